Context: an optimization exercise on an open-source flow, tuned for small area, a short achievable clock period and few clock cycles. The choices shown serve that exercise and are no tape-out recipe.
The RTL was checked by simulation tests, not by an equivalence proof against the original design.
Runs are listed by start time; runs that overlapped did not see each other's results, and the first one shown may already differ from the original design.
The series may have gaps, and a smaller design here may also do less where the tests do not look.
Power figures rest on the tool's default switching activity, not on a simulated workload.

`flow/run.sh`:
```
#!/bin/bash
# synth_recipe.tcl (not shown) runs the flow's synth.tcl, then flattens the netlist and writes it again
# the make line also repeats each setting of config.mk as NAME=value (left out here)
make -C /OpenROAD-flow-scripts/flow DESIGN_CONFIG=/design/flow/config.mk WORK_HOME=/design/flow/orfs CLKGATE_MAP_FILE= SYNTH_SCRIPT=/design/flow/synth_recipe.tcl finish
```
`flow/config.mk`:
```
export PLATFORM = sky130hd
export DESIGN_NAME = qpsk_isb
export DESIGN_NICKNAME = qpsk_isb
export VERILOG_FILES = /design/flow/design.v
export SDC_FILE = /design/flow/constraint.sdc
export NUM_CORES = 4
export LEC_CHECK = 0
export CAP_MARGIN = 20
export CORE_MARGIN = 2
export CORE_UTILIZATION = 40
export SLEW_MARGIN = 20
export SYNTH_MEMORY_MAX_BITS = 131072
```
`flow/constraint.sdc`:
```
create_clock -name core_clock -period 13.0 [get_ports {clk}]
set_input_delay 2.6000 -clock core_clock [delete_from_list [all_inputs] [get_ports {clk}]]
set_output_delay 2.6000 -clock core_clock [all_outputs]
set_load 0.01 [all_outputs]
```
`flow/design.v`:
```
module isb_taps (
    input  wire [6:0]   j,
    output reg  [127:0] row
);
    always @(*) begin
        case (j)
            7'd0: row = 128'h0000_0000_0000_0000_4000_0000_0000_0000;
            7'd1: row = 128'h0000_0006_ffe4_006a_3ffd_ff99_001b_fffb;
            7'd2: row = 128'hffff_000b_ffc8_00d6_3ffa_ff33_0036_fff5;
            7'd3: row = 128'hffff_0011_ffaa_0144_3ff1_fed1_0050_fff0;
            7'd4: row = 128'hfffe_0018_ff8d_01b5_3fe3_fe70_006a_ffeb;
            7'd5: row = 128'hfffe_001e_ff6f_0227_3fd3_fe12_0083_ffe6;
            7'd6: row = 128'hfffd_0024_ff50_029c_3fc0_fdb6_009b_ffe2;
            7'd7: row = 128'hfffd_002b_ff30_0314_3fa8_fd5d_00b2_ffdd;
            7'd8: row = 128'hfffc_0032_ff11_038d_3f8c_fd06_00c9_ffd9;
            7'd9: row = 128'hfffc_0039_fef0_0408_3f6d_fcb1_00e0_ffd5;
            7'd10: row = 128'hfffb_0040_fecf_0486_3f4b_fc5f_00f5_ffd1;
            7'd11: row = 128'hfffa_0047_feae_0506_3f25_fc0f_010a_ffcd;
            7'd12: row = 128'hfffa_004e_fe8c_0588_3efa_fbc2_011f_ffc9;
            7'd13: row = 128'hfff9_0056_fe6a_060b_3ecd_fb77_0132_ffc6;
            7'd14: row = 128'hfff8_005d_fe47_0691_3e9d_fb2e_0145_ffc3;
            7'd15: row = 128'hfff7_0065_fe24_0719_3e69_fae7_0158_ffbf;
            7'd16: row = 128'hfff7_006d_fe01_07a3_3e30_faa3_0169_ffbc;
            7'd17: row = 128'hfff6_0075_fddd_082f_3df2_fa62_017b_ffba;
            7'd18: row = 128'hfff5_007d_fdb9_08bc_3db4_fa23_018b_ffb7;
            7'd19: row = 128'hfff4_0086_fd94_094c_3d71_f9e6_019b_ffb4;
            7'd20: row = 128'hfff3_008e_fd6f_09dd_3d2c_f9ab_01aa_ffb2;
            7'd21: row = 128'hfff2_0097_fd4a_0a70_3ce2_f973_01b8_ffb0;
            7'd22: row = 128'hfff1_00a0_fd25_0b04_3c95_f93d_01c6_ffae;
            7'd23: row = 128'hfff0_00a8_fcff_0b9b_3c46_f909_01d3_ffac;
            7'd24: row = 128'hffef_00b1_fcd9_0c33_3bf2_f8d8_01e0_ffaa;
            7'd25: row = 128'hffee_00ba_fcb3_0ccc_3b9c_f8a9_01ec_ffa8;
            7'd26: row = 128'hffed_00c3_fc8c_0d67_3b44_f87c_01f7_ffa6;
            7'd27: row = 128'hffec_00cd_fc66_0e04_3ae6_f851_0201_ffa5;
            7'd28: row = 128'hffea_00d6_fc3f_0ea2_3a87_f829_020b_ffa4;
            7'd29: row = 128'hffe9_00df_fc18_0f41_3a24_f803_0215_ffa3;
            7'd30: row = 128'hffe8_00e9_fbf1_0fe2_39bd_f7df_021e_ffa2;
            7'd31: row = 128'hffe7_00f2_fbcb_1084_3954_f7bd_0226_ffa1;
            7'd32: row = 128'hffe5_00fc_fba4_1127_38e9_f79e_022d_ffa0;
            7'd33: row = 128'hffe4_0105_fb7d_11cc_387b_f780_0234_ff9f;
            7'd34: row = 128'hffe3_010f_fb56_1271_3808_f765_023b_ff9f;
            7'd35: row = 128'hffe1_0119_fb2f_1318_3796_f74b_0240_ff9e;
            7'd36: row = 128'hffe0_0122_fb08_13c0_371e_f734_0246_ff9e;
            7'd37: row = 128'hffdf_012c_fae1_1469_36a4_f71f_024a_ff9e;
            7'd38: row = 128'hffdd_0136_fabb_1512_3628_f70c_024f_ff9d;
            7'd39: row = 128'hffdc_0140_fa95_15bd_35a9_f6fa_0252_ff9d;
            7'd40: row = 128'hffda_0149_fa6e_1668_3529_f6eb_0255_ff9e;
            7'd41: row = 128'hffd9_0153_fa48_1714_34a4_f6de_0258_ff9e;
            7'd42: row = 128'hffd7_015d_fa23_17c1_341e_f6d2_025a_ff9e;
            7'd43: row = 128'hffd6_0166_f9fe_186e_3396_f6c9_025b_ff9e;
            7'd44: row = 128'hffd4_0170_f9d9_191c_330b_f6c1_025c_ff9f;
            7'd45: row = 128'hffd3_017a_f9b4_19ca_327e_f6bb_025d_ff9f;
            7'd46: row = 128'hffd1_0183_f990_1a79_31ef_f6b7_025d_ffa0;
            7'd47: row = 128'hffcf_018d_f96c_1b28_315f_f6b4_025d_ffa0;
            7'd48: row = 128'hffce_0196_f949_1bd8_30cb_f6b3_025c_ffa1;
            7'd49: row = 128'hffcc_01a0_f926_1c87_3036_f6b4_025b_ffa2;
            7'd50: row = 128'hffcb_01a9_f904_1d37_2f9e_f6b7_0259_ffa3;
            7'd51: row = 128'hffc9_01b2_f8e2_1de7_2f06_f6bb_0257_ffa4;
            7'd52: row = 128'hffc7_01bb_f8c1_1e97_2e6d_f6c0_0254_ffa5;
            7'd53: row = 128'hffc6_01c4_f8a1_1f47_2dcf_f6c8_0251_ffa6;
            7'd54: row = 128'hffc4_01cd_f881_1ff7_2d32_f6d0_024e_ffa7;
            7'd55: row = 128'hffc2_01d5_f862_20a6_2c95_f6da_024a_ffa8;
            7'd56: row = 128'hffc1_01de_f844_2156_2bf2_f6e6_0246_ffa9;
            7'd57: row = 128'hffbf_01e6_f826_2205_2b51_f6f3_0242_ffaa;
            7'd58: row = 128'hffbe_01ee_f80a_22b3_2aad_f701_023d_ffac;
            7'd59: row = 128'hffbc_01f6_f7ee_2362_2a08_f711_0238_ffad;
            7'd60: row = 128'hffba_01fe_f7d3_240f_2963_f722_0233_ffae;
            7'd61: row = 128'hffb9_0205_f7b9_24bd_28bb_f734_022d_ffb0;
            7'd62: row = 128'hffb7_020c_f7a0_2569_2814_f748_0227_ffb1;
            7'd63: row = 128'hffb6_0213_f789_2615_2769_f75c_0221_ffb3;
            7'd64: row = 128'hffb4_021a_f772_26c0_26c0_f772_021a_ffb4;
            7'd65: row = 128'hffb3_0221_f75c_2769_2615_f789_0213_ffb6;
            7'd66: row = 128'hffb1_0227_f748_2814_2569_f7a0_020c_ffb7;
            7'd67: row = 128'hffb0_022d_f734_28bb_24bd_f7b9_0205_ffb9;
            7'd68: row = 128'hffae_0233_f722_2963_240f_f7d3_01fe_ffba;
            7'd69: row = 128'hffad_0238_f711_2a08_2362_f7ee_01f6_ffbc;
            7'd70: row = 128'hffac_023d_f701_2aad_22b3_f80a_01ee_ffbe;
            7'd71: row = 128'hffaa_0242_f6f3_2b51_2205_f826_01e6_ffbf;
            7'd72: row = 128'hffa9_0246_f6e6_2bf2_2156_f844_01de_ffc1;
            7'd73: row = 128'hffa8_024a_f6da_2c95_20a6_f862_01d5_ffc2;
            7'd74: row = 128'hffa7_024e_f6d0_2d32_1ff7_f881_01cd_ffc4;
            7'd75: row = 128'hffa6_0251_f6c8_2dcf_1f47_f8a1_01c4_ffc6;
            7'd76: row = 128'hffa5_0254_f6c0_2e6d_1e97_f8c1_01bb_ffc7;
            7'd77: row = 128'hffa4_0257_f6bb_2f06_1de7_f8e2_01b2_ffc9;
            7'd78: row = 128'hffa3_0259_f6b7_2f9e_1d37_f904_01a9_ffcb;
            7'd79: row = 128'hffa2_025b_f6b4_3036_1c87_f926_01a0_ffcc;
            7'd80: row = 128'hffa1_025c_f6b3_30cb_1bd8_f949_0196_ffce;
            7'd81: row = 128'hffa0_025d_f6b4_315f_1b28_f96c_018d_ffcf;
            7'd82: row = 128'hffa0_025d_f6b7_31ef_1a79_f990_0183_ffd1;
            7'd83: row = 128'hff9f_025d_f6bb_327e_19ca_f9b4_017a_ffd3;
            7'd84: row = 128'hff9f_025c_f6c1_330b_191c_f9d9_0170_ffd4;
            7'd85: row = 128'hff9e_025b_f6c9_3396_186e_f9fe_0166_ffd6;
            7'd86: row = 128'hff9e_025a_f6d2_341e_17c1_fa23_015d_ffd7;
            7'd87: row = 128'hff9e_0258_f6de_34a4_1714_fa48_0153_ffd9;
            7'd88: row = 128'hff9e_0255_f6eb_3529_1668_fa6e_0149_ffda;
            7'd89: row = 128'hff9d_0252_f6fa_35a9_15bd_fa95_0140_ffdc;
            7'd90: row = 128'hff9d_024f_f70c_3628_1512_fabb_0136_ffdd;
            7'd91: row = 128'hff9e_024a_f71f_36a4_1469_fae1_012c_ffdf;
            7'd92: row = 128'hff9e_0246_f734_371e_13c0_fb08_0122_ffe0;
            7'd93: row = 128'hff9e_0240_f74b_3796_1318_fb2f_0119_ffe1;
            7'd94: row = 128'hff9f_023b_f765_3808_1271_fb56_010f_ffe3;
            7'd95: row = 128'hff9f_0234_f780_387b_11cc_fb7d_0105_ffe4;
            7'd96: row = 128'hffa0_022d_f79e_38e9_1127_fba4_00fc_ffe5;
            7'd97: row = 128'hffa1_0226_f7bd_3954_1084_fbcb_00f2_ffe7;
            7'd98: row = 128'hffa2_021e_f7df_39bd_0fe2_fbf1_00e9_ffe8;
            7'd99: row = 128'hffa3_0215_f803_3a24_0f41_fc18_00df_ffe9;
            7'd100: row = 128'hffa4_020b_f829_3a87_0ea2_fc3f_00d6_ffea;
            7'd101: row = 128'hffa5_0201_f851_3ae6_0e04_fc66_00cd_ffec;
            7'd102: row = 128'hffa6_01f7_f87c_3b44_0d67_fc8c_00c3_ffed;
            7'd103: row = 128'hffa8_01ec_f8a9_3b9c_0ccc_fcb3_00ba_ffee;
            7'd104: row = 128'hffaa_01e0_f8d8_3bf2_0c33_fcd9_00b1_ffef;
            7'd105: row = 128'hffac_01d3_f909_3c46_0b9b_fcff_00a8_fff0;
            7'd106: row = 128'hffae_01c6_f93d_3c95_0b04_fd25_00a0_fff1;
            7'd107: row = 128'hffb0_01b8_f973_3ce2_0a70_fd4a_0097_fff2;
            7'd108: row = 128'hffb2_01aa_f9ab_3d2c_09dd_fd6f_008e_fff3;
            7'd109: row = 128'hffb4_019b_f9e6_3d71_094c_fd94_0086_fff4;
            7'd110: row = 128'hffb7_018b_fa23_3db4_08bc_fdb9_007d_fff5;
            7'd111: row = 128'hffba_017b_fa62_3df2_082f_fddd_0075_fff6;
            7'd112: row = 128'hffbc_0169_faa3_3e30_07a3_fe01_006d_fff7;
            7'd113: row = 128'hffbf_0158_fae7_3e69_0719_fe24_0065_fff7;
            7'd114: row = 128'hffc3_0145_fb2e_3e9d_0691_fe47_005d_fff8;
            7'd115: row = 128'hffc6_0132_fb77_3ecd_060b_fe6a_0056_fff9;
            7'd116: row = 128'hffc9_011f_fbc2_3efa_0588_fe8c_004e_fffa;
            7'd117: row = 128'hffcd_010a_fc0f_3f25_0506_feae_0047_fffa;
            7'd118: row = 128'hffd1_00f5_fc5f_3f4b_0486_fecf_0040_fffb;
            7'd119: row = 128'hffd5_00e0_fcb1_3f6d_0408_fef0_0039_fffc;
            7'd120: row = 128'hffd9_00c9_fd06_3f8c_038d_ff11_0032_fffc;
            7'd121: row = 128'hffdd_00b2_fd5d_3fa8_0314_ff30_002b_fffd;
            7'd122: row = 128'hffe2_009b_fdb6_3fc0_029c_ff50_0024_fffd;
            7'd123: row = 128'hffe6_0083_fe12_3fd3_0227_ff6f_001e_fffe;
            7'd124: row = 128'hffeb_006a_fe70_3fe3_01b5_ff8d_0018_fffe;
            7'd125: row = 128'hfff0_0050_fed1_3ff1_0144_ffaa_0011_ffff;
            7'd126: row = 128'hfff5_0036_ff33_3ffa_00d6_ffc8_000b_ffff;
            7'd127: row = 128'hfffb_001b_ff99_3ffd_006a_ffe4_0006_0000;
            default: row = 128'h0;
        endcase
    end
endmodule
module qpsk_isb (
    input  wire        clk,
    input  wire        rst,
    input  wire        cmd_valid,
    output wire        cmd_ready,
    input  wire [7:0]  cmd_op,
    input  wire [15:0] cmd_a0,
    input  wire [15:0] cmd_a1,
    output reg         rsp_valid,
    output reg         rsp_fault,
    output reg  [2:0]  rsp_cause,
    output reg  [15:0] rsp_r0,
    output reg  [15:0] rsp_r1
);
    localparam TMAX = 16;
    localparam OP_NOP    = 8'h00;
    localparam OP_INIT   = 8'h01;
    localparam OP_PUSH   = 8'h10;
    localparam OP_INTERP = 8'h15;
    localparam C_ILLEGAL_OP     = 3'd1;
    localparam C_NOT_CONFIGURED = 3'd2;
    localparam C_BAD_CONFIG     = 3'd3;
    localparam C_WINDOW_RANGE   = 3'd5;
    reg        configured;
    reg [4:0]  t_len;                    
    reg [3:0]  wp;                       
    reg [16*2*TMAX-1:0] dli;             
    reg [16*2*TMAX-1:0] dlq;             
    reg        busy;                     
    reg [2:0]  tap_k;                    
    reg [5:0]  base;                     
    reg [6:0]  row_j;                    
    reg signed [34:0] acc_i;
    reg signed [34:0] acc_q;
    assign cmd_ready = !busy;
    wire accept = cmd_valid && cmd_ready;
    wire op_nop    = (cmd_op == OP_NOP);
    wire op_init   = (cmd_op == OP_INIT);
    wire op_push   = (cmd_op == OP_PUSH);
    wire op_interp = (cmd_op == OP_INTERP);
    wire op_legal  = op_nop || op_init || op_push || op_interp;
    wire [7:0] init_t = cmd_a0[7:0];
    wire init_ok = (init_t >= 8'd8) && (init_t <= TMAX);
    wire signed [7:0]  x_shift = cmd_a0[15:8];
    wire signed [9:0]  win_b   = $signed({6'd0, wp}) + x_shift;
    wire signed [9:0]  win_end = win_b + 10'sd7;
    wire signed [9:0]  win_max = $signed({4'd0, t_len, 1'b0}) - 10'sd1;
    wire win_ok = (win_b >= 0) && (win_end <= win_max);
    reg       f_fault;
    reg [2:0] f_cause;
    always @(*) begin
        f_fault = 1'b1;
        f_cause = 3'd0;
        if (!op_legal)
            f_cause = C_ILLEGAL_OP;
        else if ((op_push || op_interp) && !configured)
            f_cause = C_NOT_CONFIGURED;
        else if (op_init && !init_ok)
            f_cause = C_BAD_CONFIG;
        else if (op_interp && !win_ok)
            f_cause = C_WINDOW_RANGE;
        else
            f_fault = 1'b0;
    end
    wire [127:0] row;
    isb_taps u_taps (.j(row_j), .row(row));
    wire signed [15:0] tap   = row[16*tap_k +: 16];
    wire        [5:0]  raddr = base + {3'd0, tap_k};
    wire signed [15:0] smp_i = dli[16*raddr +: 16];
    wire signed [15:0] smp_q = dlq[16*raddr +: 16];
    wire signed [31:0] prod_i = tap * smp_i;
    wire signed [31:0] prod_q = tap * smp_q;
    wire signed [34:0] sum_i  = acc_i + prod_i;
    wire signed [34:0] sum_q  = acc_q + prod_q;
    function [15:0] round_sat;
        input signed [34:0] v;
        reg   signed [34:0] r;
        begin
            r = (v + 35'sd8192) >>> 14;
            if (r > 35'sd32767)
                round_sat = 16'h7fff;
            else if (r < -35'sd32768)
                round_sat = 16'h8000;
            else
                round_sat = r[15:0];
        end
    endfunction
    wire do_clear = accept && !f_fault && op_init;
    wire do_push  = accept && !f_fault && op_push;
    wire [5:0] slot_lo = {2'd0, wp};
    wire [5:0] slot_hi = {2'd0, wp} + {1'b0, t_len};
    genvar g;
    generate
        for (g = 0; g < 2*TMAX; g = g + 1) begin : g_word
            always @(posedge clk) begin
                if (do_clear) begin
                    dli[16*g +: 16] <= 16'd0;
                    dlq[16*g +: 16] <= 16'd0;
                end else if (do_push && (slot_lo == g || slot_hi == g)) begin
                    dli[16*g +: 16] <= cmd_a0;
                    dlq[16*g +: 16] <= cmd_a1;
                end
            end
        end
    endgenerate
    always @(posedge clk) begin
        if (rst) begin
            configured <= 1'b0;
            busy       <= 1'b0;
            rsp_valid  <= 1'b0;
            rsp_fault  <= 1'b0;
            rsp_cause  <= 3'd0;
            rsp_r0     <= 16'd0;
            rsp_r1     <= 16'd0;
        end else begin
            rsp_valid <= 1'b0;
            if (busy) begin
                acc_i <= sum_i;
                acc_q <= sum_q;
                tap_k <= tap_k + 3'd1;
                if (tap_k == 3'd7) begin
                    busy      <= 1'b0;
                    rsp_valid <= 1'b1;
                    rsp_fault <= 1'b0;
                    rsp_cause <= 3'd0;
                    rsp_r0    <= round_sat(sum_i);
                    rsp_r1    <= round_sat(sum_q);
                end
            end else if (accept) begin
                if (f_fault || !op_interp) begin
                    rsp_valid <= 1'b1;
                    rsp_fault <= f_fault;
                    rsp_cause <= f_cause;
                    rsp_r0    <= 16'd0;
                    rsp_r1    <= 16'd0;
                end
                if (!f_fault) begin
                    if (op_init) begin
                        configured <= 1'b1;
                        t_len      <= init_t[4:0];
                        wp         <= 4'd0;
                    end
                    if (op_push)
                        wp <= ({1'b0, wp} == t_len - 5'd1) ? 4'd0 : wp + 4'd1;
                    if (op_interp) begin
                        busy  <= 1'b1;
                        tap_k <= 3'd0;
                        base  <= win_b[5:0];
                        row_j <= cmd_a0[7:1];
                        acc_i <= 35'sd0;
                        acc_q <= 35'sd0;
                    end
                end
            end
        end
    end
endmodule
```
==> summary.txt, run 1 <==
Clock tree
  – Post-cts gate resize count: 0
  – CTS tree: done
  – Num CTS Buffers: 141
  – CTS Root Cell: clkbuf_16
  – Reg clk slew, reported paths: 0.06 ns
  – Hold buffers post-CTS: 0
  – CTS sink count: 1248
  – H-tree levels: 4
  – Clock latency on the worst-skew pair: ~0.86 ns
  – Post-CTS setup buffer count: 0
  – Clock Tree Buf Depth: 3

Routing
  – Antenna-violating nets left: 0
  – DRT iter0 DRCs: 10110
  – Vias: 78260
  – Drt drc: 0
  – First-pass iteration count of the detailed router: 8
  – Final wirelength: 363.1 mm
  – Wire per inst: 28.09 um
  – Routed vias/inst: 6.055

Floorplanning
  – Die width: 467.9 um
  – Row Count: 170
  – Die Area: 0.2189 mm^2
  – IO Pins: 81
  – Core area: 0.2142 mm^2
  – Initial Util: 40.18%
  – Die height: 467.9 um

Global route
  – Remaining Overflow, GRT: 0
  – Largest net degree at the start of global routing: 246
  – Vias in the first global route: 77200
  – Initial antenna violation count: 29
  – Total Routing Usage GR: between 30 and 40%
  – First-pass GRT wire length: 530.8 mm

Critical path
  – CP max stage delay: 1.24 ns
  – Worst Setup End Kind: flip-flop
  – Slowest-stage cell, CP: fa_4
  – Setup crit start kind: flip-flop
  – Critical path fanouts, max: 22
  – Kind of critical path: reg2reg
  – Req. time, crit path: 13.72 ns
  – WP data arrival: 12.77 ns
  – Most frequent CP cell: fa_1

STA
  – Period utilisation layout: 92.71%
  – Final Hold Fails: 0
  – Hold_ws: 0.4512 ns
  – F_max: 82.97 MHz
  – Minimum clock period after layout: 12.05 ns
  – Worst Tran Pin Value: 1.436 ns
  – Max-slew headroom: around 4.3%
  – Final setup TNS: 0 ns
  – Skew final: 0.08418 ns
  – Final setup vio count: 0
  – Slew Limit Fails: 0
  – RSZ-0062 raised after global routing: no

Synth
  – Post-synth EDFFs: 95
  – Synth area leaders: dfxtp_1, fa_1, nand2_1
  – Register area share after synthesis: 30.13%
  – Avg Cell Area, Syn: ~8.4 um^2
  – Count leader, synth: nand2_1
  – YS warnings: 2
  – Most common library cells after synthesis: nand2_1, a21oi_1, dfxtp_1
  – Post-synthesis net count: 11170
  – Share of the synthesized area in the top cell type: 26.82%
  – Post-Synthesis Cells: 10240
  – Post-Syn Area: 0.08606 mm^2
  – Distinct cells, synth: 110
  – Share of flip-flops with an asynchronous set or reset: 0%
  – Ys flop type: dfxtp_1
  – Yosys reg bits: 1248
  – Synth area leader: dfxtp_1

Placement
  – Port buffer count: 80
  – Post-DP HPWL: 247.0 mm
  – Routability cong.: around 1.1

Final layout
  – Share of cells above drive strength 1: 11.16%
  – Layout area overhead: 11.17%
  – Final-stage net count: roughly 11000

Status
  – Status: no timing/DRC/antenna violations

Worst hold path
  – Worst min path class: reg2reg

Job
  – Max-cap violations: 0
## per-layer routing
layer | wire length (um) | part of all wire (%) | track usage, %
met1 | 140800 | 39 | 41.82
met2 | 160700 | 44 | 50.23
met3 | 39630 | 11 | 9.135
met4 | 21730 | 6.0 | 16.95
met5 | 179 | 0.049 | 0
## state kept, by name, indices dropped and copies added, names as in the netlist
signal      cells
row            90
base            6
rsp_r1         16
rsp_fault       1
wp              4
t_len           5
tap_k           3
rsp_cause       3
acc_q          35
busy            1
dlq           512
configured      1
row_j           7
dli           512
rsp_r0         16
rsp_valid       1
acc_i          35
## path summary, 6_finish.rpt
path	startpoint	endpoint	slack [ns]	cells past startpoint
max	tap_k[1]	rsp_r1[9]	0.95	32
min	dli[137]	dli[137]	0.45	2
max reg2reg	tap_k[1]	rsp_r1[9]	0.95	32
min reg2reg	dli[137]	dli[137]	0.45	2
## cell type report
cell class              count  area, um^2
fillers                 20760      118500
multi-input cells        7397       54390
flip-flops and latches   1248       25940
repair buffers            466        4195
clock buffers             203        4146
well taps                2838        3551
inverters                 707        2658
clock inverters            58       774.5
diodes                      9       22.52
## cells by family after synthesis
kind of cell,synth area share [%]
AND/OR/NAND/NOR,18.36
adder cells (fa/ha/maj),18.36
XOR/XNOR,1.317
AO/OA/AOI/OAI,15.44
multiplexers,9.200
flip-flops,30.13
buffers and inverters,7.186
## cells in the final DEF, fill, tap and decap left out, types with 88 or more instances in the layout
master,count
nand2_1,2407
a21oi_1,1320
dfxtp_1,1152
inv_1,701
fa_1,623
nor2_1,558
buf_4,348
mux4_2,334
nand3_1,298
ha_1,258
o21ai_0,235
clkbuf_16,145
and2_1,122
edfxtp_1,95
nor3_1,88
## stage by stage
| step | cell area (um^2) | util, % | cells | setup WS (ns) |
|---|---|---|---|---|
| finish | 95680 | 44.67 | 12930 | 0.9472 |
| global route | 95660 | 44.66 | 12920 | 0.4190 |
| CTS | 95560 | 44.62 | 12910 | 0.9630 |
| detailed placement | 90640 | 42.32 | 12650 | 1.012 |
| global placement | 90370 | 42.19 | 12640 | 1.128 |
| floorplan | 86060 | - | 10240 | 2.279 |
## worst max-delay path, delay by kind of cell (launching register included)
kind                     cells  cell delay (ns)
AO/OA/AOI/OAI                6             2.96
AND/OR/NAND/NOR              6             1.43
XOR/XNOR                     2             0.47
buffers and inverters        8             1.09
flip-flops                   1             0.34
adder cells (fa/ha/maj)      8             4.61
multiplexers                 2             0.98
Testbench counts, summed over its fixed seeds: cycles 22,807.
Power of run 1 is not shown: the default activity estimate is doubtful for this run.
==> run 2: changes to the inputs <==
==> flow/design.v (replaced) <==
module isb_taps (
    input  wire [6:0]  j,
    input  wire [2:0]  k,
    output wire [14:0] coef
);
    wire       flip = j[6] & (j[5:0] != 6'd0);
    wire [6:0] jj   = flip ? (7'd0 - j) : j;
    wire [2:0] kk   = flip ? ~k : k;
    reg  [14:0] mag;
    always @(*) begin
        case ({kk, jj[5:0], jj[6]})
            10'd0: mag = 15'd0;
            10'd2: mag = 15'd5;
            10'd4: mag = 15'd11;
            10'd6: mag = 15'd16;
            10'd8: mag = 15'd21;
            10'd10: mag = 15'd26;
            10'd12: mag = 15'd30;
            10'd14: mag = 15'd35;
            10'd16: mag = 15'd39;
            10'd18: mag = 15'd43;
            10'd20: mag = 15'd47;
            10'd22: mag = 15'd51;
            10'd24: mag = 15'd55;
            10'd26: mag = 15'd58;
            10'd28: mag = 15'd61;
            10'd30: mag = 15'd65;
            10'd32: mag = 15'd68;
            10'd34: mag = 15'd70;
            10'd36: mag = 15'd73;
            10'd38: mag = 15'd76;
            10'd40: mag = 15'd78;
            10'd42: mag = 15'd80;
            10'd44: mag = 15'd82;
            10'd46: mag = 15'd84;
            10'd48: mag = 15'd86;
            10'd50: mag = 15'd88;
            10'd52: mag = 15'd90;
            10'd54: mag = 15'd91;
            10'd56: mag = 15'd92;
            10'd58: mag = 15'd93;
            10'd60: mag = 15'd94;
            10'd62: mag = 15'd95;
            10'd64: mag = 15'd96;
            10'd66: mag = 15'd97;
            10'd68: mag = 15'd97;
            10'd70: mag = 15'd98;
            10'd72: mag = 15'd98;
            10'd74: mag = 15'd98;
            10'd76: mag = 15'd99;
            10'd78: mag = 15'd99;
            10'd80: mag = 15'd98;
            10'd82: mag = 15'd98;
            10'd84: mag = 15'd98;
            10'd86: mag = 15'd98;
            10'd88: mag = 15'd97;
            10'd90: mag = 15'd97;
            10'd92: mag = 15'd96;
            10'd94: mag = 15'd96;
            10'd96: mag = 15'd95;
            10'd98: mag = 15'd94;
            10'd100: mag = 15'd93;
            10'd102: mag = 15'd92;
            10'd104: mag = 15'd91;
            10'd106: mag = 15'd90;
            10'd108: mag = 15'd89;
            10'd110: mag = 15'd88;
            10'd112: mag = 15'd87;
            10'd114: mag = 15'd86;
            10'd116: mag = 15'd84;
            10'd118: mag = 15'd83;
            10'd120: mag = 15'd82;
            10'd122: mag = 15'd80;
            10'd124: mag = 15'd79;
            10'd126: mag = 15'd77;
            10'd1: mag = 15'd76;
            10'd128: mag = 15'd0;
            10'd130: mag = 15'd27;
            10'd132: mag = 15'd54;
            10'd134: mag = 15'd80;
            10'd136: mag = 15'd106;
            10'd138: mag = 15'd131;
            10'd140: mag = 15'd155;
            10'd142: mag = 15'd178;
            10'd144: mag = 15'd201;
            10'd146: mag = 15'd224;
            10'd148: mag = 15'd245;
            10'd150: mag = 15'd266;
            10'd152: mag = 15'd287;
            10'd154: mag = 15'd306;
            10'd156: mag = 15'd325;
            10'd158: mag = 15'd344;
            10'd160: mag = 15'd361;
            10'd162: mag = 15'd379;
            10'd164: mag = 15'd395;
            10'd166: mag = 15'd411;
            10'd168: mag = 15'd426;
            10'd170: mag = 15'd440;
            10'd172: mag = 15'd454;
            10'd174: mag = 15'd467;
            10'd176: mag = 15'd480;
            10'd178: mag = 15'd492;
            10'd180: mag = 15'd503;
            10'd182: mag = 15'd513;
            10'd184: mag = 15'd523;
            10'd186: mag = 15'd533;
            10'd188: mag = 15'd542;
            10'd190: mag = 15'd550;
            10'd192: mag = 15'd557;
            10'd194: mag = 15'd564;
            10'd196: mag = 15'd571;
            10'd198: mag = 15'd576;
            10'd200: mag = 15'd582;
            10'd202: mag = 15'd586;
            10'd204: mag = 15'd591;
            10'd206: mag = 15'd594;
            10'd208: mag = 15'd597;
            10'd210: mag = 15'd600;
            10'd212: mag = 15'd602;
            10'd214: mag = 15'd603;
            10'd216: mag = 15'd604;
            10'd218: mag = 15'd605;
            10'd220: mag = 15'd605;
            10'd222: mag = 15'd605;
            10'd224: mag = 15'd604;
            10'd226: mag = 15'd603;
            10'd228: mag = 15'd601;
            10'd230: mag = 15'd599;
            10'd232: mag = 15'd596;
            10'd234: mag = 15'd593;
            10'd236: mag = 15'd590;
            10'd238: mag = 15'd586;
            10'd240: mag = 15'd582;
            10'd242: mag = 15'd578;
            10'd244: mag = 15'd573;
            10'd246: mag = 15'd568;
            10'd248: mag = 15'd563;
            10'd250: mag = 15'd557;
            10'd252: mag = 15'd551;
            10'd254: mag = 15'd545;
            10'd129: mag = 15'd538;
            10'd256: mag = 15'd0;
            10'd258: mag = 15'd103;
            10'd260: mag = 15'd205;
            10'd262: mag = 15'd303;
            10'd264: mag = 15'd400;
            10'd266: mag = 15'd494;
            10'd268: mag = 15'd586;
            10'd270: mag = 15'd675;
            10'd272: mag = 15'd762;
            10'd274: mag = 15'd847;
            10'd276: mag = 15'd929;
            10'd278: mag = 15'd1009;
            10'd280: mag = 15'd1086;
            10'd282: mag = 15'd1161;
            10'd284: mag = 15'd1234;
            10'd286: mag = 15'd1305;
            10'd288: mag = 15'd1373;
            10'd290: mag = 15'd1438;
            10'd292: mag = 15'd1501;
            10'd294: mag = 15'd1562;
            10'd296: mag = 15'd1621;
            10'd298: mag = 15'd1677;
            10'd300: mag = 15'd1731;
            10'd302: mag = 15'd1783;
            10'd304: mag = 15'd1832;
            10'd306: mag = 15'd1879;
            10'd308: mag = 15'd1924;
            10'd310: mag = 15'd1967;
            10'd312: mag = 15'd2007;
            10'd314: mag = 15'd2045;
            10'd316: mag = 15'd2081;
            10'd318: mag = 15'd2115;
            10'd320: mag = 15'd2146;
            10'd322: mag = 15'd2176;
            10'd324: mag = 15'd2203;
            10'd326: mag = 15'd2229;
            10'd328: mag = 15'd2252;
            10'd330: mag = 15'd2273;
            10'd332: mag = 15'd2292;
            10'd334: mag = 15'd2310;
            10'd336: mag = 15'd2325;
            10'd338: mag = 15'd2338;
            10'd340: mag = 15'd2350;
            10'd342: mag = 15'd2359;
            10'd344: mag = 15'd2367;
            10'd346: mag = 15'd2373;
            10'd348: mag = 15'd2377;
            10'd350: mag = 15'd2380;
            10'd352: mag = 15'd2381;
            10'd354: mag = 15'd2380;
            10'd356: mag = 15'd2377;
            10'd358: mag = 15'd2373;
            10'd360: mag = 15'd2368;
            10'd362: mag = 15'd2360;
            10'd364: mag = 15'd2352;
            10'd366: mag = 15'd2342;
            10'd368: mag = 15'd2330;
            10'd370: mag = 15'd2317;
            10'd372: mag = 15'd2303;
            10'd374: mag = 15'd2287;
            10'd376: mag = 15'd2270;
            10'd378: mag = 15'd2252;
            10'd380: mag = 15'd2232;
            10'd382: mag = 15'd2212;
            10'd257: mag = 15'd2190;
            10'd384: mag = 15'd16384;
            10'd386: mag = 15'd16381;
            10'd388: mag = 15'd16378;
            10'd390: mag = 15'd16369;
            10'd392: mag = 15'd16355;
            10'd394: mag = 15'd16339;
            10'd396: mag = 15'd16320;
            10'd398: mag = 15'd16296;
            10'd400: mag = 15'd16268;
            10'd402: mag = 15'd16237;
            10'd404: mag = 15'd16203;
            10'd406: mag = 15'd16165;
            10'd408: mag = 15'd16122;
            10'd410: mag = 15'd16077;
            10'd412: mag = 15'd16029;
            10'd414: mag = 15'd15977;
            10'd416: mag = 15'd15920;
            10'd418: mag = 15'd15858;
            10'd420: mag = 15'd15796;
            10'd422: mag = 15'd15729;
            10'd424: mag = 15'd15660;
            10'd426: mag = 15'd15586;
            10'd428: mag = 15'd15509;
            10'd430: mag = 15'd15430;
            10'd432: mag = 15'd15346;
            10'd434: mag = 15'd15260;
            10'd436: mag = 15'd15172;
            10'd438: mag = 15'd15078;
            10'd440: mag = 15'd14983;
            10'd442: mag = 15'd14884;
            10'd444: mag = 15'd14781;
            10'd446: mag = 15'd14676;
            10'd448: mag = 15'd14569;
            10'd450: mag = 15'd14459;
            10'd452: mag = 15'd14344;
            10'd454: mag = 15'd14230;
            10'd456: mag = 15'd14110;
            10'd458: mag = 15'd13988;
            10'd460: mag = 15'd13864;
            10'd462: mag = 15'd13737;
            10'd464: mag = 15'd13609;
            10'd466: mag = 15'd13476;
            10'd468: mag = 15'd13342;
            10'd470: mag = 15'd13206;
            10'd472: mag = 15'd13067;
            10'd474: mag = 15'd12926;
            10'd476: mag = 15'd12783;
            10'd478: mag = 15'd12639;
            10'd480: mag = 15'd12491;
            10'd482: mag = 15'd12342;
            10'd484: mag = 15'd12190;
            10'd486: mag = 15'd12038;
            10'd488: mag = 15'd11885;
            10'd490: mag = 15'd11727;
            10'd492: mag = 15'd11570;
            10'd494: mag = 15'd11413;
            10'd496: mag = 15'd11250;
            10'd498: mag = 15'd11089;
            10'd500: mag = 15'd10925;
            10'd502: mag = 15'd10760;
            10'd504: mag = 15'd10595;
            10'd506: mag = 15'd10427;
            10'd508: mag = 15'd10260;
            10'd510: mag = 15'd10089;
            10'd385: mag = 15'd9920;
            10'd512: mag = 15'd0;
            10'd514: mag = 15'd106;
            10'd516: mag = 15'd214;
            10'd518: mag = 15'd324;
            10'd520: mag = 15'd437;
            10'd522: mag = 15'd551;
            10'd524: mag = 15'd668;
            10'd526: mag = 15'd788;
            10'd528: mag = 15'd909;
            10'd530: mag = 15'd1032;
            10'd532: mag = 15'd1158;
            10'd534: mag = 15'd1286;
            10'd536: mag = 15'd1416;
            10'd538: mag = 15'd1547;
            10'd540: mag = 15'd1681;
            10'd542: mag = 15'd1817;
            10'd544: mag = 15'd1955;
            10'd546: mag = 15'd2095;
            10'd548: mag = 15'd2236;
            10'd550: mag = 15'd2380;
            10'd552: mag = 15'd2525;
            10'd554: mag = 15'd2672;
            10'd556: mag = 15'd2820;
            10'd558: mag = 15'd2971;
            10'd560: mag = 15'd3123;
            10'd562: mag = 15'd3276;
            10'd564: mag = 15'd3431;
            10'd566: mag = 15'd3588;
            10'd568: mag = 15'd3746;
            10'd570: mag = 15'd3905;
            10'd572: mag = 15'd4066;
            10'd574: mag = 15'd4228;
            10'd576: mag = 15'd4391;
            10'd578: mag = 15'd4556;
            10'd580: mag = 15'd4721;
            10'd582: mag = 15'd4888;
            10'd584: mag = 15'd5056;
            10'd586: mag = 15'd5225;
            10'd588: mag = 15'd5394;
            10'd590: mag = 15'd5565;
            10'd592: mag = 15'd5736;
            10'd594: mag = 15'd5908;
            10'd596: mag = 15'd6081;
            10'd598: mag = 15'd6254;
            10'd600: mag = 15'd6428;
            10'd602: mag = 15'd6602;
            10'd604: mag = 15'd6777;
            10'd606: mag = 15'd6952;
            10'd608: mag = 15'd7128;
            10'd610: mag = 15'd7303;
            10'd612: mag = 15'd7479;
            10'd614: mag = 15'd7655;
            10'd616: mag = 15'd7831;
            10'd618: mag = 15'd8007;
            10'd620: mag = 15'd8183;
            10'd622: mag = 15'd8358;
            10'd624: mag = 15'd8534;
            10'd626: mag = 15'd8709;
            10'd628: mag = 15'd8883;
            10'd630: mag = 15'd9058;
            10'd632: mag = 15'd9231;
            10'd634: mag = 15'd9405;
            10'd636: mag = 15'd9577;
            10'd638: mag = 15'd9749;
            10'd513: mag = 15'd9920;
            10'd640: mag = 15'd0;
            10'd642: mag = 15'd28;
            10'd644: mag = 15'd56;
            10'd646: mag = 15'd86;
            10'd648: mag = 15'd115;
            10'd650: mag = 15'd145;
            10'd652: mag = 15'd176;
            10'd654: mag = 15'd208;
            10'd656: mag = 15'd239;
            10'd658: mag = 15'd272;
            10'd660: mag = 15'd305;
            10'd662: mag = 15'd338;
            10'd664: mag = 15'd372;
            10'd666: mag = 15'd406;
            10'd668: mag = 15'd441;
            10'd670: mag = 15'd476;
            10'd672: mag = 15'd511;
            10'd674: mag = 15'd547;
            10'd676: mag = 15'd583;
            10'd678: mag = 15'd620;
            10'd680: mag = 15'd657;
            10'd682: mag = 15'd694;
            10'd684: mag = 15'd731;
            10'd686: mag = 15'd769;
            10'd688: mag = 15'd807;
            10'd690: mag = 15'd845;
            10'd692: mag = 15'd884;
            10'd694: mag = 15'd922;
            10'd696: mag = 15'd961;
            10'd698: mag = 15'd1000;
            10'd700: mag = 15'd1039;
            10'd702: mag = 15'd1077;
            10'd704: mag = 15'd1116;
            10'd706: mag = 15'd1155;
            10'd708: mag = 15'd1194;
            10'd710: mag = 15'd1233;
            10'd712: mag = 15'd1272;
            10'd714: mag = 15'd1311;
            10'd716: mag = 15'd1349;
            10'd718: mag = 15'd1387;
            10'd720: mag = 15'd1426;
            10'd722: mag = 15'd1464;
            10'd724: mag = 15'd1501;
            10'd726: mag = 15'd1538;
            10'd728: mag = 15'd1575;
            10'd730: mag = 15'd1612;
            10'd732: mag = 15'd1648;
            10'd734: mag = 15'd1684;
            10'd736: mag = 15'd1719;
            10'd738: mag = 15'd1754;
            10'd740: mag = 15'd1788;
            10'd742: mag = 15'd1822;
            10'd744: mag = 15'd1855;
            10'd746: mag = 15'd1887;
            10'd748: mag = 15'd1919;
            10'd750: mag = 15'd1950;
            10'd752: mag = 15'd1980;
            10'd754: mag = 15'd2010;
            10'd756: mag = 15'd2038;
            10'd758: mag = 15'd2066;
            10'd760: mag = 15'd2093;
            10'd762: mag = 15'd2119;
            10'd764: mag = 15'd2144;
            10'd766: mag = 15'd2167;
            10'd641: mag = 15'd2190;
            10'd768: mag = 15'd0;
            10'd770: mag = 15'd6;
            10'd772: mag = 15'd11;
            10'd774: mag = 15'd17;
            10'd776: mag = 15'd24;
            10'd778: mag = 15'd30;
            10'd780: mag = 15'd36;
            10'd782: mag = 15'd43;
            10'd784: mag = 15'd50;
            10'd786: mag = 15'd57;
            10'd788: mag = 15'd64;
            10'd790: mag = 15'd71;
            10'd792: mag = 15'd78;
            10'd794: mag = 15'd86;
            10'd796: mag = 15'd93;
            10'd798: mag = 15'd101;
            10'd800: mag = 15'd109;
            10'd802: mag = 15'd117;
            10'd804: mag = 15'd125;
            10'd806: mag = 15'd134;
            10'd808: mag = 15'd142;
            10'd810: mag = 15'd151;
            10'd812: mag = 15'd160;
            10'd814: mag = 15'd168;
            10'd816: mag = 15'd177;
            10'd818: mag = 15'd186;
            10'd820: mag = 15'd195;
            10'd822: mag = 15'd205;
            10'd824: mag = 15'd214;
            10'd826: mag = 15'd223;
            10'd828: mag = 15'd233;
            10'd830: mag = 15'd242;
            10'd832: mag = 15'd252;
            10'd834: mag = 15'd261;
            10'd836: mag = 15'd271;
            10'd838: mag = 15'd281;
            10'd840: mag = 15'd290;
            10'd842: mag = 15'd300;
            10'd844: mag = 15'd310;
            10'd846: mag = 15'd320;
            10'd848: mag = 15'd329;
            10'd850: mag = 15'd339;
            10'd852: mag = 15'd349;
            10'd854: mag = 15'd358;
            10'd856: mag = 15'd368;
            10'd858: mag = 15'd378;
            10'd860: mag = 15'd387;
            10'd862: mag = 15'd397;
            10'd864: mag = 15'd406;
            10'd866: mag = 15'd416;
            10'd868: mag = 15'd425;
            10'd870: mag = 15'd434;
            10'd872: mag = 15'd443;
            10'd874: mag = 15'd452;
            10'd876: mag = 15'd461;
            10'd878: mag = 15'd469;
            10'd880: mag = 15'd478;
            10'd882: mag = 15'd486;
            10'd884: mag = 15'd494;
            10'd886: mag = 15'd502;
            10'd888: mag = 15'd510;
            10'd890: mag = 15'd517;
            10'd892: mag = 15'd524;
            10'd894: mag = 15'd531;
            10'd769: mag = 15'd538;
            10'd896: mag = 15'd0;
            10'd898: mag = 15'd0;
            10'd900: mag = 15'd1;
            10'd902: mag = 15'd1;
            10'd904: mag = 15'd2;
            10'd906: mag = 15'd2;
            10'd908: mag = 15'd3;
            10'd910: mag = 15'd3;
            10'd912: mag = 15'd4;
            10'd914: mag = 15'd4;
            10'd916: mag = 15'd5;
            10'd918: mag = 15'd6;
            10'd920: mag = 15'd6;
            10'd922: mag = 15'd7;
            10'd924: mag = 15'd8;
            10'd926: mag = 15'd9;
            10'd928: mag = 15'd9;
            10'd930: mag = 15'd10;
            10'd932: mag = 15'd11;
            10'd934: mag = 15'd12;
            10'd936: mag = 15'd13;
            10'd938: mag = 15'd14;
            10'd940: mag = 15'd15;
            10'd942: mag = 15'd16;
            10'd944: mag = 15'd17;
            10'd946: mag = 15'd18;
            10'd948: mag = 15'd19;
            10'd950: mag = 15'd20;
            10'd952: mag = 15'd22;
            10'd954: mag = 15'd23;
            10'd956: mag = 15'd24;
            10'd958: mag = 15'd25;
            10'd960: mag = 15'd27;
            10'd962: mag = 15'd28;
            10'd964: mag = 15'd29;
            10'd966: mag = 15'd31;
            10'd968: mag = 15'd32;
            10'd970: mag = 15'd33;
            10'd972: mag = 15'd35;
            10'd974: mag = 15'd36;
            10'd976: mag = 15'd38;
            10'd978: mag = 15'd39;
            10'd980: mag = 15'd41;
            10'd982: mag = 15'd42;
            10'd984: mag = 15'd44;
            10'd986: mag = 15'd45;
            10'd988: mag = 15'd47;
            10'd990: mag = 15'd49;
            10'd992: mag = 15'd50;
            10'd994: mag = 15'd52;
            10'd996: mag = 15'd53;
            10'd998: mag = 15'd55;
            10'd1000: mag = 15'd57;
            10'd1002: mag = 15'd58;
            10'd1004: mag = 15'd60;
            10'd1006: mag = 15'd62;
            10'd1008: mag = 15'd63;
            10'd1010: mag = 15'd65;
            10'd1012: mag = 15'd66;
            10'd1014: mag = 15'd68;
            10'd1016: mag = 15'd70;
            10'd1018: mag = 15'd71;
            10'd1020: mag = 15'd73;
            10'd1022: mag = 15'd74;
            10'd897: mag = 15'd76;
            default: mag = 15'd0;
        endcase
    end
    assign coef = mag;
endmodule
module isb_mac (
    input  wire [15:0] x,
    input  wire [14:0] m,
    input  wire        ng,
    input  wire        first,
    input  wire [30:0] acc_in,
    output wire [30:0] acc_out
);
    wire [16:0] mm = {2'b0, m};
    wire b0_one = mm[0] ^ 1'b0;
    wire b0_two = (mm[1] & ~mm[0] & ~1'b0) | (~mm[1] & mm[0] & 1'b0);
    wire b0_neg = (mm[1] & ~(mm[0] & 1'b0)) ^ ng;
    wire p0_0 = ((b0_one & x[0]) | (b0_two & 1'b0)) ^ b0_neg;
    wire p0_1 = ((b0_one & x[1]) | (b0_two & x[0])) ^ b0_neg;
    wire p0_2 = ((b0_one & x[2]) | (b0_two & x[1])) ^ b0_neg;
    wire p0_3 = ((b0_one & x[3]) | (b0_two & x[2])) ^ b0_neg;
    wire p0_4 = ((b0_one & x[4]) | (b0_two & x[3])) ^ b0_neg;
    wire p0_5 = ((b0_one & x[5]) | (b0_two & x[4])) ^ b0_neg;
    wire p0_6 = ((b0_one & x[6]) | (b0_two & x[5])) ^ b0_neg;
    wire p0_7 = ((b0_one & x[7]) | (b0_two & x[6])) ^ b0_neg;
    wire p0_8 = ((b0_one & x[8]) | (b0_two & x[7])) ^ b0_neg;
    wire p0_9 = ((b0_one & x[9]) | (b0_two & x[8])) ^ b0_neg;
    wire p0_10 = ((b0_one & x[10]) | (b0_two & x[9])) ^ b0_neg;
    wire p0_11 = ((b0_one & x[11]) | (b0_two & x[10])) ^ b0_neg;
    wire p0_12 = ((b0_one & x[12]) | (b0_two & x[11])) ^ b0_neg;
    wire p0_13 = ((b0_one & x[13]) | (b0_two & x[12])) ^ b0_neg;
    wire p0_14 = ((b0_one & x[14]) | (b0_two & x[13])) ^ b0_neg;
    wire p0_15 = ((b0_one & x[15]) | (b0_two & x[14])) ^ b0_neg;
    wire p0_16 = ~(((b0_one & x[15]) | (b0_two & x[15])) ^ b0_neg);
    wire b1_one = mm[2] ^ mm[1];
    wire b1_two = (mm[3] & ~mm[2] & ~mm[1]) | (~mm[3] & mm[2] & mm[1]);
    wire b1_neg = (mm[3] & ~(mm[2] & mm[1])) ^ ng;
    wire p1_0 = ((b1_one & x[0]) | (b1_two & 1'b0)) ^ b1_neg;
    wire p1_1 = ((b1_one & x[1]) | (b1_two & x[0])) ^ b1_neg;
    wire p1_2 = ((b1_one & x[2]) | (b1_two & x[1])) ^ b1_neg;
    wire p1_3 = ((b1_one & x[3]) | (b1_two & x[2])) ^ b1_neg;
    wire p1_4 = ((b1_one & x[4]) | (b1_two & x[3])) ^ b1_neg;
    wire p1_5 = ((b1_one & x[5]) | (b1_two & x[4])) ^ b1_neg;
    wire p1_6 = ((b1_one & x[6]) | (b1_two & x[5])) ^ b1_neg;
    wire p1_7 = ((b1_one & x[7]) | (b1_two & x[6])) ^ b1_neg;
    wire p1_8 = ((b1_one & x[8]) | (b1_two & x[7])) ^ b1_neg;
    wire p1_9 = ((b1_one & x[9]) | (b1_two & x[8])) ^ b1_neg;
    wire p1_10 = ((b1_one & x[10]) | (b1_two & x[9])) ^ b1_neg;
    wire p1_11 = ((b1_one & x[11]) | (b1_two & x[10])) ^ b1_neg;
    wire p1_12 = ((b1_one & x[12]) | (b1_two & x[11])) ^ b1_neg;
    wire p1_13 = ((b1_one & x[13]) | (b1_two & x[12])) ^ b1_neg;
    wire p1_14 = ((b1_one & x[14]) | (b1_two & x[13])) ^ b1_neg;
    wire p1_15 = ((b1_one & x[15]) | (b1_two & x[14])) ^ b1_neg;
    wire p1_16 = ~(((b1_one & x[15]) | (b1_two & x[15])) ^ b1_neg);
    wire b2_one = mm[4] ^ mm[3];
    wire b2_two = (mm[5] & ~mm[4] & ~mm[3]) | (~mm[5] & mm[4] & mm[3]);
    wire b2_neg = (mm[5] & ~(mm[4] & mm[3])) ^ ng;
    wire p2_0 = ((b2_one & x[0]) | (b2_two & 1'b0)) ^ b2_neg;
    wire p2_1 = ((b2_one & x[1]) | (b2_two & x[0])) ^ b2_neg;
    wire p2_2 = ((b2_one & x[2]) | (b2_two & x[1])) ^ b2_neg;
    wire p2_3 = ((b2_one & x[3]) | (b2_two & x[2])) ^ b2_neg;
    wire p2_4 = ((b2_one & x[4]) | (b2_two & x[3])) ^ b2_neg;
    wire p2_5 = ((b2_one & x[5]) | (b2_two & x[4])) ^ b2_neg;
    wire p2_6 = ((b2_one & x[6]) | (b2_two & x[5])) ^ b2_neg;
    wire p2_7 = ((b2_one & x[7]) | (b2_two & x[6])) ^ b2_neg;
    wire p2_8 = ((b2_one & x[8]) | (b2_two & x[7])) ^ b2_neg;
    wire p2_9 = ((b2_one & x[9]) | (b2_two & x[8])) ^ b2_neg;
    wire p2_10 = ((b2_one & x[10]) | (b2_two & x[9])) ^ b2_neg;
    wire p2_11 = ((b2_one & x[11]) | (b2_two & x[10])) ^ b2_neg;
    wire p2_12 = ((b2_one & x[12]) | (b2_two & x[11])) ^ b2_neg;
    wire p2_13 = ((b2_one & x[13]) | (b2_two & x[12])) ^ b2_neg;
    wire p2_14 = ((b2_one & x[14]) | (b2_two & x[13])) ^ b2_neg;
    wire p2_15 = ((b2_one & x[15]) | (b2_two & x[14])) ^ b2_neg;
    wire p2_16 = ~(((b2_one & x[15]) | (b2_two & x[15])) ^ b2_neg);
    wire b3_one = mm[6] ^ mm[5];
    wire b3_two = (mm[7] & ~mm[6] & ~mm[5]) | (~mm[7] & mm[6] & mm[5]);
    wire b3_neg = (mm[7] & ~(mm[6] & mm[5])) ^ ng;
    wire p3_0 = ((b3_one & x[0]) | (b3_two & 1'b0)) ^ b3_neg;
    wire p3_1 = ((b3_one & x[1]) | (b3_two & x[0])) ^ b3_neg;
    wire p3_2 = ((b3_one & x[2]) | (b3_two & x[1])) ^ b3_neg;
    wire p3_3 = ((b3_one & x[3]) | (b3_two & x[2])) ^ b3_neg;
    wire p3_4 = ((b3_one & x[4]) | (b3_two & x[3])) ^ b3_neg;
    wire p3_5 = ((b3_one & x[5]) | (b3_two & x[4])) ^ b3_neg;
    wire p3_6 = ((b3_one & x[6]) | (b3_two & x[5])) ^ b3_neg;
    wire p3_7 = ((b3_one & x[7]) | (b3_two & x[6])) ^ b3_neg;
    wire p3_8 = ((b3_one & x[8]) | (b3_two & x[7])) ^ b3_neg;
    wire p3_9 = ((b3_one & x[9]) | (b3_two & x[8])) ^ b3_neg;
    wire p3_10 = ((b3_one & x[10]) | (b3_two & x[9])) ^ b3_neg;
    wire p3_11 = ((b3_one & x[11]) | (b3_two & x[10])) ^ b3_neg;
    wire p3_12 = ((b3_one & x[12]) | (b3_two & x[11])) ^ b3_neg;
    wire p3_13 = ((b3_one & x[13]) | (b3_two & x[12])) ^ b3_neg;
    wire p3_14 = ((b3_one & x[14]) | (b3_two & x[13])) ^ b3_neg;
    wire p3_15 = ((b3_one & x[15]) | (b3_two & x[14])) ^ b3_neg;
    wire p3_16 = ~(((b3_one & x[15]) | (b3_two & x[15])) ^ b3_neg);
    wire b4_one = mm[8] ^ mm[7];
    wire b4_two = (mm[9] & ~mm[8] & ~mm[7]) | (~mm[9] & mm[8] & mm[7]);
    wire b4_neg = (mm[9] & ~(mm[8] & mm[7])) ^ ng;
    wire p4_0 = ((b4_one & x[0]) | (b4_two & 1'b0)) ^ b4_neg;
    wire p4_1 = ((b4_one & x[1]) | (b4_two & x[0])) ^ b4_neg;
    wire p4_2 = ((b4_one & x[2]) | (b4_two & x[1])) ^ b4_neg;
    wire p4_3 = ((b4_one & x[3]) | (b4_two & x[2])) ^ b4_neg;
    wire p4_4 = ((b4_one & x[4]) | (b4_two & x[3])) ^ b4_neg;
    wire p4_5 = ((b4_one & x[5]) | (b4_two & x[4])) ^ b4_neg;
    wire p4_6 = ((b4_one & x[6]) | (b4_two & x[5])) ^ b4_neg;
    wire p4_7 = ((b4_one & x[7]) | (b4_two & x[6])) ^ b4_neg;
    wire p4_8 = ((b4_one & x[8]) | (b4_two & x[7])) ^ b4_neg;
    wire p4_9 = ((b4_one & x[9]) | (b4_two & x[8])) ^ b4_neg;
    wire p4_10 = ((b4_one & x[10]) | (b4_two & x[9])) ^ b4_neg;
    wire p4_11 = ((b4_one & x[11]) | (b4_two & x[10])) ^ b4_neg;
    wire p4_12 = ((b4_one & x[12]) | (b4_two & x[11])) ^ b4_neg;
    wire p4_13 = ((b4_one & x[13]) | (b4_two & x[12])) ^ b4_neg;
    wire p4_14 = ((b4_one & x[14]) | (b4_two & x[13])) ^ b4_neg;
    wire p4_15 = ((b4_one & x[15]) | (b4_two & x[14])) ^ b4_neg;
    wire p4_16 = ~(((b4_one & x[15]) | (b4_two & x[15])) ^ b4_neg);
    wire b5_one = mm[10] ^ mm[9];
    wire b5_two = (mm[11] & ~mm[10] & ~mm[9]) | (~mm[11] & mm[10] & mm[9]);
    wire b5_neg = (mm[11] & ~(mm[10] & mm[9])) ^ ng;
    wire p5_0 = ((b5_one & x[0]) | (b5_two & 1'b0)) ^ b5_neg;
    wire p5_1 = ((b5_one & x[1]) | (b5_two & x[0])) ^ b5_neg;
    wire p5_2 = ((b5_one & x[2]) | (b5_two & x[1])) ^ b5_neg;
    wire p5_3 = ((b5_one & x[3]) | (b5_two & x[2])) ^ b5_neg;
    wire p5_4 = ((b5_one & x[4]) | (b5_two & x[3])) ^ b5_neg;
    wire p5_5 = ((b5_one & x[5]) | (b5_two & x[4])) ^ b5_neg;
    wire p5_6 = ((b5_one & x[6]) | (b5_two & x[5])) ^ b5_neg;
    wire p5_7 = ((b5_one & x[7]) | (b5_two & x[6])) ^ b5_neg;
    wire p5_8 = ((b5_one & x[8]) | (b5_two & x[7])) ^ b5_neg;
    wire p5_9 = ((b5_one & x[9]) | (b5_two & x[8])) ^ b5_neg;
    wire p5_10 = ((b5_one & x[10]) | (b5_two & x[9])) ^ b5_neg;
    wire p5_11 = ((b5_one & x[11]) | (b5_two & x[10])) ^ b5_neg;
    wire p5_12 = ((b5_one & x[12]) | (b5_two & x[11])) ^ b5_neg;
    wire p5_13 = ((b5_one & x[13]) | (b5_two & x[12])) ^ b5_neg;
    wire p5_14 = ((b5_one & x[14]) | (b5_two & x[13])) ^ b5_neg;
    wire p5_15 = ((b5_one & x[15]) | (b5_two & x[14])) ^ b5_neg;
    wire p5_16 = ~(((b5_one & x[15]) | (b5_two & x[15])) ^ b5_neg);
    wire b6_one = mm[12] ^ mm[11];
    wire b6_two = (mm[13] & ~mm[12] & ~mm[11]) | (~mm[13] & mm[12] & mm[11]);
    wire b6_neg = (mm[13] & ~(mm[12] & mm[11])) ^ ng;
    wire p6_0 = ((b6_one & x[0]) | (b6_two & 1'b0)) ^ b6_neg;
    wire p6_1 = ((b6_one & x[1]) | (b6_two & x[0])) ^ b6_neg;
    wire p6_2 = ((b6_one & x[2]) | (b6_two & x[1])) ^ b6_neg;
    wire p6_3 = ((b6_one & x[3]) | (b6_two & x[2])) ^ b6_neg;
    wire p6_4 = ((b6_one & x[4]) | (b6_two & x[3])) ^ b6_neg;
    wire p6_5 = ((b6_one & x[5]) | (b6_two & x[4])) ^ b6_neg;
    wire p6_6 = ((b6_one & x[6]) | (b6_two & x[5])) ^ b6_neg;
    wire p6_7 = ((b6_one & x[7]) | (b6_two & x[6])) ^ b6_neg;
    wire p6_8 = ((b6_one & x[8]) | (b6_two & x[7])) ^ b6_neg;
    wire p6_9 = ((b6_one & x[9]) | (b6_two & x[8])) ^ b6_neg;
    wire p6_10 = ((b6_one & x[10]) | (b6_two & x[9])) ^ b6_neg;
    wire p6_11 = ((b6_one & x[11]) | (b6_two & x[10])) ^ b6_neg;
    wire p6_12 = ((b6_one & x[12]) | (b6_two & x[11])) ^ b6_neg;
    wire p6_13 = ((b6_one & x[13]) | (b6_two & x[12])) ^ b6_neg;
    wire p6_14 = ((b6_one & x[14]) | (b6_two & x[13])) ^ b6_neg;
    wire p6_15 = ((b6_one & x[15]) | (b6_two & x[14])) ^ b6_neg;
    wire p6_16 = ~(((b6_one & x[15]) | (b6_two & x[15])) ^ b6_neg);
    wire b7_one = mm[14] ^ mm[13];
    wire b7_two = (mm[15] & ~mm[14] & ~mm[13]) | (~mm[15] & mm[14] & mm[13]);
    wire b7_neg = (mm[15] & ~(mm[14] & mm[13])) ^ ng;
    wire p7_0 = ((b7_one & x[0]) | (b7_two & 1'b0)) ^ b7_neg;
    wire p7_1 = ((b7_one & x[1]) | (b7_two & x[0])) ^ b7_neg;
    wire p7_2 = ((b7_one & x[2]) | (b7_two & x[1])) ^ b7_neg;
    wire p7_3 = ((b7_one & x[3]) | (b7_two & x[2])) ^ b7_neg;
    wire p7_4 = ((b7_one & x[4]) | (b7_two & x[3])) ^ b7_neg;
    wire p7_5 = ((b7_one & x[5]) | (b7_two & x[4])) ^ b7_neg;
    wire p7_6 = ((b7_one & x[6]) | (b7_two & x[5])) ^ b7_neg;
    wire p7_7 = ((b7_one & x[7]) | (b7_two & x[6])) ^ b7_neg;
    wire p7_8 = ((b7_one & x[8]) | (b7_two & x[7])) ^ b7_neg;
    wire p7_9 = ((b7_one & x[9]) | (b7_two & x[8])) ^ b7_neg;
    wire p7_10 = ((b7_one & x[10]) | (b7_two & x[9])) ^ b7_neg;
    wire p7_11 = ((b7_one & x[11]) | (b7_two & x[10])) ^ b7_neg;
    wire p7_12 = ((b7_one & x[12]) | (b7_two & x[11])) ^ b7_neg;
    wire p7_13 = ((b7_one & x[13]) | (b7_two & x[12])) ^ b7_neg;
    wire p7_14 = ((b7_one & x[14]) | (b7_two & x[13])) ^ b7_neg;
    wire p7_15 = ((b7_one & x[15]) | (b7_two & x[14])) ^ b7_neg;
    wire p7_16 = ~(((b7_one & x[15]) | (b7_two & x[15])) ^ b7_neg);
    wire a0 = acc_in[0] & ~first;
    wire a1 = acc_in[1] & ~first;
    wire a2 = acc_in[2] & ~first;
    wire a3 = acc_in[3] & ~first;
    wire a4 = acc_in[4] & ~first;
    wire a5 = acc_in[5] & ~first;
    wire a6 = acc_in[6] & ~first;
    wire a7 = acc_in[7] & ~first;
    wire a8 = acc_in[8] & ~first;
    wire a9 = acc_in[9] & ~first;
    wire a10 = acc_in[10] & ~first;
    wire a11 = acc_in[11] & ~first;
    wire a12 = acc_in[12] & ~first;
    wire a13 = acc_in[13] & ~first;
    wire a14 = acc_in[14] & ~first;
    wire a15 = acc_in[15] & ~first;
    wire a16 = acc_in[16] & ~first;
    wire a17 = acc_in[17] & ~first;
    wire a18 = acc_in[18] & ~first;
    wire a19 = acc_in[19] & ~first;
    wire a20 = acc_in[20] & ~first;
    wire a21 = acc_in[21] & ~first;
    wire a22 = acc_in[22] & ~first;
    wire a23 = acc_in[23] & ~first;
    wire a24 = acc_in[24] & ~first;
    wire a25 = acc_in[25] & ~first;
    wire a26 = acc_in[26] & ~first;
    wire a27 = acc_in[27] & ~first;
    wire a28 = acc_in[28] & ~first;
    wire a29 = acc_in[29] & ~first;
    wire a30 = acc_in[30] & ~first;
    wire n1 = p0_14 ^ p1_12;
    wire n2 = p0_14 & p1_12;
    wire n3 = p0_15 ^ p1_13;
    wire n4 = p0_15 & p1_13;
    wire n5 = p0_16 ^ p1_14 ^ p2_12;
    wire n6 = (p0_16 & p1_14) | (p0_16 & p2_12) | (p1_14 & p2_12);
    wire n7 = p1_15 ^ p2_13;
    wire n8 = p1_15 & p2_13;
    wire n9 = p0_8 ^ p1_6;
    wire n10 = p0_8 & p1_6;
    wire n11 = p0_9 ^ p1_7;
    wire n12 = p0_9 & p1_7;
    wire n13 = p0_10 ^ p1_8 ^ p2_6;
    wire n14 = (p0_10 & p1_8) | (p0_10 & p2_6) | (p1_8 & p2_6);
    wire n15 = p3_4 ^ p4_2;
    wire n16 = p3_4 & p4_2;
    wire n17 = p0_11 ^ p1_9 ^ p2_7;
    wire n18 = (p0_11 & p1_9) | (p0_11 & p2_7) | (p1_9 & p2_7);
    wire n19 = p3_5 ^ p4_3;
    wire n20 = p3_5 & p4_3;
    wire n21 = p0_12 ^ p1_10 ^ p2_8;
    wire n22 = (p0_12 & p1_10) | (p0_12 & p2_8) | (p1_10 & p2_8);
    wire n23 = p3_6 ^ p4_4 ^ p5_2;
    wire n24 = (p3_6 & p4_4) | (p3_6 & p5_2) | (p4_4 & p5_2);
    wire n25 = p6_0 ^ b6_neg;
    wire n26 = p6_0 & b6_neg;
    wire n27 = p0_13 ^ p1_11 ^ p2_9;
    wire n28 = (p0_13 & p1_11) | (p0_13 & p2_9) | (p1_11 & p2_9);
    wire n29 = p3_7 ^ p4_5 ^ p5_3;
    wire n30 = (p3_7 & p4_5) | (p3_7 & p5_3) | (p4_5 & p5_3);
    wire n31 = p6_1 ^ a13;
    wire n32 = p6_1 & a13;
    wire n33 = n1 ^ p2_10 ^ p3_8;
    wire n34 = (n1 & p2_10) | (n1 & p3_8) | (p2_10 & p3_8);
    wire n35 = p4_6 ^ p5_4 ^ p6_2;
    wire n36 = (p4_6 & p5_4) | (p4_6 & p6_2) | (p5_4 & p6_2);
    wire n37 = p7_0 ^ b7_neg ^ a14;
    wire n38 = (p7_0 & b7_neg) | (p7_0 & a14) | (b7_neg & a14);
    wire n39 = n2 ^ n3 ^ p2_11;
    wire n40 = (n2 & n3) | (n2 & p2_11) | (n3 & p2_11);
    wire n41 = p3_9 ^ p4_7 ^ p5_5;
    wire n42 = (p3_9 & p4_7) | (p3_9 & p5_5) | (p4_7 & p5_5);
    wire n43 = p6_3 ^ p7_1 ^ a15;
    wire n44 = (p6_3 & p7_1) | (p6_3 & a15) | (p7_1 & a15);
    wire n45 = n4 ^ n5 ^ p3_10;
    wire n46 = (n4 & n5) | (n4 & p3_10) | (n5 & p3_10);
    wire n47 = p4_8 ^ p5_6 ^ p6_4;
    wire n48 = (p4_8 & p5_6) | (p4_8 & p6_4) | (p5_6 & p6_4);
    wire n49 = p7_2 ^ a16 ^ 1'b1;
    wire n50 = (p7_2 & a16) | (p7_2 & 1'b1) | (a16 & 1'b1);
    wire n51 = n6 ^ n7 ^ p3_11;
    wire n52 = (n6 & n7) | (n6 & p3_11) | (n7 & p3_11);
    wire n53 = p4_9 ^ p5_7 ^ p6_5;
    wire n54 = (p4_9 & p5_7) | (p4_9 & p6_5) | (p5_7 & p6_5);
    wire n55 = p7_3 ^ a17 ^ 1'b1;
    wire n56 = (p7_3 & a17) | (p7_3 & 1'b1) | (a17 & 1'b1);
    wire n57 = n8 ^ p1_16 ^ p2_14;
    wire n58 = (n8 & p1_16) | (n8 & p2_14) | (p1_16 & p2_14);
    wire n59 = p3_12 ^ p4_10 ^ p5_8;
    wire n60 = (p3_12 & p4_10) | (p3_12 & p5_8) | (p4_10 & p5_8);
    wire n61 = p6_6 ^ p7_4 ^ a18;
    wire n62 = (p6_6 & p7_4) | (p6_6 & a18) | (p7_4 & a18);
    wire n63 = p2_15 ^ p3_13 ^ p4_11;
    wire n64 = (p2_15 & p3_13) | (p2_15 & p4_11) | (p3_13 & p4_11);
    wire n65 = p5_9 ^ p6_7 ^ p7_5;
    wire n66 = (p5_9 & p6_7) | (p5_9 & p7_5) | (p6_7 & p7_5);
    wire n67 = a19 ^ 1'b1;
    wire n68 = a19 & 1'b1;
    wire n69 = p2_16 ^ p3_14 ^ p4_12;
    wire n70 = (p2_16 & p3_14) | (p2_16 & p4_12) | (p3_14 & p4_12);
    wire n71 = p5_10 ^ p6_8 ^ p7_6;
    wire n72 = (p5_10 & p6_8) | (p5_10 & p7_6) | (p6_8 & p7_6);
    wire n73 = p3_15 ^ p4_13 ^ p5_11;
    wire n74 = (p3_15 & p4_13) | (p3_15 & p5_11) | (p4_13 & p5_11);
    wire n75 = p6_9 ^ p7_7;
    wire n76 = p6_9 & p7_7;
    wire n77 = p3_16 ^ p4_14 ^ p5_12;
    wire n78 = (p3_16 & p4_14) | (p3_16 & p5_12) | (p4_14 & p5_12);
    wire n79 = p4_15 ^ p5_13;
    wire n80 = p4_15 & p5_13;
    wire n81 = p0_4 ^ p1_2;
    wire n82 = p0_4 & p1_2;
    wire n83 = p0_5 ^ p1_3;
    wire n84 = p0_5 & p1_3;
    wire n85 = p0_6 ^ p1_4 ^ p2_2;
    wire n86 = (p0_6 & p1_4) | (p0_6 & p2_2) | (p1_4 & p2_2);
    wire n87 = p3_0 ^ b3_neg;
    wire n88 = p3_0 & b3_neg;
    wire n89 = p0_7 ^ p1_5 ^ p2_3;
    wire n90 = (p0_7 & p1_5) | (p0_7 & p2_3) | (p1_5 & p2_3);
    wire n91 = p3_1 ^ a7;
    wire n92 = p3_1 & a7;
    wire n93 = n9 ^ p2_4 ^ p3_2;
    wire n94 = (n9 & p2_4) | (n9 & p3_2) | (p2_4 & p3_2);
    wire n95 = p4_0 ^ b4_neg ^ a8;
    wire n96 = (p4_0 & b4_neg) | (p4_0 & a8) | (b4_neg & a8);
    wire n97 = n10 ^ n11 ^ p2_5;
    wire n98 = (n10 & n11) | (n10 & p2_5) | (n11 & p2_5);
    wire n99 = p3_3 ^ p4_1 ^ a9;
    wire n100 = (p3_3 & p4_1) | (p3_3 & a9) | (p4_1 & a9);
    wire n101 = n12 ^ n13 ^ n15;
    wire n102 = (n12 & n13) | (n12 & n15) | (n13 & n15);
    wire n103 = p5_0 ^ b5_neg ^ a10;
    wire n104 = (p5_0 & b5_neg) | (p5_0 & a10) | (b5_neg & a10);
    wire n105 = n14 ^ n16 ^ n17;
    wire n106 = (n14 & n16) | (n14 & n17) | (n16 & n17);
    wire n107 = n19 ^ p5_1 ^ a11;
    wire n108 = (n19 & p5_1) | (n19 & a11) | (p5_1 & a11);
    wire n109 = n18 ^ n20 ^ n21;
    wire n110 = (n18 & n20) | (n18 & n21) | (n20 & n21);
    wire n111 = n23 ^ n25 ^ a12;
    wire n112 = (n23 & n25) | (n23 & a12) | (n25 & a12);
    wire n113 = n22 ^ n24 ^ n26;
    wire n114 = (n22 & n24) | (n22 & n26) | (n24 & n26);
    wire n115 = n27 ^ n29 ^ n31;
    wire n116 = (n27 & n29) | (n27 & n31) | (n29 & n31);
    wire n117 = n28 ^ n30 ^ n32;
    wire n118 = (n28 & n30) | (n28 & n32) | (n30 & n32);
    wire n119 = n33 ^ n35 ^ n37;
    wire n120 = (n33 & n35) | (n33 & n37) | (n35 & n37);
    wire n121 = n34 ^ n36 ^ n38;
    wire n122 = (n34 & n36) | (n34 & n38) | (n36 & n38);
    wire n123 = n39 ^ n41 ^ n43;
    wire n124 = (n39 & n41) | (n39 & n43) | (n41 & n43);
    wire n125 = n40 ^ n42 ^ n44;
    wire n126 = (n40 & n42) | (n40 & n44) | (n42 & n44);
    wire n127 = n45 ^ n47 ^ n49;
    wire n128 = (n45 & n47) | (n45 & n49) | (n47 & n49);
    wire n129 = n46 ^ n48 ^ n50;
    wire n130 = (n46 & n48) | (n46 & n50) | (n48 & n50);
    wire n131 = n51 ^ n53 ^ n55;
    wire n132 = (n51 & n53) | (n51 & n55) | (n53 & n55);
    wire n133 = n52 ^ n54 ^ n56;
    wire n134 = (n52 & n54) | (n52 & n56) | (n54 & n56);
    wire n135 = n57 ^ n59 ^ n61;
    wire n136 = (n57 & n59) | (n57 & n61) | (n59 & n61);
    wire n137 = n58 ^ n60 ^ n62;
    wire n138 = (n58 & n60) | (n58 & n62) | (n60 & n62);
    wire n139 = n63 ^ n65 ^ n67;
    wire n140 = (n63 & n65) | (n63 & n67) | (n65 & n67);
    wire n141 = n64 ^ n66 ^ n68;
    wire n142 = (n64 & n66) | (n64 & n68) | (n66 & n68);
    wire n143 = n69 ^ n71 ^ a20;
    wire n144 = (n69 & n71) | (n69 & a20) | (n71 & a20);
    wire n145 = n70 ^ n72 ^ n73;
    wire n146 = (n70 & n72) | (n70 & n73) | (n72 & n73);
    wire n147 = n75 ^ a21 ^ 1'b1;
    wire n148 = (n75 & a21) | (n75 & 1'b1) | (a21 & 1'b1);
    wire n149 = n74 ^ n76 ^ n77;
    wire n150 = (n74 & n76) | (n74 & n77) | (n76 & n77);
    wire n151 = p6_10 ^ p7_8 ^ a22;
    wire n152 = (p6_10 & p7_8) | (p6_10 & a22) | (p7_8 & a22);
    wire n153 = n78 ^ n79 ^ p6_11;
    wire n154 = (n78 & n79) | (n78 & p6_11) | (n79 & p6_11);
    wire n155 = p7_9 ^ a23 ^ 1'b1;
    wire n156 = (p7_9 & a23) | (p7_9 & 1'b1) | (a23 & 1'b1);
    wire n157 = n80 ^ p4_16 ^ p5_14;
    wire n158 = (n80 & p4_16) | (n80 & p5_14) | (p4_16 & p5_14);
    wire n159 = p6_12 ^ p7_10 ^ a24;
    wire n160 = (p6_12 & p7_10) | (p6_12 & a24) | (p7_10 & a24);
    wire n161 = p5_15 ^ p6_13 ^ p7_11;
    wire n162 = (p5_15 & p6_13) | (p5_15 & p7_11) | (p6_13 & p7_11);
    wire n163 = a25 ^ 1'b1;
    wire n164 = a25 & 1'b1;
    wire n165 = p5_16 ^ p6_14 ^ p7_12;
    wire n166 = (p5_16 & p6_14) | (p5_16 & p7_12) | (p6_14 & p7_12);
    wire n167 = p6_15 ^ p7_13;
    wire n168 = p6_15 & p7_13;
    wire n169 = p0_2 ^ p1_0;
    wire n170 = p0_2 & p1_0;
    wire n171 = p0_3 ^ p1_1;
    wire n172 = p0_3 & p1_1;
    wire n173 = n81 ^ p2_0 ^ b2_neg;
    wire n174 = (n81 & p2_0) | (n81 & b2_neg) | (p2_0 & b2_neg);
    wire n175 = n82 ^ n83 ^ p2_1;
    wire n176 = (n82 & n83) | (n82 & p2_1) | (n83 & p2_1);
    wire n177 = n84 ^ n85 ^ n87;
    wire n178 = (n84 & n85) | (n84 & n87) | (n85 & n87);
    wire n179 = n86 ^ n88 ^ n89;
    wire n180 = (n86 & n88) | (n86 & n89) | (n88 & n89);
    wire n181 = n90 ^ n92 ^ n93;
    wire n182 = (n90 & n92) | (n90 & n93) | (n92 & n93);
    wire n183 = n94 ^ n96 ^ n97;
    wire n184 = (n94 & n96) | (n94 & n97) | (n96 & n97);
    wire n185 = n98 ^ n100 ^ n101;
    wire n186 = (n98 & n100) | (n98 & n101) | (n100 & n101);
    wire n187 = n102 ^ n104 ^ n105;
    wire n188 = (n102 & n104) | (n102 & n105) | (n104 & n105);
    wire n189 = n106 ^ n108 ^ n109;
    wire n190 = (n106 & n108) | (n106 & n109) | (n108 & n109);
    wire n191 = n110 ^ n112 ^ n113;
    wire n192 = (n110 & n112) | (n110 & n113) | (n112 & n113);
    wire n193 = n114 ^ n116 ^ n117;
    wire n194 = (n114 & n116) | (n114 & n117) | (n116 & n117);
    wire n195 = n118 ^ n120 ^ n121;
    wire n196 = (n118 & n120) | (n118 & n121) | (n120 & n121);
    wire n197 = n122 ^ n124 ^ n125;
    wire n198 = (n122 & n124) | (n122 & n125) | (n124 & n125);
    wire n199 = n126 ^ n128 ^ n129;
    wire n200 = (n126 & n128) | (n126 & n129) | (n128 & n129);
    wire n201 = n130 ^ n132 ^ n133;
    wire n202 = (n130 & n132) | (n130 & n133) | (n132 & n133);
    wire n203 = n134 ^ n136 ^ n137;
    wire n204 = (n134 & n136) | (n134 & n137) | (n136 & n137);
    wire n205 = n138 ^ n140 ^ n141;
    wire n206 = (n138 & n140) | (n138 & n141) | (n140 & n141);
    wire n207 = n142 ^ n144 ^ n145;
    wire n208 = (n142 & n144) | (n142 & n145) | (n144 & n145);
    wire n209 = n146 ^ n148 ^ n149;
    wire n210 = (n146 & n148) | (n146 & n149) | (n148 & n149);
    wire n211 = n150 ^ n152 ^ n153;
    wire n212 = (n150 & n152) | (n150 & n153) | (n152 & n153);
    wire n213 = n154 ^ n156 ^ n157;
    wire n214 = (n154 & n156) | (n154 & n157) | (n156 & n157);
    wire n215 = n158 ^ n160 ^ n161;
    wire n216 = (n158 & n160) | (n158 & n161) | (n160 & n161);
    wire n217 = n162 ^ n164 ^ n165;
    wire n218 = (n162 & n164) | (n162 & n165) | (n164 & n165);
    wire n219 = n166 ^ n167 ^ a27;
    wire n220 = (n166 & n167) | (n166 & a27) | (n167 & a27);
    wire n221 = n168 ^ p6_16 ^ p7_14;
    wire n222 = (n168 & p6_16) | (n168 & p7_14) | (p6_16 & p7_14);
    wire n223 = p7_15 ^ a29;
    wire n224 = p7_15 & a29;
    wire n225 = p0_0 ^ b0_neg;
    wire n226 = p0_0 & b0_neg;
    wire n227 = p0_1 ^ a1;
    wire n228 = p0_1 & a1;
    wire n229 = n169 ^ b1_neg ^ a2;
    wire n230 = (n169 & b1_neg) | (n169 & a2) | (b1_neg & a2);
    wire n231 = n170 ^ n171 ^ a3;
    wire n232 = (n170 & n171) | (n170 & a3) | (n171 & a3);
    wire n233 = n172 ^ n173 ^ a4;
    wire n234 = (n172 & n173) | (n172 & a4) | (n173 & a4);
    wire n235 = n174 ^ n175 ^ a5;
    wire n236 = (n174 & n175) | (n174 & a5) | (n175 & a5);
    wire n237 = n176 ^ n177 ^ a6;
    wire n238 = (n176 & n177) | (n176 & a6) | (n177 & a6);
    wire n239 = n178 ^ n179 ^ n91;
    wire n240 = (n178 & n179) | (n178 & n91) | (n179 & n91);
    wire n241 = n180 ^ n181 ^ n95;
    wire n242 = (n180 & n181) | (n180 & n95) | (n181 & n95);
    wire n243 = n182 ^ n183 ^ n99;
    wire n244 = (n182 & n183) | (n182 & n99) | (n183 & n99);
    wire n245 = n184 ^ n185 ^ n103;
    wire n246 = (n184 & n185) | (n184 & n103) | (n185 & n103);
    wire n247 = n186 ^ n187 ^ n107;
    wire n248 = (n186 & n187) | (n186 & n107) | (n187 & n107);
    wire n249 = n188 ^ n189 ^ n111;
    wire n250 = (n188 & n189) | (n188 & n111) | (n189 & n111);
    wire n251 = n190 ^ n191 ^ n115;
    wire n252 = (n190 & n191) | (n190 & n115) | (n191 & n115);
    wire n253 = n192 ^ n193 ^ n119;
    wire n254 = (n192 & n193) | (n192 & n119) | (n193 & n119);
    wire n255 = n194 ^ n195 ^ n123;
    wire n256 = (n194 & n195) | (n194 & n123) | (n195 & n123);
    wire n257 = n196 ^ n197 ^ n127;
    wire n258 = (n196 & n197) | (n196 & n127) | (n197 & n127);
    wire n259 = n198 ^ n199 ^ n131;
    wire n260 = (n198 & n199) | (n198 & n131) | (n199 & n131);
    wire n261 = n200 ^ n201 ^ n135;
    wire n262 = (n200 & n201) | (n200 & n135) | (n201 & n135);
    wire n263 = n202 ^ n203 ^ n139;
    wire n264 = (n202 & n203) | (n202 & n139) | (n203 & n139);
    wire n265 = n204 ^ n205 ^ n143;
    wire n266 = (n204 & n205) | (n204 & n143) | (n205 & n143);
    wire n267 = n206 ^ n207 ^ n147;
    wire n268 = (n206 & n207) | (n206 & n147) | (n207 & n147);
    wire n269 = n208 ^ n209 ^ n151;
    wire n270 = (n208 & n209) | (n208 & n151) | (n209 & n151);
    wire n271 = n210 ^ n211 ^ n155;
    wire n272 = (n210 & n211) | (n210 & n155) | (n211 & n155);
    wire n273 = n212 ^ n213 ^ n159;
    wire n274 = (n212 & n213) | (n212 & n159) | (n213 & n159);
    wire n275 = n214 ^ n215 ^ n163;
    wire n276 = (n214 & n215) | (n214 & n163) | (n215 & n163);
    wire n277 = n216 ^ n217 ^ a26;
    wire n278 = (n216 & n217) | (n216 & a26) | (n217 & a26);
    wire n279 = n218 ^ n219 ^ 1'b1;
    wire n280 = (n218 & n219) | (n218 & 1'b1) | (n219 & 1'b1);
    wire n281 = n220 ^ n221 ^ a28;
    wire n282 = (n220 & n221) | (n220 & a28) | (n221 & a28);
    wire n283 = n222 ^ n223 ^ 1'b1;
    wire n284 = (n222 & n223) | (n222 & 1'b1) | (n223 & 1'b1);
    wire n285 = n224 ^ p7_16 ^ a30;
    wire n286 = (n224 & p7_16) | (n224 & a30) | (p7_16 & a30);
    wire [30:0] ra = {n284, n282, n280, n278, n276, n274, n272, n270, n268, n266, n264, n262, n260, n258, n256, n254, n252, n250, n248, n246, n244, n242, n240, n238, n236, n234, n232, n230, n228, n226, n225};
    wire [30:0] rb = {n285, n283, n281, n279, n277, n275, n273, n271, n269, n267, n265, n263, n261, n259, n257, n255, n253, n251, n249, n247, n245, n243, n241, n239, n237, n235, n233, n231, n229, n227, a0};
    assign acc_out = ra + rb;
endmodule
module qpsk_isb (
    input  wire        clk,
    input  wire        rst,
    input  wire        cmd_valid,
    output wire        cmd_ready,
    input  wire [7:0]  cmd_op,
    input  wire [15:0] cmd_a0,
    input  wire [15:0] cmd_a1,
    output reg         rsp_valid,
    output reg         rsp_fault,
    output reg  [2:0]  rsp_cause,
    output reg  [15:0] rsp_r0,
    output reg  [15:0] rsp_r1
);
    localparam TMAX = 16;
    localparam RLAT = 11;                
    localparam OP_NOP    = 8'h00;
    localparam OP_INIT   = 8'h01;
    localparam OP_PUSH   = 8'h10;
    localparam OP_INTERP = 8'h15;
    localparam C_ILLEGAL_OP     = 3'd1;
    localparam C_NOT_CONFIGURED = 3'd2;
    localparam C_BAD_CONFIG     = 3'd3;
    localparam C_WINDOW_RANGE   = 3'd5;
    reg        configured;
    reg [4:0]  t_len;                    
    reg [3:0]  wp;                       
    reg [16*TMAX-1:0] dli;               
    reg [16*TMAX-1:0] dlq;               
    reg        c_valid;
    reg [7:0]  c_op;
    reg [15:0] c_a0;
    reg [15:0] c_a1;
    wire stall;
    assign cmd_ready = !stall;
    always @(posedge clk) begin
        if (rst)
            c_valid <= 1'b0;
        else if (!stall)
            c_valid <= cmd_valid;
        if (!stall) begin
            c_op <= cmd_op;
            c_a0 <= cmd_a0;
            c_a1 <= cmd_a1;
        end
    end
    wire op_nop    = (c_op == OP_NOP);
    wire op_init   = (c_op == OP_INIT);
    wire op_push   = (c_op == OP_PUSH);
    wire op_interp = (c_op == OP_INTERP);
    wire op_legal  = op_nop || op_init || op_push || op_interp;
    wire [7:0] init_t  = c_a0[7:0];
    wire       init_ok = (init_t >= 8'd8) && (init_t <= TMAX);
    wire signed [9:0] win_b  = $signed({6'd0, wp}) + $signed({{2{c_a0[15]}}, c_a0[15:8]});
    wire signed [9:0] win_hi = $signed({4'd0, t_len, 1'b0}) - 10'sd8;
    wire win_ok = !win_b[9] && (win_b <= win_hi);
    reg [2:0] f_cause;
    always @(*) begin
        if (!op_legal)
            f_cause = C_ILLEGAL_OP;
        else if ((op_push || op_interp) && !configured)
            f_cause = C_NOT_CONFIGURED;
        else if (op_init && !init_ok)
            f_cause = C_BAD_CONFIG;
        else if (op_interp && !win_ok)
            f_cause = C_WINDOW_RANGE;
        else
            f_cause = 3'd0;
    end
    wire f_fault = (f_cause != 3'd0);
    reg        ln_act [0:1];             
    reg [2:0]  ln_cnt [0:1];             
    reg [2:0]  ln_k   [0:1];             
    reg [3:0]  ln_pos [0:1];             
    reg [3:0]  ln_b0  [0:1];             
    reg [6:0]  ln_j   [0:1];             
    wire free0 = !ln_act[0] || (ln_cnt[0] == 3'd7);
    wire free1 = !ln_act[1] || (ln_cnt[1] == 3'd7);
    wire busy  = ln_act[0] || ln_act[1];
    assign stall = c_valid && ((op_interp && !free0 && !free1) || (op_init && busy));
    wire issue     = c_valid && !stall;
    wire do_init   = issue && !f_fault && op_init;
    wire do_push   = issue && !f_fault && op_push;
    wire do_interp = issue && !f_fault && op_interp;
    wire [4:0] b_u   = win_b[4:0];                               
    wire [4:0] b_m   = (b_u >= t_len) ? (b_u - t_len) : b_u;     
    wire [4:0] d_raw = {1'b0, wp} - b_m;
    wire [4:0] d_wp  = d_raw[4] ? (d_raw + t_len) : d_raw;       
    wire       inarc = (d_wp <= 5'd7);
    wire [2:0] k0    = inarc ? d_wp[2:0] : 3'd0;
    wire [3:0] pos0  = inarc ? wp : b_m[3:0];
    genvar l;
    generate
        for (l = 0; l < 2; l = l + 1) begin : g_lane_ctl
            wire take = do_interp && ((l == 0) ? free0 : !free0);
            wire [3:0] pos_inc = (({1'b0, ln_pos[l]} + 5'd1) == t_len) ? 4'd0 : ln_pos[l] + 4'd1;
            always @(posedge clk) begin
                if (rst) begin
                    ln_act[l] <= 1'b0;
                end else if (take) begin
                    ln_act[l] <= 1'b1;
                end else if (ln_act[l] && ln_cnt[l] == 3'd7) begin
                    ln_act[l] <= 1'b0;
                end
                if (take) begin
                    ln_cnt[l] <= 3'd0;
                    ln_k[l]   <= k0;
                    ln_pos[l] <= pos0;
                    ln_b0[l]  <= b_m[3:0];
                    ln_j[l]   <= c_a0[7:1];
                end else begin
                    ln_cnt[l] <= ln_cnt[l] + 3'd1;
                    ln_k[l]   <= ln_k[l] + 3'd1;
                    ln_pos[l] <= (ln_k[l] == 3'd7) ? ln_b0[l] : pos_inc;
                end
            end
        end
    endgenerate
    wire [15:0] wdi = do_init ? 16'd0 : c_a0;
    wire [15:0] wdq = do_init ? 16'd0 : c_a1;
    genvar g;
    generate
        for (g = 0; g < TMAX; g = g + 1) begin : g_word
            always @(posedge clk) begin
                if (do_init || (do_push && wp == g)) begin
                    dli[16*g +: 16] <= wdi;
                    dlq[16*g +: 16] <= wdq;
                end
            end
        end
    endgenerate
    always @(posedge clk) begin
        if (rst) begin
            configured <= 1'b0;
        end else if (do_init) begin
            configured <= 1'b1;
            t_len      <= init_t[4:0];
            wp         <= 4'd0;
        end else if (do_push) begin
            wp <= ({1'b0, wp} == t_len - 5'd1) ? 4'd0 : wp + 4'd1;
        end
    end
    function [15:0] round_sat;
        input signed [30:0] v;
        reg   signed [16:0] r;
        begin
            r = (v + 31'sd8192) >>> 14;
            if (r > 17'sd32767)
                round_sat = 16'h7fff;
            else if (r < -17'sd32768)
                round_sat = 16'h8000;
            else
                round_sat = r[15:0];
        end
    endfunction
    wire        ln_done [0:1];
    wire [15:0] ln_ri   [0:1];
    wire [15:0] ln_rq   [0:1];
    generate
        for (l = 0; l < 2; l = l + 1) begin : g_lane_dp
            wire [14:0] mag;
            isb_taps u_taps (.j(ln_j[l]), .k(ln_k[l]), .coef(mag));
            wire ng = (ln_k[l] == 3'd0) | (ln_k[l] == 3'd2) | (ln_k[l] == 3'd5) | (ln_k[l] == 3'd7);
            reg [15:0] xs_i, xs_q;
            reg [14:0] cf;
            reg        cf_ng;
            reg        m_v, m_first, m_last;
            reg [30:0] acc_i, acc_q;
            reg        a_done;
            wire [30:0] sum_i, sum_q;
            isb_mac u_mac_i (.x(xs_i), .m(cf), .ng(cf_ng), .first(m_first), .acc_in(acc_i), .acc_out(sum_i));
            isb_mac u_mac_q (.x(xs_q), .m(cf), .ng(cf_ng), .first(m_first), .acc_in(acc_q), .acc_out(sum_q));
            always @(posedge clk) begin
                xs_i    <= dli[16*ln_pos[l] +: 16];
                xs_q    <= dlq[16*ln_pos[l] +: 16];
                cf      <= mag;
                cf_ng   <= ng;
                m_first <= (ln_cnt[l] == 3'd0);
                m_last  <= (ln_cnt[l] == 3'd7);
                if (rst) begin
                    m_v    <= 1'b0;
                    a_done <= 1'b0;
                end else begin
                    m_v    <= ln_act[l];
                    a_done <= m_v && m_last;
                end
                if (m_v) begin
                    acc_i <= sum_i;
                    acc_q <= sum_q;
                end
            end
            assign ln_done[l] = a_done;
            assign ln_ri[l]   = round_sat(acc_i);
            assign ln_rq[l]   = round_sat(acc_q);
        end
    endgenerate
    reg       tk_v [0:RLAT-2];
    reg [2:0] tk_c [0:RLAT-2];
    integer i;
    always @(posedge clk) begin
        if (rst) begin
            for (i = 0; i < RLAT - 1; i = i + 1)
                tk_v[i] <= 1'b0;
            rsp_valid <= 1'b0;
        end else begin
            tk_v[0] <= issue;
            for (i = 1; i < RLAT - 1; i = i + 1)
                tk_v[i] <= tk_v[i-1];
            rsp_valid <= tk_v[RLAT-2];
        end
        tk_c[0] <= f_cause;
        for (i = 1; i < RLAT - 1; i = i + 1)
            tk_c[i] <= tk_c[i-1];
        rsp_cause <= tk_c[RLAT-2];
        rsp_fault <= (tk_c[RLAT-2] != 3'd0);
        rsp_r0 <= ln_done[0] ? ln_ri[0] : ln_done[1] ? ln_ri[1] : 16'd0;
        rsp_r1 <= ln_done[0] ? ln_rq[0] : ln_done[1] ? ln_rq[1] : 16'd0;
    end
endmodule
==> summary.txt, run 2 <==
Synth
  – Post-Synthesis Cells: 7773 (-24%)
  – Synth area leaders: edfxtp_1, fa_1, mux4_2
  – Ys flop type: edfxtp_1
  – Synth area leader: edfxtp_1
  – Register area share after synthesis: 32.31% (+2.2 points)
  – Avg Cell Area, Syn: 10.09 um^2 (+20%)
  – Distinct cells, synth: 99 (-10%)
  – Count leader, synth: edfxtp_1
  – Post-Syn Area: 0.07841 mm^2 (-8.9%)
  – Share of flip-flops with an asynchronous set or reset: 0% (unchanged)
  – Post-synth EDFFs: 707 (+640%)
  – Post-synthesis net count: 8555 (-23%)
  – Yosys reg bits: 912 (-27%)
  – Most common library cells after synthesis: edfxtp_1, inv_1, clkbuf_1
  – YS warnings: 18 (+16)
  – Share of the synthesized area in the top cell type: 27.08% (+0.26 points)

Floorplanning
  – Row Count: 162 (-4.7%)
  – Die width: 446.8 um (-4.5%)
  – Die height: 446.8 um (-4.5%)
  – Initial Util: 40.26% (+0.075 points)
  – Die Area: 0.1996 mm^2 (-8.8%)
  – IO Pins: 81 (unchanged)
  – Core area: 0.1948 mm^2 (-9.1%)

STA
  – F_max: 142.6 MHz (+72%)
  – Final setup vio count: 0 (unchanged)
  – Worst Tran Pin Value: 1.267 ns (-0.1684 ns)
  – Final Hold Fails: 0 (unchanged)
  – RSZ-0062 raised after global routing: no
  – Final setup TNS: 0 ns (unchanged)
  – Skew final: 0.1138 ns (+0.02964 ns)
  – Minimum clock period after layout: 7.011 ns (-5.042 ns)
  – Hold_ws: 0.3245 ns (-0.1267 ns)
  – Max-slew headroom: 15.19% (+11 points)
  – Slew Limit Fails: 0 (unchanged)
  – Period utilisation layout: 53.93% (-39 points)

Worst hold path
  – Worst min path class: reg2reg
  – Hold Crit Depth: 0 (-2)

Critical path
  – Setup crit start kind: flip-flop
  – FF-to-FF path depth: 15 (-53%)
  – Kind of critical path: reg2reg
  – WP data arrival: 7.48 ns (-5.29 ns)
  – Worst Setup End Kind: flip-flop
  – Critical path fanouts, max: 14 (-36%)
  – Req. time, crit path: 13.47 ns (-0.25 ns)

Global route
  – Initial antenna violation count: 24 (-17%)
  – Largest net degree at the start of global routing: 67 (-73%)
  – Total Routing Usage GR: 30.80% (-1.9 points)
  – First-pass GRT wire length: 455.9 mm (-14%)
  – Vias in the first global route: 65500 (-15%)
  – Remaining Overflow, GRT: 0 (unchanged)

Routing
  – Drt drc: 0 (unchanged)
  – Max layer used: met5
  – DRT iter0 DRCs: 8248 (-18%)
  – Routed vias/inst: 6.372 (+5.2%)
  – First-pass iteration count of the detailed router: 9 (+1)
  – Final wirelength: 311.7 mm (-14%)
  – Vias: 65720 (-16%)
  – Wire per inst: 30.22 um (+7.6%)
  – WL met3: 30.60 mm (-23%)
  – WL met1: 127.2 mm (-9.7%)
  – WL met2: 139.3 mm (-13%)
  – Antenna-violating nets left: 0 (unchanged)

Final layout
  – Non-Filler Instances: 10310 (-20%)
  – Most frequent cells in the layout: edfxtp_1, inv_1, a22oi_1, fa_1, nand2_1
  – Layout area overhead: 10.00%
  – Final-stage net count: 8378 (-23%)
  – Share of cells above drive strength 1: 10.75% (-0.41 points)
  – Commonest non-fill, non-tap cell in the layout: edfxtp_1
  – Fin area: 0.08626 mm^2 (-9.8%)

Clock tree
  – Post-CTS setup buffer count: 0 (unchanged)
  – Hold buffers post-CTS: 0 (unchanged)
  – CTS sink count: 912 (-27%)
  – Clock latency on the worst-skew pair: 0.78 ns (-0.08 ns)
  – CTS Root Cell: clkbuf_16
  – Reg clk slew, reported paths: 0.06 ns (about the same)
  – Post-cts gate resize count: 0 (unchanged)
  – H-tree levels: 3 (-1)
  – Num CTS Buffers: 103 (-27%)
  – Clock Tree Buf Depth: 3 (unchanged)
  – CTS tree: done

Placement
  – Routability cong.: 1.034 (-5.4%)
  – DP Area: 0.08256 mm^2 (-8.9%)
  – Post-DP HPWL: 212.1 mm (-14%)
  – Inst Count DP: 10110 (-20%)
  – Port buffer count: 80 (unchanged)

Status
  – Status: no timing/DRC/antenna violations

Job
  – Max-cap violations: 0 (unchanged)
[run 2: worst paths after layout]
check | startpoint | endpoint | slack (ns)
setup / recovery | ln_j[1][1] | g_lane_dp[1].cf[2] | 5.99
hold / removal | tk_c[7][0] | tk_c[8][0] | 0.32
setup reg to reg | ln_j[1][1] | g_lane_dp[1].cf[2] | 5.99
hold reg to reg | tk_c[7][0] | tk_c[8][0] | 0.32
[run 2: logic make-up (layout without fill, tap and decap cells)]
logic type / after synthesis / after routing / synth area share, %
DFF: 912 / 912 / 32.31
and+or+nand+nor: 1627 / 1627 / 10.35
buffers and inverters: 1200 / 1110 / 5.824
muxes: 387 / 387 / 8.578
adders and majority gates: 739 / 739 / 16.04
xor gates and xnor gates: 808 / 808 / 9.035
other: 0 / 7 / 0
AOI/OAI and AO/OA: 2100 / 2100 / 17.87
[run 2: critical path: stages, from the launching register on]
cell      delay, ns
edfxtp_1       0.58
inv_1          0.34
ha_1           0.36
or4b_4         0.54
nor2_1         0.23
inv_1          0.09
ha_1           0.41
inv_1          0.42
nor4_1         0.13
a311oi_2       0.80
and2_1         0.91
nand2_1        0.37
a211oi_1       0.34
nor4_1         0.07
nor4_1         0.79
o221ai_1       0.39
[run 2: metrics by stage]
step | setup WS [ns] | utilization, %
2_1_floorplan | 6.382 | -
3_5_place_dp | 6.040 | 42.38
4_1_cts | 6.123 | 44.26
6_report | 5.989 | 44.28
5_1_grt | 5.629 | 44.27
3_3_place_gp | 6.218 | 42.38
[run 2: routing by layer]
layer,vias up,track usage (%)
met4,18,12.70
met3,810,7.019
met2,3745,47.90
met5,-,0
met1,33080,41.32
li1,28070,-
[run 2: area by class of cell]
cell class / count / area [um^2]
clock buffers: 156 / 3095
repair buffers: 327 / 2655
flip-flops and latches: 912 / 25380
diodes: 7 / 17.52
multi-input cells: 5661 / 49060
well taps: 2624 / 3283
inverters: 591 / 2218
fillers: 18360 / 108500
clock inverters: 36 / 553.0
Testbench counts for the RTL of run 2, summed over its fixed seeds: cycles 8,122.
Power of run 2 is left out: the tool's default activity adds up to more than one toggle a clock period on the data nets, which glitch-free logic cannot reach.
==> run 3: changes to the inputs <==
==> flow/design.v (replaced) <==
module isb_taps (
    input  wire [6:0]  j,
    input  wire [2:0]  k,
    output wire [14:0] coef
);
    wire       flip = j[6] & (j[5:0] != 6'd0);
    wire [6:0] jj   = flip ? (7'd0 - j) : j;
    wire [2:0] kk   = flip ? ~k : k;
    reg  [14:0] mag;
    always @(*) begin
        case ({kk, jj[5:0], jj[6]})
            10'd0: mag = 15'd0;
            10'd2: mag = 15'd5;
            10'd4: mag = 15'd11;
            10'd6: mag = 15'd16;
            10'd8: mag = 15'd21;
            10'd10: mag = 15'd26;
            10'd12: mag = 15'd30;
            10'd14: mag = 15'd35;
            10'd16: mag = 15'd39;
            10'd18: mag = 15'd43;
            10'd20: mag = 15'd47;
            10'd22: mag = 15'd51;
            10'd24: mag = 15'd55;
            10'd26: mag = 15'd58;
            10'd28: mag = 15'd61;
            10'd30: mag = 15'd65;
            10'd32: mag = 15'd68;
            10'd34: mag = 15'd70;
            10'd36: mag = 15'd73;
            10'd38: mag = 15'd76;
            10'd40: mag = 15'd78;
            10'd42: mag = 15'd80;
            10'd44: mag = 15'd82;
            10'd46: mag = 15'd84;
            10'd48: mag = 15'd86;
            10'd50: mag = 15'd88;
            10'd52: mag = 15'd90;
            10'd54: mag = 15'd91;
            10'd56: mag = 15'd92;
            10'd58: mag = 15'd93;
            10'd60: mag = 15'd94;
            10'd62: mag = 15'd95;
            10'd64: mag = 15'd96;
            10'd66: mag = 15'd97;
            10'd68: mag = 15'd97;
            10'd70: mag = 15'd98;
            10'd72: mag = 15'd98;
            10'd74: mag = 15'd98;
            10'd76: mag = 15'd99;
            10'd78: mag = 15'd99;
            10'd80: mag = 15'd98;
            10'd82: mag = 15'd98;
            10'd84: mag = 15'd98;
            10'd86: mag = 15'd98;
            10'd88: mag = 15'd97;
            10'd90: mag = 15'd97;
            10'd92: mag = 15'd96;
            10'd94: mag = 15'd96;
            10'd96: mag = 15'd95;
            10'd98: mag = 15'd94;
            10'd100: mag = 15'd93;
            10'd102: mag = 15'd92;
            10'd104: mag = 15'd91;
            10'd106: mag = 15'd90;
            10'd108: mag = 15'd89;
            10'd110: mag = 15'd88;
            10'd112: mag = 15'd87;
            10'd114: mag = 15'd86;
            10'd116: mag = 15'd84;
            10'd118: mag = 15'd83;
            10'd120: mag = 15'd82;
            10'd122: mag = 15'd80;
            10'd124: mag = 15'd79;
            10'd126: mag = 15'd77;
            10'd1: mag = 15'd76;
            10'd128: mag = 15'd0;
            10'd130: mag = 15'd27;
            10'd132: mag = 15'd54;
            10'd134: mag = 15'd80;
            10'd136: mag = 15'd106;
            10'd138: mag = 15'd131;
            10'd140: mag = 15'd155;
            10'd142: mag = 15'd178;
            10'd144: mag = 15'd201;
            10'd146: mag = 15'd224;
            10'd148: mag = 15'd245;
            10'd150: mag = 15'd266;
            10'd152: mag = 15'd287;
            10'd154: mag = 15'd306;
            10'd156: mag = 15'd325;
            10'd158: mag = 15'd344;
            10'd160: mag = 15'd361;
            10'd162: mag = 15'd379;
            10'd164: mag = 15'd395;
            10'd166: mag = 15'd411;
            10'd168: mag = 15'd426;
            10'd170: mag = 15'd440;
            10'd172: mag = 15'd454;
            10'd174: mag = 15'd467;
            10'd176: mag = 15'd480;
            10'd178: mag = 15'd492;
            10'd180: mag = 15'd503;
            10'd182: mag = 15'd513;
            10'd184: mag = 15'd523;
            10'd186: mag = 15'd533;
            10'd188: mag = 15'd542;
            10'd190: mag = 15'd550;
            10'd192: mag = 15'd557;
            10'd194: mag = 15'd564;
            10'd196: mag = 15'd571;
            10'd198: mag = 15'd576;
            10'd200: mag = 15'd582;
            10'd202: mag = 15'd586;
            10'd204: mag = 15'd591;
            10'd206: mag = 15'd594;
            10'd208: mag = 15'd597;
            10'd210: mag = 15'd600;
            10'd212: mag = 15'd602;
            10'd214: mag = 15'd603;
            10'd216: mag = 15'd604;
            10'd218: mag = 15'd605;
            10'd220: mag = 15'd605;
            10'd222: mag = 15'd605;
            10'd224: mag = 15'd604;
            10'd226: mag = 15'd603;
            10'd228: mag = 15'd601;
            10'd230: mag = 15'd599;
            10'd232: mag = 15'd596;
            10'd234: mag = 15'd593;
            10'd236: mag = 15'd590;
            10'd238: mag = 15'd586;
            10'd240: mag = 15'd582;
            10'd242: mag = 15'd578;
            10'd244: mag = 15'd573;
            10'd246: mag = 15'd568;
            10'd248: mag = 15'd563;
            10'd250: mag = 15'd557;
            10'd252: mag = 15'd551;
            10'd254: mag = 15'd545;
            10'd129: mag = 15'd538;
            10'd256: mag = 15'd0;
            10'd258: mag = 15'd103;
            10'd260: mag = 15'd205;
            10'd262: mag = 15'd303;
            10'd264: mag = 15'd400;
            10'd266: mag = 15'd494;
            10'd268: mag = 15'd586;
            10'd270: mag = 15'd675;
            10'd272: mag = 15'd762;
            10'd274: mag = 15'd847;
            10'd276: mag = 15'd929;
            10'd278: mag = 15'd1009;
            10'd280: mag = 15'd1086;
            10'd282: mag = 15'd1161;
            10'd284: mag = 15'd1234;
            10'd286: mag = 15'd1305;
            10'd288: mag = 15'd1373;
            10'd290: mag = 15'd1438;
            10'd292: mag = 15'd1501;
            10'd294: mag = 15'd1562;
            10'd296: mag = 15'd1621;
            10'd298: mag = 15'd1677;
            10'd300: mag = 15'd1731;
            10'd302: mag = 15'd1783;
            10'd304: mag = 15'd1832;
            10'd306: mag = 15'd1879;
            10'd308: mag = 15'd1924;
            10'd310: mag = 15'd1967;
            10'd312: mag = 15'd2007;
            10'd314: mag = 15'd2045;
            10'd316: mag = 15'd2081;
            10'd318: mag = 15'd2115;
            10'd320: mag = 15'd2146;
            10'd322: mag = 15'd2176;
            10'd324: mag = 15'd2203;
            10'd326: mag = 15'd2229;
            10'd328: mag = 15'd2252;
            10'd330: mag = 15'd2273;
            10'd332: mag = 15'd2292;
            10'd334: mag = 15'd2310;
            10'd336: mag = 15'd2325;
            10'd338: mag = 15'd2338;
            10'd340: mag = 15'd2350;
            10'd342: mag = 15'd2359;
            10'd344: mag = 15'd2367;
            10'd346: mag = 15'd2373;
            10'd348: mag = 15'd2377;
            10'd350: mag = 15'd2380;
            10'd352: mag = 15'd2381;
            10'd354: mag = 15'd2380;
            10'd356: mag = 15'd2377;
            10'd358: mag = 15'd2373;
            10'd360: mag = 15'd2368;
            10'd362: mag = 15'd2360;
            10'd364: mag = 15'd2352;
            10'd366: mag = 15'd2342;
            10'd368: mag = 15'd2330;
            10'd370: mag = 15'd2317;
            10'd372: mag = 15'd2303;
            10'd374: mag = 15'd2287;
            10'd376: mag = 15'd2270;
            10'd378: mag = 15'd2252;
            10'd380: mag = 15'd2232;
            10'd382: mag = 15'd2212;
            10'd257: mag = 15'd2190;
            10'd384: mag = 15'd16384;
            10'd386: mag = 15'd16381;
            10'd388: mag = 15'd16378;
            10'd390: mag = 15'd16369;
            10'd392: mag = 15'd16355;
            10'd394: mag = 15'd16339;
            10'd396: mag = 15'd16320;
            10'd398: mag = 15'd16296;
            10'd400: mag = 15'd16268;
            10'd402: mag = 15'd16237;
            10'd404: mag = 15'd16203;
            10'd406: mag = 15'd16165;
            10'd408: mag = 15'd16122;
            10'd410: mag = 15'd16077;
            10'd412: mag = 15'd16029;
            10'd414: mag = 15'd15977;
            10'd416: mag = 15'd15920;
            10'd418: mag = 15'd15858;
            10'd420: mag = 15'd15796;
            10'd422: mag = 15'd15729;
            10'd424: mag = 15'd15660;
            10'd426: mag = 15'd15586;
            10'd428: mag = 15'd15509;
            10'd430: mag = 15'd15430;
            10'd432: mag = 15'd15346;
            10'd434: mag = 15'd15260;
            10'd436: mag = 15'd15172;
            10'd438: mag = 15'd15078;
            10'd440: mag = 15'd14983;
            10'd442: mag = 15'd14884;
            10'd444: mag = 15'd14781;
            10'd446: mag = 15'd14676;
            10'd448: mag = 15'd14569;
            10'd450: mag = 15'd14459;
            10'd452: mag = 15'd14344;
            10'd454: mag = 15'd14230;
            10'd456: mag = 15'd14110;
            10'd458: mag = 15'd13988;
            10'd460: mag = 15'd13864;
            10'd462: mag = 15'd13737;
            10'd464: mag = 15'd13609;
            10'd466: mag = 15'd13476;
            10'd468: mag = 15'd13342;
            10'd470: mag = 15'd13206;
            10'd472: mag = 15'd13067;
            10'd474: mag = 15'd12926;
            10'd476: mag = 15'd12783;
            10'd478: mag = 15'd12639;
            10'd480: mag = 15'd12491;
            10'd482: mag = 15'd12342;
            10'd484: mag = 15'd12190;
            10'd486: mag = 15'd12038;
            10'd488: mag = 15'd11885;
            10'd490: mag = 15'd11727;
            10'd492: mag = 15'd11570;
            10'd494: mag = 15'd11413;
            10'd496: mag = 15'd11250;
            10'd498: mag = 15'd11089;
            10'd500: mag = 15'd10925;
            10'd502: mag = 15'd10760;
            10'd504: mag = 15'd10595;
            10'd506: mag = 15'd10427;
            10'd508: mag = 15'd10260;
            10'd510: mag = 15'd10089;
            10'd385: mag = 15'd9920;
            10'd512: mag = 15'd0;
            10'd514: mag = 15'd106;
            10'd516: mag = 15'd214;
            10'd518: mag = 15'd324;
            10'd520: mag = 15'd437;
            10'd522: mag = 15'd551;
            10'd524: mag = 15'd668;
            10'd526: mag = 15'd788;
            10'd528: mag = 15'd909;
            10'd530: mag = 15'd1032;
            10'd532: mag = 15'd1158;
            10'd534: mag = 15'd1286;
            10'd536: mag = 15'd1416;
            10'd538: mag = 15'd1547;
            10'd540: mag = 15'd1681;
            10'd542: mag = 15'd1817;
            10'd544: mag = 15'd1955;
            10'd546: mag = 15'd2095;
            10'd548: mag = 15'd2236;
            10'd550: mag = 15'd2380;
            10'd552: mag = 15'd2525;
            10'd554: mag = 15'd2672;
            10'd556: mag = 15'd2820;
            10'd558: mag = 15'd2971;
            10'd560: mag = 15'd3123;
            10'd562: mag = 15'd3276;
            10'd564: mag = 15'd3431;
            10'd566: mag = 15'd3588;
            10'd568: mag = 15'd3746;
            10'd570: mag = 15'd3905;
            10'd572: mag = 15'd4066;
            10'd574: mag = 15'd4228;
            10'd576: mag = 15'd4391;
            10'd578: mag = 15'd4556;
            10'd580: mag = 15'd4721;
            10'd582: mag = 15'd4888;
            10'd584: mag = 15'd5056;
            10'd586: mag = 15'd5225;
            10'd588: mag = 15'd5394;
            10'd590: mag = 15'd5565;
            10'd592: mag = 15'd5736;
            10'd594: mag = 15'd5908;
            10'd596: mag = 15'd6081;
            10'd598: mag = 15'd6254;
            10'd600: mag = 15'd6428;
            10'd602: mag = 15'd6602;
            10'd604: mag = 15'd6777;
            10'd606: mag = 15'd6952;
            10'd608: mag = 15'd7128;
            10'd610: mag = 15'd7303;
            10'd612: mag = 15'd7479;
            10'd614: mag = 15'd7655;
            10'd616: mag = 15'd7831;
            10'd618: mag = 15'd8007;
            10'd620: mag = 15'd8183;
            10'd622: mag = 15'd8358;
            10'd624: mag = 15'd8534;
            10'd626: mag = 15'd8709;
            10'd628: mag = 15'd8883;
            10'd630: mag = 15'd9058;
            10'd632: mag = 15'd9231;
            10'd634: mag = 15'd9405;
            10'd636: mag = 15'd9577;
            10'd638: mag = 15'd9749;
            10'd513: mag = 15'd9920;
            10'd640: mag = 15'd0;
            10'd642: mag = 15'd28;
            10'd644: mag = 15'd56;
            10'd646: mag = 15'd86;
            10'd648: mag = 15'd115;
            10'd650: mag = 15'd145;
            10'd652: mag = 15'd176;
            10'd654: mag = 15'd208;
            10'd656: mag = 15'd239;
            10'd658: mag = 15'd272;
            10'd660: mag = 15'd305;
            10'd662: mag = 15'd338;
            10'd664: mag = 15'd372;
            10'd666: mag = 15'd406;
            10'd668: mag = 15'd441;
            10'd670: mag = 15'd476;
            10'd672: mag = 15'd511;
            10'd674: mag = 15'd547;
            10'd676: mag = 15'd583;
            10'd678: mag = 15'd620;
            10'd680: mag = 15'd657;
            10'd682: mag = 15'd694;
            10'd684: mag = 15'd731;
            10'd686: mag = 15'd769;
            10'd688: mag = 15'd807;
            10'd690: mag = 15'd845;
            10'd692: mag = 15'd884;
            10'd694: mag = 15'd922;
            10'd696: mag = 15'd961;
            10'd698: mag = 15'd1000;
            10'd700: mag = 15'd1039;
            10'd702: mag = 15'd1077;
            10'd704: mag = 15'd1116;
            10'd706: mag = 15'd1155;
            10'd708: mag = 15'd1194;
            10'd710: mag = 15'd1233;
            10'd712: mag = 15'd1272;
            10'd714: mag = 15'd1311;
            10'd716: mag = 15'd1349;
            10'd718: mag = 15'd1387;
            10'd720: mag = 15'd1426;
            10'd722: mag = 15'd1464;
            10'd724: mag = 15'd1501;
            10'd726: mag = 15'd1538;
            10'd728: mag = 15'd1575;
            10'd730: mag = 15'd1612;
            10'd732: mag = 15'd1648;
            10'd734: mag = 15'd1684;
            10'd736: mag = 15'd1719;
            10'd738: mag = 15'd1754;
            10'd740: mag = 15'd1788;
            10'd742: mag = 15'd1822;
            10'd744: mag = 15'd1855;
            10'd746: mag = 15'd1887;
            10'd748: mag = 15'd1919;
            10'd750: mag = 15'd1950;
            10'd752: mag = 15'd1980;
            10'd754: mag = 15'd2010;
            10'd756: mag = 15'd2038;
            10'd758: mag = 15'd2066;
            10'd760: mag = 15'd2093;
            10'd762: mag = 15'd2119;
            10'd764: mag = 15'd2144;
            10'd766: mag = 15'd2167;
            10'd641: mag = 15'd2190;
            10'd768: mag = 15'd0;
            10'd770: mag = 15'd6;
            10'd772: mag = 15'd11;
            10'd774: mag = 15'd17;
            10'd776: mag = 15'd24;
            10'd778: mag = 15'd30;
            10'd780: mag = 15'd36;
            10'd782: mag = 15'd43;
            10'd784: mag = 15'd50;
            10'd786: mag = 15'd57;
            10'd788: mag = 15'd64;
            10'd790: mag = 15'd71;
            10'd792: mag = 15'd78;
            10'd794: mag = 15'd86;
            10'd796: mag = 15'd93;
            10'd798: mag = 15'd101;
            10'd800: mag = 15'd109;
            10'd802: mag = 15'd117;
            10'd804: mag = 15'd125;
            10'd806: mag = 15'd134;
            10'd808: mag = 15'd142;
            10'd810: mag = 15'd151;
            10'd812: mag = 15'd160;
            10'd814: mag = 15'd168;
            10'd816: mag = 15'd177;
            10'd818: mag = 15'd186;
            10'd820: mag = 15'd195;
            10'd822: mag = 15'd205;
            10'd824: mag = 15'd214;
            10'd826: mag = 15'd223;
            10'd828: mag = 15'd233;
            10'd830: mag = 15'd242;
            10'd832: mag = 15'd252;
            10'd834: mag = 15'd261;
            10'd836: mag = 15'd271;
            10'd838: mag = 15'd281;
            10'd840: mag = 15'd290;
            10'd842: mag = 15'd300;
            10'd844: mag = 15'd310;
            10'd846: mag = 15'd320;
            10'd848: mag = 15'd329;
            10'd850: mag = 15'd339;
            10'd852: mag = 15'd349;
            10'd854: mag = 15'd358;
            10'd856: mag = 15'd368;
            10'd858: mag = 15'd378;
            10'd860: mag = 15'd387;
            10'd862: mag = 15'd397;
            10'd864: mag = 15'd406;
            10'd866: mag = 15'd416;
            10'd868: mag = 15'd425;
            10'd870: mag = 15'd434;
            10'd872: mag = 15'd443;
            10'd874: mag = 15'd452;
            10'd876: mag = 15'd461;
            10'd878: mag = 15'd469;
            10'd880: mag = 15'd478;
            10'd882: mag = 15'd486;
            10'd884: mag = 15'd494;
            10'd886: mag = 15'd502;
            10'd888: mag = 15'd510;
            10'd890: mag = 15'd517;
            10'd892: mag = 15'd524;
            10'd894: mag = 15'd531;
            10'd769: mag = 15'd538;
            10'd896: mag = 15'd0;
            10'd898: mag = 15'd0;
            10'd900: mag = 15'd1;
            10'd902: mag = 15'd1;
            10'd904: mag = 15'd2;
            10'd906: mag = 15'd2;
            10'd908: mag = 15'd3;
            10'd910: mag = 15'd3;
            10'd912: mag = 15'd4;
            10'd914: mag = 15'd4;
            10'd916: mag = 15'd5;
            10'd918: mag = 15'd6;
            10'd920: mag = 15'd6;
            10'd922: mag = 15'd7;
            10'd924: mag = 15'd8;
            10'd926: mag = 15'd9;
            10'd928: mag = 15'd9;
            10'd930: mag = 15'd10;
            10'd932: mag = 15'd11;
            10'd934: mag = 15'd12;
            10'd936: mag = 15'd13;
            10'd938: mag = 15'd14;
            10'd940: mag = 15'd15;
            10'd942: mag = 15'd16;
            10'd944: mag = 15'd17;
            10'd946: mag = 15'd18;
            10'd948: mag = 15'd19;
            10'd950: mag = 15'd20;
            10'd952: mag = 15'd22;
            10'd954: mag = 15'd23;
            10'd956: mag = 15'd24;
            10'd958: mag = 15'd25;
            10'd960: mag = 15'd27;
            10'd962: mag = 15'd28;
            10'd964: mag = 15'd29;
            10'd966: mag = 15'd31;
            10'd968: mag = 15'd32;
            10'd970: mag = 15'd33;
            10'd972: mag = 15'd35;
            10'd974: mag = 15'd36;
            10'd976: mag = 15'd38;
            10'd978: mag = 15'd39;
            10'd980: mag = 15'd41;
            10'd982: mag = 15'd42;
            10'd984: mag = 15'd44;
            10'd986: mag = 15'd45;
            10'd988: mag = 15'd47;
            10'd990: mag = 15'd49;
            10'd992: mag = 15'd50;
            10'd994: mag = 15'd52;
            10'd996: mag = 15'd53;
            10'd998: mag = 15'd55;
            10'd1000: mag = 15'd57;
            10'd1002: mag = 15'd58;
            10'd1004: mag = 15'd60;
            10'd1006: mag = 15'd62;
            10'd1008: mag = 15'd63;
            10'd1010: mag = 15'd65;
            10'd1012: mag = 15'd66;
            10'd1014: mag = 15'd68;
            10'd1016: mag = 15'd70;
            10'd1018: mag = 15'd71;
            10'd1020: mag = 15'd73;
            10'd1022: mag = 15'd74;
            10'd897: mag = 15'd76;
            default: mag = 15'd0;
        endcase
    end
    assign coef = mag;
endmodule
module isb_benc (
    input  wire [14:0] m,
    input  wire        ng,
    output wire [7:0] one,
    output wire [7:0] two,
    output wire [7:0] neg
);
    wire [16:0] mm = {1'b0, m, 1'b0};    
    assign one[0] = mm[1] ^ mm[0];
    assign two[0] = (mm[2] & ~mm[1] & ~mm[0]) | (~mm[2] & mm[1] & mm[0]);
    assign neg[0] = (mm[2] & ~(mm[1] & mm[0])) ^ ng;
    assign one[1] = mm[3] ^ mm[2];
    assign two[1] = (mm[4] & ~mm[3] & ~mm[2]) | (~mm[4] & mm[3] & mm[2]);
    assign neg[1] = (mm[4] & ~(mm[3] & mm[2])) ^ ng;
    assign one[2] = mm[5] ^ mm[4];
    assign two[2] = (mm[6] & ~mm[5] & ~mm[4]) | (~mm[6] & mm[5] & mm[4]);
    assign neg[2] = (mm[6] & ~(mm[5] & mm[4])) ^ ng;
    assign one[3] = mm[7] ^ mm[6];
    assign two[3] = (mm[8] & ~mm[7] & ~mm[6]) | (~mm[8] & mm[7] & mm[6]);
    assign neg[3] = (mm[8] & ~(mm[7] & mm[6])) ^ ng;
    assign one[4] = mm[9] ^ mm[8];
    assign two[4] = (mm[10] & ~mm[9] & ~mm[8]) | (~mm[10] & mm[9] & mm[8]);
    assign neg[4] = (mm[10] & ~(mm[9] & mm[8])) ^ ng;
    assign one[5] = mm[11] ^ mm[10];
    assign two[5] = (mm[12] & ~mm[11] & ~mm[10]) | (~mm[12] & mm[11] & mm[10]);
    assign neg[5] = (mm[12] & ~(mm[11] & mm[10])) ^ ng;
    assign one[6] = mm[13] ^ mm[12];
    assign two[6] = (mm[14] & ~mm[13] & ~mm[12]) | (~mm[14] & mm[13] & mm[12]);
    assign neg[6] = (mm[14] & ~(mm[13] & mm[12])) ^ ng;
    assign one[7] = mm[15] ^ mm[14];
    assign two[7] = (mm[16] & ~mm[15] & ~mm[14]) | (~mm[16] & mm[15] & mm[14]);
    assign neg[7] = (mm[16] & ~(mm[15] & mm[14])) ^ ng;
endmodule
module isb_mac (
    input  wire [15:0] x,
    input  wire [7:0] one,
    input  wire [7:0] two,
    input  wire [7:0] neg,
    input  wire        first,
    input  wire [30:0] s_in,
    input  wire [30:0] c_in,
    output wire [30:0] s_out,
    output wire [30:0] c_out
);
    wire p0_0 = ((one[0] & x[0]) | (two[0] & 1'b0)) ^ neg[0];
    wire p0_1 = ((one[0] & x[1]) | (two[0] & x[0])) ^ neg[0];
    wire p0_2 = ((one[0] & x[2]) | (two[0] & x[1])) ^ neg[0];
    wire p0_3 = ((one[0] & x[3]) | (two[0] & x[2])) ^ neg[0];
    wire p0_4 = ((one[0] & x[4]) | (two[0] & x[3])) ^ neg[0];
    wire p0_5 = ((one[0] & x[5]) | (two[0] & x[4])) ^ neg[0];
    wire p0_6 = ((one[0] & x[6]) | (two[0] & x[5])) ^ neg[0];
    wire p0_7 = ((one[0] & x[7]) | (two[0] & x[6])) ^ neg[0];
    wire p0_8 = ((one[0] & x[8]) | (two[0] & x[7])) ^ neg[0];
    wire p0_9 = ((one[0] & x[9]) | (two[0] & x[8])) ^ neg[0];
    wire p0_10 = ((one[0] & x[10]) | (two[0] & x[9])) ^ neg[0];
    wire p0_11 = ((one[0] & x[11]) | (two[0] & x[10])) ^ neg[0];
    wire p0_12 = ((one[0] & x[12]) | (two[0] & x[11])) ^ neg[0];
    wire p0_13 = ((one[0] & x[13]) | (two[0] & x[12])) ^ neg[0];
    wire p0_14 = ((one[0] & x[14]) | (two[0] & x[13])) ^ neg[0];
    wire p0_15 = ((one[0] & x[15]) | (two[0] & x[14])) ^ neg[0];
    wire p0_16 = ~(((one[0] & x[15]) | (two[0] & x[15])) ^ neg[0]);
    wire p1_0 = ((one[1] & x[0]) | (two[1] & 1'b0)) ^ neg[1];
    wire p1_1 = ((one[1] & x[1]) | (two[1] & x[0])) ^ neg[1];
    wire p1_2 = ((one[1] & x[2]) | (two[1] & x[1])) ^ neg[1];
    wire p1_3 = ((one[1] & x[3]) | (two[1] & x[2])) ^ neg[1];
    wire p1_4 = ((one[1] & x[4]) | (two[1] & x[3])) ^ neg[1];
    wire p1_5 = ((one[1] & x[5]) | (two[1] & x[4])) ^ neg[1];
    wire p1_6 = ((one[1] & x[6]) | (two[1] & x[5])) ^ neg[1];
    wire p1_7 = ((one[1] & x[7]) | (two[1] & x[6])) ^ neg[1];
    wire p1_8 = ((one[1] & x[8]) | (two[1] & x[7])) ^ neg[1];
    wire p1_9 = ((one[1] & x[9]) | (two[1] & x[8])) ^ neg[1];
    wire p1_10 = ((one[1] & x[10]) | (two[1] & x[9])) ^ neg[1];
    wire p1_11 = ((one[1] & x[11]) | (two[1] & x[10])) ^ neg[1];
    wire p1_12 = ((one[1] & x[12]) | (two[1] & x[11])) ^ neg[1];
    wire p1_13 = ((one[1] & x[13]) | (two[1] & x[12])) ^ neg[1];
    wire p1_14 = ((one[1] & x[14]) | (two[1] & x[13])) ^ neg[1];
    wire p1_15 = ((one[1] & x[15]) | (two[1] & x[14])) ^ neg[1];
    wire p1_16 = ~(((one[1] & x[15]) | (two[1] & x[15])) ^ neg[1]);
    wire p2_0 = ((one[2] & x[0]) | (two[2] & 1'b0)) ^ neg[2];
    wire p2_1 = ((one[2] & x[1]) | (two[2] & x[0])) ^ neg[2];
    wire p2_2 = ((one[2] & x[2]) | (two[2] & x[1])) ^ neg[2];
    wire p2_3 = ((one[2] & x[3]) | (two[2] & x[2])) ^ neg[2];
    wire p2_4 = ((one[2] & x[4]) | (two[2] & x[3])) ^ neg[2];
    wire p2_5 = ((one[2] & x[5]) | (two[2] & x[4])) ^ neg[2];
    wire p2_6 = ((one[2] & x[6]) | (two[2] & x[5])) ^ neg[2];
    wire p2_7 = ((one[2] & x[7]) | (two[2] & x[6])) ^ neg[2];
    wire p2_8 = ((one[2] & x[8]) | (two[2] & x[7])) ^ neg[2];
    wire p2_9 = ((one[2] & x[9]) | (two[2] & x[8])) ^ neg[2];
    wire p2_10 = ((one[2] & x[10]) | (two[2] & x[9])) ^ neg[2];
    wire p2_11 = ((one[2] & x[11]) | (two[2] & x[10])) ^ neg[2];
    wire p2_12 = ((one[2] & x[12]) | (two[2] & x[11])) ^ neg[2];
    wire p2_13 = ((one[2] & x[13]) | (two[2] & x[12])) ^ neg[2];
    wire p2_14 = ((one[2] & x[14]) | (two[2] & x[13])) ^ neg[2];
    wire p2_15 = ((one[2] & x[15]) | (two[2] & x[14])) ^ neg[2];
    wire p2_16 = ~(((one[2] & x[15]) | (two[2] & x[15])) ^ neg[2]);
    wire p3_0 = ((one[3] & x[0]) | (two[3] & 1'b0)) ^ neg[3];
    wire p3_1 = ((one[3] & x[1]) | (two[3] & x[0])) ^ neg[3];
    wire p3_2 = ((one[3] & x[2]) | (two[3] & x[1])) ^ neg[3];
    wire p3_3 = ((one[3] & x[3]) | (two[3] & x[2])) ^ neg[3];
    wire p3_4 = ((one[3] & x[4]) | (two[3] & x[3])) ^ neg[3];
    wire p3_5 = ((one[3] & x[5]) | (two[3] & x[4])) ^ neg[3];
    wire p3_6 = ((one[3] & x[6]) | (two[3] & x[5])) ^ neg[3];
    wire p3_7 = ((one[3] & x[7]) | (two[3] & x[6])) ^ neg[3];
    wire p3_8 = ((one[3] & x[8]) | (two[3] & x[7])) ^ neg[3];
    wire p3_9 = ((one[3] & x[9]) | (two[3] & x[8])) ^ neg[3];
    wire p3_10 = ((one[3] & x[10]) | (two[3] & x[9])) ^ neg[3];
    wire p3_11 = ((one[3] & x[11]) | (two[3] & x[10])) ^ neg[3];
    wire p3_12 = ((one[3] & x[12]) | (two[3] & x[11])) ^ neg[3];
    wire p3_13 = ((one[3] & x[13]) | (two[3] & x[12])) ^ neg[3];
    wire p3_14 = ((one[3] & x[14]) | (two[3] & x[13])) ^ neg[3];
    wire p3_15 = ((one[3] & x[15]) | (two[3] & x[14])) ^ neg[3];
    wire p3_16 = ~(((one[3] & x[15]) | (two[3] & x[15])) ^ neg[3]);
    wire p4_0 = ((one[4] & x[0]) | (two[4] & 1'b0)) ^ neg[4];
    wire p4_1 = ((one[4] & x[1]) | (two[4] & x[0])) ^ neg[4];
    wire p4_2 = ((one[4] & x[2]) | (two[4] & x[1])) ^ neg[4];
    wire p4_3 = ((one[4] & x[3]) | (two[4] & x[2])) ^ neg[4];
    wire p4_4 = ((one[4] & x[4]) | (two[4] & x[3])) ^ neg[4];
    wire p4_5 = ((one[4] & x[5]) | (two[4] & x[4])) ^ neg[4];
    wire p4_6 = ((one[4] & x[6]) | (two[4] & x[5])) ^ neg[4];
    wire p4_7 = ((one[4] & x[7]) | (two[4] & x[6])) ^ neg[4];
    wire p4_8 = ((one[4] & x[8]) | (two[4] & x[7])) ^ neg[4];
    wire p4_9 = ((one[4] & x[9]) | (two[4] & x[8])) ^ neg[4];
    wire p4_10 = ((one[4] & x[10]) | (two[4] & x[9])) ^ neg[4];
    wire p4_11 = ((one[4] & x[11]) | (two[4] & x[10])) ^ neg[4];
    wire p4_12 = ((one[4] & x[12]) | (two[4] & x[11])) ^ neg[4];
    wire p4_13 = ((one[4] & x[13]) | (two[4] & x[12])) ^ neg[4];
    wire p4_14 = ((one[4] & x[14]) | (two[4] & x[13])) ^ neg[4];
    wire p4_15 = ((one[4] & x[15]) | (two[4] & x[14])) ^ neg[4];
    wire p4_16 = ~(((one[4] & x[15]) | (two[4] & x[15])) ^ neg[4]);
    wire p5_0 = ((one[5] & x[0]) | (two[5] & 1'b0)) ^ neg[5];
    wire p5_1 = ((one[5] & x[1]) | (two[5] & x[0])) ^ neg[5];
    wire p5_2 = ((one[5] & x[2]) | (two[5] & x[1])) ^ neg[5];
    wire p5_3 = ((one[5] & x[3]) | (two[5] & x[2])) ^ neg[5];
    wire p5_4 = ((one[5] & x[4]) | (two[5] & x[3])) ^ neg[5];
    wire p5_5 = ((one[5] & x[5]) | (two[5] & x[4])) ^ neg[5];
    wire p5_6 = ((one[5] & x[6]) | (two[5] & x[5])) ^ neg[5];
    wire p5_7 = ((one[5] & x[7]) | (two[5] & x[6])) ^ neg[5];
    wire p5_8 = ((one[5] & x[8]) | (two[5] & x[7])) ^ neg[5];
    wire p5_9 = ((one[5] & x[9]) | (two[5] & x[8])) ^ neg[5];
    wire p5_10 = ((one[5] & x[10]) | (two[5] & x[9])) ^ neg[5];
    wire p5_11 = ((one[5] & x[11]) | (two[5] & x[10])) ^ neg[5];
    wire p5_12 = ((one[5] & x[12]) | (two[5] & x[11])) ^ neg[5];
    wire p5_13 = ((one[5] & x[13]) | (two[5] & x[12])) ^ neg[5];
    wire p5_14 = ((one[5] & x[14]) | (two[5] & x[13])) ^ neg[5];
    wire p5_15 = ((one[5] & x[15]) | (two[5] & x[14])) ^ neg[5];
    wire p5_16 = ~(((one[5] & x[15]) | (two[5] & x[15])) ^ neg[5]);
    wire p6_0 = ((one[6] & x[0]) | (two[6] & 1'b0)) ^ neg[6];
    wire p6_1 = ((one[6] & x[1]) | (two[6] & x[0])) ^ neg[6];
    wire p6_2 = ((one[6] & x[2]) | (two[6] & x[1])) ^ neg[6];
    wire p6_3 = ((one[6] & x[3]) | (two[6] & x[2])) ^ neg[6];
    wire p6_4 = ((one[6] & x[4]) | (two[6] & x[3])) ^ neg[6];
    wire p6_5 = ((one[6] & x[5]) | (two[6] & x[4])) ^ neg[6];
    wire p6_6 = ((one[6] & x[6]) | (two[6] & x[5])) ^ neg[6];
    wire p6_7 = ((one[6] & x[7]) | (two[6] & x[6])) ^ neg[6];
    wire p6_8 = ((one[6] & x[8]) | (two[6] & x[7])) ^ neg[6];
    wire p6_9 = ((one[6] & x[9]) | (two[6] & x[8])) ^ neg[6];
    wire p6_10 = ((one[6] & x[10]) | (two[6] & x[9])) ^ neg[6];
    wire p6_11 = ((one[6] & x[11]) | (two[6] & x[10])) ^ neg[6];
    wire p6_12 = ((one[6] & x[12]) | (two[6] & x[11])) ^ neg[6];
    wire p6_13 = ((one[6] & x[13]) | (two[6] & x[12])) ^ neg[6];
    wire p6_14 = ((one[6] & x[14]) | (two[6] & x[13])) ^ neg[6];
    wire p6_15 = ((one[6] & x[15]) | (two[6] & x[14])) ^ neg[6];
    wire p6_16 = ~(((one[6] & x[15]) | (two[6] & x[15])) ^ neg[6]);
    wire p7_0 = ((one[7] & x[0]) | (two[7] & 1'b0)) ^ neg[7];
    wire p7_1 = ((one[7] & x[1]) | (two[7] & x[0])) ^ neg[7];
    wire p7_2 = ((one[7] & x[2]) | (two[7] & x[1])) ^ neg[7];
    wire p7_3 = ((one[7] & x[3]) | (two[7] & x[2])) ^ neg[7];
    wire p7_4 = ((one[7] & x[4]) | (two[7] & x[3])) ^ neg[7];
    wire p7_5 = ((one[7] & x[5]) | (two[7] & x[4])) ^ neg[7];
    wire p7_6 = ((one[7] & x[6]) | (two[7] & x[5])) ^ neg[7];
    wire p7_7 = ((one[7] & x[7]) | (two[7] & x[6])) ^ neg[7];
    wire p7_8 = ((one[7] & x[8]) | (two[7] & x[7])) ^ neg[7];
    wire p7_9 = ((one[7] & x[9]) | (two[7] & x[8])) ^ neg[7];
    wire p7_10 = ((one[7] & x[10]) | (two[7] & x[9])) ^ neg[7];
    wire p7_11 = ((one[7] & x[11]) | (two[7] & x[10])) ^ neg[7];
    wire p7_12 = ((one[7] & x[12]) | (two[7] & x[11])) ^ neg[7];
    wire p7_13 = ((one[7] & x[13]) | (two[7] & x[12])) ^ neg[7];
    wire p7_14 = ((one[7] & x[14]) | (two[7] & x[13])) ^ neg[7];
    wire p7_15 = ((one[7] & x[15]) | (two[7] & x[14])) ^ neg[7];
    wire p7_16 = ~(((one[7] & x[15]) | (two[7] & x[15])) ^ neg[7]);
    wire as0 = s_in[0] & ~first;
    wire ac0 = c_in[0] & ~first;
    wire as1 = s_in[1] & ~first;
    wire ac1 = c_in[1] & ~first;
    wire as2 = s_in[2] & ~first;
    wire ac2 = c_in[2] & ~first;
    wire as3 = s_in[3] & ~first;
    wire ac3 = c_in[3] & ~first;
    wire as4 = s_in[4] & ~first;
    wire ac4 = c_in[4] & ~first;
    wire as5 = s_in[5] & ~first;
    wire ac5 = c_in[5] & ~first;
    wire as6 = s_in[6] & ~first;
    wire ac6 = c_in[6] & ~first;
    wire as7 = s_in[7] & ~first;
    wire ac7 = c_in[7] & ~first;
    wire as8 = s_in[8] & ~first;
    wire ac8 = c_in[8] & ~first;
    wire as9 = s_in[9] & ~first;
    wire ac9 = c_in[9] & ~first;
    wire as10 = s_in[10] & ~first;
    wire ac10 = c_in[10] & ~first;
    wire as11 = s_in[11] & ~first;
    wire ac11 = c_in[11] & ~first;
    wire as12 = s_in[12] & ~first;
    wire ac12 = c_in[12] & ~first;
    wire as13 = s_in[13] & ~first;
    wire ac13 = c_in[13] & ~first;
    wire as14 = s_in[14] & ~first;
    wire ac14 = c_in[14] & ~first;
    wire as15 = s_in[15] & ~first;
    wire ac15 = c_in[15] & ~first;
    wire as16 = s_in[16] & ~first;
    wire ac16 = c_in[16] & ~first;
    wire as17 = s_in[17] & ~first;
    wire ac17 = c_in[17] & ~first;
    wire as18 = s_in[18] & ~first;
    wire ac18 = c_in[18] & ~first;
    wire as19 = s_in[19] & ~first;
    wire ac19 = c_in[19] & ~first;
    wire as20 = s_in[20] & ~first;
    wire ac20 = c_in[20] & ~first;
    wire as21 = s_in[21] & ~first;
    wire ac21 = c_in[21] & ~first;
    wire as22 = s_in[22] & ~first;
    wire ac22 = c_in[22] & ~first;
    wire as23 = s_in[23] & ~first;
    wire ac23 = c_in[23] & ~first;
    wire as24 = s_in[24] & ~first;
    wire ac24 = c_in[24] & ~first;
    wire as25 = s_in[25] & ~first;
    wire ac25 = c_in[25] & ~first;
    wire as26 = s_in[26] & ~first;
    wire ac26 = c_in[26] & ~first;
    wire as27 = s_in[27] & ~first;
    wire ac27 = c_in[27] & ~first;
    wire as28 = s_in[28] & ~first;
    wire ac28 = c_in[28] & ~first;
    wire as29 = s_in[29] & ~first;
    wire ac29 = c_in[29] & ~first;
    wire as30 = s_in[30] & ~first;
    wire ac30 = c_in[30] & ~first;
    wire n1 = p0_12 ^ p1_10;
    wire n2 = p0_12 & p1_10;
    wire n3 = p0_13 ^ p1_11 ^ p2_9;
    wire n4 = (p0_13 & p1_11) | (p0_13 & p2_9) | (p1_11 & p2_9);
    wire n5 = p0_14 ^ p1_12 ^ p2_10;
    wire n6 = (p0_14 & p1_12) | (p0_14 & p2_10) | (p1_12 & p2_10);
    wire n7 = p3_8 ^ p4_6;
    wire n8 = p3_8 & p4_6;
    wire n9 = p0_15 ^ p1_13 ^ p2_11;
    wire n10 = (p0_15 & p1_13) | (p0_15 & p2_11) | (p1_13 & p2_11);
    wire n11 = p3_9 ^ p4_7;
    wire n12 = p3_9 & p4_7;
    wire n13 = p0_16 ^ p1_14 ^ p2_12;
    wire n14 = (p0_16 & p1_14) | (p0_16 & p2_12) | (p1_14 & p2_12);
    wire n15 = p3_10 ^ p4_8 ^ p5_6;
    wire n16 = (p3_10 & p4_8) | (p3_10 & p5_6) | (p4_8 & p5_6);
    wire n17 = p1_15 ^ p2_13 ^ p3_11;
    wire n18 = (p1_15 & p2_13) | (p1_15 & p3_11) | (p2_13 & p3_11);
    wire n19 = p4_9 ^ p5_7;
    wire n20 = p4_9 & p5_7;
    wire n21 = p1_16 ^ p2_14 ^ p3_12;
    wire n22 = (p1_16 & p2_14) | (p1_16 & p3_12) | (p2_14 & p3_12);
    wire n23 = p2_15 ^ p3_13;
    wire n24 = p2_15 & p3_13;
    wire n25 = p0_6 ^ p1_4;
    wire n26 = p0_6 & p1_4;
    wire n27 = p0_7 ^ p1_5;
    wire n28 = p0_7 & p1_5;
    wire n29 = p0_8 ^ p1_6 ^ p2_4;
    wire n30 = (p0_8 & p1_6) | (p0_8 & p2_4) | (p1_6 & p2_4);
    wire n31 = p3_2 ^ p4_0;
    wire n32 = p3_2 & p4_0;
    wire n33 = p0_9 ^ p1_7 ^ p2_5;
    wire n34 = (p0_9 & p1_7) | (p0_9 & p2_5) | (p1_7 & p2_5);
    wire n35 = p3_3 ^ p4_1;
    wire n36 = p3_3 & p4_1;
    wire n37 = p0_10 ^ p1_8 ^ p2_6;
    wire n38 = (p0_10 & p1_8) | (p0_10 & p2_6) | (p1_8 & p2_6);
    wire n39 = p3_4 ^ p4_2 ^ p5_0;
    wire n40 = (p3_4 & p4_2) | (p3_4 & p5_0) | (p4_2 & p5_0);
    wire n41 = neg[5] ^ as10;
    wire n42 = neg[5] & as10;
    wire n43 = p0_11 ^ p1_9 ^ p2_7;
    wire n44 = (p0_11 & p1_9) | (p0_11 & p2_7) | (p1_9 & p2_7);
    wire n45 = p3_5 ^ p4_3 ^ p5_1;
    wire n46 = (p3_5 & p4_3) | (p3_5 & p5_1) | (p4_3 & p5_1);
    wire n47 = as11 ^ ac11;
    wire n48 = as11 & ac11;
    wire n49 = n1 ^ p2_8 ^ p3_6;
    wire n50 = (n1 & p2_8) | (n1 & p3_6) | (p2_8 & p3_6);
    wire n51 = p4_4 ^ p5_2 ^ p6_0;
    wire n52 = (p4_4 & p5_2) | (p4_4 & p6_0) | (p5_2 & p6_0);
    wire n53 = neg[6] ^ as12 ^ ac12;
    wire n54 = (neg[6] & as12) | (neg[6] & ac12) | (as12 & ac12);
    wire n55 = n2 ^ n3 ^ p3_7;
    wire n56 = (n2 & n3) | (n2 & p3_7) | (n3 & p3_7);
    wire n57 = p4_5 ^ p5_3 ^ p6_1;
    wire n58 = (p4_5 & p5_3) | (p4_5 & p6_1) | (p5_3 & p6_1);
    wire n59 = as13 ^ ac13 ^ first;
    wire n60 = (as13 & ac13) | (as13 & first) | (ac13 & first);
    wire n61 = n4 ^ n5 ^ n7;
    wire n62 = (n4 & n5) | (n4 & n7) | (n5 & n7);
    wire n63 = p5_4 ^ p6_2 ^ p7_0;
    wire n64 = (p5_4 & p6_2) | (p5_4 & p7_0) | (p6_2 & p7_0);
    wire n65 = neg[7] ^ as14 ^ ac14;
    wire n66 = (neg[7] & as14) | (neg[7] & ac14) | (as14 & ac14);
    wire n67 = n6 ^ n8 ^ n9;
    wire n68 = (n6 & n8) | (n6 & n9) | (n8 & n9);
    wire n69 = n11 ^ p5_5 ^ p6_3;
    wire n70 = (n11 & p5_5) | (n11 & p6_3) | (p5_5 & p6_3);
    wire n71 = p7_1 ^ as15 ^ ac15;
    wire n72 = (p7_1 & as15) | (p7_1 & ac15) | (as15 & ac15);
    wire n73 = n10 ^ n12 ^ n13;
    wire n74 = (n10 & n12) | (n10 & n13) | (n12 & n13);
    wire n75 = n15 ^ p6_4 ^ p7_2;
    wire n76 = (n15 & p6_4) | (n15 & p7_2) | (p6_4 & p7_2);
    wire n77 = as16 ^ ac16 ^ 1'b1;
    wire n78 = (as16 & ac16) | (as16 & 1'b1) | (ac16 & 1'b1);
    wire n79 = n14 ^ n16 ^ n17;
    wire n80 = (n14 & n16) | (n14 & n17) | (n16 & n17);
    wire n81 = n19 ^ p6_5 ^ p7_3;
    wire n82 = (n19 & p6_5) | (n19 & p7_3) | (p6_5 & p7_3);
    wire n83 = as17 ^ ac17 ^ 1'b1;
    wire n84 = (as17 & ac17) | (as17 & 1'b1) | (ac17 & 1'b1);
    wire n85 = n18 ^ n20 ^ n21;
    wire n86 = (n18 & n20) | (n18 & n21) | (n20 & n21);
    wire n87 = p4_10 ^ p5_8 ^ p6_6;
    wire n88 = (p4_10 & p5_8) | (p4_10 & p6_6) | (p5_8 & p6_6);
    wire n89 = p7_4 ^ as18 ^ ac18;
    wire n90 = (p7_4 & as18) | (p7_4 & ac18) | (as18 & ac18);
    wire n91 = n22 ^ n23 ^ p4_11;
    wire n92 = (n22 & n23) | (n22 & p4_11) | (n23 & p4_11);
    wire n93 = p5_9 ^ p6_7 ^ p7_5;
    wire n94 = (p5_9 & p6_7) | (p5_9 & p7_5) | (p6_7 & p7_5);
    wire n95 = as19 ^ ac19 ^ 1'b1;
    wire n96 = (as19 & ac19) | (as19 & 1'b1) | (ac19 & 1'b1);
    wire n97 = n24 ^ p2_16 ^ p3_14;
    wire n98 = (n24 & p2_16) | (n24 & p3_14) | (p2_16 & p3_14);
    wire n99 = p4_12 ^ p5_10 ^ p6_8;
    wire n100 = (p4_12 & p5_10) | (p4_12 & p6_8) | (p5_10 & p6_8);
    wire n101 = p7_6 ^ as20 ^ ac20;
    wire n102 = (p7_6 & as20) | (p7_6 & ac20) | (as20 & ac20);
    wire n103 = p3_15 ^ p4_13 ^ p5_11;
    wire n104 = (p3_15 & p4_13) | (p3_15 & p5_11) | (p4_13 & p5_11);
    wire n105 = p6_9 ^ p7_7 ^ as21;
    wire n106 = (p6_9 & p7_7) | (p6_9 & as21) | (p7_7 & as21);
    wire n107 = ac21 ^ 1'b1;
    wire n108 = ac21 & 1'b1;
    wire n109 = p3_16 ^ p4_14 ^ p5_12;
    wire n110 = (p3_16 & p4_14) | (p3_16 & p5_12) | (p4_14 & p5_12);
    wire n111 = p6_10 ^ p7_8 ^ as22;
    wire n112 = (p6_10 & p7_8) | (p6_10 & as22) | (p7_8 & as22);
    wire n113 = p4_15 ^ p5_13 ^ p6_11;
    wire n114 = (p4_15 & p5_13) | (p4_15 & p6_11) | (p5_13 & p6_11);
    wire n115 = p7_9 ^ as23;
    wire n116 = p7_9 & as23;
    wire n117 = p4_16 ^ p5_14 ^ p6_12;
    wire n118 = (p4_16 & p5_14) | (p4_16 & p6_12) | (p5_14 & p6_12);
    wire n119 = p5_15 ^ p6_13;
    wire n120 = p5_15 & p6_13;
    wire n121 = p0_2 ^ p1_0;
    wire n122 = p0_2 & p1_0;
    wire n123 = p0_3 ^ p1_1;
    wire n124 = p0_3 & p1_1;
    wire n125 = p0_4 ^ p1_2 ^ p2_0;
    wire n126 = (p0_4 & p1_2) | (p0_4 & p2_0) | (p1_2 & p2_0);
    wire n127 = neg[2] ^ as4;
    wire n128 = neg[2] & as4;
    wire n129 = p0_5 ^ p1_3 ^ p2_1;
    wire n130 = (p0_5 & p1_3) | (p0_5 & p2_1) | (p1_3 & p2_1);
    wire n131 = as5 ^ ac5;
    wire n132 = as5 & ac5;
    wire n133 = n25 ^ p2_2 ^ p3_0;
    wire n134 = (n25 & p2_2) | (n25 & p3_0) | (p2_2 & p3_0);
    wire n135 = neg[3] ^ as6 ^ ac6;
    wire n136 = (neg[3] & as6) | (neg[3] & ac6) | (as6 & ac6);
    wire n137 = n26 ^ n27 ^ p2_3;
    wire n138 = (n26 & n27) | (n26 & p2_3) | (n27 & p2_3);
    wire n139 = p3_1 ^ as7 ^ ac7;
    wire n140 = (p3_1 & as7) | (p3_1 & ac7) | (as7 & ac7);
    wire n141 = n28 ^ n29 ^ n31;
    wire n142 = (n28 & n29) | (n28 & n31) | (n29 & n31);
    wire n143 = neg[4] ^ as8 ^ ac8;
    wire n144 = (neg[4] & as8) | (neg[4] & ac8) | (as8 & ac8);
    wire n145 = n30 ^ n32 ^ n33;
    wire n146 = (n30 & n32) | (n30 & n33) | (n32 & n33);
    wire n147 = n35 ^ as9 ^ ac9;
    wire n148 = (n35 & as9) | (n35 & ac9) | (as9 & ac9);
    wire n149 = n34 ^ n36 ^ n37;
    wire n150 = (n34 & n36) | (n34 & n37) | (n36 & n37);
    wire n151 = n39 ^ n41 ^ ac10;
    wire n152 = (n39 & n41) | (n39 & ac10) | (n41 & ac10);
    wire n153 = n38 ^ n40 ^ n42;
    wire n154 = (n38 & n40) | (n38 & n42) | (n40 & n42);
    wire n155 = n43 ^ n45 ^ n47;
    wire n156 = (n43 & n45) | (n43 & n47) | (n45 & n47);
    wire n157 = n44 ^ n46 ^ n48;
    wire n158 = (n44 & n46) | (n44 & n48) | (n46 & n48);
    wire n159 = n49 ^ n51 ^ n53;
    wire n160 = (n49 & n51) | (n49 & n53) | (n51 & n53);
    wire n161 = n50 ^ n52 ^ n54;
    wire n162 = (n50 & n52) | (n50 & n54) | (n52 & n54);
    wire n163 = n55 ^ n57 ^ n59;
    wire n164 = (n55 & n57) | (n55 & n59) | (n57 & n59);
    wire n165 = n56 ^ n58 ^ n60;
    wire n166 = (n56 & n58) | (n56 & n60) | (n58 & n60);
    wire n167 = n61 ^ n63 ^ n65;
    wire n168 = (n61 & n63) | (n61 & n65) | (n63 & n65);
    wire n169 = n62 ^ n64 ^ n66;
    wire n170 = (n62 & n64) | (n62 & n66) | (n64 & n66);
    wire n171 = n67 ^ n69 ^ n71;
    wire n172 = (n67 & n69) | (n67 & n71) | (n69 & n71);
    wire n173 = n68 ^ n70 ^ n72;
    wire n174 = (n68 & n70) | (n68 & n72) | (n70 & n72);
    wire n175 = n73 ^ n75 ^ n77;
    wire n176 = (n73 & n75) | (n73 & n77) | (n75 & n77);
    wire n177 = n74 ^ n76 ^ n78;
    wire n178 = (n74 & n76) | (n74 & n78) | (n76 & n78);
    wire n179 = n79 ^ n81 ^ n83;
    wire n180 = (n79 & n81) | (n79 & n83) | (n81 & n83);
    wire n181 = n80 ^ n82 ^ n84;
    wire n182 = (n80 & n82) | (n80 & n84) | (n82 & n84);
    wire n183 = n85 ^ n87 ^ n89;
    wire n184 = (n85 & n87) | (n85 & n89) | (n87 & n89);
    wire n185 = n86 ^ n88 ^ n90;
    wire n186 = (n86 & n88) | (n86 & n90) | (n88 & n90);
    wire n187 = n91 ^ n93 ^ n95;
    wire n188 = (n91 & n93) | (n91 & n95) | (n93 & n95);
    wire n189 = n92 ^ n94 ^ n96;
    wire n190 = (n92 & n94) | (n92 & n96) | (n94 & n96);
    wire n191 = n97 ^ n99 ^ n101;
    wire n192 = (n97 & n99) | (n97 & n101) | (n99 & n101);
    wire n193 = n98 ^ n100 ^ n102;
    wire n194 = (n98 & n100) | (n98 & n102) | (n100 & n102);
    wire n195 = n103 ^ n105 ^ n107;
    wire n196 = (n103 & n105) | (n103 & n107) | (n105 & n107);
    wire n197 = n104 ^ n106 ^ n108;
    wire n198 = (n104 & n106) | (n104 & n108) | (n106 & n108);
    wire n199 = n109 ^ n111 ^ ac22;
    wire n200 = (n109 & n111) | (n109 & ac22) | (n111 & ac22);
    wire n201 = n110 ^ n112 ^ n113;
    wire n202 = (n110 & n112) | (n110 & n113) | (n112 & n113);
    wire n203 = n115 ^ ac23 ^ 1'b1;
    wire n204 = (n115 & ac23) | (n115 & 1'b1) | (ac23 & 1'b1);
    wire n205 = n114 ^ n116 ^ n117;
    wire n206 = (n114 & n116) | (n114 & n117) | (n116 & n117);
    wire n207 = p7_10 ^ as24 ^ ac24;
    wire n208 = (p7_10 & as24) | (p7_10 & ac24) | (as24 & ac24);
    wire n209 = n118 ^ n119 ^ p7_11;
    wire n210 = (n118 & n119) | (n118 & p7_11) | (n119 & p7_11);
    wire n211 = as25 ^ ac25 ^ 1'b1;
    wire n212 = (as25 & ac25) | (as25 & 1'b1) | (ac25 & 1'b1);
    wire n213 = n120 ^ p5_16 ^ p6_14;
    wire n214 = (n120 & p5_16) | (n120 & p6_14) | (p5_16 & p6_14);
    wire n215 = p7_12 ^ as26 ^ ac26;
    wire n216 = (p7_12 & as26) | (p7_12 & ac26) | (as26 & ac26);
    wire n217 = p6_15 ^ p7_13 ^ as27;
    wire n218 = (p6_15 & p7_13) | (p6_15 & as27) | (p7_13 & as27);
    wire n219 = ac27 ^ 1'b1;
    wire n220 = ac27 & 1'b1;
    wire n221 = p6_16 ^ p7_14 ^ as28;
    wire n222 = (p6_16 & p7_14) | (p6_16 & as28) | (p7_14 & as28);
    wire n223 = p7_15 ^ as29;
    wire n224 = p7_15 & as29;
    wire n225 = p0_0 ^ neg[0];
    wire n226 = p0_0 & neg[0];
    wire n227 = p0_1 ^ as1;
    wire n228 = p0_1 & as1;
    wire n229 = n121 ^ neg[1] ^ as2;
    wire n230 = (n121 & neg[1]) | (n121 & as2) | (neg[1] & as2);
    wire n231 = n122 ^ n123 ^ as3;
    wire n232 = (n122 & n123) | (n122 & as3) | (n123 & as3);
    wire n233 = n124 ^ n125 ^ n127;
    wire n234 = (n124 & n125) | (n124 & n127) | (n125 & n127);
    wire n235 = n126 ^ n128 ^ n129;
    wire n236 = (n126 & n128) | (n126 & n129) | (n128 & n129);
    wire n237 = n130 ^ n132 ^ n133;
    wire n238 = (n130 & n132) | (n130 & n133) | (n132 & n133);
    wire n239 = n134 ^ n136 ^ n137;
    wire n240 = (n134 & n136) | (n134 & n137) | (n136 & n137);
    wire n241 = n138 ^ n140 ^ n141;
    wire n242 = (n138 & n140) | (n138 & n141) | (n140 & n141);
    wire n243 = n142 ^ n144 ^ n145;
    wire n244 = (n142 & n144) | (n142 & n145) | (n144 & n145);
    wire n245 = n146 ^ n148 ^ n149;
    wire n246 = (n146 & n148) | (n146 & n149) | (n148 & n149);
    wire n247 = n150 ^ n152 ^ n153;
    wire n248 = (n150 & n152) | (n150 & n153) | (n152 & n153);
    wire n249 = n154 ^ n156 ^ n157;
    wire n250 = (n154 & n156) | (n154 & n157) | (n156 & n157);
    wire n251 = n158 ^ n160 ^ n161;
    wire n252 = (n158 & n160) | (n158 & n161) | (n160 & n161);
    wire n253 = n162 ^ n164 ^ n165;
    wire n254 = (n162 & n164) | (n162 & n165) | (n164 & n165);
    wire n255 = n166 ^ n168 ^ n169;
    wire n256 = (n166 & n168) | (n166 & n169) | (n168 & n169);
    wire n257 = n170 ^ n172 ^ n173;
    wire n258 = (n170 & n172) | (n170 & n173) | (n172 & n173);
    wire n259 = n174 ^ n176 ^ n177;
    wire n260 = (n174 & n176) | (n174 & n177) | (n176 & n177);
    wire n261 = n178 ^ n180 ^ n181;
    wire n262 = (n178 & n180) | (n178 & n181) | (n180 & n181);
    wire n263 = n182 ^ n184 ^ n185;
    wire n264 = (n182 & n184) | (n182 & n185) | (n184 & n185);
    wire n265 = n186 ^ n188 ^ n189;
    wire n266 = (n186 & n188) | (n186 & n189) | (n188 & n189);
    wire n267 = n190 ^ n192 ^ n193;
    wire n268 = (n190 & n192) | (n190 & n193) | (n192 & n193);
    wire n269 = n194 ^ n196 ^ n197;
    wire n270 = (n194 & n196) | (n194 & n197) | (n196 & n197);
    wire n271 = n198 ^ n200 ^ n201;
    wire n272 = (n198 & n200) | (n198 & n201) | (n200 & n201);
    wire n273 = n202 ^ n204 ^ n205;
    wire n274 = (n202 & n204) | (n202 & n205) | (n204 & n205);
    wire n275 = n206 ^ n208 ^ n209;
    wire n276 = (n206 & n208) | (n206 & n209) | (n208 & n209);
    wire n277 = n210 ^ n212 ^ n213;
    wire n278 = (n210 & n212) | (n210 & n213) | (n212 & n213);
    wire n279 = n214 ^ n216 ^ n217;
    wire n280 = (n214 & n216) | (n214 & n217) | (n216 & n217);
    wire n281 = n218 ^ n220 ^ n221;
    wire n282 = (n218 & n220) | (n218 & n221) | (n220 & n221);
    wire n283 = n222 ^ n223 ^ ac29;
    wire n284 = (n222 & n223) | (n222 & ac29) | (n223 & ac29);
    wire n285 = n224 ^ p7_16 ^ as30;
    wire n286 = (n224 & p7_16) | (n224 & as30) | (p7_16 & as30);
    wire n287 = n225 ^ as0;
    wire n288 = n225 & as0;
    wire n289 = n226 ^ n227 ^ ac1;
    wire n290 = (n226 & n227) | (n226 & ac1) | (n227 & ac1);
    wire n291 = n228 ^ n229 ^ ac2;
    wire n292 = (n228 & n229) | (n228 & ac2) | (n229 & ac2);
    wire n293 = n230 ^ n231 ^ ac3;
    wire n294 = (n230 & n231) | (n230 & ac3) | (n231 & ac3);
    wire n295 = n232 ^ n233 ^ ac4;
    wire n296 = (n232 & n233) | (n232 & ac4) | (n233 & ac4);
    wire n297 = n234 ^ n235 ^ n131;
    wire n298 = (n234 & n235) | (n234 & n131) | (n235 & n131);
    wire n299 = n236 ^ n237 ^ n135;
    wire n300 = (n236 & n237) | (n236 & n135) | (n237 & n135);
    wire n301 = n238 ^ n239 ^ n139;
    wire n302 = (n238 & n239) | (n238 & n139) | (n239 & n139);
    wire n303 = n240 ^ n241 ^ n143;
    wire n304 = (n240 & n241) | (n240 & n143) | (n241 & n143);
    wire n305 = n242 ^ n243 ^ n147;
    wire n306 = (n242 & n243) | (n242 & n147) | (n243 & n147);
    wire n307 = n244 ^ n245 ^ n151;
    wire n308 = (n244 & n245) | (n244 & n151) | (n245 & n151);
    wire n309 = n246 ^ n247 ^ n155;
    wire n310 = (n246 & n247) | (n246 & n155) | (n247 & n155);
    wire n311 = n248 ^ n249 ^ n159;
    wire n312 = (n248 & n249) | (n248 & n159) | (n249 & n159);
    wire n313 = n250 ^ n251 ^ n163;
    wire n314 = (n250 & n251) | (n250 & n163) | (n251 & n163);
    wire n315 = n252 ^ n253 ^ n167;
    wire n316 = (n252 & n253) | (n252 & n167) | (n253 & n167);
    wire n317 = n254 ^ n255 ^ n171;
    wire n318 = (n254 & n255) | (n254 & n171) | (n255 & n171);
    wire n319 = n256 ^ n257 ^ n175;
    wire n320 = (n256 & n257) | (n256 & n175) | (n257 & n175);
    wire n321 = n258 ^ n259 ^ n179;
    wire n322 = (n258 & n259) | (n258 & n179) | (n259 & n179);
    wire n323 = n260 ^ n261 ^ n183;
    wire n324 = (n260 & n261) | (n260 & n183) | (n261 & n183);
    wire n325 = n262 ^ n263 ^ n187;
    wire n326 = (n262 & n263) | (n262 & n187) | (n263 & n187);
    wire n327 = n264 ^ n265 ^ n191;
    wire n328 = (n264 & n265) | (n264 & n191) | (n265 & n191);
    wire n329 = n266 ^ n267 ^ n195;
    wire n330 = (n266 & n267) | (n266 & n195) | (n267 & n195);
    wire n331 = n268 ^ n269 ^ n199;
    wire n332 = (n268 & n269) | (n268 & n199) | (n269 & n199);
    wire n333 = n270 ^ n271 ^ n203;
    wire n334 = (n270 & n271) | (n270 & n203) | (n271 & n203);
    wire n335 = n272 ^ n273 ^ n207;
    wire n336 = (n272 & n273) | (n272 & n207) | (n273 & n207);
    wire n337 = n274 ^ n275 ^ n211;
    wire n338 = (n274 & n275) | (n274 & n211) | (n275 & n211);
    wire n339 = n276 ^ n277 ^ n215;
    wire n340 = (n276 & n277) | (n276 & n215) | (n277 & n215);
    wire n341 = n278 ^ n279 ^ n219;
    wire n342 = (n278 & n279) | (n278 & n219) | (n279 & n219);
    wire n343 = n280 ^ n281 ^ ac28;
    wire n344 = (n280 & n281) | (n280 & ac28) | (n281 & ac28);
    wire n345 = n282 ^ n283 ^ 1'b1;
    wire n346 = (n282 & n283) | (n282 & 1'b1) | (n283 & 1'b1);
    wire n347 = n284 ^ n285 ^ ac30;
    wire n348 = (n284 & n285) | (n284 & ac30) | (n285 & ac30);
    assign s_out = {n346, n344, n342, n340, n338, n336, n334, n332, n330, n328, n326, n324, n322, n320, n318, n316, n314, n312, n310, n308, n306, n304, n302, n300, n298, n296, n294, n292, n290, n288, n287};
    assign c_out = {n347, n345, n343, n341, n339, n337, n335, n333, n331, n329, n327, n325, n323, n321, n319, n317, n315, n313, n311, n309, n307, n305, n303, n301, n299, n297, n295, n293, n291, n289, ac0};
endmodule
module qpsk_isb (
    input  wire        clk,
    input  wire        rst,
    input  wire        cmd_valid,
    output wire        cmd_ready,
    input  wire [7:0]  cmd_op,
    input  wire [15:0] cmd_a0,
    input  wire [15:0] cmd_a1,
    output reg         rsp_valid,
    output reg         rsp_fault,
    output reg  [2:0]  rsp_cause,
    output reg  [15:0] rsp_r0,
    output reg  [15:0] rsp_r1
);
    localparam TMAX = 16;
    localparam RLAT = 11;                
    localparam OP_NOP    = 8'h00;
    localparam OP_INIT   = 8'h01;
    localparam OP_PUSH   = 8'h10;
    localparam OP_INTERP = 8'h15;
    localparam C_ILLEGAL_OP     = 3'd1;
    localparam C_NOT_CONFIGURED = 3'd2;
    localparam C_BAD_CONFIG     = 3'd3;
    localparam C_WINDOW_RANGE   = 3'd5;
    reg        configured;
    reg [4:0]  t_len;                    
    reg [3:0]  wp;                       
    reg [16*TMAX-1:0] dli;               
    reg [16*TMAX-1:0] dlq;               
    reg        c_valid;
    reg [7:0]  c_op;
    reg [15:0] c_a0;
    reg [15:0] c_a1;
    wire stall;
    assign cmd_ready = !stall;
    always @(posedge clk) begin
        if (rst)
            c_valid <= 1'b0;
        else if (!stall)
            c_valid <= cmd_valid;
        if (!stall) begin
            c_op <= cmd_op;
            c_a0 <= cmd_a0;
            c_a1 <= cmd_a1;
        end
    end
    wire op_nop    = (c_op == OP_NOP);
    wire op_init   = (c_op == OP_INIT);
    wire op_push   = (c_op == OP_PUSH);
    wire op_interp = (c_op == OP_INTERP);
    wire op_legal  = op_nop || op_init || op_push || op_interp;
    wire [7:0] init_t  = c_a0[7:0];
    wire       init_ok = (init_t >= 8'd8) && (init_t <= TMAX);
    wire signed [9:0] win_b  = $signed({6'd0, wp}) + $signed({{2{c_a0[15]}}, c_a0[15:8]});
    wire signed [9:0] win_hi = $signed({4'd0, t_len, 1'b0}) - 10'sd8;
    wire win_ok = !win_b[9] && (win_b <= win_hi);
    reg [2:0] f_cause;
    always @(*) begin
        if (!op_legal)
            f_cause = C_ILLEGAL_OP;
        else if ((op_push || op_interp) && !configured)
            f_cause = C_NOT_CONFIGURED;
        else if (op_init && !init_ok)
            f_cause = C_BAD_CONFIG;
        else if (op_interp && !win_ok)
            f_cause = C_WINDOW_RANGE;
        else
            f_cause = 3'd0;
    end
    wire f_fault = (f_cause != 3'd0);
    reg        ln_act [0:1];             
    reg [2:0]  ln_cnt [0:1];             
    reg [2:0]  ln_k   [0:1];             
    reg [3:0]  ln_pos [0:1];             
    reg [3:0]  ln_b0  [0:1];             
    reg [6:0]  ln_j   [0:1];             
    wire free0 = !ln_act[0] || (ln_cnt[0] == 3'd7);
    wire free1 = !ln_act[1] || (ln_cnt[1] == 3'd7);
    wire busy  = ln_act[0] || ln_act[1];
    assign stall = c_valid && ((op_interp && !free0 && !free1) || (op_init && busy));
    wire issue     = c_valid && !stall;
    wire do_init   = issue && !f_fault && op_init;
    wire do_push   = issue && !f_fault && op_push;
    wire do_interp = issue && !f_fault && op_interp;
    wire [4:0] b_u   = win_b[4:0];                               
    wire [4:0] b_m   = (b_u >= t_len) ? (b_u - t_len) : b_u;     
    wire [4:0] d_raw = {1'b0, wp} - b_m;
    wire [4:0] d_wp  = d_raw[4] ? (d_raw + t_len) : d_raw;       
    wire       inarc = (d_wp <= 5'd7);
    wire [2:0] k0    = inarc ? d_wp[2:0] : 3'd0;
    wire [3:0] pos0  = inarc ? wp : b_m[3:0];
    genvar l;
    generate
        for (l = 0; l < 2; l = l + 1) begin : g_lane_ctl
            wire take = do_interp && ((l == 0) ? free0 : !free0);
            wire [3:0] pos_inc = (({1'b0, ln_pos[l]} + 5'd1) == t_len) ? 4'd0 : ln_pos[l] + 4'd1;
            always @(posedge clk) begin
                if (rst) begin
                    ln_act[l] <= 1'b0;
                end else if (take) begin
                    ln_act[l] <= 1'b1;
                end else if (ln_act[l] && ln_cnt[l] == 3'd7) begin
                    ln_act[l] <= 1'b0;
                end
                if (take) begin
                    ln_cnt[l] <= 3'd0;
                    ln_k[l]   <= k0;
                    ln_pos[l] <= pos0;
                    ln_b0[l]  <= b_m[3:0];
                    ln_j[l]   <= c_a0[7:1];
                end else begin
                    ln_cnt[l] <= ln_cnt[l] + 3'd1;
                    ln_k[l]   <= ln_k[l] + 3'd1;
                    ln_pos[l] <= (ln_k[l] == 3'd7) ? ln_b0[l] : pos_inc;
                end
            end
        end
    endgenerate
    wire [15:0] wdi = do_init ? 16'd0 : c_a0;
    wire [15:0] wdq = do_init ? 16'd0 : c_a1;
    genvar g;
    generate
        for (g = 0; g < TMAX; g = g + 1) begin : g_word
            always @(posedge clk) begin
                if (do_init || (do_push && wp == g)) begin
                    dli[16*g +: 16] <= wdi;
                    dlq[16*g +: 16] <= wdq;
                end
            end
        end
    endgenerate
    always @(posedge clk) begin
        if (rst) begin
            configured <= 1'b0;
        end else if (do_init) begin
            configured <= 1'b1;
            t_len      <= init_t[4:0];
            wp         <= 4'd0;
        end else if (do_push) begin
            wp <= ({1'b0, wp} == t_len - 5'd1) ? 4'd0 : wp + 4'd1;
        end
    end
    function [15:0] round_sat;
        input signed [30:0] v;
        reg   signed [16:0] r;
        begin
            r = v >>> 14;
            if (r > 17'sd32767)
                round_sat = 16'h7fff;
            else if (r < -17'sd32768)
                round_sat = 16'h8000;
            else
                round_sat = r[15:0];
        end
    endfunction
    wire        ln_done [0:1];
    wire [15:0] ln_ri   [0:1];
    wire [15:0] ln_rq   [0:1];
    generate
        for (l = 0; l < 2; l = l + 1) begin : g_lane_dp
            wire [14:0] mag;
            isb_taps u_taps (.j(ln_j[l]), .k(ln_k[l]), .coef(mag));
            wire ng = (ln_k[l] == 3'd0) | (ln_k[l] == 3'd2) | (ln_k[l] == 3'd5) | (ln_k[l] == 3'd7);
            wire [7:0] d_one, d_two, d_neg;
            isb_benc u_benc (.m(mag), .ng(ng), .one(d_one), .two(d_two), .neg(d_neg));
            reg [15:0] xs_i, xs_q;
            reg [7:0]  b_one, b_two, b_neg;
            reg        m_v, m_first, m_last;
            reg [30:0] as_i, ac_i, as_q, ac_q;
            reg        a_done;
            wire [30:0] ns_i, nc_i, ns_q, nc_q;
            isb_mac u_mac_i (.x(xs_i), .one(b_one), .two(b_two), .neg(b_neg), .first(m_first),
                             .s_in(as_i), .c_in(ac_i), .s_out(ns_i), .c_out(nc_i));
            isb_mac u_mac_q (.x(xs_q), .one(b_one), .two(b_two), .neg(b_neg), .first(m_first),
                             .s_in(as_q), .c_in(ac_q), .s_out(ns_q), .c_out(nc_q));
            always @(posedge clk) begin
                xs_i    <= dli[16*ln_pos[l] +: 16];
                xs_q    <= dlq[16*ln_pos[l] +: 16];
                b_one   <= d_one;
                b_two   <= d_two;
                b_neg   <= d_neg;
                m_first <= (ln_cnt[l] == 3'd0);
                m_last  <= (ln_cnt[l] == 3'd7);
                if (rst) begin
                    m_v    <= 1'b0;
                    a_done <= 1'b0;
                end else begin
                    m_v    <= ln_act[l];
                    a_done <= m_v && m_last;
                end
                as_i <= ns_i;
                ac_i <= nc_i;
                as_q <= ns_q;
                ac_q <= nc_q;
            end
            wire [30:0] acc_i = as_i + ac_i;
            wire [30:0] acc_q = as_q + ac_q;
            assign ln_done[l] = a_done;
            assign ln_ri[l]   = round_sat(acc_i);
            assign ln_rq[l]   = round_sat(acc_q);
        end
    endgenerate
    reg       tk_v [0:RLAT-2];
    reg [2:0] tk_c [0:RLAT-2];
    integer i;
    always @(posedge clk) begin
        if (rst) begin
            for (i = 0; i < RLAT - 1; i = i + 1)
                tk_v[i] <= 1'b0;
            rsp_valid <= 1'b0;
        end else begin
            tk_v[0] <= issue;
            for (i = 1; i < RLAT - 1; i = i + 1)
                tk_v[i] <= tk_v[i-1];
            rsp_valid <= tk_v[RLAT-2];
        end
        tk_c[0] <= f_cause;
        for (i = 1; i < RLAT - 1; i = i + 1)
            tk_c[i] <= tk_c[i-1];
        rsp_cause <= tk_c[RLAT-2];
        rsp_fault <= (tk_c[RLAT-2] != 3'd0);
        rsp_r0 <= ln_done[0] ? ln_ri[0] : ln_done[1] ? ln_ri[1] : 16'd0;
        rsp_r1 <= ln_done[0] ? ln_rq[0] : ln_done[1] ? ln_rq[1] : 16'd0;
    end
endmodule
==> summary.txt, run 3 <==
STA
  – Period utilisation layout: 51.42% (-2.5 points)
  – Skew final: 0.08799 ns (-0.02582 ns)
  – Minimum clock period after layout: 6.685 ns (-0.3259 ns)
  – Max-slew headroom: 17.93% (+2.7 points)
  – Slew Limit Fails: 0 (unchanged)
  – Final setup vio count: 0 (unchanged)
  – F_max: 149.6 MHz (+4.9%)
  – Final Hold Fails: 0 (unchanged)
  – Worst Tran Pin Value: 1.200 ns (-0.06738 ns)
  – Worst Slack Setup Final: 6.315 ns (+0.3259 ns)
  – RSZ-0062 raised after global routing: no
  – Final setup TNS: 0 ns (unchanged)

Final layout
  – Final-stage net count: 8359 (-0.23%)
  – Share of cells above drive strength 1: 11.77% (+1.0 points)
  – Most frequent cells in the layout: inv_1, edfxtp_1, fa_1, a22oi_1, nand2_1
  – Layout area overhead: 9.264%
  – Commonest non-fill, non-tap cell in the layout: inv_1

Routing
  – Routed vias/inst: 6.279 (-1.5%)
  – Wire per inst: 30.29 um (+0.22%)
  – First-pass iteration count of the detailed router: 8 (-1)
  – Vias: 64170 (-2.4%)
  – Drt drc: 0 (unchanged)
  – DRT iter0 DRCs: 7837 (-5.0%)
  – Final wirelength: 309.6 mm (-0.69%)
  – Antenna-violating nets left: 0 (unchanged)

Floorplanning
  – IO Pins: 81 (unchanged)
  – Die Area: 0.2067 mm^2 (+3.6%)
  – Row Count: 165 (+1.9%)
  – Initial Util: 40.19% (-0.061 points)
  – Die height: 454.7 um (+1.8%)
  – Core area: 0.2021 mm^2 (+3.8%)
  – Die width: 454.7 um (+1.8%)

Worst hold path
  – Worst min path class: reg2reg
  – Hold Startpoint: tk_c[5][1]

Synth
  – Post-synth EDFFs: 583 (-18%)
  – Post-Syn Area: 0.08124 mm^2 (+3.6%)
  – Share of flip-flops with an asynchronous set or reset: 0% (unchanged)
  – Avg Cell Area, Syn: 10.57 um^2 (+4.8%)
  – Share of the synthesized area in the top cell type: 21.55% (-5.5 points)
  – Register area share after synthesis: 33.11% (+0.80 points)
  – Synth area leader: edfxtp_1
  – YS warnings: 18 (unchanged)
  – Yosys reg bits: 1052 (+15%)
  – Most common library cells after synthesis: inv_1, edfxtp_1, fa_1
  – Synth area leaders: edfxtp_1, fa_1, dfxtp_1
  – Ys flop type: edfxtp_1
  – Count leader, synth: inv_1
  – Distinct cells, synth: 109 (+10%)
  – Post-Synthesis Cells: 7685 (-1.1%)
  – Post-synthesis net count: 8606 (+0.60%)

Clock tree
  – Num CTS Buffers: 117 (+14%)
  – Clock latency on the worst-skew pair: 0.82 ns (+0.04 ns)
  – Clock Tree Buf Depth: 3 (unchanged)
  – CTS tree: done
  – CTS Root Cell: clkbuf_16
  – Hold buffers post-CTS: 0 (unchanged)
  – CTS sink count: 1052 (+15%)
  – Post-cts gate resize count: 0 (unchanged)
  – Post-CTS setup buffer count: 0 (unchanged)
  – Reg clk slew, reported paths: 0.06 ns (about the same)
  – H-tree levels: 3 (unchanged)

Global route
  – Initial antenna violation count: 27 (+13%)
  – Vias in the first global route: 64940 (-0.86%)
  – Largest net degree at the start of global routing: 126 (+88%)
  – First-pass GRT wire length: 453.7 mm (-0.47%)
  – Total Routing Usage GR: 29.66% (-1.1 points)
  – Remaining Overflow, GRT: 0 (unchanged)

Power and ir drop
  – Lkg Pwr: 33.47 nW
  – Total power draw: 17.47 mW
  – VDD IR-drop max: 0.1504 mV
  – Power per Cell Area: 196.9 mW/mm^2

Placement
  – Pre-CTS WS: 6.646 ns (+0.6061 ns)
  – Post-DP HPWL: 210.3 mm (-0.84%)
  – Port buffer count: 80 (unchanged)
  – Routability cong.: 0.9934 (-3.9%)

Critical path
  – Worst Setup End Kind: flip-flop
  – Critical path fanouts, max: 18 (+4)
  – CP max stage delay: 0.96 ns (+0.05 ns)
  – Delay-heaviest family, CP: compound AO/OA/AOI/OAI gates
  – Most frequent CP cell: ha_1
  – Critical Path, Cell by Cell: inv_2 > ha_1 > nor2b_1 > buf_4 > nand3_1 > ha_1 > nand2_1 > o32ai_1 > nor4_2 > o21ai_1 > o211ai_1 > o211ai_1 > a311oi_1 > a311oi_1 > ha_1 > nor2b_1 > xnor2_1
  – Kind of critical path: reg2reg
  – Req. time, crit path: 13.61 ns (+0.14 ns)
  – Setup crit start kind: flip-flop
  – WP data arrival: 7.30 ns (-0.18 ns)
  – Crit path from: ln_j[0][1]
  – RR Startpoint: ln_j[0][1]
  – Slowest-stage cell, CP: o32ai_1
  – Worst path bufs/invs: 2 (-1)

Status
  – Status: no timing/DRC/antenna violations

Job
  – Max-cap violations: 0 (unchanged)
[run 3: cell count changes after synthesis, sizes merged, moves of 96 or more]
cell    before  now
a21oi      417  319
dfxtp      205  469
edfxtp     707  583
fa         444  576
inv        587  773
mux4       224  320
o21ai      445  333
[run 3: logic make-up after synthesis]
| family | synth area share, % |
|---|---|
| AOI/OAI and AO/OA | 16.19 |
| xor gates and xnor gates | 7.427 |
| adders and majority gates | 18.87 |
| buffers and inverters | 6.898 |
| DFF | 33.11 |
| muxes | 9.424 |
| and+or+nand+nor | 8.083 |
[run 3: through the flow]
| stage | cells | hold slack [ns] | cell area (um^2) | utilization, % |
|---|---|---|---|---|
| floorplan | 7685 | 0.3096 | 81240 | - |
| global placement | 9990 | 0.3135 | 84810 | 41.96 |
| detailed placement | 9990 | 0.3121 | 84820 | 41.97 |
| CTS | 10210 | 0.3235 | 88690 | 43.88 |
| global route | 10220 | 0.3297 | 88760 | 43.91 |
| finish | 10220 | 0.3230 | 88760 | 43.92 |
[run 3: worst register-to-register path, cell delays in order (launching register included)]
cell	delay [ns]
edfxtp_1	0.74
inv_2	0.24
ha_1	0.48
nor2b_1	0.24
buf_4	0.24
nand3_1	0.27
ha_1	0.56
nand2_1	0.15
o32ai_1	0.96
nor4_2	0.28
o21ai_1	0.85
o211ai_1	0.19
o211ai_1	0.17
a311oi_1	0.14
a311oi_1	0.60
ha_1	0.26
nor2b_1	0.05
xnor2_1	0.13
[run 3: path summary, 6_finish.rpt]
kind                                               to  cells past startpoint  slack [ns]
worst max register to register  g_lane_dp[0].b_neg[4]                     17        6.32
worst min register to register             tk_c[6][1]                      0        0.32
worst min-delay path                       tk_c[6][1]                      0        0.32
worst max-delay path            g_lane_dp[0].b_neg[4]                     17        6.32
[run 3: layout make-up]
type	count	area (um^2)
fillers	18870	113300
repair buffers	303	2532
well taps	2672	3343
clock inverters	56	588.1
diodes	11	27.53
flip-flops and latches	1052	26940
clock buffers	162	3284
multi-input cells	5188	49130
inverters	776	2913
[run 3: report_power, final]
part	internal (mW)	switching, mW	total [mW]	leakage, nW
Combinational	3.95	5.51	9.45	22.4
Clock	1.86	1.47	3.34	1.88
Sequential	4.20	0.488	4.68	9.21
[run 3: routing by layer]
layer / vias up / GRT usage, % / routed length (um)
li1: 27140 / - / -
met1: 32760 / 41.53 / 129400
met2: 3471 / 44.18 / 134900
met3: 793 / 6.084 / 29310
met4: 10 / 13.41 / 15930
met5: - / 0 / 76
Testbench counts for the RTL of run 3, summed over its fixed seeds: cycles 8,122.
==> run 4: changes to the inputs <==
--- a/flow/design.v
+++ b/flow/design.v
@@ -1,536 +1,531 @@
 module isb_taps (
-    input  wire [6:0]  j,
-    input  wire [2:0]  k,
-    output wire [14:0] coef
+    input  wire [6:0]  jj,
+    input  wire [2:0]  kk,
+    output reg  [14:0] coef
 );
-    wire       flip = j[6] & (j[5:0] != 6'd0);
-    wire [6:0] jj   = flip ? (7'd0 - j) : j;
-    wire [2:0] kk   = flip ? ~k : k;
-    reg  [14:0] mag;
     always @(*) begin
         case ({kk, jj[5:0], jj[6]})
-            10'd0: mag = 15'd0;
-            10'd2: mag = 15'd5;
-            10'd4: mag = 15'd11;
-            10'd6: mag = 15'd16;
-            10'd8: mag = 15'd21;
-            10'd10: mag = 15'd26;
-            10'd12: mag = 15'd30;
-            10'd14: mag = 15'd35;
-            10'd16: mag = 15'd39;
-            10'd18: mag = 15'd43;
-            10'd20: mag = 15'd47;
-            10'd22: mag = 15'd51;
-            10'd24: mag = 15'd55;
-            10'd26: mag = 15'd58;
-            10'd28: mag = 15'd61;
-            10'd30: mag = 15'd65;
-            10'd32: mag = 15'd68;
-            10'd34: mag = 15'd70;
-            10'd36: mag = 15'd73;
-            10'd38: mag = 15'd76;
-            10'd40: mag = 15'd78;
-            10'd42: mag = 15'd80;
-            10'd44: mag = 15'd82;
-            10'd46: mag = 15'd84;
-            10'd48: mag = 15'd86;
-            10'd50: mag = 15'd88;
-            10'd52: mag = 15'd90;
-            10'd54: mag = 15'd91;
-            10'd56: mag = 15'd92;
-            10'd58: mag = 15'd93;
-            10'd60: mag = 15'd94;
-            10'd62: mag = 15'd95;
-            10'd64: mag = 15'd96;
-            10'd66: mag = 15'd97;
-            10'd68: mag = 15'd97;
-            10'd70: mag = 15'd98;
-            10'd72: mag = 15'd98;
-            10'd74: mag = 15'd98;
-            10'd76: mag = 15'd99;
-            10'd78: mag = 15'd99;
-            10'd80: mag = 15'd98;
-            10'd82: mag = 15'd98;
-            10'd84: mag = 15'd98;
-            10'd86: mag = 15'd98;
-            10'd88: mag = 15'd97;
-            10'd90: mag = 15'd97;
-            10'd92: mag = 15'd96;
-            10'd94: mag = 15'd96;
-            10'd96: mag = 15'd95;
-            10'd98: mag = 15'd94;
-            10'd100: mag = 15'd93;
-            10'd102: mag = 15'd92;
-            10'd104: mag = 15'd91;
-            10'd106: mag = 15'd90;
-            10'd108: mag = 15'd89;
-            10'd110: mag = 15'd88;
-            10'd112: mag = 15'd87;
-            10'd114: mag = 15'd86;
-            10'd116: mag = 15'd84;
-            10'd118: mag = 15'd83;
-            10'd120: mag = 15'd82;
-            10'd122: mag = 15'd80;
-            10'd124: mag = 15'd79;
-            10'd126: mag = 15'd77;
-            10'd1: mag = 15'd76;
-            10'd128: mag = 15'd0;
-            10'd130: mag = 15'd27;
-            10'd132: mag = 15'd54;
-            10'd134: mag = 15'd80;
-            10'd136: mag = 15'd106;
-            10'd138: mag = 15'd131;
-            10'd140: mag = 15'd155;
-            10'd142: mag = 15'd178;
-            10'd144: mag = 15'd201;
-            10'd146: mag = 15'd224;
-            10'd148: mag = 15'd245;
-            10'd150: mag = 15'd266;
-            10'd152: mag = 15'd287;
-            10'd154: mag = 15'd306;
-            10'd156: mag = 15'd325;
-            10'd158: mag = 15'd344;
-            10'd160: mag = 15'd361;
-            10'd162: mag = 15'd379;
-            10'd164: mag = 15'd395;
-            10'd166: mag = 15'd411;
-            10'd168: mag = 15'd426;
-            10'd170: mag = 15'd440;
-            10'd172: mag = 15'd454;
-            10'd174: mag = 15'd467;
-            10'd176: mag = 15'd480;
-            10'd178: mag = 15'd492;
-            10'd180: mag = 15'd503;
-            10'd182: mag = 15'd513;
-            10'd184: mag = 15'd523;
-            10'd186: mag = 15'd533;
-            10'd188: mag = 15'd542;
-            10'd190: mag = 15'd550;
-            10'd192: mag = 15'd557;
-            10'd194: mag = 15'd564;
-            10'd196: mag = 15'd571;
-            10'd198: mag = 15'd576;
-            10'd200: mag = 15'd582;
-            10'd202: mag = 15'd586;
-            10'd204: mag = 15'd591;
-            10'd206: mag = 15'd594;
-            10'd208: mag = 15'd597;
-            10'd210: mag = 15'd600;
-            10'd212: mag = 15'd602;
-            10'd214: mag = 15'd603;
-            10'd216: mag = 15'd604;
-            10'd218: mag = 15'd605;
-            10'd220: mag = 15'd605;
-            10'd222: mag = 15'd605;
-            10'd224: mag = 15'd604;
-            10'd226: mag = 15'd603;
-            10'd228: mag = 15'd601;
-            10'd230: mag = 15'd599;
-            10'd232: mag = 15'd596;
-            10'd234: mag = 15'd593;
-            10'd236: mag = 15'd590;
-            10'd238: mag = 15'd586;
-            10'd240: mag = 15'd582;
-            10'd242: mag = 15'd578;
-            10'd244: mag = 15'd573;
-            10'd246: mag = 15'd568;
-            10'd248: mag = 15'd563;
-            10'd250: mag = 15'd557;
-            10'd252: mag = 15'd551;
-            10'd254: mag = 15'd545;
-            10'd129: mag = 15'd538;
-            10'd256: mag = 15'd0;
-            10'd258: mag = 15'd103;
-            10'd260: mag = 15'd205;
-            10'd262: mag = 15'd303;
-            10'd264: mag = 15'd400;
-            10'd266: mag = 15'd494;
-            10'd268: mag = 15'd586;
-            10'd270: mag = 15'd675;
-            10'd272: mag = 15'd762;
-            10'd274: mag = 15'd847;
-            10'd276: mag = 15'd929;
-            10'd278: mag = 15'd1009;
-            10'd280: mag = 15'd1086;
-            10'd282: mag = 15'd1161;
-            10'd284: mag = 15'd1234;
-            10'd286: mag = 15'd1305;
-            10'd288: mag = 15'd1373;
-            10'd290: mag = 15'd1438;
-            10'd292: mag = 15'd1501;
-            10'd294: mag = 15'd1562;
-            10'd296: mag = 15'd1621;
-            10'd298: mag = 15'd1677;
-            10'd300: mag = 15'd1731;
-            10'd302: mag = 15'd1783;
-            10'd304: mag = 15'd1832;
-            10'd306: mag = 15'd1879;
-            10'd308: mag = 15'd1924;
-            10'd310: mag = 15'd1967;
-            10'd312: mag = 15'd2007;
-            10'd314: mag = 15'd2045;
-            10'd316: mag = 15'd2081;
-            10'd318: mag = 15'd2115;
-            10'd320: mag = 15'd2146;
-            10'd322: mag = 15'd2176;
-            10'd324: mag = 15'd2203;
-            10'd326: mag = 15'd2229;
-            10'd328: mag = 15'd2252;
-            10'd330: mag = 15'd2273;
-            10'd332: mag = 15'd2292;
-            10'd334: mag = 15'd2310;
-            10'd336: mag = 15'd2325;
-            10'd338: mag = 15'd2338;
-            10'd340: mag = 15'd2350;
-            10'd342: mag = 15'd2359;
-            10'd344: mag = 15'd2367;
-            10'd346: mag = 15'd2373;
-            10'd348: mag = 15'd2377;
-            10'd350: mag = 15'd2380;
-            10'd352: mag = 15'd2381;
-            10'd354: mag = 15'd2380;
-            10'd356: mag = 15'd2377;
-            10'd358: mag = 15'd2373;
-            10'd360: mag = 15'd2368;
-            10'd362: mag = 15'd2360;
-            10'd364: mag = 15'd2352;
-            10'd366: mag = 15'd2342;
-            10'd368: mag = 15'd2330;
-            10'd370: mag = 15'd2317;
-            10'd372: mag = 15'd2303;
-            10'd374: mag = 15'd2287;
-            10'd376: mag = 15'd2270;
-            10'd378: mag = 15'd2252;
-            10'd380: mag = 15'd2232;
-            10'd382: mag = 15'd2212;
-            10'd257: mag = 15'd2190;
-            10'd384: mag = 15'd16384;
-            10'd386: mag = 15'd16381;
-            10'd388: mag = 15'd16378;
-            10'd390: mag = 15'd16369;
-            10'd392: mag = 15'd16355;
-            10'd394: mag = 15'd16339;
-            10'd396: mag = 15'd16320;
-            10'd398: mag = 15'd16296;
-            10'd400: mag = 15'd16268;
-            10'd402: mag = 15'd16237;
-            10'd404: mag = 15'd16203;
-            10'd406: mag = 15'd16165;
-            10'd408: mag = 15'd16122;
-            10'd410: mag = 15'd16077;
-            10'd412: mag = 15'd16029;
-            10'd414: mag = 15'd15977;
-            10'd416: mag = 15'd15920;
-            10'd418: mag = 15'd15858;
-            10'd420: mag = 15'd15796;
-            10'd422: mag = 15'd15729;
-            10'd424: mag = 15'd15660;
-            10'd426: mag = 15'd15586;
-            10'd428: mag = 15'd15509;
-            10'd430: mag = 15'd15430;
-            10'd432: mag = 15'd15346;
-            10'd434: mag = 15'd15260;
-            10'd436: mag = 15'd15172;
-            10'd438: mag = 15'd15078;
-            10'd440: mag = 15'd14983;
-            10'd442: mag = 15'd14884;
-            10'd444: mag = 15'd14781;
-            10'd446: mag = 15'd14676;
-            10'd448: mag = 15'd14569;
-            10'd450: mag = 15'd14459;
-            10'd452: mag = 15'd14344;
-            10'd454: mag = 15'd14230;
-            10'd456: mag = 15'd14110;
-            10'd458: mag = 15'd13988;
-            10'd460: mag = 15'd13864;
-            10'd462: mag = 15'd13737;
-            10'd464: mag = 15'd13609;
-            10'd466: mag = 15'd13476;
-            10'd468: mag = 15'd13342;
-            10'd470: mag = 15'd13206;
-            10'd472: mag = 15'd13067;
-            10'd474: mag = 15'd12926;
-            10'd476: mag = 15'd12783;
-            10'd478: mag = 15'd12639;
-            10'd480: mag = 15'd12491;
-            10'd482: mag = 15'd12342;
-            10'd484: mag = 15'd12190;
-            10'd486: mag = 15'd12038;
-            10'd488: mag = 15'd11885;
-            10'd490: mag = 15'd11727;
-            10'd492: mag = 15'd11570;
-            10'd494: mag = 15'd11413;
-            10'd496: mag = 15'd11250;
-            10'd498: mag = 15'd11089;
-            10'd500: mag = 15'd10925;
-            10'd502: mag = 15'd10760;
-            10'd504: mag = 15'd10595;
-            10'd506: mag = 15'd10427;
-            10'd508: mag = 15'd10260;
-            10'd510: mag = 15'd10089;
-            10'd385: mag = 15'd9920;
-            10'd512: mag = 15'd0;
-            10'd514: mag = 15'd106;
-            10'd516: mag = 15'd214;
-            10'd518: mag = 15'd324;
-            10'd520: mag = 15'd437;
-            10'd522: mag = 15'd551;
-            10'd524: mag = 15'd668;
-            10'd526: mag = 15'd788;
-            10'd528: mag = 15'd909;
-            10'd530: mag = 15'd1032;
-            10'd532: mag = 15'd1158;
-            10'd534: mag = 15'd1286;
-            10'd536: mag = 15'd1416;
-            10'd538: mag = 15'd1547;
-            10'd540: mag = 15'd1681;
-            10'd542: mag = 15'd1817;
-            10'd544: mag = 15'd1955;
-            10'd546: mag = 15'd2095;
-            10'd548: mag = 15'd2236;
-            10'd550: mag = 15'd2380;
-            10'd552: mag = 15'd2525;
-            10'd554: mag = 15'd2672;
-            10'd556: mag = 15'd2820;
-            10'd558: mag = 15'd2971;
-            10'd560: mag = 15'd3123;
-            10'd562: mag = 15'd3276;
-            10'd564: mag = 15'd3431;
-            10'd566: mag = 15'd3588;
-            10'd568: mag = 15'd3746;
-            10'd570: mag = 15'd3905;
-            10'd572: mag = 15'd4066;
-            10'd574: mag = 15'd4228;
-            10'd576: mag = 15'd4391;
-            10'd578: mag = 15'd4556;
-            10'd580: mag = 15'd4721;
-            10'd582: mag = 15'd4888;
-            10'd584: mag = 15'd5056;
-            10'd586: mag = 15'd5225;
-            10'd588: mag = 15'd5394;
-            10'd590: mag = 15'd5565;
-            10'd592: mag = 15'd5736;
-            10'd594: mag = 15'd5908;
-            10'd596: mag = 15'd6081;
-            10'd598: mag = 15'd6254;
-            10'd600: mag = 15'd6428;
-            10'd602: mag = 15'd6602;
-            10'd604: mag = 15'd6777;
-            10'd606: mag = 15'd6952;
-            10'd608: mag = 15'd7128;
-            10'd610: mag = 15'd7303;
-            10'd612: mag = 15'd7479;
-            10'd614: mag = 15'd7655;
-            10'd616: mag = 15'd7831;
-            10'd618: mag = 15'd8007;
-            10'd620: mag = 15'd8183;
-            10'd622: mag = 15'd8358;
-            10'd624: mag = 15'd8534;
-            10'd626: mag = 15'd8709;
-            10'd628: mag = 15'd8883;
-            10'd630: mag = 15'd9058;
-            10'd632: mag = 15'd9231;
-            10'd634: mag = 15'd9405;
-            10'd636: mag = 15'd9577;
-            10'd638: mag = 15'd9749;
-            10'd513: mag = 15'd9920;
-            10'd640: mag = 15'd0;
-            10'd642: mag = 15'd28;
-            10'd644: mag = 15'd56;
-            10'd646: mag = 15'd86;
-            10'd648: mag = 15'd115;
-            10'd650: mag = 15'd145;
-            10'd652: mag = 15'd176;
-            10'd654: mag = 15'd208;
-            10'd656: mag = 15'd239;
-            10'd658: mag = 15'd272;
-            10'd660: mag = 15'd305;
-            10'd662: mag = 15'd338;
-            10'd664: mag = 15'd372;
-            10'd666: mag = 15'd406;
-            10'd668: mag = 15'd441;
-            10'd670: mag = 15'd476;
-            10'd672: mag = 15'd511;
-            10'd674: mag = 15'd547;
-            10'd676: mag = 15'd583;
-            10'd678: mag = 15'd620;
-            10'd680: mag = 15'd657;
-            10'd682: mag = 15'd694;
-            10'd684: mag = 15'd731;
-            10'd686: mag = 15'd769;
-            10'd688: mag = 15'd807;
-            10'd690: mag = 15'd845;
-            10'd692: mag = 15'd884;
-            10'd694: mag = 15'd922;
-            10'd696: mag = 15'd961;
-            10'd698: mag = 15'd1000;
-            10'd700: mag = 15'd1039;
-            10'd702: mag = 15'd1077;
-            10'd704: mag = 15'd1116;
-            10'd706: mag = 15'd1155;
-            10'd708: mag = 15'd1194;
-            10'd710: mag = 15'd1233;
-            10'd712: mag = 15'd1272;
-            10'd714: mag = 15'd1311;
-            10'd716: mag = 15'd1349;
-            10'd718: mag = 15'd1387;
-            10'd720: mag = 15'd1426;
-            10'd722: mag = 15'd1464;
-            10'd724: mag = 15'd1501;
-            10'd726: mag = 15'd1538;
-            10'd728: mag = 15'd1575;
-            10'd730: mag = 15'd1612;
-            10'd732: mag = 15'd1648;
-            10'd734: mag = 15'd1684;
-            10'd736: mag = 15'd1719;
-            10'd738: mag = 15'd1754;
-            10'd740: mag = 15'd1788;
-            10'd742: mag = 15'd1822;
-            10'd744: mag = 15'd1855;
-            10'd746: mag = 15'd1887;
-            10'd748: mag = 15'd1919;
-            10'd750: mag = 15'd1950;
-            10'd752: mag = 15'd1980;
-            10'd754: mag = 15'd2010;
-            10'd756: mag = 15'd2038;
-            10'd758: mag = 15'd2066;
-            10'd760: mag = 15'd2093;
-            10'd762: mag = 15'd2119;
-            10'd764: mag = 15'd2144;
-            10'd766: mag = 15'd2167;
-            10'd641: mag = 15'd2190;
-            10'd768: mag = 15'd0;
-            10'd770: mag = 15'd6;
-            10'd772: mag = 15'd11;
-            10'd774: mag = 15'd17;
-            10'd776: mag = 15'd24;
-            10'd778: mag = 15'd30;
-            10'd780: mag = 15'd36;
-            10'd782: mag = 15'd43;
-            10'd784: mag = 15'd50;
-            10'd786: mag = 15'd57;
-            10'd788: mag = 15'd64;
-            10'd790: mag = 15'd71;
-            10'd792: mag = 15'd78;
-            10'd794: mag = 15'd86;
-            10'd796: mag = 15'd93;
-            10'd798: mag = 15'd101;
-            10'd800: mag = 15'd109;
-            10'd802: mag = 15'd117;
-            10'd804: mag = 15'd125;
-            10'd806: mag = 15'd134;
-            10'd808: mag = 15'd142;
-            10'd810: mag = 15'd151;
-            10'd812: mag = 15'd160;
-            10'd814: mag = 15'd168;
-            10'd816: mag = 15'd177;
-            10'd818: mag = 15'd186;
-            10'd820: mag = 15'd195;
-            10'd822: mag = 15'd205;
-            10'd824: mag = 15'd214;
-            10'd826: mag = 15'd223;
-            10'd828: mag = 15'd233;
-            10'd830: mag = 15'd242;
-            10'd832: mag = 15'd252;
-            10'd834: mag = 15'd261;
-            10'd836: mag = 15'd271;
-            10'd838: mag = 15'd281;
-            10'd840: mag = 15'd290;
-            10'd842: mag = 15'd300;
-            10'd844: mag = 15'd310;
-            10'd846: mag = 15'd320;
-            10'd848: mag = 15'd329;
-            10'd850: mag = 15'd339;
-            10'd852: mag = 15'd349;
-            10'd854: mag = 15'd358;
-            10'd856: mag = 15'd368;
-            10'd858: mag = 15'd378;
-            10'd860: mag = 15'd387;
-            10'd862: mag = 15'd397;
-            10'd864: mag = 15'd406;
-            10'd866: mag = 15'd416;
-            10'd868: mag = 15'd425;
-            10'd870: mag = 15'd434;
-            10'd872: mag = 15'd443;
-            10'd874: mag = 15'd452;
-            10'd876: mag = 15'd461;
-            10'd878: mag = 15'd469;
-            10'd880: mag = 15'd478;
-            10'd882: mag = 15'd486;
-            10'd884: mag = 15'd494;
-            10'd886: mag = 15'd502;
-            10'd888: mag = 15'd510;
-            10'd890: mag = 15'd517;
-            10'd892: mag = 15'd524;
-            10'd894: mag = 15'd531;
-            10'd769: mag = 15'd538;
-            10'd896: mag = 15'd0;
-            10'd898: mag = 15'd0;
-            10'd900: mag = 15'd1;
-            10'd902: mag = 15'd1;
-            10'd904: mag = 15'd2;
-            10'd906: mag = 15'd2;
-            10'd908: mag = 15'd3;
-            10'd910: mag = 15'd3;
-            10'd912: mag = 15'd4;
-            10'd914: mag = 15'd4;
-            10'd916: mag = 15'd5;
-            10'd918: mag = 15'd6;
-            10'd920: mag = 15'd6;
-            10'd922: mag = 15'd7;
-            10'd924: mag = 15'd8;
-            10'd926: mag = 15'd9;
-            10'd928: mag = 15'd9;
-            10'd930: mag = 15'd10;
-            10'd932: mag = 15'd11;
-            10'd934: mag = 15'd12;
-            10'd936: mag = 15'd13;
-            10'd938: mag = 15'd14;
-            10'd940: mag = 15'd15;
-            10'd942: mag = 15'd16;
-            10'd944: mag = 15'd17;
-            10'd946: mag = 15'd18;
-            10'd948: mag = 15'd19;
-            10'd950: mag = 15'd20;
-            10'd952: mag = 15'd22;
-            10'd954: mag = 15'd23;
-            10'd956: mag = 15'd24;
-            10'd958: mag = 15'd25;
-            10'd960: mag = 15'd27;
-            10'd962: mag = 15'd28;
-            10'd964: mag = 15'd29;
-            10'd966: mag = 15'd31;
-            10'd968: mag = 15'd32;
-            10'd970: mag = 15'd33;
-            10'd972: mag = 15'd35;
-            10'd974: mag = 15'd36;
-            10'd976: mag = 15'd38;
-            10'd978: mag = 15'd39;
-            10'd980: mag = 15'd41;
-            10'd982: mag = 15'd42;
-            10'd984: mag = 15'd44;
-            10'd986: mag = 15'd45;
-            10'd988: mag = 15'd47;
-            10'd990: mag = 15'd49;
-            10'd992: mag = 15'd50;
-            10'd994: mag = 15'd52;
-            10'd996: mag = 15'd53;
-            10'd998: mag = 15'd55;
-            10'd1000: mag = 15'd57;
-            10'd1002: mag = 15'd58;
-            10'd1004: mag = 15'd60;
-            10'd1006: mag = 15'd62;
-            10'd1008: mag = 15'd63;
-            10'd1010: mag = 15'd65;
-            10'd1012: mag = 15'd66;
-            10'd1014: mag = 15'd68;
-            10'd1016: mag = 15'd70;
-            10'd1018: mag = 15'd71;
-            10'd1020: mag = 15'd73;
-            10'd1022: mag = 15'd74;
-            10'd897: mag = 15'd76;
-            default: mag = 15'd0;
+            10'd0: coef = 15'd0;
+            10'd2: coef = 15'd5;
+            10'd4: coef = 15'd11;
+            10'd6: coef = 15'd16;
+            10'd8: coef = 15'd21;
+            10'd10: coef = 15'd26;
+            10'd12: coef = 15'd30;
+            10'd14: coef = 15'd35;
+            10'd16: coef = 15'd39;
+            10'd18: coef = 15'd43;
+            10'd20: coef = 15'd47;
+            10'd22: coef = 15'd51;
+            10'd24: coef = 15'd55;
+            10'd26: coef = 15'd58;
+            10'd28: coef = 15'd61;
+            10'd30: coef = 15'd65;
+            10'd32: coef = 15'd68;
+            10'd34: coef = 15'd70;
+            10'd36: coef = 15'd73;
+            10'd38: coef = 15'd76;
+            10'd40: coef = 15'd78;
+            10'd42: coef = 15'd80;
+            10'd44: coef = 15'd82;
+            10'd46: coef = 15'd84;
+            10'd48: coef = 15'd86;
+            10'd50: coef = 15'd88;
+            10'd52: coef = 15'd90;
+            10'd54: coef = 15'd91;
+            10'd56: coef = 15'd92;
+            10'd58: coef = 15'd93;
+            10'd60: coef = 15'd94;
+            10'd62: coef = 15'd95;
+            10'd64: coef = 15'd96;
+            10'd66: coef = 15'd97;
+            10'd68: coef = 15'd97;
+            10'd70: coef = 15'd98;
+            10'd72: coef = 15'd98;
+            10'd74: coef = 15'd98;
+            10'd76: coef = 15'd99;
+            10'd78: coef = 15'd99;
+            10'd80: coef = 15'd98;
+            10'd82: coef = 15'd98;
+            10'd84: coef = 15'd98;
+            10'd86: coef = 15'd98;
+            10'd88: coef = 15'd97;
+            10'd90: coef = 15'd97;
+            10'd92: coef = 15'd96;
+            10'd94: coef = 15'd96;
+            10'd96: coef = 15'd95;
+            10'd98: coef = 15'd94;
+            10'd100: coef = 15'd93;
+            10'd102: coef = 15'd92;
+            10'd104: coef = 15'd91;
+            10'd106: coef = 15'd90;
+            10'd108: coef = 15'd89;
+            10'd110: coef = 15'd88;
+            10'd112: coef = 15'd87;
+            10'd114: coef = 15'd86;
+            10'd116: coef = 15'd84;
+            10'd118: coef = 15'd83;
+            10'd120: coef = 15'd82;
+            10'd122: coef = 15'd80;
+            10'd124: coef = 15'd79;
+            10'd126: coef = 15'd77;
+            10'd1: coef = 15'd76;
+            10'd128: coef = 15'd0;
+            10'd130: coef = 15'd27;
+            10'd132: coef = 15'd54;
+            10'd134: coef = 15'd80;
+            10'd136: coef = 15'd106;
+            10'd138: coef = 15'd131;
+            10'd140: coef = 15'd155;
+            10'd142: coef = 15'd178;
+            10'd144: coef = 15'd201;
+            10'd146: coef = 15'd224;
+            10'd148: coef = 15'd245;
+            10'd150: coef = 15'd266;
+            10'd152: coef = 15'd287;
+            10'd154: coef = 15'd306;
+            10'd156: coef = 15'd325;
+            10'd158: coef = 15'd344;
+            10'd160: coef = 15'd361;
+            10'd162: coef = 15'd379;
+            10'd164: coef = 15'd395;
+            10'd166: coef = 15'd411;
+            10'd168: coef = 15'd426;
+            10'd170: coef = 15'd440;
+            10'd172: coef = 15'd454;
+            10'd174: coef = 15'd467;
+            10'd176: coef = 15'd480;
+            10'd178: coef = 15'd492;
+            10'd180: coef = 15'd503;
+            10'd182: coef = 15'd513;
+            10'd184: coef = 15'd523;
+            10'd186: coef = 15'd533;
+            10'd188: coef = 15'd542;
+            10'd190: coef = 15'd550;
+            10'd192: coef = 15'd557;
+            10'd194: coef = 15'd564;
+            10'd196: coef = 15'd571;
+            10'd198: coef = 15'd576;
+            10'd200: coef = 15'd582;
+            10'd202: coef = 15'd586;
+            10'd204: coef = 15'd591;
+            10'd206: coef = 15'd594;
+            10'd208: coef = 15'd597;
+            10'd210: coef = 15'd600;
+            10'd212: coef = 15'd602;
+            10'd214: coef = 15'd603;
+            10'd216: coef = 15'd604;
+            10'd218: coef = 15'd605;
+            10'd220: coef = 15'd605;
+            10'd222: coef = 15'd605;
+            10'd224: coef = 15'd604;
+            10'd226: coef = 15'd603;
+            10'd228: coef = 15'd601;
+            10'd230: coef = 15'd599;
+            10'd232: coef = 15'd596;
+            10'd234: coef = 15'd593;
+            10'd236: coef = 15'd590;
+            10'd238: coef = 15'd586;
+            10'd240: coef = 15'd582;
+            10'd242: coef = 15'd578;
+            10'd244: coef = 15'd573;
+            10'd246: coef = 15'd568;
+            10'd248: coef = 15'd563;
+            10'd250: coef = 15'd557;
+            10'd252: coef = 15'd551;
+            10'd254: coef = 15'd545;
+            10'd129: coef = 15'd538;
+            10'd256: coef = 15'd0;
+            10'd258: coef = 15'd103;
+            10'd260: coef = 15'd205;
+            10'd262: coef = 15'd303;
+            10'd264: coef = 15'd400;
+            10'd266: coef = 15'd494;
+            10'd268: coef = 15'd586;
+            10'd270: coef = 15'd675;
+            10'd272: coef = 15'd762;
+            10'd274: coef = 15'd847;
+            10'd276: coef = 15'd929;
+            10'd278: coef = 15'd1009;
+            10'd280: coef = 15'd1086;
+            10'd282: coef = 15'd1161;
+            10'd284: coef = 15'd1234;
+            10'd286: coef = 15'd1305;
+            10'd288: coef = 15'd1373;
+            10'd290: coef = 15'd1438;
+            10'd292: coef = 15'd1501;
+            10'd294: coef = 15'd1562;
+            10'd296: coef = 15'd1621;
+            10'd298: coef = 15'd1677;
+            10'd300: coef = 15'd1731;
+            10'd302: coef = 15'd1783;
+            10'd304: coef = 15'd1832;
+            10'd306: coef = 15'd1879;
+            10'd308: coef = 15'd1924;
+            10'd310: coef = 15'd1967;
+            10'd312: coef = 15'd2007;
+            10'd314: coef = 15'd2045;
+            10'd316: coef = 15'd2081;
+            10'd318: coef = 15'd2115;
+            10'd320: coef = 15'd2146;
+            10'd322: coef = 15'd2176;
+            10'd324: coef = 15'd2203;
+            10'd326: coef = 15'd2229;
+            10'd328: coef = 15'd2252;
+            10'd330: coef = 15'd2273;
+            10'd332: coef = 15'd2292;
+            10'd334: coef = 15'd2310;
+            10'd336: coef = 15'd2325;
+            10'd338: coef = 15'd2338;
+            10'd340: coef = 15'd2350;
+            10'd342: coef = 15'd2359;
+            10'd344: coef = 15'd2367;
+            10'd346: coef = 15'd2373;
+            10'd348: coef = 15'd2377;
+            10'd350: coef = 15'd2380;
+            10'd352: coef = 15'd2381;
+            10'd354: coef = 15'd2380;
+            10'd356: coef = 15'd2377;
+            10'd358: coef = 15'd2373;
+            10'd360: coef = 15'd2368;
+            10'd362: coef = 15'd2360;
+            10'd364: coef = 15'd2352;
+            10'd366: coef = 15'd2342;
+            10'd368: coef = 15'd2330;
+            10'd370: coef = 15'd2317;
+            10'd372: coef = 15'd2303;
+            10'd374: coef = 15'd2287;
+            10'd376: coef = 15'd2270;
+            10'd378: coef = 15'd2252;
+            10'd380: coef = 15'd2232;
+            10'd382: coef = 15'd2212;
+            10'd257: coef = 15'd2190;
+            10'd384: coef = 15'd16384;
+            10'd386: coef = 15'd16381;
+            10'd388: coef = 15'd16378;
+            10'd390: coef = 15'd16369;
+            10'd392: coef = 15'd16355;
+            10'd394: coef = 15'd16339;
+            10'd396: coef = 15'd16320;
+            10'd398: coef = 15'd16296;
+            10'd400: coef = 15'd16268;
+            10'd402: coef = 15'd16237;
+            10'd404: coef = 15'd16203;
+            10'd406: coef = 15'd16165;
+            10'd408: coef = 15'd16122;
+            10'd410: coef = 15'd16077;
+            10'd412: coef = 15'd16029;
+            10'd414: coef = 15'd15977;
+            10'd416: coef = 15'd15920;
+            10'd418: coef = 15'd15858;
+            10'd420: coef = 15'd15796;
+            10'd422: coef = 15'd15729;
+            10'd424: coef = 15'd15660;
+            10'd426: coef = 15'd15586;
+            10'd428: coef = 15'd15509;
+            10'd430: coef = 15'd15430;
+            10'd432: coef = 15'd15346;
+            10'd434: coef = 15'd15260;
+            10'd436: coef = 15'd15172;
+            10'd438: coef = 15'd15078;
+            10'd440: coef = 15'd14983;
+            10'd442: coef = 15'd14884;
+            10'd444: coef = 15'd14781;
+            10'd446: coef = 15'd14676;
+            10'd448: coef = 15'd14569;
+            10'd450: coef = 15'd14459;
+            10'd452: coef = 15'd14344;
+            10'd454: coef = 15'd14230;
+            10'd456: coef = 15'd14110;
+            10'd458: coef = 15'd13988;
+            10'd460: coef = 15'd13864;
+            10'd462: coef = 15'd13737;
+            10'd464: coef = 15'd13609;
+            10'd466: coef = 15'd13476;
+            10'd468: coef = 15'd13342;
+            10'd470: coef = 15'd13206;
+            10'd472: coef = 15'd13067;
+            10'd474: coef = 15'd12926;
+            10'd476: coef = 15'd12783;
+            10'd478: coef = 15'd12639;
+            10'd480: coef = 15'd12491;
+            10'd482: coef = 15'd12342;
+            10'd484: coef = 15'd12190;
+            10'd486: coef = 15'd12038;
+            10'd488: coef = 15'd11885;
+            10'd490: coef = 15'd11727;
+            10'd492: coef = 15'd11570;
+            10'd494: coef = 15'd11413;
+            10'd496: coef = 15'd11250;
+            10'd498: coef = 15'd11089;
+            10'd500: coef = 15'd10925;
+            10'd502: coef = 15'd10760;
+            10'd504: coef = 15'd10595;
+            10'd506: coef = 15'd10427;
+            10'd508: coef = 15'd10260;
+            10'd510: coef = 15'd10089;
+            10'd385: coef = 15'd9920;
+            10'd512: coef = 15'd0;
+            10'd514: coef = 15'd106;
+            10'd516: coef = 15'd214;
+            10'd518: coef = 15'd324;
+            10'd520: coef = 15'd437;
+            10'd522: coef = 15'd551;
+            10'd524: coef = 15'd668;
+            10'd526: coef = 15'd788;
+            10'd528: coef = 15'd909;
+            10'd530: coef = 15'd1032;
+            10'd532: coef = 15'd1158;
+            10'd534: coef = 15'd1286;
+            10'd536: coef = 15'd1416;
+            10'd538: coef = 15'd1547;
+            10'd540: coef = 15'd1681;
+            10'd542: coef = 15'd1817;
+            10'd544: coef = 15'd1955;
+            10'd546: coef = 15'd2095;
+            10'd548: coef = 15'd2236;
+            10'd550: coef = 15'd2380;
+            10'd552: coef = 15'd2525;
+            10'd554: coef = 15'd2672;
+            10'd556: coef = 15'd2820;
+            10'd558: coef = 15'd2971;
+            10'd560: coef = 15'd3123;
+            10'd562: coef = 15'd3276;
+            10'd564: coef = 15'd3431;
+            10'd566: coef = 15'd3588;
+            10'd568: coef = 15'd3746;
+            10'd570: coef = 15'd3905;
+            10'd572: coef = 15'd4066;
+            10'd574: coef = 15'd4228;
+            10'd576: coef = 15'd4391;
+            10'd578: coef = 15'd4556;
+            10'd580: coef = 15'd4721;
+            10'd582: coef = 15'd4888;
+            10'd584: coef = 15'd5056;
+            10'd586: coef = 15'd5225;
+            10'd588: coef = 15'd5394;
+            10'd590: coef = 15'd5565;
+            10'd592: coef = 15'd5736;
+            10'd594: coef = 15'd5908;
+            10'd596: coef = 15'd6081;
+            10'd598: coef = 15'd6254;
+            10'd600: coef = 15'd6428;
+            10'd602: coef = 15'd6602;
+            10'd604: coef = 15'd6777;
+            10'd606: coef = 15'd6952;
+            10'd608: coef = 15'd7128;
+            10'd610: coef = 15'd7303;
+            10'd612: coef = 15'd7479;
+            10'd614: coef = 15'd7655;
+            10'd616: coef = 15'd7831;
+            10'd618: coef = 15'd8007;
+            10'd620: coef = 15'd8183;
+            10'd622: coef = 15'd8358;
+            10'd624: coef = 15'd8534;
+            10'd626: coef = 15'd8709;
+            10'd628: coef = 15'd8883;
+            10'd630: coef = 15'd9058;
+            10'd632: coef = 15'd9231;
+            10'd634: coef = 15'd9405;
+            10'd636: coef = 15'd9577;
+            10'd638: coef = 15'd9749;
+            10'd513: coef = 15'd9920;
+            10'd640: coef = 15'd0;
+            10'd642: coef = 15'd28;
+            10'd644: coef = 15'd56;
+            10'd646: coef = 15'd86;
+            10'd648: coef = 15'd115;
+            10'd650: coef = 15'd145;
+            10'd652: coef = 15'd176;
+            10'd654: coef = 15'd208;
+            10'd656: coef = 15'd239;
+            10'd658: coef = 15'd272;
+            10'd660: coef = 15'd305;
+            10'd662: coef = 15'd338;
+            10'd664: coef = 15'd372;
+            10'd666: coef = 15'd406;
+            10'd668: coef = 15'd441;
+            10'd670: coef = 15'd476;
+            10'd672: coef = 15'd511;
+            10'd674: coef = 15'd547;
+            10'd676: coef = 15'd583;
+            10'd678: coef = 15'd620;
+            10'd680: coef = 15'd657;
+            10'd682: coef = 15'd694;
+            10'd684: coef = 15'd731;
+            10'd686: coef = 15'd769;
+            10'd688: coef = 15'd807;
+            10'd690: coef = 15'd845;
+            10'd692: coef = 15'd884;
+            10'd694: coef = 15'd922;
+            10'd696: coef = 15'd961;
+            10'd698: coef = 15'd1000;
+            10'd700: coef = 15'd1039;
+            10'd702: coef = 15'd1077;
+            10'd704: coef = 15'd1116;
+            10'd706: coef = 15'd1155;
+            10'd708: coef = 15'd1194;
+            10'd710: coef = 15'd1233;
+            10'd712: coef = 15'd1272;
+            10'd714: coef = 15'd1311;
+            10'd716: coef = 15'd1349;
+            10'd718: coef = 15'd1387;
+            10'd720: coef = 15'd1426;
+            10'd722: coef = 15'd1464;
+            10'd724: coef = 15'd1501;
+            10'd726: coef = 15'd1538;
+            10'd728: coef = 15'd1575;
+            10'd730: coef = 15'd1612;
+            10'd732: coef = 15'd1648;
+            10'd734: coef = 15'd1684;
+            10'd736: coef = 15'd1719;
+            10'd738: coef = 15'd1754;
+            10'd740: coef = 15'd1788;
+            10'd742: coef = 15'd1822;
+            10'd744: coef = 15'd1855;
+            10'd746: coef = 15'd1887;
+            10'd748: coef = 15'd1919;
+            10'd750: coef = 15'd1950;
+            10'd752: coef = 15'd1980;
+            10'd754: coef = 15'd2010;
+            10'd756: coef = 15'd2038;
+            10'd758: coef = 15'd2066;
+            10'd760: coef = 15'd2093;
+            10'd762: coef = 15'd2119;
+            10'd764: coef = 15'd2144;
+            10'd766: coef = 15'd2167;
+            10'd641: coef = 15'd2190;
+            10'd768: coef = 15'd0;
+            10'd770: coef = 15'd6;
+            10'd772: coef = 15'd11;
+            10'd774: coef = 15'd17;
+            10'd776: coef = 15'd24;
+            10'd778: coef = 15'd30;
+            10'd780: coef = 15'd36;
+            10'd782: coef = 15'd43;
+            10'd784: coef = 15'd50;
+            10'd786: coef = 15'd57;
+            10'd788: coef = 15'd64;
+            10'd790: coef = 15'd71;
+            10'd792: coef = 15'd78;
+            10'd794: coef = 15'd86;
+            10'd796: coef = 15'd93;
+            10'd798: coef = 15'd101;
+            10'd800: coef = 15'd109;
+            10'd802: coef = 15'd117;
+            10'd804: coef = 15'd125;
+            10'd806: coef = 15'd134;
+            10'd808: coef = 15'd142;
+            10'd810: coef = 15'd151;
+            10'd812: coef = 15'd160;
+            10'd814: coef = 15'd168;
+            10'd816: coef = 15'd177;
+            10'd818: coef = 15'd186;
+            10'd820: coef = 15'd195;
+            10'd822: coef = 15'd205;
+            10'd824: coef = 15'd214;
+            10'd826: coef = 15'd223;
+            10'd828: coef = 15'd233;
+            10'd830: coef = 15'd242;
+            10'd832: coef = 15'd252;
+            10'd834: coef = 15'd261;
+            10'd836: coef = 15'd271;
+            10'd838: coef = 15'd281;
+            10'd840: coef = 15'd290;
+            10'd842: coef = 15'd300;
+            10'd844: coef = 15'd310;
+            10'd846: coef = 15'd320;
+            10'd848: coef = 15'd329;
+            10'd850: coef = 15'd339;
+            10'd852: coef = 15'd349;
+            10'd854: coef = 15'd358;
+            10'd856: coef = 15'd368;
+            10'd858: coef = 15'd378;
+            10'd860: coef = 15'd387;
+            10'd862: coef = 15'd397;
+            10'd864: coef = 15'd406;
+            10'd866: coef = 15'd416;
+            10'd868: coef = 15'd425;
+            10'd870: coef = 15'd434;
+            10'd872: coef = 15'd443;
+            10'd874: coef = 15'd452;
+            10'd876: coef = 15'd461;
+            10'd878: coef = 15'd469;
+            10'd880: coef = 15'd478;
+            10'd882: coef = 15'd486;
+            10'd884: coef = 15'd494;
+            10'd886: coef = 15'd502;
+            10'd888: coef = 15'd510;
+            10'd890: coef = 15'd517;
+            10'd892: coef = 15'd524;
+            10'd894: coef = 15'd531;
+            10'd769: coef = 15'd538;
+            10'd896: coef = 15'd0;
+            10'd898: coef = 15'd0;
+            10'd900: coef = 15'd1;
+            10'd902: coef = 15'd1;
+            10'd904: coef = 15'd2;
+            10'd906: coef = 15'd2;
+            10'd908: coef = 15'd3;
+            10'd910: coef = 15'd3;
+            10'd912: coef = 15'd4;
+            10'd914: coef = 15'd4;
+            10'd916: coef = 15'd5;
+            10'd918: coef = 15'd6;
+            10'd920: coef = 15'd6;
+            10'd922: coef = 15'd7;
+            10'd924: coef = 15'd8;
+            10'd926: coef = 15'd9;
+            10'd928: coef = 15'd9;
+            10'd930: coef = 15'd10;
+            10'd932: coef = 15'd11;
+            10'd934: coef = 15'd12;
+            10'd936: coef = 15'd13;
+            10'd938: coef = 15'd14;
+            10'd940: coef = 15'd15;
+            10'd942: coef = 15'd16;
+            10'd944: coef = 15'd17;
+            10'd946: coef = 15'd18;
+            10'd948: coef = 15'd19;
+            10'd950: coef = 15'd20;
+            10'd952: coef = 15'd22;
+            10'd954: coef = 15'd23;
+            10'd956: coef = 15'd24;
+            10'd958: coef = 15'd25;
+            10'd960: coef = 15'd27;
+            10'd962: coef = 15'd28;
+            10'd964: coef = 15'd29;
+            10'd966: coef = 15'd31;
+            10'd968: coef = 15'd32;
+            10'd970: coef = 15'd33;
+            10'd972: coef = 15'd35;
+            10'd974: coef = 15'd36;
+            10'd976: coef = 15'd38;
+            10'd978: coef = 15'd39;
+            10'd980: coef = 15'd41;
+            10'd982: coef = 15'd42;
+            10'd984: coef = 15'd44;
+            10'd986: coef = 15'd45;
+            10'd988: coef = 15'd47;
+            10'd990: coef = 15'd49;
+            10'd992: coef = 15'd50;
+            10'd994: coef = 15'd52;
+            10'd996: coef = 15'd53;
+            10'd998: coef = 15'd55;
+            10'd1000: coef = 15'd57;
+            10'd1002: coef = 15'd58;
+            10'd1004: coef = 15'd60;
+            10'd1006: coef = 15'd62;
+            10'd1008: coef = 15'd63;
+            10'd1010: coef = 15'd65;
+            10'd1012: coef = 15'd66;
+            10'd1014: coef = 15'd68;
+            10'd1016: coef = 15'd70;
+            10'd1018: coef = 15'd71;
+            10'd1020: coef = 15'd73;
+            10'd1022: coef = 15'd74;
+            10'd897: coef = 15'd76;
+            default: coef = 15'd0;
         endcase
     end
-    assign coef = mag;
 endmodule
@@ -1159,3 +1154,4 @@
     reg        c_valid;
-    reg [7:0]  c_op;
+    reg        c_nop, c_init, c_push, c_interp;
+    reg        c_tok;                    
     reg [15:0] c_a0;
@@ -1170,15 +1166,15 @@
         if (!stall) begin
-            c_op <= cmd_op;
-            c_a0 <= cmd_a0;
-            c_a1 <= cmd_a1;
+            c_nop    <= (cmd_op == OP_NOP);
+            c_init   <= (cmd_op == OP_INIT);
+            c_push   <= (cmd_op == OP_PUSH);
+            c_interp <= (cmd_op == OP_INTERP);
+            c_tok    <= (cmd_a0[7:0] >= 8'd8) && (cmd_a0[7:0] <= TMAX);
+            c_a0     <= cmd_a0;
+            c_a1     <= cmd_a1;
         end
     end
-    wire op_nop    = (c_op == OP_NOP);
-    wire op_init   = (c_op == OP_INIT);
-    wire op_push   = (c_op == OP_PUSH);
-    wire op_interp = (c_op == OP_INTERP);
-    wire op_legal  = op_nop || op_init || op_push || op_interp;
-    wire [7:0] init_t  = c_a0[7:0];
-    wire       init_ok = (init_t >= 8'd8) && (init_t <= TMAX);
-    wire signed [9:0] win_b  = $signed({6'd0, wp}) + $signed({{2{c_a0[15]}}, c_a0[15:8]});
+    wire op_legal = c_nop || c_init || c_push || c_interp;
+    wire signed [7:0] sh     = c_a0[15:8];
+    wire signed [9:0] win_b  = $signed({6'd0, wp}) + sh;
+    wire signed [9:0] win_bt = win_b - $signed({5'd0, t_len});
     wire signed [9:0] win_hi = $signed({4'd0, t_len, 1'b0}) - 10'sd8;
@@ -1189,7 +1185,7 @@
             f_cause = C_ILLEGAL_OP;
-        else if ((op_push || op_interp) && !configured)
+        else if ((c_push || c_interp) && !configured)
             f_cause = C_NOT_CONFIGURED;
-        else if (op_init && !init_ok)
+        else if (c_init && !c_tok)
             f_cause = C_BAD_CONFIG;
-        else if (op_interp && !win_ok)
+        else if (c_interp && !win_ok)
             f_cause = C_WINDOW_RANGE;
@@ -1198,9 +1194,9 @@
     end
-    wire f_fault = (f_cause != 3'd0);
-    reg        ln_act [0:1];             
-    reg [2:0]  ln_cnt [0:1];             
-    reg [2:0]  ln_k   [0:1];             
-    reg [3:0]  ln_pos [0:1];             
-    reg [3:0]  ln_b0  [0:1];             
-    reg [6:0]  ln_j   [0:1];             
+    reg        ln_act  [0:1];            
+    reg [2:0]  ln_cnt  [0:1];            
+    reg        ln_flip [0:1];            
+    reg [2:0]  ln_kk   [0:1];            
+    reg [3:0]  ln_pos  [0:1];            
+    reg [3:0]  ln_b0   [0:1];            
+    reg [6:0]  ln_jj   [0:1];            
     wire free0 = !ln_act[0] || (ln_cnt[0] == 3'd7);
@@ -1208,14 +1204,18 @@
     wire busy  = ln_act[0] || ln_act[1];
-    assign stall = c_valid && ((op_interp && !free0 && !free1) || (op_init && busy));
+    assign stall = c_valid && ((c_interp && !free0 && !free1) || (c_init && busy));
     wire issue     = c_valid && !stall;
-    wire do_init   = issue && !f_fault && op_init;
-    wire do_push   = issue && !f_fault && op_push;
-    wire do_interp = issue && !f_fault && op_interp;
-    wire [4:0] b_u   = win_b[4:0];                               
-    wire [4:0] b_m   = (b_u >= t_len) ? (b_u - t_len) : b_u;     
-    wire [4:0] d_raw = {1'b0, wp} - b_m;
-    wire [4:0] d_wp  = d_raw[4] ? (d_raw + t_len) : d_raw;       
+    wire do_init   = c_valid && c_init && c_tok && !busy;
+    wire do_push   = c_valid && c_push && configured;
+    wire do_interp = c_valid && c_interp && configured && win_ok && (free0 || free1);
+    wire [3:0] b_m  = win_bt[9] ? win_b[3:0] : win_bt[3:0];
+    wire signed [8:0] nsh   = -sh;
+    wire signed [8:0] nsh_t = nsh + $signed({4'd0, t_len});
+    wire signed [8:0] nsh_2 = nsh + $signed({3'd0, t_len, 1'b0});
+    wire [4:0] d_wp  = !nsh[8] ? nsh[4:0] : !nsh_t[8] ? nsh_t[4:0] : nsh_2[4:0];
     wire       inarc = (d_wp <= 5'd7);
     wire [2:0] k0    = inarc ? d_wp[2:0] : 3'd0;
-    wire [3:0] pos0  = inarc ? wp : b_m[3:0];
+    wire [3:0] pos0  = inarc ? wp : b_m;
+    wire [6:0] row_j = c_a0[7:1];
+    wire       flip  = row_j[6] && (row_j[5:0] != 6'd0);
+    wire [6:0] jj0   = flip ? (7'd0 - row_j) : row_j;
     genvar l;
@@ -1225,2 +1225,3 @@
             wire [3:0] pos_inc = (({1'b0, ln_pos[l]} + 5'd1) == t_len) ? 4'd0 : ln_pos[l] + 4'd1;
+            wire       k_last  = (ln_kk[l] == (ln_flip[l] ? 3'd0 : 3'd7));
             always @(posedge clk) begin
@@ -1234,11 +1235,12 @@
                 if (take) begin
-                    ln_cnt[l] <= 3'd0;
-                    ln_k[l]   <= k0;
-                    ln_pos[l] <= pos0;
-                    ln_b0[l]  <= b_m[3:0];
-                    ln_j[l]   <= c_a0[7:1];
+                    ln_cnt[l]  <= 3'd0;
+                    ln_flip[l] <= flip;
+                    ln_kk[l]   <= k0 ^ {3{flip}};
+                    ln_pos[l]  <= pos0;
+                    ln_b0[l]   <= b_m;
+                    ln_jj[l]   <= jj0;
                 end else begin
                     ln_cnt[l] <= ln_cnt[l] + 3'd1;
-                    ln_k[l]   <= ln_k[l] + 3'd1;
-                    ln_pos[l] <= (ln_k[l] == 3'd7) ? ln_b0[l] : pos_inc;
+                    ln_kk[l]  <= ln_flip[l] ? ln_kk[l] - 3'd1 : ln_kk[l] + 3'd1;
+                    ln_pos[l] <= k_last ? ln_b0[l] : pos_inc;
                 end
@@ -1247,4 +1249,4 @@
     endgenerate
-    wire [15:0] wdi = do_init ? 16'd0 : c_a0;
-    wire [15:0] wdq = do_init ? 16'd0 : c_a1;
+    wire [15:0] wdi = c_init ? 16'd0 : c_a0;
+    wire [15:0] wdq = c_init ? 16'd0 : c_a1;
     genvar g;
@@ -1265,3 +1267,3 @@
             configured <= 1'b1;
-            t_len      <= init_t[4:0];
+            t_len      <= c_a0[4:0];
             wp         <= 4'd0;
@@ -1290,4 +1292,4 @@
             wire [14:0] mag;
-            isb_taps u_taps (.j(ln_j[l]), .k(ln_k[l]), .coef(mag));
-            wire ng = (ln_k[l] == 3'd0) | (ln_k[l] == 3'd2) | (ln_k[l] == 3'd5) | (ln_k[l] == 3'd7);
+            isb_taps u_taps (.jj(ln_jj[l]), .kk(ln_kk[l]), .coef(mag));
+            wire ng = (ln_kk[l] == 3'd0) | (ln_kk[l] == 3'd2) | (ln_kk[l] == 3'd5) | (ln_kk[l] == 3'd7);
             wire [7:0] d_one, d_two, d_neg;
==> summary.txt, run 4 <==
Status
  – Status: no timing/DRC/antenna violations

Floorplanning
  – Core area: 0.2015 mm^2 (-0.31%)
  – Row Count: 165 (unchanged)
  – Die width: 453.6 um (-0.24%)
  – IO Pins: 81 (unchanged)
  – Initial Util: 40.12% (-0.071 points)
  – Die height: 453.6 um (-0.24%)
  – Die Area: 0.2057 mm^2 (-0.48%)

Synth
  – Most common library cells after synthesis: inv_1, edfxtp_1, fa_1
  – Distinct cells, synth: 95 (-13%)
  – Ys flop type: edfxtp_1
  – Post-Syn Area: 0.08085 mm^2 (-0.48%)
  – Register area share after synthesis: 33.23% (+0.12 points)
  – Synth area leader: edfxtp_1
  – Post-synth EDFFs: 582 (-0.17%)
  – Post-Synthesis Cells: 7721 (+0.47%)
  – Avg Cell Area, Syn: 10.47 um^2 (-0.95%)
  – YS warnings: 20 (+2)
  – Share of the synthesized area in the top cell type: 21.62% (+0.068 points)
  – Post-synthesis net count: 8627 (+0.24%)
  – Yosys reg bits: 1051 (-0.095%)
  – Synth area leaders: edfxtp_1, fa_1, dfxtp_1
  – Share of flip-flops with an asynchronous set or reset: 0% (unchanged)
  – Count leader, synth: inv_1

Final layout
  – Commonest non-fill, non-tap cell in the layout: inv_1
  – Share of cells above drive strength 1: 10.86% (-0.91 points)
  – Fin area: 0.08775 mm^2 (-1.1%)
  – Layout area overhead: 8.535%
  – Most frequent cells in the layout: inv_1, edfxtp_1, fa_1, nand2_1, a22oi_1
  – Final-stage net count: 8304 (-0.66%)

Clock tree
  – Clock latency on the worst-skew pair: 0.81 ns (about the same)
  – H-tree levels: 3 (unchanged)
  – Clock Tree Buf Depth: 3 (unchanged)
  – Post-CTS setup buffer count: 0 (unchanged)
  – CTS tree: done
  – Hold buffers post-CTS: 0 (unchanged)
  – CTS sink count: 1051 (-0.095%)
  – Num CTS Buffers: 117 (unchanged)
  – Post-cts gate resize count: 0 (unchanged)
  – CTS Root Cell: clkbuf_16
  – Reg clk slew, reported paths: 0.06 ns (about the same)

Placement
  – Pre-CTS WS: 7.883 ns (+1.236 ns)
  – Routability cong.: 1.008 (+1.5%)
  – Post-DP HPWL: 203.0 mm (-3.5%)
  – Port buffer count: 80 (unchanged)
  – DP Area: 0.08376 mm^2 (-1.2%)

Global route
  – Vias in the first global route: 64130 (-1.2%)
  – Remaining Overflow, GRT: 0 (unchanged)
  – Largest net degree at the start of global routing: 159 (+26%)
  – Total Routing Usage GR: 28.83% (-0.83 points)
  – Initial antenna violation count: 17 (-37%)
  – First-pass GRT wire length: 442.1 mm (-2.6%)

Critical path
  – Reg-to-reg endpoint: g_lane_dp[1].b_neg[1]
  – Req. time, crit path: 13.62 ns (about the same)
  – Kind of critical path: reg2reg
  – WP data arrival: 6.03 ns (-1.27 ns)
  – RR Startpoint: ln_jj[1][6]
  – Critical path fanouts, max: 45 (+27)
  – Setup crit start kind: flip-flop
  – Setup slack, reg-to-reg: 7.59 ns (+1.27 ns)
  – Worst Setup End Kind: flip-flop
  – Crit path to: g_lane_dp[1].b_neg[1]
  – FF-to-FF path depth: 14 (-3)
  – Crit path from: ln_jj[1][6]

Routing
  – Routed vias/inst: 6.226 (-0.84%)
  – WL met1: 119.2 mm (-7.9%)
  – Drt drc: 0 (unchanged)
  – Final wirelength: 299.3 mm (-3.3%)
  – Wire per inst: 29.40 um (-2.9%)
  – Antenna-violating nets left: 0 (unchanged)
  – Max layer used: met5
  – First-pass iteration count of the detailed router: 9 (+1)
  – Vias: 63380 (-1.2%)
  – WL met2: 133.9 mm (-0.69%)
  – DRT iter0 DRCs: 7829 (-0.10%)
  – WL met3: 30.56 mm (+4.3%)

STA
  – Minimum clock period after layout: 5.410 ns (-1.275 ns)
  – Worst Slack Setup Final: 7.590 ns (+1.275 ns)
  – F_max: 184.8 MHz (+24%)
  – Worst Tran Pin Value: 1.174 ns (-0.02635 ns)
  – Final setup vio count: 0 (unchanged)
  – Slew Limit Fails: 0 (unchanged)
  – RSZ-0062 raised after global routing: no
  – Skew final: 0.1002 ns (+0.01223 ns)
  – Final setup TNS: 0 ns (unchanged)
  – Final Hold Fails: 0 (unchanged)
  – Max-slew headroom: 20.93% (+3.0 points)
  – Period utilisation layout: 41.62% (-9.8 points)

Job
  – Max-cap violations: 0 (unchanged)

Worst hold path
  – Worst min path class: reg2reg
-- run 4: stage by stage --
stage,utilization [%],hold WS (ns),std cells
3_5_place_dp,41.57,0.3121,9949
4_1_cts,43.51,0.3253,10170
3_3_place_gp,41.55,0.3128,9947
6_report,43.55,0.3227,10180
5_1_grt,43.54,0.3267,10170
2_1_floorplan,-,0.3096,7721
-- run 4: cell families after synthesis --
group / synth area share (%)
muxes: 9.764
and+or+nand+nor: 8.495
adders and majority gates: 18.74
xor gates and xnor gates: 7.508
buffers and inverters: 6.624
DFF: 33.23
AOI/OAI and AO/OA: 15.64
-- run 4: how the worst min path moves through the flow --
| stage | slack [ns] | to | start | cells past startpoint |
|---|---|---|---|---|
| final | 0.32 | tk_c[3][0] | tk_c[2][0] | 0 |
| after global routing | 0.33 | tk_c[3][0] | tk_c[2][0] | 0 |
| after CTS | 0.33 | tk_c[3][0] | tk_c[2][0] | 0 |
| after detailed placement | 0.31 | tk_c[5][2] | tk_c[4][2] | 0 |
| after global placement | 0.31 | tk_c[4][0] | tk_c[3][0] | 0 |
| after floorplan | 0.31 | tk_c[1][0] | tk_c[0][0] | 0 |
-- run 4: metal layers --
| metal | track usage [%] | up-vias |
|---|---|---|
| li1 | - | 26870 |
| met1 | 38.13 | 32110 |
| met2 | 44.51 | 3567 |
| met3 | 7.408 | 825 |
| met4 | 12.90 | 14 |
| met5 | 0 | - |
-- run 4: cell type report --
class                           instances  area, um^2
Clock buffer                          172        3413
Fill cell                           19070      113700
Multi-Input combinational cell       5276       48760
Sequential cell                      1051       26910
Tap cell                             2672        3343
Inverter                              697        2616
Clock inverter                         47       496.7
Timing Repair Buffer                  255        2177
Antenna cell                           10       25.02
-- run 4: critical path, stage by stage, from the launching register on --
cell	delay, ns
edfxtp_1	0.35
buf_4	0.33
inv_2	0.26
ha_2	0.47
buf_4	0.42
nor2b_1	0.69
nand2_1	0.46
a21oi_1	0.65
o41ai_1	0.20
mux4_2	0.49
a221o_1	0.38
o31ai_2	0.14
ha_1	0.23
nor2_1	0.06
xnor2_1	0.13
Testbench counts for the RTL of run 4, summed over its fixed seeds: cycles 8,122.
Power of run 4 is not shown: default switching activity piles up to over one toggle a cycle in this logic, so the estimate is an artifact.
==> run 5: too many edits to list; what changed since run 4 <==
flow/design.v: 1356 -> 1558 lines; modules unchanged: 0
  isb_taps: edited, 531 -> 272 lines, not shown
  isb_benc_s: new, 27 lines
  isb_benc_b: new, 33 lines
  isb_mac: edited, 560 -> 880 lines, shown in part
  qpsk_isb: edited, 232 -> 346 lines
  removed: isb_benc
==> module isb_benc_s as of run 5 <==
module isb_benc_s (
    input  wire [9:0] m,
    input  wire        ng,
    output wire [5:0] one,
    output wire [5:0] two,
    output wire [5:0] neg
);
    wire [12:0] mm = {2'b0, m, 1'b0};    
    assign one[0] = mm[1] ^ mm[0];
    assign two[0] = (mm[2] & ~mm[1] & ~mm[0]) | (~mm[2] & mm[1] & mm[0]);
    assign neg[0] = (mm[2] & ~(mm[1] & mm[0])) ^ ng;
    assign one[1] = mm[3] ^ mm[2];
    assign two[1] = (mm[4] & ~mm[3] & ~mm[2]) | (~mm[4] & mm[3] & mm[2]);
    assign neg[1] = (mm[4] & ~(mm[3] & mm[2])) ^ ng;
    assign one[2] = mm[5] ^ mm[4];
    assign two[2] = (mm[6] & ~mm[5] & ~mm[4]) | (~mm[6] & mm[5] & mm[4]);
    assign neg[2] = (mm[6] & ~(mm[5] & mm[4])) ^ ng;
    assign one[3] = mm[7] ^ mm[6];
    assign two[3] = (mm[8] & ~mm[7] & ~mm[6]) | (~mm[8] & mm[7] & mm[6]);
    assign neg[3] = (mm[8] & ~(mm[7] & mm[6])) ^ ng;
    assign one[4] = mm[9] ^ mm[8];
    assign two[4] = (mm[10] & ~mm[9] & ~mm[8]) | (~mm[10] & mm[9] & mm[8]);
    assign neg[4] = (mm[10] & ~(mm[9] & mm[8])) ^ ng;
    assign one[5] = mm[11] ^ mm[10];
    assign two[5] = (mm[12] & ~mm[11] & ~mm[10]) | (~mm[12] & mm[11] & mm[10]);
    assign neg[5] = (mm[12] & ~(mm[11] & mm[10])) ^ ng;
endmodule
==> module isb_benc_b as of run 5 <==
module isb_benc_b (
    input  wire [14:0] m,
    input  wire        ng,
    output wire [7:0] one,
    output wire [7:0] two,
    output wire [7:0] neg
);
    wire [16:0] mm = {1'b0, m, 1'b0};    
    assign one[0] = mm[1] ^ mm[0];
    assign two[0] = (mm[2] & ~mm[1] & ~mm[0]) | (~mm[2] & mm[1] & mm[0]);
    assign neg[0] = (mm[2] & ~(mm[1] & mm[0])) ^ ng;
    assign one[1] = mm[3] ^ mm[2];
    assign two[1] = (mm[4] & ~mm[3] & ~mm[2]) | (~mm[4] & mm[3] & mm[2]);
    assign neg[1] = (mm[4] & ~(mm[3] & mm[2])) ^ ng;
    assign one[2] = mm[5] ^ mm[4];
    assign two[2] = (mm[6] & ~mm[5] & ~mm[4]) | (~mm[6] & mm[5] & mm[4]);
    assign neg[2] = (mm[6] & ~(mm[5] & mm[4])) ^ ng;
    assign one[3] = mm[7] ^ mm[6];
    assign two[3] = (mm[8] & ~mm[7] & ~mm[6]) | (~mm[8] & mm[7] & mm[6]);
    assign neg[3] = (mm[8] & ~(mm[7] & mm[6])) ^ ng;
    assign one[4] = mm[9] ^ mm[8];
    assign two[4] = (mm[10] & ~mm[9] & ~mm[8]) | (~mm[10] & mm[9] & mm[8]);
    assign neg[4] = (mm[10] & ~(mm[9] & mm[8])) ^ ng;
    assign one[5] = mm[11] ^ mm[10];
    assign two[5] = (mm[12] & ~mm[11] & ~mm[10]) | (~mm[12] & mm[11] & mm[10]);
    assign neg[5] = (mm[12] & ~(mm[11] & mm[10])) ^ ng;
    assign one[6] = mm[13] ^ mm[12];
    assign two[6] = (mm[14] & ~mm[13] & ~mm[12]) | (~mm[14] & mm[13] & mm[12]);
    assign neg[6] = (mm[14] & ~(mm[13] & mm[12])) ^ ng;
    assign one[7] = mm[15] ^ mm[14];
    assign two[7] = (mm[16] & ~mm[15] & ~mm[14]) | (~mm[16] & mm[15] & mm[14]);
    assign neg[7] = (mm[16] & ~(mm[15] & mm[14])) ^ ng;
endmodule
==> module isb_mac, changes in run 5, first 38 of 1309 lines <==
@@ -1,6 +1,10 @@
 module isb_mac (
-    input  wire [15:0] x,
-    input  wire [7:0] one,
-    input  wire [7:0] two,
-    input  wire [7:0] neg,
+    input  wire [15:0] xs,
+    input  wire [5:0] ones,
+    input  wire [5:0] twos,
+    input  wire [5:0] negs,
+    input  wire [15:0] xb,
+    input  wire [7:0] oneb,
+    input  wire [7:0] twob,
+    input  wire [7:0] negb,
     input  wire        first,
@@ -11,138 +15,240 @@
 );
-    wire p0_0 = ((one[0] & x[0]) | (two[0] & 1'b0)) ^ neg[0];
-    wire p0_1 = ((one[0] & x[1]) | (two[0] & x[0])) ^ neg[0];
-    wire p0_2 = ((one[0] & x[2]) | (two[0] & x[1])) ^ neg[0];
-    wire p0_3 = ((one[0] & x[3]) | (two[0] & x[2])) ^ neg[0];
-    wire p0_4 = ((one[0] & x[4]) | (two[0] & x[3])) ^ neg[0];
-    wire p0_5 = ((one[0] & x[5]) | (two[0] & x[4])) ^ neg[0];
-    wire p0_6 = ((one[0] & x[6]) | (two[0] & x[5])) ^ neg[0];
-    wire p0_7 = ((one[0] & x[7]) | (two[0] & x[6])) ^ neg[0];
-    wire p0_8 = ((one[0] & x[8]) | (two[0] & x[7])) ^ neg[0];
-    wire p0_9 = ((one[0] & x[9]) | (two[0] & x[8])) ^ neg[0];
-    wire p0_10 = ((one[0] & x[10]) | (two[0] & x[9])) ^ neg[0];
-    wire p0_11 = ((one[0] & x[11]) | (two[0] & x[10])) ^ neg[0];
-    wire p0_12 = ((one[0] & x[12]) | (two[0] & x[11])) ^ neg[0];
-    wire p0_13 = ((one[0] & x[13]) | (two[0] & x[12])) ^ neg[0];
-    wire p0_14 = ((one[0] & x[14]) | (two[0] & x[13])) ^ neg[0];
-    wire p0_15 = ((one[0] & x[15]) | (two[0] & x[14])) ^ neg[0];
-    wire p0_16 = ~(((one[0] & x[15]) | (two[0] & x[15])) ^ neg[0]);
-    wire p1_0 = ((one[1] & x[0]) | (two[1] & 1'b0)) ^ neg[1];
-    wire p1_1 = ((one[1] & x[1]) | (two[1] & x[0])) ^ neg[1];
-    wire p1_2 = ((one[1] & x[2]) | (two[1] & x[1])) ^ neg[1];
-    wire p1_3 = ((one[1] & x[3]) | (two[1] & x[2])) ^ neg[1];
==> module qpsk_isb as of run 5 <==
module qpsk_isb (
    input  wire        clk,
    input  wire        rst,
    input  wire        cmd_valid,
    output wire        cmd_ready,
    input  wire [7:0]  cmd_op,
    input  wire [15:0] cmd_a0,
    input  wire [15:0] cmd_a1,
    output reg         rsp_valid,
    output reg         rsp_fault,
    output reg  [2:0]  rsp_cause,
    output reg  [15:0] rsp_r0,
    output reg  [15:0] rsp_r1
);
    localparam TMAX = 16;
    localparam RLAT = 11;                
    localparam OP_NOP    = 8'h00;
    localparam OP_INIT   = 8'h01;
    localparam OP_PUSH   = 8'h10;
    localparam OP_INTERP = 8'h15;
    localparam C_ILLEGAL_OP     = 3'd1;
    localparam C_NOT_CONFIGURED = 3'd2;
    localparam C_BAD_CONFIG     = 3'd3;
    localparam C_WINDOW_RANGE   = 3'd5;
    reg        configured;
    reg [4:0]  t_len;                    
    reg [3:0]  wp;                       
    reg [16*TMAX-1:0] dli;               
    reg [16*TMAX-1:0] dlq;               
    reg        c_valid;
    reg        c_nop, c_init, c_push, c_interp;
    reg        c_tok;                    
    reg [15:0] c_a0;
    reg [15:0] c_a1;
    reg        rdy;                      
    assign cmd_ready = rdy;
    wire issue;
    always @(posedge clk) begin
        if (rst)
            c_valid <= 1'b0;
        else if (rdy)
            c_valid <= cmd_valid;
        else if (issue)
            c_valid <= 1'b0;
        if (rdy) begin
            c_nop    <= (cmd_op == OP_NOP);
            c_init   <= (cmd_op == OP_INIT);
            c_push   <= (cmd_op == OP_PUSH);
            c_interp <= (cmd_op == OP_INTERP);
            c_tok    <= (cmd_a0[7:0] >= 8'd8) && (cmd_a0[7:0] <= TMAX);
            c_a0     <= cmd_a0;
            c_a1     <= cmd_a1;
        end
    end
    wire op_legal = c_nop || c_init || c_push || c_interp;
    wire signed [7:0] sh     = c_a0[15:8];
    wire signed [9:0] win_b  = $signed({6'd0, wp}) + sh;
    wire signed [9:0] win_bt = win_b - $signed({5'd0, t_len});
    wire signed [9:0] win_hi = $signed({4'd0, t_len, 1'b0}) - 10'sd8;
    wire win_ok = !win_b[9] && (win_b <= win_hi);
    reg [2:0] f_cause;
    always @(*) begin
        if (!op_legal)
            f_cause = C_ILLEGAL_OP;
        else if ((c_push || c_interp) && !configured)
            f_cause = C_NOT_CONFIGURED;
        else if (c_init && !c_tok)
            f_cause = C_BAD_CONFIG;
        else if (c_interp && !win_ok)
            f_cause = C_WINDOW_RANGE;
        else
            f_cause = 3'd0;
    end
    reg        cu_act;                   
    reg [1:0]  cu_r;                     
    reg [1:0]  cu_q;                     
    reg [3:0]  cu_pa, cu_pb;             
    reg [3:0]  cu_b0, cu_b4;             
    reg [6:0]  cu_jj;                    
    reg        cu_flip;                  
    reg [1:0]  cu_t;                     
    reg        nx_v;                     
    reg [1:0]  nx_q;
    reg [3:0]  nx_pa, nx_pb, nx_b0, nx_b4;
    reg [6:0]  nx_jj;
    reg        nx_flip;
    reg [1:0]  nx_t;
    wire cu_end = cu_act && (cu_r == 2'd3);   
    wire cu_free = !cu_act || cu_end;         
    wire stall = c_valid && ((c_interp && nx_v) || (c_init && (cu_act || nx_v)));
    assign issue = c_valid && !stall;
    wire do_init   = c_valid && c_init && c_tok && !cu_act && !nx_v;
    wire do_push   = c_valid && c_push && configured;
    wire do_interp = c_valid && c_interp && configured && win_ok && !nx_v;
    wire ti     = c_valid && c_interp && !nx_v;
    wire nxv_n  = nx_v ? !cu_end : (ti && cu_act && !cu_end);
    wire bz_n   = (cu_act && !cu_end) || nx_v || ti;
    wire cv_n   = rdy ? cmd_valid : (c_valid && !issue);
    wire ci_n   = rdy ? (cmd_op == OP_INTERP) : c_interp;
    wire cn_n   = rdy ? (cmd_op == OP_INIT) : c_init;
    wire rdy_next = !(cv_n && ((ci_n && nxv_n) || (cn_n && bz_n)));
    always @(posedge clk) begin
        if (rst)
            rdy <= 1'b1;
        else
            rdy <= rdy_next;
    end
    wire [3:0] b0   = win_bt[9] ? win_b[3:0] : win_bt[3:0];
    wire [4:0] b4r  = {1'b0, b0} + 5'd4;
    wire [4:0] b4t  = b4r - t_len;
    wire [3:0] b4   = b4t[4] ? b4r[3:0] : b4t[3:0];
    wire signed [8:0] nsh   = -sh;
    wire signed [8:0] nsh_t = nsh + $signed({4'd0, t_len});
    wire signed [8:0] nsh_2 = nsh + $signed({3'd0, t_len, 1'b0});
    wire [4:0] d_wp  = !nsh[8] ? nsh[4:0] : !nsh_t[8] ? nsh_t[4:0] : nsh_2[4:0];
    wire       inarc = (d_wp <= 5'd7);
    wire [4:0] wp4r  = {1'b0, wp} + 5'd4;
    wire [4:0] wp4t  = wp4r - t_len;
    wire [3:0] wp_p4 = wp4t[4] ? wp4r[3:0] : wp4t[3:0];            
    wire [4:0] wm4   = {1'b0, wp} - 5'd4;
    wire [3:0] wp_m4 = wm4[4] ? (wm4[3:0] + t_len[3:0]) : wm4[3:0];  
    wire [1:0] q0    = inarc ? d_wp[1:0] : 2'd0;
    wire [3:0] pa0   = !inarc ? b0 : d_wp[2] ? wp_m4 : wp;
    wire [3:0] pb0   = !inarc ? b4 : d_wp[2] ? wp : wp_p4;
    wire [6:0] row_j = c_a0[7:1];
    wire       flip  = row_j[6] && (row_j[5:0] != 6'd0);
    wire [6:0] jj0   = flip ? (7'd0 - row_j) : row_j;
    function [3:0] pinc;                 
        input [3:0] p;
        input [4:0] t;
        begin
            pinc = (({1'b0, p} + 5'd1) == t) ? 4'd0 : p + 4'd1;
        end
    endfunction
    wire go_new  = do_interp && cu_free;          
    wire go_wait = do_interp && !cu_free;         
    always @(posedge clk) begin
        if (rst) begin
            cu_act <= 1'b0;
            nx_v   <= 1'b0;
        end else begin
            if (cu_free)
                cu_act <= nx_v || go_new;
            if (go_wait)
                nx_v <= 1'b1;
            else if (cu_free)
                nx_v <= 1'b0;
        end
        if (cu_free) begin
            cu_r <= 2'd0;
            if (nx_v) begin
                cu_q    <= nx_q;
                cu_pa   <= nx_pa;
                cu_pb   <= nx_pb;
                cu_b0   <= nx_b0;
                cu_b4   <= nx_b4;
                cu_jj   <= nx_jj;
                cu_flip <= nx_flip;
                cu_t    <= nx_t;
            end else begin
                cu_q    <= q0;
                cu_pa   <= pa0;
                cu_pb   <= pb0;
                cu_b0   <= b0;
                cu_b4   <= b4;
                cu_jj   <= jj0;
                cu_flip <= flip;
                cu_t    <= 2'd0;
            end
        end else begin
            cu_r  <= cu_r + 2'd1;
            cu_q  <= cu_q + 2'd1;
            cu_pa <= (cu_q == 2'd3) ? cu_b0 : pinc(cu_pa, t_len);
            cu_pb <= (cu_q == 2'd3) ? cu_b4 : pinc(cu_pb, t_len);
            cu_t  <= (cu_t == 2'd2) ? 2'd2 : cu_t + 2'd1;
        end
        if (!nx_v) begin
            nx_q    <= q0;
            nx_pa   <= pa0;
            nx_pb   <= pb0;
            nx_b0   <= b0;
            nx_b4   <= b4;
            nx_jj   <= jj0;
            nx_flip <= flip;
            nx_t    <= 2'd1;
        end else begin
            nx_t    <= (nx_t == 2'd2) ? 2'd2 : nx_t + 2'd1;
        end
    end
    reg        w1_v, w2_v, w3_v;
    reg [3:0]  w1_p, w2_p, w3_p;
    reg [15:0] w1_i, w2_i, w3_i;
    reg [15:0] w1_q, w2_q, w3_q;
    always @(posedge clk) begin
        if (rst || do_init) begin
            w1_v <= 1'b0;
            w2_v <= 1'b0;
            w3_v <= 1'b0;
        end else begin
            w1_v <= do_push;
            w2_v <= w1_v;
            w3_v <= w2_v;
        end
        w1_p <= wp;   w2_p <= w1_p; w3_p <= w2_p;
        w1_i <= c_a0; w2_i <= w1_i; w3_i <= w2_i;
        w1_q <= c_a1; w2_q <= w1_q; w3_q <= w2_q;
    end
    wire [15:0] wdi = do_init ? 16'd0 : w3_i;
    wire [15:0] wdq = do_init ? 16'd0 : w3_q;
    genvar g;
    generate
        for (g = 0; g < TMAX; g = g + 1) begin : g_word
            always @(posedge clk) begin
                if (do_init || (w3_v && w3_p == g)) begin
                    dli[16*g +: 16] <= wdi;
                    dlq[16*g +: 16] <= wdq;
                end
            end
        end
    endgenerate
    always @(posedge clk) begin
        if (rst) begin
            configured <= 1'b0;
        end else if (do_init) begin
            configured <= 1'b1;
            t_len      <= c_a0[4:0];
            wp         <= 4'd0;
        end else if (do_push) begin
            wp <= ({1'b0, wp} == t_len - 5'd1) ? 4'd0 : wp + 4'd1;
        end
    end
    wire       sm_a = (cu_q[1] == 1'b0);         
    wire [3:0] p_s  = sm_a ? cu_pa : cu_pb;
    wire [3:0] p_b  = sm_a ? cu_pb : cu_pa;
    wire       by2  = (cu_t == 2'd0) && w2_v;
    wire       by3  = (cu_t != 2'd2) && w3_v;
    function [15:0] rd;
        input [16*TMAX-1:0] dl;
        input [3:0]  p;
        input        b2, b3;
        input [3:0]  p2, p3;
        input [15:0] d2, d3;
        begin
            if (b2 && p2 == p)
                rd = d2;
            else if (b3 && p3 == p)
                rd = d3;
            else
                rd = dl[16*p +: 16];
        end
    endfunction
    wire [1:0] qq = cu_flip ? ~cu_q : cu_q;
    wire [9:0]  ms;
    wire [14:0] mb;
    isb_taps u_taps (.jj(cu_jj), .qq(qq), .ms(ms), .mb(mb));
    wire ng_s = (cu_q == 2'd0) || (cu_q == 2'd3);
    wire [5:0] ds_one, ds_two, ds_neg;
    wire [7:0] db_one, db_two, db_neg;
    isb_benc_s u_bs (.m(ms), .ng(ng_s),  .one(ds_one), .two(ds_two), .neg(ds_neg));
    isb_benc_b u_bb (.m(mb), .ng(!ng_s), .one(db_one), .two(db_two), .neg(db_neg));
    reg [15:0] xi_s, xi_b, xq_s, xq_b;
    reg [5:0]  s_one, s_two, s_neg;
    reg [7:0]  b_one, b_two, b_neg;
    reg        m_v, m_first, m_last, a_done;
    reg [30:0] as_i, ac_i, as_q, ac_q;
    wire [30:0] ns_i, nc_i, ns_q, nc_q;
    always @(posedge clk) begin
        xi_s    <= rd(dli, p_s, by2, by3, w2_p, w3_p, w2_i, w3_i);
        xi_b    <= rd(dli, p_b, by2, by3, w2_p, w3_p, w2_i, w3_i);
        xq_s    <= rd(dlq, p_s, by2, by3, w2_p, w3_p, w2_q, w3_q);
        xq_b    <= rd(dlq, p_b, by2, by3, w2_p, w3_p, w2_q, w3_q);
        s_one   <= ds_one;
        s_two   <= ds_two;
        s_neg   <= ds_neg;
        b_one   <= db_one;
        b_two   <= db_two;
        b_neg   <= db_neg;
        m_first <= (cu_r == 2'd0);
        m_last  <= (cu_r == 2'd3);
        if (rst) begin
            m_v    <= 1'b0;
            a_done <= 1'b0;
        end else begin
            m_v    <= cu_act;
            a_done <= m_v && m_last;
        end
        as_i <= ns_i;
        ac_i <= nc_i;
        as_q <= ns_q;
        ac_q <= nc_q;
    end
    isb_mac u_mac_i (.xs(xi_s), .ones(s_one), .twos(s_two), .negs(s_neg),
                     .xb(xi_b), .oneb(b_one), .twob(b_two), .negb(b_neg),
                     .first(m_first), .s_in(as_i), .c_in(ac_i), .s_out(ns_i), .c_out(nc_i));
    isb_mac u_mac_q (.xs(xq_s), .ones(s_one), .twos(s_two), .negs(s_neg),
                     .xb(xq_b), .oneb(b_one), .twob(b_two), .negb(b_neg),
                     .first(m_first), .s_in(as_q), .c_in(ac_q), .s_out(ns_q), .c_out(nc_q));
    function [15:0] round_sat;
        input signed [30:0] v;
        reg   signed [16:0] r;
        begin
            r = v >>> 14;
            if (r > 17'sd32767)
                round_sat = 16'h7fff;
            else if (r < -17'sd32768)
                round_sat = 16'h8000;
            else
                round_sat = r[15:0];
        end
    endfunction
    wire [30:0] acc_i = as_i + ac_i;
    wire [30:0] acc_q = as_q + ac_q;
    reg [15:0] h_i, h_q;                 
    always @(posedge clk) begin
        if (a_done) begin
            h_i <= round_sat(acc_i);
            h_q <= round_sat(acc_q);
        end
    end
    reg       tk_v [0:RLAT-2];
    reg [2:0] tk_c [0:RLAT-2];
    reg       tk_r [0:RLAT-2];           
    integer i;
    always @(posedge clk) begin
        if (rst) begin
            for (i = 0; i < RLAT - 1; i = i + 1)
                tk_v[i] <= 1'b0;
            rsp_valid <= 1'b0;
        end else begin
            tk_v[0] <= issue;
            for (i = 1; i < RLAT - 1; i = i + 1)
                tk_v[i] <= tk_v[i-1];
            rsp_valid <= tk_v[RLAT-2];
        end
        tk_c[0] <= f_cause;
        tk_r[0] <= do_interp;
        for (i = 1; i < RLAT - 1; i = i + 1) begin
            tk_c[i] <= tk_c[i-1];
            tk_r[i] <= tk_r[i-1];
        end
        rsp_cause <= tk_c[RLAT-2];
        rsp_fault <= (tk_c[RLAT-2] != 3'd0);
        rsp_r0    <= tk_r[RLAT-2] ? h_i : 16'd0;
        rsp_r1    <= tk_r[RLAT-2] ? h_q : 16'd0;
    end
endmodule
==> summary.txt, run 5 <==
Status
  – Status: no timing/DRC/antenna violations

Clock tree
  – Reg clk slew, reported paths: 0.06 ns (about the same)
  – CTS sink count: 1084 (+3.1%)
  – Hold buffers post-CTS: 0 (unchanged)
  – CTS Root Cell: clkbuf_16
  – Num CTS Buffers: 116 (-0.85%)
  – Clock latency on the worst-skew pair: 0.78 ns (-0.03 ns)
  – H-tree levels: 3 (unchanged)
  – Post-CTS setup buffer count: 0 (unchanged)
  – Post-cts gate resize count: 0 (unchanged)
  – CTS tree: done
  – Clock Tree Buf Depth: 3 (unchanged)

Synth
  – Largest family of logic cells by synthesized area: adder cells
  – Share of the synthesized area in the top cell type: 25.15% (+3.5 points)
  – Post-Synthesis Cells: 6583 (-15%)
  – Synth area leaders: edfxtp_1, fa_1, dfxtp_1
  – Avg Cell Area, Syn: 10.95 um^2 (+4.6%)
  – Post-synthesis net count: 7301 (-15%)
  – Post-synthesis xor/xnor area fraction: 7.176% (-0.33 points)
  – Yosys reg bits: 1084 (+3.1%)
  – Adder-Cell Fraction of Synth Area: 16.85% (-1.9 points)
  – Simple-Gate Fraction of Synth Area: 8.098% (-0.40 points)
  – YS warnings: 5 (-75%)
  – Share of flip-flops with an asynchronous set or reset: 0% (unchanged)
  – Register area share after synthesis: 38.48% (+5.2 points)
  – Compound-Gate Fraction of Synth Area: 13.27% (-2.4 points)
  – Most common library cells after synthesis: inv_1, edfxtp_1, fa_1
  – Distinct cells, synth: 88 (-7.4%)
  – Count leader, synth: inv_1
  – Ys flop type: edfxtp_1
  – Post-Syn Area: 0.07211 mm^2 (-11%)
  – Mux share of post-synthesis cell area: 9.867% (+0.10 points)
  – Post-synth EDFFs: 604 (+3.8%)
  – Synth area leader: edfxtp_1

Critical path
  – Setup slack, reg-to-reg: 6.99 ns (-0.60 ns)
  – Critical path fanouts, max: 8 (-82%)
  – Req. time, crit path: 13.65 ns (+0.03 ns)
  – Kind of critical path: reg2reg
  – WP data arrival: 6.66 ns (+0.63 ns)
  – Worst Setup End Kind: flip-flop
  – Setup crit start kind: flip-flop

Global route
  – Remaining Overflow, GRT: 0 (unchanged)
  – Total Routing Usage GR: 25.58% (-3.2 points)
  – Largest net degree at the start of global routing: 126 (-21%)
  – Vias in the first global route: 54230 (-15%)
  – First-pass GRT wire length: 355.7 mm (-20%)
  – Initial antenna violation count: 9 (-8)

Final layout
  – Reg area: 0.02777 mm^2 (+3.2%)
  – Final-stage net count: 7091 (-15%)
  – Layout area overhead: 10.11%
  – Most frequent cells in the layout: inv_1, edfxtp_1, fa_1, nand2_1, dfxtp_1
  – Commonest non-fill, non-tap cell in the layout: inv_1
  – ANT cells: 0 (-10)
  – Share of cells above drive strength 1: 10.92% (+0.061 points)
  – Non-Filler Instances: 8831 (-13%)
  – Filler cells: 16560 (-13%)
  – Footprint of the multi-input gates: 0.04023 mm^2 (-17%)

STA
  – Worst Tran Pin Value: 1.179 ns (+0.004896 ns)
  – Skew final: 0.04508 ns (-0.05514 ns)
  – Period utilisation layout: 46.20% (+4.6 points)
  – F_max: 166.5 MHz (-9.9%)
  – Slew Limit Fails: 0 (unchanged)
  – Minimum clock period after layout: 6.006 ns (+0.5957 ns)
  – Final setup TNS: 0 ns (unchanged)
  – Final Hold Fails: 0 (unchanged)
  – RSZ-0062 raised after global routing: no
  – Max-slew headroom: 21.32% (+0.39 points)
  – Hold_ws: 0.3214 ns (-0.001288 ns)
  – Final setup vio count: 0 (unchanged)

Floorplanning
  – Row Count: 155 (-6.1%)
  – IO Pins: 81 (unchanged)
  – Core area: 0.1788 mm^2 (-11%)
  – Initial Util: 40.33% (+0.21 points)
  – Die height: 428.6 um (-5.5%)
  – Die Area: 0.1837 mm^2 (-11%)
  – Die width: 428.6 um (-5.5%)

Placement
  – Port buffer count: 80 (unchanged)
  – Inst Count DP: 8610 (-13%)
  – Post-DP HPWL: 157.4 mm (-22%)
  – Routability cong.: 0.9957 (-1.2%)

Routing
  – First-pass iteration count of the detailed router: 6 (-3)
  – Routed vias/inst: 5.941 (-4.6%)
  – DRT iter0 DRCs: 5552 (-29%)
  – Vias: 52460 (-17%)
  – Antenna-violating nets left: 0 (unchanged)
  – Final wirelength: 238.8 mm (-20%)
  – Drt drc: 0 (unchanged)
  – Wire per inst: 27.04 um (-8.0%)

Worst hold path
  – Worst min path class: reg2reg

Job
  – Max-cap violations: 0 (unchanged)
[run 5: cell types whose count changed in the layout (fill, tap and decap cells not counted), sizes merged, moves of 72 or more]
cell   change
a21oi    -146
xnor2    -121
nor2     -117
and2     +108
nor2b    -104
ha       -101
a22oi     -98
fa        -87
mux4      -72
[run 5: path summary, 6_finish.rpt]
path	to	from	depth (start not counted)
worst max register to register	cu_pb[3]	wp[0]	19
worst max-delay path	cu_pb[3]	wp[0]	19
worst min register to register	w2_q[0]	w1_q[0]	0
worst min-delay path	w2_q[0]	w1_q[0]	0
[run 5: final cells by class]
type / instances / area share (%)
clock inverter: 58 / 0.9770
tap: 2355 / 3.711
multi-input combinational: 4308 / 50.67
sequential: 1084 / 34.98
timing repair buffer: 222 / 2.414
clock buffer: 163 / 4.223
inverter: 641 / 3.030
[run 5: per-stage QoR]
| step | utilization [%] | instance area, um^2 | setup WS [ns] |
|---|---|---|---|
| 2_1_floorplan | - | 72110 | 7.682 |
| 3_3_place_gp | 42.09 | 75260 | 7.103 |
| 3_5_place_dp | 42.10 | 75270 | 6.989 |
| 4_1_cts | 44.41 | 79400 | 6.970 |
| 5_1_grt | 44.41 | 79400 | 6.647 |
| 6_report | 44.41 | 79400 | 6.994 |
[run 5: worst max-delay path, cell delays in order (launching register included)]
cell       delay [ns]
edfxtp_1         0.52
ha_1             0.28
fa_1             0.44
xor2_1           0.44
ha_1             0.36
o21a_1           0.18
o31ai_1          0.08
a21oi_1          0.16
o41ai_4          0.65
and3b_2          0.27
a21oi_1          0.25
inv_1            0.09
ha_1             0.32
ha_1             0.35
nor3_1           0.09
a311o_2          0.35
nor3_4           0.26
mux2_4           0.37
a2111oi_4        0.37
a211oi_2         0.05
[run 5: per-layer routing]
layer	up-vias	global-route usage [%]	wire length [um]	share of wire (%)
li1	22670	-	-	-
met1	26730	33.57	95620	40
met2	2537	41.59	112400	47
met3	526	5.227	21440	9.0
met4	6	9.877	9325	3.9
met5	-	0	36	0.015
[run 5: logic make-up (layout without fill, tap and decap cells)]
group                    count (synthesis)  count (layout)
AND/OR/NAND/NOR                       1221            1221
multiplexers                           381             381
buffers and inverters                 1191            1084
flip-flops                            1084            1084
adder cells (fa/ha/maj)                677             677
AO/OA/AOI/OAI                         1439            1439
XOR/XNOR                               590             590
Testbench counts for the RTL of run 5, summed over its fixed seeds: cycles 8,122.
Power of run 5 is left out for the same reason.
==> run 6: changes to the inputs <==
--- a/flow/design.v
+++ b/flow/design.v
@@ -1227,3 +1227,3 @@
     localparam TMAX = 16;
-    localparam RLAT = 11;                
+    localparam RLAT = 12;                
     localparam OP_NOP    = 8'h00;
@@ -1463,2 +1463,7 @@
     endfunction
+    reg [15:0] ri_s, ri_b, rq_s, rq_b;
+    reg [9:0]  r_ms;
+    reg [14:0] r_mb;
+    reg        r_ngs;
+    reg        r_v, r_first, r_last;
     wire [1:0] qq = cu_flip ? ~cu_q : cu_q;
@@ -1470,4 +1475,4 @@
     wire [7:0] db_one, db_two, db_neg;
-    isb_benc_s u_bs (.m(ms), .ng(ng_s),  .one(ds_one), .two(ds_two), .neg(ds_neg));
-    isb_benc_b u_bb (.m(mb), .ng(!ng_s), .one(db_one), .two(db_two), .neg(db_neg));
+    isb_benc_s u_bs (.m(r_ms), .ng(r_ngs),  .one(ds_one), .two(ds_two), .neg(ds_neg));
+    isb_benc_b u_bb (.m(r_mb), .ng(!r_ngs), .one(db_one), .two(db_two), .neg(db_neg));
     reg [15:0] xi_s, xi_b, xq_s, xq_b;
@@ -1479,6 +1484,15 @@
     always @(posedge clk) begin
-        xi_s    <= rd(dli, p_s, by2, by3, w2_p, w3_p, w2_i, w3_i);
-        xi_b    <= rd(dli, p_b, by2, by3, w2_p, w3_p, w2_i, w3_i);
-        xq_s    <= rd(dlq, p_s, by2, by3, w2_p, w3_p, w2_q, w3_q);
-        xq_b    <= rd(dlq, p_b, by2, by3, w2_p, w3_p, w2_q, w3_q);
+        ri_s    <= rd(dli, p_s, by2, by3, w2_p, w3_p, w2_i, w3_i);
+        ri_b    <= rd(dli, p_b, by2, by3, w2_p, w3_p, w2_i, w3_i);
+        rq_s    <= rd(dlq, p_s, by2, by3, w2_p, w3_p, w2_q, w3_q);
+        rq_b    <= rd(dlq, p_b, by2, by3, w2_p, w3_p, w2_q, w3_q);
+        r_ms    <= ms;
+        r_mb    <= mb;
+        r_ngs   <= ng_s;
+        r_first <= (cu_r == 2'd0);
+        r_last  <= (cu_r == 2'd3);
+        xi_s    <= ri_s;
+        xi_b    <= ri_b;
+        xq_s    <= rq_s;
+        xq_b    <= rq_b;
         s_one   <= ds_one;
@@ -1489,5 +1503,6 @@
         b_neg   <= db_neg;
-        m_first <= (cu_r == 2'd0);
-        m_last  <= (cu_r == 2'd3);
+        m_first <= r_first;
+        m_last  <= r_last;
         if (rst) begin
+            r_v    <= 1'b0;
             m_v    <= 1'b0;
@@ -1495,3 +1510,4 @@
         end else begin
-            m_v    <= cu_act;
+            r_v    <= cu_act;
+            m_v    <= r_v;
             a_done <= m_v && m_last;
==> summary.txt, run 6 <==
Status
  – Status: no timing/DRC/antenna violations

Worst hold path
  – Worst min path class: reg2reg

Final layout
  – Commonest non-fill, non-tap cell in the layout: inv_1
  – Share of cells above drive strength 1: 11.14% (+0.22 points)
  – ANT cells: 0 (unchanged)
  – Filler cells: 17010 (+2.7%)
  – Non-Filler Instances: 9132 (+3.4%)
  – Most frequent cells in the layout: inv_1, edfxtp_1, dfxtp_1, nand2_1, fa_1
  – Final-stage net count: 7256 (+2.3%)
  – Layout area overhead: 10.83%

Routing
  – Wire per inst: 26.86 um (-0.67%)
  – Final wirelength: 245.3 mm (+2.7%)
  – Vias: 53710 (+2.4%)
  – Routed vias/inst: 5.881 (-1.0%)
  – First-pass iteration count of the detailed router: 6 (unchanged)
  – Antenna-violating nets left: 0 (unchanged)
  – DRT iter0 DRCs: 6118 (+10%)
  – Drt drc: 0 (unchanged)

Placement
  – Port buffer count: 80 (unchanged)
  – Routability cong.: 0.9897 (-0.60%)
  – Inst Count DP: 8882 (+3.2%)
  – Post-DP HPWL: 161.1 mm (+2.4%)

Critical path
  – Setup crit start kind: flip-flop
  – WP data arrival: 6.43 ns (-0.23 ns)
  – Kind of critical path: reg2reg
  – Critical path fanouts, max: 8 (unchanged)
  – Req. time, crit path: 13.54 ns (-0.11 ns)
  – Worst Setup End Kind: flip-flop

STA
  – Worst Tran Pin Value: 1.178 ns (-0.0001870 ns)
  – Final setup vio count: 0 (unchanged)
  – Max-slew headroom: 21.15% (-0.17 points)
  – Minimum clock period after layout: 5.883 ns (-0.1226 ns)
  – F_max: 170.0 MHz (+2.1%)
  – Skew final: 0.06773 ns (+0.02266 ns)
  – RSZ-0062 raised after global routing: no
  – Final Hold Fails: 0 (unchanged)
  – Period utilisation layout: 45.25% (-0.94 points)
  – Slew Limit Fails: 0 (unchanged)
  – Final setup TNS: 0 ns (unchanged)

Clock tree
  – Post-CTS setup buffer count: 0 (unchanged)
  – Post-cts gate resize count: 0 (unchanged)
  – H-tree levels: 4 (+1)
  – Hold buffers post-CTS: 0 (unchanged)
  – Reg clk slew, reported paths: 0.06 ns (about the same)
  – Clock Tree Buf Depth: 3 (unchanged)
  – Clock latency on the worst-skew pair: 0.83 ns (+0.05 ns)
  – CTS sink count: 1182 (+9.0%)
  – CTS tree: done
  – CTS Root Cell: clkbuf_16
  – Num CTS Buffers: 134 (+16%)

Synth
  – Count leader, synth: inv_1
  – Share of flip-flops with an asynchronous set or reset: 0% (unchanged)
  – Synth area leader: edfxtp_1
  – Post-synthesis net count: 7415 (+1.6%)
  – Share of the synthesized area in the top cell type: 24.45% (-0.70 points)
  – Post-Synthesis Cells: 6698 (+1.7%)
  – Post-Syn Area: 0.07418 mm^2 (+2.9%)
  – Most common library cells after synthesis: inv_1, edfxtp_1, dfxtp_1
  – Post-synth EDFFs: 604 (unchanged)
  – Yosys reg bits: 1182 (+9.0%)
  – Ys flop type: edfxtp_1
  – Avg Cell Area, Syn: 11.07 um^2 (+1.1%)
  – Register area share after synthesis: 40.05% (+1.6 points)
  – Synth area leaders: edfxtp_1, dfxtp_1, fa_1
  – Distinct cells, synth: 92 (+4.5%)
  – YS warnings: 5 (unchanged)

Job
  – Max-cap violations: 0 (unchanged)

Global route
  – Vias in the first global route: 55300 (+2.0%)
  – Remaining Overflow, GRT: 0 (unchanged)
  – First-pass GRT wire length: 365.2 mm (+2.7%)
  – Initial antenna violation count: 6 (-3)
  – Total Routing Usage GR: 26.02% (+0.44 points)
  – Largest net degree at the start of global routing: 169 (+34%)

Floorplanning
  – Row Count: 158 (+1.9%)
  – Die width: 434.6 um (+1.4%)
  – Initial Util: 40.13% (-0.20 points)
  – Die Area: 0.1889 mm^2 (+2.8%)
  – Core area: 0.1848 mm^2 (+3.4%)
  – IO Pins: 81 (unchanged)
  – Die height: 434.6 um (+1.4%)
==> run 6: cell types whose count changed after synthesis, sizes merged, moves of 11 or more <==
cell / previous run / this run
nand2: 475 / 494
clkbuf: 434 / 408
dfxtp: 480 / 578
a221oi: 13 / 24
maj3: 2 / 16
a21oi: 219 / 201
==> run 6: worst paths after layout <==
check / startpoint / end / slack [ns] / cells past startpoint
max: wp[0] / cu_b4[0] / 7.12 / 20
min: w1_q[3] / w2_q[3] / 0.32 / 0
max reg2reg: wp[0] / cu_b4[0] / 7.12 / 20
min reg2reg: w1_q[3] / w2_q[3] / 0.32 / 0
==> run 6: critical path, cell delays in order (launching register included) <==
cell and delay, ns:
edfxtp_1 0.51, ha_1 0.27, fa_1 0.42, xnor2_1 0.26
inv_1 0.16, ha_1 0.34, o21ai_0 0.19, a21oi_1 0.08
o21a_1 0.22, o41ai_1 0.70, nor2_1 0.08, a21oi_1 0.30
ha_1 0.21, inv_1 0.06, fa_1 0.48, nand3_1 0.10
o221ai_1 0.20, a31oi_2 0.29, xor2_2 0.37, mux2i_1 0.12
mux2_2 0.28
==> run 6: layout make-up <==
cell class	instances	area [um^2]	area share, %
multi-input combinational	4338	40330	49.06
sequential	1182	29740	36.18
clock buffer	188	3825	4.653
tap	2480	3103	3.775
inverter	644	2417	2.940
timing repair buffer	239	2054	2.499
clock inverter	61	735.7	0.8949
==> run 6: kinds of logic after synthesis <==
family,after synthesis,synth area share [%]
and+or+nand+nor,1285,8.321
DFF,1182,40.05
AOI/OAI and AO/OA,1405,12.66
buffers and inverters,1178,6.084
adders and majority gates,690,16.56
muxes,368,9.351
xor gates and xnor gates,590,6.976
==> run 6: metrics by stage <==
stage	setup slack [ns]	hold slack, ns	util (%)	area [um^2]
finish	7.117	0.3219	44.48	82210
global route	6.728	0.3258	44.48	82210
CTS	7.126	0.3213	44.47	82200
detailed placement	7.184	0.3121	42.00	77640
global placement	7.117	0.3097	42.00	77640
floorplan	7.940	0.3096	-	74180
==> run 6: metal layers <==
layer  track usage (%)  up-vias  routed length [um]
met5                 0        -                  31
met2             41.86     2733              114800
met4             11.36        4               10830
met1             33.69    27200               97240
met3             5.804      606               22390
li1                  -    23160                   -
Testbench counts for the RTL of run 6, summed over its fixed seeds: cycles 8,130.
Power of run 6 is left out for the same reason.
==> run 7: too many edits to list; what changed since run 6 <==
flow/design.v: 1574 -> 1422 lines; modules unchanged: 3
  isb_pp: new, 694 lines, shown in part
  qpsk_isb: edited, 362 -> 396 lines
  removed: isb_mac
==> module isb_pp as of run 7, first 34 of 694 lines <==
module isb_pp (
    input  wire [15:0] xs,
    input  wire [5:0] ones,
    input  wire [5:0] twos,
    input  wire [5:0] negs,
    input  wire [15:0] xb,
    input  wire [7:0] oneb,
    input  wire [7:0] twob,
    input  wire [7:0] negb,
    input  wire        first,
    output wire [30:0] s_out,
    output wire [30:0] c_out
);
    wire ps0_0 = ((ones[0] & xs[0]) | (twos[0] & 1'b0)) ^ negs[0];
    wire ps0_1 = ((ones[0] & xs[1]) | (twos[0] & xs[0])) ^ negs[0];
    wire ps0_2 = ((ones[0] & xs[2]) | (twos[0] & xs[1])) ^ negs[0];
    wire ps0_3 = ((ones[0] & xs[3]) | (twos[0] & xs[2])) ^ negs[0];
    wire ps0_4 = ((ones[0] & xs[4]) | (twos[0] & xs[3])) ^ negs[0];
    wire ps0_5 = ((ones[0] & xs[5]) | (twos[0] & xs[4])) ^ negs[0];
    wire ps0_6 = ((ones[0] & xs[6]) | (twos[0] & xs[5])) ^ negs[0];
    wire ps0_7 = ((ones[0] & xs[7]) | (twos[0] & xs[6])) ^ negs[0];
    wire ps0_8 = ((ones[0] & xs[8]) | (twos[0] & xs[7])) ^ negs[0];
    wire ps0_9 = ((ones[0] & xs[9]) | (twos[0] & xs[8])) ^ negs[0];
    wire ps0_10 = ((ones[0] & xs[10]) | (twos[0] & xs[9])) ^ negs[0];
    wire ps0_11 = ((ones[0] & xs[11]) | (twos[0] & xs[10])) ^ negs[0];
    wire ps0_12 = ((ones[0] & xs[12]) | (twos[0] & xs[11])) ^ negs[0];
    wire ps0_13 = ((ones[0] & xs[13]) | (twos[0] & xs[12])) ^ negs[0];
    wire ps0_14 = ((ones[0] & xs[14]) | (twos[0] & xs[13])) ^ negs[0];
    wire ps0_15 = ((ones[0] & xs[15]) | (twos[0] & xs[14])) ^ negs[0];
    wire ps0_16 = ~(((ones[0] & xs[15]) | (twos[0] & xs[15])) ^ negs[0]);
    wire ps1_0 = ((ones[1] & xs[0]) | (twos[1] & 1'b0)) ^ negs[1];
    wire ps1_1 = ((ones[1] & xs[1]) | (twos[1] & xs[0])) ^ negs[1];
    wire ps1_2 = ((ones[1] & xs[2]) | (twos[1] & xs[1])) ^ negs[1];
    wire ps1_3 = ((ones[1] & xs[3]) | (twos[1] & xs[2])) ^ negs[1];
==> module qpsk_isb, changes in run 7 <==
@@ -15,3 +15,3 @@
     localparam TMAX = 16;
-    localparam RLAT = 12;                
+    localparam RLAT = 13;                
     localparam OP_NOP    = 8'h00;
@@ -34,2 +34,4 @@
     reg [15:0] c_a1;
+    reg [7:0]  c_sh4;                    
+    reg [8:0]  c_nsh;                    
     reg        rdy;                      
@@ -52,2 +54,4 @@
             c_a1     <= cmd_a1;
+            c_sh4    <= cmd_a0[15:8] + 8'd4;
+            c_nsh    <= 9'd0 - {cmd_a0[15], cmd_a0[15:8]};
         end
@@ -55,7 +59,12 @@
     wire op_legal = c_nop || c_init || c_push || c_interp;
-    wire signed [7:0] sh     = c_a0[15:8];
-    wire signed [9:0] win_b  = $signed({6'd0, wp}) + sh;
-    wire signed [9:0] win_bt = win_b - $signed({5'd0, t_len});
-    wire signed [9:0] win_hi = $signed({4'd0, t_len, 1'b0}) - 10'sd8;
-    wire win_ok = !win_b[9] && (win_b <= win_hi);
+    wire signed [7:0] sh   = c_a0[15:8];
+    wire signed [7:0] sh4  = c_sh4;
+    wire signed [9:0] wpv  = $signed({6'd0, wp});
+    wire signed [9:0] tv   = $signed({5'd0, t_len});
+    wire signed [9:0] s0   = wpv + sh;                   
+    wire signed [9:0] s0t  = wpv + sh - tv;              
+    wire signed [9:0] s0h  = wpv + sh - 2 * tv + 10'sd8;  
+    wire signed [9:0] s4   = wpv + sh4;                  
+    wire signed [9:0] s4t  = wpv + sh4 - tv;             
+    wire win_ok = !s0[9] && (s0h[9] || (s0h == 10'sd0));
     reg [2:0] f_cause;
@@ -107,7 +116,5 @@
     end
-    wire [3:0] b0   = win_bt[9] ? win_b[3:0] : win_bt[3:0];
-    wire [4:0] b4r  = {1'b0, b0} + 5'd4;
-    wire [4:0] b4t  = b4r - t_len;
-    wire [3:0] b4   = b4t[4] ? b4r[3:0] : b4t[3:0];
-    wire signed [8:0] nsh   = -sh;
+    wire [3:0] b0    = s0t[9] ? s0[3:0] : s0t[3:0];                  
+    wire [3:0] b4    = s4t[9] ? s4[3:0] : s4t[3:0];                  
+    wire signed [8:0] nsh   = c_nsh;
     wire signed [8:0] nsh_t = nsh + $signed({4'd0, t_len});
@@ -117,6 +124,7 @@
     wire [4:0] wp4r  = {1'b0, wp} + 5'd4;
-    wire [4:0] wp4t  = wp4r - t_len;
+    wire [4:0] wp4t  = {1'b0, wp} + 5'd4 - t_len;
     wire [3:0] wp_p4 = wp4t[4] ? wp4r[3:0] : wp4t[3:0];            
-    wire [4:0] wm4   = {1'b0, wp} - 5'd4;
-    wire [3:0] wp_m4 = wm4[4] ? (wm4[3:0] + t_len[3:0]) : wm4[3:0];  
+    wire [3:0] wm4   = wp - 4'd4;
+    wire [3:0] wm4t  = wp - 4'd4 + t_len[3:0];
+    wire [3:0] wp_m4 = (wp < 4'd4) ? wm4t : wm4;                    
     wire [1:0] q0    = inarc ? d_wp[1:0] : 2'd0;
@@ -268,3 +276,5 @@
     reg [7:0]  b_one, b_two, b_neg;
-    reg        m_v, m_first, m_last, a_done;
+    reg        m_v, m_first, m_last;
+    reg        p_v, p_first, p_last, a_done;
+    reg [30:0] ps_i, pc_i, ps_q, pc_q;
     reg [30:0] as_i, ac_i, as_q, ac_q;
@@ -293,2 +303,8 @@
         m_last  <= r_last;
+        p_first <= m_first;
+        p_last  <= m_last;
+        ps_i    <= ns_i;
+        pc_i    <= nc_i;
+        ps_q    <= ns_q;
+        pc_q    <= nc_q;
         if (rst) begin
@@ -296,2 +312,3 @@
             m_v    <= 1'b0;
+            p_v    <= 1'b0;
             a_done <= 1'b0;
@@ -300,15 +317,34 @@
             m_v    <= r_v;
-            a_done <= m_v && m_last;
+            p_v    <= m_v;
+            a_done <= p_v && p_last;
         end
-        as_i <= ns_i;
-        ac_i <= nc_i;
-        as_q <= ns_q;
-        ac_q <= nc_q;
+        as_i <= acc_s(ps_i, pc_i, as_i & {31{!p_first}}, ac_i & {31{!p_first}});
+        ac_i <= acc_c(ps_i, pc_i, as_i & {31{!p_first}}, ac_i & {31{!p_first}});
+        as_q <= acc_s(ps_q, pc_q, as_q & {31{!p_first}}, ac_q & {31{!p_first}});
+        ac_q <= acc_c(ps_q, pc_q, as_q & {31{!p_first}}, ac_q & {31{!p_first}});
     end
-    isb_mac u_mac_i (.xs(xi_s), .ones(s_one), .twos(s_two), .negs(s_neg),
-                     .xb(xi_b), .oneb(b_one), .twob(b_two), .negb(b_neg),
-                     .first(m_first), .s_in(as_i), .c_in(ac_i), .s_out(ns_i), .c_out(nc_i));
-    isb_mac u_mac_q (.xs(xq_s), .ones(s_one), .twos(s_two), .negs(s_neg),
-                     .xb(xq_b), .oneb(b_one), .twob(b_two), .negb(b_neg),
-                     .first(m_first), .s_in(as_q), .c_in(ac_q), .s_out(ns_q), .c_out(nc_q));
+    isb_pp u_pp_i (.xs(xi_s), .ones(s_one), .twos(s_two), .negs(s_neg),
+                   .xb(xi_b), .oneb(b_one), .twob(b_two), .negb(b_neg),
+                   .first(m_first), .s_out(ns_i), .c_out(nc_i));
+    isb_pp u_pp_q (.xs(xq_s), .ones(s_one), .twos(s_two), .negs(s_neg),
+                   .xb(xq_b), .oneb(b_one), .twob(b_two), .negb(b_neg),
+                   .first(m_first), .s_out(ns_q), .c_out(nc_q));
+    function [30:0] acc_s;
+        input [30:0] a, b, c, d;
+        reg   [30:0] s1, c1;
+        begin
+            s1    = a ^ b ^ c;
+            c1    = {(a[29:0] & b[29:0]) | (a[29:0] & c[29:0]) | (b[29:0] & c[29:0]), 1'b0};
+            acc_s = s1 ^ c1 ^ d;
+        end
+    endfunction
+    function [30:0] acc_c;
+        input [30:0] a, b, c, d;
+        reg   [30:0] s1, c1;
+        begin
+            s1    = a ^ b ^ c;
+            c1    = {(a[29:0] & b[29:0]) | (a[29:0] & c[29:0]) | (b[29:0] & c[29:0]), 1'b0};
+            acc_c = {(s1[29:0] & c1[29:0]) | (s1[29:0] & d[29:0]) | (c1[29:0] & d[29:0]), 1'b0};
+        end
+    endfunction
     function [15:0] round_sat;
@@ -335,5 +371,9 @@
     end
-    reg       tk_v [0:RLAT-2];
-    reg [2:0] tk_c [0:RLAT-2];
-    reg       tk_r [0:RLAT-2];           
+    localparam TK_OK     = 3'd6;
+    localparam TK_RESULT = 3'd7;
+    reg [2:0] tk [0:RLAT-2];
+    wire [2:0] tk_in = !issue ? 3'd0 : (f_cause != 3'd0) ? f_cause :
+                       c_interp ? TK_RESULT : TK_OK;
+    wire [2:0] tk_out = tk[RLAT-2];
+    wire       tk_flt = (tk_out != 3'd0) && (tk_out != TK_OK) && (tk_out != TK_RESULT);
     integer i;
@@ -342,20 +382,14 @@
             for (i = 0; i < RLAT - 1; i = i + 1)
-                tk_v[i] <= 1'b0;
+                tk[i] <= 3'd0;
             rsp_valid <= 1'b0;
         end else begin
-            tk_v[0] <= issue;
+            tk[0] <= tk_in;
             for (i = 1; i < RLAT - 1; i = i + 1)
-                tk_v[i] <= tk_v[i-1];
-            rsp_valid <= tk_v[RLAT-2];
+                tk[i] <= tk[i-1];
+            rsp_valid <= (tk_out != 3'd0);
         end
-        tk_c[0] <= f_cause;
-        tk_r[0] <= do_interp;
-        for (i = 1; i < RLAT - 1; i = i + 1) begin
-            tk_c[i] <= tk_c[i-1];
-            tk_r[i] <= tk_r[i-1];
-        end
-        rsp_cause <= tk_c[RLAT-2];
-        rsp_fault <= (tk_c[RLAT-2] != 3'd0);
-        rsp_r0    <= tk_r[RLAT-2] ? h_i : 16'd0;
-        rsp_r1    <= tk_r[RLAT-2] ? h_q : 16'd0;
+        rsp_fault <= tk_flt;
+        rsp_cause <= tk_flt ? tk_out : 3'd0;
+        rsp_r0    <= (tk_out == TK_RESULT) ? h_i : 16'd0;
+        rsp_r1    <= (tk_out == TK_RESULT) ? h_q : 16'd0;
     end
==> summary.txt, run 7 <==
Status
  – Status: no timing/DRC/antenna violations

Clock tree
  – Clock latency on the worst-skew pair: 0.81 ns (-0.02 ns)
  – Post-cts gate resize count: 0 (unchanged)
  – Post-CTS setup buffer count: 0 (unchanged)
  – Hold buffers post-CTS: 0 (unchanged)
  – Clock Tree Buf Depth: 3 (unchanged)
  – CTS Root Cell: clkbuf_16
  – H-tree levels: 4 (unchanged)
  – CTS tree: done
  – Num CTS Buffers: 143 (+6.7%)
  – Reg clk slew, reported paths: 0.06 ns (about the same)
  – CTS sink count: 1299 (+9.9%)

Floorplanning
  – Die height: 442.2 um (+1.7%)
  – Row Count: 160 (+1.3%)
  – Core area: 0.1904 mm^2 (+3.0%)
  – IO Pins: 81 (unchanged)
  – Initial Util: 40.34% (+0.21 points)
  – Die Area: 0.1955 mm^2 (+3.5%)
  – Die width: 442.2 um (+1.7%)

Job
  – Max-cap violations: 0 (unchanged)

STA
  – Max-slew headroom: 11.52% (-9.6 points)
  – Final setup vio count: 0 (unchanged)
  – Minimum clock period after layout: 4.861 ns (-1.023 ns)
  – F_max: 205.7 MHz (+21%)
  – Final Hold Fails: 0 (unchanged)
  – Final setup TNS: 0 ns (unchanged)
  – Period utilisation layout: 37.39% (-7.9 points)
  – Slew Limit Fails: 0 (unchanged)
  – Worst Tran Pin Value: 1.313 ns (+0.1349 ns)
  – Skew final: 0.06887 ns (+0.001140 ns)
  – RSZ-0062 raised after global routing: no
  – Hold_ws: 0.3234 ns (+0.001524 ns)

Final layout
  – Reg area: 0.03222 mm^2 (+8.3%)
  – Layout area overhead: 10.57%
  – Footprint of the multi-input gates: 0.04077 mm^2 (+1.1%)
  – Commonest non-fill, non-tap cell in the layout: dfxtp_1
  – Filler cells: 17490 (+2.8%)
  – Share of cells above drive strength 1: 11.26% (+0.12 points)
  – Most frequent cells in the layout: dfxtp_1, edfxtp_1, inv_1, fa_1, nand2_1
  – Final-stage net count: 7275 (+0.26%)

Critical path
  – Critical path fanouts, max: 27 (+19)
  – WP data arrival: 5.47 ns (-0.96 ns)
  – Req. time, crit path: 13.61 ns (+0.07 ns)
  – Worst Setup End Kind: flip-flop
  – Setup crit start kind: flip-flop
  – Kind of critical path: reg2reg

Routing
  – First-pass iteration count of the detailed router: 7 (+1)
  – Vias: 54060 (+0.66%)
  – Routed vias/inst: 5.887 (about the same)
  – DRT iter0 DRCs: 6233 (+1.9%)
  – Final wirelength: 246.3 mm (+0.40%)
  – Antenna-violating nets left: 0 (unchanged)
  – Drt drc: 0 (unchanged)
  – Wire per inst: 26.82 um (-0.17%)

Synth
  – Register area share after synthesis: 41.92% (+1.9 points)
  – Post-synthesis net count: 7452 (+0.50%)
  – Post-Syn Area: 0.07679 mm^2 (+3.5%)
  – Share of flip-flops with an asynchronous set or reset: 0% (unchanged)
  – Synth area leader: edfxtp_1
  – Synth area leaders: edfxtp_1, dfxtp_1, fa_1
  – Distinct cells, synth: 90 (-2.2%)
  – Count leader, synth: dfxtp_1
  – Post-synth EDFFs: 618 (+2.3%)
  – Most common library cells after synthesis: dfxtp_1, edfxtp_1, inv_1
  – Post-Synthesis Cells: 6727 (+0.43%)
  – YS warnings: 3 (-2)
  – Share of the synthesized area in the top cell type: 24.17% (-0.29 points)
  – Avg Cell Area, Syn: 11.42 um^2 (+3.1%)
  – Yosys reg bits: 1299 (+9.9%)
  – Ys flop type: dfxtp_1

Placement
  – Routability cong.: 1.019 (+2.9%)
  – Post-DP HPWL: 163.5 mm (+1.5%)
  – Port buffer count: 80 (unchanged)

Global route
  – Vias in the first global route: 55040 (-0.47%)
  – Initial antenna violation count: 8 (+2)
  – Remaining Overflow, GRT: 0 (unchanged)
  – Total Routing Usage GR: 24.87% (-1.2 points)
  – Largest net degree at the start of global routing: 96 (-43%)
  – First-pass GRT wire length: 366.3 mm (+0.29%)

Worst hold path
  – Worst min path class: reg2reg
[run 7: cell families after synthesis]
family                     share of synthesized area [%]
adders and majority gates                          16.02
DFF                                                41.92
AOI/OAI and AO/OA                                  12.81
buffers and inverters                              5.474
and+or+nand+nor                                    7.747
xor gates and xnor gates                           6.854
muxes                                              9.174
[run 7: path summary, 6_finish.rpt]
path / startpoint / to / slack (ns) / cells past startpoint
min reg2reg: w1_i[1] / w2_i[1] / 0.32 / 0
max: cu_jj[6] / r_mb[4] / 8.14 / 15
max reg2reg: cu_jj[6] / r_mb[4] / 8.14 / 15
min: w1_i[1] / w2_i[1] / 0.32 / 0
[run 7: per-stage QoR]
step	instances	util, %	worst slack (ns)	cell area [um^2]
final	9184	44.60	8.139	84910
after CTS	9181	44.59	8.285	84900
after detailed placement	8916	42.02	8.281	79990
after global routing	9182	44.60	8.060	84910
after global placement	8916	42.02	8.308	79990
after floorplan	6727	-	8.562	76790
[run 7: cell type report]
type / instances / share of cell area (%)
Sequential cell: 1299 / 37.95
Inverter: 529 / 2.338
Clock buffer: 191 / 4.739
Antenna cell: 3 / 0.008841
Multi-Input combinational cell: 4359 / 48.02
Timing Repair Buffer: 218 / 2.201
Clock inverter: 74 / 1.043
Tap cell: 2511 / 3.700
[run 7: critical path, stage by stage (launching register included)]
cell	delay, ns
edfxtp_1	0.33
buf_4	0.25
clkinv_1	0.13
buf_4	0.19
ha_1	0.19
buf_4	0.19
buf_4	0.26
nor2b_1	0.18
buf_4	0.23
o21ai_1	0.91
a21oi_1	0.59
a31oi_1	0.51
a21oi_1	0.12
nor4_1	0.18
o21ai_0	0.13
o2bb2ai_1	0.24
[run 7: layer usage]
metal | share of wire (%) | global-route usage, % | vias up
li1 | - | - | 23430
met1 | 41 | 33.45 | 27370
met2 | 46 | 39.26 | 2679
met3 | 9.0 | 4.905 | 580
met4 | 4.4 | 10.34 | 2
met5 | 0.0053 | 0 | -
Testbench counts for the RTL of run 7, summed over its fixed seeds: cycles 8,138.
Power of run 7 is left out for the same reason.
==> run 8: changes to the inputs <==
--- a/flow/design.v
+++ b/flow/design.v
@@ -1170,2 +1170,21 @@
     wire go_wait = do_interp && !cu_free;         
+    reg [1:0] n_q;
+    reg [3:0] n_pa, n_pb;
+    reg       n_flip;
+    always @(*) begin
+        if (cu_free) begin
+            n_q    = nx_v ? nx_q    : q0;
+            n_pa   = nx_v ? nx_pa   : pa0;
+            n_pb   = nx_v ? nx_pb   : pb0;
+            n_flip = nx_v ? nx_flip : flip;
+        end else begin
+            n_q    = cu_q + 2'd1;
+            n_pa   = (cu_q == 2'd3) ? cu_b0 : pinc(cu_pa, t_len);
+            n_pb   = (cu_q == 2'd3) ? cu_b4 : pinc(cu_pb, t_len);
+            n_flip = cu_flip;
+        end
+    end
+    reg [3:0] cu_ps, cu_pg;              
+    reg [1:0] cu_qq;                     
+    reg       cu_ngs;                    
     always @(posedge clk) begin
@@ -1182,2 +1201,10 @@
         end
+        cu_q    <= n_q;
+        cu_pa   <= n_pa;
+        cu_pb   <= n_pb;
+        cu_flip <= n_flip;
+        cu_ps   <= n_q[1] ? n_pb : n_pa;
+        cu_pg   <= n_q[1] ? n_pa : n_pb;
+        cu_qq   <= n_flip ? ~n_q : n_q;
+        cu_ngs  <= (n_q == 2'd0) || (n_q == 2'd3);
         if (cu_free) begin
@@ -1185,5 +1212,2 @@
             if (nx_v) begin
-                cu_q    <= nx_q;
-                cu_pa   <= nx_pa;
-                cu_pb   <= nx_pb;
                 cu_b0   <= nx_b0;
@@ -1191,8 +1215,4 @@
                 cu_jj   <= nx_jj;
-                cu_flip <= nx_flip;
                 cu_t    <= nx_t;
             end else begin
-                cu_q    <= q0;
-                cu_pa   <= pa0;
-                cu_pb   <= pb0;
                 cu_b0   <= b0;
@@ -1200,3 +1220,2 @@
                 cu_jj   <= jj0;
-                cu_flip <= flip;
                 cu_t    <= 2'd0;
@@ -1205,5 +1224,2 @@
             cu_r  <= cu_r + 2'd1;
-            cu_q  <= cu_q + 2'd1;
-            cu_pa <= (cu_q == 2'd3) ? cu_b0 : pinc(cu_pa, t_len);
-            cu_pb <= (cu_q == 2'd3) ? cu_b4 : pinc(cu_pb, t_len);
             cu_t  <= (cu_t == 2'd2) ? 2'd2 : cu_t + 2'd1;
@@ -1265,5 +1281,4 @@
     end
-    wire       sm_a = (cu_q[1] == 1'b0);         
-    wire [3:0] p_s  = sm_a ? cu_pa : cu_pb;
-    wire [3:0] p_b  = sm_a ? cu_pb : cu_pa;
+    wire [3:0] p_s  = cu_ps;
+    wire [3:0] p_b  = cu_pg;
     wire       by2  = (cu_t == 2'd0) && w2_v;
@@ -1290,7 +1305,6 @@
     reg        r_v, r_first, r_last;
-    wire [1:0] qq = cu_flip ? ~cu_q : cu_q;
     wire [9:0]  ms;
     wire [14:0] mb;
-    isb_taps u_taps (.jj(cu_jj), .qq(qq), .ms(ms), .mb(mb));
-    wire ng_s = (cu_q == 2'd0) || (cu_q == 2'd3);
+    isb_taps u_taps (.jj(cu_jj), .qq(cu_qq), .ms(ms), .mb(mb));
+    wire ng_s = cu_ngs;
     wire [5:0] ds_one, ds_two, ds_neg;
==> summary.txt, run 8 <==
Global route
  – Initial antenna violation count: 14 (+6)
  – Vias in the first global route: 53620 (-2.6%)
  – Largest net degree at the start of global routing: 152 (+58%)
  – Total Routing Usage GR: 24.97% (+0.11 points)
  – First-pass GRT wire length: 360.9 mm (-1.5%)
  – Remaining Overflow, GRT: 0 (unchanged)

Clock tree
  – Hold buffers post-CTS: 0 (unchanged)
  – Post-CTS setup buffer count: 0 (unchanged)
  – Num CTS Buffers: 139 (-2.8%)
  – CTS tree: done
  – Clock latency on the worst-skew pair: 0.79 ns (-0.02 ns)
  – Clock Tree Buf Depth: 3 (unchanged)
  – CTS sink count: 1310 (+0.85%)
  – Post-cts gate resize count: 0 (unchanged)
  – Reg clk slew, reported paths: 0.06 ns (about the same)
  – CTS Root Cell: clkbuf_16
  – H-tree levels: 4 (unchanged)

Floorplanning
  – Core area: 0.1900 mm^2 (-0.21%)
  – Initial Util: 40.21% (-0.13 points)
  – Die width: 441.0 um (-0.27%)
  – Row Count: 160 (unchanged)
  – IO Pins: 81 (unchanged)
  – Die Area: 0.1945 mm^2 (-0.53%)
  – Die height: 441.0 um (-0.27%)

Status
  – Status: no timing/DRC/antenna violations

STA
  – RSZ-0062 raised after global routing: no
  – Final Hold Fails: 0 (unchanged)
  – Final setup vio count: 0 (unchanged)
  – F_max: 207.9 MHz (+1.1%)
  – Slew Limit Fails: 0 (unchanged)
  – Final setup TNS: 0 ns (unchanged)
  – Period utilisation layout: 37.00% (-0.39 points)
  – Max-slew headroom: 19.00% (+7.5 points)
  – Skew final: 0.04745 ns (-0.02142 ns)
  – Worst Tran Pin Value: 1.211 ns (-0.1028 ns)
  – Minimum clock period after layout: 4.809 ns (-0.05108 ns)

Final layout
  – Final-stage net count: 7059 (-3.0%)
  – Non-Filler Instances: 8965 (-2.4%)
  – Share of cells above drive strength 1: 12.48% (+1.2 points)
  – Most frequent cells in the layout: dfxtp_1, edfxtp_1, inv_1, fa_1, a22oi_1
  – Post-layout util: 44.43% (-0.17 points)
  – Commonest non-fill, non-tap cell in the layout: dfxtp_1
  – Layout area overhead: 10.51% (about the same)

Synth
  – Post-Synthesis Cells: 6491 (-3.5%)
  – Post-Syn Area: 0.07638 mm^2 (-0.53%)
  – Yosys reg bits: 1310 (+0.85%)
  – Distinct cells, synth: 97 (+7.8%)
  – Count leader, synth: dfxtp_1
  – Synth area leader: edfxtp_1
  – Most common library cells after synthesis: dfxtp_1, edfxtp_1, inv_1
  – Avg Cell Area, Syn: 11.77 um^2 (+3.1%)
  – Post-synth EDFFs: 617 (-0.16%)
  – Share of flip-flops with an asynchronous set or reset: 0% (unchanged)
  – Post-synthesis net count: 7216 (-3.2%)
  – YS warnings: 3 (unchanged)
  – Share of the synthesized area in the top cell type: 24.26% (+0.091 points)
  – Register area share after synthesis: 42.42% (+0.50 points)
  – Ys flop type: dfxtp_1
  – Synth area leaders: edfxtp_1, dfxtp_1, fa_1

Routing
  – Final wirelength: 245.1 mm (-0.49%)
  – First-pass iteration count of the detailed router: 7 (unchanged)
  – Antenna-violating nets left: 0 (unchanged)
  – Vias: 52840 (-2.3%)
  – Drt drc: 0 (unchanged)
  – Wire per inst: 27.34 um (+1.9%)
  – Routed vias/inst: 5.894 (+0.13%)
  – DRT iter0 DRCs: 6083 (-2.4%)

Placement
  – Routability cong.: 1.037 (+1.8%)
  – Post-DP HPWL: 162.6 mm (-0.57%)
  – Port buffer count: 80 (unchanged)
  – Inst Count DP: 8701 (-2.4%)

Job
  – Max-cap violations: 0 (unchanged)

Critical path
  – Kind of critical path: reg2reg
  – Critical path fanouts, max: 36 (+33%)
  – Worst Setup End Kind: flip-flop
  – Req. time, crit path: 13.67 ns (+0.06 ns)
  – WP data arrival: 5.48 ns (about the same)
  – Setup crit start kind: flip-flop

Worst hold path
  – Worst min path class: reg2reg
run 8: layout make-up:
| class | instances | area, um^2 |
|---|---|---|
| antenna | 6 | 15.01 |
| clock buffer | 188 | 3926 |
| clock inverter | 67 | 792.0 |
| fill | 17290 | 105600 |
| inverter | 541 | 2031 |
| multi-input combinational | 4129 | 40180 |
| sequential | 1310 | 32460 |
| tap | 2511 | 3142 |
| timing repair buffer | 213 | 1872 |
run 8: through the flow:
stage | hold WS [ns] | cell area [um^2] | setup WS [ns]
4_1_cts | 0.3216 | 84340 | 8.217
5_1_grt | 0.3309 | 84400 | 8.026
3_3_place_gp | 0.3116 | 79620 | 8.249
6_report | 0.3163 | 84420 | 8.191
2_1_floorplan | 0.3096 | 76380 | 8.562
3_5_place_dp | 0.3121 | 79620 | 8.211
run 8: worst max-delay path, stage by stage, from the launching register on:
cell and delay [ns]:
edfxtp_1 0.35, buf_4 0.29, inv_1 0.47, ha_1 0.30
buf_4 0.47, nor2b_2 0.23, buf_4 0.26, nand2_1 0.33
a21oi_1 0.41, a2111oi_0 0.14, o311ai_0 0.66, o21ai_0 0.39
a211oi_1 0.31
run 8: logic make-up (layout without fill, tap and decap cells):
logic type	count (synthesis)	count (layout)	share of synthesized area [%]
compound gates	1322	1322	11.66
flops	1310	1310	42.42
simple gates	1135	1135	7.184
buf+inv	1052	1009	5.260
fa+ha+maj	682	682	16.10
xor+xnor	594	594	6.831
mux	396	396	10.55
other cells	0	6	0
run 8: metal layers:
| layer | vias to the layer above | track usage [%] | wire, um |
|---|---|---|---|
| met2 | 2743 | 39.12 | 112700 |
| li1 | 22640 | - | - |
| met1 | 26870 | 33.71 | 99640 |
| met3 | 575 | 5.619 | 22350 |
| met5 | - | 0 | 86 |
| met4 | 14 | 9.622 | 10280 |
run 8: worst paths after layout:
check                               from  cells after the start  slack [ns]      end
worst max-delay path            cu_jj[6]                     12        8.19  r_mb[2]
worst min-delay path             w1_i[1]                      0        0.32  w2_i[1]
worst max register to register  cu_jj[6]                     12        8.19  r_mb[2]
worst min register to register   w1_i[1]                      0        0.32  w2_i[1]
Testbench counts for the RTL of run 8, summed over its fixed seeds: cycles 8,138.
Power of run 8 is left out for the same reason.
==> run 9: changes to the inputs <==
==> flow/flow/run.sh (new file) <==
#!/bin/bash
# Layout: the standard flow (standard.sh, which runs ORFS from synthesis
# to the final layout at the design's clock period and constraints), with
# ORFS's timing repair (after floorplan, clock-tree synthesis and global
# routing) asked to leave a setup margin of 8.7 ns, and to work on every
# endpoint. The make output goes to standard_flow.log; ORFS keeps each
# step's log under orfs/logs/.
set -euo pipefail
bash standard.sh SETUP_SLACK_MARGIN=8.7 TNS_END_PERCENT=100 finish > standard_flow.log 2>&1
==> flow/standard.sh (new file) <==
#!/bin/bash
# synth_recipe.tcl (not shown) runs the flow's synth.tcl, then flattens the netlist and writes it again
# the make line also repeats each setting of config.mk as NAME=value (left out here)
make -C /OpenROAD-flow-scripts/flow DESIGN_CONFIG=/design/flow/config.mk WORK_HOME=/design/flow/orfs CLKGATE_MAP_FILE= SYNTH_SCRIPT=/design/flow/synth_recipe.tcl "${@:-finish}"
removed: flow/run.sh
==> summary.txt, run 9 <==
Status
  – Status: no timing/DRC/antenna violations

STA
  – F_max: 235.9 MHz (+13%)
  – Worst Tran Pin Value: 1.187 ns (-0.02372 ns)
  – Max-slew headroom: 20.88% (+1.9 points)
  – Period utilisation layout: 32.60% (-4.4 points)
  – Final Hold Fails: 0 (unchanged)
  – Slew Limit Fails: 0 (unchanged)
  – Worst Slack Setup Final: 8.761 ns (+0.5709 ns)
  – Final setup vio count: 0 (unchanged)
  – Minimum clock period after layout: 4.239 ns (-0.5709 ns)
  – Skew final: 0.03873 ns (-0.008725 ns)
  – Final setup TNS: 0 ns (unchanged)
  – Hold_ws: 0.3145 ns (-0.001773 ns)
  – RSZ-0062 raised after global routing: yes

Routing
  – Final wirelength: 248.4 mm (+1.4%)
  – Antenna-violating nets left: 0 (unchanged)
  – Vias: 52960 (+0.22%)
  – DRT iter0 DRCs: 6217 (+2.2%)
  – First-pass iteration count of the detailed router: 6 (-1)
  – Routed vias/inst: 5.885 (-0.16%)
  – Wire per inst: 27.60 um (+0.98%)
  – Drt drc: 0 (unchanged)

Synth
  – Compound-Gate Fraction of Synth Area: 11.66% (unchanged)
  – Yosys reg bits: 1310 (unchanged)
  – Synth area leader: edfxtp_1
  – YS warnings: 3 (unchanged)
  – Post-synthesis net count: 7216 (unchanged)
  – Largest family of logic cells by synthesized area: adder cells
  – Ys flop type: dfxtp_1
  – Post-Synthesis Cells: 6491 (unchanged)
  – Register area share after synthesis: 42.42% (unchanged)
  – Adder-Cell Fraction of Synth Area: 16.10% (unchanged)
  – Mux share of post-synthesis cell area: 10.55% (unchanged)
  – Distinct cells, synth: 97 (unchanged)
  – Post-Syn Area: 0.07638 mm^2 (unchanged)
  – Post-synthesis xor/xnor area fraction: 6.831% (unchanged)
  – Avg Cell Area, Syn: 11.77 um^2 (unchanged)
  – Share of the synthesized area in the top cell type: 24.26% (unchanged)
  – Most common library cells after synthesis: dfxtp_1, edfxtp_1, inv_1
  – Simple-Gate Fraction of Synth Area: 7.184% (unchanged)
  – Count leader, synth: dfxtp_1
  – Post-synth EDFFs: 617 (unchanged)
  – Synth area leaders: edfxtp_1, dfxtp_1, fa_1
  – Share of flip-flops with an asynchronous set or reset: 0% (unchanged)

Clock tree
  – Clock Tree Buf Depth: 3 (unchanged)
  – Reg clk slew, reported paths: 0.06 ns (about the same)
  – CTS tree: done
  – CTS sink count: 1310 (unchanged)
  – CTS Root Cell: clkbuf_16
  – H-tree levels: 4 (unchanged)
  – Num CTS Buffers: 140 (+0.72%)
  – Clock latency on the worst-skew pair: 0.78 ns (about the same)

Floorplanning
  – Row Count: 160 (unchanged)
  – Die height: 441.0 um (unchanged)
  – Core area: 0.1900 mm^2 (unchanged)
  – Initial Util: 40.21% (unchanged)
  – IO Pins: 81 (unchanged)
  – Die Area: 0.1945 mm^2 (unchanged)
  – Die width: 441.0 um (unchanged)

Critical path
  – CP max stage delay: 0.90 ns (+0.24 ns)
  – Worst path bufs/invs: 2 (-2)
  – Crit path from: cu_jj[2]
  – Delay-heaviest family, CP: compound AO/OA/AOI/OAI gates
  – Setup crit start kind: flip-flop
  – RR Startpoint: cu_jj[2]
  – Critical path fanouts, max: 51 (+42%)
  – Req. time, crit path: 13.70 ns (+0.03 ns)
  – Slowest-stage cell, CP: o21ai_0
  – WP data arrival: 4.94 ns (-0.54 ns)
  – Kind of critical path: reg2reg
  – Worst Setup End Kind: flip-flop
  – Critical Path, Cell by Cell: buf_4 > buf_4 > nor2b_1 > nor2_1 > o21ai_0 > a21oi_1 > o21ai_0 > nor3_1 > a21oi_1 > and3_1

Worst hold path
  – Hold Startpoint: w1_p[0]
  – Worst min path class: reg2reg

Job
  – Max-cap violations: 0 (unchanged)

Global route
  – First-pass GRT wire length: 365.7 mm (+1.3%)
  – Largest net degree at the start of global routing: 144 (-5.3%)
  – Remaining Overflow, GRT: 0 (unchanged)
  – Total Routing Usage GR: 25.38% (+0.41 points)
  – Initial antenna violation count: 19 (+5)
  – Vias in the first global route: 54080 (+0.86%)

Final layout
  – Final-stage net count: 7091 (+0.45%)
  – Non-Filler Instances: 8999 (+0.38%)
  – Commonest non-fill, non-tap cell in the layout: dfxtp_1
  – Most frequent cells in the layout: dfxtp_1, edfxtp_1, inv_1, fa_1, a22oi_1
  – Share of cells above drive strength 1: 13.47% (+0.98 points)
  – Layout area overhead: 11.26%

Placement
  – Routability cong.: 1.017 (-1.9%)
  – Post-DP HPWL: 163.7 mm (+0.67%)
  – Port buffer count: 80 (unchanged)
  – Inst Count DP: 8709 (+0.092%)
  – Pre-CTS WS: 8.445 ns (+0.2340 ns)
run 9: cell counts after synthesis:
No cell type changed its count.
run 9: area by class of cell:
| cell class | count | area (um^2) |
|---|---|---|
| Inverter | 541 | 2039 |
| Clock inverter | 59 | 706.9 |
| Multi-Input combinational cell | 4129 | 40240 |
| Antenna cell | 6 | 15.01 |
| Tap cell | 2511 | 3142 |
| Timing Repair Buffer | 244 | 2322 |
| Sequential cell | 1310 | 32500 |
| Clock buffer | 199 | 4023 |
| Fill cell | 17180 | 105000 |
run 9: stage by stage:
stage / utilization (%) / cell area (um^2)
2_1_floorplan: - / 76390
3_3_place_gp: 41.95 / 79700
3_5_place_dp: 41.95 / 79700
4_1_cts: 44.49 / 84520
5_1_grt: 44.73 / 84970
6_report: 44.74 / 84990
run 9: cell families (layout without fill, tap and decap cells):
family                     Yosys count  after routing
AOI/OAI and AO/OA                 1322           1322
DFF                               1310           1310
and+or+nand+nor                   1135           1135
buffers and inverters             1052           1043
adders and majority gates          682            682
xor gates and xnor gates           594            594
muxes                              396            396
other                                0              6
run 9: worst paths after layout:
| path | slack [ns] | cells after the start | to |
|---|---|---|---|
| worst max-delay path | 8.76 | 10 | r_mb[6] |
| worst min-delay path | 0.31 | 0 | w2_p[0] |
| worst max register to register | 8.76 | 10 | r_mb[6] |
| worst min register to register | 0.31 | 0 | w2_p[0] |
run 9: repair_timing:
item                       in CTS  in global routing
resized for setup              19                 75
hold buffers                    0                  0
setup buffers                   5                 15
pin swaps                       1                  1
gates cloned                    0                  5
setup endpoints to repair      33                 48
run 9: layer usage:
layer	vias up	share of wire [%]	GRT usage, %
met1	26930	41	34.40
met4	16	4.3	9.793
li1	22720	-	-
met3	602	9.4	5.982
met5	-	0.077	0.4218
met2	2690	45	39.33
Power of run 9 is left out for the same reason.
==> run 10: changes to the inputs <==
--- a/flow/design.v
+++ b/flow/design.v
@@ -332,3 +332,3 @@
 endmodule
-module isb_pp (
+module isb_mac (
     input  wire [15:0] xs,
@@ -342,2 +342,4 @@
     input  wire        first,
+    input  wire [30:0] s_in,
+    input  wire [30:0] c_in,
     output wire [30:0] s_out,
@@ -583,444 +585,628 @@
     wire pb7_16 = ~(((oneb[7] & xb[15]) | (twob[7] & xb[15])) ^ negb[7]);
-    wire n1 = ps0_10 ^ ps1_8;
-    wire n2 = ps0_10 & ps1_8;
-    wire n3 = ps0_12 ^ ps1_10;
-    wire n4 = ps0_12 & ps1_10;
-    wire n5 = ps0_13 ^ ps1_11 ^ ps2_9;
-    wire n6 = (ps0_13 & ps1_11) | (ps0_13 & ps2_9) | (ps1_11 & ps2_9);
-    wire n7 = ps0_14 ^ ps1_12 ^ ps2_10;
-    wire n8 = (ps0_14 & ps1_12) | (ps0_14 & ps2_10) | (ps1_12 & ps2_10);
-    wire n9 = ps3_8 ^ ps4_6;
-    wire n10 = ps3_8 & ps4_6;
-    wire n11 = ps0_15 ^ ps1_13 ^ ps2_11;
-    wire n12 = (ps0_15 & ps1_13) | (ps0_15 & ps2_11) | (ps1_13 & ps2_11);
-    wire n13 = ps3_9 ^ ps4_7;
-    wire n14 = ps3_9 & ps4_7;
-    wire n15 = ps0_16 ^ ps1_14 ^ ps2_12;
-    wire n16 = (ps0_16 & ps1_14) | (ps0_16 & ps2_12) | (ps1_14 & ps2_12);
-    wire n17 = ps3_10 ^ ps4_8;
-    wire n18 = ps3_10 & ps4_8;
-    wire n19 = ps1_15 ^ ps2_13 ^ ps3_11;
-    wire n20 = (ps1_15 & ps2_13) | (ps1_15 & ps3_11) | (ps2_13 & ps3_11);
-    wire n21 = ps1_16 ^ ps2_14;
-    wire n22 = ps1_16 & ps2_14;
-    wire n23 = ps0_6 ^ ps1_4;
-    wire n24 = ps0_6 & ps1_4;
-    wire n25 = ps0_8 ^ ps1_6 ^ ps2_4;
-    wire n26 = (ps0_8 & ps1_6) | (ps0_8 & ps2_4) | (ps1_6 & ps2_4);
-    wire n27 = ps3_2 ^ ps4_0;
-    wire n28 = ps3_2 & ps4_0;
-    wire n29 = ps0_9 ^ ps1_7 ^ ps2_5;
-    wire n30 = (ps0_9 & ps1_7) | (ps0_9 & ps2_5) | (ps1_7 & ps2_5);
-    wire n31 = ps3_3 ^ ps4_1;
-    wire n32 = ps3_3 & ps4_1;
-    wire n33 = n1 ^ ps2_6 ^ ps3_4;
-    wire n34 = (n1 & ps2_6) | (n1 & ps3_4) | (ps2_6 & ps3_4);
-    wire n35 = ps4_2 ^ ps5_0 ^ negs[5];
-    wire n36 = (ps4_2 & ps5_0) | (ps4_2 & negs[5]) | (ps5_0 & negs[5]);
-    wire n37 = pb0_10 ^ pb1_8 ^ pb2_6;
-    wire n38 = (pb0_10 & pb1_8) | (pb0_10 & pb2_6) | (pb1_8 & pb2_6);
-    wire n39 = n2 ^ ps0_11 ^ ps1_9;
-    wire n40 = (n2 & ps0_11) | (n2 & ps1_9) | (ps0_11 & ps1_9);
-    wire n41 = ps2_7 ^ ps3_5 ^ ps4_3;
-    wire n42 = (ps2_7 & ps3_5) | (ps2_7 & ps4_3) | (ps3_5 & ps4_3);
-    wire n43 = ps5_1 ^ pb0_11 ^ pb1_9;
-    wire n44 = (ps5_1 & pb0_11) | (ps5_1 & pb1_9) | (pb0_11 & pb1_9);
-    wire n45 = pb2_7 ^ pb3_5;
-    wire n46 = pb2_7 & pb3_5;
-    wire n47 = n3 ^ ps2_8 ^ ps3_6;
-    wire n48 = (n3 & ps2_8) | (n3 & ps3_6) | (ps2_8 & ps3_6);
-    wire n49 = ps4_4 ^ ps5_2 ^ pb0_12;
-    wire n50 = (ps4_4 & ps5_2) | (ps4_4 & pb0_12) | (ps5_2 & pb0_12);
-    wire n51 = pb1_10 ^ pb2_8 ^ pb3_6;
-    wire n52 = (pb1_10 & pb2_8) | (pb1_10 & pb3_6) | (pb2_8 & pb3_6);
-    wire n53 = pb4_4 ^ pb5_2 ^ pb6_0;
-    wire n54 = (pb4_4 & pb5_2) | (pb4_4 & pb6_0) | (pb5_2 & pb6_0);
-    wire n55 = n4 ^ n5 ^ ps3_7;
-    wire n56 = (n4 & n5) | (n4 & ps3_7) | (n5 & ps3_7);
-    wire n57 = ps4_5 ^ ps5_3 ^ pb0_13;
-    wire n58 = (ps4_5 & ps5_3) | (ps4_5 & pb0_13) | (ps5_3 & pb0_13);
-    wire n59 = pb1_11 ^ pb2_9 ^ pb3_7;
-    wire n60 = (pb1_11 & pb2_9) | (pb1_11 & pb3_7) | (pb2_9 & pb3_7);
-    wire n61 = pb4_5 ^ pb5_3 ^ pb6_1;
-    wire n62 = (pb4_5 & pb5_3) | (pb4_5 & pb6_1) | (pb5_3 & pb6_1);
-    wire n63 = n6 ^ n7 ^ n9;
-    wire n64 = (n6 & n7) | (n6 & n9) | (n7 & n9);
-    wire n65 = ps5_4 ^ pb0_14 ^ pb1_12;
-    wire n66 = (ps5_4 & pb0_14) | (ps5_4 & pb1_12) | (pb0_14 & pb1_12);
-    wire n67 = pb2_10 ^ pb3_8 ^ pb4_6;
-    wire n68 = (pb2_10 & pb3_8) | (pb2_10 & pb4_6) | (pb3_8 & pb4_6);
-    wire n69 = pb5_4 ^ pb6_2 ^ pb7_0;
-    wire n70 = (pb5_4 & pb6_2) | (pb5_4 & pb7_0) | (pb6_2 & pb7_0);
-    wire n71 = n8 ^ n10 ^ n11;
-    wire n72 = (n8 & n10) | (n8 & n11) | (n10 & n11);
-    wire n73 = n13 ^ ps5_5 ^ pb0_15;
-    wire n74 = (n13 & ps5_5) | (n13 & pb0_15) | (ps5_5 & pb0_15);
-    wire n75 = pb1_13 ^ pb2_11 ^ pb3_9;
-    wire n76 = (pb1_13 & pb2_11) | (pb1_13 & pb3_9) | (pb2_11 & pb3_9);
-    wire n77 = pb4_7 ^ pb5_5 ^ pb6_3;
-    wire n78 = (pb4_7 & pb5_5) | (pb4_7 & pb6_3) | (pb5_5 & pb6_3);
-    wire n79 = n12 ^ n14 ^ n15;
-    wire n80 = (n12 & n14) | (n12 & n15) | (n14 & n15);
-    wire n81 = n17 ^ ps5_6 ^ pb0_16;
-    wire n82 = (n17 & ps5_6) | (n17 & pb0_16) | (ps5_6 & pb0_16);
-    wire n83 = pb1_14 ^ pb2_12 ^ pb3_10;
-    wire n84 = (pb1_14 & pb2_12) | (pb1_14 & pb3_10) | (pb2_12 & pb3_10);
-    wire n85 = pb4_8 ^ pb5_6 ^ pb6_4;
-    wire n86 = (pb4_8 & pb5_6) | (pb4_8 & pb6_4) | (pb5_6 & pb6_4);
-    wire n87 = n16 ^ n18 ^ n19;
-    wire n88 = (n16 & n18) | (n16 & n19) | (n18 & n19);
-    wire n89 = ps4_9 ^ ps5_7 ^ pb1_15;
-    wire n90 = (ps4_9 & ps5_7) | (ps4_9 & pb1_15) | (ps5_7 & pb1_15);
-    wire n91 = pb2_13 ^ pb3_11 ^ pb4_9;
-    wire n92 = (pb2_13 & pb3_11) | (pb2_13 & pb4_9) | (pb3_11 & pb4_9);
-    wire n93 = pb5_7 ^ pb6_5 ^ pb7_3;
-    wire n94 = (pb5_7 & pb6_5) | (pb5_7 & pb7_3) | (pb6_5 & pb7_3);
-    wire n95 = n20 ^ n21 ^ ps3_12;
-    wire n96 = (n20 & n21) | (n20 & ps3_12) | (n21 & ps3_12);
-    wire n97 = ps4_10 ^ ps5_8 ^ pb1_16;
-    wire n98 = (ps4_10 & ps5_8) | (ps4_10 & pb1_16) | (ps5_8 & pb1_16);
-    wire n99 = pb2_14 ^ pb3_12 ^ pb4_10;
-    wire n100 = (pb2_14 & pb3_12) | (pb2_14 & pb4_10) | (pb3_12 & pb4_10);
-    wire n101 = pb5_8 ^ pb6_6 ^ pb7_4;
-    wire n102 = (pb5_8 & pb6_6) | (pb5_8 & pb7_4) | (pb6_6 & pb7_4);
-    wire n103 = n22 ^ ps2_15 ^ ps3_13;
-    wire n104 = (n22 & ps2_15) | (n22 & ps3_13) | (ps2_15 & ps3_13);
-    wire n105 = ps4_11 ^ ps5_9 ^ pb2_15;
-    wire n106 = (ps4_11 & ps5_9) | (ps4_11 & pb2_15) | (ps5_9 & pb2_15);
-    wire n107 = pb3_13 ^ pb4_11 ^ pb5_9;
-    wire n108 = (pb3_13 & pb4_11) | (pb3_13 & pb5_9) | (pb4_11 & pb5_9);
-    wire n109 = ps2_16 ^ ps3_14 ^ ps4_12;
-    wire n110 = (ps2_16 & ps3_14) | (ps2_16 & ps4_12) | (ps3_14 & ps4_12);
-    wire n111 = ps5_10 ^ pb2_16 ^ pb3_14;
-    wire n112 = (ps5_10 & pb2_16) | (ps5_10 & pb3_14) | (pb2_16 & pb3_14);
-    wire n113 = pb4_12 ^ pb5_10;
-    wire n114 = pb4_12 & pb5_10;
-    wire n115 = ps3_15 ^ ps4_13 ^ ps5_11;
-    wire n116 = (ps3_15 & ps4_13) | (ps3_15 & ps5_11) | (ps4_13 & ps5_11);
-    wire n117 = ps3_16 ^ ps4_14;
-    wire n118 = ps3_16 & ps4_14;
-    wire n119 = ps0_4 ^ ps1_2 ^ ps2_0;
-    wire n120 = (ps0_4 & ps1_2) | (ps0_4 & ps2_0) | (ps1_2 & ps2_0);
-    wire n121 = ps0_5 ^ ps1_3;
-    wire n122 = ps0_5 & ps1_3;
-    wire n123 = n23 ^ ps2_2 ^ ps3_0;
-    wire n124 = (n23 & ps2_2) | (n23 & ps3_0) | (ps2_2 & ps3_0);
-    wire n125 = negs[3] ^ pb0_6 ^ pb1_4;
-    wire n126 = (negs[3] & pb0_6) | (negs[3] & pb1_4) | (pb0_6 & pb1_4);
-    wire n127 = n24 ^ ps0_7 ^ ps1_5;
-    wire n128 = (n24 & ps0_7) | (n24 & ps1_5) | (ps0_7 & ps1_5);
-    wire n129 = ps2_3 ^ ps3_1 ^ pb0_7;
-    wire n130 = (ps2_3 & ps3_1) | (ps2_3 & pb0_7) | (ps3_1 & pb0_7);
-    wire n131 = pb1_5 ^ pb2_3;
-    wire n132 = pb1_5 & pb2_3;
-    wire n133 = n25 ^ n27 ^ negs[4];
-    wire n134 = (n25 & n27) | (n25 & negs[4]) | (n27 & negs[4]);
-    wire n135 = pb0_8 ^ pb1_6 ^ pb2_4;
-    wire n136 = (pb0_8 & pb1_6) | (pb0_8 & pb2_4) | (pb1_6 & pb2_4);
-    wire n137 = pb3_2 ^ pb4_0 ^ negb[4];
-    wire n138 = (pb3_2 & pb4_0) | (pb3_2 & negb[4]) | (pb4_0 & negb[4]);
-    wire n139 = n26 ^ n28 ^ n29;
-    wire n140 = (n26 & n28) | (n26 & n29) | (n28 & n29);
-    wire n141 = n31 ^ pb0_9 ^ pb1_7;
-    wire n142 = (n31 & pb0_9) | (n31 & pb1_7) | (pb0_9 & pb1_7);
-    wire n143 = pb2_5 ^ pb3_3 ^ pb4_1;
-    wire n144 = (pb2_5 & pb3_3) | (pb2_5 & pb4_1) | (pb3_3 & pb4_1);
-    wire n145 = n30 ^ n32 ^ n33;
-    wire n146 = (n30 & n32) | (n30 & n33) | (n32 & n33);
-    wire n147 = n35 ^ n37 ^ pb3_4;
-    wire n148 = (n35 & n37) | (n35 & pb3_4) | (n37 & pb3_4);
-    wire n149 = pb4_2 ^ pb5_0 ^ negb[5];
-    wire n150 = (pb4_2 & pb5_0) | (pb4_2 & negb[5]) | (pb5_0 & negb[5]);
-    wire n151 = n34 ^ n36 ^ n38;
-    wire n152 = (n34 & n36) | (n34 & n38) | (n36 & n38);
-    wire n153 = n39 ^ n41 ^ n43;
-    wire n154 = (n39 & n41) | (n39 & n43) | (n41 & n43);
-    wire n155 = n45 ^ pb4_3 ^ pb5_1;
-    wire n156 = (n45 & pb4_3) | (n45 & pb5_1) | (pb4_3 & pb5_1);
-    wire n157 = n40 ^ n42 ^ n44;
-    wire n158 = (n40 & n42) | (n40 & n44) | (n42 & n44);
-    wire n159 = n46 ^ n47 ^ n49;
-    wire n160 = (n46 & n47) | (n46 & n49) | (n47 & n49);
-    wire n161 = n51 ^ n53 ^ negb[6];
-    wire n162 = (n51 & n53) | (n51 & negb[6]) | (n53 & negb[6]);
-    wire n163 = n48 ^ n50 ^ n52;
-    wire n164 = (n48 & n50) | (n48 & n52) | (n50 & n52);
-    wire n165 = n54 ^ n55 ^ n57;
-    wire n166 = (n54 & n55) | (n54 & n57) | (n55 & n57);
-    wire n167 = n59 ^ n61 ^ first;
-    wire n168 = (n59 & n61) | (n59 & first) | (n61 & first);
-    wire n169 = n56 ^ n58 ^ n60;
-    wire n170 = (n56 & n58) | (n56 & n60) | (n58 & n60);
-    wire n171 = n62 ^ n63 ^ n65;
-    wire n172 = (n62 & n63) | (n62 & n65) | (n63 & n65);
-    wire n173 = n67 ^ n69 ^ negb[7];
-    wire n174 = (n67 & n69) | (n67 & negb[7]) | (n69 & negb[7]);
-    wire n175 = n64 ^ n66 ^ n68;
-    wire n176 = (n64 & n66) | (n64 & n68) | (n66 & n68);
-    wire n177 = n70 ^ n71 ^ n73;
-    wire n178 = (n70 & n71) | (n70 & n73) | (n71 & n73);
-    wire n179 = n75 ^ n77 ^ pb7_1;
-    wire n180 = (n75 & n77) | (n75 & pb7_1) | (n77 & pb7_1);
-    wire n181 = n72 ^ n74 ^ n76;
-    wire n182 = (n72 & n74) | (n72 & n76) | (n74 & n76);
-    wire n183 = n78 ^ n79 ^ n81;
-    wire n184 = (n78 & n79) | (n78 & n81) | (n79 & n81);
-    wire n185 = n83 ^ n85 ^ pb7_2;
-    wire n186 = (n83 & n85) | (n83 & pb7_2) | (n85 & pb7_2);
-    wire n187 = n80 ^ n82 ^ n84;
-    wire n188 = (n80 & n82) | (n80 & n84) | (n82 & n84);
-    wire n189 = n86 ^ n87 ^ n89;
-    wire n190 = (n86 & n87) | (n86 & n89) | (n87 & n89);
-    wire n191 = n91 ^ n93 ^ 1'b1;
-    wire n192 = (n91 & n93) | (n91 & 1'b1) | (n93 & 1'b1);
-    wire n193 = n88 ^ n90 ^ n92;
-    wire n194 = (n88 & n90) | (n88 & n92) | (n90 & n92);
-    wire n195 = n94 ^ n95 ^ n97;
-    wire n196 = (n94 & n95) | (n94 & n97) | (n95 & n97);
-    wire n197 = n99 ^ n101 ^ 1'b1;
-    wire n198 = (n99 & n101) | (n99 & 1'b1) | (n101 & 1'b1);
-    wire n199 = n96 ^ n98 ^ n100;
-    wire n200 = (n96 & n98) | (n96 & n100) | (n98 & n100);
-    wire n201 = n102 ^ n103 ^ n105;
-    wire n202 = (n102 & n103) | (n102 & n105) | (n103 & n105);
-    wire n203 = n107 ^ pb6_7 ^ pb7_5;
-    wire n204 = (n107 & pb6_7) | (n107 & pb7_5) | (pb6_7 & pb7_5);
-    wire n205 = n104 ^ n106 ^ n108;
-    wire n206 = (n104 & n106) | (n104 & n108) | (n106 & n108);
-    wire n207 = n109 ^ n111 ^ n113;
-    wire n208 = (n109 & n111) | (n109 & n113) | (n111 & n113);
-    wire n209 = pb6_8 ^ pb7_6 ^ 1'b1;
-    wire n210 = (pb6_8 & pb7_6) | (pb6_8 & 1'b1) | (pb7_6 & 1'b1);
-    wire n211 = n110 ^ n112 ^ n114;
-    wire n212 = (n110 & n112) | (n110 & n114) | (n112 & n114);
-    wire n213 = n115 ^ pb3_15 ^ pb4_13;
-    wire n214 = (n115 & pb3_15) | (n115 & pb4_13) | (pb3_15 & pb4_13);
-    wire n215 = pb5_11 ^ pb6_9 ^ pb7_7;
-    wire n216 = (pb5_11 & pb6_9) | (pb5_11 & pb7_7) | (pb6_9 & pb7_7);
-    wire n217 = n116 ^ n117 ^ ps5_12;
-    wire n218 = (n116 & n117) | (n116 & ps5_12) | (n117 & ps5_12);
-    wire n219 = pb3_16 ^ pb4_14 ^ pb5_12;
-    wire n220 = (pb3_16 & pb4_14) | (pb3_16 & pb5_12) | (pb4_14 & pb5_12);
-    wire n221 = pb6_10 ^ pb7_8 ^ 1'b1;
-    wire n222 = (pb6_10 & pb7_8) | (pb6_10 & 1'b1) | (pb7_8 & 1'b1);
-    wire n223 = n118 ^ ps4_15 ^ ps5_13;
-    wire n224 = (n118 & ps4_15) | (n118 & ps5_13) | (ps4_15 & ps5_13);
-    wire n225 = pb4_15 ^ pb5_13 ^ pb6_11;
-    wire n226 = (pb4_15 & pb5_13) | (pb4_15 & pb6_11) | (pb5_13 & pb6_11);
-    wire n227 = ps4_16 ^ ps5_14 ^ pb4_16;
-    wire n228 = (ps4_16 & ps5_14) | (ps4_16 & pb4_16) | (ps5_14 & pb4_16);
-    wire n229 = pb5_14 ^ pb6_12;
-    wire n230 = pb5_14 & pb6_12;
-    wire n231 = ps0_2 ^ ps1_0 ^ negs[1];
-    wire n232 = (ps0_2 & ps1_0) | (ps0_2 & negs[1]) | (ps1_0 & negs[1]);
-    wire n233 = ps0_3 ^ ps1_1;
-    wire n234 = ps0_3 & ps1_1;
-    wire n235 = n119 ^ negs[2] ^ pb0_4;
-    wire n236 = (n119 & negs[2]) | (n119 & pb0_4) | (negs[2] & pb0_4);
-    wire n237 = pb1_2 ^ pb2_0;
-    wire n238 = pb1_2 & pb2_0;
-    wire n239 = n120 ^ n121 ^ ps2_1;
-    wire n240 = (n120 & n121) | (n120 & ps2_1) | (n121 & ps2_1);
-    wire n241 = pb0_5 ^ pb1_3 ^ pb2_1;
-    wire n242 = (pb0_5 & pb1_3) | (pb0_5 & pb2_1) | (pb1_3 & pb2_1);
-    wire n243 = n122 ^ n123 ^ n125;
-    wire n244 = (n122 & n123) | (n122 & n125) | (n123 & n125);
-    wire n245 = pb2_2 ^ pb3_0 ^ negb[3];
-    wire n246 = (pb2_2 & pb3_0) | (pb2_2 & negb[3]) | (pb3_0 & negb[3]);
-    wire n247 = n124 ^ n126 ^ n127;
-    wire n248 = (n124 & n126) | (n124 & n127) | (n126 & n127);
-    wire n249 = n129 ^ n131 ^ pb3_1;
-    wire n250 = (n129 & n131) | (n129 & pb3_1) | (n131 & pb3_1);
-    wire n251 = n128 ^ n130 ^ n132;
-    wire n252 = (n128 & n130) | (n128 & n132) | (n130 & n132);
-    wire n253 = n133 ^ n135 ^ n137;
-    wire n254 = (n133 & n135) | (n133 & n137) | (n135 & n137);
-    wire n255 = n134 ^ n136 ^ n138;
-    wire n256 = (n134 & n136) | (n134 & n138) | (n136 & n138);
-    wire n257 = n139 ^ n141 ^ n143;
-    wire n258 = (n139 & n141) | (n139 & n143) | (n141 & n143);
-    wire n259 = n140 ^ n142 ^ n144;
-    wire n260 = (n140 & n142) | (n140 & n144) | (n142 & n144);
-    wire n261 = n145 ^ n147 ^ n149;
-    wire n262 = (n145 & n147) | (n145 & n149) | (n147 & n149);
-    wire n263 = n146 ^ n148 ^ n150;
-    wire n264 = (n146 & n148) | (n146 & n150) | (n148 & n150);
-    wire n265 = n151 ^ n153 ^ n155;
-    wire n266 = (n151 & n153) | (n151 & n155) | (n153 & n155);
-    wire n267 = n152 ^ n154 ^ n156;
-    wire n268 = (n152 & n154) | (n152 & n156) | (n154 & n156);
-    wire n269 = n157 ^ n159 ^ n161;
-    wire n270 = (n157 & n159) | (n157 & n161) | (n159 & n161);
-    wire n271 = n158 ^ n160 ^ n162;
-    wire n272 = (n158 & n160) | (n158 & n162) | (n160 & n162);
-    wire n273 = n163 ^ n165 ^ n167;
-    wire n274 = (n163 & n165) | (n163 & n167) | (n165 & n167);
-    wire n275 = n164 ^ n166 ^ n168;
-    wire n276 = (n164 & n166) | (n164 & n168) | (n166 & n168);
-    wire n277 = n169 ^ n171 ^ n173;
-    wire n278 = (n169 & n171) | (n169 & n173) | (n171 & n173);
-    wire n279 = n170 ^ n172 ^ n174;
-    wire n280 = (n170 & n172) | (n170 & n174) | (n172 & n174);
-    wire n281 = n175 ^ n177 ^ n179;
-    wire n282 = (n175 & n177) | (n175 & n179) | (n177 & n179);
-    wire n283 = n176 ^ n178 ^ n180;
-    wire n284 = (n176 & n178) | (n176 & n180) | (n178 & n180);
-    wire n285 = n181 ^ n183 ^ n185;
-    wire n286 = (n181 & n183) | (n181 & n185) | (n183 & n185);
-    wire n287 = n182 ^ n184 ^ n186;
-    wire n288 = (n182 & n184) | (n182 & n186) | (n184 & n186);
-    wire n289 = n187 ^ n189 ^ n191;
-    wire n290 = (n187 & n189) | (n187 & n191) | (n189 & n191);
-    wire n291 = n188 ^ n190 ^ n192;
-    wire n292 = (n188 & n190) | (n188 & n192) | (n190 & n192);
-    wire n293 = n193 ^ n195 ^ n197;
-    wire n294 = (n193 & n195) | (n193 & n197) | (n195 & n197);
-    wire n295 = n194 ^ n196 ^ n198;
-    wire n296 = (n194 & n196) | (n194 & n198) | (n196 & n198);
-    wire n297 = n199 ^ n201 ^ n203;
-    wire n298 = (n199 & n201) | (n199 & n203) | (n201 & n203);
-    wire n299 = n200 ^ n202 ^ n204;
-    wire n300 = (n200 & n202) | (n200 & n204) | (n202 & n204);
-    wire n301 = n205 ^ n207 ^ n209;
-    wire n302 = (n205 & n207) | (n205 & n209) | (n207 & n209);
-    wire n303 = n206 ^ n208 ^ n210;
-    wire n304 = (n206 & n208) | (n206 & n210) | (n208 & n210);
-    wire n305 = n211 ^ n213 ^ n215;
-    wire n306 = (n211 & n213) | (n211 & n215) | (n213 & n215);
-    wire n307 = n212 ^ n214 ^ n216;
-    wire n308 = (n212 & n214) | (n212 & n216) | (n214 & n216);
-    wire n309 = n217 ^ n219 ^ n221;
-    wire n310 = (n217 & n219) | (n217 & n221) | (n219 & n221);
-    wire n311 = n218 ^ n220 ^ n222;
-    wire n312 = (n218 & n220) | (n218 & n222) | (n220 & n222);
-    wire n313 = n223 ^ n225 ^ pb7_9;
-    wire n314 = (n223 & n225) | (n223 & pb7_9) | (n225 & pb7_9);
-    wire n315 = n224 ^ n226 ^ n227;
-    wire n316 = (n224 & n226) | (n224 & n227) | (n226 & n227);
-    wire n317 = n229 ^ pb7_10 ^ 1'b1;
-    wire n318 = (n229 & pb7_10) | (n229 & 1'b1) | (pb7_10 & 1'b1);
-    wire n319 = n228 ^ n230 ^ ps5_15;
-    wire n320 = (n228 & n230) | (n228 & ps5_15) | (n230 & ps5_15);
-    wire n321 = pb5_15 ^ pb6_13 ^ pb7_11;
-    wire n322 = (pb5_15 & pb6_13) | (pb5_15 & pb7_11) | (pb6_13 & pb7_11);
+    wire as0 = s_in[0] & ~first;
+    wire ac0 = c_in[0] & ~first;
+    wire as1 = s_in[1] & ~first;
+    wire ac1 = c_in[1] & ~first;
+    wire as2 = s_in[2] & ~first;
+    wire ac2 = c_in[2] & ~first;
+    wire as3 = s_in[3] & ~first;
+    wire ac3 = c_in[3] & ~first;
+    wire as4 = s_in[4] & ~first;
+    wire ac4 = c_in[4] & ~first;
+    wire as5 = s_in[5] & ~first;
+    wire ac5 = c_in[5] & ~first;
+    wire as6 = s_in[6] & ~first;
+    wire ac6 = c_in[6] & ~first;
+    wire as7 = s_in[7] & ~first;
+    wire ac7 = c_in[7] & ~first;
+    wire as8 = s_in[8] & ~first;
+    wire ac8 = c_in[8] & ~first;
+    wire as9 = s_in[9] & ~first;
+    wire ac9 = c_in[9] & ~first;
+    wire as10 = s_in[10] & ~first;
+    wire ac10 = c_in[10] & ~first;
+    wire as11 = s_in[11] & ~first;
+    wire ac11 = c_in[11] & ~first;
+    wire as12 = s_in[12] & ~first;
+    wire ac12 = c_in[12] & ~first;
+    wire as13 = s_in[13] & ~first;
+    wire ac13 = c_in[13] & ~first;
+    wire as14 = s_in[14] & ~first;
+    wire ac14 = c_in[14] & ~first;
+    wire as15 = s_in[15] & ~first;
+    wire ac15 = c_in[15] & ~first;
+    wire as16 = s_in[16] & ~first;
+    wire ac16 = c_in[16] & ~first;
+    wire as17 = s_in[17] & ~first;
+    wire ac17 = c_in[17] & ~first;
+    wire as18 = s_in[18] & ~first;
+    wire ac18 = c_in[18] & ~first;
+    wire as19 = s_in[19] & ~first;
+    wire ac19 = c_in[19] & ~first;
+    wire as20 = s_in[20] & ~first;
+    wire ac20 = c_in[20] & ~first;
+    wire as21 = s_in[21] & ~first;
+    wire ac21 = c_in[21] & ~first;
+    wire as22 = s_in[22] & ~first;
+    wire ac22 = c_in[22] & ~first;
+    wire as23 = s_in[23] & ~first;
+    wire ac23 = c_in[23] & ~first;
+    wire as24 = s_in[24] & ~first;
+    wire ac24 = c_in[24] & ~first;
+    wire as25 = s_in[25] & ~first;
+    wire ac25 = c_in[25] & ~first;
+    wire as26 = s_in[26] & ~first;
+    wire ac26 = c_in[26] & ~first;
+    wire as27 = s_in[27] & ~first;
+    wire ac27 = c_in[27] & ~first;
+    wire as28 = s_in[28] & ~first;
+    wire ac28 = c_in[28] & ~first;
+    wire as29 = s_in[29] & ~first;
+    wire ac29 = c_in[29] & ~first;
+    wire as30 = s_in[30] & ~first;
+    wire ac30 = c_in[30] & ~first;
+    wire n1 = ps0_8 ^ ps1_6;
+    wire n2 = ps0_8 & ps1_6;
+    wire n3 = ps0_10 ^ ps1_8 ^ ps2_6;
+    wire n4 = (ps0_10 & ps1_8) | (ps0_10 & ps2_6) | (ps1_8 & ps2_6);
+    wire n5 = ps3_4 ^ ps4_2;
+    wire n6 = ps3_4 & ps4_2;
+    wire n7 = ps0_11 ^ ps1_9 ^ ps2_7;
+    wire n8 = (ps0_11 & ps1_9) | (ps0_11 & ps2_7) | (ps1_9 & ps2_7);
+    wire n9 = ps3_5 ^ ps4_3;
+    wire n10 = ps3_5 & ps4_3;
+    wire n11 = ps0_12 ^ ps1_10 ^ ps2_8;
+    wire n12 = (ps0_12 & ps1_10) | (ps0_12 & ps2_8) | (ps1_10 & ps2_8);
+    wire n13 = ps3_6 ^ ps4_4 ^ ps5_2;
+    wire n14 = (ps3_6 & ps4_4) | (ps3_6 & ps5_2) | (ps4_4 & ps5_2);
+    wire n15 = pb0_12 ^ pb1_10;
+    wire n16 = pb0_12 & pb1_10;
+    wire n17 = ps0_13 ^ ps1_11 ^ ps2_9;
+    wire n18 = (ps0_13 & ps1_11) | (ps0_13 & ps2_9) | (ps1_11 & ps2_9);
+    wire n19 = ps3_7 ^ ps4_5 ^ ps5_3;
+    wire n20 = (ps3_7 & ps4_5) | (ps3_7 & ps5_3) | (ps4_5 & ps5_3);
+    wire n21 = pb0_13 ^ pb1_11 ^ pb2_9;
+    wire n22 = (pb0_13 & pb1_11) | (pb0_13 & pb2_9) | (pb1_11 & pb2_9);
+    wire n23 = ps0_14 ^ ps1_12 ^ ps2_10;
+    wire n24 = (ps0_14 & ps1_12) | (ps0_14 & ps2_10) | (ps1_12 & ps2_10);
+    wire n25 = ps3_8 ^ ps4_6 ^ ps5_4;
+    wire n26 = (ps3_8 & ps4_6) | (ps3_8 & ps5_4) | (ps4_6 & ps5_4);
+    wire n27 = pb0_14 ^ pb1_12 ^ pb2_10;
+    wire n28 = (pb0_14 & pb1_12) | (pb0_14 & pb2_10) | (pb1_12 & pb2_10);
+    wire n29 = pb3_8 ^ pb4_6;
+    wire n30 = pb3_8 & pb4_6;
+    wire n31 = ps0_15 ^ ps1_13 ^ ps2_11;
+    wire n32 = (ps0_15 & ps1_13) | (ps0_15 & ps2_11) | (ps1_13 & ps2_11);
+    wire n33 = ps3_9 ^ ps4_7 ^ ps5_5;
+    wire n34 = (ps3_9 & ps4_7) | (ps3_9 & ps5_5) | (ps4_7 & ps5_5);
+    wire n35 = pb0_15 ^ pb1_13 ^ pb2_11;
+    wire n36 = (pb0_15 & pb1_13) | (pb0_15 & pb2_11) | (pb1_13 & pb2_11);
+    wire n37 = pb3_9 ^ pb4_7;
+    wire n38 = pb3_9 & pb4_7;
+    wire n39 = ps0_16 ^ ps1_14 ^ ps2_12;
+    wire n40 = (ps0_16 & ps1_14) | (ps0_16 & ps2_12) | (ps1_14 & ps2_12);
+    wire n41 = ps3_10 ^ ps4_8 ^ ps5_6;
+    wire n42 = (ps3_10 & ps4_8) | (ps3_10 & ps5_6) | (ps4_8 & ps5_6);
+    wire n43 = pb0_16 ^ pb1_14 ^ pb2_12;
+    wire n44 = (pb0_16 & pb1_14) | (pb0_16 & pb2_12) | (pb1_14 & pb2_12);
+    wire n45 = pb3_10 ^ pb4_8;
+    wire n46 = pb3_10 & pb4_8;
+    wire n47 = ps1_15 ^ ps2_13 ^ ps3_11;
+    wire n48 = (ps1_15 & ps2_13) | (ps1_15 & ps3_11) | (ps2_13 & ps3_11);
+    wire n49 = ps4_9 ^ ps5_7 ^ pb1_15;
+    wire n50 = (ps4_9 & ps5_7) | (ps4_9 & pb1_15) | (ps5_7 & pb1_15);
+    wire n51 = pb2_13 ^ pb3_11 ^ pb4_9;
+    wire n52 = (pb2_13 & pb3_11) | (pb2_13 & pb4_9) | (pb3_11 & pb4_9);
+    wire n53 = ps1_16 ^ ps2_14 ^ ps3_12;
+    wire n54 = (ps1_16 & ps2_14) | (ps1_16 & ps3_12) | (ps2_14 & ps3_12);
+    wire n55 = ps4_10 ^ ps5_8 ^ pb1_16;
+    wire n56 = (ps4_10 & ps5_8) | (ps4_10 & pb1_16) | (ps5_8 & pb1_16);
+    wire n57 = pb2_14 ^ pb3_12;
+    wire n58 = pb2_14 & pb3_12;
+    wire n59 = ps2_15 ^ ps3_13 ^ ps4_11;
+    wire n60 = (ps2_15 & ps3_13) | (ps2_15 & ps4_11) | (ps3_13 & ps4_11);
+    wire n61 = ps2_16 ^ ps3_14;
+    wire n62 = ps2_16 & ps3_14;
+    wire n63 = ps0_4 ^ ps1_2;
+    wire n64 = ps0_4 & ps1_2;
+    wire n65 = ps0_6 ^ ps1_4 ^ ps2_2;
+    wire n66 = (ps0_6 & ps1_4) | (ps0_6 & ps2_2) | (ps1_4 & ps2_2);
+    wire n67 = ps3_0 ^ negs[3];
+    wire n68 = ps3_0 & negs[3];
+    wire n69 = ps0_7 ^ ps1_5 ^ ps2_3;
+    wire n70 = (ps0_7 & ps1_5) | (ps0_7 & ps2_3) | (ps1_5 & ps2_3);
+    wire n71 = ps3_1 ^ pb0_7;
+    wire n72 = ps3_1 & pb0_7;
+    wire n73 = n1 ^ ps2_4 ^ ps3_2;
+    wire n74 = (n1 & ps2_4) | (n1 & ps3_2) | (ps2_4 & ps3_2);
+    wire n75 = ps4_0 ^ negs[4] ^ pb0_8;
+    wire n76 = (ps4_0 & negs[4]) | (ps4_0 & pb0_8) | (negs[4] & pb0_8);
+    wire n77 = pb1_6 ^ pb2_4 ^ pb3_2;
+    wire n78 = (pb1_6 & pb2_4) | (pb1_6 & pb3_2) | (pb2_4 & pb3_2);
+    wire n79 = n2 ^ ps0_9 ^ ps1_7;
+    wire n80 = (n2 & ps0_9) | (n2 & ps1_7) | (ps0_9 & ps1_7);
+    wire n81 = ps2_5 ^ ps3_3 ^ ps4_1;
+    wire n82 = (ps2_5 & ps3_3) | (ps2_5 & ps4_1) | (ps3_3 & ps4_1);
+    wire n83 = pb0_9 ^ pb1_7 ^ pb2_5;
+    wire n84 = (pb0_9 & pb1_7) | (pb0_9 & pb2_5) | (pb1_7 & pb2_5);
+    wire n85 = pb3_3 ^ pb4_1;
+    wire n86 = pb3_3 & pb4_1;
+    wire n87 = n3 ^ n5 ^ ps5_0;
+    wire n88 = (n3 & n5) | (n3 & ps5_0) | (n5 & ps5_0);
+    wire n89 = negs[5] ^ pb0_10 ^ pb1_8;
+    wire n90 = (negs[5] & pb0_10) | (negs[5] & pb1_8) | (pb0_10 & pb1_8);
+    wire n91 = pb2_6 ^ pb3_4 ^ pb4_2;
+    wire n92 = (pb2_6 & pb3_4) | (pb2_6 & pb4_2) | (pb3_4 & pb4_2);
+    wire n93 = pb5_0 ^ negb[5] ^ as10;
+    wire n94 = (pb5_0 & negb[5]) | (pb5_0 & as10) | (negb[5] & as10);
+    wire n95 = n4 ^ n6 ^ n7;
+    wire n96 = (n4 & n6) | (n4 & n7) | (n6 & n7);
+    wire n97 = n9 ^ ps5_1 ^ pb0_11;
+    wire n98 = (n9 & ps5_1) | (n9 & pb0_11) | (ps5_1 & pb0_11);
+    wire n99 = pb1_9 ^ pb2_7 ^ pb3_5;
+    wire n100 = (pb1_9 & pb2_7) | (pb1_9 & pb3_5) | (pb2_7 & pb3_5);
+    wire n101 = pb4_3 ^ pb5_1 ^ as11;
+    wire n102 = (pb4_3 & pb5_1) | (pb4_3 & as11) | (pb5_1 & as11);
+    wire n103 = n8 ^ n10 ^ n11;
+    wire n104 = (n8 & n10) | (n8 & n11) | (n10 & n11);
+    wire n105 = n13 ^ n15 ^ pb2_8;
+    wire n106 = (n13 & n15) | (n13 & pb2_8) | (n15 & pb2_8);
+    wire n107 = pb3_6 ^ pb4_4 ^ pb5_2;
+    wire n108 = (pb3_6 & pb4_4) | (pb3_6 & pb5_2) | (pb4_4 & pb5_2);
+    wire n109 = pb6_0 ^ negb[6] ^ as12;
+    wire n110 = (pb6_0 & negb[6]) | (pb6_0 & as12) | (negb[6] & as12);
+    wire n111 = n12 ^ n14 ^ n16;
+    wire n112 = (n12 & n14) | (n12 & n16) | (n14 & n16);
+    wire n113 = n17 ^ n19 ^ n21;
+    wire n114 = (n17 & n19) | (n17 & n21) | (n19 & n21);
+    wire n115 = pb3_7 ^ pb4_5 ^ pb5_3;
+    wire n116 = (pb3_7 & pb4_5) | (pb3_7 & pb5_3) | (pb4_5 & pb5_3);
+    wire n117 = pb6_1 ^ as13 ^ ac13;
+    wire n118 = (pb6_1 & as13) | (pb6_1 & ac13) | (as13 & ac13);
+    wire n119 = n18 ^ n20 ^ n22;
+    wire n120 = (n18 & n20) | (n18 & n22) | (n20 & n22);
+    wire n121 = n23 ^ n25 ^ n27;
+    wire n122 = (n23 & n25) | (n23 & n27) | (n25 & n27);
+    wire n123 = n29 ^ pb5_4 ^ pb6_2;
+    wire n124 = (n29 & pb5_4) | (n29 & pb6_2) | (pb5_4 & pb6_2);
+    wire n125 = pb7_0 ^ negb[7] ^ as14;
+    wire n126 = (pb7_0 & negb[7]) | (pb7_0 & as14) | (negb[7] & as14);
+    wire n127 = n24 ^ n26 ^ n28;
+    wire n128 = (n24 & n26) | (n24 & n28) | (n26 & n28);
+    wire n129 = n30 ^ n31 ^ n33;
+    wire n130 = (n30 & n31) | (n30 & n33) | (n31 & n33);
+    wire n131 = n35 ^ n37 ^ pb5_5;
+    wire n132 = (n35 & n37) | (n35 & pb5_5) | (n37 & pb5_5);
+    wire n133 = pb6_3 ^ pb7_1 ^ as15;
+    wire n134 = (pb6_3 & pb7_1) | (pb6_3 & as15) | (pb7_1 & as15);
+    wire n135 = n32 ^ n34 ^ n36;
+    wire n136 = (n32 & n34) | (n32 & n36) | (n34 & n36);
+    wire n137 = n38 ^ n39 ^ n41;
+    wire n138 = (n38 & n39) | (n38 & n41) | (n39 & n41);
+    wire n139 = n43 ^ n45 ^ pb5_6;
+    wire n140 = (n43 & n45) | (n43 & pb5_6) | (n45 & pb5_6);
+    wire n141 = pb6_4 ^ pb7_2 ^ as16;
+    wire n142 = (pb6_4 & pb7_2) | (pb6_4 & as16) | (pb7_2 & as16);
+    wire n143 = n40 ^ n42 ^ n44;
+    wire n144 = (n40 & n42) | (n40 & n44) | (n42 & n44);
+    wire n145 = n46 ^ n47 ^ n49;
+    wire n146 = (n46 & n47) | (n46 & n49) | (n47 & n49);
+    wire n147 = n51 ^ pb5_7 ^ pb6_5;
+    wire n148 = (n51 & pb5_7) | (n51 & pb6_5) | (pb5_7 & pb6_5);
+    wire n149 = pb7_3 ^ as17 ^ ac17;
+    wire n150 = (pb7_3 & as17) | (pb7_3 & ac17) | (as17 & ac17);
+    wire n151 = n48 ^ n50 ^ n52;
+    wire n152 = (n48 & n50) | (n48 & n52) | (n50 & n52);
+    wire n153 = n53 ^ n55 ^ n57;
+    wire n154 = (n53 & n55) | (n53 & n57) | (n55 & n57);
+    wire n155 = pb4_10 ^ pb5_8 ^ pb6_6;
+    wire n156 = (pb4_10 & pb5_8) | (pb4_10 & pb6_6) | (pb5_8 & pb6_6);
+    wire n157 = pb7_4 ^ as18 ^ ac18;
+    wire n158 = (pb7_4 & as18) | (pb7_4 & ac18) | (as18 & ac18);
+    wire n159 = n54 ^ n56 ^ n58;
+    wire n160 = (n54 & n56) | (n54 & n58) | (n56 & n58);
+    wire n161 = n59 ^ ps5_9 ^ pb2_15;
+    wire n162 = (n59 & ps5_9) | (n59 & pb2_15) | (ps5_9 & pb2_15);
+    wire n163 = pb3_13 ^ pb4_11 ^ pb5_9;
+    wire n164 = (pb3_13 & pb4_11) | (pb3_13 & pb5_9) | (pb4_11 & pb5_9);
+    wire n165 = pb6_7 ^ pb7_5 ^ as19;
+    wire n166 = (pb6_7 & pb7_5) | (pb6_7 & as19) | (pb7_5 & as19);
+    wire n167 = n60 ^ n61 ^ ps4_12;
+    wire n168 = (n60 & n61) | (n60 & ps4_12) | (n61 & ps4_12);
+    wire n169 = ps5_10 ^ pb2_16 ^ pb3_14;
+    wire n170 = (ps5_10 & pb2_16) | (ps5_10 & pb3_14) | (pb2_16 & pb3_14);
+    wire n171 = pb4_12 ^ pb5_10 ^ pb6_8;
+    wire n172 = (pb4_12 & pb5_10) | (pb4_12 & pb6_8) | (pb5_10 & pb6_8);
+    wire n173 = pb7_6 ^ as20 ^ ac20;
+    wire n174 = (pb7_6 & as20) | (pb7_6 & ac20) | (as20 & ac20);
+    wire n175 = n62 ^ ps3_15 ^ ps4_13;
+    wire n176 = (n62 & ps3_15) | (n62 & ps4_13) | (ps3_15 & ps4_13);
+    wire n177 = ps5_11 ^ pb3_15 ^ pb4_13;
+    wire n178 = (ps5_11 & pb3_15) | (ps5_11 & pb4_13) | (pb3_15 & pb4_13);
+    wire n179 = pb5_11 ^ pb6_9 ^ pb7_7;
+    wire n180 = (pb5_11 & pb6_9) | (pb5_11 & pb7_7) | (pb6_9 & pb7_7);
+    wire n181 = ps3_16 ^ ps4_14 ^ ps5_12;
+    wire n182 = (ps3_16 & ps4_14) | (ps3_16 & ps5_12) | (ps4_14 & ps5_12);
+    wire n183 = pb3_16 ^ pb4_14 ^ pb5_12;
+    wire n184 = (pb3_16 & pb4_14) | (pb3_16 & pb5_12) | (pb4_14 & pb5_12);
+    wire n185 = pb6_10 ^ pb7_8;
+    wire n186 = pb6_10 & pb7_8;
+    wire n187 = ps4_15 ^ ps5_13 ^ pb4_15;
+    wire n188 = (ps4_15 & ps5_13) | (ps4_15 & pb4_15) | (ps5_13 & pb4_15);
+    wire n189 = ps4_16 ^ ps5_14;
+    wire n190 = ps4_16 & ps5_14;
+    wire n191 = ps0_2 ^ ps1_0 ^ negs[1];
+    wire n192 = (ps0_2 & ps1_0) | (ps0_2 & negs[1]) | (ps1_0 & negs[1]);
+    wire n193 = ps0_3 ^ ps1_1;
+    wire n194 = ps0_3 & ps1_1;
+    wire n195 = n63 ^ ps2_0 ^ negs[2];
+    wire n196 = (n63 & ps2_0) | (n63 & negs[2]) | (ps2_0 & negs[2]);
+    wire n197 = pb0_4 ^ pb1_2 ^ pb2_0;
+    wire n198 = (pb0_4 & pb1_2) | (pb0_4 & pb2_0) | (pb1_2 & pb2_0);
+    wire n199 = n64 ^ ps0_5 ^ ps1_3;
+    wire n200 = (n64 & ps0_5) | (n64 & ps1_3) | (ps0_5 & ps1_3);
+    wire n201 = ps2_1 ^ pb0_5 ^ pb1_3;
+    wire n202 = (ps2_1 & pb0_5) | (ps2_1 & pb1_3) | (pb0_5 & pb1_3);
+    wire n203 = pb2_1 ^ as5;
+    wire n204 = pb2_1 & as5;
+    wire n205 = n65 ^ n67 ^ pb0_6;
+    wire n206 = (n65 & n67) | (n65 & pb0_6) | (n67 & pb0_6);
+    wire n207 = pb1_4 ^ pb2_2 ^ pb3_0;
+    wire n208 = (pb1_4 & pb2_2) | (pb1_4 & pb3_0) | (pb2_2 & pb3_0);
+    wire n209 = negb[3] ^ as6 ^ ac6;
+    wire n210 = (negb[3] & as6) | (negb[3] & ac6) | (as6 & ac6);
+    wire n211 = n66 ^ n68 ^ n69;
+    wire n212 = (n66 & n68) | (n66 & n69) | (n68 & n69);
+    wire n213 = n71 ^ pb1_5 ^ pb2_3;
+    wire n214 = (n71 & pb1_5) | (n71 & pb2_3) | (pb1_5 & pb2_3);
+    wire n215 = pb3_1 ^ as7 ^ ac7;
+    wire n216 = (pb3_1 & as7) | (pb3_1 & ac7) | (as7 & ac7);
+    wire n217 = n70 ^ n72 ^ n73;
+    wire n218 = (n70 & n72) | (n70 & n73) | (n72 & n73);
+    wire n219 = n75 ^ n77 ^ pb4_0;
+    wire n220 = (n75 & n77) | (n75 & pb4_0) | (n77 & pb4_0);
+    wire n221 = negb[4] ^ as8 ^ ac8;
+    wire n222 = (negb[4] & as8) | (negb[4] & ac8) | (as8 & ac8);
+    wire n223 = n74 ^ n76 ^ n78;
+    wire n224 = (n74 & n76) | (n74 & n78) | (n76 & n78);
+    wire n225 = n79 ^ n81 ^ n83;
+    wire n226 = (n79 & n81) | (n79 & n83) | (n81 & n83);
+    wire n227 = n85 ^ as9 ^ ac9;
+    wire n228 = (n85 & as9) | (n85 & ac9) | (as9 & ac9);
+    wire n229 = n80 ^ n82 ^ n84;
+    wire n230 = (n80 & n82) | (n80 & n84) | (n82 & n84);
+    wire n231 = n86 ^ n87 ^ n89;
+    wire n232 = (n86 & n87) | (n86 & n89) | (n87 & n89);
+    wire n233 = n91 ^ n93 ^ ac10;
+    wire n234 = (n91 & n93) | (n91 & ac10) | (n93 & ac10);
+    wire n235 = n88 ^ n90 ^ n92;
+    wire n236 = (n88 & n90) | (n88 & n92) | (n90 & n92);
+    wire n237 = n94 ^ n95 ^ n97;
+    wire n238 = (n94 & n95) | (n94 & n97) | (n95 & n97);
+    wire n239 = n99 ^ n101 ^ ac11;
+    wire n240 = (n99 & n101) | (n99 & ac11) | (n101 & ac11);
+    wire n241 = n96 ^ n98 ^ n100;
+    wire n242 = (n96 & n98) | (n96 & n100) | (n98 & n100);
+    wire n243 = n102 ^ n103 ^ n105;
+    wire n244 = (n102 & n103) | (n102 & n105) | (n103 & n105);
+    wire n245 = n107 ^ n109 ^ ac12;
+    wire n246 = (n107 & n109) | (n107 & ac12) | (n109 & ac12);
+    wire n247 = n104 ^ n106 ^ n108;
+    wire n248 = (n104 & n106) | (n104 & n108) | (n106 & n108);
+    wire n249 = n110 ^ n111 ^ n113;
+    wire n250 = (n110 & n111) | (n110 & n113) | (n111 & n113);
+    wire n251 = n115 ^ n117 ^ first;
+    wire n252 = (n115 & n117) | (n115 & first) | (n117 & first);
+    wire n253 = n112 ^ n114 ^ n116;
+    wire n254 = (n112 & n114) | (n112 & n116) | (n114 & n116);
+    wire n255 = n118 ^ n119 ^ n121;
+    wire n256 = (n118 & n119) | (n118 & n121) | (n119 & n121);
+    wire n257 = n123 ^ n125 ^ ac14;
+    wire n258 = (n123 & n125) | (n123 & ac14) | (n125 & ac14);
+    wire n259 = n120 ^ n122 ^ n124;
+    wire n260 = (n120 & n122) | (n120 & n124) | (n122 & n124);
+    wire n261 = n126 ^ n127 ^ n129;
+    wire n262 = (n126 & n127) | (n126 & n129) | (n127 & n129);
+    wire n263 = n131 ^ n133 ^ ac15;
+    wire n264 = (n131 & n133) | (n131 & ac15) | (n133 & ac15);
+    wire n265 = n128 ^ n130 ^ n132;
+    wire n266 = (n128 & n130) | (n128 & n132) | (n130 & n132);
+    wire n267 = n134 ^ n135 ^ n137;
+    wire n268 = (n134 & n135) | (n134 & n137) | (n135 & n137);
+    wire n269 = n139 ^ n141 ^ ac16;
+    wire n270 = (n139 & n141) | (n139 & ac16) | (n141 & ac16);
+    wire n271 = n136 ^ n138 ^ n140;
+    wire n272 = (n136 & n138) | (n136 & n140) | (n138 & n140);
+    wire n273 = n142 ^ n143 ^ n145;
+    wire n274 = (n142 & n143) | (n142 & n145) | (n143 & n145);
+    wire n275 = n147 ^ n149 ^ 1'b1;
+    wire n276 = (n147 & n149) | (n147 & 1'b1) | (n149 & 1'b1);
+    wire n277 = n144 ^ n146 ^ n148;
+    wire n278 = (n144 & n146) | (n144 & n148) | (n146 & n148);
+    wire n279 = n150 ^ n151 ^ n153;
+    wire n280 = (n150 & n151) | (n150 & n153) | (n151 & n153);
+    wire n281 = n155 ^ n157 ^ 1'b1;
+    wire n282 = (n155 & n157) | (n155 & 1'b1) | (n157 & 1'b1);
+    wire n283 = n152 ^ n154 ^ n156;
+    wire n284 = (n152 & n154) | (n152 & n156) | (n154 & n156);
+    wire n285 = n158 ^ n159 ^ n161;
+    wire n286 = (n158 & n159) | (n158 & n161) | (n159 & n161);
+    wire n287 = n163 ^ n165 ^ ac19;
+    wire n288 = (n163 & n165) | (n163 & ac19) | (n165 & ac19);
+    wire n289 = n160 ^ n162 ^ n164;
+    wire n290 = (n160 & n162) | (n160 & n164) | (n162 & n164);
+    wire n291 = n166 ^ n167 ^ n169;
+    wire n292 = (n166 & n167) | (n166 & n169) | (n167 & n169);
+    wire n293 = n171 ^ n173 ^ 1'b1;
+    wire n294 = (n171 & n173) | (n171 & 1'b1) | (n173 & 1'b1);
+    wire n295 = n168 ^ n170 ^ n172;
+    wire n296 = (n168 & n170) | (n168 & n172) | (n170 & n172);
+    wire n297 = n174 ^ n175 ^ n177;
+    wire n298 = (n174 & n175) | (n174 & n177) | (n175 & n177);
+    wire n299 = n179 ^ as21 ^ ac21;
+    wire n300 = (n179 & as21) | (n179 & ac21) | (as21 & ac21);
+    wire n301 = n176 ^ n178 ^ n180;
+    wire n302 = (n176 & n178) | (n176 & n180) | (n178 & n180);
+    wire n303 = n181 ^ n183 ^ n185;
+    wire n304 = (n181 & n183) | (n181 & n185) | (n183 & n185);
+    wire n305 = as22 ^ ac22 ^ 1'b1;
+    wire n306 = (as22 & ac22) | (as22 & 1'b1) | (ac22 & 1'b1);
+    wire n307 = n182 ^ n184 ^ n186;
+    wire n308 = (n182 & n184) | (n182 & n186) | (n184 & n186);
+    wire n309 = n187 ^ pb5_13 ^ pb6_11;
+    wire n310 = (n187 & pb5_13) | (n187 & pb6_11) | (pb5_13 & pb6_11);
+    wire n311 = pb7_9 ^ as23 ^ ac23;
+    wire n312 = (pb7_9 & as23) | (pb7_9 & ac23) | (as23 & ac23);
+    wire n313 = n188 ^ n189 ^ pb4_16;
+    wire n314 = (n188 & n189) | (n188 & pb4_16) | (n189 & pb4_16);
+    wire n315 = pb5_14 ^ pb6_12 ^ pb7_10;
+    wire n316 = (pb5_14 & pb6_12) | (pb5_14 & pb7_10) | (pb6_12 & pb7_10);
+    wire n317 = as24 ^ ac24 ^ 1'b1;
+    wire n318 = (as24 & ac24) | (as24 & 1'b1) | (ac24 & 1'b1);
+    wire n319 = n190 ^ ps5_15 ^ pb5_15;
+    wire n320 = (n190 & ps5_15) | (n190 & pb5_15) | (ps5_15 & pb5_15);
+    wire n321 = pb6_13 ^ pb7_11 ^ as25;
+    wire n322 = (pb6_13 & pb7_11) | (pb6_13 & as25) | (pb7_11 & as25);
     wire n323 = ps5_16 ^ pb5_16 ^ pb6_14;
     wire n324 = (ps5_16 & pb5_16) | (ps5_16 & pb6_14) | (pb5_16 & pb6_14);
-    wire n325 = pb7_12 ^ 1'b1;
-    wire n326 = pb7_12 & 1'b1;
-    wire n327 = ps0_0 ^ negs[0];
-    wire n328 = ps0_0 & negs[0];
-    wire n329 = n231 ^ pb0_2;
-    wire n330 = n231 & pb0_2;
-    wire n331 = n232 ^ n233 ^ pb0_3;
-    wire n332 = (n232 & n233) | (n232 & pb0_3) | (n233 & pb0_3);
-    wire n333 = n234 ^ n235 ^ n237;
-    wire n334 = (n234 & n235) | (n234 & n237) | (n235 & n237);
-    wire n335 = n236 ^ n238 ^ n239;
-    wire n336 = (n236 & n238) | (n236 & n239) | (n238 & n239);
-    wire n337 = n240 ^ n242 ^ n243;
-    wire n338 = (n240 & n242) | (n240 & n243) | (n242 & n243);
-    wire n339 = n244 ^ n246 ^ n247;
-    wire n340 = (n244 & n246) | (n244 & n247) | (n246 & n247);
-    wire n341 = n248 ^ n250 ^ n251;
-    wire n342 = (n248 & n250) | (n248 & n251) | (n250 & n251);
-    wire n343 = n252 ^ n254 ^ n255;
-    wire n344 = (n252 & n254) | (n252 & n255) | (n254 & n255);
-    wire n345 = n256 ^ n258 ^ n259;
-    wire n346 = (n256 & n258) | (n256 & n259) | (n258 & n259);
-    wire n347 = n260 ^ n262 ^ n263;
-    wire n348 = (n260 & n262) | (n260 & n263) | (n262 & n263);
-    wire n349 = n264 ^ n266 ^ n267;
-    wire n350 = (n264 & n266) | (n264 & n267) | (n266 & n267);
-    wire n351 = n268 ^ n270 ^ n271;
-    wire n352 = (n268 & n270) | (n268 & n271) | (n270 & n271);
-    wire n353 = n272 ^ n274 ^ n275;
-    wire n354 = (n272 & n274) | (n272 & n275) | (n274 & n275);
-    wire n355 = n276 ^ n278 ^ n279;
-    wire n356 = (n276 & n278) | (n276 & n279) | (n278 & n279);
-    wire n357 = n280 ^ n282 ^ n283;
-    wire n358 = (n280 & n282) | (n280 & n283) | (n282 & n283);
-    wire n359 = n284 ^ n286 ^ n287;
-    wire n360 = (n284 & n286) | (n284 & n287) | (n286 & n287);
-    wire n361 = n288 ^ n290 ^ n291;
-    wire n362 = (n288 & n290) | (n288 & n291) | (n290 & n291);
-    wire n363 = n292 ^ n294 ^ n295;
-    wire n364 = (n292 & n294) | (n292 & n295) | (n294 & n295);
-    wire n365 = n296 ^ n298 ^ n299;
-    wire n366 = (n296 & n298) | (n296 & n299) | (n298 & n299);
-    wire n367 = n300 ^ n302 ^ n303;
-    wire n368 = (n300 & n302) | (n300 & n303) | (n302 & n303);
-    wire n369 = n304 ^ n306 ^ n307;
-    wire n370 = (n304 & n306) | (n304 & n307) | (n306 & n307);
-    wire n371 = n308 ^ n310 ^ n311;
-    wire n372 = (n308 & n310) | (n308 & n311) | (n310 & n311);
-    wire n373 = n312 ^ n314 ^ n315;
-    wire n374 = (n312 & n314) | (n312 & n315) | (n314 & n315);
-    wire n375 = n316 ^ n318 ^ n319;
-    wire n376 = (n316 & n318) | (n316 & n319) | (n318 & n319);
-    wire n377 = n320 ^ n322 ^ n323;
-    wire n378 = (n320 & n322) | (n320 & n323) | (n322 & n323);
-    wire n379 = n324 ^ n326 ^ pb6_15;
-    wire n380 = (n324 & n326) | (n324 & pb6_15) | (n326 & pb6_15);
-    wire n381 = n327 ^ pb0_0;
-    wire n382 = n327 & pb0_0;
-    wire n383 = n328 ^ ps0_1 ^ pb0_1;
-    wire n384 = (n328 & ps0_1) | (n328 & pb0_1) | (ps0_1 & pb0_1);
-    wire n385 = n329 ^ pb1_0 ^ negb[1];
-    wire n386 = (n329 & pb1_0) | (n329 & negb[1]) | (pb1_0 & negb[1]);
-    wire n387 = n330 ^ n331 ^ pb1_1;
-    wire n388 = (n330 & n331) | (n330 & pb1_1) | (n331 & pb1_1);
-    wire n389 = n332 ^ n333 ^ negb[2];
-    wire n390 = (n332 & n333) | (n332 & negb[2]) | (n333 & negb[2]);
-    wire n391 = n334 ^ n335 ^ n241;
-    wire n392 = (n334 & n335) | (n334 & n241) | (n335 & n241);
-    wire n393 = n336 ^ n337 ^ n245;
-    wire n394 = (n336 & n337) | (n336 & n245) | (n337 & n245);
-    wire n395 = n338 ^ n339 ^ n249;
-    wire n396 = (n338 & n339) | (n338 & n249) | (n339 & n249);
-    wire n397 = n340 ^ n341 ^ n253;
-    wire n398 = (n340 & n341) | (n340 & n253) | (n341 & n253);
-    wire n399 = n342 ^ n343 ^ n257;
-    wire n400 = (n342 & n343) | (n342 & n257) | (n343 & n257);
-    wire n401 = n344 ^ n345 ^ n261;
-    wire n402 = (n344 & n345) | (n344 & n261) | (n345 & n261);
-    wire n403 = n346 ^ n347 ^ n265;
-    wire n404 = (n346 & n347) | (n346 & n265) | (n347 & n265);
-    wire n405 = n348 ^ n349 ^ n269;
-    wire n406 = (n348 & n349) | (n348 & n269) | (n349 & n269);
-    wire n407 = n350 ^ n351 ^ n273;
-    wire n408 = (n350 & n351) | (n350 & n273) | (n351 & n273);
-    wire n409 = n352 ^ n353 ^ n277;
-    wire n410 = (n352 & n353) | (n352 & n277) | (n353 & n277);
-    wire n411 = n354 ^ n355 ^ n281;
-    wire n412 = (n354 & n355) | (n354 & n281) | (n355 & n281);
-    wire n413 = n356 ^ n357 ^ n285;
-    wire n414 = (n356 & n357) | (n356 & n285) | (n357 & n285);
-    wire n415 = n358 ^ n359 ^ n289;
-    wire n416 = (n358 & n359) | (n358 & n289) | (n359 & n289);
-    wire n417 = n360 ^ n361 ^ n293;
-    wire n418 = (n360 & n361) | (n360 & n293) | (n361 & n293);
-    wire n419 = n362 ^ n363 ^ n297;
-    wire n420 = (n362 & n363) | (n362 & n297) | (n363 & n297);
-    wire n421 = n364 ^ n365 ^ n301;
-    wire n422 = (n364 & n365) | (n364 & n301) | (n365 & n301);
-    wire n423 = n366 ^ n367 ^ n305;
-    wire n424 = (n366 & n367) | (n366 & n305) | (n367 & n305);
-    wire n425 = n368 ^ n369 ^ n309;
-    wire n426 = (n368 & n369) | (n368 & n309) | (n369 & n309);
-    wire n427 = n370 ^ n371 ^ n313;
-    wire n428 = (n370 & n371) | (n370 & n313) | (n371 & n313);
-    wire n429 = n372 ^ n373 ^ n317;
-    wire n430 = (n372 & n373) | (n372 & n317) | (n373 & n317);
-    wire n431 = n374 ^ n375 ^ n321;
-    wire n432 = (n374 & n375) | (n374 & n321) | (n375 & n321);
-    wire n433 = n376 ^ n377 ^ n325;
-    wire n434 = (n376 & n377) | (n376 & n325) | (n377 & n325);
-    wire n435 = n378 ^ n379 ^ pb7_13;
-    wire n436 = (n378 & n379) | (n378 & pb7_13) | (n379 & pb7_13);
-    wire n437 = n380 ^ pb6_16 ^ pb7_14;
-    wire n438 = (n380 & pb6_16) | (n380 & pb7_14) | (pb6_16 & pb7_14);
-    wire n439 = pb7_15 ^ 1'b1;
-    wire n440 = pb7_15 & 1'b1;
-    assign s_out = {n440, n438, n436, n434, n432, n430, n428, n426, n424, n422, n420, n418, n416, n414, n412, n410, n408, n406, n404, n402, n400, n398, n396, n394, n392, n390, n388, n386, n384, n382, n381};
-    assign c_out = {pb7_16, n439, n437, n435, n433, n431, n429, n427, n425, n423, n421, n419, n417, n415, n413, n411, n409, n407, n405, n403, n401, n399, n397, n395, n393, n391, n389, n387, n385, n383, negb[0]};
+    wire n325 = pb7_12 ^ as26;
+    wire n326 = pb7_12 & as26;
+    wire n327 = ps0_0 ^ negs[0] ^ pb0_0;
+    wire n328 = (ps0_0 & negs[0]) | (ps0_0 & pb0_0) | (negs[0] & pb0_0);
+    wire n329 = ps0_1 ^ pb0_1;
+    wire n330 = ps0_1 & pb0_1;
+    wire n331 = n191 ^ pb0_2 ^ pb1_0;
+    wire n332 = (n191 & pb0_2) | (n191 & pb1_0) | (pb0_2 & pb1_0);
+    wire n333 = negb[1] ^ as2;
+    wire n334 = negb[1] & as2;
+    wire n335 = n192 ^ n193 ^ pb0_3;
+    wire n336 = (n192 & n193) | (n192 & pb0_3) | (n193 & pb0_3);
+    wire n337 = pb1_1 ^ as3 ^ ac3;
+    wire n338 = (pb1_1 & as3) | (pb1_1 & ac3) | (as3 & ac3);
+    wire n339 = n194 ^ n195 ^ n197;
+    wire n340 = (n194 & n195) | (n194 & n197) | (n195 & n197);
+    wire n341 = negb[2] ^ as4 ^ ac4;
+    wire n342 = (negb[2] & as4) | (negb[2] & ac4) | (as4 & ac4);
+    wire n343 = n196 ^ n198 ^ n199;
+    wire n344 = (n196 & n198) | (n196 & n199) | (n198 & n199);
+    wire n345 = n201 ^ n203 ^ ac5;
+    wire n346 = (n201 & n203) | (n201 & ac5) | (n203 & ac5);
+    wire n347 = n200 ^ n202 ^ n204;
+    wire n348 = (n200 & n202) | (n200 & n204) | (n202 & n204);
+    wire n349 = n205 ^ n207 ^ n209;
+    wire n350 = (n205 & n207) | (n205 & n209) | (n207 & n209);
+    wire n351 = n206 ^ n208 ^ n210;
+    wire n352 = (n206 & n208) | (n206 & n210) | (n208 & n210);
+    wire n353 = n211 ^ n213 ^ n215;
+    wire n354 = (n211 & n213) | (n211 & n215) | (n213 & n215);
+    wire n355 = n212 ^ n214 ^ n216;
+    wire n356 = (n212 & n214) | (n212 & n216) | (n214 & n216);
+    wire n357 = n217 ^ n219 ^ n221;
+    wire n358 = (n217 & n219) | (n217 & n221) | (n219 & n221);
+    wire n359 = n218 ^ n220 ^ n222;
+    wire n360 = (n218 & n220) | (n218 & n222) | (n220 & n222);
+    wire n361 = n223 ^ n225 ^ n227;
+    wire n362 = (n223 & n225) | (n223 & n227) | (n225 & n227);
+    wire n363 = n224 ^ n226 ^ n228;
+    wire n364 = (n224 & n226) | (n224 & n228) | (n226 & n228);
+    wire n365 = n229 ^ n231 ^ n233;
+    wire n366 = (n229 & n231) | (n229 & n233) | (n231 & n233);
+    wire n367 = n230 ^ n232 ^ n234;
+    wire n368 = (n230 & n232) | (n230 & n234) | (n232 & n234);
+    wire n369 = n235 ^ n237 ^ n239;
+    wire n370 = (n235 & n237) | (n235 & n239) | (n237 & n239);
+    wire n371 = n236 ^ n238 ^ n240;
+    wire n372 = (n236 & n238) | (n236 & n240) | (n238 & n240);
+    wire n373 = n241 ^ n243 ^ n245;
+    wire n374 = (n241 & n243) | (n241 & n245) | (n243 & n245);
+    wire n375 = n242 ^ n244 ^ n246;
+    wire n376 = (n242 & n244) | (n242 & n246) | (n244 & n246);
+    wire n377 = n247 ^ n249 ^ n251;
+    wire n378 = (n247 & n249) | (n247 & n251) | (n249 & n251);
+    wire n379 = n248 ^ n250 ^ n252;
+    wire n380 = (n248 & n250) | (n248 & n252) | (n250 & n252);
+    wire n381 = n253 ^ n255 ^ n257;
+    wire n382 = (n253 & n255) | (n253 & n257) | (n255 & n257);
+    wire n383 = n254 ^ n256 ^ n258;
+    wire n384 = (n254 & n256) | (n254 & n258) | (n256 & n258);
+    wire n385 = n259 ^ n261 ^ n263;
+    wire n386 = (n259 & n261) | (n259 & n263) | (n261 & n263);
+    wire n387 = n260 ^ n262 ^ n264;
+    wire n388 = (n260 & n262) | (n260 & n264) | (n262 & n264);
+    wire n389 = n265 ^ n267 ^ n269;
+    wire n390 = (n265 & n267) | (n265 & n269) | (n267 & n269);
+    wire n391 = n266 ^ n268 ^ n270;
+    wire n392 = (n266 & n268) | (n266 & n270) | (n268 & n270);
+    wire n393 = n271 ^ n273 ^ n275;
+    wire n394 = (n271 & n273) | (n271 & n275) | (n273 & n275);
+    wire n395 = n272 ^ n274 ^ n276;
+    wire n396 = (n272 & n274) | (n272 & n276) | (n274 & n276);
+    wire n397 = n277 ^ n279 ^ n281;
+    wire n398 = (n277 & n279) | (n277 & n281) | (n279 & n281);
+    wire n399 = n278 ^ n280 ^ n282;
+    wire n400 = (n278 & n280) | (n278 & n282) | (n280 & n282);
+    wire n401 = n283 ^ n285 ^ n287;
+    wire n402 = (n283 & n285) | (n283 & n287) | (n285 & n287);
+    wire n403 = n284 ^ n286 ^ n288;
+    wire n404 = (n284 & n286) | (n284 & n288) | (n286 & n288);
+    wire n405 = n289 ^ n291 ^ n293;
+    wire n406 = (n289 & n291) | (n289 & n293) | (n291 & n293);
+    wire n407 = n290 ^ n292 ^ n294;
+    wire n408 = (n290 & n292) | (n290 & n294) | (n292 & n294);
+    wire n409 = n295 ^ n297 ^ n299;
+    wire n410 = (n295 & n297) | (n295 & n299) | (n297 & n299);
+    wire n411 = n296 ^ n298 ^ n300;
+    wire n412 = (n296 & n298) | (n296 & n300) | (n298 & n300);
+    wire n413 = n301 ^ n303 ^ n305;
+    wire n414 = (n301 & n303) | (n301 & n305) | (n303 & n305);
+    wire n415 = n302 ^ n304 ^ n306;
+    wire n416 = (n302 & n304) | (n302 & n306) | (n304 & n306);
+    wire n417 = n307 ^ n309 ^ n311;
+    wire n418 = (n307 & n309) | (n307 & n311) | (n309 & n311);
+    wire n419 = n308 ^ n310 ^ n312;
+    wire n420 = (n308 & n310) | (n308 & n312) | (n310 & n312);
+    wire n421 = n313 ^ n315 ^ n317;
+    wire n422 = (n313 & n315) | (n313 & n317) | (n315 & n317);
+    wire n423 = n314 ^ n316 ^ n318;
+    wire n424 = (n314 & n316) | (n314 & n318) | (n316 & n318);
+    wire n425 = n319 ^ n321 ^ ac25;
+    wire n426 = (n319 & n321) | (n319 & ac25) | (n321 & ac25);
+    wire n427 = n320 ^ n322 ^ n323;
+    wire n428 = (n320 & n322) | (n320 & n323) | (n322 & n323);
+    wire n429 = n325 ^ ac26 ^ 1'b1;
+    wire n430 = (n325 & ac26) | (n325 & 1'b1) | (ac26 & 1'b1);
+    wire n431 = n324 ^ n326 ^ pb6_15;
+    wire n432 = (n324 & n326) | (n324 & pb6_15) | (n326 & pb6_15);
+    wire n433 = pb7_13 ^ as27 ^ ac27;
+    wire n434 = (pb7_13 & as27) | (pb7_13 & ac27) | (as27 & ac27);
+    wire n435 = pb6_16 ^ pb7_14 ^ as28;
+    wire n436 = (pb6_16 & pb7_14) | (pb6_16 & as28) | (pb7_14 & as28);
+    wire n437 = pb7_15 ^ as29;
+    wire n438 = pb7_15 & as29;
+    wire n439 = n327 ^ negb[0];
+    wire n440 = n327 & negb[0];
+    wire n441 = n328 ^ n329 ^ as1;
+    wire n442 = (n328 & n329) | (n328 & as1) | (n329 & as1);
+    wire n443 = n330 ^ n331 ^ n333;
+    wire n444 = (n330 & n331) | (n330 & n333) | (n331 & n333);
+    wire n445 = n332 ^ n334 ^ n335;
+    wire n446 = (n332 & n334) | (n332 & n335) | (n334 & n335);
+    wire n447 = n336 ^ n338 ^ n339;
+    wire n448 = (n336 & n338) | (n336 & n339) | (n338 & n339);
+    wire n449 = n340 ^ n342 ^ n343;
+    wire n450 = (n340 & n342) | (n340 & n343) | (n342 & n343);
+    wire n451 = n344 ^ n346 ^ n347;
+    wire n452 = (n344 & n346) | (n344 & n347) | (n346 & n347);
+    wire n453 = n348 ^ n350 ^ n351;
+    wire n454 = (n348 & n350) | (n348 & n351) | (n350 & n351);
+    wire n455 = n352 ^ n354 ^ n355;
+    wire n456 = (n352 & n354) | (n352 & n355) | (n354 & n355);
+    wire n457 = n356 ^ n358 ^ n359;
+    wire n458 = (n356 & n358) | (n356 & n359) | (n358 & n359);
+    wire n459 = n360 ^ n362 ^ n363;
+    wire n460 = (n360 & n362) | (n360 & n363) | (n362 & n363);
+    wire n461 = n364 ^ n366 ^ n367;
+    wire n462 = (n364 & n366) | (n364 & n367) | (n366 & n367);
+    wire n463 = n368 ^ n370 ^ n371;
+    wire n464 = (n368 & n370) | (n368 & n371) | (n370 & n371);
+    wire n465 = n372 ^ n374 ^ n375;
+    wire n466 = (n372 & n374) | (n372 & n375) | (n374 & n375);
+    wire n467 = n376 ^ n378 ^ n379;
+    wire n468 = (n376 & n378) | (n376 & n379) | (n378 & n379);
+    wire n469 = n380 ^ n382 ^ n383;
+    wire n470 = (n380 & n382) | (n380 & n383) | (n382 & n383);
+    wire n471 = n384 ^ n386 ^ n387;
+    wire n472 = (n384 & n386) | (n384 & n387) | (n386 & n387);
+    wire n473 = n388 ^ n390 ^ n391;
+    wire n474 = (n388 & n390) | (n388 & n391) | (n390 & n391);
+    wire n475 = n392 ^ n394 ^ n395;
+    wire n476 = (n392 & n394) | (n392 & n395) | (n394 & n395);
+    wire n477 = n396 ^ n398 ^ n399;
+    wire n478 = (n396 & n398) | (n396 & n399) | (n398 & n399);
+    wire n479 = n400 ^ n402 ^ n403;
+    wire n480 = (n400 & n402) | (n400 & n403) | (n402 & n403);
+    wire n481 = n404 ^ n406 ^ n407;
+    wire n482 = (n404 & n406) | (n404 & n407) | (n406 & n407);
+    wire n483 = n408 ^ n410 ^ n411;
+    wire n484 = (n408 & n410) | (n408 & n411) | (n410 & n411);
+    wire n485 = n412 ^ n414 ^ n415;
+    wire n486 = (n412 & n414) | (n412 & n415) | (n414 & n415);
+    wire n487 = n416 ^ n418 ^ n419;
+    wire n488 = (n416 & n418) | (n416 & n419) | (n418 & n419);
+    wire n489 = n420 ^ n422 ^ n423;
+    wire n490 = (n420 & n422) | (n420 & n423) | (n422 & n423);
+    wire n491 = n424 ^ n426 ^ n427;
+    wire n492 = (n424 & n426) | (n424 & n427) | (n426 & n427);
+    wire n493 = n428 ^ n430 ^ n431;
+    wire n494 = (n428 & n430) | (n428 & n431) | (n430 & n431);
+    wire n495 = n432 ^ n434 ^ n435;
+    wire n496 = (n432 & n434) | (n432 & n435) | (n434 & n435);
+    wire n497 = n436 ^ n437 ^ ac29;
+    wire n498 = (n436 & n437) | (n436 & ac29) | (n437 & ac29);
+    wire n499 = n438 ^ pb7_16 ^ as30;
+    wire n500 = (n438 & pb7_16) | (n438 & as30) | (pb7_16 & as30);
+    wire n501 = n439 ^ as0;
+    wire n502 = n439 & as0;
+    wire n503 = n440 ^ n441 ^ ac1;
+    wire n504 = (n440 & n441) | (n440 & ac1) | (n441 & ac1);
+    wire n505 = n442 ^ n443 ^ ac2;
+    wire n506 = (n442 & n443) | (n442 & ac2) | (n443 & ac2);
+    wire n507 = n444 ^ n445 ^ n337;
+    wire n508 = (n444 & n445) | (n444 & n337) | (n445 & n337);
+    wire n509 = n446 ^ n447 ^ n341;
+    wire n510 = (n446 & n447) | (n446 & n341) | (n447 & n341);
+    wire n511 = n448 ^ n449 ^ n345;
+    wire n512 = (n448 & n449) | (n448 & n345) | (n449 & n345);
+    wire n513 = n450 ^ n451 ^ n349;
+    wire n514 = (n450 & n451) | (n450 & n349) | (n451 & n349);
+    wire n515 = n452 ^ n453 ^ n353;
+    wire n516 = (n452 & n453) | (n452 & n353) | (n453 & n353);
+    wire n517 = n454 ^ n455 ^ n357;
+    wire n518 = (n454 & n455) | (n454 & n357) | (n455 & n357);
+    wire n519 = n456 ^ n457 ^ n361;
+    wire n520 = (n456 & n457) | (n456 & n361) | (n457 & n361);
+    wire n521 = n458 ^ n459 ^ n365;
+    wire n522 = (n458 & n459) | (n458 & n365) | (n459 & n365);
+    wire n523 = n460 ^ n461 ^ n369;
+    wire n524 = (n460 & n461) | (n460 & n369) | (n461 & n369);
+    wire n525 = n462 ^ n463 ^ n373;
+    wire n526 = (n462 & n463) | (n462 & n373) | (n463 & n373);
+    wire n527 = n464 ^ n465 ^ n377;
+    wire n528 = (n464 & n465) | (n464 & n377) | (n465 & n377);
+    wire n529 = n466 ^ n467 ^ n381;
+    wire n530 = (n466 & n467) | (n466 & n381) | (n467 & n381);
+    wire n531 = n468 ^ n469 ^ n385;
+    wire n532 = (n468 & n469) | (n468 & n385) | (n469 & n385);
+    wire n533 = n470 ^ n471 ^ n389;
+    wire n534 = (n470 & n471) | (n470 & n389) | (n471 & n389);
+    wire n535 = n472 ^ n473 ^ n393;
+    wire n536 = (n472 & n473) | (n472 & n393) | (n473 & n393);
+    wire n537 = n474 ^ n475 ^ n397;
+    wire n538 = (n474 & n475) | (n474 & n397) | (n475 & n397);
+    wire n539 = n476 ^ n477 ^ n401;
+    wire n540 = (n476 & n477) | (n476 & n401) | (n477 & n401);
+    wire n541 = n478 ^ n479 ^ n405;
+    wire n542 = (n478 & n479) | (n478 & n405) | (n479 & n405);
+    wire n543 = n480 ^ n481 ^ n409;
+    wire n544 = (n480 & n481) | (n480 & n409) | (n481 & n409);
+    wire n545 = n482 ^ n483 ^ n413;
+    wire n546 = (n482 & n483) | (n482 & n413) | (n483 & n413);
+    wire n547 = n484 ^ n485 ^ n417;
+    wire n548 = (n484 & n485) | (n484 & n417) | (n485 & n417);
+    wire n549 = n486 ^ n487 ^ n421;
+    wire n550 = (n486 & n487) | (n486 & n421) | (n487 & n421);
+    wire n551 = n488 ^ n489 ^ n425;
+    wire n552 = (n488 & n489) | (n488 & n425) | (n489 & n425);
+    wire n553 = n490 ^ n491 ^ n429;
+    wire n554 = (n490 & n491) | (n490 & n429) | (n491 & n429);
+    wire n555 = n492 ^ n493 ^ n433;
+    wire n556 = (n492 & n493) | (n492 & n433) | (n493 & n433);
+    wire n557 = n494 ^ n495 ^ ac28;
+    wire n558 = (n494 & n495) | (n494 & ac28) | (n495 & ac28);
+    wire n559 = n496 ^ n497 ^ 1'b1;
+    wire n560 = (n496 & n497) | (n496 & 1'b1) | (n497 & 1'b1);
+    wire n561 = n498 ^ n499 ^ ac30;
+    wire n562 = (n498 & n499) | (n498 & ac30) | (n499 & ac30);
+    assign s_out = {n560, n558, n556, n554, n552, n550, n548, n546, n544, n542, n540, n538, n536, n534, n532, n530, n528, n526, n524, n522, n520, n518, n516, n514, n512, n510, n508, n506, n504, n502, n501};
+    assign c_out = {n561, n559, n557, n555, n553, n551, n549, n547, n545, n543, n541, n539, n537, n535, n533, n531, n529, n527, n525, n523, n521, n519, n517, n515, n513, n511, n509, n507, n505, n503, ac0};
 endmodule
@@ -1041,3 +1227,3 @@
     localparam TMAX = 16;
-    localparam RLAT = 13;                
+    localparam RLAT = 12;                
     localparam OP_NOP    = 8'h00;
@@ -1316,5 +1502,3 @@
     reg [7:0]  b_one, b_two, b_neg;
-    reg        m_v, m_first, m_last;
-    reg        p_v, p_first, p_last, a_done;
-    reg [30:0] ps_i, pc_i, ps_q, pc_q;
+    reg        m_v, m_first, m_last, a_done;
     reg [30:0] as_i, ac_i, as_q, ac_q;
@@ -1343,8 +1527,2 @@
         m_last  <= r_last;
-        p_first <= m_first;
-        p_last  <= m_last;
-        ps_i    <= ns_i;
-        pc_i    <= nc_i;
-        ps_q    <= ns_q;
-        pc_q    <= nc_q;
         if (rst) begin
@@ -1352,3 +1530,2 @@
             m_v    <= 1'b0;
-            p_v    <= 1'b0;
             a_done <= 1'b0;
@@ -1357,34 +1534,15 @@
             m_v    <= r_v;
-            p_v    <= m_v;
-            a_done <= p_v && p_last;
+            a_done <= m_v && m_last;
         end
-        as_i <= acc_s(ps_i, pc_i, as_i & {31{!p_first}}, ac_i & {31{!p_first}});
-        ac_i <= acc_c(ps_i, pc_i, as_i & {31{!p_first}}, ac_i & {31{!p_first}});
-        as_q <= acc_s(ps_q, pc_q, as_q & {31{!p_first}}, ac_q & {31{!p_first}});
-        ac_q <= acc_c(ps_q, pc_q, as_q & {31{!p_first}}, ac_q & {31{!p_first}});
+        as_i <= ns_i;
+        ac_i <= nc_i;
+        as_q <= ns_q;
+        ac_q <= nc_q;
     end
-    isb_pp u_pp_i (.xs(xi_s), .ones(s_one), .twos(s_two), .negs(s_neg),
-                   .xb(xi_b), .oneb(b_one), .twob(b_two), .negb(b_neg),
-                   .first(m_first), .s_out(ns_i), .c_out(nc_i));
-    isb_pp u_pp_q (.xs(xq_s), .ones(s_one), .twos(s_two), .negs(s_neg),
-                   .xb(xq_b), .oneb(b_one), .twob(b_two), .negb(b_neg),
-                   .first(m_first), .s_out(ns_q), .c_out(nc_q));
-    function [30:0] acc_s;
-        input [30:0] a, b, c, d;
-        reg   [30:0] s1, c1;
-        begin
-            s1    = a ^ b ^ c;
-            c1    = {(a[29:0] & b[29:0]) | (a[29:0] & c[29:0]) | (b[29:0] & c[29:0]), 1'b0};
-            acc_s = s1 ^ c1 ^ d;
-        end
-    endfunction
-    function [30:0] acc_c;
-        input [30:0] a, b, c, d;
-        reg   [30:0] s1, c1;
-        begin
-            s1    = a ^ b ^ c;
-            c1    = {(a[29:0] & b[29:0]) | (a[29:0] & c[29:0]) | (b[29:0] & c[29:0]), 1'b0};
-            acc_c = {(s1[29:0] & c1[29:0]) | (s1[29:0] & d[29:0]) | (c1[29:0] & d[29:0]), 1'b0};
-        end
-    endfunction
+    isb_mac u_mac_i (.xs(xi_s), .ones(s_one), .twos(s_two), .negs(s_neg),
+                     .xb(xi_b), .oneb(b_one), .twob(b_two), .negb(b_neg),
+                     .first(m_first), .s_in(as_i), .c_in(ac_i), .s_out(ns_i), .c_out(nc_i));
+    isb_mac u_mac_q (.xs(xq_s), .ones(s_one), .twos(s_two), .negs(s_neg),
+                     .xb(xq_b), .oneb(b_one), .twob(b_two), .negb(b_neg),
+                     .first(m_first), .s_in(as_q), .c_in(ac_q), .s_out(ns_q), .c_out(nc_q));
     function [15:0] round_sat;
==> summary.txt, run 10 <==
STA
  – Final setup vio count: 0 (unchanged)
  – Final Hold Fails: 0 (unchanged)
  – Period utilisation layout: 33.16% (+0.56 points)
  – F_max: 231.9 MHz (-1.7%)
  – Minimum clock period after layout: 4.311 ns (+0.07284 ns)
  – Slew Limit Fails: 0 (unchanged)
  – Skew final: 0.05979 ns (+0.02106 ns)
  – Final setup TNS: 0 ns (unchanged)
  – Worst Tran Pin Value: 1.036 ns (-0.1505 ns)
  – Max-slew headroom: 30.92% (+10 points)
  – RSZ-0062 raised after global routing: yes

Placement
  – Routability cong.: 1.024 (+0.72%)
  – Post-DP HPWL: 156.2 mm (-4.6%)
  – Port buffer count: 80 (unchanged)

Synth
  – Count leader, synth: inv_1
  – Share of flip-flops with an asynchronous set or reset: 0% (unchanged)
  – Post-Synthesis Cells: 6521 (+0.46%)
  – Synth area leaders: edfxtp_1, dfxtp_1, fa_1
  – Avg Cell Area, Syn: 11.43 um^2 (-2.8%)
  – YS warnings: 3 (unchanged)
  – Post-Syn Area: 0.07455 mm^2 (-2.4%)
  – Post-synth EDFFs: 617 (unchanged)
  – Distinct cells, synth: 87 (-10%)
  – Post-synthesis net count: 7252 (+0.50%)
  – Yosys reg bits: 1185 (-9.5%)
  – Share of the synthesized area in the top cell type: 24.85% (+0.60 points)
  – Most common library cells after synthesis: inv_1, edfxtp_1, dfxtp_1
  – Ys flop type: edfxtp_1
  – Register area share after synthesis: 40.10% (-2.3 points)
  – Synth area leader: edfxtp_1

Clock tree
  – CTS tree: done
  – Reg clk slew, reported paths: 0.06 ns (about the same)
  – Clock Tree Buf Depth: 3 (unchanged)
  – Num CTS Buffers: 132 (-5.7%)
  – Hold buffers post-CTS: 0 (unchanged)
  – H-tree levels: 4 (unchanged)
  – CTS Root Cell: clkbuf_16
  – CTS sink count: 1185 (-9.5%)
  – Clock latency on the worst-skew pair: 0.80 ns (+0.02 ns)

Critical path
  – Delay-heaviest family, CP: compound AO/OA/AOI/OAI gates
  – Worst Setup End Kind: flip-flop
  – Kind of critical path: reg2reg
  – FF-to-FF path depth: 13 (+3)
  – Worst path bufs/invs: 4 (+2)
  – Critical Path, Cell by Cell: buf_4 > clkinvlp_4 > ha_2 > buf_4 > and2_0 > buf_4 > nand2_1 > a311oi_1 > a21oi_1 > nor3_1 > a21oi_1 > a221o_1 > a21oi_1
  – CP max stage delay: 0.46 ns (-0.44 ns)
  – Req. time, crit path: 13.64 ns (-0.06 ns)
  – Setup slack, reg-to-reg: 8.69 ns (-0.07 ns)
  – Reg-to-reg endpoint: r_mb[0]
  – WP data arrival: 4.95 ns (about the same)
  – Setup crit start kind: flip-flop
  – Slowest-stage cell, CP: a311oi_1
  – Critical path fanouts, max: 33 (-35%)
  – RR Startpoint: cu_jj[6]
  – Crit path from: cu_jj[6]

Job
  – Max-cap violations: 0 (unchanged)

Floorplanning
  – Die Area: 0.1899 mm^2 (-2.4%)
  – Die height: 435.7 um (-1.2%)
  – Row Count: 158 (-1.3%)
  – Die width: 435.7 um (-1.2%)
  – Core area: 0.1852 mm^2 (-2.5%)
  – IO Pins: 81 (unchanged)
  – Initial Util: 40.25% (+0.041 points)

Global route
  – First-pass GRT wire length: 356.2 mm (-2.6%)
  – Largest net degree at the start of global routing: 154 (+6.9%)
  – Remaining Overflow, GRT: 0 (unchanged)
  – Vias in the first global route: 53670 (-0.75%)
  – Initial antenna violation count: 10 (-9)
  – Total Routing Usage GR: 24.83% (-0.55 points)

Routing
  – Max layer used: met5
  – Final wirelength: 241.6 mm (-2.7%)
  – Wire per inst: 26.88 um (-2.6%)
  – Drt drc: 0 (unchanged)
  – First-pass iteration count of the detailed router: 6 (unchanged)
  – WL met3: 22.41 mm (-3.7%)
  – WL met2: 111.6 mm (-0.69%)
  – DRT iter0 DRCs: 6212 (-0.080%)
  – Antenna-violating nets left: 0 (unchanged)
  – WL met1: 98.07 mm (-3.8%)
  – Vias: 52810 (-0.29%)
  – Routed vias/inst: 5.876 (-0.15%)

Final layout
  – Layout area overhead: 12.72%
  – Final-stage net count: 7125 (+0.48%)
  – Commonest non-fill, non-tap cell in the layout: inv_1
  – Most frequent cells in the layout: inv_1, edfxtp_1, fa_1, dfxtp_1, a22oi_1
  – Share of cells above drive strength 1: 14.77% (+1.3 points)

Worst hold path
  – Worst min path class: reg2reg
  – Hold endpoint: xi_s[2]
  – Hold Crit Depth: 0 (unchanged)
  – Hold Startpoint: ri_s[2]

Status
  – Status: no timing/DRC/antenna violations
-- run 10: changes by cell type after synthesis, sizes merged, moves of 30 or more --
cell / change
nand2b: +55
inv: +153
a21oi: +32
nand2: -89
a31oi: -43
xnor2: -31
xor2: +30
mux2i: +31
dfxtp: -125
nor2b: -53
-- run 10: cells by family after synthesis --
logic type	after synthesis	share of synthesized area [%]
muxes	432	11.30
and+or+nand+nor	1064	6.992
AOI/OAI and AO/OA	1344	11.91
adders and majority gates	690	16.56
xor gates and xnor gates	593	6.967
DFF	1185	40.10
buffers and inverters	1213	6.168
-- run 10: worst max path at each step --
stage / endpoint / slack, ns / cells past startpoint
after floorplan: ac_i[15] / 8.68 / 13
after global placement: ac_i[15] / 8.02 / 12
after detailed placement: ac_q[20] / 8.13 / 13
after CTS: cmd_ready / 8.53 / 1
after global routing: ac_q[14] / 8.61 / 13
final: r_mb[0] / 8.69 / 13
-- run 10: routing by layer --
layer  track usage [%]  up-vias
met1             33.75    26840
met4             8.860        8
met5                 0        -
met3             5.173      573
met2             39.28     2728
li1                  -    22660
-- run 10: layout make-up --
cell class	count	area [um^2]
fillers	16820	101200
multi-input cells	4123	40600
flip-flops and latches	1185	30100
clock buffers	173	3694
well taps	2480	3103
repair buffers	257	2877
inverters	695	2616
clock inverters	72	1042
diodes	2	5.005
-- run 10: what timing repair did --
item	4_1_cts	5_1_grt
pin swaps	0	18
gates resized for setup	112	170
endpoints found under the setup margin	77	79
endpoints found under the hold margin	0	0
setup buffers	6	29
cloned	1	12
-- run 10: stage by stage --
stage / hold WS, ns / area (um^2) / setup slack, ns / instances / utilization [%]
after CTS: 0.3204 / 82850 / 8.526 / 8943 / 44.73
after global placement: 0.3108 / 77710 / 8.018 / 8691 / 41.95
after detailed placement: 0.3121 / 77710 / 8.127 / 8691 / 41.95
after floorplan: 0.3096 / 74580 / 8.684 / 6521 / -
final: 0.3091 / 84040 / 8.689 / 8987 / 45.37
after global routing: 0.3154 / 84030 / 8.612 / 8986 / 45.37
-- run 10: worst register-to-register path: cells and delay by family, from the launching register on --
family	cells	cell delay [ns]
buffers and inverters	4	1.20
adder cells (fa/ha/maj)	1	0.17
AO/OA/AOI/OAI	5	1.43
AND/OR/NAND/NOR	3	0.98
flip-flops	1	0.37
Testbench counts for the RTL of run 10, summed over its fixed seeds: cycles 8,130.
Power of run 10 is left out for the same reason.
--- run 11: outline of the changes from run 10 ---
flow/design.v: 1594 -> 1440 lines; modules unchanged: 2
  isb_taps: edited, 272 -> 276 lines
  isb_pp: new, 694 lines, shown in part
  qpsk_isb: edited, 382 -> 410 lines
  removed: isb_mac
==> module isb_taps as of run 11 <==
module isb_taps (
    input  wire [6:0]  jj,
    input  wire [1:0]  qq,
    output reg  [9:0] ms,
    output reg  [14:0] mb
);
    always @(*) begin
        if (jj[6]) begin
            case (qq)
                2'd0: begin ms = 10'd76; mb = 15'd9920; end
                2'd1: begin ms = 10'd538; mb = 15'd2190; end
                2'd2: begin ms = 10'd538; mb = 15'd2190; end
                2'd3: begin ms = 10'd76; mb = 15'd9920; end
            endcase
        end else begin
            case ({qq, jj[5:0]})
                8'd0: begin ms = 10'd0; mb = 15'd0; end
                8'd1: begin ms = 10'd5; mb = 15'd106; end
                8'd2: begin ms = 10'd11; mb = 15'd214; end
                8'd3: begin ms = 10'd16; mb = 15'd324; end
                8'd4: begin ms = 10'd21; mb = 15'd437; end
                8'd5: begin ms = 10'd26; mb = 15'd551; end
                8'd6: begin ms = 10'd30; mb = 15'd668; end
                8'd7: begin ms = 10'd35; mb = 15'd788; end
                8'd8: begin ms = 10'd39; mb = 15'd909; end
                8'd9: begin ms = 10'd43; mb = 15'd1032; end
                8'd10: begin ms = 10'd47; mb = 15'd1158; end
                8'd11: begin ms = 10'd51; mb = 15'd1286; end
                8'd12: begin ms = 10'd55; mb = 15'd1416; end
                8'd13: begin ms = 10'd58; mb = 15'd1547; end
                8'd14: begin ms = 10'd61; mb = 15'd1681; end
                8'd15: begin ms = 10'd65; mb = 15'd1817; end
                8'd16: begin ms = 10'd68; mb = 15'd1955; end
                8'd17: begin ms = 10'd70; mb = 15'd2095; end
                8'd18: begin ms = 10'd73; mb = 15'd2236; end
                8'd19: begin ms = 10'd76; mb = 15'd2380; end
                8'd20: begin ms = 10'd78; mb = 15'd2525; end
                8'd21: begin ms = 10'd80; mb = 15'd2672; end
                8'd22: begin ms = 10'd82; mb = 15'd2820; end
                8'd23: begin ms = 10'd84; mb = 15'd2971; end
                8'd24: begin ms = 10'd86; mb = 15'd3123; end
                8'd25: begin ms = 10'd88; mb = 15'd3276; end
                8'd26: begin ms = 10'd90; mb = 15'd3431; end
                8'd27: begin ms = 10'd91; mb = 15'd3588; end
                8'd28: begin ms = 10'd92; mb = 15'd3746; end
                8'd29: begin ms = 10'd93; mb = 15'd3905; end
                8'd30: begin ms = 10'd94; mb = 15'd4066; end
                8'd31: begin ms = 10'd95; mb = 15'd4228; end
                8'd32: begin ms = 10'd96; mb = 15'd4391; end
                8'd33: begin ms = 10'd97; mb = 15'd4556; end
                8'd34: begin ms = 10'd97; mb = 15'd4721; end
                8'd35: begin ms = 10'd98; mb = 15'd4888; end
                8'd36: begin ms = 10'd98; mb = 15'd5056; end
                8'd37: begin ms = 10'd98; mb = 15'd5225; end
                8'd38: begin ms = 10'd99; mb = 15'd5394; end
                8'd39: begin ms = 10'd99; mb = 15'd5565; end
                8'd40: begin ms = 10'd98; mb = 15'd5736; end
                8'd41: begin ms = 10'd98; mb = 15'd5908; end
                8'd42: begin ms = 10'd98; mb = 15'd6081; end
                8'd43: begin ms = 10'd98; mb = 15'd6254; end
                8'd44: begin ms = 10'd97; mb = 15'd6428; end
                8'd45: begin ms = 10'd97; mb = 15'd6602; end
                8'd46: begin ms = 10'd96; mb = 15'd6777; end
                8'd47: begin ms = 10'd96; mb = 15'd6952; end
                8'd48: begin ms = 10'd95; mb = 15'd7128; end
                8'd49: begin ms = 10'd94; mb = 15'd7303; end
                8'd50: begin ms = 10'd93; mb = 15'd7479; end
                8'd51: begin ms = 10'd92; mb = 15'd7655; end
                8'd52: begin ms = 10'd91; mb = 15'd7831; end
                8'd53: begin ms = 10'd90; mb = 15'd8007; end
                8'd54: begin ms = 10'd89; mb = 15'd8183; end
                8'd55: begin ms = 10'd88; mb = 15'd8358; end
                8'd56: begin ms = 10'd87; mb = 15'd8534; end
                8'd57: begin ms = 10'd86; mb = 15'd8709; end
                8'd58: begin ms = 10'd84; mb = 15'd8883; end
                8'd59: begin ms = 10'd83; mb = 15'd9058; end
                8'd60: begin ms = 10'd82; mb = 15'd9231; end
                8'd61: begin ms = 10'd80; mb = 15'd9405; end
                8'd62: begin ms = 10'd79; mb = 15'd9577; end
                8'd63: begin ms = 10'd77; mb = 15'd9749; end
                8'd64: begin ms = 10'd0; mb = 15'd0; end
                8'd65: begin ms = 10'd27; mb = 15'd28; end
                8'd66: begin ms = 10'd54; mb = 15'd56; end
                8'd67: begin ms = 10'd80; mb = 15'd86; end
                8'd68: begin ms = 10'd106; mb = 15'd115; end
                8'd69: begin ms = 10'd131; mb = 15'd145; end
                8'd70: begin ms = 10'd155; mb = 15'd176; end
                8'd71: begin ms = 10'd178; mb = 15'd208; end
                8'd72: begin ms = 10'd201; mb = 15'd239; end
                8'd73: begin ms = 10'd224; mb = 15'd272; end
                8'd74: begin ms = 10'd245; mb = 15'd305; end
                8'd75: begin ms = 10'd266; mb = 15'd338; end
                8'd76: begin ms = 10'd287; mb = 15'd372; end
                8'd77: begin ms = 10'd306; mb = 15'd406; end
                8'd78: begin ms = 10'd325; mb = 15'd441; end
                8'd79: begin ms = 10'd344; mb = 15'd476; end
                8'd80: begin ms = 10'd361; mb = 15'd511; end
                8'd81: begin ms = 10'd379; mb = 15'd547; end
                8'd82: begin ms = 10'd395; mb = 15'd583; end
                8'd83: begin ms = 10'd411; mb = 15'd620; end
                8'd84: begin ms = 10'd426; mb = 15'd657; end
                8'd85: begin ms = 10'd440; mb = 15'd694; end
                8'd86: begin ms = 10'd454; mb = 15'd731; end
                8'd87: begin ms = 10'd467; mb = 15'd769; end
                8'd88: begin ms = 10'd480; mb = 15'd807; end
                8'd89: begin ms = 10'd492; mb = 15'd845; end
                8'd90: begin ms = 10'd503; mb = 15'd884; end
                8'd91: begin ms = 10'd513; mb = 15'd922; end
                8'd92: begin ms = 10'd523; mb = 15'd961; end
                8'd93: begin ms = 10'd533; mb = 15'd1000; end
                8'd94: begin ms = 10'd542; mb = 15'd1039; end
                8'd95: begin ms = 10'd550; mb = 15'd1077; end
                8'd96: begin ms = 10'd557; mb = 15'd1116; end
                8'd97: begin ms = 10'd564; mb = 15'd1155; end
                8'd98: begin ms = 10'd571; mb = 15'd1194; end
                8'd99: begin ms = 10'd576; mb = 15'd1233; end
                8'd100: begin ms = 10'd582; mb = 15'd1272; end
                8'd101: begin ms = 10'd586; mb = 15'd1311; end
                8'd102: begin ms = 10'd591; mb = 15'd1349; end
                8'd103: begin ms = 10'd594; mb = 15'd1387; end
                8'd104: begin ms = 10'd597; mb = 15'd1426; end
                8'd105: begin ms = 10'd600; mb = 15'd1464; end
                8'd106: begin ms = 10'd602; mb = 15'd1501; end
                8'd107: begin ms = 10'd603; mb = 15'd1538; end
                8'd108: begin ms = 10'd604; mb = 15'd1575; end
                8'd109: begin ms = 10'd605; mb = 15'd1612; end
                8'd110: begin ms = 10'd605; mb = 15'd1648; end
                8'd111: begin ms = 10'd605; mb = 15'd1684; end
                8'd112: begin ms = 10'd604; mb = 15'd1719; end
                8'd113: begin ms = 10'd603; mb = 15'd1754; end
                8'd114: begin ms = 10'd601; mb = 15'd1788; end
                8'd115: begin ms = 10'd599; mb = 15'd1822; end
                8'd116: begin ms = 10'd596; mb = 15'd1855; end
                8'd117: begin ms = 10'd593; mb = 15'd1887; end
                8'd118: begin ms = 10'd590; mb = 15'd1919; end
                8'd119: begin ms = 10'd586; mb = 15'd1950; end
                8'd120: begin ms = 10'd582; mb = 15'd1980; end
                8'd121: begin ms = 10'd578; mb = 15'd2010; end
                8'd122: begin ms = 10'd573; mb = 15'd2038; end
                8'd123: begin ms = 10'd568; mb = 15'd2066; end
                8'd124: begin ms = 10'd563; mb = 15'd2093; end
                8'd125: begin ms = 10'd557; mb = 15'd2119; end
                8'd126: begin ms = 10'd551; mb = 15'd2144; end
                8'd127: begin ms = 10'd545; mb = 15'd2167; end
                8'd128: begin ms = 10'd0; mb = 15'd0; end
                8'd129: begin ms = 10'd6; mb = 15'd103; end
                8'd130: begin ms = 10'd11; mb = 15'd205; end
                8'd131: begin ms = 10'd17; mb = 15'd303; end
                8'd132: begin ms = 10'd24; mb = 15'd400; end
                8'd133: begin ms = 10'd30; mb = 15'd494; end
                8'd134: begin ms = 10'd36; mb = 15'd586; end
                8'd135: begin ms = 10'd43; mb = 15'd675; end
                8'd136: begin ms = 10'd50; mb = 15'd762; end
                8'd137: begin ms = 10'd57; mb = 15'd847; end
                8'd138: begin ms = 10'd64; mb = 15'd929; end
                8'd139: begin ms = 10'd71; mb = 15'd1009; end
                8'd140: begin ms = 10'd78; mb = 15'd1086; end
                8'd141: begin ms = 10'd86; mb = 15'd1161; end
                8'd142: begin ms = 10'd93; mb = 15'd1234; end
                8'd143: begin ms = 10'd101; mb = 15'd1305; end
                8'd144: begin ms = 10'd109; mb = 15'd1373; end
                8'd145: begin ms = 10'd117; mb = 15'd1438; end
                8'd146: begin ms = 10'd125; mb = 15'd1501; end
                8'd147: begin ms = 10'd134; mb = 15'd1562; end
                8'd148: begin ms = 10'd142; mb = 15'd1621; end
                8'd149: begin ms = 10'd151; mb = 15'd1677; end
                8'd150: begin ms = 10'd160; mb = 15'd1731; end
                8'd151: begin ms = 10'd168; mb = 15'd1783; end
                8'd152: begin ms = 10'd177; mb = 15'd1832; end
                8'd153: begin ms = 10'd186; mb = 15'd1879; end
                8'd154: begin ms = 10'd195; mb = 15'd1924; end
                8'd155: begin ms = 10'd205; mb = 15'd1967; end
                8'd156: begin ms = 10'd214; mb = 15'd2007; end
                8'd157: begin ms = 10'd223; mb = 15'd2045; end
                8'd158: begin ms = 10'd233; mb = 15'd2081; end
                8'd159: begin ms = 10'd242; mb = 15'd2115; end
                8'd160: begin ms = 10'd252; mb = 15'd2146; end
                8'd161: begin ms = 10'd261; mb = 15'd2176; end
                8'd162: begin ms = 10'd271; mb = 15'd2203; end
                8'd163: begin ms = 10'd281; mb = 15'd2229; end
                8'd164: begin ms = 10'd290; mb = 15'd2252; end
                8'd165: begin ms = 10'd300; mb = 15'd2273; end
                8'd166: begin ms = 10'd310; mb = 15'd2292; end
                8'd167: begin ms = 10'd320; mb = 15'd2310; end
                8'd168: begin ms = 10'd329; mb = 15'd2325; end
                8'd169: begin ms = 10'd339; mb = 15'd2338; end
                8'd170: begin ms = 10'd349; mb = 15'd2350; end
                8'd171: begin ms = 10'd358; mb = 15'd2359; end
                8'd172: begin ms = 10'd368; mb = 15'd2367; end
                8'd173: begin ms = 10'd378; mb = 15'd2373; end
                8'd174: begin ms = 10'd387; mb = 15'd2377; end
                8'd175: begin ms = 10'd397; mb = 15'd2380; end
                8'd176: begin ms = 10'd406; mb = 15'd2381; end
                8'd177: begin ms = 10'd416; mb = 15'd2380; end
                8'd178: begin ms = 10'd425; mb = 15'd2377; end
                8'd179: begin ms = 10'd434; mb = 15'd2373; end
                8'd180: begin ms = 10'd443; mb = 15'd2368; end
                8'd181: begin ms = 10'd452; mb = 15'd2360; end
                8'd182: begin ms = 10'd461; mb = 15'd2352; end
                8'd183: begin ms = 10'd469; mb = 15'd2342; end
                8'd184: begin ms = 10'd478; mb = 15'd2330; end
                8'd185: begin ms = 10'd486; mb = 15'd2317; end
                8'd186: begin ms = 10'd494; mb = 15'd2303; end
                8'd187: begin ms = 10'd502; mb = 15'd2287; end
                8'd188: begin ms = 10'd510; mb = 15'd2270; end
                8'd189: begin ms = 10'd517; mb = 15'd2252; end
                8'd190: begin ms = 10'd524; mb = 15'd2232; end
                8'd191: begin ms = 10'd531; mb = 15'd2212; end
                8'd192: begin ms = 10'd0; mb = 15'd16384; end
                8'd193: begin ms = 10'd0; mb = 15'd16381; end
                8'd194: begin ms = 10'd1; mb = 15'd16378; end
                8'd195: begin ms = 10'd1; mb = 15'd16369; end
                8'd196: begin ms = 10'd2; mb = 15'd16355; end
                8'd197: begin ms = 10'd2; mb = 15'd16339; end
                8'd198: begin ms = 10'd3; mb = 15'd16320; end
                8'd199: begin ms = 10'd3; mb = 15'd16296; end
                8'd200: begin ms = 10'd4; mb = 15'd16268; end
                8'd201: begin ms = 10'd4; mb = 15'd16237; end
                8'd202: begin ms = 10'd5; mb = 15'd16203; end
                8'd203: begin ms = 10'd6; mb = 15'd16165; end
                8'd204: begin ms = 10'd6; mb = 15'd16122; end
                8'd205: begin ms = 10'd7; mb = 15'd16077; end
                8'd206: begin ms = 10'd8; mb = 15'd16029; end
                8'd207: begin ms = 10'd9; mb = 15'd15977; end
                8'd208: begin ms = 10'd9; mb = 15'd15920; end
                8'd209: begin ms = 10'd10; mb = 15'd15858; end
                8'd210: begin ms = 10'd11; mb = 15'd15796; end
                8'd211: begin ms = 10'd12; mb = 15'd15729; end
                8'd212: begin ms = 10'd13; mb = 15'd15660; end
                8'd213: begin ms = 10'd14; mb = 15'd15586; end
                8'd214: begin ms = 10'd15; mb = 15'd15509; end
                8'd215: begin ms = 10'd16; mb = 15'd15430; end
                8'd216: begin ms = 10'd17; mb = 15'd15346; end
                8'd217: begin ms = 10'd18; mb = 15'd15260; end
                8'd218: begin ms = 10'd19; mb = 15'd15172; end
                8'd219: begin ms = 10'd20; mb = 15'd15078; end
                8'd220: begin ms = 10'd22; mb = 15'd14983; end
                8'd221: begin ms = 10'd23; mb = 15'd14884; end
                8'd222: begin ms = 10'd24; mb = 15'd14781; end
                8'd223: begin ms = 10'd25; mb = 15'd14676; end
                8'd224: begin ms = 10'd27; mb = 15'd14569; end
                8'd225: begin ms = 10'd28; mb = 15'd14459; end
                8'd226: begin ms = 10'd29; mb = 15'd14344; end
                8'd227: begin ms = 10'd31; mb = 15'd14230; end
                8'd228: begin ms = 10'd32; mb = 15'd14110; end
                8'd229: begin ms = 10'd33; mb = 15'd13988; end
                8'd230: begin ms = 10'd35; mb = 15'd13864; end
                8'd231: begin ms = 10'd36; mb = 15'd13737; end
                8'd232: begin ms = 10'd38; mb = 15'd13609; end
                8'd233: begin ms = 10'd39; mb = 15'd13476; end
                8'd234: begin ms = 10'd41; mb = 15'd13342; end
                8'd235: begin ms = 10'd42; mb = 15'd13206; end
                8'd236: begin ms = 10'd44; mb = 15'd13067; end
                8'd237: begin ms = 10'd45; mb = 15'd12926; end
                8'd238: begin ms = 10'd47; mb = 15'd12783; end
                8'd239: begin ms = 10'd49; mb = 15'd12639; end
                8'd240: begin ms = 10'd50; mb = 15'd12491; end
                8'd241: begin ms = 10'd52; mb = 15'd12342; end
                8'd242: begin ms = 10'd53; mb = 15'd12190; end
                8'd243: begin ms = 10'd55; mb = 15'd12038; end
                8'd244: begin ms = 10'd57; mb = 15'd11885; end
                8'd245: begin ms = 10'd58; mb = 15'd11727; end
                8'd246: begin ms = 10'd60; mb = 15'd11570; end
                8'd247: begin ms = 10'd62; mb = 15'd11413; end
                8'd248: begin ms = 10'd63; mb = 15'd11250; end
                8'd249: begin ms = 10'd65; mb = 15'd11089; end
                8'd250: begin ms = 10'd66; mb = 15'd10925; end
                8'd251: begin ms = 10'd68; mb = 15'd10760; end
                8'd252: begin ms = 10'd70; mb = 15'd10595; end
                8'd253: begin ms = 10'd71; mb = 15'd10427; end
                8'd254: begin ms = 10'd73; mb = 15'd10260; end
                8'd255: begin ms = 10'd74; mb = 15'd10089; end
            endcase
        end
    end
endmodule
==> module isb_pp as of run 11, first 34 of 694 lines <==
module isb_pp (
    input  wire [15:0] xs,
    input  wire [5:0] ones,
    input  wire [5:0] twos,
    input  wire [5:0] negs,
    input  wire [15:0] xb,
    input  wire [7:0] oneb,
    input  wire [7:0] twob,
    input  wire [7:0] negb,
    input  wire        first,
    output wire [30:0] s_out,
    output wire [30:0] c_out
);
    wire ps0_0 = ((ones[0] & xs[0]) | (twos[0] & 1'b0)) ^ negs[0];
    wire ps0_1 = ((ones[0] & xs[1]) | (twos[0] & xs[0])) ^ negs[0];
    wire ps0_2 = ((ones[0] & xs[2]) | (twos[0] & xs[1])) ^ negs[0];
    wire ps0_3 = ((ones[0] & xs[3]) | (twos[0] & xs[2])) ^ negs[0];
    wire ps0_4 = ((ones[0] & xs[4]) | (twos[0] & xs[3])) ^ negs[0];
    wire ps0_5 = ((ones[0] & xs[5]) | (twos[0] & xs[4])) ^ negs[0];
    wire ps0_6 = ((ones[0] & xs[6]) | (twos[0] & xs[5])) ^ negs[0];
    wire ps0_7 = ((ones[0] & xs[7]) | (twos[0] & xs[6])) ^ negs[0];
    wire ps0_8 = ((ones[0] & xs[8]) | (twos[0] & xs[7])) ^ negs[0];
    wire ps0_9 = ((ones[0] & xs[9]) | (twos[0] & xs[8])) ^ negs[0];
    wire ps0_10 = ((ones[0] & xs[10]) | (twos[0] & xs[9])) ^ negs[0];
    wire ps0_11 = ((ones[0] & xs[11]) | (twos[0] & xs[10])) ^ negs[0];
    wire ps0_12 = ((ones[0] & xs[12]) | (twos[0] & xs[11])) ^ negs[0];
    wire ps0_13 = ((ones[0] & xs[13]) | (twos[0] & xs[12])) ^ negs[0];
    wire ps0_14 = ((ones[0] & xs[14]) | (twos[0] & xs[13])) ^ negs[0];
    wire ps0_15 = ((ones[0] & xs[15]) | (twos[0] & xs[14])) ^ negs[0];
    wire ps0_16 = ~(((ones[0] & xs[15]) | (twos[0] & xs[15])) ^ negs[0]);
    wire ps1_0 = ((ones[1] & xs[0]) | (twos[1] & 1'b0)) ^ negs[1];
    wire ps1_1 = ((ones[1] & xs[1]) | (twos[1] & xs[0])) ^ negs[1];
    wire ps1_2 = ((ones[1] & xs[2]) | (twos[1] & xs[1])) ^ negs[1];
    wire ps1_3 = ((ones[1] & xs[3]) | (twos[1] & xs[2])) ^ negs[1];
==> module qpsk_isb, changes in run 11 <==
@@ -15,3 +15,3 @@
     localparam TMAX = 16;
-    localparam RLAT = 12;                
+    localparam RLAT = 13;                
     localparam OP_NOP    = 8'h00;
@@ -290,3 +290,5 @@
     reg [7:0]  b_one, b_two, b_neg;
-    reg        m_v, m_first, m_last, a_done;
+    reg        m_v, m_first, m_last;
+    reg        p_v, p_first, p_last, a_done;
+    reg [30:0] ps_i, pc_i, ps_q, pc_q;
     reg [30:0] as_i, ac_i, as_q, ac_q;
@@ -315,2 +317,8 @@
         m_last  <= r_last;
+        p_first <= m_first;
+        p_last  <= m_last;
+        ps_i    <= ns_i;
+        pc_i    <= nc_i;
+        ps_q    <= ns_q;
+        pc_q    <= nc_q;
         if (rst) begin
@@ -318,2 +326,3 @@
             m_v    <= 1'b0;
+            p_v    <= 1'b0;
             a_done <= 1'b0;
@@ -322,15 +331,34 @@
             m_v    <= r_v;
-            a_done <= m_v && m_last;
+            p_v    <= m_v;
+            a_done <= p_v && p_last;
         end
-        as_i <= ns_i;
-        ac_i <= nc_i;
-        as_q <= ns_q;
-        ac_q <= nc_q;
+        as_i <= acc_s(ps_i, pc_i, as_i & {31{!p_first}}, ac_i & {31{!p_first}});
+        ac_i <= acc_c(ps_i, pc_i, as_i & {31{!p_first}}, ac_i & {31{!p_first}});
+        as_q <= acc_s(ps_q, pc_q, as_q & {31{!p_first}}, ac_q & {31{!p_first}});
+        ac_q <= acc_c(ps_q, pc_q, as_q & {31{!p_first}}, ac_q & {31{!p_first}});
     end
-    isb_mac u_mac_i (.xs(xi_s), .ones(s_one), .twos(s_two), .negs(s_neg),
-                     .xb(xi_b), .oneb(b_one), .twob(b_two), .negb(b_neg),
-                     .first(m_first), .s_in(as_i), .c_in(ac_i), .s_out(ns_i), .c_out(nc_i));
-    isb_mac u_mac_q (.xs(xq_s), .ones(s_one), .twos(s_two), .negs(s_neg),
-                     .xb(xq_b), .oneb(b_one), .twob(b_two), .negb(b_neg),
-                     .first(m_first), .s_in(as_q), .c_in(ac_q), .s_out(ns_q), .c_out(nc_q));
+    isb_pp u_pp_i (.xs(xi_s), .ones(s_one), .twos(s_two), .negs(s_neg),
+                   .xb(xi_b), .oneb(b_one), .twob(b_two), .negb(b_neg),
+                   .first(m_first), .s_out(ns_i), .c_out(nc_i));
+    isb_pp u_pp_q (.xs(xq_s), .ones(s_one), .twos(s_two), .negs(s_neg),
+                   .xb(xq_b), .oneb(b_one), .twob(b_two), .negb(b_neg),
+                   .first(m_first), .s_out(ns_q), .c_out(nc_q));
+    function [30:0] acc_s;
+        input [30:0] a, b, c, d;
+        reg   [30:0] s1, c1;
+        begin
+            s1    = a ^ b ^ c;
+            c1    = {(a[29:0] & b[29:0]) | (a[29:0] & c[29:0]) | (b[29:0] & c[29:0]), 1'b0};
+            acc_s = s1 ^ c1 ^ d;
+        end
+    endfunction
+    function [30:0] acc_c;
+        input [30:0] a, b, c, d;
+        reg   [30:0] s1, c1;
+        begin
+            s1    = a ^ b ^ c;
+            c1    = {(a[29:0] & b[29:0]) | (a[29:0] & c[29:0]) | (b[29:0] & c[29:0]), 1'b0};
+            acc_c = {(s1[29:0] & c1[29:0]) | (s1[29:0] & d[29:0]) | (c1[29:0] & d[29:0]), 1'b0};
+        end
+    endfunction
     function [15:0] round_sat;
==> flow/flow/run.sh (replaced) <==
#!/bin/bash
# Layout: the standard flow (standard.sh, which runs ORFS from synthesis
# to the final layout at the design's clock period and constraints), with
# ORFS's timing repair (after floorplan, clock-tree synthesis and global
# routing) asked to leave a setup margin of 9.2 ns, and to work on every
# endpoint. The make output goes to standard_flow.log; ORFS keeps each
# step's log under orfs/logs/.
set -euo pipefail
bash standard.sh SETUP_SLACK_MARGIN=9.2 TNS_END_PERCENT=100 finish > standard_flow.log 2>&1
==> summary.txt, run 11 <==
Floorplanning
  – Die height: 439.6 um (+0.90%)
  – Core area: 0.1882 mm^2 (+1.6%)
  – Row Count: 159 (+0.63%)
  – Initial Util: 40.33% (+0.085 points)
  – Die Area: 0.1933 mm^2 (+1.8%)
  – IO Pins: 81 (unchanged)
  – Die width: 439.6 um (+0.90%)

Clock tree
  – H-tree levels: 4 (unchanged)
  – CTS tree: done
  – CTS sink count: 1310 (+11%)
  – Num CTS Buffers: 143 (+8.3%)
  – Hold buffers post-CTS: 0 (unchanged)
  – Reg clk slew, reported paths: 0.06 ns (about the same)
  – Clock Tree Buf Depth: 3 (unchanged)
  – CTS Root Cell: clkbuf_16
  – Clock latency on the worst-skew pair: 0.81 ns (about the same)

Global route
  – Vias in the first global route: 52790 (-1.6%)
  – Largest net degree at the start of global routing: 130 (-16%)
  – Met2 GRT Util: 37.41% (-1.9 points)
  – GR Util met3: 5.113% (-0.060 points)
  – Busiest metal layer after global routing: met2
  – Total Routing Usage GR: 23.84% (-0.99 points)
  – First-pass GRT wire length: 346.3 mm (-2.8%)
  – Remaining Overflow, GRT: 0 (unchanged)
  – Met1 global-route usage: 32.09% (-1.7 points)
  – Initial antenna violation count: 12 (+2)

Synth
  – Count leader, synth: dfxtp_1
  – Synth area leader: edfxtp_1
  – Ys flop type: dfxtp_1
  – Synth area leaders: edfxtp_1, dfxtp_1, fa_1
  – Distinct cells, synth: 91 (+4.6%)
  – Register area share after synthesis: 42.69% (+2.6 points)
  – Share of the synthesized area in the top cell type: 24.41% (-0.44 points)
  – Most common library cells after synthesis: dfxtp_1, edfxtp_1, inv_1
  – Yosys reg bits: 1310 (+11%)
  – Avg Cell Area, Syn: 11.91 um^2 (+4.1%)
  – Share of flip-flops with an asynchronous set or reset: 0% (unchanged)
  – Post-synth EDFFs: 617 (unchanged)
  – YS warnings: 3 (unchanged)
  – Post-Syn Area: 0.07591 mm^2 (+1.8%)
  – Post-Synthesis Cells: 6375 (-2.2%)
  – Post-synthesis net count: 7117 (-1.9%)

Critical path
  – Most frequent CP cell: inv_2
  – Kind of critical path: reg2reg
  – Critical Path, Cell by Cell: buf_12 > buf_6 > a22oi_2 > xnor2_1 > fa_1 > inv_2 > fa_1 > inv_2 > fa_2 > inv_2 > fa_2 > fa_1 > inv_2 > fa_2
  – CP max stage delay: 0.54 ns (+0.08 ns)
  – Worst path bufs/invs: 6 (+2)
  – Worst Setup End Kind: flip-flop
  – WP data arrival: 4.84 ns (-0.11 ns)
  – Delay-heaviest family, CP: adder cells
  – Slowest-stage cell, CP: fa_1
  – Critical path fanouts, max: 7 (-79%)
  – Req. time, crit path: 13.73 ns (+0.09 ns)
  – Setup crit start kind: flip-flop

Routing
  – Wire per inst: 26.11 um (-2.9%)
  – Routed vias/inst: 5.824 (-0.89%)
  – DRT iter0 DRCs: 6064 (-2.4%)
  – First-pass iteration count of the detailed router: 8 (+2)
  – Antenna-violating nets left: 0 (unchanged)
  – Drt drc: 0 (unchanged)
  – Vias: 51850 (-1.8%)
  – Final wirelength: 232.4 mm (-3.8%)

STA
  – Final Hold Fails: 0 (unchanged)
  – Final setup TNS: 0 ns (unchanged)
  – Skew final: 0.04441 ns (-0.01538 ns)
  – Period utilisation layout: 31.64% (-1.5 points)
  – Final setup vio count: 0 (unchanged)
  – F_max: 243.1 MHz (+4.8%)
  – Slew Limit Fails: 0 (unchanged)
  – RSZ-0062 raised after global routing: yes
  – Max-slew headroom: 23.18% (-7.7 points)
  – Minimum clock period after layout: 4.113 ns (-0.1981 ns)
  – Worst Tran Pin Value: 1.148 ns (+0.1118 ns)

Placement
  – Inst Count DP: 8551 (-1.6%)
  – Port buffer count: 80 (unchanged)
  – Post-DP HPWL: 144.5 mm (-7.5%)
  – Routability cong.: 1.020 (-0.39%)

Final layout
  – Share of cells above drive strength 1: 18.73% (+4.0 points)
  – Commonest non-fill, non-tap cell in the layout: edfxtp_1
  – Non-Filler Instances: 8903 (-0.93%)
  – Final-stage net count: 7028 (-1.4%)
  – Layout area overhead: 13.23%
  – Most frequent cells in the layout: edfxtp_1, dfxtp_1, inv_1, fa_1, a22oi_1

Worst hold path
  – Worst min path class: reg2reg

Status
  – Status: no timing/DRC/antenna violations

Job
  – Max-cap violations: 0 (unchanged)
[run 11: changes by cell type in the layout (fill, tap and decap cells not counted), moves of 34 or more]
cell and change:
clkdlybuf4s50_1 -34, buf_6 +37, dfxtp_1 +114, nand2b_1 -38
inv_1 -206, a31oi_1 +38, nor2b_1 +43, a21oi_1 -58
fa_1 -68, fa_2 +74, inv_2 +54, o21ai_0 -58
[run 11: through the flow]
stage / instance area [um^2] / setup slack, ns / util (%) / hold WS (ns)
floorplan: 76390 / 9.136 / - / 0.3096
global placement: 79170 / 8.566 / 42.07 / 0.3117
detailed placement: 79170 / 8.574 / 42.07 / 0.3121
CTS: 85240 / 8.929 / 45.29 / 0.3147
global route: 85940 / 8.798 / 45.66 / 0.3231
finish: 85950 / 8.887 / 45.67 / 0.3186
[run 11: per-layer routing]
metal / part of all wire [%] / wire (um)
met1: 41 / 94430
met2: 46 / 107100
met5: 0.019 / 45
met4: 4.3 / 9944
met3: 9.0 / 20950
[run 11: area by class of cell]
type,instances,area [um^2]
diodes,6,15.01
multi-input cells,4008,40370
repair buffers,279,2893
well taps,2495,3122
clock buffers,204,4104
flip-flops and latches,1310,32600
inverters,544,2064
clock inverters,57,780.7
fillers,16870,102200
[run 11: what timing repair did]
action / in CTS / in global routing
hold endpoints to repair: 0 / 0
gates resized for setup: 391 / 166
cloned: 11 / 3
setup buffers: 49 / 22
setup endpoints to repair: 121 / 127
pin swaps: 104 / 80
[run 11: cell families after synthesis]
logic type | Yosys count | share of synthesized area, %
flip-flops | 1310 | 42.69
AO/OA/AOI/OAI | 1220 | 10.76
AND/OR/NAND/NOR | 1085 | 7.044
buffers and inverters | 1057 | 5.285
adder cells (fa/ha/maj) | 700 | 16.49
XOR/XNOR | 589 | 6.796
multiplexers | 414 | 10.94
[run 11: worst paths after layout]
kind            start  endpoint  slack [ns]  cells after the start
min reg2reg  w1_i[10]  w2_i[10]        0.32                      0
max          s_two[1]  pc_q[14]        8.89                     14
max reg2reg  s_two[1]  pc_q[14]        8.89                     14
min          w1_i[10]  w2_i[10]        0.32                      0
Testbench counts for the RTL of run 11, summed over its fixed seeds: cycles 8,138.
Power of run 11 is left out for the same reason.
==> run 12: changes to the inputs <==
--- a/flow/design.v
+++ b/flow/design.v
@@ -347,3 +347,4 @@
     output wire [30:0] s_out,
-    output wire [30:0] c_out
+    output wire [30:0] c_out,
+    output wire [30:0] t_out
 );
@@ -967,64 +968,5 @@
     wire n380 = (n324 & n326) | (n324 & pb6_15) | (n326 & pb6_15);
-    wire n381 = n327 ^ pb0_0;
-    wire n382 = n327 & pb0_0;
-    wire n383 = n328 ^ ps0_1 ^ pb0_1;
-    wire n384 = (n328 & ps0_1) | (n328 & pb0_1) | (ps0_1 & pb0_1);
-    wire n385 = n329 ^ pb1_0 ^ negb[1];
-    wire n386 = (n329 & pb1_0) | (n329 & negb[1]) | (pb1_0 & negb[1]);
-    wire n387 = n330 ^ n331 ^ pb1_1;
-    wire n388 = (n330 & n331) | (n330 & pb1_1) | (n331 & pb1_1);
-    wire n389 = n332 ^ n333 ^ negb[2];
-    wire n390 = (n332 & n333) | (n332 & negb[2]) | (n333 & negb[2]);
-    wire n391 = n334 ^ n335 ^ n241;
-    wire n392 = (n334 & n335) | (n334 & n241) | (n335 & n241);
-    wire n393 = n336 ^ n337 ^ n245;
-    wire n394 = (n336 & n337) | (n336 & n245) | (n337 & n245);
-    wire n395 = n338 ^ n339 ^ n249;
-    wire n396 = (n338 & n339) | (n338 & n249) | (n339 & n249);
-    wire n397 = n340 ^ n341 ^ n253;
-    wire n398 = (n340 & n341) | (n340 & n253) | (n341 & n253);
-    wire n399 = n342 ^ n343 ^ n257;
-    wire n400 = (n342 & n343) | (n342 & n257) | (n343 & n257);
-    wire n401 = n344 ^ n345 ^ n261;
-    wire n402 = (n344 & n345) | (n344 & n261) | (n345 & n261);
-    wire n403 = n346 ^ n347 ^ n265;
-    wire n404 = (n346 & n347) | (n346 & n265) | (n347 & n265);
-    wire n405 = n348 ^ n349 ^ n269;
-    wire n406 = (n348 & n349) | (n348 & n269) | (n349 & n269);
-    wire n407 = n350 ^ n351 ^ n273;
-    wire n408 = (n350 & n351) | (n350 & n273) | (n351 & n273);
-    wire n409 = n352 ^ n353 ^ n277;
-    wire n410 = (n352 & n353) | (n352 & n277) | (n353 & n277);
-    wire n411 = n354 ^ n355 ^ n281;
-    wire n412 = (n354 & n355) | (n354 & n281) | (n355 & n281);
-    wire n413 = n356 ^ n357 ^ n285;
-    wire n414 = (n356 & n357) | (n356 & n285) | (n357 & n285);
-    wire n415 = n358 ^ n359 ^ n289;
-    wire n416 = (n358 & n359) | (n358 & n289) | (n359 & n289);
-    wire n417 = n360 ^ n361 ^ n293;
-    wire n418 = (n360 & n361) | (n360 & n293) | (n361 & n293);
-    wire n419 = n362 ^ n363 ^ n297;
-    wire n420 = (n362 & n363) | (n362 & n297) | (n363 & n297);
-    wire n421 = n364 ^ n365 ^ n301;
-    wire n422 = (n364 & n365) | (n364 & n301) | (n365 & n301);
-    wire n423 = n366 ^ n367 ^ n305;
-    wire n424 = (n366 & n367) | (n366 & n305) | (n367 & n305);
-    wire n425 = n368 ^ n369 ^ n309;
-    wire n426 = (n368 & n369) | (n368 & n309) | (n369 & n309);
-    wire n427 = n370 ^ n371 ^ n313;
-    wire n428 = (n370 & n371) | (n370 & n313) | (n371 & n313);
-    wire n429 = n372 ^ n373 ^ n317;
-    wire n430 = (n372 & n373) | (n372 & n317) | (n373 & n317);
-    wire n431 = n374 ^ n375 ^ n321;
-    wire n432 = (n374 & n375) | (n374 & n321) | (n375 & n321);
-    wire n433 = n376 ^ n377 ^ n325;
-    wire n434 = (n376 & n377) | (n376 & n325) | (n377 & n325);
-    wire n435 = n378 ^ n379 ^ pb7_13;
-    wire n436 = (n378 & n379) | (n378 & pb7_13) | (n379 & pb7_13);
-    wire n437 = n380 ^ pb6_16 ^ pb7_14;
-    wire n438 = (n380 & pb6_16) | (n380 & pb7_14) | (pb6_16 & pb7_14);
-    wire n439 = pb7_15 ^ 1'b1;
-    wire n440 = pb7_15 & 1'b1;
-    assign s_out = {n440, n438, n436, n434, n432, n430, n428, n426, n424, n422, n420, n418, n416, n414, n412, n410, n408, n406, n404, n402, n400, n398, n396, n394, n392, n390, n388, n386, n384, n382, n381};
-    assign c_out = {pb7_16, n439, n437, n435, n433, n431, n429, n427, n425, n423, n421, n419, n417, n415, n413, n411, n409, n407, n405, n403, n401, n399, n397, n395, n393, n391, n389, n387, n385, n383, negb[0]};
+    assign s_out = {pb7_16, pb7_15, n380, n378, n376, n374, n372, n370, n368, n366, n364, n362, n360, n358, n356, n354, n352, n350, n348, n346, n344, n342, n340, n338, n336, n334, n332, n330, n329, n328, n327};
+    assign c_out = {1'b0, 1'b1, pb6_16, n379, n377, n375, n373, n371, n369, n367, n365, n363, n361, n359, n357, n355, n353, n351, n349, n347, n345, n343, n341, n339, n337, n335, n333, n331, pb1_0, ps0_1, pb0_0};
+    assign t_out = {1'b0, 1'b0, pb7_14, pb7_13, n325, n321, n317, n313, n309, n305, n301, n297, n293, n289, n285, n281, n277, n273, n269, n265, n261, n257, n253, n249, n245, n241, negb[2], pb1_1, negb[1], pb0_1, negb[0]};
 endmodule
@@ -1322,5 +1264,5 @@
     reg        p_v, p_first, p_last, a_done;
-    reg [30:0] ps_i, pc_i, ps_q, pc_q;
+    reg [30:0] ps_i, pc_i, pt_i, ps_q, pc_q, pt_q;
     reg [30:0] as_i, ac_i, as_q, ac_q;
-    wire [30:0] ns_i, nc_i, ns_q, nc_q;
+    wire [30:0] ns_i, nc_i, nt_i, ns_q, nc_q, nt_q;
     always @(posedge clk) begin
@@ -1351,4 +1293,6 @@
         pc_i    <= nc_i;
+        pt_i    <= nt_i;
         ps_q    <= ns_q;
         pc_q    <= nc_q;
+        pt_q    <= nt_q;
         if (rst) begin
@@ -1364,6 +1308,6 @@
         end
-        as_i <= acc_s(ps_i, pc_i, as_i & {31{!p_first}}, ac_i & {31{!p_first}});
-        ac_i <= acc_c(ps_i, pc_i, as_i & {31{!p_first}}, ac_i & {31{!p_first}});
-        as_q <= acc_s(ps_q, pc_q, as_q & {31{!p_first}}, ac_q & {31{!p_first}});
-        ac_q <= acc_c(ps_q, pc_q, as_q & {31{!p_first}}, ac_q & {31{!p_first}});
+        as_i <= acc_s(ps_i, pc_i, pt_i, as_i & {31{!p_first}}, ac_i & {31{!p_first}});
+        ac_i <= acc_c(ps_i, pc_i, pt_i, as_i & {31{!p_first}}, ac_i & {31{!p_first}});
+        as_q <= acc_s(ps_q, pc_q, pt_q, as_q & {31{!p_first}}, ac_q & {31{!p_first}});
+        ac_q <= acc_c(ps_q, pc_q, pt_q, as_q & {31{!p_first}}, ac_q & {31{!p_first}});
     end
@@ -1371,13 +1315,25 @@
                    .xb(xi_b), .oneb(b_one), .twob(b_two), .negb(b_neg),
-                   .first(m_first), .s_out(ns_i), .c_out(nc_i));
+                   .first(m_first), .s_out(ns_i), .c_out(nc_i), .t_out(nt_i));
     isb_pp u_pp_q (.xs(xq_s), .ones(s_one), .twos(s_two), .negs(s_neg),
                    .xb(xq_b), .oneb(b_one), .twob(b_two), .negb(b_neg),
-                   .first(m_first), .s_out(ns_q), .c_out(nc_q));
+                   .first(m_first), .s_out(ns_q), .c_out(nc_q), .t_out(nt_q));
+    function [61:0] acc5;
+        input [30:0] a, b, c, d, e;
+        reg   [30:0] s1, c1, s2, c2, s3, c3;
+        begin
+            s1 = a ^ b ^ c;
+            c1 = {(a[29:0] & b[29:0]) | (a[29:0] & c[29:0]) | (b[29:0] & c[29:0]), 1'b0};
+            s2 = s1 ^ c1 ^ d;
+            c2 = {(s1[29:0] & c1[29:0]) | (s1[29:0] & d[29:0]) | (c1[29:0] & d[29:0]), 1'b0};
+            s3 = s2 ^ c2 ^ e;
+            c3 = {(s2[29:0] & c2[29:0]) | (s2[29:0] & e[29:0]) | (c2[29:0] & e[29:0]), 1'b0};
+            acc5 = {c3, s3};
+        end
+    endfunction
     function [30:0] acc_s;
-        input [30:0] a, b, c, d;
-        reg   [30:0] s1, c1;
+        input [30:0] a, b, c, d, e;
+        reg   [61:0] r;
         begin
-            s1    = a ^ b ^ c;
-            c1    = {(a[29:0] & b[29:0]) | (a[29:0] & c[29:0]) | (b[29:0] & c[29:0]), 1'b0};
-            acc_s = s1 ^ c1 ^ d;
+            r     = acc5(a, b, c, d, e);
+            acc_s = r[30:0];
         end
@@ -1385,8 +1341,7 @@
     function [30:0] acc_c;
-        input [30:0] a, b, c, d;
-        reg   [30:0] s1, c1;
+        input [30:0] a, b, c, d, e;
+        reg   [61:0] r;
         begin
-            s1    = a ^ b ^ c;
-            c1    = {(a[29:0] & b[29:0]) | (a[29:0] & c[29:0]) | (b[29:0] & c[29:0]), 1'b0};
-            acc_c = {(s1[29:0] & c1[29:0]) | (s1[29:0] & d[29:0]) | (c1[29:0] & d[29:0]), 1'b0};
+            r     = acc5(a, b, c, d, e);
+            acc_c = r[61:31];
         end
==> flow/flow/run.sh (replaced) <==
#!/bin/bash
# Layout: the standard flow (standard.sh, which runs ORFS from synthesis
# to the final layout at the design's clock period and constraints), with
# ORFS's timing repair (after floorplan, clock-tree synthesis and global
# routing) asked to leave a setup margin of 9.3 ns, and to work on every
# endpoint. The make output goes to standard_flow.log; ORFS keeps each
# step's log under orfs/logs/.
set -euo pipefail
bash standard.sh SETUP_SLACK_MARGIN=9.3 TNS_END_PERCENT=100 finish > standard_flow.log 2>&1
==> summary.txt, run 12 <==
Synth
  – Mux share of post-synthesis cell area: 10.96% (+0.020 points)
  – Most common library cells after synthesis: dfxtp_1, edfxtp_1, fa_1
  – Adder-Cell Fraction of Synth Area: 16.39% (-0.10 points)
  – Synth area leaders: edfxtp_1, dfxtp_1, fa_1
  – Ys flop type: dfxtp_1
  – Compound-Gate Fraction of Synth Area: 11.12% (+0.36 points)
  – Post-synth EDFFs: 617 (unchanged)
  – Synth area leader: edfxtp_1
  – Post-synthesis xor/xnor area fraction: 6.760% (-0.036 points)
  – Avg Cell Area, Syn: 12.27 um^2 (+3.1%)
  – Post-Syn Area: 0.07655 mm^2 (+0.85%)
  – Distinct cells, synth: 101 (+11%)
  – YS warnings: 3 (unchanged)
  – Count leader, synth: dfxtp_1
  – Share of the synthesized area in the top cell type: 24.20% (-0.21 points)
  – Yosys reg bits: 1362 (+4.0%)
  – Share of flip-flops with an asynchronous set or reset: 0% (unchanged)
  – Post-synthesis net count: 6981 (-1.9%)
  – Post-Synthesis Cells: 6237 (-2.2%)
  – Largest family of logic cells by synthesized area: adder cells
  – Simple-Gate Fraction of Synth Area: 6.644% (-0.40 points)
  – Register area share after synthesis: 43.69% (+1.0 points)

STA
  – Worst Tran Pin Value: 1.174 ns (+0.02595 ns)
  – Period utilisation layout: 31.10% (-0.54 points)
  – Minimum clock period after layout: 4.043 ns (-0.07000 ns)
  – Final setup TNS: 0 ns (unchanged)
  – Max-slew headroom: 20.74% (-2.4 points)
  – RSZ-0062 raised after global routing: yes
  – Skew final: 0.05204 ns (+0.007633 ns)
  – Slew Limit Fails: 0 (unchanged)
  – Final Hold Fails: 0 (unchanged)
  – Final setup vio count: 0 (unchanged)
  – F_max: 247.3 MHz (+1.7%)

Final layout
  – Most frequent cells in the layout: dfxtp_1, edfxtp_1, fa_1, a22oi_1, inv_1
  – Final-stage net count: 6868 (-2.3%)
  – ANT cells: 0 (-6)
  – Share of cells above drive strength 1: 15.74% (-3.0 points)
  – Layout area overhead: 11.97%
  – Footprint of the multi-input gates: 0.04028 mm^2 (-0.23%)
  – Filler cells: 17170 (+1.8%)
  – Commonest non-fill, non-tap cell in the layout: dfxtp_1
  – Reg area: 0.03357 mm^2 (+3.0%)
  – Post-layout util: 45.07% (-0.60 points)

Routing
  – First-pass iteration count of the detailed router: 8 (unchanged)
  – Drt drc: 0 (unchanged)
  – Final wirelength: 237.1 mm (+2.0%)
  – DRT iter0 DRCs: 5968 (-1.6%)
  – Wire per inst: 27.06 um (+3.6%)
  – Antenna-violating nets left: 0 (unchanged)
  – Vias: 51670 (-0.35%)
  – Routed vias/inst: 5.896 (+1.2%)

Floorplanning
  – Die width: 441.5 um (+0.42%)
  – IO Pins: 81 (unchanged)
  – Initial Util: 40.25% (-0.081 points)
  – Core area: 0.1902 mm^2 (+1.1%)
  – Row Count: 160 (+0.63%)
  – Die height: 441.5 um (+0.42%)
  – Die Area: 0.1949 mm^2 (+0.84%)

Critical path
  – Critical path fanouts, max: 2 (-5)
  – WP data arrival: 1.44 ns (-3.40 ns)
  – Slowest-stage cell, CP: dfxtp_4
  – Crit path to: cmd_ready
  – Critical Path, Cell by Cell: buf_6
  – Worst path bufs/invs: 1 (-5)
  – Setup slack, reg-to-reg: 9.31 ns (+0.42 ns)
  – Reg-to-reg endpoint: cu_pg[2]
  – CP max stage delay: 0.48 ns (-0.06 ns)
  – Crit path from: rdy
  – Kind of critical path: reg2out
  – WP depth: 1 (-13)
  – Worst Setup End Kind: primary output
  – RR Startpoint: c_nsh[0]
  – Delay-heaviest family, CP: flip-flops
  – FF-to-FF path depth: 14 (unchanged)
  – Setup crit start kind: flip-flop
  – Req. time, crit path: 10.40 ns (-3.33 ns)

Clock tree
  – Reg clk slew, reported paths: 0.06 ns (about the same)
  – H-tree levels: 4 (unchanged)
  – CTS tree: done
  – Num CTS Buffers: 152 (+6.3%)
  – CTS Root Cell: clkbuf_16
  – Clock Tree Buf Depth: 3 (unchanged)
  – CTS sink count: 1362 (+4.0%)
  – Clock latency on the worst-skew pair: 0.82 ns (about the same)

Global route
  – Vias in the first global route: 53280 (+0.93%)
  – Total Routing Usage GR: 24.22% (+0.38 points)
  – Largest net degree at the start of global routing: 103 (-21%)
  – Remaining Overflow, GRT: 0 (unchanged)
  – Initial antenna violation count: 8 (-4)
  – First-pass GRT wire length: 352.2 mm (+1.7%)

Placement
  – Routability cong.: 0.9604 (-5.9%)
  – Post-DP HPWL: 149.8 mm (+3.7%)
  – Port buffer count: 80 (unchanged)

Job
  – Max-cap violations: 0 (unchanged)

Worst hold path
  – Worst min path class: reg2reg

Status
  – Status: no timing/DRC/antenna violations
[run 12: cell count changes after synthesis, moves of 9 or more]
cell | before | now
a211oi_1 | 34 | 45
a21oi_1 | 230 | 261
a31oi_1 | 70 | 56
buf_1 | 91 | 64
buf_2 | 12 | 39
clkbuf_1 | 406 | 393
dfxtp_1 | 693 | 745
inv_1 | 538 | 376
mux2i_1 | 60 | 81
nand2_1 | 290 | 219
nand3_1 | 79 | 64
o211ai_1 | 40 | 24
xnor2_1 | 307 | 316
xor2_1 | 282 | 273
[run 12: stage by stage]
step | hold WS, ns | worst slack (ns) | cell area [um^2] | cells
after floorplan | 0.3096 | 9.282 | 76580 | 6237
after global placement | 0.3108 | 8.704 | 79680 | 8442
after detailed placement | 0.3121 | 8.748 | 79690 | 8443
after CTS | 0.3145 | 8.869 | 84950 | 8740
after global routing | 0.3277 | 8.910 | 85710 | 8763
final | 0.3102 | 8.957 | 85710 | 8763
[run 12: worst min path at each step]
stage,start,end,depth (start not counted)
global route,w1_q[10],w2_q[10],0
detailed placement,w1_i[10],w2_i[10],0
global placement,rq_s[5],xq_s[5],0
floorplan,r_first,m_first,0
CTS,w1_p[1],w2_p[1],0
finish,w1_p[1],w2_p[1],0
[run 12: cell type report]
class	instances	share of cell area, %
clock buffers	213	5.165
repair buffers	235	2.423
inverters	380	1.695
clock inverters	69	0.8861
well taps	2511	3.666
multi-input cells	3993	47.00
flip-flops and latches	1362	39.17
[run 12: layer usage]
layer	routed length [um]	vias up	track usage (%)
met1	99460	26310	33.43
li1	-	22150	-
met2	107400	2633	37.72
met5	27	-	0
met3	21890	566	5.387
met4	8301	4	8.202
[run 12: cells by family after synthesis]
kind of cell | count (synthesis)
buffers and inverters | 882
muxes | 428
AOI/OAI and AO/OA | 1261
and+or+nand+nor | 1013
xor gates and xnor gates | 590
DFF | 1362
adders and majority gates | 701
[run 12: what timing repair did]
action / 4_1_cts / 5_1_grt
hold buffers: 0 / 0
setup buffers: 15 / 20
pin swaps: 0 / 18
gates resized for setup: 197 / 148
gates cloned: 0 / 2
setup endpoints to repair: 113 / 129
Testbench counts for the RTL of run 12, summed over its fixed seeds: cycles 8,138.
Power of run 12 is left out for the same reason.
==> run 13: changes to the inputs <==
--- a/flow/config.mk
+++ b/flow/config.mk
@@ -10,2 +10,4 @@
 export CORE_UTILIZATION = 40
+export CTS_CLUSTER_DIAMETER = 160
+export CTS_CLUSTER_SIZE = 24
 export SLEW_MARGIN = 20
==> summary.txt, run 13 <==
Worst hold path
  – Hold endpoint: xq_b[10]
  – Hold Startpoint: rq_b[10]
  – Worst min path class: reg2reg
  – Hold Crit Depth: 0 (unchanged)

Clock tree
  – Hold buffers post-CTS: 0 (unchanged)
  – CTS sink count: 1362 (unchanged)
  – Num CTS Buffers: 67 (-56%)
  – Clock Tree Buf Depth: 3 (unchanged)
  – Clock latency on the worst-skew pair: 0.74 ns (-0.08 ns)
  – Reg clk slew, reported paths: 0.11 ns (+0.05 ns)
  – H-tree levels: 3 (-1)
  – CTS tree: done
  – CTS Root Cell: clkbuf_16

Routing
  – Antenna-violating nets left: 0 (unchanged)
  – Final wirelength: 233.8 mm (-1.4%)
  – Routed vias/inst: 5.929 (+0.56%)
  – DRT iter0 DRCs: 5580 (-6.5%)
  – Wire per inst: 27.19 um (+0.48%)
  – First-pass iteration count of the detailed router: 8 (unchanged)
  – Drt drc: 0 (unchanged)
  – Vias: 50980 (-1.3%)

Critical path
  – Kind of critical path: reg2out
  – RR Startpoint: xq_b[7]
  – CP max stage delay: 0.49 ns (about the same)
  – Worst Setup End Kind: primary output
  – Critical path fanouts, max: 2 (unchanged)
  – WP data arrival: 1.38 ns (-0.06 ns)
  – WP depth: 1 (unchanged)
  – Delay-heaviest family, CP: flip-flops
  – Setup crit start kind: flip-flop
  – Slowest-stage cell, CP: dfxtp_4
  – FF-to-FF path depth: 8 (-6)
  – Critical Path, Cell by Cell: buf_6
  – Worst path bufs/invs: 1 (unchanged)
  – Setup slack, reg-to-reg: 9.31 ns (about the same)
  – Reg-to-reg endpoint: ps_q[18]
  – Req. time, crit path: 10.40 ns (about the same)

STA
  – Slew Limit Fails: 0 (unchanged)
  – Skew final: 0.04373 ns (-0.008316 ns)
  – Worst Tran Pin Value: 1.109 ns (-0.06546 ns)
  – Final Hold Fails: 0 (unchanged)
  – Period utilisation layout: 30.60% (-0.50 points)
  – RSZ-0062 raised after global routing: yes
  – Final setup vio count: 0 (unchanged)
  – Final setup TNS: 0 ns (unchanged)
  – Max-slew headroom: 25.99% (+5.3 points)
  – Minimum clock period after layout: 3.978 ns (-0.06525 ns)
  – F_max: 251.4 MHz (+1.6%)
  – Hold_ws: 0.3100 ns (-0.0001320 ns)

Synth
  – Count leader, synth: dfxtp_1
  – Avg Cell Area, Syn: 12.27 um^2 (unchanged)
  – Most common library cells after synthesis: dfxtp_1, edfxtp_1, fa_1
  – Post-synthesis net count: 6981 (unchanged)
  – Share of flip-flops with an asynchronous set or reset: 0% (unchanged)
  – Synth area leaders: edfxtp_1, dfxtp_1, fa_1
  – Distinct cells, synth: 101 (unchanged)
  – Synth area leader: edfxtp_1
  – Yosys reg bits: 1362 (unchanged)
  – Post-Syn Area: 0.07655 mm^2 (unchanged)
  – Share of the synthesized area in the top cell type: 24.20% (unchanged)
  – Post-synth EDFFs: 617 (unchanged)
  – Register area share after synthesis: 43.69% (unchanged)
  – Post-Synthesis Cells: 6237 (unchanged)
  – YS warnings: 3 (unchanged)
  – Ys flop type: dfxtp_1

Global route
  – First-pass GRT wire length: 347.9 mm (-1.2%)
  – Busiest metal layer after global routing: met2
  – Initial antenna violation count: 8 (unchanged)
  – GR Util met3: 4.852% (-0.54 points)
  – Vias in the first global route: 52360 (-1.7%)
  – Met1 global-route usage: 33.46% (about the same)
  – Met2 GRT Util: 37.47% (-0.25 points)
  – Total Routing Usage GR: 23.87% (-0.34 points)
  – Remaining Overflow, GRT: 0 (unchanged)
  – Largest net degree at the start of global routing: 103 (unchanged)

Final layout
  – Reg area: 0.03356 mm^2 (about the same)
  – Filler cells: 17510 (+1.9%)
  – Footprint of the multi-input gates: 0.04033 mm^2 (+0.12%)
  – Layout area overhead: 7.796%
  – Share of cells above drive strength 1: 13.43% (-2.3 points)
  – Commonest non-fill, non-tap cell in the layout: dfxtp_1
  – Fin area: 0.08252 mm^2 (-3.7%)
  – Final-stage net count: 6780 (-1.3%)
  – Most frequent cells in the layout: dfxtp_1, edfxtp_1, fa_1, a22oi_1, inv_1

Placement
  – Port buffer count: 80 (unchanged)
  – Post-DP HPWL: 149.8 mm (unchanged)
  – Routability cong.: 0.9604 (unchanged)
  – DP Area: 0.07969 mm^2 (unchanged)

Floorplanning
  – Die height: 441.5 um (unchanged)
  – Die Area: 0.1949 mm^2 (unchanged)
  – Row Count: 160 (unchanged)
  – IO Pins: 81 (unchanged)
  – Initial Util: 40.25% (unchanged)
  – Core area: 0.1902 mm^2 (unchanged)
  – Die width: 441.5 um (unchanged)

Job
  – Max-cap violations: 0 (unchanged)

Status
  – Status: no timing/DRC/antenna violations
==> run 13: cell counts after synthesis <==
No cell type changed its count.
==> run 13: cells by family (layout without fill, tap and decap cells) <==
kind of cell    after synthesis  after routing  share of synthesized area, %
flops                      1362           1362                         43.69
compound gates             1261           1261                         11.12
simple gates               1013           1013                         6.644
buf+inv                     882            730                         4.439
fa+ha+maj                   701            701                         16.39
xor+xnor                    590            590                         6.760
mux                         428            428                         10.96
other cells                   0              2                             0
==> run 13: what timing repair did <==
| action | 4_1_cts | 5_1_grt |
|---|---|---|
| setup buffers | 18 | 17 |
| pin swaps | 0 | 17 |
| resized for setup | 198 | 146 |
| endpoints found under the setup margin | 114 | 129 |
| cloned | 0 | 0 |
==> run 13: how the worst max path moves through the flow <==
| stage | from | slack, ns | to |
|---|---|---|---|
| 6_report | rdy | 9.02 | cmd_ready |
| 3_5_place_dp | cmd_op[2] | 8.75 | rdy |
| 3_3_place_gp | cmd_op[5] | 8.70 | rdy |
| 5_1_grt | rdy | 8.96 | cmd_ready |
| 4_1_cts | rdy | 8.94 | cmd_ready |
| 2_1_floorplan | cmd_op[2] | 9.28 | rdy |
==> run 13: metal layers <==
layer  vias up  share of wire (%)
met2      2539                 46
met3       478                8.9
met1     26100                 42
met5         -             0.0090
li1      21860                  -
met4         4                3.1
==> run 13: through the flow <==
stage               setup WS, ns  utilization, %  std cells
floorplan                  9.282               -       6237
global placement           8.704           41.90       8442
detailed placement         8.748           41.90       8443
CTS                        8.941           43.01       8579
global route               8.959           43.39       8598
finish                     9.022           43.39       8598
==> run 13: area by class of cell <==
| cell class | instances | area share, % |
|---|---|---|
| clock inverter | 10 | 0.2305 |
| inverter | 380 | 1.760 |
| clock buffer | 108 | 2.218 |
| tap | 2511 | 3.807 |
| timing repair buffer | 232 | 2.431 |
| sequential | 1362 | 40.68 |
| antenna | 2 | 0.006065 |
| multi-input combinational | 3993 | 48.87 |
==> run 13: worst register-to-register path, delay by kind of cell, from the launching register on <==
family / cells / cell delay (ns)
xor gates and xnor gates: 1 / 0.19
buffers and inverters: 2 / 0.12
adders and majority gates: 4 / 1.94
DFF: 1 / 1.07
AOI/OAI and AO/OA: 1 / 0.26
Power of run 13 is left out for the same reason.
==> run 14: changes to the inputs <==
--- a/flow/design.v
+++ b/flow/design.v
@@ -1011,2 +1011,3 @@
     wire issue;
+    wire c_free = !c_valid || issue;
     always @(posedge clk) begin
@@ -1018,3 +1019,3 @@
             c_valid <= 1'b0;
-        if (rdy) begin
+        if (c_free) begin
             c_nop    <= (cmd_op == OP_NOP);
==> summary.txt, run 14 <==
Synth
  – Count leader, synth: dfxtp_1
  – Synth area leader: edfxtp_1
  – Avg Cell Area, Syn: 12.21 um^2 (-0.55%)
  – Yosys reg bits: 1362 (unchanged)
  – Distinct cells, synth: 94 (-6.9%)
  – Register area share after synthesis: 43.63% (-0.061 points)
  – YS warnings: 3 (unchanged)
  – Share of flip-flops with an asynchronous set or reset: 0% (unchanged)
  – Post-synthesis net count: 7028 (+0.67%)
  – Synth area leaders: edfxtp_1, dfxtp_1, fa_1
  – Post-Synthesis Cells: 6284 (+0.75%)
  – Most common library cells after synthesis: dfxtp_1, edfxtp_1, fa_1
  – Ys flop type: dfxtp_1
  – Share of the synthesized area in the top cell type: 24.23% (+0.030 points)
  – Post-Syn Area: 0.07670 mm^2 (+0.20%)
  – Post-synth EDFFs: 619 (+0.32%)

Clock tree
  – CTS tree: done
  – CTS sink count: 1362 (unchanged)
  – Num CTS Buffers: 68 (+1.5%)
  – H-tree levels: 3 (unchanged)
  – Clock Tree Buf Depth: 3 (unchanged)
  – CTS Root Cell: clkbuf_16
  – Clock latency on the worst-skew pair: 0.73 ns (about the same)
  – Reg clk slew, reported paths: 0.10 ns (about the same)
  – Hold buffers post-CTS: 0 (unchanged)

Floorplanning
  – IO Pins: 81 (unchanged)
  – Row Count: 160 (unchanged)
  – Core area: 0.1904 mm^2 (+0.11%)
  – Die width: 441.9 um (about the same)
  – Die Area: 0.1953 mm^2 (+0.20%)
  – Initial Util: 40.29% (about the same)
  – Die height: 441.9 um (about the same)

Final layout
  – Commonest non-fill, non-tap cell in the layout: dfxtp_1
  – Most frequent cells in the layout: dfxtp_1, edfxtp_1, fa_1, a22oi_1, inv_1
  – Reg area: 0.03360 mm^2 (+0.12%)
  – Final-stage net count: 6808 (+0.41%)
  – Footprint of the multi-input gates: 0.04042 mm^2 (+0.21%)
  – Share of cells above drive strength 1: 13.45% (+0.022 points)
  – Layout area overhead: 7.771% (about the same)
  – Filler cells: 17460 (-0.24%)

Job
  – Max-cap violations: 0 (unchanged)

Placement
  – Routability cong.: 0.9965 (+3.8%)
  – Port buffer count: 80 (unchanged)
  – Post-DP HPWL: 146.7 mm (-2.0%)

STA
  – Skew final: 0.03516 ns (-0.008564 ns)
  – Final setup vio count: 0 (unchanged)
  – Max-slew headroom: 23.50% (-2.5 points)
  – Minimum clock period after layout: 3.796 ns (-0.1822 ns)
  – Final setup TNS: 0 ns (unchanged)
  – Slew Limit Fails: 0 (unchanged)
  – RSZ-0062 raised after global routing: yes
  – Worst Tran Pin Value: 1.147 ns (+0.03888 ns)
  – Final Hold Fails: 0 (unchanged)
  – Period utilisation layout: 29.20% (-1.4 points)
  – F_max: 263.4 MHz (+4.8%)

Critical path
  – Delay-heaviest family, CP: flip-flops
  – WP depth: 1 (unchanged)
  – Critical path fanouts, max: 2 (unchanged)
  – Worst Setup End Kind: primary output
  – Critical Path, Cell by Cell: buf_6
  – Slowest-stage cell, CP: dfxtp_4
  – Setup crit start kind: flip-flop
  – Kind of critical path: reg2out
  – FF-to-FF path depth: 7 (-1)
  – CP max stage delay: 0.36 ns (-0.13 ns)
  – Req. time, crit path: 10.40 ns (about the same)
  – Worst path bufs/invs: 1 (unchanged)
  – WP data arrival: 1.20 ns (-0.18 ns)

Global route
  – Remaining Overflow, GRT: 0 (unchanged)
  – Initial antenna violation count: 7 (-1)
  – Largest net degree at the start of global routing: 111 (+7.8%)
  – Vias in the first global route: 52470 (+0.20%)
  – First-pass GRT wire length: 342.1 mm (-1.7%)
  – Total Routing Usage GR: 23.04% (-0.83 points)

Routing
  – Routed vias/inst: 5.910 (-0.33%)
  – Antenna-violating nets left: 0 (unchanged)
  – DRT iter0 DRCs: 5705 (+2.2%)
  – First-pass iteration count of the detailed router: 9 (+1)
  – Vias: 50980 (+0.0078%)
  – Wire per inst: 26.52 um (-2.4%)
  – Drt drc: 0 (unchanged)
  – Final wirelength: 228.8 mm (-2.1%)

Worst hold path
  – Worst min path class: reg2reg
  – Hold Crit Depth: 0 (unchanged)

Status
  – Status: no timing/DRC/antenna violations
==> run 14: changes by cell type after synthesis, sizes merged, moves of 9 or more <==
cell,delta
a211oi,+14
a21oi,-12
clkbuf,+24
mux2i,+10
a31oi,-15
nand2,+41
nor3,-19
o21ai,+22
o311ai,+9
nand3,+10
inv,-16
==> run 14: final cells by class <==
type	instances	share of cell area [%]
multi-input combinational	4039	48.89
sequential	1362	40.65
tap	2511	3.801
timing repair buffer	229	2.493
clock buffer	108	2.266
inverter	364	1.669
clock inverter	10	0.2164
antenna	4	0.01211
==> run 14: layer usage <==
| layer | wire length [um] | share of wire [%] | vias up | GRT usage [%] |
|---|---|---|---|---|
| met3 | 20160 | 8.8 | 560 | 4.692 |
| li1 | - | - | 21930 | - |
| met5 | 60 | 0.026 | - | 0 |
| met2 | 107600 | 47 | 2505 | 37.12 |
| met4 | 10110 | 4.4 | 6 | 9.377 |
| met1 | 90910 | 40 | 25980 | 30.36 |
==> run 14: metrics by stage <==
step	setup WS [ns]	hold WS, ns	utilization (%)	cells	area, um^2
floorplan	9.303	0.3096	-	6284	76720
global placement	8.467	0.3105	41.87	8461	79710
detailed placement	8.375	0.3121	41.88	8462	79720
CTS	9.146	0.3077	43.04	8594	81950
global route	9.149	0.3140	43.42	8624	82660
finish	9.204	0.3074	43.42	8627	82660
==> run 14: timing repair <==
action	4_1_cts	5_1_grt
resized for setup	231	123
cloned	0	1
setup buffers	14	26
pin swaps	3	21
setup endpoints to repair	122	108
==> run 14: cells by family (layout without fill, tap and decap cells) <==
kind of cell | count (synthesis) | count (layout) | synth area share (%)
AO/OA/AOI/OAI | 1257 | 1257 | 10.94
AND/OR/NAND/NOR | 1046 | 1046 | 6.747
buffers and inverters | 883 | 711 | 4.363
flip-flops | 1362 | 1362 | 43.63
XOR/XNOR | 589 | 589 | 6.735
adder cells (fa/ha/maj) | 702 | 702 | 16.37
other | 0 | 4 | 0
multiplexers | 445 | 445 | 11.22
==> run 14: worst paths after layout <==
path / startpoint / to / slack [ns]
setup / recovery: rdy / cmd_ready / 9.20
hold / removal: ri_s[6] / xi_s[6] / 0.31
setup reg to reg: xq_b[11] / pc_q[12] / 9.32
hold reg to reg: ri_s[6] / xi_s[6] / 0.31
Testbench counts for the RTL of run 14, summed over its fixed seeds: cycles 8,138.
Power of run 14 is left out for the same reason.
==> run 15: changes to the inputs <==
--- a/flow/config.mk
+++ b/flow/config.mk
@@ -9,5 +9,6 @@
 export CORE_MARGIN = 2
-export CORE_UTILIZATION = 40
+export CORE_UTILIZATION = 55
 export CTS_CLUSTER_DIAMETER = 160
 export CTS_CLUSTER_SIZE = 24
+export PLACE_DENSITY = 0.65
 export SLEW_MARGIN = 20
==> summary.txt, run 15 <==
Synth
  – Post-synthesis net count: 7028 (unchanged)
  – Register area share after synthesis: 43.63% (unchanged)
  – Count leader, synth: dfxtp_1
  – Synth area leader: edfxtp_1
  – Share of the synthesized area in the top cell type: 24.23% (unchanged)
  – YS warnings: 3 (unchanged)
  – Post-Synthesis Cells: 6284 (unchanged)
  – Post-synth EDFFs: 619 (unchanged)
  – Most common library cells after synthesis: dfxtp_1, edfxtp_1, fa_1
  – Yosys reg bits: 1362 (unchanged)
  – Avg Cell Area, Syn: 12.21 um^2 (unchanged)
  – Ys flop type: dfxtp_1
  – Synth area leaders: edfxtp_1, dfxtp_1, fa_1
  – Distinct cells, synth: 94 (unchanged)
  – Share of flip-flops with an asynchronous set or reset: 0% (unchanged)
  – Post-Syn Area: 0.07670 mm^2 (unchanged)

Final layout
  – Layout area overhead: 6.761%
  – Post-layout util: 58.91% (+15 points)
  – Most frequent cells in the layout: dfxtp_1, edfxtp_1, fa_1, a22oi_1, inv_1
  – Final-stage net count: 6816 (+0.12%)
  – Commonest non-fill, non-tap cell in the layout: dfxtp_1
  – Share of cells above drive strength 1: 13.38% (-0.072 points)

Global route
  – Remaining Overflow, GRT: 0 (unchanged)
  – First-pass GRT wire length: 333.0 mm (-2.6%)
  – Largest net degree at the start of global routing: 150 (+35%)
  – Total Routing Usage GR: 31.25% (+8.2 points)
  – Initial antenna violation count: 5 (-2)
  – Vias in the first global route: 51900 (-1.1%)

Clock tree
  – Num CTS Buffers: 66 (-2.9%)
  – CTS Root Cell: clkbuf_16
  – CTS tree: done
  – Reg clk slew, reported paths: 0.11 ns (about the same)
  – H-tree levels: 3 (unchanged)
  – Clock Tree Buf Depth: 3 (unchanged)
  – Clock latency on the worst-skew pair: 0.72 ns (about the same)
  – CTS sink count: 1362 (unchanged)

STA
  – Skew final: 0.03632 ns (+0.001157 ns)
  – Final setup TNS: 0 ns (unchanged)
  – Minimum clock period after layout: 3.783 ns (-0.01238 ns)
  – Slew Limit Fails: 0 (unchanged)
  – Period utilisation layout: 29.10% (-0.095 points)
  – Final setup vio count: 0 (unchanged)
  – Max-slew headroom: 22.00% (-1.5 points)
  – Final Hold Fails: 0 (unchanged)
  – Worst Tran Pin Value: 1.166 ns (+0.01821 ns)
  – F_max: 264.3 MHz (+0.33%)
  – RSZ-0062 raised after global routing: yes

Placement
  – Routability cong.: 1.055 (+5.8%)
  – Post-DP HPWL: 145.9 mm (-0.56%)
  – Port buffer count: 80 (unchanged)

Floorplanning
  – Die width: 377.4 um (-15%)
  – Initial Util: 55.18% (+15 points)
  – Row Count: 137 (-14%)
  – IO Pins: 81 (unchanged)
  – Die Area: 0.1425 mm^2 (-27%)
  – Core area: 0.1390 mm^2 (-27%)
  – Die height: 377.4 um (-15%)

Status
  – Status: no timing/DRC/antenna violations

Job
  – Max-cap violations: 0 (unchanged)

Routing
  – Antenna-violating nets left: 0 (unchanged)
  – Final wirelength: 222.2 mm (-2.9%)
  – Drt drc: 0 (unchanged)
  – Routed vias/inst: 6.381 (+8.0%)
  – DRT iter0 DRCs: 6114 (+7.2%)
  – Vias: 51000 (+0.025%)
  – First-pass iteration count of the detailed router: 8 (-1)
  – Wire per inst: 27.80 um (+4.8%)

Critical path
  – Worst Setup End Kind: primary output
  – Req. time, crit path: 10.40 ns (about the same)
  – Critical Path, Cell by Cell: buf_6
  – Delay-heaviest family, CP: flip-flops
  – FF-to-FF path depth: 9 (+2)
  – WP data arrival: 1.18 ns (-0.02 ns)
  – CP max stage delay: 0.36 ns (about the same)
  – WP depth: 1 (unchanged)
  – Setup crit start kind: flip-flop
  – Slowest-stage cell, CP: dfxtp_4
  – Kind of critical path: reg2out
  – Critical path fanouts, max: 2 (unchanged)
  – Worst path bufs/invs: 1 (unchanged)

Worst hold path
  – Worst min path class: reg2reg
  – Hold Crit Depth: 0 (unchanged)
[run 15: cell count changes in the layout (fill, tap and decap cells not counted), sizes merged]
cell / before / now
buf: 183 / 194
clkbuf: 113 / 108
diode: 4 / 1
clkinv: 8 / 6
inv: 365 / 363
bufinv: 0 / 1
[run 15: final cells by class]
class,instances,area (um^2)
Fill cell,11130,57130
Multi-Input combinational cell,4039,40400
Sequential cell,1362,33620
Tap cell,1876,2347
Timing Repair Buffer,239,2186
Clock buffer,104,1826
Inverter,364,1374
Clock inverter,7,143.9
Antenna cell,1,2.502
[run 15: worst paths after layout]
check	slack (ns)	to	from
max	9.22	cmd_ready	rdy
min	0.31	xi_b[14]	ri_b[14]
max reg2reg	9.36	pc_q[11]	xq_s[7]
min reg2reg	0.31	xi_b[14]	ri_b[14]
[run 15: cells by family after synthesis]
| family | after synthesis | share of synthesized area, % |
|---|---|---|
| buffers and inverters | 883 | 4.363 |
| AOI/OAI and AO/OA | 1257 | 10.94 |
| xor gates and xnor gates | 589 | 6.735 |
| DFF | 1362 | 43.63 |
| adders and majority gates | 702 | 16.37 |
| muxes | 445 | 11.22 |
| and+or+nand+nor | 1046 | 6.747 |
[run 15: through the flow]
step	instance area (um^2)	setup WS, ns	hold slack, ns	instances
3_3_place_gp	78920	8.696	0.3109	7827
2_1_floorplan	76720	9.303	0.3096	6284
4_1_cts	81140	9.158	0.3136	7960
6_report	81890	9.217	0.3133	7992
3_5_place_dp	78920	8.624	0.3121	7827
5_1_grt	81890	9.163	0.3189	7991
[run 15: metal layers]
metal  global-route usage, %  vias up  share of wire [%]
met2                   49.89     2614                 47
met4                   12.30        6                4.6
li1                        -    21950                  -
met5                       0        -              0.021
met3                   6.656      557                9.2
met1                   41.91    25870                 39
[run 15: repair_timing]
item / in CTS / in global routing
pin swaps: 7 / 17
hold buffers: 0 / 0
cloned: 0 / 3
endpoints found under the hold margin: 0 / 0
setup buffers: 22 / 28
setup endpoints to repair: 160 / 115
resized for setup: 233 / 118
Power of run 15 is left out for the same reason.
==> run 16: changes to the inputs <==
--- a/flow/design.v
+++ b/flow/design.v
@@ -1232,2 +1232,14 @@
     wire       by3  = (cu_t != 2'd2) && w3_v;
+    function [15:0] sel16;
+        input [16*TMAX-1:0] dl;
+        input [3:0]  p;
+        reg   [15:0] oh;
+        integer      n;
+        begin
+            oh    = 16'd1 << p;
+            sel16 = 16'd0;
+            for (n = 0; n < TMAX; n = n + 1)
+                sel16 = sel16 | (dl[16*n +: 16] & {16{oh[n]}});
+        end
+    endfunction
     function [15:0] rd;
@@ -1244,3 +1256,3 @@
             else
-                rd = dl[16*p +: 16];
+                rd = sel16(dl, p);
         end
--- a/flow/config.mk
+++ b/flow/config.mk
@@ -9,6 +9,5 @@
 export CORE_MARGIN = 2
-export CORE_UTILIZATION = 55
+export CORE_UTILIZATION = 40
 export CTS_CLUSTER_DIAMETER = 160
 export CTS_CLUSTER_SIZE = 24
-export PLACE_DENSITY = 0.65
 export SLEW_MARGIN = 20
==> summary.txt, run 16 <==
Synth
  – Share of the synthesized area in the top cell type: 25.06% (+0.83 points)
  – Post-synthesis net count: 7366 (+4.8%)
  – Post-synth EDFFs: 619 (unchanged)
  – Post-Syn Area: 0.07417 mm^2 (-3.3%)
  – Avg Cell Area, Syn: 11.20 um^2 (-8.2%)
  – Share of flip-flops with an asynchronous set or reset: 0% (unchanged)
  – Synth area leaders: edfxtp_1, dfxtp_1, fa_1
  – Most common library cells after synthesis: dfxtp_1, edfxtp_1, a22oi_1
  – Distinct cells, synth: 86 (-8.5%)
  – Yosys reg bits: 1362 (unchanged)
  – YS warnings: 3 (unchanged)
  – Register area share after synthesis: 45.11% (+1.5 points)
  – Post-Synthesis Cells: 6622 (+5.4%)
  – Ys flop type: dfxtp_1
  – Count leader, synth: dfxtp_1
  – Synth area leader: edfxtp_1

STA
  – Skew final: 0.05114 ns (+0.01482 ns)
  – Final setup TNS: 0 ns (unchanged)
  – RSZ-0062 raised after global routing: yes
  – Period utilisation layout: 29.50% (+0.40 points)
  – Hold_ws: 0.3176 ns (+0.004323 ns)
  – Final Hold Fails: 0 (unchanged)
  – Final setup vio count: 0 (unchanged)
  – Slew Limit Fails: 0 (unchanged)
  – Worst Tran Pin Value: 1.168 ns (+0.002637 ns)
  – Max-slew headroom: 22.03% (+0.027 points)
  – Minimum clock period after layout: 3.835 ns (+0.05201 ns)
  – F_max: 260.7 MHz (-1.4%)

Clock tree
  – H-tree levels: 3 (unchanged)
  – Clock Tree Buf Depth: 3 (unchanged)
  – CTS tree: done
  – Hold buffers post-CTS: 0 (unchanged)
  – Clock latency on the worst-skew pair: 0.76 ns (+0.04 ns)
  – CTS sink count: 1362 (unchanged)
  – CTS Root Cell: clkbuf_16
  – Num CTS Buffers: 67 (+1.5%)
  – Reg clk slew, reported paths: 0.11 ns (about the same)

Status
  – Status: no timing/DRC/antenna violations

Final layout
  – Share of cells above drive strength 1: 8.180% (-5.2 points)
  – ANT cells: 0 (-1)
  – Fin area: 0.08034 mm^2 (-1.9%)
  – Commonest non-fill, non-tap cell in the layout: dfxtp_1
  – Most frequent cells in the layout: dfxtp_1, edfxtp_1, a22oi_1, fa_1, inv_1
  – Final-stage net count: 7162 (+5.1%)
  – Post-layout util: 43.47% (-15 points)
  – Layout area overhead: 8.322%

Critical path
  – FF-to-FF path depth: 10 (+1)
  – Setup crit start kind: flip-flop
  – Req. time, crit path: 10.40 ns (about the same)
  – Worst path bufs/invs: 1 (unchanged)
  – CP max stage delay: 0.37 ns (about the same)
  – Kind of critical path: reg2out
  – WP data arrival: 1.24 ns (+0.06 ns)
  – WP depth: 1 (unchanged)
  – Critical Path, Cell by Cell: buf_6
  – Critical path fanouts, max: 6 (+4)
  – Worst Setup End Kind: primary output
  – Slowest-stage cell, CP: dfxtp_4
  – Delay-heaviest family, CP: flip-flops

Routing
  – Vias: 54760 (+7.4%)
  – Final wirelength: 255.6 mm (+15%)
  – Routed vias/inst: 6.121 (-4.1%)
  – Drt drc: 0 (unchanged)
  – First-pass iteration count of the detailed router: 6 (-2)
  – DRT iter0 DRCs: 7490 (+23%)
  – Wire per inst: 28.57 um (+2.8%)
  – Antenna-violating nets left: 0 (unchanged)

Floorplanning
  – Die Area: 0.1889 mm^2 (+33%)
  – Initial Util: 40.13% (-15 points)
  – IO Pins: 81 (unchanged)
  – Core area: 0.1848 mm^2 (+33%)
  – Die height: 434.6 um (+15%)
  – Die width: 434.6 um (+15%)
  – Row Count: 158 (+15%)

Global route
  – First-pass GRT wire length: 371.2 mm (+11%)
  – Remaining Overflow, GRT: 0 (unchanged)
  – Vias in the first global route: 54350 (+4.7%)
  – Initial antenna violation count: 12 (+7)
  – Largest net degree at the start of global routing: 169 (+13%)
  – Total Routing Usage GR: 26.56% (-4.7 points)

Job
  – Max-cap violations: 0 (unchanged)

Worst hold path
  – Worst min path class: reg2reg
  – Hold Crit Depth: 0 (unchanged)

Placement
  – Post-DP HPWL: 159.9 mm (+9.6%)
  – Port buffer count: 80 (unchanged)
  – Routability cong.: 1.021 (-3.2%)
  – DP Area: 0.07758 mm^2 (-1.7%)
[run 16: final timing paths]
| path | start | endpoint | slack (ns) |
|---|---|---|---|
| hold reg to reg | w1_q[15] | w2_q[15] | 0.32 |
| hold / removal | w1_q[15] | w2_q[15] | 0.32 |
| setup reg to reg | cu_pg[0] | rq_b[11] | 9.28 |
| setup / recovery | rdy | cmd_ready | 9.16 |
[run 16: final cells by class]
class / count / area (um^2)
multi-input combinational: 4349 / 37910
clock inverter: 9 / 171.4
timing repair buffer: 264 / 2342
tap: 2480 / 3103
inverter: 374 / 1414
clock buffer: 109 / 1834
fill: 17260 / 104500
sequential: 1362 / 33570
[run 16: routing by layer]
metal,track usage [%],routed length (um),vias up
met3,6.154,29280,841
met4,12.58,14770,14
met5,0.1281,100,-
met2,40.36,111700,3701
met1,35.81,99790,26950
li1,-,-,23260
[run 16: cell families (layout without fill, tap and decap cells)]
| kind of cell | count (synthesis) | count (layout) | synth area share [%] |
|---|---|---|---|
| flops | 1362 | 1362 | 45.11 |
| mux | 71 | 71 | 1.105 |
| buf+inv | 912 | 756 | 4.676 |
| simple gates | 1217 | 1218 | 8.246 |
| compound gates | 1765 | 1765 | 16.93 |
| fa+ha+maj | 701 | 701 | 16.92 |
| xor+xnor | 594 | 594 | 7.014 |
[run 16: stage by stage]
step | instances | worst slack (ns)
2_1_floorplan | 6622 | 9.303
3_3_place_gp | 8791 | 8.674
3_5_place_dp | 8791 | 8.653
4_1_cts | 8921 | 9.114
5_1_grt | 8947 | 9.108
6_report | 8947 | 9.165
[run 16: repair_timing]
action	in CTS	in global routing
pin swaps	0	11
setup endpoints to repair	89	104
resized for setup	198	123
setup buffers	12	22
gates cloned	0	4
Testbench counts for the RTL of run 16, summed over its fixed seeds: cycles 8,138.
Power of run 16 is left out for the same reason.
==> run 17: changes to the inputs <==
==> flow/flow/run.sh (replaced) <==
#!/bin/bash
# Layout: the standard flow (standard.sh, which runs ORFS from synthesis
# to the final layout at the design's clock period and constraints), with
# ORFS's timing repair (after floorplan, clock-tree synthesis and global
# routing) asked to leave a setup margin of 9.45 ns, and to work on every
# endpoint. The make output goes to standard_flow.log; ORFS keeps each
# step's log under orfs/logs/.
set -euo pipefail
bash standard.sh SETUP_SLACK_MARGIN=9.45 TNS_END_PERCENT=100 finish > standard_flow.log 2>&1
==> summary.txt, run 17 <==
Status
  – Status: no timing/DRC/antenna violations

Clock tree
  – Clock Tree Buf Depth: 3 (unchanged)
  – CTS Root Cell: clkbuf_16
  – CTS sink count: 1362 (unchanged)
  – H-tree levels: 3 (unchanged)
  – Reg clk slew, reported paths: 0.11 ns (about the same)
  – CTS tree: done
  – Num CTS Buffers: 67 (unchanged)
  – Clock latency on the worst-skew pair: 0.76 ns (about the same)

Critical path
  – Critical path fanouts, max: 2 (-4)
  – Kind of critical path: reg2out
  – Delay-heaviest family, CP: flip-flops
  – Critical Path, Cell by Cell: buf_6
  – CP max stage delay: 0.36 ns (about the same)
  – RR Startpoint: cu_jj[1]
  – Setup slack, reg-to-reg: 9.31 ns (+0.03 ns)
  – Reg-to-reg endpoint: r_mb[4]
  – Req. time, crit path: 10.40 ns (about the same)
  – Worst Setup End Kind: primary output
  – WP data arrival: 1.22 ns (-0.02 ns)
  – Slowest-stage cell, CP: dfxtp_4
  – Setup crit start kind: flip-flop
  – WP depth: 1 (unchanged)
  – Worst path bufs/invs: 1 (unchanged)
  – FF-to-FF path depth: 9 (-1)

Synth
  – Avg Cell Area, Syn: 11.20 um^2 (unchanged)
  – Ys flop type: dfxtp_1
  – Yosys reg bits: 1362 (unchanged)
  – Post-synth EDFFs: 619 (unchanged)
  – Share of flip-flops with an asynchronous set or reset: 0% (unchanged)
  – Share of the synthesized area in the top cell type: 25.06% (unchanged)
  – Post-Syn Area: 0.07417 mm^2 (unchanged)
  – Distinct cells, synth: 86 (unchanged)
  – Count leader, synth: dfxtp_1
  – Post-Synthesis Cells: 6622 (unchanged)
  – Synth area leaders: edfxtp_1, dfxtp_1, fa_1
  – Register area share after synthesis: 45.11% (unchanged)
  – Post-synthesis net count: 7366 (unchanged)
  – Synth area leader: edfxtp_1
  – Most common library cells after synthesis: dfxtp_1, edfxtp_1, a22oi_1
  – YS warnings: 3 (unchanged)

Placement
  – Routability cong.: 0.9947 (-2.5%)
  – Post-DP HPWL: 155.7 mm (-2.7%)
  – Port buffer count: 80 (unchanged)

Global route
  – Busiest metal layer after global routing: met2
  – GR Util met3: 5.197% (-0.96 points)
  – First-pass GRT wire length: 368.1 mm (-0.85%)
  – Initial antenna violation count: 13 (+1)
  – Total Routing Usage GR: 26.28% (-0.28 points)
  – Vias in the first global route: 54230 (-0.23%)
  – Met2 GRT Util: 40.30% (-0.055 points)
  – Met1 global-route usage: 35.95% (+0.14 points)
  – Largest net degree at the start of global routing: 187 (+11%)
  – Remaining Overflow, GRT: 0 (unchanged)

STA
  – Minimum clock period after layout: 3.820 ns (-0.01544 ns)
  – Final setup vio count: 0 (unchanged)
  – Worst Tran Pin Value: 1.240 ns (+0.07215 ns)
  – Skew final: 0.04967 ns (-0.001463 ns)
  – RSZ-0062 raised after global routing: yes
  – Max-slew headroom: 17.00% (-5.0 points)
  – Final Hold Fails: 0 (unchanged)
  – Period utilisation layout: 29.39% (-0.12 points)
  – Slew Limit Fails: 0 (unchanged)
  – F_max: 261.8 MHz (+0.40%)
  – Final setup TNS: 0 ns (unchanged)

Worst hold path
  – Hold endpoint: xq_b[15]
  – Worst min path class: reg2reg
  – Hold Startpoint: rq_b[15]
  – Hold Crit Depth: 0 (unchanged)

Floorplanning
  – Row Count: 158 (unchanged)
  – Die height: 434.6 um (unchanged)
  – IO Pins: 81 (unchanged)
  – Core area: 0.1848 mm^2 (unchanged)
  – Initial Util: 40.13% (unchanged)
  – Die Area: 0.1889 mm^2 (unchanged)
  – Die width: 434.6 um (unchanged)

Final layout
  – Share of cells above drive strength 1: 9.687% (+1.5 points)
  – Commonest non-fill, non-tap cell in the layout: dfxtp_1
  – Final-stage net count: 7179 (+0.24%)
  – Footprint of the multi-input gates: 0.03824 mm^2 (+0.89%)
  – Layout area overhead: 9.259%
  – Reg area: 0.03362 mm^2 (+0.15%)
  – Most frequent cells in the layout: dfxtp_1, edfxtp_1, a22oi_1, fa_1, inv_1
  – Filler cells: 17110 (-0.91%)

Routing
  – Vias: 54750 (-0.024%)
  – DRT iter0 DRCs: 7998 (+6.8%)
  – Antenna-violating nets left: 0 (unchanged)
  – Wire per inst: 28.42 um (-0.53%)
  – Final wirelength: 254.9 mm (-0.28%)
  – First-pass iteration count of the detailed router: 6 (unchanged)
  – Drt drc: 0 (unchanged)
  – Routed vias/inst: 6.104 (-0.28%)

Job
  – Max-cap violations: 0 (unchanged)
==> run 17: cell families after synthesis <==
| kind of cell | count (synthesis) | share of synthesized area (%) |
|---|---|---|
| compound gates | 1765 | 16.93 |
| flops | 1362 | 45.11 |
| simple gates | 1217 | 8.246 |
| buf+inv | 912 | 4.676 |
| fa+ha+maj | 701 | 16.92 |
| xor+xnor | 594 | 7.014 |
| mux | 71 | 1.105 |
==> run 17: per-layer routing <==
layer,up-vias,wire length [um]
met1,27140,101200
met4,2,12960
li1,23300,-
met2,3597,112700
met5,-,13
met3,709,28000
==> run 17: what timing repair did <==
item | 4_1_cts | 5_1_grt
gates resized for setup | 274 | 162
setup buffers | 27 | 29
hold buffers | 0 | 0
setup endpoints to repair | 119 | 129
pin swaps | 18 | 49
cloned | 1 | 7
==> run 17: how the worst max path moves through the flow <==
stage	startpoint	end	slack (ns)
5_1_grt	rdy	cmd_ready	9.13
4_1_cts	rdy	cmd_ready	9.13
3_3_place_gp	cmd_a0[10]	c_nsh[7]	8.73
6_report	rdy	cmd_ready	9.18
2_1_floorplan	rst	t_len[0]	9.40
3_5_place_dp	cmd_a0[10]	c_nsh[7]	8.72
==> run 17: layout make-up <==
class,count,area share (%)
antenna,7,0.02162
sequential,1362,41.49
clock buffer,108,2.271
multi-input combinational,4348,47.19
tap,2480,3.829
timing repair buffer,282,3.215
clock inverter,9,0.2393
inverter,374,1.745
==> run 17: per-stage QoR <==
| step | util, % | instances | hold slack [ns] | instance area [um^2] | setup slack, ns |
|---|---|---|---|---|---|
| after global placement | 41.95 | 8782 | 0.3102 | 77550 | 8.730 |
| after floorplan | - | 6622 | 0.3096 | 74250 | 9.398 |
| after CTS | 43.29 | 8927 | 0.3163 | 80020 | 9.128 |
| final | 43.84 | 8970 | 0.3153 | 81040 | 9.180 |
| after global routing | 43.83 | 8964 | 0.3235 | 81020 | 9.128 |
| after detailed placement | 41.95 | 8782 | 0.3121 | 77550 | 8.721 |
Power of run 17 is left out for the same reason.
==> run 18: changes to the inputs <==
==> flow/flow/run.sh (replaced) <==
#!/bin/bash
# Layout: the standard flow (standard.sh, which runs ORFS from synthesis
# to the final layout at the design's clock period and constraints), with
# ORFS's timing repair (after floorplan, clock-tree synthesis and global
# routing) asked to leave a setup margin of 9.2 ns, and to work on every
# endpoint. The make output goes to standard_flow.log; ORFS keeps each
# step's log under orfs/logs/.
set -euo pipefail
bash standard.sh SETUP_SLACK_MARGIN=9.2 TNS_END_PERCENT=100 finish > standard_flow.log 2>&1
==> summary.txt, run 18 <==
Status
  – Status: no timing/DRC/antenna violations

Synth
  – Post-Syn Area: 0.07417 mm^2 (unchanged)
  – Most common library cells after synthesis: dfxtp_1, edfxtp_1, a22oi_1
  – Yosys reg bits: 1362 (unchanged)
  – Post-synth EDFFs: 619 (unchanged)
  – Post-synthesis xor/xnor area fraction: 7.014% (unchanged)
  – Distinct cells, synth: 86 (unchanged)
  – YS warnings: 3 (unchanged)
  – Count leader, synth: dfxtp_1
  – Synth area leader: edfxtp_1
  – Adder-Cell Fraction of Synth Area: 16.92% (unchanged)
  – Largest family of logic cells by synthesized area: compound AO/OA/AOI/OAI gates
  – Post-synthesis net count: 7366 (unchanged)
  – Share of flip-flops with an asynchronous set or reset: 0% (unchanged)
  – Ys flop type: dfxtp_1
  – Share of the synthesized area in the top cell type: 25.06% (unchanged)
  – Register area share after synthesis: 45.11% (unchanged)
  – Simple-Gate Fraction of Synth Area: 8.246% (unchanged)
  – Post-Synthesis Cells: 6622 (unchanged)
  – Avg Cell Area, Syn: 11.20 um^2 (unchanged)
  – Mux share of post-synthesis cell area: 1.105% (unchanged)
  – Compound-Gate Fraction of Synth Area: 16.93% (unchanged)
  – Synth area leaders: edfxtp_1, dfxtp_1, fa_1

Global route
  – Vias in the first global route: 54580 (+0.65%)
  – Largest net degree at the start of global routing: 165 (-12%)
  – Initial antenna violation count: 10 (-3)
  – First-pass GRT wire length: 369.0 mm (+0.26%)
  – Remaining Overflow, GRT: 0 (unchanged)
  – Total Routing Usage GR: 26.47% (+0.19 points)

Clock tree
  – CTS tree: done
  – H-tree levels: 3 (unchanged)
  – CTS sink count: 1362 (unchanged)
  – Clock latency on the worst-skew pair: 0.75 ns (about the same)
  – Clock Tree Buf Depth: 3 (unchanged)
  – CTS Root Cell: clkbuf_16
  – Reg clk slew, reported paths: 0.09 ns (-0.02 ns)
  – Hold buffers post-CTS: 0 (unchanged)
  – Num CTS Buffers: 66 (-1.5%)

STA
  – Final Hold Fails: 0 (unchanged)
  – Skew final: 0.04878 ns (-0.0008894 ns)
  – Max-slew headroom: 22.86% (+5.9 points)
  – Worst Tran Pin Value: 1.157 ns (-0.08334 ns)
  – Final setup vio count: 0 (unchanged)
  – Final setup TNS: 0 ns (unchanged)
  – Slew Limit Fails: 0 (unchanged)
  – F_max: 262.8 MHz (+0.39%)
  – RSZ-0062 raised after global routing: yes
  – Minimum clock period after layout: 3.805 ns (-0.01480 ns)
  – Worst Slack Setup Final: 9.195 ns (+0.01480 ns)
  – Period utilisation layout: 29.27% (-0.11 points)

Placement
  – Port buffer count: 80 (unchanged)
  – Pre-CTS WS: 8.767 ns (+0.04606 ns)
  – Post-DP HPWL: 155.8 mm (about the same)
  – Routability cong.: 1.004 (+0.93%)

Final layout
  – Commonest non-fill, non-tap cell in the layout: dfxtp_1
  – Share of cells above drive strength 1: 7.320% (-2.4 points)
  – Layout area overhead: 7.723%
  – Final-stage net count: 7146 (-0.46%)
  – Post-layout util: 43.23% (-0.62 points)
  – Most frequent cells in the layout: dfxtp_1, edfxtp_1, a22oi_1, fa_1, inv_1

Routing
  – DRT iter0 DRCs: 7539 (-5.7%)
  – Wire per inst: 28.55 um (+0.47%)
  – Final wirelength: 255.1 mm (about the same)
  – Antenna-violating nets left: 0 (unchanged)
  – Vias: 54780 (+0.051%)
  – First-pass iteration count of the detailed router: 10 (+4)
  – Drt drc: 0 (unchanged)
  – Routed vias/inst: 6.132 (+0.47%)

Critical path
  – Kind of critical path: reg2out
  – Delay-heaviest family, CP: flip-flops
  – WP depth: 1 (unchanged)
  – Worst path bufs/invs: 1 (unchanged)
  – Worst Setup End Kind: primary output
  – Slowest-stage cell, CP: dfxtp_4
  – Critical path fanouts, max: 5 (+3)
  – WP data arrival: 1.21 ns (about the same)
  – CP max stage delay: 0.37 ns (about the same)
  – Critical Path, Cell by Cell: buf_6
  – Setup crit start kind: flip-flop
  – FF-to-FF path depth: 7 (-2)
  – Req. time, crit path: 10.40 ns (about the same)

Worst hold path
  – Hold Crit Depth: 0 (unchanged)
  – Worst min path class: reg2reg

Job
  – Max-cap violations: 0 (unchanged)

Floorplanning
  – Core area: 0.1848 mm^2 (unchanged)
  – Initial Util: 40.13% (unchanged)
  – Die height: 434.6 um (unchanged)
  – Die width: 434.6 um (unchanged)
  – Die Area: 0.1889 mm^2 (unchanged)
  – Row Count: 158 (unchanged)
  – IO Pins: 81 (unchanged)
==> run 18: cell counts after synthesis <==
Identical to the previous run, type by type.
==> run 18: area by class of cell <==
class,count,area [um^2]
diodes,5,12.51
clock buffers,109,1834
clock inverters,5,87.58
fillers,17230,104900
inverters,374,1414
multi-input cells,4348,37800
flip-flops and latches,1362,33530
well taps,2480,3103
repair buffers,250,2125
==> run 18: path summary, 6_finish.rpt <==
check | startpoint | endpoint | slack (ns)
worst max register to register | xi_b[11] | pc_i[12] | 9.20
worst min register to register | rq_b[0] | xq_b[0] | 0.33
worst max-delay path | rdy | cmd_ready | 9.19
worst min-delay path | rq_b[0] | xq_b[0] | 0.33
==> run 18: metal layers <==
| layer | routed length [um] | track usage (%) |
|---|---|---|
| met1 | 101300 | 35.63 |
| met2 | 110800 | 40.12 |
| met3 | 28070 | 5.999 |
| met4 | 14780 | 13.18 |
| met5 | 22 | 0 |
==> run 18: logic make-up (layout without fill, tap and decap cells) <==
| logic type | Yosys count | count (layout) |
|---|---|---|
| muxes | 71 | 71 |
| and+or+nand+nor | 1217 | 1217 |
| other | 0 | 5 |
| AOI/OAI and AO/OA | 1765 | 1765 |
| xor gates and xnor gates | 594 | 594 |
| adders and majority gates | 701 | 701 |
| buffers and inverters | 912 | 738 |
| DFF | 1362 | 1362 |
==> run 18: stage by stage <==
step	hold slack, ns	instances	area, um^2
finish	0.3303	8933	79900
CTS	0.3274	8909	79450
floorplan	0.3096	6622	74180
global route	0.3348	8929	79890
global placement	0.3109	8788	77550
detailed placement	0.3121	8788	77550
==> run 18: timing repair <==
| item | in CTS | in global routing |
|---|---|---|
| setup buffers | 7 | 19 |
| pin swaps | 0 | 5 |
| setup endpoints to repair | 65 | 63 |
| gates resized for setup | 184 | 78 |
Power of run 18 is left out for the same reason.

-- static timing again, ports no longer ideal --
How much do the figures lean on ideal ports? The routed layouts below were timed once more, with nothing changed but the port constraints.
Step 1 assumes that a clkbuf_16 drives the clock port and a buf_2 every other input.
Step 2 adds t to the input delays and takes it off the output delays; t is the mean of the earliest and latest rising clock arrival at the registers after step 1. Input paths then give back, and output paths get back, about the clock's delay inside the block.
a / b / c = no drivers / after step 1 / after step 2; a / b = the first two.
run | t, ns | setup WS [ns] | hold slack, ns | worst slew at a driven data input, ns
run 1 | 0.901 | 0.947 / 0.947 / 0.947 | 0.451 / 0.451 / 0.451 | 0.19
run 2 | 0.818 | 5.989 / 5.989 / 5.989 | 0.325 / 0.325 / 0.325 | 0.07
run 3 | 0.872 | 6.315 / 6.315 / 6.315 | 0.323 / 0.323 / 0.323 | 0.08
run 4 | 0.851 | 7.590 / 7.516 / 7.590 | 0.323 / 0.323 / 0.323 | 0.09
run 5 | 0.854 | 6.994 / 6.994 / 6.994 | 0.321 / 0.321 / 0.321 | 0.12
run 6 | 0.879 | 7.117 / 7.117 / 7.117 | 0.322 / 0.322 / 0.322 | 0.08
run 7 | 0.857 | 8.139 / 8.139 / 8.139 | 0.323 / 0.323 / 0.323 | 0.06
run 8 | 0.859 | 8.191 / 8.191 / 8.191 | 0.316 / 0.316 / 0.316 | 0.06
run 9 | 0.847 | 8.761 / 8.703 / 8.556 | 0.315 / 0.315 / 0.315 | 0.06
run 10 | 0.853 | 8.689 / 8.683 / 8.413 | 0.309 / 0.309 / 0.309 | 0.11
run 11 | 0.872 | 8.887 / 8.887 / 8.589 | 0.319 / 0.319 / 0.319 | 0.07
run 12 | 0.865 | 8.957 / 8.877 / 8.751 | 0.310 / 0.310 / 0.310 | 0.06
run 13 | 0.790 | 9.022 / 8.944 / 8.752 | 0.310 / 0.310 / 0.310 | 0.06
run 14 | 0.795 | 9.204 / 9.118 / 8.663 | 0.307 / 0.307 / 0.307 | 0.05
run 15 | 0.781 | 9.217 / 9.137 / 8.725 | 0.313 / 0.313 / 0.313 | 0.08
run 16 | 0.812 | 9.165 / 9.083 / 8.760 | 0.318 / 0.318 / 0.318 | 0.06
run 17 | 0.814 | 9.180 / 9.095 / 8.821 | 0.315 / 0.315 / 0.315 | 0.04
run 18 | 0.796 | 9.195 / 9.115 / 8.779 | 0.330 / 0.330 / 0.330 | 0.04
After both steps setup and hold are still met in every run listed. The setup slack of run 14, which loses most, moves by -0.086 ns with the drivers and by -0.541 ns with both steps.
